This is an optimization exercise on Yosys and OpenROAD, whose aim is small area, not a production implementation. Where RTL was checked, it was by simulation tests only, not by an equivalence proof against the original. Runs are listed by start time; runs that overlapped did not see each other's results, and the first one shown may already differ from the original design. The series may have gaps, and a smaller design here may also do less where the tests do not look. Only the layout flow was run in runs 4 to 6, 8 and 12; the RTL was not checked for function there. The clock input has no modelled driver; a real chip could not lean on it and would need a root buffer or a full tree. Power and IR drop assume default switching activity.

### run.sh
#!/bin/bash
# synth_recipe.tcl (not shown) runs the flow's synth.tcl, then flattens the netlist and writes it again
# the make line also repeats each setting of config.mk as NAME=value (left out here)
make -C /OpenROAD-flow-scripts/flow DESIGN_CONFIG=/design/flow/config.mk WORK_HOME=/design/flow/orfs CLKGATE_MAP_FILE= SYNTH_SCRIPT=/design/flow/synth_recipe.tcl finish
### config.mk
export PLATFORM = sky130hd
export DESIGN_NAME = rc5_decoder
export DESIGN_NICKNAME = rc5_decoder
export VERILOG_FILES = /design/flow/design.v
export SDC_FILE = /design/flow/constraint.sdc
export NUM_CORES = 4
export LEC_CHECK = 0
export CAP_MARGIN = 20
export CORE_MARGIN = 2
export CORE_UTILIZATION = 40
export SLEW_MARGIN = 20
### constraint.sdc
create_clock -name core_clock -period 8.0 [get_ports {clk}]
set_input_delay 1.6000 -clock core_clock [delete_from_list [all_inputs] [get_ports {clk}]]
set_output_delay 1.6000 -clock core_clock [all_outputs]
set_load 0.01 [all_outputs]
### design.v
module rc5_decoder (
    input  wire        clk,
    input  wire        rst,           
    input  wire        req_valid,
    input  wire [35:0] req,
    input  wire [31:0] LOW_BOUND,
    input  wire [31:0] HIGH_BOUND,
    output reg  [16:0] rsp,
    output wire        available,
    output wire        evt_en,
    output reg         tick_clr
);
    localparam [2:0] OP_NOP   = 3'b000,
                     OP_EDGE  = 3'b001,
                     OP_EVENT = 3'b010,
                     OP_ARM   = 3'b011,
                     OP_TAKE  = 3'b100,
                     OP_XCMD  = 3'b101,
                     OP_XTOG  = 3'b110,
                     OP_XADDR = 3'b111;
    localparam [2:0] S_START1 = 3'd0,
                     S_MID1   = 3'd1,
                     S_MID0   = 3'd2,
                     S_START0 = 3'd3,
                     S_BEGIN  = 3'd4,
                     S_END    = 3'd5;
    localparam [1:0] EV_SS = 2'd0,
                     EV_SP = 2'd1,
                     EV_LS = 2'd2,
                     EV_LP = 2'd3;
    reg [2:0]  state;
    reg [3:0]  cnt;
    reg [13:0] acc;
    reg [13:0] word;
    reg        avail;
    reg        evt_en_r;
    assign available = avail;
    assign evt_en    = evt_en_r;
    wire [2:0]  op    = req[35:33];
    wire        level = req[32];
    wire [31:0] ticks = req[31:0];
    wire [1:0]  ev_in = req[1:0];
    wire [15:0] w     = req[15:0];
    wire        is_long  = (ticks > LOW_BOUND) && (ticks < HIGH_BOUND);
    wire [1:0]  edge_ev  = {is_long, level};
    wire        is_edge  = req_valid && (op == OP_EDGE);
    wire        is_event = req_valid && (op == OP_EVENT);
    wire        is_arm   = req_valid && (op == OP_ARM);
    wire        deliver  = (is_edge || is_event) && evt_en_r;
    wire [1:0]  ev       = is_edge ? edge_ev : ev_in;
    function [2:0] next_state;
        input [2:0] s;
        input [1:0] e;
        begin
            next_state = s;
            case (s)
                S_START1: if (e == EV_SS) next_state = S_MID1;
                S_MID1:   if (e == EV_SP) next_state = S_START1;
                          else if (e == EV_LP) next_state = S_MID0;
                S_MID0:   if (e == EV_SS) next_state = S_START0;
                          else if (e == EV_LS) next_state = S_MID1;
                S_START0: if (e == EV_SP) next_state = S_MID0;
                default:  next_state = s;
            endcase
        end
    endfunction
    wire [2:0]  ns       = next_state(state, ev);
    wire        emit     = (ns == S_MID0) || (ns == S_MID1);
    wire        err_self = (ns == state);
    wire        err_ovr  = emit && (cnt == 4'd0);
    wire [3:0]  cnt_dec  = cnt - 4'd1;
    wire [3:0]  cnt_nx   = emit ? cnt_dec : cnt;
    wire [13:0] bit_mask = 14'd1 << cnt_dec;
    wire [13:0] acc_nx   = (ns == S_MID1) ? (acc | bit_mask) : acc;
    wire        complete = (cnt_nx == 4'd0) && ((ns == S_START1) || (ns == S_MID0));
    always @(posedge clk) begin
        if (rst) begin
            state    <= S_BEGIN;
            cnt      <= 4'd14;
            acc      <= 14'd0;
            word     <= 14'd0;
            avail    <= 1'b0;
            evt_en_r <= 1'b0;
        end else if (is_arm) begin
            state    <= S_BEGIN;
            cnt      <= 4'd14;
            acc      <= 14'd0;
            word     <= 14'd0;
            avail    <= 1'b0;
            evt_en_r <= 1'b1;
        end else if (deliver) begin
            if (state == S_BEGIN) begin
                cnt   <= cnt_dec;
                acc   <= acc | bit_mask;
                state <= S_MID1;
            end else if (err_self || err_ovr) begin
                state    <= S_BEGIN;
                cnt      <= 4'd14;
                acc      <= 14'd0;
                word     <= 14'd0;
                avail    <= 1'b0;
                evt_en_r <= 1'b1;
            end else begin
                cnt <= cnt_nx;
                acc <= acc_nx;
                if (complete) begin
                    state    <= S_END;
                    word     <= acc_nx;
                    avail    <= 1'b1;
                    evt_en_r <= 1'b0;
                end else begin
                    state <= ns;
                end
            end
        end
    end
    always @(*) begin
        rsp      = 17'd0;
        tick_clr = 1'b0;
        if (!rst && req_valid) begin
            case (op)
                OP_EDGE, OP_EVENT: tick_clr = evt_en_r;
                OP_TAKE:  rsp = avail ? {1'b1, 2'b00, word} : 17'd0;
                OP_XCMD:  rsp = {1'b1, 10'd0, w[5:0]};
                OP_XTOG:  rsp = {1'b1, 15'd0, w[11]};
                OP_XADDR: rsp = {1'b1, 11'd0, w[10:6]};
                default:  ;
            endcase
        end
    end
endmodule
==> run summary, run 1 <==
* Status: finished clean
* Vias in the first global route at 3,784
* Share of synthesized area spent on multiplexers at 1.53%
* Worst-margin pin slew at 1.01 ns
* Resize count post-CTS at 0
* # rows at 36
* P&R area growth vs syn at 35.7%
* Worst setup SP type: primary input
* Mapped Area at 3940 um^2
* Dpl cells at 727
* Most used cell, CP: clkdlybuf4s50_1
* P_leak at 2.30 nW
* Largest family of logic cells by synthesized area: compound AO/OA/AOI/OAI gates
* Cts bufs inserted at 5
* Slowest CP cell: nor4b_1
* MaxCap Viol Count at 0
* RSZ-0062 raised after global routing: false
* IO Port Bufs at 120
* Final Cycle Share at 72.5%
* # nets final at 772
* Delay-heaviest family, CP: simple AND/OR/NAND/NOR gates
* Post-synthesis adder-cell area fraction at 21.6%
* Critical path class: in -> out
* Final Instance Count excl. Fillers at 735
* Antenna Nets Post-Route at 0
* Detailed Place HPWL at 9010 um
* WL final at 10,600 um
* Vias per cell at 5.18
* Initial Utilization at 40.6%
* CP arrival at 4.20 ns
* Pre-antenna DRT Iters at 4
* Slew headroom at 31.9%
* Minimum clock period at 5.80 ns
* Clock transition at path regs at 0.08 ns
* Fmax at 173 MHz
* ANT cells at 0
* Simple-Gate Fraction of Synth Area at 18.5%
* CP Max Fanout at 8
* Clock buffer depth at 2
* Register area share after synthesis at 18.8%
* Clk latency of the worst-skew pair at 0.30 ns
* Crit path buffers/inverters at 2
* Pin count of the biggest net entering global routing at 16
* Syn Inst Count at 487
* Asr flop ratio synth at 0%
* DR vias at 3,808
* Hold Crit Class: reg -> reg
* Die Span Y at 103 um
* Synth Flop Type: dfxtp_1
* Crit end category: output port
* Ys Warns at 1
* Antenna violations before repair at 0
* Initial DRC count at 80
* CTS Root Cell: clkbuf_8
* Most common cell after layout, fill and taps aside: clkdlybuf4s50_1
* Commonest cells after routing, fill and taps aside: 120 x clkdlybuf4s50_1, 70 x inv_1, 68 x ha_1
* Post-synth EDFFs at 0
* Worst hold slack at 0.464 ns
* Largest stage delay, worst path at 0.89 ns
* Synth Register Bits at 37
* Endpoints failing hold at 0
* Cts hold-fix bufs at 0
* Setup violators final at 0
* WL/cell at 14.5 um
* DRC viols at 0
* Sink Count at 37
* TritonCTS clock tree: built
* Post-synthesis cell type count at 70
* Core area at 9680 um^2
* Slew Limit Fails at 0
* Gpl congestion at 0.906
* Final clock skew at 0.0106 ns
* Min setup slack post-route at 2.20 ns
* Syn_area_per_cell at 8.08 um^2
* Compound-Gate Fraction of Synth Area at 30.1%
* Total power at 0.512 mW
* GR Overflow Total at 0
* H-tree Lvls at 2
* Setup slack at placement at 2.21 ns
* Fillcell total at 885
* Post-CTS Setup Inserts at 0
* First-pass GRT wire length at 17,300 um
* Synth top area cells: ha_1 22%, dfxtp_1 19%, inv_1 6.7%, a21oi_1 6.1%, o2bb2ai_2 3.8%
* Share of post-route cells with drive strength above 1 at 6.64%
* PD cells at 95.8 nW/um^2
* Synth top area share at 21.6%
* Die width at 103 um
* Required time of the critical path at 6.40 ns
* IO Pins at 123
* Synth area leader: ha_1
* GRT Overall Usage at 20.3%
* Setup TNS at 0 ns
* Post-synthesis xor/xnor area fraction at 0.668%
* Max IR drop VDD at 61.6 uV
* Crit-path cells: clkdlybuf4s50_1, nand3b_1, nor4b_1, and2_1, clkdlybuf4s50_1
* Die area at 10,700 um^2
==> stage by stage <==
stage          util [%]  instance area (um^2)
2_1_floorplan         -                  3940
3_3_place_gp       54.0                  5230
3_5_place_dp       54.0                  5230
4_1_cts            55.2                  5340
5_1_grt            55.2                  5340
6_report           55.2                  5340
==> path summary, 6_finish.rpt <==
| kind | from | endpoint | slack [ns] | cells past startpoint |
|---|---|---|---|---|
| max | rst | rsp[13] | 2.20 | 5 |
| min | word[13] | word[13] | 0.46 | 1 |
| max reg2reg | cnt[0] | avail | 4.80 | 8 |
| min reg2reg | word[13] | word[13] | 0.46 | 1 |
==> layer usage <==
layer	part of all wire, %	vias up	GRT usage, %
met5	0	-	0
met4	1.1	0	4.55
met3	6.7	12	4.57
met2	47	108	35.4
met1	45	1718	25.7
li1	-	1970	-
==> cell type report <==
type | instances | area (um^2) | share of cell area (%)
inverters | 70 | 263 | 4.92
well taps | 133 | 166 | 3.11
flip-flops and latches | 37 | 741 | 13.9
repair buffers | 120 | 1200 | 22.5
clock inverters | 3 | 46.3 | 0.867
clock buffers | 5 | 68.8 | 1.29
multi-input cells | 367 | 2860 | 53.5
==> power breakdown <==
group / total (mW) / internal (mW) / switching, mW
registers: 0.185 / 0.184 / 0.000754
logic: 0.159 / 0.0849 / 0.0737
clock network: 0.168 / 0.0933 / 0.0749
total: 0.512 / 0.363 / 0.149
==> kinds of logic after synthesis <==
group | count (synthesis)
compound gates | 145
simple gates | 143
buf+inv | 84
fa+ha+maj | 68
flops | 37
mux | 6
xor+xnor | 3
other cells | 1
==> flip-flops by register name, indices dropped and copies added (netlist names) <==
register  count
acc          14
avail         1
cnt           4
evt_en_r      1
state         3
word         14
==> Yosys cell counts (all sizes together) (12+ instances only) <==
master	count
o21ai	12
nor2	39
a22o	14
a21oi	52
nor3	13
o2bb2ai	15
ha	68
nand2	38
dfxtp	37
inv	70
nand4	12
==> inputs of run 2 (changes only) <==
==> design.v (replaced) <==
module rc5_decoder (
    input  wire        clk,
    input  wire        rst,           
    input  wire        req_valid,
    input  wire [35:0] req,
    input  wire [31:0] LOW_BOUND,
    input  wire [31:0] HIGH_BOUND,
    output reg  [16:0] rsp,
    output wire        available,
    output wire        evt_en,
    output reg         tick_clr
);
    localparam [2:0] OP_EDGE  = 3'b001,
                     OP_EVENT = 3'b010,
                     OP_ARM   = 3'b011,
                     OP_TAKE  = 3'b100,
                     OP_XCMD  = 3'b101,
                     OP_XTOG  = 3'b110,
                     OP_XADDR = 3'b111;
    localparam [1:0] P_IDLE  = 2'b00,
                     P_BEGIN = 2'b01,
                     P_START = 2'b10,
                     P_MID   = 2'b11;
    reg [1:0]  phase;
    reg [13:0] sh;
    wire [2:0]  op    = req[35:33];
    wire [31:0] ticks = req[31:0];
    wire [15:0] w     = req[15:0];
    wire        en_r  = (phase != P_IDLE);
    wire        avail = (phase == P_IDLE) && sh[13];
    assign available = avail;
    assign evt_en    = en_r;
    wire        is_long = (ticks > LOW_BOUND) && (ticks < HIGH_BOUND);
    wire        e_long  = op[0] ? is_long : req[1];
    wire        e_pulse = op[0] ? req[32] : req[0];
    wire        deliver = req_valid && (op == OP_EDGE || op == OP_EVENT) && en_r;
    wire        is_arm  = req_valid && (op == OP_ARM);
    wire        b       = sh[0];       
    wire        full    = sh[13];      
    wire        last    = sh[12];      
    wire        in_mid  = phase[0];
    wire        ok      = in_mid ? (e_pulse == b) : (!e_long && (e_pulse != b));
    wire        emit    = !in_mid || e_long;
    wire        nbit    = in_mid ? !b : b;
    wire        err     = !ok || (emit && full);
    wire        done    = in_mid ? (b && (e_long ? last : full)) : (!b && last);
    wire        clr     = rst || is_arm || (deliver && phase[1] && err);
    wire        shift   = deliver && (phase == P_BEGIN || (phase[1] && emit));
    always @(posedge clk) begin
        if (clr)
            sh <= 14'd0;
        else if (shift)
            sh <= {sh[12:0], (phase == P_BEGIN) | nbit};
    end
    always @(posedge clk) begin
        if (rst)
            phase <= P_IDLE;
        else if (is_arm)
            phase <= P_BEGIN;
        else if (deliver) begin
            if (phase == P_BEGIN)
                phase <= P_MID;
            else if (err)
                phase <= P_BEGIN;
            else if (done)
                phase <= P_IDLE;
            else
                phase <= emit ? P_MID : P_START;
        end
    end
    always @(*) begin
        rsp      = 17'd0;
        tick_clr = 1'b0;
        if (!rst && req_valid) begin
            case (op)
                OP_EDGE, OP_EVENT: tick_clr = en_r;
                OP_TAKE:  rsp = avail ? {1'b1, 2'b00, sh} : 17'd0;
                OP_XCMD:  rsp = {1'b1, 10'd0, w[5:0]};
                OP_XTOG:  rsp = {1'b1, 15'd0, w[11]};
                OP_XADDR: rsp = {1'b1, 11'd0, w[10:6]};
                default:  ;
            endcase
        end
    end
endmodule
==> run 2 against run 1 <==
Net effect:
- cell count shrank 24%
- total power shrank 42%
- combinational power fell by 6%
- area after synthesis down 31%
- via count decreased by 25%
- die area decreased by 30%
- utilization increased by 4.7 points
- clock-buffer cell count fell by 1
- clock power shrank 58%
==> run summary, run 2 <==
* Vias in the first global route at 2,790 (was 3,784)
* Resize count post-CTS at 0 (unchanged)
* Antenna violations before repair at 0 (unchanged)
* MaxCap Viol Count at 0 (unchanged)
* R2R cell count at 7 (was 8)
* Die width at 86.5 um (was 103 um)
* Pre-antenna DRT Iters at 4 (unchanged)
* Synth top area share at 29.0% (was 21.6%)
* Gpl congestion at 0.827 (was 0.906)
* Antenna Nets Post-Route at 0 (unchanged)
* Critical path class: in -> out (unchanged)
* Most common cell after layout, fill and taps aside: clkdlybuf4s50_1 (unchanged)
* Sink Count at 16 (was 37)
* Delay-heaviest family, CP: buffers and inverters (was simple AND/OR/NAND/NOR gates)
* WHS Path Cells at 2 (was 1)
* IO Port Bufs at 120 (unchanged)
* Hold Crit Class: reg -> reg (unchanged)
* Vias per cell at 5.09 (was 5.18)
* Syn Inst Count at 365 (was 487)
* WL/cell at 13.3 um (was 14.5 um)
* TritonCTS clock tree: built (unchanged)
* Slew headroom at 50.5% (was 31.9%)
* Die area at 7480 um^2 (was 10,700 um^2)
* Initial Utilization at 40.7% (was 40.6%)
* Minimum clock period at 5.35 ns (was 5.80 ns)
* Final clock skew at 0.00328 ns (was 0.0106 ns)
* Required time of the critical path at 6.40 ns (about the same)
* Largest registers: sh (14), phase (2) (was acc (14), word (14), cnt (4))
* Critical Path Source: req[34] (was rst)
* Pin count of the biggest net entering global routing at 15 (was 16)
* Worst r2r src: phase[0] (was cnt[0])
* Max IR drop VDD at 34.3 uV (was 61.6 uV)
* Clock buffer depth at 2 (unchanged)
* DR vias at 2,845 (was 3,808)
* Max FFs per register at 14
* Flop-to-flop setup slack at 5.68 ns (was 4.80 ns)
* GRT Overall Usage at 20.2% (was 20.3%)
* Most common cell in the synthesized netlist: inv_1 (unchanged)
* Setup TNS at 0 ns (unchanged)
* Post-CTS Setup Inserts at 0 (unchanged)
* Hold_sp: sh[9] (was word[13])
* # rows at 30 (was 36)
* Worst-margin pin slew at 0.743 ns (was 1.01 ns)
* Cts hold-fix bufs at 0 (unchanged)
* Ys Warns at 1 (unchanged)
* P&R area growth vs syn at 46.9% (was 35.7%)
* Die Span Y at 86.5 um (was 103 um)
* Initial DRC count at 38 (was 80)
* Slowest CP cell: clkdlybuf4s50_1 (was nor4b_1)
* Crit path buffers/inverters at 2 (unchanged)
* CP arrival at 3.75 ns (was 4.20 ns)
* Synth area leader: ha_1 (unchanged)
* Cts bufs inserted at 3 (was 5)
* RSZ-0062 raised after global routing: false (unchanged)
* Largest stage delay, worst path at 0.63 ns (was 0.89 ns)
* Register area share after synthesis at 11.8% (was 18.8%)
* CTS Root Cell: clkbuf_8 (unchanged)
* Crit-path cells: clkdlybuf4s50_1, nor2_1, and3_1, and3b_1, and2_1, clkdlybuf4s50_1 (was clkdlybuf4s50_1, nand3b_1, nor4b_1, and2_1, clkdlybuf4s50_1)
* H-tree Lvls at 1 (was 2)
* P_leak at 1.88 nW (was 2.30 nW)
* Crit end category: output port (unchanged)
* Final Cycle Share at 66.8% (was 72.5%)
* Detailed Place HPWL at 6800 um (was 9010 um)
* Synth top area cells: ha_1 29%, dfxtp_1 12%, inv_1 9.0%, mux2i_1 6.3%, a21oi_1 5.7% (was ha_1 22%, dfxtp_1 19%, inv_1 6.7%, a21oi_1 6.1%, o2bb2ai_2 3.8%)
* Asr flop ratio synth at 0% (unchanged)
* Fillcell total at 641 (was 885)
* Share of post-route cells with drive strength above 1 at 2.51% (was 6.64%)
* # nets final at 646 (was 772)
* ANT cells at 0 (unchanged)
* Final Instance Count excl. Fillers at 559 (was 735)
* Post-synthesis cell type count at 52 (was 70)
* CP Max Fanout at 10 (was 8)
* Synth top cells by count: 65 x inv_1, 63 x ha_1, 37 x nor2_1 (was 70 x inv_1, 68 x ha_1, 48 x a21oi_1)
* Clk latency of the worst-skew pair at 0.24 ns (was 0.30 ns)
* Syn_area_per_cell at 7.46 um^2 (was 8.08 um^2)
* GR Overflow Total at 0 (unchanged)
* Commonest cells after routing, fill and taps aside: 120 x clkdlybuf4s50_1, 65 x inv_1, 63 x ha_1 (was 120 x clkdlybuf4s50_1, 70 x inv_1, 68 x ha_1)
* Core area at 6680 um^2 (was 9680 um^2)
* Status: finished clean (unchanged)
* WHS Endpoint: sh[9] (was word[13])
* Worst R2R End: sh[3] (was avail)
* Setup violators final at 0 (unchanged)
* Slew Limit Fails at 0 (unchanged)
* WL final at 7430 um (was 10,600 um)
* DRC viols at 0 (unchanged)
* Largest Register: sh
* Clock transition at path regs at 0.06 ns (was 0.08 ns)
* Post-synth EDFFs at 0 (unchanged)
* Dpl cells at 555 (was 727)
* Mapped Area at 2720 um^2 (was 3940 um^2)
* Most used cell, CP: clkdlybuf4s50_1 (unchanged)
* IO Pins at 123 (unchanged)
* Endpoints failing hold at 0 (unchanged)
* Worst setup SP type: primary input (unchanged)
* Synth Register Bits at 16 (was 37)
* First-pass GRT wire length at 12,400 um (was 17,300 um)
* PD cells at 74.9 nW/um^2 (was 95.8 nW/um^2)
* Synth Flop Type: dfxtp_1 (unchanged)
* Fmax at 187 MHz (was 173 MHz)
[run 2: changes by cell type in the layout (fill, tap and decap cells not counted), sizes merged, moves of 4 or more]
cell,previous run,this run
nand2,38,21
a211oi,8,4
dfxtp,37,16
a21oi,52,32
ha,68,63
nor3,13,5
a22o,14,0
o2bb2ai,15,0
mux2i,6,18
a22oi,0,4
inv,70,66
[run 2: worst max path at each step]
stage          endpoint  slack, ns  cells past startpoint
2_1_floorplan   rsp[10]       3.56                      7
3_3_place_gp    rsp[12]       2.68                      6
3_5_place_dp    rsp[10]       2.64                      6
4_1_cts         rsp[10]       2.64                      6
5_1_grt         rsp[11]       2.48                      6
6_report        rsp[10]       2.65                      6
[run 2: logic make-up (layout without fill, tap and decap cells)]
| kind of cell | count (synthesis) | after routing | synth area share, % |
|---|---|---|---|
| buf+inv | 77 | 190 | 12.2 |
| xor+xnor | 3 | 3 | 0.966 |
| compound gates | 78 | 78 | 19.8 |
| flops | 16 | 16 | 11.8 |
| mux | 18 | 18 | 6.76 |
| fa+ha+maj | 63 | 63 | 29.0 |
| simple gates | 109 | 109 | 19.4 |
| other cells | 1 | 2 | 0.138 |
[run 2: cell type report]
type | count | area [um^2] | share of cell area, %
clock buffer | 4 | 55.1 | 1.38
inverter | 66 | 248 | 6.20
timing repair buffer | 120 | 1200 | 30.0
tap | 80 | 100 | 2.50
sequential | 16 | 320 | 8.01
multi-input combinational | 273 | 2070 | 51.9
[run 2: through the flow]
| step | instance area [um^2] | power, mW | hold slack, ns | setup slack, ns | utilization (%) |
|---|---|---|---|---|---|
| after floorplan | 2730 | 0.158 | 0.474 | 3.56 | - |
| after global placement | 3940 | 0.229 | 0.500 | 2.68 | 59.0 |
| after detailed placement | 3940 | 0.232 | 0.513 | 2.64 | 59.0 |
| after CTS | 4000 | 0.304 | 0.531 | 2.64 | 59.8 |
| after global routing | 4000 | 0.325 | 0.547 | 2.48 | 59.8 |
| final | 4000 | 0.299 | 0.524 | 2.65 | 59.8 |
[run 2: routing by layer]
metal  part of all wire (%)  vias to the layer above  track usage, %
met4                    1.0                        0            4.40
met5                      0                        -               0
met1                     46                     1271            25.7
li1                       -                     1508               -
met2                     49                       60            36.4
met3                    4.4                        6            2.19
[run 2: report_power, final]
part           switching [mW]  internal, mW
logic                  0.0652        0.0836
clock network          0.0262        0.0436
registers            0.000883        0.0800
total                  0.0923         0.207
[run 2: worst min-delay path, cell delays in order (launching register included)]
cell	delay, ns
dfxtp_1	0.35
mux2i_1	0.07
nor2_1	0.07
==> inputs of run 3 (changes only) <==
--- a/design.v
+++ b/design.v
@@ -31,5 +31,15 @@
     assign available = avail;
     assign evt_en    = en_r;
-    wire        is_long = (ticks > LOW_BOUND) && (ticks < HIGH_BOUND);
+    wire [32:0] lo_c, hi_c;
+    assign lo_c[0] = 1'b0;
+    assign hi_c[0] = 1'b0;
+    genvar i;
+    generate
+        for (i = 0; i < 32; i = i + 1) begin : g_cmp
+            assign lo_c[i+1] = (ticks[i] & ~LOW_BOUND[i]) | ((ticks[i] | ~LOW_BOUND[i]) & lo_c[i]);
+            assign hi_c[i+1] = (HIGH_BOUND[i] & ~ticks[i]) | ((HIGH_BOUND[i] | ~ticks[i]) & hi_c[i]);
+        end
+    endgenerate
+    wire        is_long = lo_c[32] & hi_c[32];
     wire        e_long  = op[0] ? is_long : req[1];
     wire        e_pulse = op[0] ? req[32] : req[0];
==> flow/run.sh (new file) <==
#!/bin/bash
set -euo pipefail
bash standard.sh "BUFFER_PORTS_ARGS=-buffer_cell sky130_fd_sc_hd__buf_1" finish > standard_flow.log 2>&1
==> standard.sh (new file) <==
#!/bin/bash
# synth_recipe.tcl (not shown) runs the flow's synth.tcl, then flattens the netlist and writes it again
# the make line also repeats each setting of config.mk as NAME=value (left out here)
make -C /OpenROAD-flow-scripts/flow DESIGN_CONFIG=/design/flow/config.mk WORK_HOME=/design/flow/orfs CLKGATE_MAP_FILE= SYNTH_SCRIPT=/design/flow/synth_recipe.tcl "${@:-finish}"
removed: run.sh
==> run 3 against run 2 <==
Net effect:
- still clean on timing, DRC and antenna
- global-route usage shrank 0.078 points
- sequential share of layout area grew 3.5 points
- utilization shrank 8.9 points
- area after synthesis shrank 18%
- routed wire length shrank 13%
- largest cell class unchanged
- largest power group unchanged
==> run summary, run 3 <==
* Status: finished clean (unchanged)
* Met2 Resource Use GR at 36.0% (was 36.4%)
* Post-synthesis cell type count at 62 (was 52)
* Synth area leader: dfxtp_1 (was ha_1)
* DR vias at 2,727 (was 2,845)
* Minimum clock period at 4.68 ns (was 5.35 ns)
* Slew Limit Fails at 0 (unchanged)
* M1 GR Usage at 25.1% (was 25.7%)
* Setup TNS at 0 ns (unchanged)
* IO Port Bufs at 120 (unchanged)
* Synth top area share at 14.3% (was 29.0%)
* Synth Flop Type: dfxtp_1 (unchanged)
* RSZ-0062 raised after global routing: false (unchanged)
* Setup violators final at 0 (unchanged)
* CP arrival at 3.08 ns (was 3.75 ns)
* Initial Utilization at 41.1% (was 40.7%)
* Worst setup SP type: primary input (unchanged)
* Required time of the critical path at 6.40 ns (about the same)
* Antenna violations before repair at 0 (unchanged)
* Critical path class: in -> out (unchanged)
* CP Max Fanout at 12 (was 10)
* Clock buffer depth at 2 (unchanged)
* Met3 Resource Use GR at 2.50% (was 2.19%)
* Largest registers: sh (14), phase (2) (unchanged)
* Clk latency of the worst-skew pair at 0.25 ns (was 0.24 ns)
* # nets final at 537 (was 646)
* Die Span Y at 78.8 um (was 86.5 um)
* Max FFs per register at 14 (unchanged)
* WHS Path Cells at 2 (unchanged)
* Synth Register Bits at 16 (unchanged)
* Crit end category: output port (unchanged)
* Syn_area_per_cell at 7.04 um^2 (was 7.46 um^2)
* GR Overflow Total at 0 (unchanged)
* H-tree Lvls at 1 (unchanged)
* Synth top cells by count: 36 x inv_1, 25 x nor2_1, 19 x nand2_1, 19 x nor2b_1, 18 x a21oi_1 (was 65 x inv_1, 63 x ha_1, 37 x nor2_1)
* Initial DRC count at 131 (was 38)
* Setup slack at placement at 3.13 ns (was 2.64 ns)
* Largest Register: sh (unchanged)
* Die area at 6210 um^2 (was 7480 um^2)
* Flop pwr share at 32.0% (was 27.0%)
* Most common cell after layout, fill and taps aside: buf_1 (was clkdlybuf4s50_1)
* P&R area growth vs syn at 23.9% (was 46.9%)
* Synth top area cells: dfxtp_1 14%, mux2i_1 7.6%, inv_1 6.0%, nor2b_1 5.3%, nor2_1 4.2% (was ha_1 29%, dfxtp_1 12%, inv_1 9.0%, mux2i_1 6.3%, a21oi_1 5.7%)
* DRC viols at 0 (unchanged)
* Worst R2R End: sh[0] (was sh[3])
* Vias in the first global route at 2,405 (was 2,790)
* GRT busiest layer: met2 (unchanged)
* Clock network fraction of total power at 28.7% (was 23.3%)
* Switching share of power at 33.3% (was 30.8%)
* Max IR drop VDD at 57.5 uV (was 34.3 uV)
* WL/cell at 12.8 um (was 13.3 um)
* R2R cell count at 7 (unchanged)
* Clock transition at path regs at 0.06 ns (about the same)
* Resize count post-CTS at 0 (unchanged)
* IO Pins at 123 (unchanged)
* Detailed Place HPWL at 5450 um (was 6800 um)
* First-pass GRT wire length at 10,300 um (was 12,400 um)
* Vias per cell at 5.40 (was 5.09)
* Cts bufs inserted at 3 (unchanged)
* Syn Inst Count at 318 (was 365)
* Pre-antenna DRT Iters at 4 (unchanged)
* Worst-margin pin slew at 0.801 ns (was 0.743 ns)
* Pin count of the biggest net entering global routing at 15 (unchanged)
* P_int at 0.168 mW (was 0.207 mW)
* Flop-to-flop setup slack at 5.91 ns (was 5.68 ns)
* P_leak at 1.00 nW (was 1.88 nW)
* Endpoints failing hold at 0 (unchanged)
* CTS Root Cell: clkbuf_8 (unchanged)
* GRT Overall Usage at 20.1% (was 20.2%)
* # rows at 27 (was 30)
* Share of post-route cells with drive strength above 1 at 6.70% (was 2.51%)
* TritonCTS clock tree: built (unchanged)
* Core area at 5440 um^2 (was 6680 um^2)
* Sink Count at 16 (unchanged)
* Gpl congestion at 0.857 (was 0.827)
* WHS Endpoint: sh[8] (was sh[9])
* Fmax at 214 MHz (was 187 MHz)
* WL final at 6440 um (was 7430 um)
* Net load switching power at 0.0837 mW (was 0.0923 mW)
* Most common cell in the synthesized netlist: inv_1 (unchanged)
* Antenna Nets Post-Route at 0 (unchanged)
* Ys Warns at 1 (unchanged)
* PD cells at 90.7 nW/um^2 (was 74.9 nW/um^2)
* ANT cells at 0 (unchanged)
* Post-CTS Setup Inserts at 0 (unchanged)
* Min setup slack post-route at 3.32 ns (was 2.65 ns)
* Commonest cells after routing, fill and taps aside: 120 x buf_1, 36 x inv_1, 25 x nor2_1 (was 120 x clkdlybuf4s50_1, 65 x inv_1, 63 x ha_1)
* Hold_sp: sh[8] (was sh[9])
* Hold Crit Class: reg -> reg (unchanged)
* Asr flop ratio synth at 0% (unchanged)
* Die width at 78.8 um (was 86.5 um)
* Post-synth EDFFs at 0 (unchanged)
* Worst r2r src: sh[0] (was phase[0])
* Cts hold-fix bufs at 0 (unchanged)
* Register area share after synthesis at 14.3% (was 11.8%)
* Final Cycle Share at 58.5% (was 66.8%)
* Comb pwr share at 39.3% (was 49.7%)
* MaxCap Viol Count at 0 (unchanged)
* Mapped Area at 2240 um^2 (was 2720 um^2)
* Final clock skew at 0.00197 ns (was 0.00328 ns)
* Slew headroom at 46.6% (was 50.5%)
[run 3: stage by stage]
step	area, um^2	util [%]	instances	hold slack [ns]	power (mW)
after floorplan	2240	-	319	0.483	0.144
final	2770	51.0	505	0.514	0.251
after global routing	2770	51.0	505	0.550	0.269
after CTS	2770	51.0	505	0.519	0.253
after global placement	2720	49.9	501	0.502	0.180
after detailed placement	2720	49.9	501	0.503	0.181
[run 3: area by class of cell]
cell class,count,area (um^2)
Multi-Input combinational cell,252,1690
Sequential cell,16,320
Inverter,41,168
Timing Repair Buffer,120,450
Fill cell,598,2670
Tap cell,72,90.1
Clock buffer,4,55.1
[run 3: worst max-delay path: stages]
cell and delay [ns]:
buf_1 0.26, nor2_1 0.23, and3_1 0.34, and3b_1 0.33, and2_1 0.16, buf_1 0.15
[run 3: how the worst max path moves through the flow]
stage | startpoint | endpoint | depth (start not counted)
4_1_cts | req[33] | rsp[8] | 6
3_3_place_gp | LOW_BOUND[21] | sh[0] | 12
5_1_grt | req[12] | sh[0] | 12
3_5_place_dp | LOW_BOUND[21] | sh[0] | 12
2_1_floorplan | req[34] | rsp[10] | 7
6_report | req[33] | rsp[8] | 6
[run 3: routing by layer]
layer	part of all wire, %	up-vias
met5	0	-
met2	50	87
met3	5.5	11
met1	43	1240
li1	-	1389
met4	1.4	0
[run 3: power groups by stage]
stage | clock [mW] | sequential (mW) | combinational [mW]
finish | 0.0720 | 0.0805 | 0.0989
global route | 0.0779 | 0.0804 | 0.111
CTS | 0.0737 | 0.0805 | 0.0991
detailed placement | 0 | 0.0822 | 0.0985
global placement | 0 | 0.0822 | 0.0975
floorplan | 0 | 0.0818 | 0.0620
[run 3: kinds of logic (layout without fill, tap and decap cells)]
family | count (synthesis) | in the layout | synth area share [%]
flip-flops | 16 | 16 | 14.3
XOR/XNOR | 2 | 2 | 0.783
multiplexers | 17 | 17 | 7.61
other | 1 | 2 | 0.168
AND/OR/NAND/NOR | 113 | 113 | 27.0
buffers and inverters | 51 | 165 | 10.4
adder cells (fa/ha/maj) | 14 | 14 | 6.54
AO/OA/AOI/OAI | 104 | 104 | 33.2
==> inputs of run 4 (changes only) <==
==> design.v (replaced) <==
module rc5_decoder (
    input  wire        clk,
    input  wire        rst,           
    input  wire        req_valid,
    input  wire [35:0] req,
    input  wire [31:0] LOW_BOUND,
    input  wire [31:0] HIGH_BOUND,
    output wire [16:0] rsp,
    output wire        available,
    output wire        evt_en,
    output wire        tick_clr
);
    reg        p1, p0;
    reg [13:0] sh;
    wire [2:0]  op    = req[35:33];
    wire [31:0] ticks = req[31:0];
    wire [15:0] w     = req[15:0];
    wire        en_r  = p1 | p0;
    wire        avail = !p1 && !p0 && sh[13];
    assign available = avail;
    assign evt_en    = en_r;
    wire [32:0] lc, hc;
    assign lc[0] = 1'b1;
    assign hc[0] = 1'b0;
    genvar i;
    generate
        for (i = 0; i < 32; i = i + 1) begin : g_cmp
            if (i % 2 == 0) begin : g_even
                wire lb_n, hb_n, l_and, l_or, h_and, h_or;
                rc5_inv   u_li (.a(LOW_BOUND[i]),  .y(lb_n));
                rc5_inv   u_hi (.a(HIGH_BOUND[i]), .y(hb_n));
                rc5_nor2  u_la (.a(ticks[i]), .b(lb_n), .y(l_and));
                rc5_nand2 u_lo (.a(ticks[i]), .b(lb_n), .y(l_or));
                rc5_nor2  u_ha (.a(ticks[i]), .b(hb_n), .y(h_and));
                rc5_nand2 u_ho (.a(ticks[i]), .b(hb_n), .y(h_or));
                rc5_o21ai u_lc (.a1(l_and), .a2(lc[i]), .b1(l_or), .y(lc[i+1]));
                rc5_o21ai u_hc (.a1(h_and), .a2(hc[i]), .b1(h_or), .y(hc[i+1]));
            end else begin : g_odd
                wire t_n, l_nor, l_nand, h_nor, h_nand;
                rc5_inv   u_ti (.a(ticks[i]), .y(t_n));
                rc5_nor2  u_lo (.a(t_n), .b(LOW_BOUND[i]),  .y(l_nor));
                rc5_nand2 u_la (.a(t_n), .b(LOW_BOUND[i]),  .y(l_nand));
                rc5_nor2  u_ho (.a(t_n), .b(HIGH_BOUND[i]), .y(h_nor));
                rc5_nand2 u_ha (.a(t_n), .b(HIGH_BOUND[i]), .y(h_nand));
                rc5_o21ai u_lc (.a1(l_nor), .a2(lc[i]), .b1(l_nand), .y(lc[i+1]));
                rc5_o21ai u_hc (.a1(h_nor), .a2(hc[i]), .b1(h_nand), .y(hc[i+1]));
            end
        end
    endgenerate
    wire        is_long = !lc[32] && hc[32];
    wire        evd     = !op[2] && (op[1] ^ op[0]);        
    wire        deliver = req_valid && evd && en_r;
    wire        is_arm  = req_valid && !op[2] && op[1] && op[0];
    wire        e_long  = op[0] ? is_long : req[1];
    wire        e_pulse = op[0] ? req[32] : req[0];
    wire        b       = sh[0];       
    wire        full    = sh[13];      
    wire        last    = sh[12];      
    wire        ok      = p0 ? (e_pulse == b) : (!e_long && (e_pulse != b));
    wire        emit    = !p0 || e_long;
    wire        err     = !ok || (emit && full);
    wire        done    = p0 ? (b && (e_long ? last : full)) : (!b && last);
    wire        step    = deliver && p1;
    wire        clr     = rst || is_arm || (step && err);
    wire        shift   = deliver && (!p1 || emit);
    wire        sft     = shift && !clr;
    wire        hold    = !shift && !clr;
    wire        nbit    = b ^ p0;
    wire [13:0] sh_in   = {sh[12:0], nbit};
    wire [13:0] sh_nx;
    genvar k;
    generate
        for (k = 0; k < 14; k = k + 1) begin : g_sh
            rc5_a22o u_sh (.a1(sft), .a2(sh_in[k]), .b1(hold), .b2(sh[k]), .y(sh_nx[k]));
        end
    endgenerate
    wire        p1_nx   = !rst && !is_arm && (deliver ? (!p1 || (!err && !done)) : p1);
    wire        p0_nx   = !rst && (is_arm || (deliver ? (!p1 || err || (!done && emit)) : p0));
    always @(posedge clk) begin
        p1 <= p1_nx;
        p0 <= p0_nx;
        sh <= sh_nx;
    end
    wire        g       = !rst && req_valid && op[2];
    wire        take    = g && !op[1] && !op[0] && avail;
    wire        xcmd    = g && !op[1] &&  op[0];
    wire        xtog    = g &&  op[1] && !op[0];
    wire        xaddr   = g &&  op[1] &&  op[0];
    assign rsp[16]    = g && (op[1] || op[0] || avail);
    assign rsp[15:14] = 2'b00;
    generate
        for (k = 6; k < 14; k = k + 1) begin : g_rw
            rc5_and2 u_r (.a(take), .b(sh[k]), .y(rsp[k]));
        end
        for (k = 1; k < 5; k = k + 1) begin : g_rc
            rc5_a222o u_r (.a1(take), .a2(sh[k]), .b1(xcmd), .b2(w[k]), .c1(xaddr), .c2(w[k+6]), .y(rsp[k]));
        end
    endgenerate
    rc5_a22o  u_r5 (.a1(take), .a2(sh[5]), .b1(xcmd), .b2(w[5]), .y(rsp[5]));
    rc5_a2222o u_r0 (.a1(take), .a2(sh[0]), .b1(xcmd), .b2(w[0]), .c1(xtog), .c2(w[11]),
                     .d1(xaddr), .d2(w[6]), .y(rsp[0]));
    assign tick_clr = !rst && deliver;
endmodule
module rc5_inv (input wire a, output wire y);
    assign y = ~a;
endmodule
module rc5_nand2 (input wire a, input wire b, output wire y);
    assign y = ~(a & b);
endmodule
module rc5_nor2 (input wire a, input wire b, output wire y);
    assign y = ~(a | b);
endmodule
module rc5_and2 (input wire a, input wire b, output wire y);
    assign y = a & b;
endmodule
module rc5_o21ai (input wire a1, input wire a2, input wire b1, output wire y);
    assign y = ~((a1 | a2) & b1);
endmodule
module rc5_a22o (input wire a1, input wire a2, input wire b1, input wire b2, output wire y);
    assign y = (a1 & a2) | (b1 & b2);
endmodule
module rc5_a222o (input wire a1, input wire a2, input wire b1, input wire b2,
                  input wire c1, input wire c2, output wire y);
    assign y = (a1 & a2) | (b1 & b2) | (c1 & c2);
endmodule
module rc5_a2222o (input wire a1, input wire a2, input wire b1, input wire b2,
                   input wire c1, input wire c2, input wire d1, input wire d2, output wire y);
    assign y = (a1 & a2) | (b1 & b2) | (c1 & c2) | (d1 & d2);
endmodule
--- a/config.mk
+++ b/config.mk
@@ -10,2 +10,4 @@
 export CORE_UTILIZATION = 40
 export SLEW_MARGIN = 20
+export SYNTH_HIERARCHICAL = 1
+export SYNTH_MINIMUM_KEEP_SIZE = 0
==> run 4 against run 3 <==
Net effect:
- critical path depth rose by 35
- largest cell class unchanged
- sequential cell count did not move
- design area fell by 9.5%
- fmax fell by 28%
==> run summary, run 4 <==
* Asr flop ratio synth at 0% (unchanged)
* P_int at 0.161 mW (was 0.168 mW)
* Register area share after synthesis at 16.7% (was 14.3%)
* Synth area leader: dfxtp_1 (unchanged)
* Comb pwr share at 36.6% (was 39.3%)
* ANT cells at 0 (unchanged)
* H-tree Lvls at 1 (unchanged)
* Die area at 5380 um^2 (was 6210 um^2)
* Synth top area cells: dfxtp_1 17%, o21ai_1 17%, nand2_1 14%, nor2_1 13%, inv_1 11% (was dfxtp_1 14%, mux2i_1 7.6%, inv_1 6.0%, nor2b_1 5.3%, nor2_1 4.2%)
* Vias per cell at 4.78 (was 5.40)
* Post-route met1 wirelength at 2570 um (was 2780 um)
* CP Max Fanout at 14 (was 12)
* DRC viols at 0 (unchanged)
* Clock buffer depth at 2 (unchanged)
* TritonCTS clock tree: built (unchanged)
* Die width at 73.3 um (was 78.8 um)
* Net load switching power at 0.0759 mW (was 0.0837 mW)
* Share of post-route cells with drive strength above 1 at 2.97% (was 6.70%)
* Crit end category: flip-flop (was output port)
* Mapped Area at 1920 um^2 (was 2240 um^2)
* Most common cell in the synthesized netlist: nand2_1 (was inv_1)
* Largest stage delay, worst path at 0.27 ns (was 0.34 ns)
* Largest Register: sh (unchanged)
* Synth top cells by count: 72 x nand2_1, 69 x nor2_1, 64 x o21ai_1 (was 36 x inv_1, 25 x nor2_1, 19 x nand2_1, 19 x nor2b_1, 18 x a21oi_1)
* Antenna Nets Post-Route at 0 (unchanged)
* Post-synthesis cell type count at 39 (was 62)
* Top routing layer in use: met4 (unchanged)
* PD cells at 94.6 nW/um^2 (was 90.7 nW/um^2)
* Core area at 4690 um^2 (was 5440 um^2)
* Critical path class: in -> reg (was in -> out)
* Hold Crit Class: reg -> reg (unchanged)
* Clk latency of the worst-skew pair at 0.24 ns (was 0.25 ns)
* Commonest cells after routing, fill and taps aside: 120 x buf_1, 72 x nand2_1, 69 x nor2_1 (was 120 x buf_1, 36 x inv_1, 25 x nor2_1)
* P_leak at 1.20 nW (was 1.00 nW)
* Die Span Y at 73.3 um (was 78.8 um)
* Sink Count at 16 (unchanged)
* Worst setup SP type: primary input (unchanged)
* RSZ-0062 raised after global routing: false (unchanged)
* Setup violators final at 0 (unchanged)
* Most common cell after layout, fill and taps aside: buf_1 (unchanged)
* Cts hold-fix bufs at 0 (unchanged)
* Fmax at 154 MHz (was 214 MHz)
* Pin count of the biggest net entering global routing at 15 (unchanged)
* GRT Overall Usage at 19.8% (was 20.1%)
* Synth top area share at 16.7% (was 14.3%)
* Switching share of power at 32.0% (was 33.3%)
* Synth Register Bits at 16 (unchanged)
* Met3 Routed Length at 375 um (was 352 um)
* Syn Inst Count at 346 (was 318)
* Cts bufs inserted at 3 (unchanged)
* MaxCap Viol Count at 0 (unchanged)
* Minimum clock period at 6.49 ns (was 4.68 ns)
* Slew headroom at 52.9% (was 46.6%)
* Endpoints failing hold at 0 (unchanged)
* Worst hold slack at 0.495 ns (was 0.514 ns)
* Fillcell total at 518 (was 598)
* Antenna violations before repair at 0 (unchanged)
* # nets final at 576 (was 537)
* IO Pins at 123 (unchanged)
* Worst-margin pin slew at 0.701 ns (was 0.801 ns)
* Largest registers: sh (14), p0 (1), p1 (1) (was sh (14), phase (2))
* Slowest CP cell: a41o_1 (was and3_1)
* Gpl congestion at 0.869 (was 0.857)
* Required time of the critical path at 8.19 ns (was 6.40 ns)
* Max FFs per register at 14 (unchanged)
* GR Overflow Total at 0 (unchanged)
* Detailed Place HPWL at 4640 um (was 5450 um)
* CP arrival at 6.68 ns (was 3.08 ns)
* IO Port Bufs at 120 (unchanged)
* Pre-antenna DRT Iters at 5 (was 4)
* Final clock skew at 0.00164 ns (was 0.00197 ns)
* Clock network fraction of total power at 29.1% (was 28.7%)
* Initial Utilization at 41.0% (was 41.1%)
* Max IR drop VDD at 119 uV (was 57.5 uV)
* CTS Root Cell: clkbuf_8 (unchanged)
* Clock transition at path regs at 0.06 ns (about the same)
* Synth Flop Type: dfxtp_1 (unchanged)
* Ys Warns at 7 (was 1)
* Vias in the first global route at 2,078 (was 2,405)
* Initial DRC count at 82 (was 131)
* Most used cell, CP: o21ai_1 (was buf_1)
* Final Cycle Share at 81.1% (was 58.5%)
* DR vias at 2,511 (was 2,727)
* WL final at 5430 um (was 6440 um)
* # rows at 25 (was 27)
* WL/cell at 10.3 um (was 12.8 um)
* First-pass GRT wire length at 8670 um (was 10,300 um)
* Met2 wire length at 2450 um (was 3220 um)
* Syn_area_per_cell at 5.56 um^2 (was 7.04 um^2)
* Flop pwr share at 34.2% (was 32.0%)
* Setup TNS at 0 ns (unchanged)
* Post-synth EDFFs at 0 (unchanged)
* P&R area growth vs syn at 30.4% (was 23.9%)
* Post-CTS Setup Inserts at 0 (unchanged)
* Slew Limit Fails at 0 (unchanged)
* Resize count post-CTS at 0 (unchanged)
* Status: finished clean (unchanged)
-- run 4: changes by cell type in the layout (fill, tap and decap cells not counted), sizes merged, moves of 15 or more --
cell	change
nand2	+53
o21ai	+48
nor2	+34
inv	+18
nor2b	-18
a21oi	-15
mux2i	-15
-- run 4: per-stage QoR --
stage	power [mW]	utilization, %	worst slack (ns)	instances	cell area, um^2
finish	0.237	53.4	1.51	525	2510
detailed placement	0.170	52.1	1.19	521	2440
global route	0.256	53.4	0.773	525	2510
global placement	0.170	52.1	1.27	521	2440
CTS	0.239	53.3	1.44	525	2500
floorplan	0.136	-	1.71	348	1930
-- run 4: path summary, 6_finish.rpt --
path	start	to	slack [ns]	cells past startpoint
hold reg to reg	sh[11]	sh[11]	0.50	1
setup / recovery	req[0]	sh[4]	1.51	41
setup reg to reg	sh[0]	sh[4]	6.29	6
hold / removal	sh[11]	sh[11]	0.50	1
-- run 4: per-layer routing --
| metal | track usage (%) | vias to the layer above |
|---|---|---|
| met5 | 0 | - |
| met1 | 25.9 | 1032 |
| met4 | 3.23 | 0 |
| met3 | 1.10 | 4 |
| met2 | 36.1 | 96 |
| li1 | - | 1379 |
-- run 4: kinds of logic after synthesis --
logic type,synth area share (%)
xor gates and xnor gates,0.911
and+or+nand+nor,36.8
other,0.391
buffers and inverters,12.5
adders and majority gates,0.651
AOI/OAI and AO/OA,30.4
muxes,1.63
DFF,16.7
-- run 4: power groups by stage --
stage          logic, mW  clock network, mW  registers (mW)
5_1_grt            0.101             0.0740          0.0813
2_1_floorplan     0.0540                  0          0.0824
4_1_cts           0.0876             0.0706          0.0812
6_report          0.0869             0.0691          0.0812
3_3_place_gp      0.0865                  0          0.0830
3_5_place_dp      0.0871                  0          0.0830
-- run 4: worst max-delay path: cells and delay by family --
| kind | cells | cell delay, ns |
|---|---|---|
| AO/OA/AOI/OAI | 34 | 3.91 |
| buffers and inverters | 2 | 0.41 |
| AND/OR/NAND/NOR | 5 | 0.77 |
-- run 4: area by class of cell --
cell class	count	area, um^2	area share, %
multi-input cells	272	1390	55.2
repair buffers	122	465	18.6
flip-flops and latches	16	320	12.8
inverters	57	214	8.53
well taps	54	67.6	2.69
clock buffers	4	55.1	2.20
-- run 4: modules after synthesis, one instance, submodules excluded --
module	copies in the design	flops+latches
rc5_a2222o	1	0
rc5_and2	8	0
rc5_decoder	1	16
rc5_nor2	64	0
rc5_a22o	15	0
rc5_nand2	64	0
rc5_a222o	4	0
rc5_o21ai	64	0
rc5_inv	48	0
==> inputs of run 5 (changes only) <==
==> design.v (replaced) <==
module rc5_decoder (
    input  wire        clk,
    input  wire        rst,           
    input  wire        req_valid,
    input  wire [35:0] req,
    input  wire [31:0] LOW_BOUND,
    input  wire [31:0] HIGH_BOUND,
    output wire [16:0] rsp,
    output wire        available,
    output wire        evt_en,
    output wire        tick_clr
);
    reg        p1, p0;
    reg [13:0] sh;
    wire [31:0] ticks = req[31:0];
    wire [15:0] w     = req[15:0];
    wire        o2    = req[35];
    wire        o1    = req[34];
    wire        o0    = req[33];
    wire [32:0] lc, hc;
    assign lc[0] = 1'b1;
    assign hc[0] = 1'b0;
    genvar i;
    generate
        for (i = 0; i < 32; i = i + 1) begin : g_cmp
            if (i == 0) begin : g_first
                wire t_n;
                rc5_inv   u_ti (.a(ticks[0]), .y(t_n));
                rc5_nor2  u_lc (.a(t_n), .b(LOW_BOUND[0]),  .y(lc[1]));
                rc5_nand2 u_hc (.a(t_n), .b(HIGH_BOUND[0]), .y(hc[1]));
            end else if (i % 2 == 0) begin : g_even
                wire lb_n, hb_n, l_and, l_or, h_and, h_or;
                rc5_inv   u_li (.a(LOW_BOUND[i]),  .y(lb_n));
                rc5_inv   u_hi (.a(HIGH_BOUND[i]), .y(hb_n));
                rc5_nor2  u_la (.a(ticks[i]), .b(lb_n), .y(l_and));
                rc5_nand2 u_lo (.a(ticks[i]), .b(lb_n), .y(l_or));
                rc5_nor2  u_ha (.a(ticks[i]), .b(hb_n), .y(h_and));
                rc5_nand2 u_ho (.a(ticks[i]), .b(hb_n), .y(h_or));
                rc5_o21ai u_lc (.a1(l_and), .a2(lc[i]), .b1(l_or), .y(lc[i+1]));
                rc5_o21ai u_hc (.a1(h_and), .a2(hc[i]), .b1(h_or), .y(hc[i+1]));
            end else begin : g_odd
                wire t_n, l_nor, l_nand, h_nor, h_nand;
                rc5_inv   u_ti (.a(ticks[i]), .y(t_n));
                rc5_nor2  u_lo (.a(t_n), .b(LOW_BOUND[i]),  .y(l_nor));
                rc5_nand2 u_la (.a(t_n), .b(LOW_BOUND[i]),  .y(l_nand));
                rc5_nor2  u_ho (.a(t_n), .b(HIGH_BOUND[i]), .y(h_nor));
                rc5_nand2 u_ha (.a(t_n), .b(HIGH_BOUND[i]), .y(h_nand));
                rc5_o21ai u_lc (.a1(l_nor), .a2(lc[i]), .b1(l_nand), .y(lc[i+1]));
                rc5_o21ai u_hc (.a1(h_nor), .a2(hc[i]), .b1(h_nand), .y(hc[i+1]));
            end
        end
    endgenerate
    wire is_long;
    rc5_nor2b u_long (.a(lc[32]), .b(hc[32]), .y(is_long));
    wire en, x10, nd, deliver, arm_n;
    rc5_or2    u_en   (.a(p1), .b(p0), .y(en));                        
    rc5_xor2   u_x10  (.a(o1), .b(o0), .y(x10));
    rc5_nand3  u_nd   (.a(req_valid), .b(x10), .c(en), .y(nd));
    rc5_nor2   u_dlv  (.a(nd), .b(o2), .y(deliver));                   
    rc5_nor3   u_tclr (.a(nd), .b(o2), .c(rst), .y(tick_clr));         
    rc5_nand4b u_arm  (.a(o2), .b(req_valid), .c(o1), .d(o0), .y(arm_n));  
    wire eL, eP;
    rc5_mux2   u_el   (.s(o0), .a1(is_long), .a0(req[1]), .y(eL));
    rc5_mux2   u_ep   (.s(o0), .a1(req[32]), .a0(req[0]), .y(eP));
    wire nb, y_bad, p0_n, m_err, err, emit, d_a, d_b, done;
    rc5_xor2   u_nb   (.a(sh[0]), .b(p0), .y(nb));                     
    rc5_xnor2  u_ybad (.a(eP), .b(nb), .y(y_bad));                     
    rc5_inv    u_p0n  (.a(p0), .y(p0_n));
    rc5_maj3   u_merr (.a(eL), .b(sh[13]), .c(p0_n), .y(m_err));       
    rc5_or2    u_err  (.a(y_bad), .b(m_err), .y(err));
    rc5_or2    u_emit (.a(p0_n), .b(eL), .y(emit));
    rc5_nor2b  u_da   (.a(nb), .b(sh[12]), .y(d_a));                   
    rc5_and2   u_db   (.a(sh[0]), .b(sh[13]), .y(d_b));                
    rc5_mux2   u_done (.s(emit), .a1(d_a), .a0(d_b), .y(done));
    wire ed, p1_d, p1_m_n, z, p0_d, p0_m_n, p1_nx, p0_nx;
    rc5_or2    u_ed   (.a(err), .b(done), .y(ed));
    rc5_nand2  u_p1d  (.a(p1), .b(ed), .y(p1_d));                      
    rc5_mux2i  u_p1m  (.s(deliver), .a1(p1_d), .a0(p1), .y(p1_m_n));
    rc5_nor3b  u_p1n  (.a(rst), .b(p1_m_n), .c(arm_n), .y(p1_nx));
    rc5_nor2b  u_z    (.a(done), .b(emit), .y(z));                     
    rc5_or3b   u_p0d  (.a(err), .b(z), .c(p1), .y(p0_d));              
    rc5_mux2i  u_p0m  (.s(deliver), .a1(p0_d), .a0(p0), .y(p0_m_n));
    rc5_a21oi  u_p0n2 (.a1(arm_n), .a2(p0_m_n), .b1(rst), .y(p0_nx));    
    wire p1_n, sft, hold, hold13, nbit;
    rc5_inv    u_p1n2 (.a(p1), .y(p1_n));
    rc5_and3   u_sft  (.a(deliver), .b(p1), .c(emit), .y(sft));
    rc5_o21ai  u_hold (.a1(p1_n), .a2(emit), .b1(deliver), .y(hold));    
    rc5_nor2b  u_h13  (.a(rst), .b(hold), .y(hold13));                 
    rc5_or2    u_nbit (.a(p1_n), .b(nb), .y(nbit));                    
    wire [13:0] sh_nx;
    genvar k;
    generate
        for (k = 1; k < 13; k = k + 1) begin : g_sh
            rc5_a22o u_sh (.a1(sft), .a2(sh[k-1]), .b1(hold), .b2(sh[k]), .y(sh_nx[k]));
        end
    endgenerate
    rc5_mux2 u_sh0  (.s(hold), .a1(sh[0]), .a0(nbit), .y(sh_nx[0]));
    rc5_a22o u_sh13 (.a1(sft), .a2(sh[12]), .b1(hold13), .b2(sh[13]), .y(sh_nx[13]));
    always @(posedge clk) begin
        p1 <= p1_nx;
        p0 <= p0_nx;
        sh <= sh_nx;
    end
    wire g_n, g, avail, avail_n, take, xcmd, xtog, xaddr;
    rc5_nand3b u_gn   (.a(rst), .b(req_valid), .c(o2), .y(g_n));       
    rc5_inv    u_g    (.a(g_n), .y(g));
    rc5_nor2b  u_av   (.a(en), .b(sh[13]), .y(avail));
    rc5_nand2b u_avn  (.a(en), .b(sh[13]), .y(avail_n));
    rc5_nor4   u_take (.a(o1), .b(o0), .c(g_n), .d(avail_n), .y(take));
    rc5_and3b  u_xc   (.a(o1), .b(g), .c(o0), .y(xcmd));
    rc5_and3b  u_xt   (.a(o0), .b(g), .c(o1), .y(xtog));
    rc5_and3   u_xa   (.a(g), .b(o1), .c(o0), .y(xaddr));
    assign available = avail;
    assign evt_en    = en;
    rc5_o31a   u_r16  (.a1(o1), .a2(o0), .a3(avail), .b1(g), .y(rsp[16]));
    assign rsp[15:14] = 2'b00;
    generate
        for (k = 6; k < 14; k = k + 1) begin : g_rw
            rc5_and2 u_r (.a(take), .b(sh[k]), .y(rsp[k]));
        end
        for (k = 1; k < 5; k = k + 1) begin : g_rc
            wire r_n;
            rc5_a222oi u_r (.a1(take), .a2(sh[k]), .b1(xcmd), .b2(w[k]), .c1(xaddr), .c2(w[k+6]), .y(r_n));
            rc5_inv    u_i (.a(r_n), .y(rsp[k]));
        end
    endgenerate
    rc5_a22o   u_r5  (.a1(take), .a2(sh[5]), .b1(xcmd), .b2(w[5]), .y(rsp[5]));
    wire r0_a, r0_b;
    rc5_a22oi  u_r0a (.a1(take), .a2(sh[0]), .b1(xcmd), .b2(w[0]), .y(r0_a));
    rc5_a22oi  u_r0b (.a1(xtog), .a2(w[11]), .b1(xaddr), .b2(w[6]), .y(r0_b));
    rc5_nand2  u_r0  (.a(r0_a), .b(r0_b), .y(rsp[0]));
endmodule
module rc5_inv    (input wire a, output wire y);                          assign y = ~a;                  endmodule
module rc5_nand2  (input wire a, input wire b, output wire y);            assign y = ~(a & b);            endmodule
module rc5_nor2   (input wire a, input wire b, output wire y);            assign y = ~(a | b);            endmodule
module rc5_and2   (input wire a, input wire b, output wire y);            assign y = a & b;               endmodule
module rc5_or2    (input wire a, input wire b, output wire y);            assign y = a | b;               endmodule
module rc5_xor2   (input wire a, input wire b, output wire y);            assign y = a ^ b;               endmodule
module rc5_xnor2  (input wire a, input wire b, output wire y);            assign y = ~(a ^ b);            endmodule
module rc5_nor2b  (input wire a, input wire b, output wire y);            assign y = ~a & b;              endmodule
module rc5_nand2b (input wire a, input wire b, output wire y);            assign y = a | ~b;              endmodule
module rc5_nand3  (input wire a, input wire b, input wire c, output wire y); assign y = ~(a & b & c);     endmodule
module rc5_nor3   (input wire a, input wire b, input wire c, output wire y); assign y = ~(a | b | c);     endmodule
module rc5_and3   (input wire a, input wire b, input wire c, output wire y); assign y = a & b & c;        endmodule
module rc5_and3b  (input wire a, input wire b, input wire c, output wire y); assign y = ~a & b & c;       endmodule
module rc5_nand3b (input wire a, input wire b, input wire c, output wire y); assign y = ~(~a & b & c);    endmodule
module rc5_nor3b  (input wire a, input wire b, input wire c, output wire y); assign y = ~a & ~b & c;      endmodule
module rc5_or3b   (input wire a, input wire b, input wire c, output wire y); assign y = a | b | ~c;       endmodule
module rc5_maj3   (input wire a, input wire b, input wire c, output wire y); assign y = (a & b) | (c & (a | b)); endmodule
module rc5_nor4   (input wire a, input wire b, input wire c, input wire d, output wire y); assign y = ~(a | b | c | d); endmodule
module rc5_nand4b (input wire a, input wire b, input wire c, input wire d, output wire y); assign y = ~(~a & b & c & d); endmodule
module rc5_mux2   (input wire s, input wire a1, input wire a0, output wire y); assign y = s ? a1 : a0;     endmodule
module rc5_mux2i  (input wire s, input wire a1, input wire a0, output wire y); assign y = ~(s ? a1 : a0);  endmodule
module rc5_o21ai  (input wire a1, input wire a2, input wire b1, output wire y); assign y = ~((a1 | a2) & b1); endmodule
module rc5_a21oi  (input wire a1, input wire a2, input wire b1, output wire y); assign y = ~((a1 & a2) | b1); endmodule
module rc5_o31a   (input wire a1, input wire a2, input wire a3, input wire b1, output wire y);
    assign y = (a1 | a2 | a3) & b1;
endmodule
module rc5_a22o   (input wire a1, input wire a2, input wire b1, input wire b2, output wire y);
    assign y = (a1 & a2) | (b1 & b2);
endmodule
module rc5_a22oi  (input wire a1, input wire a2, input wire b1, input wire b2, output wire y);
    assign y = ~((a1 & a2) | (b1 & b2));
endmodule
module rc5_a222oi (input wire a1, input wire a2, input wire b1, input wire b2,
                   input wire c1, input wire c2, output wire y);
    assign y = ~((a1 & a2) | (b1 & b2) | (c1 & c2));
endmodule
==> flow/run.sh (replaced) <==
#!/bin/bash
# The standard layout (standard.sh, standard synthesis script), with:
#  * DONT_USE_CELLS: the platform's list plus the larger drive strengths of
#    the logic cells (flow/dont_use.txt), so that synthesis maps the
#    single-gate modules of the RTL to the smallest cells;
#  * port buffers of the smallest buffer cell (buf_1) instead of the cell
#    buffer_ports picks by default;
#  * a clock tree of clkbuf_4 cells, one sink cluster and no dummy loads.
# The whole output of the flow goes to standard_flow.log; ORFS keeps each
# step's log under orfs/logs/.
set -euo pipefail
here=$(cd "$(dirname "$0")" && pwd)
DONT_USE=$(cat "$here/dont_use.txt")
CTS="-sink_clustering_enable -repair_clock_nets -dont_use_dummy_load"
CTS="$CTS -buf_list sky130_fd_sc_hd__clkbuf_4 -root_buf sky130_fd_sc_hd__clkbuf_4"
CTS="$CTS -sink_clustering_buffer sky130_fd_sc_hd__clkbuf_4"
CTS="$CTS -sink_clustering_size 30 -sink_clustering_max_diameter 300"
bash standard.sh "DONT_USE_CELLS=$DONT_USE" \
    "BUFFER_PORTS_ARGS=-buffer_cell sky130_fd_sc_hd__buf_1" \
    "CTS_ARGS=$CTS" finish > standard_flow.log 2>&1
==> flow/dont_use.txt (new file) <==
sky130_fd_sc_hd__probe_p_8 sky130_fd_sc_hd__probec_p_8 sky130_fd_sc_hd__lpflow_bleeder_1 sky130_fd_sc_hd__lpflow_bleeder_1 sky130_fd_sc_hd__lpflow_clkbufkapwr_1 sky130_fd_sc_hd__lpflow_clkbufkapwr_16 sky130_fd_sc_hd__lpflow_clkbufkapwr_2 sky130_fd_sc_hd__lpflow_clkbufkapwr_4 sky130_fd_sc_hd__lpflow_clkbufkapwr_8 sky130_fd_sc_hd__lpflow_clkinvkapwr_1 sky130_fd_sc_hd__lpflow_clkinvkapwr_16 sky130_fd_sc_hd__lpflow_clkinvkapwr_2 sky130_fd_sc_hd__lpflow_clkinvkapwr_4 sky130_fd_sc_hd__lpflow_clkinvkapwr_8 sky130_fd_sc_hd__lpflow_decapkapwr_12 sky130_fd_sc_hd__lpflow_decapkapwr_3 sky130_fd_sc_hd__lpflow_decapkapwr_4 sky130_fd_sc_hd__lpflow_decapkapwr_6 sky130_fd_sc_hd__lpflow_decapkapwr_8 sky130_fd_sc_hd__lpflow_inputiso0n_1 sky130_fd_sc_hd__lpflow_inputiso0p_1 sky130_fd_sc_hd__lpflow_inputiso1n_1 sky130_fd_sc_hd__lpflow_inputiso1p_1 sky130_fd_sc_hd__lpflow_inputisolatch_1 sky130_fd_sc_hd__lpflow_isobufsrc_1 sky130_fd_sc_hd__lpflow_isobufsrc_16 sky130_fd_sc_hd__lpflow_isobufsrc_2 sky130_fd_sc_hd__lpflow_isobufsrc_4 sky130_fd_sc_hd__lpflow_isobufsrc_8 sky130_fd_sc_hd__lpflow_isobufsrckapwr_16 sky130_fd_sc_hd__lpflow_lsbuf_lh_hl_isowell_tap_1 sky130_fd_sc_hd__lpflow_lsbuf_lh_hl_isowell_tap_2 sky130_fd_sc_hd__lpflow_lsbuf_lh_hl_isowell_tap_4 sky130_fd_sc_hd__lpflow_lsbuf_lh_isowell_4 sky130_fd_sc_hd__lpflow_lsbuf_lh_isowell_tap_1 sky130_fd_sc_hd__lpflow_lsbuf_lh_isowell_tap_2 sky130_fd_sc_hd__lpflow_lsbuf_lh_isowell_tap_4  sky130_fd_sc_hd__a2111o_2 sky130_fd_sc_hd__a2111o_4 sky130_fd_sc_hd__a2111oi_2 sky130_fd_sc_hd__a2111oi_4 sky130_fd_sc_hd__a211o_2 sky130_fd_sc_hd__a211o_4 sky130_fd_sc_hd__a211oi_2 sky130_fd_sc_hd__a211oi_4 sky130_fd_sc_hd__a21bo_2 sky130_fd_sc_hd__a21bo_4 sky130_fd_sc_hd__a21boi_2 sky130_fd_sc_hd__a21boi_4 sky130_fd_sc_hd__a21o_2 sky130_fd_sc_hd__a21o_4 sky130_fd_sc_hd__a21oi_2 sky130_fd_sc_hd__a21oi_4 sky130_fd_sc_hd__a221o_2 sky130_fd_sc_hd__a221o_4 sky130_fd_sc_hd__a221oi_2 sky130_fd_sc_hd__a221oi_4 sky130_fd_sc_hd__a22o_2 sky130_fd_sc_hd__a22o_4 sky130_fd_sc_hd__a22oi_2 sky130_fd_sc_hd__a22oi_4 sky130_fd_sc_hd__a2bb2o_2 sky130_fd_sc_hd__a2bb2o_4 sky130_fd_sc_hd__a2bb2oi_2 sky130_fd_sc_hd__a2bb2oi_4 sky130_fd_sc_hd__a311o_2 sky130_fd_sc_hd__a311o_4 sky130_fd_sc_hd__a311oi_2 sky130_fd_sc_hd__a311oi_4 sky130_fd_sc_hd__a31o_2 sky130_fd_sc_hd__a31o_4 sky130_fd_sc_hd__a31oi_2 sky130_fd_sc_hd__a31oi_4 sky130_fd_sc_hd__a32o_2 sky130_fd_sc_hd__a32o_4 sky130_fd_sc_hd__a32oi_2 sky130_fd_sc_hd__a32oi_4 sky130_fd_sc_hd__a41o_2 sky130_fd_sc_hd__a41o_4 sky130_fd_sc_hd__a41oi_2 sky130_fd_sc_hd__a41oi_4 sky130_fd_sc_hd__and2_2 sky130_fd_sc_hd__and2_4 sky130_fd_sc_hd__and2b_2 sky130_fd_sc_hd__and2b_4 sky130_fd_sc_hd__and3_2 sky130_fd_sc_hd__and3_4 sky130_fd_sc_hd__and3b_2 sky130_fd_sc_hd__and3b_4 sky130_fd_sc_hd__and4_2 sky130_fd_sc_hd__and4_4 sky130_fd_sc_hd__and4b_2 sky130_fd_sc_hd__and4b_4 sky130_fd_sc_hd__and4bb_2 sky130_fd_sc_hd__and4bb_4 sky130_fd_sc_hd__dfbbn_2 sky130_fd_sc_hd__dfrbp_2 sky130_fd_sc_hd__dfrtp_2 sky130_fd_sc_hd__dfrtp_4 sky130_fd_sc_hd__dfsbp_2 sky130_fd_sc_hd__dfstp_2 sky130_fd_sc_hd__dfstp_4 sky130_fd_sc_hd__dlclkp_2 sky130_fd_sc_hd__dlclkp_4 sky130_fd_sc_hd__dlrbn_2 sky130_fd_sc_hd__dlrbp_2 sky130_fd_sc_hd__dlrtn_2 sky130_fd_sc_hd__dlrtn_4 sky130_fd_sc_hd__dlrtp_2 sky130_fd_sc_hd__dlrtp_4 sky130_fd_sc_hd__dlxbn_2 sky130_fd_sc_hd__dlxtn_2 sky130_fd_sc_hd__dlxtn_4 sky130_fd_sc_hd__ebufn_2 sky130_fd_sc_hd__ebufn_4 sky130_fd_sc_hd__ebufn_8 sky130_fd_sc_hd__einvn_2 sky130_fd_sc_hd__einvn_4 sky130_fd_sc_hd__einvn_8 sky130_fd_sc_hd__einvp_2 sky130_fd_sc_hd__einvp_4 sky130_fd_sc_hd__einvp_8 sky130_fd_sc_hd__fa_2 sky130_fd_sc_hd__fa_4 sky130_fd_sc_hd__ha_2 sky130_fd_sc_hd__ha_4 sky130_fd_sc_hd__inv_12 sky130_fd_sc_hd__inv_16 sky130_fd_sc_hd__inv_2 sky130_fd_sc_hd__inv_4 sky130_fd_sc_hd__inv_6 sky130_fd_sc_hd__inv_8 sky130_fd_sc_hd__maj3_2 sky130_fd_sc_hd__maj3_4 sky130_fd_sc_hd__mux2_2 sky130_fd_sc_hd__mux2_4 sky130_fd_sc_hd__mux2_8 sky130_fd_sc_hd__mux2i_2 sky130_fd_sc_hd__mux2i_4 sky130_fd_sc_hd__mux4_2 sky130_fd_sc_hd__mux4_4 sky130_fd_sc_hd__nand2_2 sky130_fd_sc_hd__nand2_4 sky130_fd_sc_hd__nand2_8 sky130_fd_sc_hd__nand2b_2 sky130_fd_sc_hd__nand2b_4 sky130_fd_sc_hd__nand3_2 sky130_fd_sc_hd__nand3_4 sky130_fd_sc_hd__nand3b_2 sky130_fd_sc_hd__nand3b_4 sky130_fd_sc_hd__nand4_2 sky130_fd_sc_hd__nand4_4 sky130_fd_sc_hd__nand4b_2 sky130_fd_sc_hd__nand4b_4 sky130_fd_sc_hd__nand4bb_2 sky130_fd_sc_hd__nand4bb_4 sky130_fd_sc_hd__nor2_2 sky130_fd_sc_hd__nor2_4 sky130_fd_sc_hd__nor2_8 sky130_fd_sc_hd__nor2b_2 sky130_fd_sc_hd__nor2b_4 sky130_fd_sc_hd__nor3_2 sky130_fd_sc_hd__nor3_4 sky130_fd_sc_hd__nor3b_2 sky130_fd_sc_hd__nor3b_4 sky130_fd_sc_hd__nor4_2 sky130_fd_sc_hd__nor4_4 sky130_fd_sc_hd__nor4b_2 sky130_fd_sc_hd__nor4b_4 sky130_fd_sc_hd__nor4bb_2 sky130_fd_sc_hd__nor4bb_4 sky130_fd_sc_hd__o2111a_2 sky130_fd_sc_hd__o2111a_4 sky130_fd_sc_hd__o2111ai_2 sky130_fd_sc_hd__o2111ai_4 sky130_fd_sc_hd__o211a_2 sky130_fd_sc_hd__o211a_4 sky130_fd_sc_hd__o211ai_2 sky130_fd_sc_hd__o211ai_4 sky130_fd_sc_hd__o21a_2 sky130_fd_sc_hd__o21a_4 sky130_fd_sc_hd__o21ai_2 sky130_fd_sc_hd__o21ai_4 sky130_fd_sc_hd__o21ba_2 sky130_fd_sc_hd__o21ba_4 sky130_fd_sc_hd__o21bai_2 sky130_fd_sc_hd__o21bai_4 sky130_fd_sc_hd__o221a_2 sky130_fd_sc_hd__o221a_4 sky130_fd_sc_hd__o221ai_2 sky130_fd_sc_hd__o221ai_4 sky130_fd_sc_hd__o22a_2 sky130_fd_sc_hd__o22a_4 sky130_fd_sc_hd__o22ai_2 sky130_fd_sc_hd__o22ai_4 sky130_fd_sc_hd__o2bb2a_2 sky130_fd_sc_hd__o2bb2a_4 sky130_fd_sc_hd__o2bb2ai_2 sky130_fd_sc_hd__o2bb2ai_4 sky130_fd_sc_hd__o311a_2 sky130_fd_sc_hd__o311a_4 sky130_fd_sc_hd__o311ai_2 sky130_fd_sc_hd__o311ai_4 sky130_fd_sc_hd__o31a_2 sky130_fd_sc_hd__o31a_4 sky130_fd_sc_hd__o31ai_2 sky130_fd_sc_hd__o31ai_4 sky130_fd_sc_hd__o32a_2 sky130_fd_sc_hd__o32a_4 sky130_fd_sc_hd__o32ai_2 sky130_fd_sc_hd__o32ai_4 sky130_fd_sc_hd__o41a_2 sky130_fd_sc_hd__o41a_4 sky130_fd_sc_hd__o41ai_2 sky130_fd_sc_hd__o41ai_4 sky130_fd_sc_hd__or2_2 sky130_fd_sc_hd__or2_4 sky130_fd_sc_hd__or2b_2 sky130_fd_sc_hd__or2b_4 sky130_fd_sc_hd__or3_2 sky130_fd_sc_hd__or3_4 sky130_fd_sc_hd__or3b_2 sky130_fd_sc_hd__or3b_4 sky130_fd_sc_hd__or4_2 sky130_fd_sc_hd__or4_4 sky130_fd_sc_hd__or4b_2 sky130_fd_sc_hd__or4b_4 sky130_fd_sc_hd__or4bb_2 sky130_fd_sc_hd__or4bb_4 sky130_fd_sc_hd__sdfbbn_2 sky130_fd_sc_hd__sdfrbp_2 sky130_fd_sc_hd__sdfrtp_2 sky130_fd_sc_hd__sdfrtp_4 sky130_fd_sc_hd__sdfsbp_2 sky130_fd_sc_hd__sdfstp_2 sky130_fd_sc_hd__sdfstp_4 sky130_fd_sc_hd__sdfxbp_2 sky130_fd_sc_hd__sdfxtp_2 sky130_fd_sc_hd__sdfxtp_4 sky130_fd_sc_hd__sdlclkp_2 sky130_fd_sc_hd__sdlclkp_4 sky130_fd_sc_hd__sedfxbp_2 sky130_fd_sc_hd__sedfxtp_2 sky130_fd_sc_hd__sedfxtp_4 sky130_fd_sc_hd__xnor2_2 sky130_fd_sc_hd__xnor2_4 sky130_fd_sc_hd__xnor3_2 sky130_fd_sc_hd__xnor3_4 sky130_fd_sc_hd__xor2_2 sky130_fd_sc_hd__xor2_4 sky130_fd_sc_hd__xor3_2 sky130_fd_sc_hd__xor3_4
==> run 5 against run 4 <==
Net effect:
- synthesized cell count down 5.2%
- register-to-register slack worse by 0.07 ns
- total power down 12%
- via count is 4.5% lower
- critical path depth unchanged
- first-iteration DRC count is 84% higher
- cell count down 4.0%
- non-clock buffer count did not move
- clock power down 43%
- design area decreased by 5.1%
- largest cell class unchanged
- highest routed layer unchanged
- largest power group unchanged
- hold slack gained 0.0077 ns
- global-route usage rose by 1.2 points
==> run summary, run 5 <==
* Cts hold-fix bufs at 0 (unchanged)
* WL/cell at 10.8 um (was 10.3 um)
* P_leak at 1.13 nW (was 1.20 nW)
* Required time of the critical path at 8.15 ns (was 8.19 ns)
* Net load switching power at 0.0718 mW (was 0.0759 mW)
* Vias per cell at 4.76 (was 4.78)
* Max IR drop VDD at 112 uV (was 119 uV)
* Die width at 71.8 um (was 73.3 um)
* Switching share of power at 34.2% (was 32.0%)
* Max FFs per register at 14 (unchanged)
* Comb pwr share at 41.1% (was 36.6%)
* Initial Utilization at 41.9% (was 41.0%)
* Fillcell total at 499 (was 518)
* CP arrival at 6.98 ns (was 6.68 ns)
* IO Pins at 123 (unchanged)
* Commonest cells after routing, fill and taps aside: 120 x buf_1, 65 x nand2_1, 64 x nor2_1 (was 120 x buf_1, 72 x nand2_1, 69 x nor2_1)
* Flop pwr share at 40.1% (was 34.2%)
* Synth top area cells: dfxtp_1 17%, o21ai_1 17%, nand2_1 13%, nor2_1 13%, inv_1 11% (was dfxtp_1 17%, o21ai_1 17%, nand2_1 14%, nor2_1 13%, inv_1 11%)
* RSZ-0062 raised after global routing: false (unchanged)
* ANT cells at 0 (unchanged)
* Largest registers: sh (14), p0 (1), p1 (1) (unchanged)
* Final clock skew at 0.0173 ns (was 0.00164 ns)
* Layout Utilization at 54.3% (was 53.4%)
* Post-CTS Setup Inserts at 0 (unchanged)
* Die Span Y at 71.8 um (was 73.3 um)
* Crit end category: flip-flop (unchanged)
* Largest Register: sh (unchanged)
* Post-synthesis cell type count at 30 (was 39)
* Share of post-route cells with drive strength above 1 at 1.11% (was 2.97%)
* Worst setup SP type: primary input (unchanged)
* Slew headroom at 65.9% (was 52.9%)
* Slowest CP cell: or3b_1 (was a41o_1)
* Final Cycle Share at 85.3% (was 81.1%)
* Detailed Place HPWL at 4610 um (was 4640 um)
* CP Max Fanout at 4 (was 14)
* Status: finished clean (unchanged)
* Most common cell after layout, fill and taps aside: buf_1 (unchanged)
* Gpl congestion at 0.799 (was 0.869)
* Worst-margin pin slew at 0.512 ns (was 0.701 ns)
* Pre-antenna DRT Iters at 5 (unchanged)
* GR Overflow Total at 0 (unchanged)
* Minimum clock period at 6.82 ns (was 6.49 ns)
* Clock transition at path regs at 0.07 ns (was 0.06 ns)
* Critical path class: in -> reg (unchanged)
* Most used cell, CP: o21ai_1 (unchanged)
* Antenna Nets Post-Route at 0 (unchanged)
* Resize count post-CTS at 0 (unchanged)
* First-pass GRT wire length at 9000 um (was 8670 um)
* Endpoints failing hold at 0 (unchanged)
* Pin count of the biggest net entering global routing at 15 (unchanged)
* Synth area leader: dfxtp_1 (unchanged)
* Syn_area_per_cell at 5.60 um^2 (was 5.56 um^2)
* Synth Flop Type: dfxtp_1 (unchanged)
* GRT Overall Usage at 21.0% (was 19.8%)
* Sink Count at 16 (unchanged)
* Setup violators final at 0 (unchanged)
* Fmax at 147 MHz (was 154 MHz)
* TritonCTS clock tree: built (unchanged)
* Vias in the first global route at 2,089 (was 2,078)
* Post-synth EDFFs at 0 (unchanged)
* MaxCap Viol Count at 0 (unchanged)
* Clock network fraction of total power at 18.8% (was 29.1%)
* H-tree Lvls at 1 (unchanged)
* Synth top cells by count: 65 x nand2_1, 64 x nor2_1, 63 x o21ai_1 (was 72 x nand2_1, 69 x nor2_1, 64 x o21ai_1)
* Syn Inst Count at 328 (was 346)
* IO Port Bufs at 120 (unchanged)
* # nets final at 557 (was 576)
* Core area at 4380 um^2 (was 4690 um^2)
* Synth Register Bits at 16 (unchanged)
* Mapped Area at 1840 um^2 (was 1920 um^2)
* Clock buffer depth at 2 (unchanged)
* # rows at 24 (was 25)
* WL final at 5440 um (was 5430 um)
* CTS Root Cell: clkbuf_4 (was clkbuf_8)
* Synth top area share at 17.4% (was 16.7%)
* Setup TNS at 0 ns (unchanged)
* Antenna violations before repair at 0 (unchanged)
* DRC viols at 0 (unchanged)
* Register area share after synthesis at 17.4% (was 16.7%)
* P&R area growth vs syn at 29.5% (was 30.4%)
* Die area at 5150 um^2 (was 5380 um^2)
* Hold Crit Class: reg -> reg (unchanged)
* Slew Limit Fails at 0 (unchanged)
* Clk latency of the worst-skew pair at 0.28 ns (was 0.24 ns)
* P_int at 0.138 mW (was 0.161 mW)
* Largest stage delay, worst path at 0.34 ns (was 0.27 ns)
* Cts bufs inserted at 3 (unchanged)
* Asr flop ratio synth at 0% (unchanged)
* DR vias at 2,397 (was 2,511)
* PD cells at 88.1 nW/um^2 (was 94.6 nW/um^2)
* Worst hold slack at 0.503 ns (was 0.495 ns)
* Ys Warns at 7 (unchanged)
* Most common cell in the synthesized netlist: nand2_1 (unchanged)
* Initial DRC count at 151 (was 82)
[run 5: cell types whose count changed after synthesis, moves of 3 or more]
cell / change
nor2b_1: +4
nor2_1: -5
mux2_1: +3
inv_1: -3
nand2_1: -7
or2_1: +5
[run 5: layout make-up]
| class | instances | area (um^2) | area share [%] |
|---|---|---|---|
| multi-input cells | 257 | 1300 | 54.8 |
| repair buffers | 122 | 465 | 19.6 |
| flip-flops and latches | 16 | 320 | 13.5 |
| inverters | 54 | 203 | 8.52 |
| well taps | 52 | 65.1 | 2.73 |
| clock buffers | 3 | 22.5 | 0.946 |
[run 5: layer usage]
layer,part of all wire [%],GRT usage (%),vias to the layer above
li1,-,-,1316
met1,46,28.1,1004
met2,46,36.9,73
met3,6.5,1.55,4
met4,0.70,4.40,0
met5,0,0,-
[run 5: cells by family after synthesis]
family | after synthesis | share of synthesized area, %
xor gates and xnor gates | 3 | 1.43
other | 1 | 0.204
buffers and inverters | 56 | 11.8
muxes | 6 | 3.54
adders and majority gates | 1 | 0.545
and+or+nand+nor | 160 | 37.4
AOI/OAI and AO/OA | 85 | 27.6
DFF | 16 | 17.4
[run 5: Yosys stat by module (local to each module, per instance), excerpt]
module	cells	cell area, um^2	flops+latches	times used
rc5_mux2i	1	10.0	0	2
rc5_nand2b	1	6.26	0	1
rc5_nor3	1	5.00	0	1
rc5_or3b	1	8.76	0	1
rc5_xnor2	1	8.76	0	1
rc5_xor2	1	8.76	0	2
[run 5: through the flow]
| stage | area [um^2] | setup slack [ns] | total power, mW | instances |
|---|---|---|---|---|
| 2_1_floorplan | 1840 | 1.67 | 0.139 | 329 |
| 4_1_cts | 2380 | 1.12 | 0.212 | 504 |
| 5_1_grt | 2380 | 0.402 | 0.230 | 504 |
| 3_5_place_dp | 2360 | 0.869 | 0.172 | 501 |
| 3_3_place_gp | 2360 | 0.850 | 0.171 | 501 |
| 6_report | 2380 | 1.18 | 0.210 | 504 |
[run 5: worst max-delay path: cells and delay by family]
kind | cells | cell delay [ns]
simple gates | 4 | 0.80
buf+inv | 2 | 0.25
fa+ha+maj | 1 | 0.32
mux | 2 | 0.45
compound gates | 32 | 3.54
[run 5: power by group through the flow]
stage / Sequential, mW / Combinational [mW] / Clock, mW
after global placement: 0.0860 / 0.0855 / 0
after global routing: 0.0847 / 0.101 / 0.0448
final: 0.0841 / 0.0862 / 0.0393
after detailed placement: 0.0860 / 0.0864 / 0
after floorplan: 0.0853 / 0.0534 / 0
after CTS: 0.0841 / 0.0869 / 0.0405
[run 5: final timing paths]
path | startpoint | cells past startpoint | slack (ns) | endpoint
max reg2reg | p1 | 5 | 6.22 | sh[13]
max | req[1] | 41 | 1.18 | p0
min | sh[11] | 1 | 0.50 | sh[11]
min reg2reg | sh[11] | 1 | 0.50 | sh[11]
==> inputs of run 6 (changes only) <==
--- a/design.v
+++ b/design.v
@@ -18,45 +18,258 @@
     wire        o1    = req[34];
     wire        o0    = req[33];
-    wire [32:0] lc, hc;
-    assign lc[0] = 1'b1;
-    assign hc[0] = 1'b0;
-    genvar i;
-    generate
-        for (i = 0; i < 32; i = i + 1) begin : g_cmp
-            if (i == 0) begin : g_first
-                wire t_n;
-                rc5_inv   u_ti (.a(ticks[0]), .y(t_n));
-                rc5_nor2  u_lc (.a(t_n), .b(LOW_BOUND[0]),  .y(lc[1]));
-                rc5_nand2 u_hc (.a(t_n), .b(HIGH_BOUND[0]), .y(hc[1]));
-            end else if (i % 2 == 0) begin : g_even
-                wire lb_n, hb_n, l_and, l_or, h_and, h_or;
-                rc5_inv   u_li (.a(LOW_BOUND[i]),  .y(lb_n));
-                rc5_inv   u_hi (.a(HIGH_BOUND[i]), .y(hb_n));
-                rc5_nor2  u_la (.a(ticks[i]), .b(lb_n), .y(l_and));
-                rc5_nand2 u_lo (.a(ticks[i]), .b(lb_n), .y(l_or));
-                rc5_nor2  u_ha (.a(ticks[i]), .b(hb_n), .y(h_and));
-                rc5_nand2 u_ho (.a(ticks[i]), .b(hb_n), .y(h_or));
-                rc5_o21ai u_lc (.a1(l_and), .a2(lc[i]), .b1(l_or), .y(lc[i+1]));
-                rc5_o21ai u_hc (.a1(h_and), .a2(hc[i]), .b1(h_or), .y(hc[i+1]));
-            end else begin : g_odd
-                wire t_n, l_nor, l_nand, h_nor, h_nand;
-                rc5_inv   u_ti (.a(ticks[i]), .y(t_n));
-                rc5_nor2  u_lo (.a(t_n), .b(LOW_BOUND[i]),  .y(l_nor));
-                rc5_nand2 u_la (.a(t_n), .b(LOW_BOUND[i]),  .y(l_nand));
-                rc5_nor2  u_ho (.a(t_n), .b(HIGH_BOUND[i]), .y(h_nor));
-                rc5_nand2 u_ha (.a(t_n), .b(HIGH_BOUND[i]), .y(h_nand));
-                rc5_o21ai u_lc (.a1(l_nor), .a2(lc[i]), .b1(l_nand), .y(lc[i+1]));
-                rc5_o21ai u_hc (.a1(h_nor), .a2(hc[i]), .b1(h_nand), .y(hc[i+1]));
-            end
-        end
-    endgenerate
+    wire [32:1] lc, hc;
+    wire t_n0;
+    rc5_inv   u_ti0 (.a(ticks[0]), .y(t_n0));
+    rc5_nor2  u_lc0 (.a(t_n0), .b(LOW_BOUND[0]), .y(lc[1]));    
+    rc5_nand2 u_hc0 (.a(t_n0), .b(HIGH_BOUND[0]), .y(hc[1]));    
+    wire t_n1, l_nor1, l_nand1, h_nor1, h_nand1;
+    rc5_inv   u_ti1 (.a(ticks[1]), .y(t_n1));
+    rc5_nor2  u_lo1 (.a(t_n1), .b(LOW_BOUND[1]), .y(l_nor1));
+    rc5_nand2 u_la1 (.a(t_n1), .b(LOW_BOUND[1]), .y(l_nand1));
+    rc5_nor2  u_ho1 (.a(t_n1), .b(HIGH_BOUND[1]), .y(h_nor1));
+    rc5_nand2 u_ha1 (.a(t_n1), .b(HIGH_BOUND[1]), .y(h_nand1));
+    rc5_o21ai u_lc1 (.a1(l_nor1), .a2(lc[1]), .b1(l_nand1), .y(lc[2]));
+    rc5_o21ai u_hc1 (.a1(h_nor1), .a2(hc[1]), .b1(h_nand1), .y(hc[2]));
+    wire t_n2;
+    rc5_inv   u_ti2 (.a(ticks[2]), .y(t_n2));
+    rc5_maj3  u_lc2 (.a(t_n2), .b(LOW_BOUND[2]), .c(lc[2]), .y(lc[3]));
+    rc5_maj3  u_hc2 (.a(t_n2), .b(HIGH_BOUND[2]), .c(hc[2]), .y(hc[3]));
+    wire t_n3;
+    rc5_inv   u_ti3 (.a(ticks[3]), .y(t_n3));
+    rc5_maj3  u_lc3 (.a(t_n3), .b(LOW_BOUND[3]), .c(lc[3]), .y(lc[4]));
+    rc5_maj3  u_hc3 (.a(t_n3), .b(HIGH_BOUND[3]), .c(hc[3]), .y(hc[4]));
+    wire t_n4;
+    rc5_inv   u_ti4 (.a(ticks[4]), .y(t_n4));
+    rc5_maj3  u_lc4 (.a(t_n4), .b(LOW_BOUND[4]), .c(lc[4]), .y(lc[5]));
+    rc5_maj3  u_hc4 (.a(t_n4), .b(HIGH_BOUND[4]), .c(hc[4]), .y(hc[5]));
+    wire t_n5;
+    rc5_inv   u_ti5 (.a(ticks[5]), .y(t_n5));
+    rc5_maj3  u_lc5 (.a(t_n5), .b(LOW_BOUND[5]), .c(lc[5]), .y(lc[6]));
+    rc5_maj3  u_hc5 (.a(t_n5), .b(HIGH_BOUND[5]), .c(hc[5]), .y(hc[6]));
+    wire t_n6;
+    rc5_inv   u_ti6 (.a(ticks[6]), .y(t_n6));
+    rc5_maj3  u_lc6 (.a(t_n6), .b(LOW_BOUND[6]), .c(lc[6]), .y(lc[7]));
+    rc5_maj3  u_hc6 (.a(t_n6), .b(HIGH_BOUND[6]), .c(hc[6]), .y(hc[7]));
+    wire lb_n7, hb_n7, l_and7, l_or7, h_and7, h_or7;
+    rc5_inv   u_li7 (.a(LOW_BOUND[7]), .y(lb_n7));
+    rc5_inv   u_hi7 (.a(HIGH_BOUND[7]), .y(hb_n7));
+    rc5_nor2  u_la7 (.a(ticks[7]), .b(lb_n7), .y(l_and7));
+    rc5_nand2 u_lo7 (.a(ticks[7]), .b(lb_n7), .y(l_or7));
+    rc5_nor2  u_ha7 (.a(ticks[7]), .b(hb_n7), .y(h_and7));
+    rc5_nand2 u_ho7 (.a(ticks[7]), .b(hb_n7), .y(h_or7));
+    rc5_o21ai u_lc7 (.a1(l_and7), .a2(lc[7]), .b1(l_or7), .y(lc[8]));
+    rc5_o21ai u_hc7 (.a1(h_and7), .a2(hc[7]), .b1(h_or7), .y(hc[8]));
+    wire t_n8, l_nor8, l_nand8, h_nor8, h_nand8;
+    rc5_inv   u_ti8 (.a(ticks[8]), .y(t_n8));
+    rc5_nor2  u_lo8 (.a(t_n8), .b(LOW_BOUND[8]), .y(l_nor8));
+    rc5_nand2 u_la8 (.a(t_n8), .b(LOW_BOUND[8]), .y(l_nand8));
+    rc5_nor2  u_ho8 (.a(t_n8), .b(HIGH_BOUND[8]), .y(h_nor8));
+    rc5_nand2 u_ha8 (.a(t_n8), .b(HIGH_BOUND[8]), .y(h_nand8));
+    rc5_o21ai u_lc8 (.a1(l_nor8), .a2(lc[8]), .b1(l_nand8), .y(lc[9]));
+    rc5_o21ai u_hc8 (.a1(h_nor8), .a2(hc[8]), .b1(h_nand8), .y(hc[9]));
+    wire lb_n9, hb_n9, l_and9, l_or9, h_and9, h_or9;
+    rc5_inv   u_li9 (.a(LOW_BOUND[9]), .y(lb_n9));
+    rc5_inv   u_hi9 (.a(HIGH_BOUND[9]), .y(hb_n9));
+    rc5_nor2  u_la9 (.a(ticks[9]), .b(lb_n9), .y(l_and9));
+    rc5_nand2 u_lo9 (.a(ticks[9]), .b(lb_n9), .y(l_or9));
+    rc5_nor2  u_ha9 (.a(ticks[9]), .b(hb_n9), .y(h_and9));
+    rc5_nand2 u_ho9 (.a(ticks[9]), .b(hb_n9), .y(h_or9));
+    rc5_o21ai u_lc9 (.a1(l_and9), .a2(lc[9]), .b1(l_or9), .y(lc[10]));
+    rc5_o21ai u_hc9 (.a1(h_and9), .a2(hc[9]), .b1(h_or9), .y(hc[10]));
+    wire t_n10, l_nor10, l_nand10, h_nor10, h_nand10;
+    rc5_inv   u_ti10 (.a(ticks[10]), .y(t_n10));
+    rc5_nor2  u_lo10 (.a(t_n10), .b(LOW_BOUND[10]), .y(l_nor10));
+    rc5_nand2 u_la10 (.a(t_n10), .b(LOW_BOUND[10]), .y(l_nand10));
+    rc5_nor2  u_ho10 (.a(t_n10), .b(HIGH_BOUND[10]), .y(h_nor10));
+    rc5_nand2 u_ha10 (.a(t_n10), .b(HIGH_BOUND[10]), .y(h_nand10));
+    rc5_o21ai u_lc10 (.a1(l_nor10), .a2(lc[10]), .b1(l_nand10), .y(lc[11]));
+    rc5_o21ai u_hc10 (.a1(h_nor10), .a2(hc[10]), .b1(h_nand10), .y(hc[11]));
+    wire lb_n11, hb_n11, l_and11, l_or11, h_and11, h_or11;
+    rc5_inv   u_li11 (.a(LOW_BOUND[11]), .y(lb_n11));
+    rc5_inv   u_hi11 (.a(HIGH_BOUND[11]), .y(hb_n11));
+    rc5_nor2  u_la11 (.a(ticks[11]), .b(lb_n11), .y(l_and11));
+    rc5_nand2 u_lo11 (.a(ticks[11]), .b(lb_n11), .y(l_or11));
+    rc5_nor2  u_ha11 (.a(ticks[11]), .b(hb_n11), .y(h_and11));
+    rc5_nand2 u_ho11 (.a(ticks[11]), .b(hb_n11), .y(h_or11));
+    rc5_o21ai u_lc11 (.a1(l_and11), .a2(lc[11]), .b1(l_or11), .y(lc[12]));
+    rc5_o21ai u_hc11 (.a1(h_and11), .a2(hc[11]), .b1(h_or11), .y(hc[12]));
+    wire t_n12, l_nor12, l_nand12, h_nor12, h_nand12;
+    rc5_inv   u_ti12 (.a(ticks[12]), .y(t_n12));
+    rc5_nor2  u_lo12 (.a(t_n12), .b(LOW_BOUND[12]), .y(l_nor12));
+    rc5_nand2 u_la12 (.a(t_n12), .b(LOW_BOUND[12]), .y(l_nand12));
+    rc5_nor2  u_ho12 (.a(t_n12), .b(HIGH_BOUND[12]), .y(h_nor12));
+    rc5_nand2 u_ha12 (.a(t_n12), .b(HIGH_BOUND[12]), .y(h_nand12));
+    rc5_o21ai u_lc12 (.a1(l_nor12), .a2(lc[12]), .b1(l_nand12), .y(lc[13]));
+    rc5_o21ai u_hc12 (.a1(h_nor12), .a2(hc[12]), .b1(h_nand12), .y(hc[13]));
+    wire lb_n13, hb_n13, l_and13, l_or13, h_and13, h_or13;
+    rc5_inv   u_li13 (.a(LOW_BOUND[13]), .y(lb_n13));
+    rc5_inv   u_hi13 (.a(HIGH_BOUND[13]), .y(hb_n13));
+    rc5_nor2  u_la13 (.a(ticks[13]), .b(lb_n13), .y(l_and13));
+    rc5_nand2 u_lo13 (.a(ticks[13]), .b(lb_n13), .y(l_or13));
+    rc5_nor2  u_ha13 (.a(ticks[13]), .b(hb_n13), .y(h_and13));
+    rc5_nand2 u_ho13 (.a(ticks[13]), .b(hb_n13), .y(h_or13));
+    rc5_o21ai u_lc13 (.a1(l_and13), .a2(lc[13]), .b1(l_or13), .y(lc[14]));
+    rc5_o21ai u_hc13 (.a1(h_and13), .a2(hc[13]), .b1(h_or13), .y(hc[14]));
+    wire t_n14, l_nor14, l_nand14, h_nor14, h_nand14;
+    rc5_inv   u_ti14 (.a(ticks[14]), .y(t_n14));
+    rc5_nor2  u_lo14 (.a(t_n14), .b(LOW_BOUND[14]), .y(l_nor14));
+    rc5_nand2 u_la14 (.a(t_n14), .b(LOW_BOUND[14]), .y(l_nand14));
+    rc5_nor2  u_ho14 (.a(t_n14), .b(HIGH_BOUND[14]), .y(h_nor14));
+    rc5_nand2 u_ha14 (.a(t_n14), .b(HIGH_BOUND[14]), .y(h_nand14));
+    rc5_o21ai u_lc14 (.a1(l_nor14), .a2(lc[14]), .b1(l_nand14), .y(lc[15]));
+    rc5_o21ai u_hc14 (.a1(h_nor14), .a2(hc[14]), .b1(h_nand14), .y(hc[15]));
+    wire lb_n15, hb_n15, l_and15, l_or15, h_and15, h_or15;
+    rc5_inv   u_li15 (.a(LOW_BOUND[15]), .y(lb_n15));
+    rc5_inv   u_hi15 (.a(HIGH_BOUND[15]), .y(hb_n15));
+    rc5_nor2  u_la15 (.a(ticks[15]), .b(lb_n15), .y(l_and15));
+    rc5_nand2 u_lo15 (.a(ticks[15]), .b(lb_n15), .y(l_or15));
+    rc5_nor2  u_ha15 (.a(ticks[15]), .b(hb_n15), .y(h_and15));
+    rc5_nand2 u_ho15 (.a(ticks[15]), .b(hb_n15), .y(h_or15));
+    rc5_o21ai u_lc15 (.a1(l_and15), .a2(lc[15]), .b1(l_or15), .y(lc[16]));
+    rc5_o21ai u_hc15 (.a1(h_and15), .a2(hc[15]), .b1(h_or15), .y(hc[16]));
+    wire t_n16, l_nor16, l_nand16, h_nor16, h_nand16;
+    rc5_inv   u_ti16 (.a(ticks[16]), .y(t_n16));
+    rc5_nor2  u_lo16 (.a(t_n16), .b(LOW_BOUND[16]), .y(l_nor16));
+    rc5_nand2 u_la16 (.a(t_n16), .b(LOW_BOUND[16]), .y(l_nand16));
+    rc5_nor2  u_ho16 (.a(t_n16), .b(HIGH_BOUND[16]), .y(h_nor16));
+    rc5_nand2 u_ha16 (.a(t_n16), .b(HIGH_BOUND[16]), .y(h_nand16));
+    rc5_o21ai u_lc16 (.a1(l_nor16), .a2(lc[16]), .b1(l_nand16), .y(lc[17]));
+    rc5_o21ai u_hc16 (.a1(h_nor16), .a2(hc[16]), .b1(h_nand16), .y(hc[17]));
+    wire lb_n17, hb_n17, l_and17, l_or17, h_and17, h_or17;
+    rc5_inv   u_li17 (.a(LOW_BOUND[17]), .y(lb_n17));
+    rc5_inv   u_hi17 (.a(HIGH_BOUND[17]), .y(hb_n17));
+    rc5_nor2  u_la17 (.a(ticks[17]), .b(lb_n17), .y(l_and17));
+    rc5_nand2 u_lo17 (.a(ticks[17]), .b(lb_n17), .y(l_or17));
+    rc5_nor2  u_ha17 (.a(ticks[17]), .b(hb_n17), .y(h_and17));
+    rc5_nand2 u_ho17 (.a(ticks[17]), .b(hb_n17), .y(h_or17));
+    rc5_o21ai u_lc17 (.a1(l_and17), .a2(lc[17]), .b1(l_or17), .y(lc[18]));
+    rc5_o21ai u_hc17 (.a1(h_and17), .a2(hc[17]), .b1(h_or17), .y(hc[18]));
+    wire t_n18, l_nor18, l_nand18, h_nor18, h_nand18;
+    rc5_inv   u_ti18 (.a(ticks[18]), .y(t_n18));
+    rc5_nor2  u_lo18 (.a(t_n18), .b(LOW_BOUND[18]), .y(l_nor18));
+    rc5_nand2 u_la18 (.a(t_n18), .b(LOW_BOUND[18]), .y(l_nand18));
+    rc5_nor2  u_ho18 (.a(t_n18), .b(HIGH_BOUND[18]), .y(h_nor18));
+    rc5_nand2 u_ha18 (.a(t_n18), .b(HIGH_BOUND[18]), .y(h_nand18));
+    rc5_o21ai u_lc18 (.a1(l_nor18), .a2(lc[18]), .b1(l_nand18), .y(lc[19]));
+    rc5_o21ai u_hc18 (.a1(h_nor18), .a2(hc[18]), .b1(h_nand18), .y(hc[19]));
+    wire lb_n19, hb_n19, l_and19, l_or19, h_and19, h_or19;
+    rc5_inv   u_li19 (.a(LOW_BOUND[19]), .y(lb_n19));
+    rc5_inv   u_hi19 (.a(HIGH_BOUND[19]), .y(hb_n19));
+    rc5_nor2  u_la19 (.a(ticks[19]), .b(lb_n19), .y(l_and19));
+    rc5_nand2 u_lo19 (.a(ticks[19]), .b(lb_n19), .y(l_or19));
+    rc5_nor2  u_ha19 (.a(ticks[19]), .b(hb_n19), .y(h_and19));
+    rc5_nand2 u_ho19 (.a(ticks[19]), .b(hb_n19), .y(h_or19));
+    rc5_o21ai u_lc19 (.a1(l_and19), .a2(lc[19]), .b1(l_or19), .y(lc[20]));
+    rc5_o21ai u_hc19 (.a1(h_and19), .a2(hc[19]), .b1(h_or19), .y(hc[20]));
+    wire t_n20, l_nor20, l_nand20, h_nor20, h_nand20;
+    rc5_inv   u_ti20 (.a(ticks[20]), .y(t_n20));
+    rc5_nor2  u_lo20 (.a(t_n20), .b(LOW_BOUND[20]), .y(l_nor20));
+    rc5_nand2 u_la20 (.a(t_n20), .b(LOW_BOUND[20]), .y(l_nand20));
+    rc5_nor2  u_ho20 (.a(t_n20), .b(HIGH_BOUND[20]), .y(h_nor20));
+    rc5_nand2 u_ha20 (.a(t_n20), .b(HIGH_BOUND[20]), .y(h_nand20));
+    rc5_o21ai u_lc20 (.a1(l_nor20), .a2(lc[20]), .b1(l_nand20), .y(lc[21]));
+    rc5_o21ai u_hc20 (.a1(h_nor20), .a2(hc[20]), .b1(h_nand20), .y(hc[21]));
+    wire lb_n21, hb_n21, l_and21, l_or21, h_and21, h_or21;
+    rc5_inv   u_li21 (.a(LOW_BOUND[21]), .y(lb_n21));
+    rc5_inv   u_hi21 (.a(HIGH_BOUND[21]), .y(hb_n21));
+    rc5_nor2  u_la21 (.a(ticks[21]), .b(lb_n21), .y(l_and21));
+    rc5_nand2 u_lo21 (.a(ticks[21]), .b(lb_n21), .y(l_or21));
+    rc5_nor2  u_ha21 (.a(ticks[21]), .b(hb_n21), .y(h_and21));
+    rc5_nand2 u_ho21 (.a(ticks[21]), .b(hb_n21), .y(h_or21));
+    rc5_o21ai u_lc21 (.a1(l_and21), .a2(lc[21]), .b1(l_or21), .y(lc[22]));
+    rc5_o21ai u_hc21 (.a1(h_and21), .a2(hc[21]), .b1(h_or21), .y(hc[22]));
+    wire t_n22, l_nor22, l_nand22, h_nor22, h_nand22;
+    rc5_inv   u_ti22 (.a(ticks[22]), .y(t_n22));
+    rc5_nor2  u_lo22 (.a(t_n22), .b(LOW_BOUND[22]), .y(l_nor22));
+    rc5_nand2 u_la22 (.a(t_n22), .b(LOW_BOUND[22]), .y(l_nand22));
+    rc5_nor2  u_ho22 (.a(t_n22), .b(HIGH_BOUND[22]), .y(h_nor22));
+    rc5_nand2 u_ha22 (.a(t_n22), .b(HIGH_BOUND[22]), .y(h_nand22));
+    rc5_o21ai u_lc22 (.a1(l_nor22), .a2(lc[22]), .b1(l_nand22), .y(lc[23]));
+    rc5_o21ai u_hc22 (.a1(h_nor22), .a2(hc[22]), .b1(h_nand22), .y(hc[23]));
+    wire lb_n23, hb_n23, l_and23, l_or23, h_and23, h_or23;
+    rc5_inv   u_li23 (.a(LOW_BOUND[23]), .y(lb_n23));
+    rc5_inv   u_hi23 (.a(HIGH_BOUND[23]), .y(hb_n23));
+    rc5_nor2  u_la23 (.a(ticks[23]), .b(lb_n23), .y(l_and23));
+    rc5_nand2 u_lo23 (.a(ticks[23]), .b(lb_n23), .y(l_or23));
+    rc5_nor2  u_ha23 (.a(ticks[23]), .b(hb_n23), .y(h_and23));
+    rc5_nand2 u_ho23 (.a(ticks[23]), .b(hb_n23), .y(h_or23));
+    rc5_o21ai u_lc23 (.a1(l_and23), .a2(lc[23]), .b1(l_or23), .y(lc[24]));
+    rc5_o21ai u_hc23 (.a1(h_and23), .a2(hc[23]), .b1(h_or23), .y(hc[24]));
+    wire t_n24, l_nor24, l_nand24, h_nor24, h_nand24;
+    rc5_inv   u_ti24 (.a(ticks[24]), .y(t_n24));
+    rc5_nor2  u_lo24 (.a(t_n24), .b(LOW_BOUND[24]), .y(l_nor24));
+    rc5_nand2 u_la24 (.a(t_n24), .b(LOW_BOUND[24]), .y(l_nand24));
+    rc5_nor2  u_ho24 (.a(t_n24), .b(HIGH_BOUND[24]), .y(h_nor24));
+    rc5_nand2 u_ha24 (.a(t_n24), .b(HIGH_BOUND[24]), .y(h_nand24));
+    rc5_o21ai u_lc24 (.a1(l_nor24), .a2(lc[24]), .b1(l_nand24), .y(lc[25]));
+    rc5_o21ai u_hc24 (.a1(h_nor24), .a2(hc[24]), .b1(h_nand24), .y(hc[25]));
+    wire lb_n25, hb_n25, l_and25, l_or25, h_and25, h_or25;
+    rc5_inv   u_li25 (.a(LOW_BOUND[25]), .y(lb_n25));
+    rc5_inv   u_hi25 (.a(HIGH_BOUND[25]), .y(hb_n25));
+    rc5_nor2  u_la25 (.a(ticks[25]), .b(lb_n25), .y(l_and25));
+    rc5_nand2 u_lo25 (.a(ticks[25]), .b(lb_n25), .y(l_or25));
+    rc5_nor2  u_ha25 (.a(ticks[25]), .b(hb_n25), .y(h_and25));
+    rc5_nand2 u_ho25 (.a(ticks[25]), .b(hb_n25), .y(h_or25));
+    rc5_o21ai u_lc25 (.a1(l_and25), .a2(lc[25]), .b1(l_or25), .y(lc[26]));
+    rc5_o21ai u_hc25 (.a1(h_and25), .a2(hc[25]), .b1(h_or25), .y(hc[26]));
+    wire t_n26, l_nor26, l_nand26, h_nor26, h_nand26;
+    rc5_inv   u_ti26 (.a(ticks[26]), .y(t_n26));
+    rc5_nor2  u_lo26 (.a(t_n26), .b(LOW_BOUND[26]), .y(l_nor26));
+    rc5_nand2 u_la26 (.a(t_n26), .b(LOW_BOUND[26]), .y(l_nand26));
+    rc5_nor2  u_ho26 (.a(t_n26), .b(HIGH_BOUND[26]), .y(h_nor26));
+    rc5_nand2 u_ha26 (.a(t_n26), .b(HIGH_BOUND[26]), .y(h_nand26));
+    rc5_o21ai u_lc26 (.a1(l_nor26), .a2(lc[26]), .b1(l_nand26), .y(lc[27]));
+    rc5_o21ai u_hc26 (.a1(h_nor26), .a2(hc[26]), .b1(h_nand26), .y(hc[27]));
+    wire lb_n27, hb_n27, l_and27, l_or27, h_and27, h_or27;
+    rc5_inv   u_li27 (.a(LOW_BOUND[27]), .y(lb_n27));
+    rc5_inv   u_hi27 (.a(HIGH_BOUND[27]), .y(hb_n27));
+    rc5_nor2  u_la27 (.a(ticks[27]), .b(lb_n27), .y(l_and27));
+    rc5_nand2 u_lo27 (.a(ticks[27]), .b(lb_n27), .y(l_or27));
+    rc5_nor2  u_ha27 (.a(ticks[27]), .b(hb_n27), .y(h_and27));
+    rc5_nand2 u_ho27 (.a(ticks[27]), .b(hb_n27), .y(h_or27));
+    rc5_o21ai u_lc27 (.a1(l_and27), .a2(lc[27]), .b1(l_or27), .y(lc[28]));
+    rc5_o21ai u_hc27 (.a1(h_and27), .a2(hc[27]), .b1(h_or27), .y(hc[28]));
+    wire t_n28, l_nor28, l_nand28, h_nor28, h_nand28;
+    rc5_inv   u_ti28 (.a(ticks[28]), .y(t_n28));
+    rc5_nor2  u_lo28 (.a(t_n28), .b(LOW_BOUND[28]), .y(l_nor28));
+    rc5_nand2 u_la28 (.a(t_n28), .b(LOW_BOUND[28]), .y(l_nand28));
+    rc5_nor2  u_ho28 (.a(t_n28), .b(HIGH_BOUND[28]), .y(h_nor28));
+    rc5_nand2 u_ha28 (.a(t_n28), .b(HIGH_BOUND[28]), .y(h_nand28));
+    rc5_o21ai u_lc28 (.a1(l_nor28), .a2(lc[28]), .b1(l_nand28), .y(lc[29]));
+    rc5_o21ai u_hc28 (.a1(h_nor28), .a2(hc[28]), .b1(h_nand28), .y(hc[29]));
+    wire lb_n29, hb_n29, l_and29, l_or29, h_and29, h_or29;
+    rc5_inv   u_li29 (.a(LOW_BOUND[29]), .y(lb_n29));
+    rc5_inv   u_hi29 (.a(HIGH_BOUND[29]), .y(hb_n29));
+    rc5_nor2  u_la29 (.a(ticks[29]), .b(lb_n29), .y(l_and29));
+    rc5_nand2 u_lo29 (.a(ticks[29]), .b(lb_n29), .y(l_or29));
+    rc5_nor2  u_ha29 (.a(ticks[29]), .b(hb_n29), .y(h_and29));
+    rc5_nand2 u_ho29 (.a(ticks[29]), .b(hb_n29), .y(h_or29));
+    rc5_o21ai u_lc29 (.a1(l_and29), .a2(lc[29]), .b1(l_or29), .y(lc[30]));
+    rc5_o21ai u_hc29 (.a1(h_and29), .a2(hc[29]), .b1(h_or29), .y(hc[30]));
+    wire t_n30, l_nor30, l_nand30, h_nor30, h_nand30;
+    rc5_inv   u_ti30 (.a(ticks[30]), .y(t_n30));
+    rc5_nor2  u_lo30 (.a(t_n30), .b(LOW_BOUND[30]), .y(l_nor30));
+    rc5_nand2 u_la30 (.a(t_n30), .b(LOW_BOUND[30]), .y(l_nand30));
+    rc5_nor2  u_ho30 (.a(t_n30), .b(HIGH_BOUND[30]), .y(h_nor30));
+    rc5_nand2 u_ha30 (.a(t_n30), .b(HIGH_BOUND[30]), .y(h_nand30));
+    rc5_o21ai u_lc30 (.a1(l_nor30), .a2(lc[30]), .b1(l_nand30), .y(lc[31]));
+    rc5_o21ai u_hc30 (.a1(h_nor30), .a2(hc[30]), .b1(h_nand30), .y(hc[31]));
+    wire lb_n31, hb_n31, l_and31, l_or31, h_and31, h_or31;
+    rc5_inv   u_li31 (.a(LOW_BOUND[31]), .y(lb_n31));
+    rc5_inv   u_hi31 (.a(HIGH_BOUND[31]), .y(hb_n31));
+    rc5_nor2  u_la31 (.a(ticks[31]), .b(lb_n31), .y(l_and31));
+    rc5_nand2 u_lo31 (.a(ticks[31]), .b(lb_n31), .y(l_or31));
+    rc5_nor2  u_ha31 (.a(ticks[31]), .b(hb_n31), .y(h_and31));
+    rc5_nand2 u_ho31 (.a(ticks[31]), .b(hb_n31), .y(h_or31));
+    rc5_o21ai u_lc31 (.a1(l_and31), .a2(lc[31]), .b1(l_or31), .y(lc[32]));
+    rc5_o21ai u_hc31 (.a1(h_and31), .a2(hc[31]), .b1(h_or31), .y(hc[32]));
     wire is_long;
-    rc5_nor2b u_long (.a(lc[32]), .b(hc[32]), .y(is_long));
+    rc5_nor2b u_long (.a(hc[32]), .b(lc[32]), .y(is_long));    
     wire en, x10, nd, deliver, arm_n;
     rc5_or2    u_en   (.a(p1), .b(p0), .y(en));                        
     rc5_xor2   u_x10  (.a(o1), .b(o0), .y(x10));
     rc5_nand3  u_nd   (.a(req_valid), .b(x10), .c(en), .y(nd));
-    rc5_nor2   u_dlv  (.a(nd), .b(o2), .y(deliver));                   
-    rc5_nor3   u_tclr (.a(nd), .b(o2), .c(rst), .y(tick_clr));         
+    rc5_nor3   u_dlv  (.a(nd), .b(o2), .c(rst), .y(deliver));
+    assign tick_clr = deliver;
     rc5_nand4b u_arm  (.a(o2), .b(req_valid), .c(o1), .d(o0), .y(arm_n));  
     wire eL, eP;
==> run 6 against run 5 <==
Net effect:
- still clean
- clock-buffer cell count unchanged
- die area down 1.9%
- total power down 2.7%
- hold slack worse by 0.00094 ns
- area after synthesis down 2.0%
- synthesized cell count down 7.0%
- cell count down 3.8%
- register-to-register slack worse by 0.20 ns
- utilization up 0.37 points
- critical endpoint unchanged
- largest cell class unchanged
==> run summary, run 6 <==
* Most common cell after layout, fill and taps aside: buf_1 (unchanged)
* Area of the multi-input gates at 1270 um^2 (was 1300 um^2)
* Synth top area cells: dfxtp_1 18%, o21ai_1 15%, nand2_1 11%, nor2_1 11%, inv_1 11% (was dfxtp_1 17%, o21ai_1 17%, nand2_1 13%, nor2_1 13%, inv_1 11%)
* GRT Overall Usage at 20.1% (was 21.0%)
* Worst setup SP type: primary input (unchanged)
* Hold Crit Class: reg -> reg (unchanged)
* Antenna violations before repair at 0 (unchanged)
* Syn Inst Count at 305 (was 328)
* Comb pwr share at 40.3% (was 41.1%)
* Asr flop ratio synth at 0% (unchanged)
* Switching share of power at 33.2% (was 34.2%)
* Die Span Y at 71.1 um (was 71.8 um)
* Post-synthesis adder-cell area fraction at 6.11% (was 0.545%)
* Vias in the first global route at 2,000 (was 2,089)
* Most common cell in the synthesized netlist: nand2_1 (unchanged)
* Ys Warns at 7 (unchanged)
* Synth Register Bits at 16 (unchanged)
* ANT cells at 0 (unchanged)
* H-tree Lvls at 1 (unchanged)
* Delay-heaviest family, CP: compound AO/OA/AOI/OAI gates (unchanged)
* Clock buffer depth at 2 (unchanged)
* Dpl cells at 480 (was 501)
* Register area at 320 um^2 (unchanged)
* Gpl congestion at 0.917 (was 0.799)
* Pre-antenna DRT Iters at 7 (was 5)
* WL final at 5360 um (was 5440 um)
* # nets final at 538 (was 557)
* Final Instance Count excl. Fillers at 485 (was 504)
* GR Overflow Total at 0 (unchanged)
* Endpoints failing hold at 0 (unchanged)
* Slew headroom at 61.1% (was 65.9%)
* Crit end category: flip-flop (unchanged)
* DRC viols at 0 (unchanged)
* Max IR drop VDD at 78.9 uV (was 112 uV)
* Min setup slack post-route at 0.522 ns (was 1.18 ns)
* P_leak at 1.10 nW (was 1.13 nW)
* Share of post-route cells with drive strength above 1 at 2.54% (was 1.11%)
* Clock transition at path regs at 0.09 ns (was 0.07 ns)
* Compound-Gate Fraction of Synth Area at 25.3% (was 27.6%)
* Setup slack at placement at 0.0209 ns (was 0.869 ns)
* Final Cell Area at 2380 um^2 (unchanged)
* DR vias at 2,308 (was 2,397)
* MaxCap Viol Count at 0 (unchanged)
* CP arrival at 7.63 ns (was 6.98 ns)
* Post-synth EDFFs at 0 (unchanged)
* Post-synthesis xor/xnor area fraction at 1.46% (was 1.43%)
* Synth top area share at 17.8% (was 17.4%)
* CP Max Fanout at 4 (unchanged)
* Total power at 0.204 mW (was 0.210 mW)
* WL/cell at 11.0 um (was 10.8 um)
* PD cells at 85.7 nW/um^2 (was 88.1 nW/um^2)
* Clock network fraction of total power at 19.3% (was 18.8%)
* Critical path class: in -> reg (unchanged)
* Mapped Area at 1800 um^2 (was 1840 um^2)
* Flop pwr share at 40.4% (was 40.1%)
* Initial DRC count at 116 (was 151)
* Setup violators final at 0 (unchanged)
* Required time of the critical path at 8.16 ns (was 8.15 ns)
* Register area share after synthesis at 17.8% (was 17.4%)
* Slowest CP cell: maj3_1 (was or3b_1)
* Share of synthesized area spent on multiplexers at 3.61% (was 3.54%)
* CTS Root Cell: clkbuf_4 (unchanged)
* Largest family of logic cells by synthesized area: simple AND/OR/NAND/NOR gates (unchanged)
* Vias per cell at 4.76 (about the same)
* Syn_area_per_cell at 5.91 um^2 (was 5.60 um^2)
* Synth Flop Type: dfxtp_1 (unchanged)
* Post-synthesis cell type count at 30 (unchanged)
* Minimum clock period at 7.48 ns (was 6.82 ns)
* Detailed Place HPWL at 4510 um (was 4610 um)
* Fillcell total at 479 (was 499)
* Worst-margin pin slew at 0.579 ns (was 0.512 ns)
* Commonest cells after routing, fill and taps aside: 119 x buf_1, 55 x nand2_1, 53 x nor2_1, 53 x o21ai_1, 51 x inv_1 (was 120 x buf_1, 65 x nand2_1, 64 x nor2_1)
* Core area at 4350 um^2 (was 4380 um^2)
* Largest Register: sh (unchanged)
* Fmax at 134 MHz (was 147 MHz)
* Final Cycle Share at 93.5% (was 85.3%)
* Synth area leader: dfxtp_1 (unchanged)
* Status: finished clean (unchanged)
* Initial Utilization at 41.4% (was 41.9%)
* Largest registers: sh (14), p0 (1), p1 (1) (unchanged)
* Largest stage delay, worst path at 0.37 ns (was 0.34 ns)
* IO Pins at 123 (unchanged)
* Slew Limit Fails at 0 (unchanged)
* Final clock skew at 0.0104 ns (was 0.0173 ns)
* Most used cell, CP: o21ai_1 (unchanged)
* Net load switching power at 0.0677 mW (was 0.0718 mW)
* Die width at 71.1 um (was 71.8 um)
* P&R area growth vs syn at 32.1% (was 29.5%)
* # rows at 24 (unchanged)
* First-pass GRT wire length at 8540 um (was 9000 um)
* Area post-placement at 2340 um^2 (was 2360 um^2)
* P_int at 0.136 mW (was 0.138 mW)
* Flop-to-flop setup slack at 6.02 ns (was 6.22 ns)
* Pin count of the biggest net entering global routing at 15 (unchanged)
* Clk latency of the worst-skew pair at 0.27 ns (was 0.28 ns)
* TritonCTS clock tree: built (unchanged)
* IO Port Bufs at 120 (unchanged)
* Crit path buffers/inverters at 2 (unchanged)
* Max FFs per register at 14 (unchanged)
* Synth top cells by count: 55 x nand2_1, 53 x nor2_1, 53 x o21ai_1 (was 65 x nand2_1, 64 x nor2_1, 63 x o21ai_1)
* Antenna Nets Post-Route at 0 (unchanged)
* Sink Count at 16 (unchanged)
* Die area at 5060 um^2 (was 5150 um^2)
* Simple-Gate Fraction of Synth Area at 33.8% (was 37.4%)
* Cts bufs inserted at 3 (unchanged)
* Setup TNS at 0 ns (unchanged)
## run 6: changes by cell type in the layout (fill, tap and decap cells not counted), sizes merged
| cell | delta |
|---|---|
| nand2 | -10 |
| nor2 | -11 |
| buf | +4 |
| clkinv | +1 |
| o21ai | -10 |
| inv | -3 |
| maj3 | +10 |
## run 6: worst paths after layout
path	startpoint	to	cells past startpoint
worst max-delay path	req[1]	p0	41
worst min-delay path	sh[6]	sh[6]	1
worst max register to register	p0	sh[12]	5
worst min register to register	sh[6]	sh[6]	1
## run 6: per-stage QoR
stage	hold WS (ns)	utilization (%)
final	0.502	54.7
after global routing	0.528	54.7
after CTS	0.501	54.2
after detailed placement	0.477	53.6
after global placement	0.479	53.6
after floorplan	0.454	-
## run 6: modules after synthesis, one instance, submodules excluded, excerpt
| module | flip-flops and latches | area (um^2) | times used |
|---|---|---|---|
| rc5_and3b | 0 | 8.76 | 2 |
| rc5_a22o | 0 | 8.76 | 14 |
| rc5_a222oi | 0 | 10.0 | 4 |
| rc5_decoder | 16 | 339 | 1 |
| rc5_a21oi | 0 | 5.00 | 1 |
| rc5_xnor2 | 0 | 8.76 | 1 |
| rc5_xor2 | 0 | 8.76 | 2 |
| rc5_nand3 | 0 | 5.00 | 1 |
| rc5_nor2b | 0 | 6.26 | 5 |
| rc5_or2 | 0 | 6.26 | 5 |
| rc5_maj3 | 0 | 10.0 | 11 |
| rc5_and2 | 0 | 6.26 | 9 |
| rc5_or3b | 0 | 8.76 | 1 |
## run 6: repair_timing
action / 4_1_cts / 5_1_grt
setup endpoints to repair: 0 / 16
setup buffers: 0 / 2
hold endpoints to repair: 0 / 0
hold buffers: 0 / 0
resized for setup: 0 / 4
## run 6: logic make-up after synthesis
family / after synthesis
xor+xnor: 3
simple gates: 139
other cells: 1
mux: 6
buf+inv: 54
compound gates: 75
flops: 16
fa+ha+maj: 11
## run 6: area by class of cell
type	instances	area share, %
inverters	52	8.41
flip-flops and latches	16	13.5
clock buffers	3	0.946
multi-input cells	236	53.6
well taps	52	2.73
repair buffers	126	20.9
## run 6: power groups by stage
| stage | clock, mW | sequential, mW | combinational (mW) |
|---|---|---|---|
| 6_report | 0.0393 | 0.0823 | 0.0822 |
| 4_1_cts | 0.0415 | 0.0823 | 0.0824 |
| 3_5_place_dp | 0 | 0.0842 | 0.0815 |
| 5_1_grt | 0.0455 | 0.0825 | 0.0946 |
| 2_1_floorplan | 0 | 0.0838 | 0.0497 |
| 3_3_place_gp | 0 | 0.0843 | 0.0815 |
## run 6: layer usage
layer | track usage, % | routed length, um | vias to the layer above
met5 | 0 | 0 | -
met4 | 4.40 | 26 | 0
met3 | 3.28 | 464 | 4
met2 | 34.6 | 2450 | 67
met1 | 26.5 | 2420 | 981
li1 | - | - | 1256
==> inputs of run 7 (changes only) <==
--- a/design.v
+++ b/design.v
@@ -43,12 +43,21 @@
     rc5_maj3  u_lc4 (.a(t_n4), .b(LOW_BOUND[4]), .c(lc[4]), .y(lc[5]));
     rc5_maj3  u_hc4 (.a(t_n4), .b(HIGH_BOUND[4]), .c(hc[4]), .y(hc[5]));
-    wire t_n5;
-    rc5_inv   u_ti5 (.a(ticks[5]), .y(t_n5));
-    rc5_maj3  u_lc5 (.a(t_n5), .b(LOW_BOUND[5]), .c(lc[5]), .y(lc[6]));
-    rc5_maj3  u_hc5 (.a(t_n5), .b(HIGH_BOUND[5]), .c(hc[5]), .y(hc[6]));
-    wire t_n6;
+    wire lb_n5, hb_n5, l_and5, l_or5, h_and5, h_or5;
+    rc5_inv   u_li5 (.a(LOW_BOUND[5]), .y(lb_n5));
+    rc5_inv   u_hi5 (.a(HIGH_BOUND[5]), .y(hb_n5));
+    rc5_nor2  u_la5 (.a(ticks[5]), .b(lb_n5), .y(l_and5));
+    rc5_nand2 u_lo5 (.a(ticks[5]), .b(lb_n5), .y(l_or5));
+    rc5_nor2  u_ha5 (.a(ticks[5]), .b(hb_n5), .y(h_and5));
+    rc5_nand2 u_ho5 (.a(ticks[5]), .b(hb_n5), .y(h_or5));
+    rc5_o21ai u_lc5 (.a1(l_and5), .a2(lc[5]), .b1(l_or5), .y(lc[6]));
+    rc5_o21ai u_hc5 (.a1(h_and5), .a2(hc[5]), .b1(h_or5), .y(hc[6]));
+    wire t_n6, l_nor6, l_nand6, h_nor6, h_nand6;
     rc5_inv   u_ti6 (.a(ticks[6]), .y(t_n6));
-    rc5_maj3  u_lc6 (.a(t_n6), .b(LOW_BOUND[6]), .c(lc[6]), .y(lc[7]));
-    rc5_maj3  u_hc6 (.a(t_n6), .b(HIGH_BOUND[6]), .c(hc[6]), .y(hc[7]));
+    rc5_nor2  u_lo6 (.a(t_n6), .b(LOW_BOUND[6]), .y(l_nor6));
+    rc5_nand2 u_la6 (.a(t_n6), .b(LOW_BOUND[6]), .y(l_nand6));
+    rc5_nor2  u_ho6 (.a(t_n6), .b(HIGH_BOUND[6]), .y(h_nor6));
+    rc5_nand2 u_ha6 (.a(t_n6), .b(HIGH_BOUND[6]), .y(h_nand6));
+    rc5_o21ai u_lc6 (.a1(l_nor6), .a2(lc[6]), .b1(l_nand6), .y(lc[7]));
+    rc5_o21ai u_hc6 (.a1(h_nor6), .a2(hc[6]), .b1(h_nand6), .y(hc[7]));
     wire lb_n7, hb_n7, l_and7, l_or7, h_and7, h_or7;
     rc5_inv   u_li7 (.a(LOW_BOUND[7]), .y(lb_n7));
==> run 7 against run 6 <==
Net effect:
- sequential cell count unchanged
- via count down 0.52%
- still clean on timing, DRC and antenna
- design area down 0.89%
- fmax up 2.8%
- critical path depth up 1
- cell count up 1.0%
==> run summary, run 7 <==
* RSZ-0062 raised after global routing: false
* Worst setup SP type: primary input (unchanged)
* CTS Root Cell: clkbuf_4 (unchanged)
* Sink Count at 16 (unchanged)
* Share of post-route cells with drive strength above 1 at 1.37% (was 2.54%)
* Register area at 320 um^2 (unchanged)
* Initial DRC count at 83 (was 116)
* Most used cell, CP: o21ai_1 (unchanged)
* Initial Utilization at 41.7% (was 41.4%)
* Synth Flop Type: dfxtp_1 (unchanged)
* Post-synth EDFFs at 0 (unchanged)
* Slowest CP cell: maj3_1 (unchanged)
* Mapped Area at 1820 um^2 (was 1800 um^2)
* Flop pwr share at 40.8% (was 40.4%)
* Critical path class: in -> reg (unchanged)
* Cts bufs inserted at 3 (unchanged)
* Syn Inst Count at 314 (was 305)
* Status: finished clean (unchanged)
* Most common cell in the synthesized netlist: nand2_1 (unchanged)
* Max IR drop VDD at 94.5 uV (was 78.9 uV)
* CP arrival at 7.45 ns (was 7.63 ns)
* P_int at 0.135 mW (was 0.136 mW)
* Clock buffer depth at 2 (unchanged)
* Final Cycle Share at 90.9% (was 93.5%)
* Die area at 5090 um^2 (was 5060 um^2)
* Area post-placement at 2330 um^2 (was 2340 um^2)
* Pin count of the biggest net entering global routing at 15 (unchanged)
* Crit end category: flip-flop (unchanged)
* ANT cells at 0 (unchanged)
* Synth area leader: dfxtp_1 (unchanged)
* First-pass GRT wire length at 8890 um (was 8540 um)
* Critical Path Source: req[1] (unchanged)
* Cts hold-fix bufs at 0 (unchanged)
* Synth top cells by count: 59 x nand2_1, 57 x nor2_1, 57 x o21ai_1 (was 55 x nand2_1, 53 x nor2_1, 53 x o21ai_1)
* Clk latency of the worst-skew pair at 0.27 ns (about the same)
* Antenna violations before repair at 0 (unchanged)
* Largest Register: sh (unchanged)
* Endpoints failing hold at 0 (unchanged)
* Vias in the first global route at 2,129 (was 2,000)
* # nets final at 543 (was 538)
* Register area share after synthesis at 17.6% (was 17.8%)
* DR vias at 2,296 (was 2,308)
* Slew Limit Fails at 0 (unchanged)
* Fmax at 137 MHz (was 134 MHz)
* P&R area growth vs syn at 29.9% (was 32.1%)
* WL/cell at 10.5 um (was 11.0 um)
* Synth Register Bits at 16 (unchanged)
* Synth top area share at 17.6% (was 17.8%)
* Ys Warns at 7 (unchanged)
* PD cells at 85.7 nW/um^2 (about the same)
* Post-synthesis cell type count at 30 (unchanged)
* Vias per cell at 4.69 (was 4.76)
* Detailed Place HPWL at 4480 um (was 4510 um)
* Gpl congestion at 0.900 (was 0.917)
* IO Pins at 123 (unchanged)
* Setup TNS at 0 ns (unchanged)
* Core area at 4350 um^2 (unchanged)
* Resize count post-CTS at 0 (unchanged)
* Largest stage delay, worst path at 0.37 ns (about the same)
* Largest registers: sh (14), p0 (1), p1 (1) (unchanged)
* TritonCTS clock tree: built (unchanged)
* Clock network fraction of total power at 18.9% (was 19.3%)
* Worst r2r src: p0 (unchanged)
* Die Span Y at 71.4 um (was 71.1 um)
* Synth top area cells: dfxtp_1 18%, o21ai_1 16%, nand2_1 12%, nor2_1 12%, inv_1 11% (was dfxtp_1 18%, o21ai_1 15%, nand2_1 11%, nor2_1 11%, inv_1 11%)
* Pre-antenna DRT Iters at 5 (was 7)
* Die width at 71.4 um (was 71.1 um)
* Asr flop ratio synth at 0% (unchanged)
* Switching share of power at 33.0% (was 33.2%)
* Commonest cells after routing, fill and taps aside: 119 x buf_1, 59 x nand2_1, 57 x nor2_1, 57 x o21ai_1, 53 x inv_1 (was 119 x buf_1, 55 x nand2_1, 53 x nor2_1, 53 x o21ai_1, 51 x inv_1)
* P_leak at 1.11 nW (was 1.10 nW)
* Antenna Nets Post-Route at 0 (unchanged)
* Most common cell after layout, fill and taps aside: buf_1 (unchanged)
* Net load switching power at 0.0666 mW (was 0.0677 mW)
* Worst-margin pin slew at 0.609 ns (was 0.579 ns)
* GRT Overall Usage at 20.6% (was 20.1%)
* GR Overflow Total at 0 (unchanged)
* MaxCap Viol Count at 0 (unchanged)
* Final Cell Area at 2360 um^2 (was 2380 um^2)
* DRC viols at 0 (unchanged)
* H-tree Lvls at 1 (unchanged)
* Syn_area_per_cell at 5.78 um^2 (was 5.91 um^2)
* CP Max Fanout at 4 (unchanged)
* Layout Utilization at 54.2% (was 54.7%)
* Post-CTS Setup Inserts at 0 (unchanged)
* Clock transition at path regs at 0.07 ns (was 0.09 ns)
* Required time of the critical path at 8.17 ns (was 8.16 ns)
* Hold Crit Class: reg -> reg (unchanged)
* Area of the multi-input gates at 1280 um^2 (was 1270 um^2)
* Comb pwr share at 40.3% (about the same)
* IO Port Bufs at 120 (unchanged)
* Slew headroom at 59.1% (was 61.1%)
* WL final at 5160 um (was 5360 um)
* # rows at 24 (unchanged)
* Hold_sp: sh[11] (was sh[6])
* Setup violators final at 0 (unchanged)
* Final clock skew at 0.0141 ns (was 0.0104 ns)
* Minimum clock period at 7.27 ns (was 7.48 ns)
* Max FFs per register at 14 (unchanged)
* Fillcell total at 491 (was 479)
-- run 7: per-stage QoR --
step                      hold slack, ns  setup slack (ns)  power [mW]  instances
after floorplan                    0.454             0.933       0.134        315
after global placement             0.478             0.137       0.166        487
after detailed placement           0.480             0.230       0.166        487
after CTS                          0.506             0.463       0.205        490
after global routing               0.523           0.00888       0.223        490
final                              0.506             0.726       0.202        490
-- run 7: path summary, 6_finish.rpt --
| check | endpoint | slack [ns] | cells after the start |
|---|---|---|---|
| max reg2reg | sh[12] | 6.00 | 5 |
| min reg2reg | sh[11] | 0.51 | 1 |
| max | p1 | 0.73 | 42 |
| min | sh[11] | 0.51 | 1 |
-- run 7: modules after synthesis (local to each module, per instance), a selection --
module      cell area, um^2  cells  copies in the design
rc5_a222oi             10.0      1                     4
rc5_a22o               8.76      1                    14
rc5_and2               6.26      1                     9
rc5_and3b              8.76      1                     2
rc5_maj3               10.0      1                     7
rc5_mux2               11.3      1                     4
rc5_nand3              5.00      1                     1
rc5_nand4b             8.76      1                     1
rc5_nor2b              6.26      1                     5
rc5_nor3b              7.51      1                     1
rc5_nor4               6.26      1                     1
rc5_o21ai              5.00      1                    57
rc5_xor2               8.76      1                     2
-- run 7: logic make-up after synthesis --
logic type / synth area share (%)
buffers and inverters: 11.8
and+or+nand+nor: 35.2
AOI/OAI and AO/OA: 26.3
xor gates and xnor gates: 1.45
muxes: 3.58
other: 0.207
DFF: 17.6
adders and majority gates: 3.86
-- run 7: power groups by stage --
stage | Sequential (mW) | Combinational [mW] | Clock, mW
final | 0.0824 | 0.0815 | 0.0381
after global routing | 0.0827 | 0.0956 | 0.0444
after CTS | 0.0824 | 0.0827 | 0.0401
after detailed placement | 0.0843 | 0.0821 | 0
after global placement | 0.0843 | 0.0813 | 0
after floorplan | 0.0838 | 0.0501 | 0
-- run 7: per-layer routing --
layer | vias up | global-route usage [%] | share of wire, %
li1 | 1271 | - | -
met1 | 947 | 26.4 | 44
met2 | 70 | 36.9 | 48
met3 | 8 | 1.27 | 6.4
met4 | 0 | 6.29 | 1.5
met5 | - | 0 | 0
-- run 7: final cells by class --
class	instances	area share, %
repair buffers	122	19.8
clock buffers	3	0.955
flip-flops and latches	16	13.6
multi-input cells	244	54.5
well taps	52	2.76
inverters	53	8.44
-- run 7: critical path, delay by kind of cell --
kind            cells  cell delay (ns)
buf+inv             2             0.20
compound gates     28             2.97
simple gates        6             0.90
fa+ha+maj           3             1.08
mux                 3             0.70
==> inputs of run 8 (changes only) <==
--- a/design.v
+++ b/design.v
@@ -12,5 +12,5 @@
 );
     reg        p1, p0;
-    reg [13:0] sh;
+    reg [13:0] shn;                  
     wire [31:0] ticks = req[31:0];
     wire [15:0] w     = req[15:0];
@@ -43,21 +43,12 @@
     rc5_maj3  u_lc4 (.a(t_n4), .b(LOW_BOUND[4]), .c(lc[4]), .y(lc[5]));
     rc5_maj3  u_hc4 (.a(t_n4), .b(HIGH_BOUND[4]), .c(hc[4]), .y(hc[5]));
-    wire lb_n5, hb_n5, l_and5, l_or5, h_and5, h_or5;
-    rc5_inv   u_li5 (.a(LOW_BOUND[5]), .y(lb_n5));
-    rc5_inv   u_hi5 (.a(HIGH_BOUND[5]), .y(hb_n5));
-    rc5_nor2  u_la5 (.a(ticks[5]), .b(lb_n5), .y(l_and5));
-    rc5_nand2 u_lo5 (.a(ticks[5]), .b(lb_n5), .y(l_or5));
-    rc5_nor2  u_ha5 (.a(ticks[5]), .b(hb_n5), .y(h_and5));
-    rc5_nand2 u_ho5 (.a(ticks[5]), .b(hb_n5), .y(h_or5));
-    rc5_o21ai u_lc5 (.a1(l_and5), .a2(lc[5]), .b1(l_or5), .y(lc[6]));
-    rc5_o21ai u_hc5 (.a1(h_and5), .a2(hc[5]), .b1(h_or5), .y(hc[6]));
-    wire t_n6, l_nor6, l_nand6, h_nor6, h_nand6;
+    wire t_n5;
+    rc5_inv   u_ti5 (.a(ticks[5]), .y(t_n5));
+    rc5_maj3  u_lc5 (.a(t_n5), .b(LOW_BOUND[5]), .c(lc[5]), .y(lc[6]));
+    rc5_maj3  u_hc5 (.a(t_n5), .b(HIGH_BOUND[5]), .c(hc[5]), .y(hc[6]));
+    wire t_n6;
     rc5_inv   u_ti6 (.a(ticks[6]), .y(t_n6));
-    rc5_nor2  u_lo6 (.a(t_n6), .b(LOW_BOUND[6]), .y(l_nor6));
-    rc5_nand2 u_la6 (.a(t_n6), .b(LOW_BOUND[6]), .y(l_nand6));
-    rc5_nor2  u_ho6 (.a(t_n6), .b(HIGH_BOUND[6]), .y(h_nor6));
-    rc5_nand2 u_ha6 (.a(t_n6), .b(HIGH_BOUND[6]), .y(h_nand6));
-    rc5_o21ai u_lc6 (.a1(l_nor6), .a2(lc[6]), .b1(l_nand6), .y(lc[7]));
-    rc5_o21ai u_hc6 (.a1(h_nor6), .a2(hc[6]), .b1(h_nand6), .y(hc[7]));
+    rc5_maj3  u_lc6 (.a(t_n6), .b(LOW_BOUND[6]), .c(lc[6]), .y(lc[7]));
+    rc5_maj3  u_hc6 (.a(t_n6), .b(HIGH_BOUND[6]), .c(hc[6]), .y(hc[7]));
     wire lb_n7, hb_n7, l_and7, l_or7, h_and7, h_or7;
     rc5_inv   u_li7 (.a(LOW_BOUND[7]), .y(lb_n7));
@@ -282,16 +273,15 @@
     assign tick_clr = deliver;
     rc5_nand4b u_arm  (.a(o2), .b(req_valid), .c(o1), .d(o0), .y(arm_n));  
-    wire eL, eP;
-    rc5_mux2   u_el   (.s(o0), .a1(is_long), .a0(req[1]), .y(eL));
+    wire eL_n, eP;
+    rc5_mux2i  u_el   (.s(o0), .a1(is_long), .a0(req[1]), .y(eL_n));    
     rc5_mux2   u_ep   (.s(o0), .a1(req[32]), .a0(req[0]), .y(eP));
-    wire nb, y_bad, p0_n, m_err, err, emit, d_a, d_b, done;
-    rc5_xor2   u_nb   (.a(sh[0]), .b(p0), .y(nb));                     
+    wire nb, y_bad, m_err_n, err, emit, d_a, d_b, done;
+    rc5_xnor2  u_nb   (.a(shn[0]), .b(p0), .y(nb));                    
     rc5_xnor2  u_ybad (.a(eP), .b(nb), .y(y_bad));                     
-    rc5_inv    u_p0n  (.a(p0), .y(p0_n));
-    rc5_maj3   u_merr (.a(eL), .b(sh[13]), .c(p0_n), .y(m_err));       
-    rc5_or2    u_err  (.a(y_bad), .b(m_err), .y(err));
-    rc5_or2    u_emit (.a(p0_n), .b(eL), .y(emit));
-    rc5_nor2b  u_da   (.a(nb), .b(sh[12]), .y(d_a));                   
-    rc5_and2   u_db   (.a(sh[0]), .b(sh[13]), .y(d_b));                
+    rc5_maj3   u_merr (.a(eL_n), .b(shn[13]), .c(p0), .y(m_err_n));
+    rc5_nand2b u_err  (.a(y_bad), .b(m_err_n), .y(err));               
+    rc5_nand2  u_emit (.a(p0), .b(eL_n), .y(emit));                    
+    rc5_nor2   u_da   (.a(nb), .b(shn[12]), .y(d_a));                  
+    rc5_nor2   u_db   (.a(shn[0]), .b(shn[13]), .y(d_b));              
     rc5_mux2   u_done (.s(emit), .a1(d_a), .a0(d_b), .y(done));
     wire ed, p1_d, p1_m_n, z, p0_d, p0_m_n, p1_nx, p0_nx;
@@ -304,30 +294,29 @@
     rc5_mux2i  u_p0m  (.s(deliver), .a1(p0_d), .a0(p0), .y(p0_m_n));
     rc5_a21oi  u_p0n2 (.a1(arm_n), .a2(p0_m_n), .b1(rst), .y(p0_nx));    
-    wire p1_n, sft, hold, hold13, nbit;
+    wire p1_n, sft_n, shift, h13_n, nbit_n;
     rc5_inv    u_p1n2 (.a(p1), .y(p1_n));
-    rc5_and3   u_sft  (.a(deliver), .b(p1), .c(emit), .y(sft));
-    rc5_o21ai  u_hold (.a1(p1_n), .a2(emit), .b1(deliver), .y(hold));    
-    rc5_nor2b  u_h13  (.a(rst), .b(hold), .y(hold13));                 
-    rc5_or2    u_nbit (.a(p1_n), .b(nb), .y(nbit));                    
-    wire [13:0] sh_nx;
+    rc5_nand3  u_sft  (.a(deliver), .b(p1), .c(emit), .y(sft_n));      
+    rc5_o21a   u_shf  (.a1(p1_n), .a2(emit), .b1(deliver), .y(shift));  
+    rc5_or2    u_h13  (.a(shift), .b(rst), .y(h13_n));                 
+    rc5_nor2b  u_nbit (.a(nb), .b(p1), .y(nbit_n));                    
+    wire [13:0] shn_nx;
     genvar k;
     generate
         for (k = 1; k < 13; k = k + 1) begin : g_sh
-            rc5_a22o u_sh (.a1(sft), .a2(sh[k-1]), .b1(hold), .b2(sh[k]), .y(sh_nx[k]));
+            rc5_o22a u_sh (.a1(sft_n), .a2(shn[k-1]), .b1(shift), .b2(shn[k]), .y(shn_nx[k]));
         end
     endgenerate
-    rc5_mux2 u_sh0  (.s(hold), .a1(sh[0]), .a0(nbit), .y(sh_nx[0]));
-    rc5_a22o u_sh13 (.a1(sft), .a2(sh[12]), .b1(hold13), .b2(sh[13]), .y(sh_nx[13]));
+    rc5_mux2 u_sh0  (.s(shift), .a1(nbit_n), .a0(shn[0]), .y(shn_nx[0]));
+    rc5_o22a u_sh13 (.a1(sft_n), .a2(shn[12]), .b1(h13_n), .b2(shn[13]), .y(shn_nx[13]));
     always @(posedge clk) begin
-        p1 <= p1_nx;
-        p0 <= p0_nx;
-        sh <= sh_nx;
+        p1  <= p1_nx;
+        p0  <= p0_nx;
+        shn <= shn_nx;
     end
-    wire g_n, g, avail, avail_n, take, xcmd, xtog, xaddr;
-    rc5_nand3b u_gn   (.a(rst), .b(req_valid), .c(o2), .y(g_n));       
-    rc5_inv    u_g    (.a(g_n), .y(g));
-    rc5_nor2b  u_av   (.a(en), .b(sh[13]), .y(avail));
-    rc5_nand2b u_avn  (.a(en), .b(sh[13]), .y(avail_n));
-    rc5_nor4   u_take (.a(o1), .b(o0), .c(g_n), .d(avail_n), .y(take));
+    wire g, avail, ga_n, take_n, xcmd, xtog, xaddr;
+    rc5_and3b  u_g    (.a(rst), .b(req_valid), .c(o2), .y(g));         
+    rc5_nor2   u_av   (.a(en), .b(shn[13]), .y(avail));                
+    rc5_nand2  u_ga   (.a(g), .b(avail), .y(ga_n));
+    rc5_or3    u_take (.a(o1), .b(o0), .c(ga_n), .y(take_n));          
     rc5_and3b  u_xc   (.a(o1), .b(g), .c(o0), .y(xcmd));
     rc5_and3b  u_xt   (.a(o0), .b(g), .c(o1), .y(xtog));
@@ -339,17 +328,19 @@
     generate
         for (k = 6; k < 14; k = k + 1) begin : g_rw
-            rc5_and2 u_r (.a(take), .b(sh[k]), .y(rsp[k]));
+            rc5_nor2 u_r (.a(take_n), .b(shn[k]), .y(rsp[k]));
         end
         for (k = 1; k < 5; k = k + 1) begin : g_rc
-            wire r_n;
-            rc5_a222oi u_r (.a1(take), .a2(sh[k]), .b1(xcmd), .b2(w[k]), .c1(xaddr), .c2(w[k+6]), .y(r_n));
-            rc5_inv    u_i (.a(r_n), .y(rsp[k]));
+            wire c_n, a_n;
+            rc5_nand2  u_c (.a(xcmd), .b(w[k]), .y(c_n));
+            rc5_nand2  u_a (.a(xaddr), .b(w[k+6]), .y(a_n));
+            rc5_o211ai u_r (.a1(take_n), .a2(shn[k]), .b1(c_n), .c1(a_n), .y(rsp[k]));
         end
     endgenerate
-    rc5_a22o   u_r5  (.a1(take), .a2(sh[5]), .b1(xcmd), .b2(w[5]), .y(rsp[5]));
-    wire r0_a, r0_b;
-    rc5_a22oi  u_r0a (.a1(take), .a2(sh[0]), .b1(xcmd), .b2(w[0]), .y(r0_a));
-    rc5_a22oi  u_r0b (.a1(xtog), .a2(w[11]), .b1(xaddr), .b2(w[6]), .y(r0_b));
-    rc5_nand2  u_r0  (.a(r0_a), .b(r0_b), .y(rsp[0]));
+    wire r5_c, r0_ct, r0_a;
+    rc5_nand2  u_r5c (.a(xcmd), .b(w[5]), .y(r5_c));
+    rc5_o21ai  u_r5  (.a1(take_n), .a2(shn[5]), .b1(r5_c), .y(rsp[5]));
+    rc5_a22oi  u_r0c (.a1(xcmd), .a2(w[0]), .b1(xtog), .b2(w[11]), .y(r0_ct));
+    rc5_nand2  u_r0a (.a(xaddr), .b(w[6]), .y(r0_a));
+    rc5_o211ai u_r0  (.a1(take_n), .a2(shn[0]), .b1(r0_ct), .c1(r0_a), .y(rsp[0]));
 endmodule
 module rc5_inv    (input wire a, output wire y);                          assign y = ~a;                  endmodule
@@ -375,4 +366,12 @@
 module rc5_mux2i  (input wire s, input wire a1, input wire a0, output wire y); assign y = ~(s ? a1 : a0);  endmodule
 module rc5_o21ai  (input wire a1, input wire a2, input wire b1, output wire y); assign y = ~((a1 | a2) & b1); endmodule
+module rc5_or3    (input wire a, input wire b, input wire c, output wire y); assign y = a | b | c;        endmodule
+module rc5_o21a   (input wire a1, input wire a2, input wire b1, output wire y); assign y = (a1 | a2) & b1;  endmodule
+module rc5_o22a   (input wire a1, input wire a2, input wire b1, input wire b2, output wire y);
+    assign y = (a1 | a2) & (b1 | b2);
+endmodule
+module rc5_o211ai (input wire a1, input wire a2, input wire b1, input wire c1, output wire y);
+    assign y = ~((a1 | a2) & b1 & c1);
+endmodule
 module rc5_a21oi  (input wire a1, input wire a2, input wire b1, output wire y); assign y = ~((a1 & a2) | b1); endmodule
 module rc5_o31a   (input wire a1, input wire a2, input wire a3, input wire b1, output wire y);
==> run 8 against run 7 <==
Net effect:
- synthesized cell count shrank 1.9%
- fmax shrank 2.1%
- cell count shrank 1.0%
- utilization is essentially flat
- clock-buffer cell count is the same
- design area shrank 1.3%
- setup slack lost 0.16 ns
- routed wire length shrank 0.52%
- clock skew shrank 0.0027 ns
- total power grew 13%
- area after synthesis shrank 2.6%
- critical endpoint is now p0
- largest cell class unchanged
- largest power group unchanged
==> run summary, run 8 <==
* Vias per cell at 4.63 (was 4.69)
* MaxCap Viol Count at 0 (unchanged)
* Hold Crit Class: reg -> reg (unchanged)
* Flop pwr share at 44.1% (was 40.8%)
* Area post-placement at 2290 um^2 (was 2330 um^2)
* Syn Inst Count at 308 (was 314)
* Slew Limit Fails at 0 (unchanged)
* Antenna Nets Post-Route at 0 (unchanged)
* Sink Count at 16 (unchanged)
* Post-synthesis cell type count at 29 (was 30)
* Register area share after synthesis at 18.1% (was 17.6%)
* Initial DRC count at 87 (was 83)
* Ys Warns at 7 (unchanged)
* Worst setup SP type: primary input (unchanged)
* Post-synth EDFFs at 0 (unchanged)
* RSZ-0062 raised after global routing: false (unchanged)
* Minimum clock period at 7.43 ns (was 7.27 ns)
* Switching share of power at 33.0% (about the same)
* WHS Path Cells at 1 (unchanged)
* Fmax at 135 MHz (was 137 MHz)
* Final clock skew at 0.0114 ns (was 0.0141 ns)
* CP Max Fanout at 4 (unchanged)
* Antenna violations before repair at 0 (unchanged)
* DR vias at 2,247 (was 2,296)
* IO Pins at 123 (unchanged)
* Most common cell in the synthesized netlist: nand2_1 (unchanged)
* Hold_sp: shn[4] (was sh[11])
* Final Cycle Share at 92.9% (was 90.9%)
* Clock network fraction of total power at 17.0% (was 18.9%)
* Gpl congestion at 0.888 (was 0.900)
* Initial Utilization at 41.2% (was 41.7%)
* Clk latency of the worst-skew pair at 0.27 ns (about the same)
* ANT cells at 0 (unchanged)
* Worst R2R End: shn[2] (was sh[12])
* WL final at 5140 um (was 5160 um)
* Slew headroom at 56.7% (was 59.1%)
* Cts bufs inserted at 3 (unchanged)
* Worst-margin pin slew at 0.644 ns (was 0.609 ns)
* # nets final at 538 (was 543)
* CTS Root Cell: clkbuf_4 (unchanged)
* IO Port Bufs at 120 (unchanged)
* Asr flop ratio synth at 0% (unchanged)
* P_leak at 1.04 nW (was 1.11 nW)
* Most used cell, CP: o21ai_1 (unchanged)
* WL/cell at 10.6 um (was 10.5 um)
* WHS Endpoint: shn[4] (was sh[11])
* Comb pwr share at 38.9% (was 40.3%)
* Critical path class: in -> reg (unchanged)
* Commonest cells after routing, fill and taps aside: 118 x buf_1, 66 x nand2_1, 64 x nor2_1 (was 119 x buf_1, 59 x nand2_1, 57 x nor2_1, 57 x o21ai_1, 53 x inv_1)
* Final Instance Count excl. Fillers at 485 (was 490)
* Worst r2r src: p1 (was p0)
* Die area at 4970 um^2 (was 5090 um^2)
* Detailed Place HPWL at 4470 um (was 4480 um)
* First-pass GRT wire length at 8270 um (was 8890 um)
* Largest registers: shn (14), p0 (1), p1 (1) (was sh (14), p0 (1), p1 (1))
* Die width at 70.5 um (was 71.4 um)
* P_int at 0.153 mW (was 0.135 mW)
* GR Overflow Total at 0 (unchanged)
* Status: finished clean (unchanged)
* Flop-to-flop setup slack at 5.79 ns (was 6.00 ns)
* Endpoints failing hold at 0 (unchanged)
* Clock transition at path regs at 0.09 ns (was 0.07 ns)
* Vias in the first global route at 1,899 (was 2,129)
* Share of post-route cells with drive strength above 1 at 2.08% (was 1.37%)
* TritonCTS clock tree: built (unchanged)
* Pre-antenna DRT Iters at 5 (unchanged)
* Final Cell Area at 2330 um^2 (was 2360 um^2)
* CP arrival at 7.59 ns (was 7.45 ns)
* Crit end category: flip-flop (unchanged)
* Core area at 4290 um^2 (was 4350 um^2)
* R2R cell count at 5 (unchanged)
* Synth Flop Type: dfxtp_1 (unchanged)
* Die Span Y at 70.5 um (was 71.4 um)
* Most common cell after layout, fill and taps aside: buf_1 (unchanged)
* Min setup slack post-route at 0.570 ns (was 0.726 ns)
* Max IR drop VDD at 87.6 uV (was 94.5 uV)
* Dpl cells at 481 (was 487)
* Largest Register: shn (was sh)
* Setup violators final at 0 (unchanged)
* Max FFs per register at 14 (unchanged)
* Total power at 0.229 mW (was 0.202 mW)
* Syn_area_per_cell at 5.74 um^2 (was 5.78 um^2)
* Largest stage delay, worst path at 0.36 ns (was 0.37 ns)
* Synth area leader: dfxtp_1 (unchanged)
* Synth Register Bits at 16 (unchanged)
* Mapped Area at 1770 um^2 (was 1820 um^2)
* GRT Overall Usage at 19.7% (was 20.6%)
* Slowest CP cell: maj3_1 (unchanged)
* Synth top area share at 18.1% (was 17.6%)
* P&R area growth vs syn at 31.6% (was 29.9%)
* Setup slack at placement at 0.0363 ns (was 0.230 ns)
* Net load switching power at 0.0755 mW (was 0.0666 mW)
* PD cells at 98.3 nW/um^2 (was 85.7 nW/um^2)
* Synth top cells by count: 66 x nand2_1, 64 x nor2_1, 53 x o21ai_1 (was 59 x nand2_1, 57 x nor2_1, 57 x o21ai_1)
* # rows at 24 (unchanged)
* DRC viols at 0 (unchanged)
* H-tree Lvls at 1 (unchanged)
* Synth top area cells: dfxtp_1 18%, o21ai_1 15%, nand2_1 14%, nor2_1 14%, inv_1 9.8% (was dfxtp_1 18%, o21ai_1 16%, nand2_1 12%, nor2_1 12%, inv_1 11%)
* Clock buffer depth at 2 (unchanged)
* Pin count of the biggest net entering global routing at 15 (unchanged)
* Required time of the critical path at 8.16 ns (was 8.17 ns)
run 8: power by group through the flow:
stage | Combinational, mW | Clock, mW | Sequential, mW
2_1_floorplan | 0.0558 | 0 | 0.101
4_1_cts | 0.0886 | 0.0421 | 0.101
3_3_place_gp | 0.0867 | 0 | 0.103
3_5_place_dp | 0.0877 | 0 | 0.103
5_1_grt | 0.103 | 0.0450 | 0.103
6_report | 0.0889 | 0.0389 | 0.101
run 8: final cells by class:
type	instances	area [um^2]
fill	482	1970
inverter	46	178
multi-input combinational	245	1260
tap	52	65.1
timing repair buffer	123	478
clock buffer	3	22.5
sequential	16	320
run 8: stage by stage:
step	TNS [ns]	hold WS [ns]	utilization [%]
3_5_place_dp	0	0.495	53.3
3_3_place_gp	-0.0630	0.497	53.3
5_1_grt	0	0.545	54.2
2_1_floorplan	0	0.474	-
4_1_cts	0	0.518	53.8
6_report	0	0.516	54.2
run 8: cells by family (layout without fill, tap and decap cells):
| kind of cell | after synthesis | in the layout | synth area share (%) |
|---|---|---|---|
| simple gates | 148 | 148 | 34.5 |
| other cells | 1 | 2 | 0.212 |
| buf+inv | 48 | 172 | 10.6 |
| flops | 16 | 16 | 18.1 |
| xor+xnor | 3 | 3 | 1.49 |
| compound gates | 75 | 75 | 25.2 |
| mux | 6 | 6 | 3.61 |
| fa+ha+maj | 11 | 11 | 6.23 |
run 8: how the worst max path moves through the flow:
| stage | startpoint | end | slack, ns | depth (start not counted) |
|---|---|---|---|---|
| after floorplan | req[1] | p1 | 0.82 | 41 |
| after global placement | req[0] | p1 | -0.06 | 42 |
| after detailed placement | req[0] | p1 | 0.04 | 42 |
| after CTS | req[0] | p1 | 0.23 | 42 |
| after global routing | req[1] | p1 | 0.02 | 42 |
| final | req[1] | p0 | 0.57 | 42 |
run 8: per-module statistics from Yosys (local to each module, per instance), a selection:
module	flip-flops and latches	area [um^2]
rc5_and3b	0	8.76
rc5_nand3	0	5.00
rc5_or3	0	6.26
rc5_nand4b	0	8.76
rc5_o22a	0	8.76
rc5_maj3	0	10.0
rc5_nand2b	0	6.26
rc5_a21oi	0	5.00
rc5_nor3	0	5.00
rc5_inv	0	3.75
rc5_or3b	0	8.76
rc5_and3	0	6.26
rc5_nand2	0	3.75
rc5_a22oi	0	7.51
rc5_o211ai	0	7.51
run 8: routing by layer:
metal / global-route usage [%] / wire length [um]
met5: 0 / 0
met4: 3.21 / 9
met3: 1.44 / 340
met2: 33.6 / 2400
met1: 27.5 / 2380
run 8: repair_timing:
| action | in CTS | in global routing |
|---|---|---|
| gates resized for setup | 0 | 6 |
| setup endpoints to repair | 0 | 16 |
| hold buffers | 0 | 0 |
| setup buffers | 0 | 1 |
run 8: worst max-delay path, delay by kind of cell:
family / cells / cell delay, ns
buf+inv: 2 / 0.15
fa+ha+maj: 5 / 1.78
compound gates: 27 / 2.85
simple gates: 5 / 0.68
mux: 3 / 0.55
==> inputs of run 9 (changes only) <==
--- a/design.v
+++ b/design.v
@@ -285,10 +285,9 @@
     rc5_nor2   u_db   (.a(shn[0]), .b(shn[13]), .y(d_b));              
     rc5_mux2   u_done (.s(emit), .a1(d_a), .a0(d_b), .y(done));
-    wire ed, p1_d, p1_m_n, z, p0_d, p0_m_n, p1_nx, p0_nx;
-    rc5_or2    u_ed   (.a(err), .b(done), .y(ed));
-    rc5_nand2  u_p1d  (.a(p1), .b(ed), .y(p1_d));                      
+    wire p1_d, p1_m_n, z, p0_d, p0_m_n, p1_nx, p0_nx;
+    rc5_o21ai  u_p1d  (.a1(err), .a2(done), .b1(p1), .y(p1_d));         
     rc5_mux2i  u_p1m  (.s(deliver), .a1(p1_d), .a0(p1), .y(p1_m_n));
     rc5_nor3b  u_p1n  (.a(rst), .b(p1_m_n), .c(arm_n), .y(p1_nx));
-    rc5_nor2b  u_z    (.a(done), .b(emit), .y(z));                     
+    rc5_nor2b  u_z    (.a(d_a), .b(emit), .y(z));                      
     rc5_or3b   u_p0d  (.a(err), .b(z), .c(p1), .y(p0_d));              
     rc5_mux2i  u_p0m  (.s(deliver), .a1(p0_d), .a0(p0), .y(p0_m_n));
@@ -347,5 +346,4 @@
 module rc5_nand2  (input wire a, input wire b, output wire y);            assign y = ~(a & b);            endmodule
 module rc5_nor2   (input wire a, input wire b, output wire y);            assign y = ~(a | b);            endmodule
-module rc5_and2   (input wire a, input wire b, output wire y);            assign y = a & b;               endmodule
 module rc5_or2    (input wire a, input wire b, output wire y);            assign y = a | b;               endmodule
 module rc5_xor2   (input wire a, input wire b, output wire y);            assign y = a ^ b;               endmodule
@@ -357,9 +355,7 @@
 module rc5_and3   (input wire a, input wire b, input wire c, output wire y); assign y = a & b & c;        endmodule
 module rc5_and3b  (input wire a, input wire b, input wire c, output wire y); assign y = ~a & b & c;       endmodule
-module rc5_nand3b (input wire a, input wire b, input wire c, output wire y); assign y = ~(~a & b & c);    endmodule
 module rc5_nor3b  (input wire a, input wire b, input wire c, output wire y); assign y = ~a & ~b & c;      endmodule
 module rc5_or3b   (input wire a, input wire b, input wire c, output wire y); assign y = a | b | ~c;       endmodule
 module rc5_maj3   (input wire a, input wire b, input wire c, output wire y); assign y = (a & b) | (c & (a | b)); endmodule
-module rc5_nor4   (input wire a, input wire b, input wire c, input wire d, output wire y); assign y = ~(a | b | c | d); endmodule
 module rc5_nand4b (input wire a, input wire b, input wire c, input wire d, output wire y); assign y = ~(~a & b & c & d); endmodule
 module rc5_mux2   (input wire s, input wire a1, input wire a0, output wire y); assign y = s ? a1 : a0;     endmodule
@@ -378,12 +374,5 @@
     assign y = (a1 | a2 | a3) & b1;
 endmodule
-module rc5_a22o   (input wire a1, input wire a2, input wire b1, input wire b2, output wire y);
-    assign y = (a1 & a2) | (b1 & b2);
-endmodule
 module rc5_a22oi  (input wire a1, input wire a2, input wire b1, input wire b2, output wire y);
     assign y = ~((a1 & a2) | (b1 & b2));
 endmodule
-module rc5_a222oi (input wire a1, input wire a2, input wire b1, input wire b2,
-                   input wire c1, input wire c2, output wire y);
-    assign y = ~((a1 & a2) | (b1 & b2) | (c1 & c2));
-endmodule
==> run 9 against run 8 <==
Net effect:
- largest cell class unchanged
- clock-buffer cell count unchanged
- clock skew up 0.00066 ns
- total power about the same
==> run summary, run 9 <==
* Max IR drop VDD at 107 uV (was 87.6 uV)
* Syn Inst Count at 307 (was 308)
* Synth top cells by count: 65 x nand2_1, 64 x nor2_1, 54 x o21ai_1 (was 66 x nand2_1, 64 x nor2_1, 53 x o21ai_1)
* Max FFs per register at 14 (unchanged)
* H-tree Lvls at 1 (unchanged)
* Setup violators final at 0 (unchanged)
* Core area at 4290 um^2 (unchanged)
* Slowest CP cell: or3b_1 (was maj3_1)
* CP arrival at 7.47 ns (was 7.59 ns)
* WHS Endpoint: shn[10] (was shn[4])
* TritonCTS clock tree: built (unchanged)
* DRC viols at 0 (unchanged)
* Vias per cell at 4.75 (was 4.63)
* Most used cell, CP: o21ai_1 (unchanged)
* Cts bufs inserted at 3 (unchanged)
* WL final at 5180 um (was 5140 um)
* Slew Limit Fails at 0 (unchanged)
* Die Span Y at 70.4 um (was 70.5 um)
* Final Instance Count excl. Fillers at 484 (was 485)
* Most common cell after layout, fill and taps aside: buf_1 (unchanged)
* Most common cell in the synthesized netlist: nand2_1 (unchanged)
* ANT cells at 0 (unchanged)
* MaxCap Viol Count at 0 (unchanged)
* Largest stage delay, worst path at 0.37 ns (was 0.36 ns)
* Syn_area_per_cell at 5.74 um^2 (about the same)
* Delay-heaviest family, CP: compound AO/OA/AOI/OAI gates (unchanged)
* Pre-antenna DRT Iters at 4 (was 5)
* Setup TNS at 0 ns (unchanged)
* WHS Path Cells at 1 (unchanged)
* Status: finished clean (unchanged)
* CTS Root Cell: clkbuf_4 (unchanged)
* Final clock skew at 0.0120 ns (was 0.0114 ns)
* PD cells at 98.5 nW/um^2 (was 98.3 nW/um^2)
* Dpl cells at 480 (was 481)
* Worst r2r src: p0 (was p1)
* Vias in the first global route at 2,071 (was 1,899)
* Synth top area cells: dfxtp_1 18%, o21ai_1 15%, nand2_1 14%, nor2_1 14%, inv_1 9.8% (unchanged)
* Clk latency of the worst-skew pair at 0.28 ns (was 0.27 ns)
* Synth Register Bits at 16 (unchanged)
* Required time of the critical path at 8.16 ns (about the same)
* Die area at 4950 um^2 (was 4970 um^2)
* Clock transition at path regs at 0.09 ns (about the same)
* Final Cycle Share at 91.4% (was 92.9%)
* # nets final at 537 (was 538)
* Worst-margin pin slew at 0.616 ns (was 0.644 ns)
* Crit end category: flip-flop (unchanged)
* IO Port Bufs at 120 (unchanged)
* Worst setup SP type: primary input (unchanged)
* Synth top area share at 18.2% (was 18.1%)
* Share of post-route cells with drive strength above 1 at 2.08% (about the same)
* Antenna Nets Post-Route at 0 (unchanged)
* Synth area leader: dfxtp_1 (unchanged)
* IO Pins at 123 (unchanged)
* GRT Overall Usage at 20.2% (was 19.7%)
* Mapped Area at 1760 um^2 (was 1770 um^2)
* RSZ-0062 raised after global routing: false (unchanged)
* Flop-to-flop setup slack at 6.11 ns (was 5.79 ns)
* Fmax at 137 MHz (was 135 MHz)
* Antenna violations before repair at 0 (unchanged)
* Sink Count at 16 (unchanged)
* Minimum clock period at 7.31 ns (was 7.43 ns)
* CP Max Fanout at 4 (unchanged)
* Initial DRC count at 119 (was 87)
* Endpoints failing hold at 0 (unchanged)
* Slew headroom at 58.6% (was 56.7%)
* Layout Utilization at 54.1% (was 54.2%)
* Largest registers: shn (14), p0 (1), p1 (1) (unchanged)
* R2R cell count at 5 (unchanged)
* # rows at 24 (unchanged)
* Die width at 70.4 um (was 70.5 um)
* First-pass GRT wire length at 8480 um (was 8270 um)
* Post-synthesis cell type count at 29 (unchanged)
* P_leak at 1.03 nW (was 1.04 nW)
* Hold Crit Class: reg -> reg (unchanged)
* Post-synth EDFFs at 0 (unchanged)
* WL/cell at 10.7 um (was 10.6 um)
* Clock buffer depth at 2 (unchanged)
* P&R area growth vs syn at 31.7% (was 31.6%)
* Initial Utilization at 41.1% (was 41.2%)
* Asr flop ratio synth at 0% (unchanged)
* GR Overflow Total at 0 (unchanged)
* Largest Register: shn (unchanged)
* DR vias at 2,300 (was 2,247)
* Synth Flop Type: dfxtp_1 (unchanged)
* Commonest cells after routing, fill and taps aside: 118 x buf_1, 65 x nand2_1, 64 x nor2_1 (was 118 x buf_1, 66 x nand2_1, 64 x nor2_1)
* Ys Warns at 7 (unchanged)
* Hold_sp: shn[9] (was shn[4])
* Pin count of the biggest net entering global routing at 15 (unchanged)
* Register area share after synthesis at 18.2% (was 18.1%)
* Detailed Place HPWL at 4420 um (was 4470 um)
* Fillcell total at 467 (was 482)
* Critical path class: in -> reg (unchanged)
* Worst R2R End: shn[0] (was shn[2])
* Gpl congestion at 0.855 (was 0.888)
* Crit path buffers/inverters at 2 (unchanged)
## run 9: changes by cell type in the layout (fill, tap and decap cells not counted), sizes merged
cell / before / now
o21ai: 53 / 54
nand2: 66 / 65
or2: 3 / 2
## run 9: per-stage QoR
step	area (um^2)	hold slack, ns	setup slack, ns	power, mW
2_1_floorplan	1770	0.474	0.926	0.156
3_3_place_gp	2280	0.496	0.0407	0.189
3_5_place_dp	2280	0.492	0.0296	0.190
4_1_cts	2300	0.517	0.297	0.231
5_1_grt	2320	0.541	0.000295	0.251
6_report	2320	0.510	0.691	0.229
## run 9: worst reg2reg max path: stages (launching register included)
cell and delay, ns:
dfxtp_1 0.41, or2_1 0.17, nand3_1 0.09, nor3_1 0.52, o21a_1 0.26, mux2_1 0.32
## run 9: cell type report
| type | instances | area [um^2] | area share [%] |
|---|---|---|---|
| Tap cell | 52 | 65.1 | 2.80 |
| Clock buffer | 3 | 22.5 | 0.970 |
| Timing Repair Buffer | 123 | 478 | 20.6 |
| Inverter | 46 | 178 | 7.65 |
| Multi-Input combinational cell | 244 | 1260 | 54.2 |
| Sequential cell | 16 | 320 | 13.8 |
## run 9: per-module statistics from Yosys, one instance, submodules excluded, excerpt
| module | flip-flops and latches | cells inside | copies in the design |
|---|---|---|---|
| rc5_inv | 0 | 1 | 46 |
| rc5_maj3 | 0 | 1 | 11 |
| rc5_nand2 | 0 | 1 | 65 |
| rc5_nand3 | 0 | 1 | 2 |
| rc5_nand4b | 0 | 1 | 1 |
| rc5_nor2 | 0 | 1 | 64 |
| rc5_nor2b | 0 | 1 | 3 |
| rc5_o21ai | 0 | 1 | 54 |
| rc5_o22a | 0 | 1 | 13 |
| rc5_or3b | 0 | 1 | 1 |
## run 9: routing by layer
layer | GRT usage [%] | part of all wire [%] | vias to the layer above
li1 | - | - | 1251
met3 | 2.74 | 8.3 | 4
met2 | 36.6 | 47 | 67
met1 | 25.0 | 44 | 978
met4 | 4.91 | 0.73 | 0
met5 | 0 | 0 | -
## run 9: how the worst max path moves through the flow
| stage | startpoint | endpoint | slack (ns) | cells after the start |
|---|---|---|---|---|
| floorplan | req[1] | shn[13] | 0.93 | 39 |
| global placement | req[1] | p0 | 0.04 | 41 |
| detailed placement | req[1] | p0 | 0.03 | 41 |
| CTS | req[1] | p0 | 0.30 | 41 |
| global route | req[1] | p0 | 0.0003 | 41 |
| finish | req[1] | p0 | 0.69 | 41 |
## run 9: power breakdown
part | leakage [nW] | switching [mW] | internal (mW)
clock | 0.0138 | 0.0222 | 0.0174
sequential | 0.132 | 0.00907 | 0.0918
combinational | 0.889 | 0.0447 | 0.0435
total | 1.03 | 0.0760 | 0.153
## run 9: cells by family (layout without fill, tap and decap cells)
kind of cell	Yosys count	count (layout)	share of synthesized area, %
muxes	6	6	3.62
xor gates and xnor gates	3	3	1.49
and+or+nand+nor	146	146	34.1
adders and majority gates	11	11	6.25
buffers and inverters	48	172	10.6
other	1	2	0.213
DFF	16	16	18.2
AOI/OAI and AO/OA	76	76	25.6
## run 9: repair_timing
action,CTS,global route
resized for setup,0,6
hold endpoints to repair,0,0
endpoints found under the setup margin,0,16
setup buffers,0,1
hold buffers,0,0
==> inputs of run 10 (changes only) <==
==> design.v (replaced) <==
module rc5_decoder (
    input  wire        clk,
    input  wire        rst,           
    input  wire        req_valid,
    input  wire [35:0] req,
    input  wire [31:0] LOW_BOUND,
    input  wire [31:0] HIGH_BOUND,
    output wire [16:0] rsp,
    output wire        available,
    output wire        evt_en,
    output wire        tick_clr
);
    reg        p1, p0;
    reg [13:0] shn;                  
    wire [31:0] ticks = req[31:0];
    wire [15:0] w     = req[15:0];
    wire        o2    = req[35];
    wire        o1    = req[34];
    wire        o0    = req[33];
    wire [32:1] lc, hc;
    wire t_n0;
    rc5_inv   u_ti0 (.a(ticks[0]), .y(t_n0));
    rc5_nor2  u_lc0 (.a(t_n0), .b(LOW_BOUND[0]), .y(lc[1]));    
    rc5_nand2 u_hc0 (.a(t_n0), .b(HIGH_BOUND[0]), .y(hc[1]));    
    wire t_n1, l_nor1, l_nand1, h_nor1, h_nand1;
    rc5_inv   u_ti1 (.a(ticks[1]), .y(t_n1));
    rc5_nor2  u_lo1 (.a(t_n1), .b(LOW_BOUND[1]), .y(l_nor1));
    rc5_nand2 u_la1 (.a(t_n1), .b(LOW_BOUND[1]), .y(l_nand1));
    rc5_nor2  u_ho1 (.a(t_n1), .b(HIGH_BOUND[1]), .y(h_nor1));
    rc5_nand2 u_ha1 (.a(t_n1), .b(HIGH_BOUND[1]), .y(h_nand1));
    rc5_o21ai u_lc1 (.a1(l_nor1), .a2(lc[1]), .b1(l_nand1), .y(lc[2]));
    rc5_o21ai u_hc1 (.a1(h_nor1), .a2(hc[1]), .b1(h_nand1), .y(hc[2]));
    wire t_n2;
    rc5_inv   u_ti2 (.a(ticks[2]), .y(t_n2));
    rc5_maj3  u_lc2 (.a(t_n2), .b(LOW_BOUND[2]), .c(lc[2]), .y(lc[3]));
    rc5_maj3  u_hc2 (.a(t_n2), .b(HIGH_BOUND[2]), .c(hc[2]), .y(hc[3]));
    wire t_n3;
    rc5_inv   u_ti3 (.a(ticks[3]), .y(t_n3));
    rc5_maj3  u_lc3 (.a(t_n3), .b(LOW_BOUND[3]), .c(lc[3]), .y(lc[4]));
    rc5_maj3  u_hc3 (.a(t_n3), .b(HIGH_BOUND[3]), .c(hc[3]), .y(hc[4]));
    wire t_n4;
    rc5_inv   u_ti4 (.a(ticks[4]), .y(t_n4));
    rc5_maj3  u_lc4 (.a(t_n4), .b(LOW_BOUND[4]), .c(lc[4]), .y(lc[5]));
    rc5_maj3  u_hc4 (.a(t_n4), .b(HIGH_BOUND[4]), .c(hc[4]), .y(hc[5]));
    wire t_n5;
    rc5_inv   u_ti5 (.a(ticks[5]), .y(t_n5));
    rc5_maj3  u_lc5 (.a(t_n5), .b(LOW_BOUND[5]), .c(lc[5]), .y(lc[6]));
    rc5_maj3  u_hc5 (.a(t_n5), .b(HIGH_BOUND[5]), .c(hc[5]), .y(hc[6]));
    wire lb_n6, hb_n6, l_and6, l_or6, h_and6, h_or6;
    rc5_inv   u_li6 (.a(LOW_BOUND[6]), .y(lb_n6));
    rc5_inv   u_hi6 (.a(HIGH_BOUND[6]), .y(hb_n6));
    rc5_nor2  u_la6 (.a(ticks[6]), .b(lb_n6), .y(l_and6));
    rc5_nand2 u_lo6 (.a(ticks[6]), .b(lb_n6), .y(l_or6));
    rc5_nor2  u_ha6 (.a(ticks[6]), .b(hb_n6), .y(h_and6));
    rc5_nand2 u_ho6 (.a(ticks[6]), .b(hb_n6), .y(h_or6));
    rc5_o21ai u_lc6 (.a1(l_and6), .a2(lc[6]), .b1(l_or6), .y(lc[7]));
    rc5_o21ai u_hc6 (.a1(h_and6), .a2(hc[6]), .b1(h_or6), .y(hc[7]));
    wire t_n7, l_nor7, l_nand7, h_nor7, h_nand7;
    rc5_inv   u_ti7 (.a(ticks[7]), .y(t_n7));
    rc5_nor2  u_lo7 (.a(t_n7), .b(LOW_BOUND[7]), .y(l_nor7));
    rc5_nand2 u_la7 (.a(t_n7), .b(LOW_BOUND[7]), .y(l_nand7));
    rc5_nor2  u_ho7 (.a(t_n7), .b(HIGH_BOUND[7]), .y(h_nor7));
    rc5_nand2 u_ha7 (.a(t_n7), .b(HIGH_BOUND[7]), .y(h_nand7));
    rc5_o21ai u_lc7 (.a1(l_nor7), .a2(lc[7]), .b1(l_nand7), .y(lc[8]));
    rc5_o21ai u_hc7 (.a1(h_nor7), .a2(hc[7]), .b1(h_nand7), .y(hc[8]));
    wire lb_n8, hb_n8, l_and8, l_or8, h_and8, h_or8;
    rc5_inv   u_li8 (.a(LOW_BOUND[8]), .y(lb_n8));
    rc5_inv   u_hi8 (.a(HIGH_BOUND[8]), .y(hb_n8));
    rc5_nor2  u_la8 (.a(ticks[8]), .b(lb_n8), .y(l_and8));
    rc5_nand2 u_lo8 (.a(ticks[8]), .b(lb_n8), .y(l_or8));
    rc5_nor2  u_ha8 (.a(ticks[8]), .b(hb_n8), .y(h_and8));
    rc5_nand2 u_ho8 (.a(ticks[8]), .b(hb_n8), .y(h_or8));
    rc5_o21ai u_lc8 (.a1(l_and8), .a2(lc[8]), .b1(l_or8), .y(lc[9]));
    rc5_o21ai u_hc8 (.a1(h_and8), .a2(hc[8]), .b1(h_or8), .y(hc[9]));
    wire t_n9, l_nor9, l_nand9, h_nor9, h_nand9;
    rc5_inv   u_ti9 (.a(ticks[9]), .y(t_n9));
    rc5_nor2  u_lo9 (.a(t_n9), .b(LOW_BOUND[9]), .y(l_nor9));
    rc5_nand2 u_la9 (.a(t_n9), .b(LOW_BOUND[9]), .y(l_nand9));
    rc5_nor2  u_ho9 (.a(t_n9), .b(HIGH_BOUND[9]), .y(h_nor9));
    rc5_nand2 u_ha9 (.a(t_n9), .b(HIGH_BOUND[9]), .y(h_nand9));
    rc5_o21ai u_lc9 (.a1(l_nor9), .a2(lc[9]), .b1(l_nand9), .y(lc[10]));
    rc5_o21ai u_hc9 (.a1(h_nor9), .a2(hc[9]), .b1(h_nand9), .y(hc[10]));
    wire lb_n10, hb_n10, l_and10, l_or10, h_and10, h_or10;
    rc5_inv   u_li10 (.a(LOW_BOUND[10]), .y(lb_n10));
    rc5_inv   u_hi10 (.a(HIGH_BOUND[10]), .y(hb_n10));
    rc5_nor2  u_la10 (.a(ticks[10]), .b(lb_n10), .y(l_and10));
    rc5_nand2 u_lo10 (.a(ticks[10]), .b(lb_n10), .y(l_or10));
    rc5_nor2  u_ha10 (.a(ticks[10]), .b(hb_n10), .y(h_and10));
    rc5_nand2 u_ho10 (.a(ticks[10]), .b(hb_n10), .y(h_or10));
    rc5_o21ai u_lc10 (.a1(l_and10), .a2(lc[10]), .b1(l_or10), .y(lc[11]));
    rc5_o21ai u_hc10 (.a1(h_and10), .a2(hc[10]), .b1(h_or10), .y(hc[11]));
    wire t_n11, l_nor11, l_nand11, h_nor11, h_nand11;
    rc5_inv   u_ti11 (.a(ticks[11]), .y(t_n11));
    rc5_nor2  u_lo11 (.a(t_n11), .b(LOW_BOUND[11]), .y(l_nor11));
    rc5_nand2 u_la11 (.a(t_n11), .b(LOW_BOUND[11]), .y(l_nand11));
    rc5_nor2  u_ho11 (.a(t_n11), .b(HIGH_BOUND[11]), .y(h_nor11));
    rc5_nand2 u_ha11 (.a(t_n11), .b(HIGH_BOUND[11]), .y(h_nand11));
    rc5_o21ai u_lc11 (.a1(l_nor11), .a2(lc[11]), .b1(l_nand11), .y(lc[12]));
    rc5_o21ai u_hc11 (.a1(h_nor11), .a2(hc[11]), .b1(h_nand11), .y(hc[12]));
    wire lb_n12, hb_n12, l_and12, l_or12, h_and12, h_or12;
    rc5_inv   u_li12 (.a(LOW_BOUND[12]), .y(lb_n12));
    rc5_inv   u_hi12 (.a(HIGH_BOUND[12]), .y(hb_n12));
    rc5_nor2  u_la12 (.a(ticks[12]), .b(lb_n12), .y(l_and12));
    rc5_nand2 u_lo12 (.a(ticks[12]), .b(lb_n12), .y(l_or12));
    rc5_nor2  u_ha12 (.a(ticks[12]), .b(hb_n12), .y(h_and12));
    rc5_nand2 u_ho12 (.a(ticks[12]), .b(hb_n12), .y(h_or12));
    rc5_o21ai u_lc12 (.a1(l_and12), .a2(lc[12]), .b1(l_or12), .y(lc[13]));
    rc5_o21ai u_hc12 (.a1(h_and12), .a2(hc[12]), .b1(h_or12), .y(hc[13]));
    wire t_n13, l_nor13, l_nand13, h_nor13, h_nand13;
    rc5_inv   u_ti13 (.a(ticks[13]), .y(t_n13));
    rc5_nor2  u_lo13 (.a(t_n13), .b(LOW_BOUND[13]), .y(l_nor13));
    rc5_nand2 u_la13 (.a(t_n13), .b(LOW_BOUND[13]), .y(l_nand13));
    rc5_nor2  u_ho13 (.a(t_n13), .b(HIGH_BOUND[13]), .y(h_nor13));
    rc5_nand2 u_ha13 (.a(t_n13), .b(HIGH_BOUND[13]), .y(h_nand13));
    rc5_o21ai u_lc13 (.a1(l_nor13), .a2(lc[13]), .b1(l_nand13), .y(lc[14]));
    rc5_o21ai u_hc13 (.a1(h_nor13), .a2(hc[13]), .b1(h_nand13), .y(hc[14]));
    wire lb_n14, hb_n14, l_and14, l_or14, h_and14, h_or14;
    rc5_inv   u_li14 (.a(LOW_BOUND[14]), .y(lb_n14));
    rc5_inv   u_hi14 (.a(HIGH_BOUND[14]), .y(hb_n14));
    rc5_nor2  u_la14 (.a(ticks[14]), .b(lb_n14), .y(l_and14));
    rc5_nand2 u_lo14 (.a(ticks[14]), .b(lb_n14), .y(l_or14));
    rc5_nor2  u_ha14 (.a(ticks[14]), .b(hb_n14), .y(h_and14));
    rc5_nand2 u_ho14 (.a(ticks[14]), .b(hb_n14), .y(h_or14));
    rc5_o21ai u_lc14 (.a1(l_and14), .a2(lc[14]), .b1(l_or14), .y(lc[15]));
    rc5_o21ai u_hc14 (.a1(h_and14), .a2(hc[14]), .b1(h_or14), .y(hc[15]));
    wire t_n15, l_nor15, l_nand15, h_nor15, h_nand15;
    rc5_inv   u_ti15 (.a(ticks[15]), .y(t_n15));
    rc5_nor2  u_lo15 (.a(t_n15), .b(LOW_BOUND[15]), .y(l_nor15));
    rc5_nand2 u_la15 (.a(t_n15), .b(LOW_BOUND[15]), .y(l_nand15));
    rc5_nor2  u_ho15 (.a(t_n15), .b(HIGH_BOUND[15]), .y(h_nor15));
    rc5_nand2 u_ha15 (.a(t_n15), .b(HIGH_BOUND[15]), .y(h_nand15));
    rc5_o21ai u_lc15 (.a1(l_nor15), .a2(lc[15]), .b1(l_nand15), .y(lc[16]));
    rc5_o21ai u_hc15 (.a1(h_nor15), .a2(hc[15]), .b1(h_nand15), .y(hc[16]));
    wire lb_n16, hb_n16, l_and16, l_or16, h_and16, h_or16;
    rc5_inv   u_li16 (.a(LOW_BOUND[16]), .y(lb_n16));
    rc5_inv   u_hi16 (.a(HIGH_BOUND[16]), .y(hb_n16));
    rc5_nor2  u_la16 (.a(ticks[16]), .b(lb_n16), .y(l_and16));
    rc5_nand2 u_lo16 (.a(ticks[16]), .b(lb_n16), .y(l_or16));
    rc5_nor2  u_ha16 (.a(ticks[16]), .b(hb_n16), .y(h_and16));
    rc5_nand2 u_ho16 (.a(ticks[16]), .b(hb_n16), .y(h_or16));
    rc5_o21ai u_lc16 (.a1(l_and16), .a2(lc[16]), .b1(l_or16), .y(lc[17]));
    rc5_o21ai u_hc16 (.a1(h_and16), .a2(hc[16]), .b1(h_or16), .y(hc[17]));
    wire t_n17, l_nor17, l_nand17, h_nor17, h_nand17;
    rc5_inv   u_ti17 (.a(ticks[17]), .y(t_n17));
    rc5_nor2  u_lo17 (.a(t_n17), .b(LOW_BOUND[17]), .y(l_nor17));
    rc5_nand2 u_la17 (.a(t_n17), .b(LOW_BOUND[17]), .y(l_nand17));
    rc5_nor2  u_ho17 (.a(t_n17), .b(HIGH_BOUND[17]), .y(h_nor17));
    rc5_nand2 u_ha17 (.a(t_n17), .b(HIGH_BOUND[17]), .y(h_nand17));
    rc5_o21ai u_lc17 (.a1(l_nor17), .a2(lc[17]), .b1(l_nand17), .y(lc[18]));
    rc5_o21ai u_hc17 (.a1(h_nor17), .a2(hc[17]), .b1(h_nand17), .y(hc[18]));
    wire lb_n18, hb_n18, l_and18, l_or18, h_and18, h_or18;
    rc5_inv   u_li18 (.a(LOW_BOUND[18]), .y(lb_n18));
    rc5_inv   u_hi18 (.a(HIGH_BOUND[18]), .y(hb_n18));
    rc5_nor2  u_la18 (.a(ticks[18]), .b(lb_n18), .y(l_and18));
    rc5_nand2 u_lo18 (.a(ticks[18]), .b(lb_n18), .y(l_or18));
    rc5_nor2  u_ha18 (.a(ticks[18]), .b(hb_n18), .y(h_and18));
    rc5_nand2 u_ho18 (.a(ticks[18]), .b(hb_n18), .y(h_or18));
    rc5_o21ai u_lc18 (.a1(l_and18), .a2(lc[18]), .b1(l_or18), .y(lc[19]));
    rc5_o21ai u_hc18 (.a1(h_and18), .a2(hc[18]), .b1(h_or18), .y(hc[19]));
    wire t_n19, l_nor19, l_nand19, h_nor19, h_nand19;
    rc5_inv   u_ti19 (.a(ticks[19]), .y(t_n19));
    rc5_nor2  u_lo19 (.a(t_n19), .b(LOW_BOUND[19]), .y(l_nor19));
    rc5_nand2 u_la19 (.a(t_n19), .b(LOW_BOUND[19]), .y(l_nand19));
    rc5_nor2  u_ho19 (.a(t_n19), .b(HIGH_BOUND[19]), .y(h_nor19));
    rc5_nand2 u_ha19 (.a(t_n19), .b(HIGH_BOUND[19]), .y(h_nand19));
    rc5_o21ai u_lc19 (.a1(l_nor19), .a2(lc[19]), .b1(l_nand19), .y(lc[20]));
    rc5_o21ai u_hc19 (.a1(h_nor19), .a2(hc[19]), .b1(h_nand19), .y(hc[20]));
    wire lb_n20, hb_n20, l_and20, l_or20, h_and20, h_or20;
    rc5_inv   u_li20 (.a(LOW_BOUND[20]), .y(lb_n20));
    rc5_inv   u_hi20 (.a(HIGH_BOUND[20]), .y(hb_n20));
    rc5_nor2  u_la20 (.a(ticks[20]), .b(lb_n20), .y(l_and20));
    rc5_nand2 u_lo20 (.a(ticks[20]), .b(lb_n20), .y(l_or20));
    rc5_nor2  u_ha20 (.a(ticks[20]), .b(hb_n20), .y(h_and20));
    rc5_nand2 u_ho20 (.a(ticks[20]), .b(hb_n20), .y(h_or20));
    rc5_o21ai u_lc20 (.a1(l_and20), .a2(lc[20]), .b1(l_or20), .y(lc[21]));
    rc5_o21ai u_hc20 (.a1(h_and20), .a2(hc[20]), .b1(h_or20), .y(hc[21]));
    wire t_n21, l_nor21, l_nand21, h_nor21, h_nand21;
    rc5_inv   u_ti21 (.a(ticks[21]), .y(t_n21));
    rc5_nor2  u_lo21 (.a(t_n21), .b(LOW_BOUND[21]), .y(l_nor21));
    rc5_nand2 u_la21 (.a(t_n21), .b(LOW_BOUND[21]), .y(l_nand21));
    rc5_nor2  u_ho21 (.a(t_n21), .b(HIGH_BOUND[21]), .y(h_nor21));
    rc5_nand2 u_ha21 (.a(t_n21), .b(HIGH_BOUND[21]), .y(h_nand21));
    rc5_o21ai u_lc21 (.a1(l_nor21), .a2(lc[21]), .b1(l_nand21), .y(lc[22]));
    rc5_o21ai u_hc21 (.a1(h_nor21), .a2(hc[21]), .b1(h_nand21), .y(hc[22]));
    wire lb_n22, hb_n22, l_and22, l_or22, h_and22, h_or22;
    rc5_inv   u_li22 (.a(LOW_BOUND[22]), .y(lb_n22));
    rc5_inv   u_hi22 (.a(HIGH_BOUND[22]), .y(hb_n22));
    rc5_nor2  u_la22 (.a(ticks[22]), .b(lb_n22), .y(l_and22));
    rc5_nand2 u_lo22 (.a(ticks[22]), .b(lb_n22), .y(l_or22));
    rc5_nor2  u_ha22 (.a(ticks[22]), .b(hb_n22), .y(h_and22));
    rc5_nand2 u_ho22 (.a(ticks[22]), .b(hb_n22), .y(h_or22));
    rc5_o21ai u_lc22 (.a1(l_and22), .a2(lc[22]), .b1(l_or22), .y(lc[23]));
    rc5_o21ai u_hc22 (.a1(h_and22), .a2(hc[22]), .b1(h_or22), .y(hc[23]));
    wire t_n23, l_nor23, l_nand23, h_nor23, h_nand23;
    rc5_inv   u_ti23 (.a(ticks[23]), .y(t_n23));
    rc5_nor2  u_lo23 (.a(t_n23), .b(LOW_BOUND[23]), .y(l_nor23));
    rc5_nand2 u_la23 (.a(t_n23), .b(LOW_BOUND[23]), .y(l_nand23));
    rc5_nor2  u_ho23 (.a(t_n23), .b(HIGH_BOUND[23]), .y(h_nor23));
    rc5_nand2 u_ha23 (.a(t_n23), .b(HIGH_BOUND[23]), .y(h_nand23));
    rc5_o21ai u_lc23 (.a1(l_nor23), .a2(lc[23]), .b1(l_nand23), .y(lc[24]));
    rc5_o21ai u_hc23 (.a1(h_nor23), .a2(hc[23]), .b1(h_nand23), .y(hc[24]));
    wire lb_n24, hb_n24, l_and24, l_or24, h_and24, h_or24;
    rc5_inv   u_li24 (.a(LOW_BOUND[24]), .y(lb_n24));
    rc5_inv   u_hi24 (.a(HIGH_BOUND[24]), .y(hb_n24));
    rc5_nor2  u_la24 (.a(ticks[24]), .b(lb_n24), .y(l_and24));
    rc5_nand2 u_lo24 (.a(ticks[24]), .b(lb_n24), .y(l_or24));
    rc5_nor2  u_ha24 (.a(ticks[24]), .b(hb_n24), .y(h_and24));
    rc5_nand2 u_ho24 (.a(ticks[24]), .b(hb_n24), .y(h_or24));
    rc5_o21ai u_lc24 (.a1(l_and24), .a2(lc[24]), .b1(l_or24), .y(lc[25]));
    rc5_o21ai u_hc24 (.a1(h_and24), .a2(hc[24]), .b1(h_or24), .y(hc[25]));
    wire t_n25, l_nor25, l_nand25, h_nor25, h_nand25;
    rc5_inv   u_ti25 (.a(ticks[25]), .y(t_n25));
    rc5_nor2  u_lo25 (.a(t_n25), .b(LOW_BOUND[25]), .y(l_nor25));
    rc5_nand2 u_la25 (.a(t_n25), .b(LOW_BOUND[25]), .y(l_nand25));
    rc5_nor2  u_ho25 (.a(t_n25), .b(HIGH_BOUND[25]), .y(h_nor25));
    rc5_nand2 u_ha25 (.a(t_n25), .b(HIGH_BOUND[25]), .y(h_nand25));
    rc5_o21ai u_lc25 (.a1(l_nor25), .a2(lc[25]), .b1(l_nand25), .y(lc[26]));
    rc5_o21ai u_hc25 (.a1(h_nor25), .a2(hc[25]), .b1(h_nand25), .y(hc[26]));
    wire lb_n26, hb_n26, l_and26, l_or26, h_and26, h_or26;
    rc5_inv   u_li26 (.a(LOW_BOUND[26]), .y(lb_n26));
    rc5_inv   u_hi26 (.a(HIGH_BOUND[26]), .y(hb_n26));
    rc5_nor2  u_la26 (.a(ticks[26]), .b(lb_n26), .y(l_and26));
    rc5_nand2 u_lo26 (.a(ticks[26]), .b(lb_n26), .y(l_or26));
    rc5_nor2  u_ha26 (.a(ticks[26]), .b(hb_n26), .y(h_and26));
    rc5_nand2 u_ho26 (.a(ticks[26]), .b(hb_n26), .y(h_or26));
    rc5_o21ai u_lc26 (.a1(l_and26), .a2(lc[26]), .b1(l_or26), .y(lc[27]));
    rc5_o21ai u_hc26 (.a1(h_and26), .a2(hc[26]), .b1(h_or26), .y(hc[27]));
    wire t_n27, l_nor27, l_nand27, h_nor27, h_nand27;
    rc5_inv   u_ti27 (.a(ticks[27]), .y(t_n27));
    rc5_nor2  u_lo27 (.a(t_n27), .b(LOW_BOUND[27]), .y(l_nor27));
    rc5_nand2 u_la27 (.a(t_n27), .b(LOW_BOUND[27]), .y(l_nand27));
    rc5_nor2  u_ho27 (.a(t_n27), .b(HIGH_BOUND[27]), .y(h_nor27));
    rc5_nand2 u_ha27 (.a(t_n27), .b(HIGH_BOUND[27]), .y(h_nand27));
    rc5_o21ai u_lc27 (.a1(l_nor27), .a2(lc[27]), .b1(l_nand27), .y(lc[28]));
    rc5_o21ai u_hc27 (.a1(h_nor27), .a2(hc[27]), .b1(h_nand27), .y(hc[28]));
    wire lb_n28, hb_n28, l_and28, l_or28, h_and28, h_or28;
    rc5_inv   u_li28 (.a(LOW_BOUND[28]), .y(lb_n28));
    rc5_inv   u_hi28 (.a(HIGH_BOUND[28]), .y(hb_n28));
    rc5_nor2  u_la28 (.a(ticks[28]), .b(lb_n28), .y(l_and28));
    rc5_nand2 u_lo28 (.a(ticks[28]), .b(lb_n28), .y(l_or28));
    rc5_nor2  u_ha28 (.a(ticks[28]), .b(hb_n28), .y(h_and28));
    rc5_nand2 u_ho28 (.a(ticks[28]), .b(hb_n28), .y(h_or28));
    rc5_o21ai u_lc28 (.a1(l_and28), .a2(lc[28]), .b1(l_or28), .y(lc[29]));
    rc5_o21ai u_hc28 (.a1(h_and28), .a2(hc[28]), .b1(h_or28), .y(hc[29]));
    wire t_n29, l_nor29, l_nand29, h_nor29, h_nand29;
    rc5_inv   u_ti29 (.a(ticks[29]), .y(t_n29));
    rc5_nor2  u_lo29 (.a(t_n29), .b(LOW_BOUND[29]), .y(l_nor29));
    rc5_nand2 u_la29 (.a(t_n29), .b(LOW_BOUND[29]), .y(l_nand29));
    rc5_nor2  u_ho29 (.a(t_n29), .b(HIGH_BOUND[29]), .y(h_nor29));
    rc5_nand2 u_ha29 (.a(t_n29), .b(HIGH_BOUND[29]), .y(h_nand29));
    rc5_o21ai u_lc29 (.a1(l_nor29), .a2(lc[29]), .b1(l_nand29), .y(lc[30]));
    rc5_o21ai u_hc29 (.a1(h_nor29), .a2(hc[29]), .b1(h_nand29), .y(hc[30]));
    wire lb_n30, hb_n30, l_and30, l_or30, h_and30, h_or30;
    rc5_inv   u_li30 (.a(LOW_BOUND[30]), .y(lb_n30));
    rc5_inv   u_hi30 (.a(HIGH_BOUND[30]), .y(hb_n30));
    rc5_nor2  u_la30 (.a(ticks[30]), .b(lb_n30), .y(l_and30));
    rc5_nand2 u_lo30 (.a(ticks[30]), .b(lb_n30), .y(l_or30));
    rc5_nor2  u_ha30 (.a(ticks[30]), .b(hb_n30), .y(h_and30));
    rc5_nand2 u_ho30 (.a(ticks[30]), .b(hb_n30), .y(h_or30));
    rc5_o21ai u_lc30 (.a1(l_and30), .a2(lc[30]), .b1(l_or30), .y(lc[31]));
    rc5_o21ai u_hc30 (.a1(h_and30), .a2(hc[30]), .b1(h_or30), .y(hc[31]));
    wire t_n31, l_nor31, l_nand31, h_nor31, h_nand31;
    rc5_inv   u_ti31 (.a(ticks[31]), .y(t_n31));
    rc5_nor2  u_lo31 (.a(t_n31), .b(LOW_BOUND[31]), .y(l_nor31));
    rc5_nand2 u_la31 (.a(t_n31), .b(LOW_BOUND[31]), .y(l_nand31));
    rc5_nor2  u_ho31 (.a(t_n31), .b(HIGH_BOUND[31]), .y(h_nor31));
    rc5_nand2 u_ha31 (.a(t_n31), .b(HIGH_BOUND[31]), .y(h_nand31));
    rc5_o21ai u_lc31 (.a1(l_nor31), .a2(lc[31]), .b1(l_nand31), .y(lc[32]));
    rc5_o21ai u_hc31 (.a1(h_nor31), .a2(hc[31]), .b1(h_nand31), .y(hc[32]));
    wire is_long;
    rc5_nor2b u_long (.a(lc[32]), .b(hc[32]), .y(is_long));    
    wire en, x10, nd, deliver, arm_n;
    rc5_or2    u_en   (.a(p1), .b(p0), .y(en));                        
    rc5_xor2   u_x10  (.a(o1), .b(o0), .y(x10));
    rc5_nand3  u_nd   (.a(req_valid), .b(x10), .c(en), .y(nd));
    rc5_nor3   u_dlv  (.a(nd), .b(o2), .c(rst), .y(deliver));
    assign tick_clr = deliver;
    rc5_nand4b u_arm  (.a(o2), .b(req_valid), .c(o1), .d(o0), .y(arm_n));  
    wire eL_n, eP;
    rc5_mux2i  u_el   (.s(o0), .a1(is_long), .a0(req[1]), .y(eL_n));    
    rc5_mux2   u_ep   (.s(o0), .a1(req[32]), .a0(req[0]), .y(eP));
    wire nb, y_bad, m_err_n, err, emit, d_a, d_b, done;
    rc5_xnor2  u_nb   (.a(shn[0]), .b(p0), .y(nb));                    
    rc5_xnor2  u_ybad (.a(eP), .b(nb), .y(y_bad));                     
    rc5_maj3   u_merr (.a(eL_n), .b(shn[13]), .c(p0), .y(m_err_n));
    rc5_nand2b u_err  (.a(y_bad), .b(m_err_n), .y(err));               
    rc5_nand2  u_emit (.a(p0), .b(eL_n), .y(emit));                    
    rc5_nor2   u_da   (.a(nb), .b(shn[12]), .y(d_a));                  
    rc5_nor2   u_db   (.a(shn[0]), .b(shn[13]), .y(d_b));              
    rc5_mux2   u_done (.s(emit), .a1(d_a), .a0(d_b), .y(done));
    wire p1_d, p1_m_n, z, p0_d, p0_m_n, p1_nx, p0_nx;
    rc5_o21ai  u_p1d  (.a1(err), .a2(done), .b1(p1), .y(p1_d));         
    rc5_mux2i  u_p1m  (.s(deliver), .a1(p1_d), .a0(p1), .y(p1_m_n));
    rc5_nor3b  u_p1n  (.a(rst), .b(p1_m_n), .c(arm_n), .y(p1_nx));
    rc5_nor2b  u_z    (.a(d_a), .b(emit), .y(z));                      
    rc5_or3b   u_p0d  (.a(err), .b(z), .c(p1), .y(p0_d));              
    rc5_mux2i  u_p0m  (.s(deliver), .a1(p0_d), .a0(p0), .y(p0_m_n));
    rc5_a21oi  u_p0n2 (.a1(arm_n), .a2(p0_m_n), .b1(rst), .y(p0_nx));    
    wire p1_n, sft_n, shift, h13_n, nbit_n;
    rc5_inv    u_p1n2 (.a(p1), .y(p1_n));
    rc5_nand3  u_sft  (.a(deliver), .b(p1), .c(emit), .y(sft_n));      
    rc5_o21a   u_shf  (.a1(p1_n), .a2(emit), .b1(deliver), .y(shift));  
    rc5_or2    u_h13  (.a(shift), .b(rst), .y(h13_n));                 
    rc5_nor2b  u_nbit (.a(nb), .b(p1), .y(nbit_n));                    
    wire [13:0] shn_nx;
    genvar k;
    generate
        for (k = 1; k < 13; k = k + 1) begin : g_sh
            rc5_o22a u_sh (.a1(sft_n), .a2(shn[k-1]), .b1(shift), .b2(shn[k]), .y(shn_nx[k]));
        end
    endgenerate
    rc5_mux2 u_sh0  (.s(shift), .a1(nbit_n), .a0(shn[0]), .y(shn_nx[0]));
    rc5_o22a u_sh13 (.a1(sft_n), .a2(shn[12]), .b1(h13_n), .b2(shn[13]), .y(shn_nx[13]));
    always @(posedge clk) begin
        p1  <= p1_nx;
        p0  <= p0_nx;
        shn <= shn_nx;
    end
    wire g, avail, ga_n, take_n, xcmd, xtog, xaddr;
    rc5_and3b  u_g    (.a(rst), .b(req_valid), .c(o2), .y(g));         
    rc5_nor2   u_av   (.a(en), .b(shn[13]), .y(avail));                
    rc5_nand2  u_ga   (.a(g), .b(avail), .y(ga_n));
    rc5_or3    u_take (.a(o1), .b(o0), .c(ga_n), .y(take_n));          
    rc5_and3b  u_xc   (.a(o1), .b(g), .c(o0), .y(xcmd));
    rc5_and3b  u_xt   (.a(o0), .b(g), .c(o1), .y(xtog));
    rc5_and3   u_xa   (.a(g), .b(o1), .c(o0), .y(xaddr));
    assign available = avail;
    assign evt_en    = en;
    rc5_o31a   u_r16  (.a1(o1), .a2(o0), .a3(avail), .b1(g), .y(rsp[16]));
    assign rsp[15:14] = 2'b00;
    generate
        for (k = 6; k < 14; k = k + 1) begin : g_rw
            rc5_nor2 u_r (.a(take_n), .b(shn[k]), .y(rsp[k]));
        end
        for (k = 1; k < 5; k = k + 1) begin : g_rc
            wire c_n, a_n;
            rc5_nand2  u_c (.a(xcmd), .b(w[k]), .y(c_n));
            rc5_nand2  u_a (.a(xaddr), .b(w[k+6]), .y(a_n));
            rc5_o211ai u_r (.a1(take_n), .a2(shn[k]), .b1(c_n), .c1(a_n), .y(rsp[k]));
        end
    endgenerate
    wire r5_c, r0_ct, r0_a;
    rc5_nand2  u_r5c (.a(xcmd), .b(w[5]), .y(r5_c));
    rc5_o21ai  u_r5  (.a1(take_n), .a2(shn[5]), .b1(r5_c), .y(rsp[5]));
    rc5_a22oi  u_r0c (.a1(xcmd), .a2(w[0]), .b1(xtog), .b2(w[11]), .y(r0_ct));
    rc5_nand2  u_r0a (.a(xaddr), .b(w[6]), .y(r0_a));
    rc5_o211ai u_r0  (.a1(take_n), .a2(shn[0]), .b1(r0_ct), .c1(r0_a), .y(rsp[0]));
endmodule
module rc5_inv    (input wire a, output wire y);                          assign y = ~a;                  endmodule
module rc5_nand2  (input wire a, input wire b, output wire y);            assign y = ~(a & b);            endmodule
module rc5_nor2   (input wire a, input wire b, output wire y);            assign y = ~(a | b);            endmodule
module rc5_or2    (input wire a, input wire b, output wire y);            assign y = a | b;               endmodule
module rc5_xor2   (input wire a, input wire b, output wire y);            assign y = a ^ b;               endmodule
module rc5_xnor2  (input wire a, input wire b, output wire y);            assign y = ~(a ^ b);            endmodule
module rc5_nor2b  (input wire a, input wire b, output wire y);            assign y = ~a & b;              endmodule
module rc5_nand2b (input wire a, input wire b, output wire y);            assign y = a | ~b;              endmodule
module rc5_nand3  (input wire a, input wire b, input wire c, output wire y); assign y = ~(a & b & c);     endmodule
module rc5_nor3   (input wire a, input wire b, input wire c, output wire y); assign y = ~(a | b | c);     endmodule
module rc5_and3   (input wire a, input wire b, input wire c, output wire y); assign y = a & b & c;        endmodule
module rc5_and3b  (input wire a, input wire b, input wire c, output wire y); assign y = ~a & b & c;       endmodule
module rc5_nor3b  (input wire a, input wire b, input wire c, output wire y); assign y = ~a & ~b & c;      endmodule
module rc5_or3b   (input wire a, input wire b, input wire c, output wire y); assign y = a | b | ~c;       endmodule
module rc5_maj3   (input wire a, input wire b, input wire c, output wire y); assign y = (a & b) | (c & (a | b)); endmodule
module rc5_nand4b (input wire a, input wire b, input wire c, input wire d, output wire y); assign y = ~(~a & b & c & d); endmodule
module rc5_mux2   (input wire s, input wire a1, input wire a0, output wire y); assign y = s ? a1 : a0;     endmodule
module rc5_mux2i  (input wire s, input wire a1, input wire a0, output wire y); assign y = ~(s ? a1 : a0);  endmodule
module rc5_o21ai  (input wire a1, input wire a2, input wire b1, output wire y); assign y = ~((a1 | a2) & b1); endmodule
module rc5_or3    (input wire a, input wire b, input wire c, output wire y); assign y = a | b | c;        endmodule
module rc5_o21a   (input wire a1, input wire a2, input wire b1, output wire y); assign y = (a1 | a2) & b1;  endmodule
module rc5_o22a   (input wire a1, input wire a2, input wire b1, input wire b2, output wire y);
    assign y = (a1 | a2) & (b1 | b2);
endmodule
module rc5_o211ai (input wire a1, input wire a2, input wire b1, input wire c1, output wire y);
    assign y = ~((a1 | a2) & b1 & c1);
endmodule
module rc5_a21oi  (input wire a1, input wire a2, input wire b1, output wire y); assign y = ~((a1 & a2) | b1); endmodule
module rc5_o31a   (input wire a1, input wire a2, input wire a3, input wire b1, output wire y);
    assign y = (a1 | a2 | a3) & b1;
endmodule
module rc5_a22oi  (input wire a1, input wire a2, input wire b1, input wire b2, output wire y);
    assign y = ~((a1 & a2) | (b1 & b2));
endmodule
==> run 10 against run 9 <==
Net effect:
- still clean
- combinational power decreased by 1%
- synthesized cell count increased by 1.3%
- clock-buffer cell count unchanged
- critical path depth unchanged
- via count decreased by 0.48%
- die area increased by 0.27%
- first-iteration DRC count decreased by 39%
- hold slack improved by 0.0035 ns
- sequential cell count unchanged
- highest routed layer unchanged
==> run summary, run 10 <==
* Status: finished clean (unchanged)
* P_leak at 1.03 nW (about the same)
* Sink Count at 16 (unchanged)
* Post-synthesis cell type count at 29 (unchanged)
* Ys Warns at 7 (unchanged)
* Most used cell, CP: o21ai_1 (unchanged)
* Min setup slack post-route at 0.671 ns (was 0.691 ns)
* Comb pwr share at 38.4% (was 38.6%)
* MaxCap Viol Count at 0 (unchanged)
* Largest registers: shn (14), p0 (1), p1 (1) (unchanged)
* Final clock skew at 0.0104 ns (was 0.0120 ns)
* Antenna violations before repair at 0 (unchanged)
* Initial Utilization at 41.2% (was 41.1%)
* Share of post-route cells with drive strength above 1 at 1.15% (was 2.08%)
* Cts bufs inserted at 3 (unchanged)
* Switching share of power at 33.0% (was 33.2%)
* Final Instance Count excl. Fillers at 487 (was 484)
* P_int at 0.152 mW (was 0.153 mW)
* PD cells at 98.3 nW/um^2 (was 98.5 nW/um^2)
* Gpl congestion at 0.870 (was 0.855)
* WL/cell at 10.6 um (was 10.7 um)
* Critical path class: in -> reg (unchanged)
* Commonest cells after routing, fill and taps aside: 120 x buf_1, 67 x nand2_1, 66 x nor2_1 (was 118 x buf_1, 65 x nand2_1, 64 x nor2_1)
* Most common cell in the synthesized netlist: nand2_1 (unchanged)
* P&R area growth vs syn at 30.6% (was 31.7%)
* First-pass GRT wire length at 8650 um (was 8480 um)
* Synth Register Bits at 16 (unchanged)
* Slew headroom at 58.8% (was 58.6%)
* Worst setup SP type: primary input (unchanged)
* Largest stage delay, worst path at 0.37 ns (about the same)
* WL final at 5190 um (was 5180 um)
* Slowest CP cell: maj3_1 (was or3b_1)
* Asr flop ratio synth at 0% (unchanged)
* Setup slack at placement at 0.286 ns (was 0.0296 ns)
* Max IR drop VDD at 122 uV (was 107 uV)
* Synth top cells by count: 67 x nand2_1, 66 x nor2_1, 56 x o21ai_1 (was 65 x nand2_1, 64 x nor2_1, 54 x o21ai_1)
* Endpoints failing hold at 0 (unchanged)
* Setup violators final at 0 (unchanged)
* Net load switching power at 0.0750 mW (was 0.0760 mW)
* Antenna Nets Post-Route at 0 (unchanged)
* Clock buffer depth at 2 (unchanged)
* TritonCTS clock tree: built (unchanged)
* CP arrival at 7.49 ns (was 7.47 ns)
* Die Span Y at 70.5 um (was 70.4 um)
* Setup TNS at 0 ns (unchanged)
* Syn Inst Count at 311 (was 307)
* Syn_area_per_cell at 5.68 um^2 (was 5.74 um^2)
* Die area at 4970 um^2 (was 4950 um^2)
* ANT cells at 0 (unchanged)
* Required time of the critical path at 8.16 ns (about the same)
* IO Pins at 123 (unchanged)
* Worst hold slack at 0.513 ns (was 0.510 ns)
* RSZ-0062 raised after global routing: false (unchanged)
* Dpl cells at 482 (was 480)
* Final Cycle Share at 91.6% (was 91.4%)
* Clock transition at path regs at 0.07 ns (was 0.09 ns)
* Slew Limit Fails at 0 (unchanged)
* Die width at 70.5 um (was 70.4 um)
* Synth Flop Type: dfxtp_1 (unchanged)
* Vias per cell at 4.70 (was 4.75)
* Max FFs per register at 14 (unchanged)
* DR vias at 2,289 (was 2,300)
* Clock network fraction of total power at 17.0% (was 17.3%)
* Clk latency of the worst-skew pair at 0.28 ns (about the same)
* Delay-heaviest family, CP: compound AO/OA/AOI/OAI gates (unchanged)
* H-tree Lvls at 1 (unchanged)
* Worst-margin pin slew at 0.613 ns (was 0.616 ns)
* Detailed Place HPWL at 4480 um (was 4420 um)
* Largest Register: shn (unchanged)
* Fillcell total at 490 (was 467)
* Pin count of the biggest net entering global routing at 15 (unchanged)
* Synth top area cells: dfxtp_1 18%, o21ai_1 16%, nand2_1 14%, nor2_1 14%, inv_1 9.8% (was dfxtp_1 18%, o21ai_1 15%, nand2_1 14%, nor2_1 14%, inv_1 9.8%)
* Crit path buffers/inverters at 2 (unchanged)
* # nets final at 540 (was 537)
* Hold Crit Class: reg -> reg (unchanged)
* CP Max Fanout at 4 (unchanged)
* Synth area leader: dfxtp_1 (unchanged)
* Core area at 4290 um^2 (unchanged)
* Cts hold-fix bufs at 0 (unchanged)
* Synth top area share at 18.1% (was 18.2%)
* Most common cell after layout, fill and taps aside: buf_1 (unchanged)
* Mapped Area at 1770 um^2 (was 1760 um^2)
* CTS Root Cell: clkbuf_4 (unchanged)
* Crit end category: flip-flop (unchanged)
* Vias in the first global route at 2,060 (was 2,071)
* # rows at 24 (unchanged)
* Initial DRC count at 73 (was 119)
* Fmax at 136 MHz (was 137 MHz)
* DRC viols at 0 (unchanged)
* Flop pwr share at 44.6% (was 44.1%)
* GRT Overall Usage at 20.5% (was 20.2%)
* Post-synth EDFFs at 0 (unchanged)
* Register area share after synthesis at 18.1% (was 18.2%)
* Total power at 0.227 mW (was 0.229 mW)
* Minimum clock period at 7.33 ns (was 7.31 ns)
* GR Overflow Total at 0 (unchanged)
* Pre-antenna DRT Iters at 4 (unchanged)
* IO Port Bufs at 120 (unchanged)
run 10: changes by cell type after synthesis:
cell,change
nor2_1,+2
nand2_1,+2
o21ai_1,+2
maj3_1,-2
run 10: area by class of cell:
cell class	count	area (um^2)	share of cell area, %
tap	52	65.1	2.82
inverter	46	173	7.48
multi-input combinational	248	1260	54.7
sequential	16	320	13.9
timing repair buffer	122	465	20.2
clock buffer	3	22.5	0.975
run 10: power by group through the flow:
stage	combinational [mW]	clock, mW	sequential [mW]
after floorplan	0.0556	0	0.101
after global placement	0.0859	0	0.103
after detailed placement	0.0872	0	0.103
after CTS	0.0879	0.0411	0.101
after global routing	0.101	0.0431	0.103
final	0.0872	0.0386	0.101
run 10: what timing repair did:
item                                    4_1_cts  5_1_grt
resized for setup                             0        0
endpoints found under the setup margin        0        4
setup buffers                                 0        2
run 10: cell families (layout without fill, tap and decap cells):
logic type                 Yosys count  in the layout  synth area share, %
and+or+nand+nor                    150            150                 34.8
AOI/OAI and AO/OA                   78             78                 26.0
buffers and inverters               48            171                 10.6
DFF                                 16             16                 18.1
adders and majority gates            9              9                 5.10
muxes                                6              6                 3.61
xor gates and xnor gates             3              3                 1.49
other                                1              2                0.212
run 10: path summary, 6_finish.rpt:
check	startpoint	to	slack, ns	depth (start not counted)
worst min-delay path	shn[11]	shn[11]	0.51	1
worst max register to register	p1	shn[13]	5.83	5
worst max-delay path	req[1]	p0	0.67	41
worst min register to register	shn[11]	shn[11]	0.51	1
run 10: per-layer routing:
| layer | routed length (um) | global-route usage (%) | vias to the layer above |
|---|---|---|---|
| li1 | - | - | 1259 |
| met1 | 2400 | 27.7 | 948 |
| met2 | 2310 | 34.6 | 72 |
| met3 | 384 | 1.88 | 10 |
| met4 | 89 | 5.77 | 0 |
| met5 | 0 | 0 | - |
run 10: Yosys stat by module, one instance, submodules excluded, excerpt:
module	area, um^2	flops+latches	copies in the design	cells
rc5_xnor2	8.76	0	2	1
rc5_nand2b	6.26	0	1	1
rc5_o31a	8.76	0	1	1
rc5_nor3	5.00	0	1	1
rc5_or2	6.26	0	2	1
rc5_or3	6.26	0	1	1
rc5_nor2b	6.26	0	3	1
rc5_nand3	5.00	0	2	1
rc5_o22a	8.76	0	13	1
rc5_nand2	3.75	0	67	1
rc5_inv	3.75	0	46	1
rc5_decoder	339	16	1	19
rc5_a21oi	5.00	0	1	1
rc5_a22oi	7.51	0	1	1
rc5_nand4b	8.76	0	1	1
rc5_xor2	8.76	0	1	1
run 10: through the flow:
stage | utilization (%) | area, um^2
final | 53.8 | 2310
after global routing | 53.8 | 2310
after CTS | 53.4 | 2290
after detailed placement | 52.9 | 2270
after global placement | 52.9 | 2270
after floorplan | - | 1770
==> inputs of run 11 (changes only) <==
==> design.v: back to that of run 9 <==
--- a/config.mk
+++ b/config.mk
@@ -9,4 +9,5 @@
 export CORE_MARGIN = 2
 export CORE_UTILIZATION = 40
+export SETUP_SLACK_MARGIN = -0.4
 export SLEW_MARGIN = 20
 export SYNTH_HIERARCHICAL = 1
==> run 11 against run 10 <==
Net effect:
- still clean
- sequential cell count is the same
- hold slack lost 0.0037 ns
- clock-buffer cell count is the same
- sequential power is essentially flat
- synthesized cell count shrank 1.3%
- critical path depth is the same
- routed wire length shrank 0.60%
- non-clock buffer count is the same
- via count is essentially flat
- register-to-register slack gained 0.28 ns
- setup slack lost 0.33 ns
- global-route usage shrank 0.30 points
- highest routed layer unchanged
==> run summary, run 11 <==
* MaxCap Viol Count at 0 (unchanged)
* Status: finished clean (unchanged)
* Worst-margin pin slew at 0.622 ns (was 0.613 ns)
* # nets final at 536 (was 540)
* Clk latency of the worst-skew pair at 0.28 ns (about the same)
* Pre-antenna DRT Iters at 5 (was 4)
* DR vias at 2,288 (was 2,289)
* GR Overflow Total at 0 (unchanged)
* Synth top area share at 18.2% (was 18.1%)
* WL final at 5160 um (was 5190 um)
* Post-CTS Setup Inserts at 0 (unchanged)
* Slew headroom at 58.2% (was 58.8%)
* Endpoints failing hold at 0 (unchanged)
* Vias per cell at 4.74 (was 4.70)
* PD cells at 98.7 nW/um^2 (was 98.3 nW/um^2)
* Antenna violations before repair at 0 (unchanged)
* Fillcell total at 468 (was 490)
* CP Max Fanout at 4 (unchanged)
* Gpl congestion at 0.855 (was 0.870)
* Post-synthesis cell type count at 29 (unchanged)
* Minimum clock period at 7.66 ns (was 7.33 ns)
* Antenna Nets Post-Route at 0 (unchanged)
* Final clock skew at 0.0123 ns (was 0.0104 ns)
* Cts hold-fix bufs at 0 (unchanged)
* Resize count post-CTS at 0 (unchanged)
* Pin count of the biggest net entering global routing at 15 (unchanged)
* Required time of the critical path at 8.16 ns (about the same)
* Initial Utilization at 41.1% (was 41.2%)
* Critical Path Stages at 41 (unchanged)
* Sink Count at 16 (unchanged)
* Die area at 4950 um^2 (was 4970 um^2)
* Synth top cells by count: 65 x nand2_1, 64 x nor2_1, 54 x o21ai_1 (was 67 x nand2_1, 66 x nor2_1, 56 x o21ai_1)
* Most common cell in the synthesized netlist: nand2_1 (unchanged)
* IO Pins at 123 (unchanged)
* Cts bufs inserted at 3 (unchanged)
* Post-synth EDFFs at 0 (unchanged)
* Detailed Place HPWL at 4420 um (was 4480 um)
* Final Instance Count excl. Fillers at 483 (was 487)
* Fmax at 131 MHz (was 136 MHz)
* Synth area leader: dfxtp_1 (unchanged)
* WL/cell at 10.7 um (was 10.6 um)
* DRC viols at 0 (unchanged)
* Mapped Area at 1760 um^2 (was 1770 um^2)
* P_leak at 1.03 nW (about the same)
* IO Port Bufs at 120 (unchanged)
* Layout Utilization at 53.7% (was 53.8%)
* Largest registers: shn (14), p0 (1), p1 (1) (unchanged)
* Initial DRC count at 113 (was 73)
* GRT Overall Usage at 20.2% (was 20.5%)
* Setup violators final at 0 (unchanged)
* Slowest CP cell: or3b_1 (was maj3_1)
* Syn_area_per_cell at 5.74 um^2 (was 5.68 um^2)
* # rows at 24 (unchanged)
* Die Span Y at 70.4 um (was 70.5 um)
* ANT cells at 0 (unchanged)
* R2R cell count at 5 (unchanged)
* Vias in the first global route at 2,071 (was 2,060)
* Crit end category: flip-flop (unchanged)
* Synth Register Bits at 16 (unchanged)
* Asr flop ratio synth at 0% (unchanged)
* Final Cycle Share at 95.8% (was 91.6%)
* Ys Warns at 7 (unchanged)
* Crit path buffers/inverters at 2 (unchanged)
* P&R area growth vs syn at 30.7% (was 30.6%)
* H-tree Lvls at 1 (unchanged)
* CP arrival at 7.82 ns (was 7.49 ns)
* First-pass GRT wire length at 8480 um (was 8650 um)
* Setup TNS at 0 ns (unchanged)
* Max IR drop VDD at 107 uV (was 122 uV)
* Largest Register: shn (unchanged)
* Die width at 70.4 um (was 70.5 um)
* Register area share after synthesis at 18.2% (was 18.1%)
* Commonest cells after routing, fill and taps aside: 120 x buf_1, 65 x nand2_1, 64 x nor2_1 (was 120 x buf_1, 67 x nand2_1, 66 x nor2_1)
* Dpl cells at 480 (was 482)
* Slew Limit Fails at 0 (unchanged)
* Synth Flop Type: dfxtp_1 (unchanged)
* Worst setup SP type: primary input (unchanged)
* Register area at 320 um^2 (unchanged)
* CTS Root Cell: clkbuf_4 (unchanged)
* TritonCTS clock tree: built (unchanged)
* Hold Crit Class: reg -> reg (unchanged)
* Clock transition at path regs at 0.09 ns (was 0.07 ns)
* Syn Inst Count at 307 (was 311)
* Largest stage delay, worst path at 0.37 ns (about the same)
* Most common cell after layout, fill and taps aside: buf_1 (unchanged)
* Delay-heaviest family, CP: compound AO/OA/AOI/OAI gates (unchanged)
* Max FFs per register at 14 (unchanged)
* Synth top area cells: dfxtp_1 18%, o21ai_1 15%, nand2_1 14%, nor2_1 14%, inv_1 9.8% (was dfxtp_1 18%, o21ai_1 16%, nand2_1 14%, nor2_1 14%, inv_1 9.8%)
* Clock buffer depth at 2 (unchanged)
* Core area at 4290 um^2 (unchanged)
* Most used cell, CP: o21ai_1 (unchanged)
* WHS Path Cells at 1 (unchanged)
* Area of the multi-input gates at 1260 um^2 (about the same)
* Share of post-route cells with drive strength above 1 at 1.16% (was 1.15%)
* Critical path class: in -> reg (unchanged)
[run 11: cell count changes after synthesis]
| cell | previous run | this run |
|---|---|---|
| maj3_1 | 9 | 11 |
| nor2_1 | 66 | 64 |
| o21ai_1 | 56 | 54 |
| nand2_1 | 67 | 65 |
[run 11: layout make-up]
| class | instances | area share [%] |
|---|---|---|
| multi-input cells | 244 | 54.6 |
| inverters | 46 | 7.49 |
| flip-flops and latches | 16 | 13.9 |
| well taps | 52 | 2.82 |
| repair buffers | 122 | 20.2 |
| clock buffers | 3 | 0.977 |
[run 11: path summary, 6_finish.rpt]
path	start	endpoint	slack (ns)
worst max-delay path	req[1]	p0	0.34
worst min-delay path	shn[9]	shn[10]	0.51
worst max register to register	p1	shn[0]	6.11
worst min register to register	shn[9]	shn[10]	0.51
[run 11: kinds of logic (layout without fill, tap and decap cells)]
family,count (synthesis),in the layout,synth area share (%)
AO/OA/AOI/OAI,76,76,25.6
XOR/XNOR,3,3,1.49
adder cells (fa/ha/maj),11,11,6.25
buffers and inverters,48,171,10.6
flip-flops,16,16,18.2
multiplexers,6,6,3.62
other,1,2,0.213
AND/OR/NAND/NOR,146,146,34.1
[run 11: where the power goes]
group | total (mW) | leakage [nW] | internal [mW] | switching, mW
Sequential | 0.101 | 0.132 | 0.0918 | 0.00905
Clock | 0.0396 | 0.0138 | 0.0174 | 0.0222
Combinational | 0.0870 | 0.880 | 0.0428 | 0.0442
Total | 0.227 | 1.03 | 0.152 | 0.0754
[run 11: through the flow]
stage	hold WS, ns	setup WS, ns	cell area (um^2)	power, mW
2_1_floorplan	0.474	0.926	1770	0.156
3_3_place_gp	0.496	0.0407	2280	0.189
3_5_place_dp	0.492	0.0296	2280	0.190
4_1_cts	0.517	0.297	2300	0.231
5_1_grt	0.541	-0.394	2300	0.250
6_report	0.510	0.339	2300	0.227
[run 11: worst register-to-register path, cell delays in order, from the launching register on]
cell and delay, ns:
dfxtp_1 0.42, or2_1 0.17, nand3_1 0.09, nor3_1 0.53, o21a_1 0.26, mux2_1 0.32
[run 11: routing by layer]
metal,GRT usage (%),up-vias,wire [um]
li1,-,1248,-
met1,25.0,969,2310
met2,36.6,67,2390
met3,2.74,4,418
met4,4.91,0,38
met5,0,-,0
[run 11: modules after synthesis, one instance, submodules excluded, a selection]
module / flip-flops and latches / cells inside
rc5_nor2b: 0 / 1
rc5_nand2b: 0 / 1
rc5_maj3: 0 / 1
rc5_o21ai: 0 / 1
rc5_mux2i: 0 / 1
rc5_a21oi: 0 / 1
rc5_o21a: 0 / 1
rc5_or3b: 0 / 1
rc5_inv: 0 / 1
rc5_xnor2: 0 / 1
rc5_and3: 0 / 1
rc5_o31a: 0 / 1
rc5_o211ai: 0 / 1
rc5_nor3b: 0 / 1
rc5_o22a: 0 / 1
==> inputs of run 12 (changes only) <==
==> design.v (replaced) <==
module rc5_decoder (
    input  wire        clk,
    input  wire        rst,           
    input  wire        req_valid,
    input  wire [35:0] req,
    input  wire [31:0] LOW_BOUND,
    input  wire [31:0] HIGH_BOUND,
    output wire [16:0] rsp,
    output wire        available,
    output wire        evt_en,
    output wire        tick_clr
);
    reg        p1, p0;
    reg [13:0] shn;                  
    wire [31:0] ticks = req[31:0];
    wire [15:0] w     = req[15:0];
    wire        o2    = req[35];
    wire        o1    = req[34];
    wire        o0    = req[33];
    wire [32:1] lc, hc;
    wire t_n0;
    rc5_inv   u_ti0 (.a(ticks[0]), .y(t_n0));
    rc5_nor2  u_lc0 (.a(t_n0), .b(LOW_BOUND[0]), .y(lc[1]));    
    rc5_nand2 u_hc0 (.a(t_n0), .b(HIGH_BOUND[0]), .y(hc[1]));    
    wire t_n1, l_nor1, l_nand1, h_nor1, h_nand1;
    rc5_inv   u_ti1 (.a(ticks[1]), .y(t_n1));
    rc5_nor2  u_lo1 (.a(t_n1), .b(LOW_BOUND[1]), .y(l_nor1));
    rc5_nand2 u_la1 (.a(t_n1), .b(LOW_BOUND[1]), .y(l_nand1));
    rc5_nor2  u_ho1 (.a(t_n1), .b(HIGH_BOUND[1]), .y(h_nor1));
    rc5_nand2 u_ha1 (.a(t_n1), .b(HIGH_BOUND[1]), .y(h_nand1));
    rc5_o21ai u_lc1 (.a1(l_nor1), .a2(lc[1]), .b1(l_nand1), .y(lc[2]));
    rc5_o21ai u_hc1 (.a1(h_nor1), .a2(hc[1]), .b1(h_nand1), .y(hc[2]));
    wire t_n2;
    rc5_inv   u_ti2 (.a(ticks[2]), .y(t_n2));
    rc5_maj3  u_lc2 (.a(t_n2), .b(LOW_BOUND[2]), .c(lc[2]), .y(lc[3]));
    rc5_maj3  u_hc2 (.a(t_n2), .b(HIGH_BOUND[2]), .c(hc[2]), .y(hc[3]));
    wire t_n3;
    rc5_inv   u_ti3 (.a(ticks[3]), .y(t_n3));
    rc5_maj3  u_lc3 (.a(t_n3), .b(LOW_BOUND[3]), .c(lc[3]), .y(lc[4]));
    rc5_maj3  u_hc3 (.a(t_n3), .b(HIGH_BOUND[3]), .c(hc[3]), .y(hc[4]));
    wire t_n4;
    rc5_inv   u_ti4 (.a(ticks[4]), .y(t_n4));
    rc5_maj3  u_lc4 (.a(t_n4), .b(LOW_BOUND[4]), .c(lc[4]), .y(lc[5]));
    rc5_maj3  u_hc4 (.a(t_n4), .b(HIGH_BOUND[4]), .c(hc[4]), .y(hc[5]));
    wire t_n5;
    rc5_inv   u_ti5 (.a(ticks[5]), .y(t_n5));
    rc5_maj3  u_lc5 (.a(t_n5), .b(LOW_BOUND[5]), .c(lc[5]), .y(lc[6]));
    rc5_maj3  u_hc5 (.a(t_n5), .b(HIGH_BOUND[5]), .c(hc[5]), .y(hc[6]));
    wire t_n6;
    rc5_inv   u_ti6 (.a(ticks[6]), .y(t_n6));
    rc5_maj3  u_lc6 (.a(t_n6), .b(LOW_BOUND[6]), .c(lc[6]), .y(lc[7]));
    rc5_maj3  u_hc6 (.a(t_n6), .b(HIGH_BOUND[6]), .c(hc[6]), .y(hc[7]));
    wire t_n7;
    rc5_inv   u_ti7 (.a(ticks[7]), .y(t_n7));
    rc5_maj3  u_lc7 (.a(t_n7), .b(LOW_BOUND[7]), .c(lc[7]), .y(lc[8]));
    rc5_maj3  u_hc7 (.a(t_n7), .b(HIGH_BOUND[7]), .c(hc[7]), .y(hc[8]));
    wire lb_n8, hb_n8, l_and8, l_or8, h_and8, h_or8;
    rc5_inv   u_li8 (.a(LOW_BOUND[8]), .y(lb_n8));
    rc5_inv   u_hi8 (.a(HIGH_BOUND[8]), .y(hb_n8));
    rc5_nor2  u_la8 (.a(ticks[8]), .b(lb_n8), .y(l_and8));
    rc5_nand2 u_lo8 (.a(ticks[8]), .b(lb_n8), .y(l_or8));
    rc5_nor2  u_ha8 (.a(ticks[8]), .b(hb_n8), .y(h_and8));
    rc5_nand2 u_ho8 (.a(ticks[8]), .b(hb_n8), .y(h_or8));
    rc5_o21ai u_lc8 (.a1(l_and8), .a2(lc[8]), .b1(l_or8), .y(lc[9]));
    rc5_o21ai u_hc8 (.a1(h_and8), .a2(hc[8]), .b1(h_or8), .y(hc[9]));
    wire t_n9, l_nor9, l_nand9, h_nor9, h_nand9;
    rc5_inv   u_ti9 (.a(ticks[9]), .y(t_n9));
    rc5_nor2  u_lo9 (.a(t_n9), .b(LOW_BOUND[9]), .y(l_nor9));
    rc5_nand2 u_la9 (.a(t_n9), .b(LOW_BOUND[9]), .y(l_nand9));
    rc5_nor2  u_ho9 (.a(t_n9), .b(HIGH_BOUND[9]), .y(h_nor9));
    rc5_nand2 u_ha9 (.a(t_n9), .b(HIGH_BOUND[9]), .y(h_nand9));
    rc5_o21ai u_lc9 (.a1(l_nor9), .a2(lc[9]), .b1(l_nand9), .y(lc[10]));
    rc5_o21ai u_hc9 (.a1(h_nor9), .a2(hc[9]), .b1(h_nand9), .y(hc[10]));
    wire lb_n10, hb_n10, l_and10, l_or10, h_and10, h_or10;
    rc5_inv   u_li10 (.a(LOW_BOUND[10]), .y(lb_n10));
    rc5_inv   u_hi10 (.a(HIGH_BOUND[10]), .y(hb_n10));
    rc5_nor2  u_la10 (.a(ticks[10]), .b(lb_n10), .y(l_and10));
    rc5_nand2 u_lo10 (.a(ticks[10]), .b(lb_n10), .y(l_or10));
    rc5_nor2  u_ha10 (.a(ticks[10]), .b(hb_n10), .y(h_and10));
    rc5_nand2 u_ho10 (.a(ticks[10]), .b(hb_n10), .y(h_or10));
    rc5_o21ai u_lc10 (.a1(l_and10), .a2(lc[10]), .b1(l_or10), .y(lc[11]));
    rc5_o21ai u_hc10 (.a1(h_and10), .a2(hc[10]), .b1(h_or10), .y(hc[11]));
    wire t_n11, l_nor11, l_nand11, h_nor11, h_nand11;
    rc5_inv   u_ti11 (.a(ticks[11]), .y(t_n11));
    rc5_nor2  u_lo11 (.a(t_n11), .b(LOW_BOUND[11]), .y(l_nor11));
    rc5_nand2 u_la11 (.a(t_n11), .b(LOW_BOUND[11]), .y(l_nand11));
    rc5_nor2  u_ho11 (.a(t_n11), .b(HIGH_BOUND[11]), .y(h_nor11));
    rc5_nand2 u_ha11 (.a(t_n11), .b(HIGH_BOUND[11]), .y(h_nand11));
    rc5_o21ai u_lc11 (.a1(l_nor11), .a2(lc[11]), .b1(l_nand11), .y(lc[12]));
    rc5_o21ai u_hc11 (.a1(h_nor11), .a2(hc[11]), .b1(h_nand11), .y(hc[12]));
    wire lb_n12, hb_n12, l_and12, l_or12, h_and12, h_or12;
    rc5_inv   u_li12 (.a(LOW_BOUND[12]), .y(lb_n12));
    rc5_inv   u_hi12 (.a(HIGH_BOUND[12]), .y(hb_n12));
    rc5_nor2  u_la12 (.a(ticks[12]), .b(lb_n12), .y(l_and12));
    rc5_nand2 u_lo12 (.a(ticks[12]), .b(lb_n12), .y(l_or12));
    rc5_nor2  u_ha12 (.a(ticks[12]), .b(hb_n12), .y(h_and12));
    rc5_nand2 u_ho12 (.a(ticks[12]), .b(hb_n12), .y(h_or12));
    rc5_o21ai u_lc12 (.a1(l_and12), .a2(lc[12]), .b1(l_or12), .y(lc[13]));
    rc5_o21ai u_hc12 (.a1(h_and12), .a2(hc[12]), .b1(h_or12), .y(hc[13]));
    wire t_n13, l_nor13, l_nand13, h_nor13, h_nand13;
    rc5_inv   u_ti13 (.a(ticks[13]), .y(t_n13));
    rc5_nor2  u_lo13 (.a(t_n13), .b(LOW_BOUND[13]), .y(l_nor13));
    rc5_nand2 u_la13 (.a(t_n13), .b(LOW_BOUND[13]), .y(l_nand13));
    rc5_nor2  u_ho13 (.a(t_n13), .b(HIGH_BOUND[13]), .y(h_nor13));
    rc5_nand2 u_ha13 (.a(t_n13), .b(HIGH_BOUND[13]), .y(h_nand13));
    rc5_o21ai u_lc13 (.a1(l_nor13), .a2(lc[13]), .b1(l_nand13), .y(lc[14]));
    rc5_o21ai u_hc13 (.a1(h_nor13), .a2(hc[13]), .b1(h_nand13), .y(hc[14]));
    wire lb_n14, hb_n14, l_and14, l_or14, h_and14, h_or14;
    rc5_inv   u_li14 (.a(LOW_BOUND[14]), .y(lb_n14));
    rc5_inv   u_hi14 (.a(HIGH_BOUND[14]), .y(hb_n14));
    rc5_nor2  u_la14 (.a(ticks[14]), .b(lb_n14), .y(l_and14));
    rc5_nand2 u_lo14 (.a(ticks[14]), .b(lb_n14), .y(l_or14));
    rc5_nor2  u_ha14 (.a(ticks[14]), .b(hb_n14), .y(h_and14));
    rc5_nand2 u_ho14 (.a(ticks[14]), .b(hb_n14), .y(h_or14));
    rc5_o21ai u_lc14 (.a1(l_and14), .a2(lc[14]), .b1(l_or14), .y(lc[15]));
    rc5_o21ai u_hc14 (.a1(h_and14), .a2(hc[14]), .b1(h_or14), .y(hc[15]));
    wire t_n15, l_nor15, l_nand15, h_nor15, h_nand15;
    rc5_inv   u_ti15 (.a(ticks[15]), .y(t_n15));
    rc5_nor2  u_lo15 (.a(t_n15), .b(LOW_BOUND[15]), .y(l_nor15));
    rc5_nand2 u_la15 (.a(t_n15), .b(LOW_BOUND[15]), .y(l_nand15));
    rc5_nor2  u_ho15 (.a(t_n15), .b(HIGH_BOUND[15]), .y(h_nor15));
    rc5_nand2 u_ha15 (.a(t_n15), .b(HIGH_BOUND[15]), .y(h_nand15));
    rc5_o21ai u_lc15 (.a1(l_nor15), .a2(lc[15]), .b1(l_nand15), .y(lc[16]));
    rc5_o21ai u_hc15 (.a1(h_nor15), .a2(hc[15]), .b1(h_nand15), .y(hc[16]));
    wire lb_n16, hb_n16, l_and16, l_or16, h_and16, h_or16;
    rc5_inv   u_li16 (.a(LOW_BOUND[16]), .y(lb_n16));
    rc5_inv   u_hi16 (.a(HIGH_BOUND[16]), .y(hb_n16));
    rc5_nor2  u_la16 (.a(ticks[16]), .b(lb_n16), .y(l_and16));
    rc5_nand2 u_lo16 (.a(ticks[16]), .b(lb_n16), .y(l_or16));
    rc5_nor2  u_ha16 (.a(ticks[16]), .b(hb_n16), .y(h_and16));
    rc5_nand2 u_ho16 (.a(ticks[16]), .b(hb_n16), .y(h_or16));
    rc5_o21ai u_lc16 (.a1(l_and16), .a2(lc[16]), .b1(l_or16), .y(lc[17]));
    rc5_o21ai u_hc16 (.a1(h_and16), .a2(hc[16]), .b1(h_or16), .y(hc[17]));
    wire t_n17, l_nor17, l_nand17, h_nor17, h_nand17;
    rc5_inv   u_ti17 (.a(ticks[17]), .y(t_n17));
    rc5_nor2  u_lo17 (.a(t_n17), .b(LOW_BOUND[17]), .y(l_nor17));
    rc5_nand2 u_la17 (.a(t_n17), .b(LOW_BOUND[17]), .y(l_nand17));
    rc5_nor2  u_ho17 (.a(t_n17), .b(HIGH_BOUND[17]), .y(h_nor17));
    rc5_nand2 u_ha17 (.a(t_n17), .b(HIGH_BOUND[17]), .y(h_nand17));
    rc5_o21ai u_lc17 (.a1(l_nor17), .a2(lc[17]), .b1(l_nand17), .y(lc[18]));
    rc5_o21ai u_hc17 (.a1(h_nor17), .a2(hc[17]), .b1(h_nand17), .y(hc[18]));
    wire lb_n18, hb_n18, l_and18, l_or18, h_and18, h_or18;
    rc5_inv   u_li18 (.a(LOW_BOUND[18]), .y(lb_n18));
    rc5_inv   u_hi18 (.a(HIGH_BOUND[18]), .y(hb_n18));
    rc5_nor2  u_la18 (.a(ticks[18]), .b(lb_n18), .y(l_and18));
    rc5_nand2 u_lo18 (.a(ticks[18]), .b(lb_n18), .y(l_or18));
    rc5_nor2  u_ha18 (.a(ticks[18]), .b(hb_n18), .y(h_and18));
    rc5_nand2 u_ho18 (.a(ticks[18]), .b(hb_n18), .y(h_or18));
    rc5_o21ai u_lc18 (.a1(l_and18), .a2(lc[18]), .b1(l_or18), .y(lc[19]));
    rc5_o21ai u_hc18 (.a1(h_and18), .a2(hc[18]), .b1(h_or18), .y(hc[19]));
    wire t_n19, l_nor19, l_nand19, h_nor19, h_nand19;
    rc5_inv   u_ti19 (.a(ticks[19]), .y(t_n19));
    rc5_nor2  u_lo19 (.a(t_n19), .b(LOW_BOUND[19]), .y(l_nor19));
    rc5_nand2 u_la19 (.a(t_n19), .b(LOW_BOUND[19]), .y(l_nand19));
    rc5_nor2  u_ho19 (.a(t_n19), .b(HIGH_BOUND[19]), .y(h_nor19));
    rc5_nand2 u_ha19 (.a(t_n19), .b(HIGH_BOUND[19]), .y(h_nand19));
    rc5_o21ai u_lc19 (.a1(l_nor19), .a2(lc[19]), .b1(l_nand19), .y(lc[20]));
    rc5_o21ai u_hc19 (.a1(h_nor19), .a2(hc[19]), .b1(h_nand19), .y(hc[20]));
    wire lb_n20, hb_n20, l_and20, l_or20, h_and20, h_or20;
    rc5_inv   u_li20 (.a(LOW_BOUND[20]), .y(lb_n20));
    rc5_inv   u_hi20 (.a(HIGH_BOUND[20]), .y(hb_n20));
    rc5_nor2  u_la20 (.a(ticks[20]), .b(lb_n20), .y(l_and20));
    rc5_nand2 u_lo20 (.a(ticks[20]), .b(lb_n20), .y(l_or20));
    rc5_nor2  u_ha20 (.a(ticks[20]), .b(hb_n20), .y(h_and20));
    rc5_nand2 u_ho20 (.a(ticks[20]), .b(hb_n20), .y(h_or20));
    rc5_o21ai u_lc20 (.a1(l_and20), .a2(lc[20]), .b1(l_or20), .y(lc[21]));
    rc5_o21ai u_hc20 (.a1(h_and20), .a2(hc[20]), .b1(h_or20), .y(hc[21]));
    wire t_n21, l_nor21, l_nand21, h_nor21, h_nand21;
    rc5_inv   u_ti21 (.a(ticks[21]), .y(t_n21));
    rc5_nor2  u_lo21 (.a(t_n21), .b(LOW_BOUND[21]), .y(l_nor21));
    rc5_nand2 u_la21 (.a(t_n21), .b(LOW_BOUND[21]), .y(l_nand21));
    rc5_nor2  u_ho21 (.a(t_n21), .b(HIGH_BOUND[21]), .y(h_nor21));
    rc5_nand2 u_ha21 (.a(t_n21), .b(HIGH_BOUND[21]), .y(h_nand21));
    rc5_o21ai u_lc21 (.a1(l_nor21), .a2(lc[21]), .b1(l_nand21), .y(lc[22]));
    rc5_o21ai u_hc21 (.a1(h_nor21), .a2(hc[21]), .b1(h_nand21), .y(hc[22]));
    wire lb_n22, hb_n22, l_and22, l_or22, h_and22, h_or22;
    rc5_inv   u_li22 (.a(LOW_BOUND[22]), .y(lb_n22));
    rc5_inv   u_hi22 (.a(HIGH_BOUND[22]), .y(hb_n22));
    rc5_nor2  u_la22 (.a(ticks[22]), .b(lb_n22), .y(l_and22));
    rc5_nand2 u_lo22 (.a(ticks[22]), .b(lb_n22), .y(l_or22));
    rc5_nor2  u_ha22 (.a(ticks[22]), .b(hb_n22), .y(h_and22));
    rc5_nand2 u_ho22 (.a(ticks[22]), .b(hb_n22), .y(h_or22));
    rc5_o21ai u_lc22 (.a1(l_and22), .a2(lc[22]), .b1(l_or22), .y(lc[23]));
    rc5_o21ai u_hc22 (.a1(h_and22), .a2(hc[22]), .b1(h_or22), .y(hc[23]));
    wire t_n23, l_nor23, l_nand23, h_nor23, h_nand23;
    rc5_inv   u_ti23 (.a(ticks[23]), .y(t_n23));
    rc5_nor2  u_lo23 (.a(t_n23), .b(LOW_BOUND[23]), .y(l_nor23));
    rc5_nand2 u_la23 (.a(t_n23), .b(LOW_BOUND[23]), .y(l_nand23));
    rc5_nor2  u_ho23 (.a(t_n23), .b(HIGH_BOUND[23]), .y(h_nor23));
    rc5_nand2 u_ha23 (.a(t_n23), .b(HIGH_BOUND[23]), .y(h_nand23));
    rc5_o21ai u_lc23 (.a1(l_nor23), .a2(lc[23]), .b1(l_nand23), .y(lc[24]));
    rc5_o21ai u_hc23 (.a1(h_nor23), .a2(hc[23]), .b1(h_nand23), .y(hc[24]));
    wire lb_n24, hb_n24, l_and24, l_or24, h_and24, h_or24;
    rc5_inv   u_li24 (.a(LOW_BOUND[24]), .y(lb_n24));
    rc5_inv   u_hi24 (.a(HIGH_BOUND[24]), .y(hb_n24));
    rc5_nor2  u_la24 (.a(ticks[24]), .b(lb_n24), .y(l_and24));
    rc5_nand2 u_lo24 (.a(ticks[24]), .b(lb_n24), .y(l_or24));
    rc5_nor2  u_ha24 (.a(ticks[24]), .b(hb_n24), .y(h_and24));
    rc5_nand2 u_ho24 (.a(ticks[24]), .b(hb_n24), .y(h_or24));
    rc5_o21ai u_lc24 (.a1(l_and24), .a2(lc[24]), .b1(l_or24), .y(lc[25]));
    rc5_o21ai u_hc24 (.a1(h_and24), .a2(hc[24]), .b1(h_or24), .y(hc[25]));
    wire t_n25, l_nor25, l_nand25, h_nor25, h_nand25;
    rc5_inv   u_ti25 (.a(ticks[25]), .y(t_n25));
    rc5_nor2  u_lo25 (.a(t_n25), .b(LOW_BOUND[25]), .y(l_nor25));
    rc5_nand2 u_la25 (.a(t_n25), .b(LOW_BOUND[25]), .y(l_nand25));
    rc5_nor2  u_ho25 (.a(t_n25), .b(HIGH_BOUND[25]), .y(h_nor25));
    rc5_nand2 u_ha25 (.a(t_n25), .b(HIGH_BOUND[25]), .y(h_nand25));
    rc5_o21ai u_lc25 (.a1(l_nor25), .a2(lc[25]), .b1(l_nand25), .y(lc[26]));
    rc5_o21ai u_hc25 (.a1(h_nor25), .a2(hc[25]), .b1(h_nand25), .y(hc[26]));
    wire lb_n26, hb_n26, l_and26, l_or26, h_and26, h_or26;
    rc5_inv   u_li26 (.a(LOW_BOUND[26]), .y(lb_n26));
    rc5_inv   u_hi26 (.a(HIGH_BOUND[26]), .y(hb_n26));
    rc5_nor2  u_la26 (.a(ticks[26]), .b(lb_n26), .y(l_and26));
    rc5_nand2 u_lo26 (.a(ticks[26]), .b(lb_n26), .y(l_or26));
    rc5_nor2  u_ha26 (.a(ticks[26]), .b(hb_n26), .y(h_and26));
    rc5_nand2 u_ho26 (.a(ticks[26]), .b(hb_n26), .y(h_or26));
    rc5_o21ai u_lc26 (.a1(l_and26), .a2(lc[26]), .b1(l_or26), .y(lc[27]));
    rc5_o21ai u_hc26 (.a1(h_and26), .a2(hc[26]), .b1(h_or26), .y(hc[27]));
    wire t_n27, l_nor27, l_nand27, h_nor27, h_nand27;
    rc5_inv   u_ti27 (.a(ticks[27]), .y(t_n27));
    rc5_nor2  u_lo27 (.a(t_n27), .b(LOW_BOUND[27]), .y(l_nor27));
    rc5_nand2 u_la27 (.a(t_n27), .b(LOW_BOUND[27]), .y(l_nand27));
    rc5_nor2  u_ho27 (.a(t_n27), .b(HIGH_BOUND[27]), .y(h_nor27));
    rc5_nand2 u_ha27 (.a(t_n27), .b(HIGH_BOUND[27]), .y(h_nand27));
    rc5_o21ai u_lc27 (.a1(l_nor27), .a2(lc[27]), .b1(l_nand27), .y(lc[28]));
    rc5_o21ai u_hc27 (.a1(h_nor27), .a2(hc[27]), .b1(h_nand27), .y(hc[28]));
    wire lb_n28, hb_n28, l_and28, l_or28, h_and28, h_or28;
    rc5_inv   u_li28 (.a(LOW_BOUND[28]), .y(lb_n28));
    rc5_inv   u_hi28 (.a(HIGH_BOUND[28]), .y(hb_n28));
    rc5_nor2  u_la28 (.a(ticks[28]), .b(lb_n28), .y(l_and28));
    rc5_nand2 u_lo28 (.a(ticks[28]), .b(lb_n28), .y(l_or28));
    rc5_nor2  u_ha28 (.a(ticks[28]), .b(hb_n28), .y(h_and28));
    rc5_nand2 u_ho28 (.a(ticks[28]), .b(hb_n28), .y(h_or28));
    rc5_o21ai u_lc28 (.a1(l_and28), .a2(lc[28]), .b1(l_or28), .y(lc[29]));
    rc5_o21ai u_hc28 (.a1(h_and28), .a2(hc[28]), .b1(h_or28), .y(hc[29]));
    wire t_n29, l_nor29, l_nand29, h_nor29, h_nand29;
    rc5_inv   u_ti29 (.a(ticks[29]), .y(t_n29));
    rc5_nor2  u_lo29 (.a(t_n29), .b(LOW_BOUND[29]), .y(l_nor29));
    rc5_nand2 u_la29 (.a(t_n29), .b(LOW_BOUND[29]), .y(l_nand29));
    rc5_nor2  u_ho29 (.a(t_n29), .b(HIGH_BOUND[29]), .y(h_nor29));
    rc5_nand2 u_ha29 (.a(t_n29), .b(HIGH_BOUND[29]), .y(h_nand29));
    rc5_o21ai u_lc29 (.a1(l_nor29), .a2(lc[29]), .b1(l_nand29), .y(lc[30]));
    rc5_o21ai u_hc29 (.a1(h_nor29), .a2(hc[29]), .b1(h_nand29), .y(hc[30]));
    wire lb_n30, hb_n30, l_and30, l_or30, h_and30, h_or30;
    rc5_inv   u_li30 (.a(LOW_BOUND[30]), .y(lb_n30));
    rc5_inv   u_hi30 (.a(HIGH_BOUND[30]), .y(hb_n30));
    rc5_nor2  u_la30 (.a(ticks[30]), .b(lb_n30), .y(l_and30));
    rc5_nand2 u_lo30 (.a(ticks[30]), .b(lb_n30), .y(l_or30));
    rc5_nor2  u_ha30 (.a(ticks[30]), .b(hb_n30), .y(h_and30));
    rc5_nand2 u_ho30 (.a(ticks[30]), .b(hb_n30), .y(h_or30));
    rc5_o21ai u_lc30 (.a1(l_and30), .a2(lc[30]), .b1(l_or30), .y(lc[31]));
    rc5_o21ai u_hc30 (.a1(h_and30), .a2(hc[30]), .b1(h_or30), .y(hc[31]));
    wire t_n31, l_nor31, l_nand31, h_nor31, h_nand31;
    rc5_inv   u_ti31 (.a(ticks[31]), .y(t_n31));
    rc5_nor2  u_lo31 (.a(t_n31), .b(LOW_BOUND[31]), .y(l_nor31));
    rc5_nand2 u_la31 (.a(t_n31), .b(LOW_BOUND[31]), .y(l_nand31));
    rc5_nor2  u_ho31 (.a(t_n31), .b(HIGH_BOUND[31]), .y(h_nor31));
    rc5_nand2 u_ha31 (.a(t_n31), .b(HIGH_BOUND[31]), .y(h_nand31));
    rc5_o21ai u_lc31 (.a1(l_nor31), .a2(lc[31]), .b1(l_nand31), .y(lc[32]));
    rc5_o21ai u_hc31 (.a1(h_nor31), .a2(hc[31]), .b1(h_nand31), .y(hc[32]));
    wire is_long;
    rc5_nor2b u_long (.a(lc[32]), .b(hc[32]), .y(is_long));    
    wire en, x10, nd, deliver, arm_n;
    rc5_or2    u_en   (.a(p1), .b(p0), .y(en));                        
    rc5_xor2   u_x10  (.a(o1), .b(o0), .y(x10));
    rc5_nand3  u_nd   (.a(req_valid), .b(x10), .c(en), .y(nd));
    rc5_nor3   u_dlv  (.a(nd), .b(o2), .c(rst), .y(deliver));
    assign tick_clr = deliver;
    rc5_nand4b u_arm  (.a(o2), .b(req_valid), .c(o1), .d(o0), .y(arm_n));  
    wire eL_n, eP;
    rc5_mux2i  u_el   (.s(o0), .a1(is_long), .a0(req[1]), .y(eL_n));    
    rc5_mux2   u_ep   (.s(o0), .a1(req[32]), .a0(req[0]), .y(eP));
    wire nb, y_bad, m_err_n, err, emit, d_a, d_b, done;
    rc5_xnor2  u_nb   (.a(shn[0]), .b(p0), .y(nb));                    
    rc5_xnor2  u_ybad (.a(eP), .b(nb), .y(y_bad));                     
    rc5_maj3   u_merr (.a(eL_n), .b(shn[13]), .c(p0), .y(m_err_n));
    rc5_nand2b u_err  (.a(y_bad), .b(m_err_n), .y(err));               
    rc5_nand2  u_emit (.a(p0), .b(eL_n), .y(emit));                    
    rc5_nor2   u_da   (.a(nb), .b(shn[12]), .y(d_a));                  
    rc5_nor2   u_db   (.a(shn[0]), .b(shn[13]), .y(d_b));              
    rc5_mux2   u_done (.s(emit), .a1(d_a), .a0(d_b), .y(done));
    wire p1_d, p1_m_n, z, p0_d, p0_m_n, p1_nx, p0_nx;
    rc5_o21ai  u_p1d  (.a1(err), .a2(done), .b1(p1), .y(p1_d));         
    rc5_mux2i  u_p1m  (.s(deliver), .a1(p1_d), .a0(p1), .y(p1_m_n));
    rc5_nor3b  u_p1n  (.a(rst), .b(p1_m_n), .c(arm_n), .y(p1_nx));
    rc5_nor2b  u_z    (.a(d_a), .b(emit), .y(z));                      
    rc5_or3b   u_p0d  (.a(err), .b(z), .c(p1), .y(p0_d));              
    rc5_mux2i  u_p0m  (.s(deliver), .a1(p0_d), .a0(p0), .y(p0_m_n));
    rc5_a21oi  u_p0n2 (.a1(arm_n), .a2(p0_m_n), .b1(rst), .y(p0_nx));    
    wire p1_n, sft_n, shift, h13_n, nbit_n;
    rc5_inv    u_p1n2 (.a(p1), .y(p1_n));
    rc5_nand3  u_sft  (.a(deliver), .b(p1), .c(emit), .y(sft_n));      
    rc5_o21a   u_shf  (.a1(p1_n), .a2(emit), .b1(deliver), .y(shift));  
    rc5_or2    u_h13  (.a(shift), .b(rst), .y(h13_n));                 
    rc5_nor2b  u_nbit (.a(nb), .b(p1), .y(nbit_n));                    
    wire [13:0] shn_nx;
    genvar k;
    generate
        for (k = 1; k < 13; k = k + 1) begin : g_sh
            rc5_o22a u_sh (.a1(sft_n), .a2(shn[k-1]), .b1(shift), .b2(shn[k]), .y(shn_nx[k]));
        end
    endgenerate
    rc5_mux2 u_sh0  (.s(shift), .a1(nbit_n), .a0(shn[0]), .y(shn_nx[0]));
    rc5_o22a u_sh13 (.a1(sft_n), .a2(shn[12]), .b1(h13_n), .b2(shn[13]), .y(shn_nx[13]));
    always @(posedge clk) begin
        p1  <= p1_nx;
        p0  <= p0_nx;
        shn <= shn_nx;
    end
    wire g, avail, ga_n, take_n, xcmd, xtog, xaddr;
    rc5_and3b  u_g    (.a(rst), .b(req_valid), .c(o2), .y(g));         
    rc5_nor2   u_av   (.a(en), .b(shn[13]), .y(avail));                
    rc5_nand2  u_ga   (.a(g), .b(avail), .y(ga_n));
    rc5_or3    u_take (.a(o1), .b(o0), .c(ga_n), .y(take_n));          
    rc5_and3b  u_xc   (.a(o1), .b(g), .c(o0), .y(xcmd));
    rc5_and3b  u_xt   (.a(o0), .b(g), .c(o1), .y(xtog));
    rc5_and3   u_xa   (.a(g), .b(o1), .c(o0), .y(xaddr));
    assign available = avail;
    assign evt_en    = en;
    rc5_o31a   u_r16  (.a1(o1), .a2(o0), .a3(avail), .b1(g), .y(rsp[16]));
    assign rsp[15:14] = 2'b00;
    generate
        for (k = 6; k < 14; k = k + 1) begin : g_rw
            rc5_nor2 u_r (.a(take_n), .b(shn[k]), .y(rsp[k]));
        end
        for (k = 1; k < 5; k = k + 1) begin : g_rc
            wire c_n, a_n;
            rc5_nand2  u_c (.a(xcmd), .b(w[k]), .y(c_n));
            rc5_nand2  u_a (.a(xaddr), .b(w[k+6]), .y(a_n));
            rc5_o211ai u_r (.a1(take_n), .a2(shn[k]), .b1(c_n), .c1(a_n), .y(rsp[k]));
        end
    endgenerate
    wire r5_c, r0_ct, r0_a;
    rc5_nand2  u_r5c (.a(xcmd), .b(w[5]), .y(r5_c));
    rc5_o21ai  u_r5  (.a1(take_n), .a2(shn[5]), .b1(r5_c), .y(rsp[5]));
    rc5_a22oi  u_r0c (.a1(xcmd), .a2(w[0]), .b1(xtog), .b2(w[11]), .y(r0_ct));
    rc5_nand2  u_r0a (.a(xaddr), .b(w[6]), .y(r0_a));
    rc5_o211ai u_r0  (.a1(take_n), .a2(shn[0]), .b1(r0_ct), .c1(r0_a), .y(rsp[0]));
endmodule
module rc5_inv    (input wire a, output wire y);                          assign y = ~a;                  endmodule
module rc5_nand2  (input wire a, input wire b, output wire y);            assign y = ~(a & b);            endmodule
module rc5_nor2   (input wire a, input wire b, output wire y);            assign y = ~(a | b);            endmodule
module rc5_or2    (input wire a, input wire b, output wire y);            assign y = a | b;               endmodule
module rc5_xor2   (input wire a, input wire b, output wire y);            assign y = a ^ b;               endmodule
module rc5_xnor2  (input wire a, input wire b, output wire y);            assign y = ~(a ^ b);            endmodule
module rc5_nor2b  (input wire a, input wire b, output wire y);            assign y = ~a & b;              endmodule
module rc5_nand2b (input wire a, input wire b, output wire y);            assign y = a | ~b;              endmodule
module rc5_nand3  (input wire a, input wire b, input wire c, output wire y); assign y = ~(a & b & c);     endmodule
module rc5_nor3   (input wire a, input wire b, input wire c, output wire y); assign y = ~(a | b | c);     endmodule
module rc5_and3   (input wire a, input wire b, input wire c, output wire y); assign y = a & b & c;        endmodule
module rc5_and3b  (input wire a, input wire b, input wire c, output wire y); assign y = ~a & b & c;       endmodule
module rc5_nor3b  (input wire a, input wire b, input wire c, output wire y); assign y = ~a & ~b & c;      endmodule
module rc5_or3b   (input wire a, input wire b, input wire c, output wire y); assign y = a | b | ~c;       endmodule
module rc5_maj3   (input wire a, input wire b, input wire c, output wire y); assign y = (a & b) | (c & (a | b)); endmodule
module rc5_nand4b (input wire a, input wire b, input wire c, input wire d, output wire y); assign y = ~(~a & b & c & d); endmodule
module rc5_mux2   (input wire s, input wire a1, input wire a0, output wire y); assign y = s ? a1 : a0;     endmodule
module rc5_mux2i  (input wire s, input wire a1, input wire a0, output wire y); assign y = ~(s ? a1 : a0);  endmodule
module rc5_o21ai  (input wire a1, input wire a2, input wire b1, output wire y); assign y = ~((a1 | a2) & b1); endmodule
module rc5_or3    (input wire a, input wire b, input wire c, output wire y); assign y = a | b | c;        endmodule
module rc5_o21a   (input wire a1, input wire a2, input wire b1, output wire y); assign y = (a1 | a2) & b1;  endmodule
module rc5_o22a   (input wire a1, input wire a2, input wire b1, input wire b2, output wire y);
    assign y = (a1 | a2) & (b1 | b2);
endmodule
module rc5_o211ai (input wire a1, input wire a2, input wire b1, input wire c1, output wire y);
    assign y = ~((a1 | a2) & b1 & c1);
endmodule
module rc5_a21oi  (input wire a1, input wire a2, input wire b1, output wire y); assign y = ~((a1 & a2) | b1); endmodule
module rc5_o31a   (input wire a1, input wire a2, input wire a3, input wire b1, output wire y);
    assign y = (a1 | a2 | a3) & b1;
endmodule
module rc5_a22oi  (input wire a1, input wire a2, input wire b1, input wire b2, output wire y);
    assign y = ~((a1 & a2) | (b1 & b2));
endmodule
==> run 12 against run 11 <==
Net effect:
- critical path depth is the same
- setup slack worse by 0.14 ns
- non-clock buffer count grew 4
- critical endpoint unchanged
==> run summary, run 12 <==
* Worst hold slack at 0.511 ns (was 0.510 ns)
* Setup violators final at 0 (unchanged)
* Crit path buffers/inverters at 2 (unchanged)
* Largest stage delay, worst path at 0.37 ns (about the same)
* Cts bufs inserted at 3 (unchanged)
* P&R area growth vs syn at 32.6% (was 30.7%)
* Clock transition at path regs at 0.08 ns (was 0.09 ns)
* Asr flop ratio synth at 0% (unchanged)
* Die area at 4930 um^2 (was 4950 um^2)
* IO Pins at 123 (unchanged)
* Antenna Nets Post-Route at 0 (unchanged)
* Status: finished clean (unchanged)
* Clk latency of the worst-skew pair at 0.28 ns (about the same)
* Vias in the first global route at 2,006 (was 2,071)
* Clock network fraction of total power at 17.5% (was 17.4%)
* Commonest cells after routing, fill and taps aside: 120 x buf_1, 63 x nand2_1, 62 x nor2_1 (was 120 x buf_1, 65 x nand2_1, 64 x nor2_1)
* Final Cycle Share at 97.5% (was 95.8%)
* Initial DRC count at 91 (was 113)
* Most common cell after layout, fill and taps aside: buf_1 (unchanged)
* Synth top area cells: dfxtp_1 18%, o21ai_1 15%, nand2_1 13%, nor2_1 13%, inv_1 9.6% (was dfxtp_1 18%, o21ai_1 15%, nand2_1 14%, nor2_1 14%, inv_1 9.8%)
* Syn Inst Count at 302 (was 307)
* Endpoints failing hold at 0 (unchanged)
* Fmax at 128 MHz (was 131 MHz)
* Pre-antenna DRT Iters at 4 (was 5)
* Final Instance Count excl. Fillers at 482 (was 483)
* Antenna violations before repair at 0 (unchanged)
* CP arrival at 7.96 ns (was 7.82 ns)
* GRT Overall Usage at 21.0% (was 20.2%)
* Worst setup SP type: primary input (unchanged)
* DR vias at 2,260 (was 2,288)
* Fillcell total at 488 (was 468)
* Post-synthesis cell type count at 29 (unchanged)
* Synth area leader: dfxtp_1 (unchanged)
* Resize count post-CTS at 0 (unchanged)
* CTS Root Cell: clkbuf_4 (unchanged)
* Dpl cells at 478 (was 480)
* Detailed Place HPWL at 4440 um (was 4420 um)
* IO Port Bufs at 120 (unchanged)
* GR Overflow Total at 0 (unchanged)
* Vias per cell at 4.69 (was 4.74)
* PD cells at 98.2 nW/um^2 (was 98.7 nW/um^2)
* Slew headroom at 58.9% (was 58.2%)
* Slowest CP cell: maj3_1 (was or3b_1)
* Slew Limit Fails at 0 (unchanged)
* Synth Register Bits at 16 (unchanged)
* Setup slack at placement at -0.187 ns (was 0.0296 ns)
* P_int at 0.153 mW (was 0.152 mW)
* Pin count of the biggest net entering global routing at 15 (unchanged)
* Most used cell, CP: o21ai_1 (unchanged)
* First-pass GRT wire length at 8710 um (was 8480 um)
* WL/cell at 10.6 um (was 10.7 um)
* Required time of the critical path at 8.16 ns (about the same)
* Share of post-route cells with drive strength above 1 at 2.09% (was 1.16%)
* Register area share after synthesis at 18.3% (was 18.2%)
* Net load switching power at 0.0756 mW (was 0.0754 mW)
* ANT cells at 0 (unchanged)
* Layout Utilization at 54.2% (was 53.7%)
* Total power at 0.228 mW (was 0.227 mW)
* Switching share of power at 33.1% (was 33.2%)
* Gpl congestion at 0.880 (was 0.855)
* Largest Register: shn (unchanged)
* CP Max Fanout at 4 (unchanged)
* Worst r2r src: p0 (was p1)
* Flop pwr share at 44.2% (was 44.3%)
* DRC viols at 0 (unchanged)
* Final clock skew at 0.0105 ns (was 0.0123 ns)
* Synth top cells by count: 63 x nand2_1, 62 x nor2_1, 52 x o21ai_1 (was 65 x nand2_1, 64 x nor2_1, 54 x o21ai_1)
* H-tree Lvls at 1 (unchanged)
* Delay-heaviest family, CP: compound AO/OA/AOI/OAI gates (unchanged)
* Crit end category: flip-flop (unchanged)
* Hold_sp: shn[11] (was shn[9])
* Final Cell Area at 2330 um^2 (was 2300 um^2)
* Comb pwr share at 38.4% (was 38.3%)
* Area post-placement at 2300 um^2 (was 2280 um^2)
* Most common cell in the synthesized netlist: nand2_1 (unchanged)
* Initial Utilization at 40.9% (was 41.1%)
* WHS Path Cells at 1 (unchanged)
* Die width at 70.2 um (was 70.4 um)
* Largest registers: shn (14), p0 (1), p1 (1) (unchanged)
* Core area at 4290 um^2 (unchanged)
* Post-synth EDFFs at 0 (unchanged)
* Critical path class: in -> reg (unchanged)
* # rows at 24 (unchanged)
* Clock buffer depth at 2 (unchanged)
* Critical Path Stages at 41 (unchanged)
* Min setup slack post-route at 0.200 ns (was 0.339 ns)
* Cts hold-fix bufs at 0 (unchanged)
* Hold Crit Class: reg -> reg (unchanged)
* Syn_area_per_cell at 5.81 um^2 (was 5.74 um^2)
* TritonCTS clock tree: built (unchanged)
* Synth Flop Type: dfxtp_1 (unchanged)
* Worst R2R End: shn[0] (unchanged)
* Mapped Area at 1750 um^2 (was 1760 um^2)
* WHS Endpoint: shn[11] (was shn[10])
* Sink Count at 16 (unchanged)
* Flop-to-flop setup slack at 6.12 ns (was 6.11 ns)
* Ys Warns at 7 (unchanged)
* R2R cell count at 5 (unchanged)
* Minimum clock period at 7.80 ns (was 7.66 ns)
* Worst-margin pin slew at 0.612 ns (was 0.622 ns)
* P_leak at 1.03 nW (about the same)
* WL final at 5130 um (was 5160 um)
* Synth top area share at 18.3% (was 18.2%)
* Die Span Y at 70.2 um (was 70.4 um)
* Max IR drop VDD at 88.0 uV (was 107 uV)
* Max FFs per register at 14 (unchanged)
* # nets final at 535 (was 536)
* MaxCap Viol Count at 0 (unchanged)
* Setup TNS at 0 ns (unchanged)
[run 12: changes by cell type after synthesis, sizes merged]
cell	previous run	this run
maj3	11	13
nand2	65	63
nor2	64	62
o21ai	54	52
inv	46	45
[run 12: worst max path at each step]
stage,slack (ns),to,startpoint
after floorplan,0.63,shn[13],req[1]
after global placement,-0.20,p0,req[1]
after detailed placement,-0.19,p0,req[1]
after CTS,0.08,p0,req[1]
after global routing,-0.37,p0,req[1]
final,0.20,p0,req[1]
[run 12: cell families after synthesis]
kind of cell / count (synthesis) / share of synthesized area, %
simple gates: 142 / 33.4
mux: 6 / 3.64
fa+ha+maj: 13 / 7.42
xor+xnor: 3 / 1.50
flops: 16 / 18.3
buf+inv: 47 / 10.5
other cells: 1 / 0.214
compound gates: 74 / 25.1
[run 12: cell type report]
class,instances,area (um^2),share of cell area (%)
Multi-Input combinational cell,240,1250,53.9
Timing Repair Buffer,126,495,21.3
Sequential cell,16,320,13.8
Inverter,45,169,7.26
Tap cell,52,65.1,2.80
Clock buffer,3,22.5,0.968
[run 12: timing repair]
item / 4_1_cts / 5_1_grt
setup buffers: 0 / 1
hold endpoints to repair: 0 / 0
setup endpoints to repair: 0 / 2
[run 12: power by group through the flow]
stage               clock network (mW)  logic (mW)  registers [mW]
finish                          0.0399      0.0877           0.101
global route                    0.0456       0.102           0.103
CTS                             0.0422      0.0877           0.101
detailed placement                   0      0.0870           0.103
global placement                     0      0.0863           0.103
floorplan                            0      0.0553           0.101
[run 12: routing by layer]
layer / share of wire (%) / vias up / global-route usage (%)
met4: 0.27 / 0 / 4.70
met1: 47 / 942 / 28.2
met5: 0 / - / 0
li1: - / 1242 / -
met3: 6.6 / 2 / 1.73
met2: 46 / 74 / 36.4
[run 12: per-module statistics from Yosys (local to each module, per instance), a selection]
module,area [um^2],flops+latches,cells,copies in the design
rc5_xor2,8.76,0,1,1
rc5_nor2,3.75,0,1,62
rc5_nand3,5.00,0,1,2
rc5_a22oi,7.51,0,1,1
rc5_or2,6.26,0,1,2
rc5_maj3,10.0,0,1,13
rc5_or3b,8.76,0,1,1
rc5_inv,3.75,0,1,45
rc5_nand2b,6.26,0,1,1
rc5_o211ai,7.51,0,1,5
rc5_o22a,8.76,0,1,13
rc5_and3,6.26,0,1,1
rc5_nand4b,8.76,0,1,1
rc5_nor3,5.00,0,1,1
rc5_mux2,11.3,0,1,3
[run 12: worst register-to-register path, delay by kind of cell (launching register included)]
family	cells	cell delay, ns
and+or+nand+nor	3	0.77
DFF	1	0.42
muxes	1	0.33
AOI/OAI and AO/OA	1	0.26
==> inputs of run 13 (changes only) <==
--- a/design.v
+++ b/design.v
@@ -47,12 +47,21 @@
     rc5_maj3  u_lc5 (.a(t_n5), .b(LOW_BOUND[5]), .c(lc[5]), .y(lc[6]));
     rc5_maj3  u_hc5 (.a(t_n5), .b(HIGH_BOUND[5]), .c(hc[5]), .y(hc[6]));
-    wire t_n6;
-    rc5_inv   u_ti6 (.a(ticks[6]), .y(t_n6));
-    rc5_maj3  u_lc6 (.a(t_n6), .b(LOW_BOUND[6]), .c(lc[6]), .y(lc[7]));
-    rc5_maj3  u_hc6 (.a(t_n6), .b(HIGH_BOUND[6]), .c(hc[6]), .y(hc[7]));
-    wire t_n7;
+    wire lb_n6, hb_n6, l_and6, l_or6, h_and6, h_or6;
+    rc5_inv   u_li6 (.a(LOW_BOUND[6]), .y(lb_n6));
+    rc5_inv   u_hi6 (.a(HIGH_BOUND[6]), .y(hb_n6));
+    rc5_nor2  u_la6 (.a(ticks[6]), .b(lb_n6), .y(l_and6));
+    rc5_nand2 u_lo6 (.a(ticks[6]), .b(lb_n6), .y(l_or6));
+    rc5_nor2  u_ha6 (.a(ticks[6]), .b(hb_n6), .y(h_and6));
+    rc5_nand2 u_ho6 (.a(ticks[6]), .b(hb_n6), .y(h_or6));
+    rc5_o21ai u_lc6 (.a1(l_and6), .a2(lc[6]), .b1(l_or6), .y(lc[7]));
+    rc5_o21ai u_hc6 (.a1(h_and6), .a2(hc[6]), .b1(h_or6), .y(hc[7]));
+    wire t_n7, l_nor7, l_nand7, h_nor7, h_nand7;
     rc5_inv   u_ti7 (.a(ticks[7]), .y(t_n7));
-    rc5_maj3  u_lc7 (.a(t_n7), .b(LOW_BOUND[7]), .c(lc[7]), .y(lc[8]));
-    rc5_maj3  u_hc7 (.a(t_n7), .b(HIGH_BOUND[7]), .c(hc[7]), .y(hc[8]));
+    rc5_nor2  u_lo7 (.a(t_n7), .b(LOW_BOUND[7]), .y(l_nor7));
+    rc5_nand2 u_la7 (.a(t_n7), .b(LOW_BOUND[7]), .y(l_nand7));
+    rc5_nor2  u_ho7 (.a(t_n7), .b(HIGH_BOUND[7]), .y(h_nor7));
+    rc5_nand2 u_ha7 (.a(t_n7), .b(HIGH_BOUND[7]), .y(h_nand7));
+    rc5_o21ai u_lc7 (.a1(l_nor7), .a2(lc[7]), .b1(l_nand7), .y(lc[8]));
+    rc5_o21ai u_hc7 (.a1(h_nor7), .a2(hc[7]), .b1(h_nand7), .y(hc[8]));
     wire lb_n8, hb_n8, l_and8, l_or8, h_and8, h_or8;
     rc5_inv   u_li8 (.a(LOW_BOUND[8]), .y(lb_n8));
@@ -261,5 +270,5 @@
     wire is_long;
     rc5_nor2b u_long (.a(lc[32]), .b(hc[32]), .y(is_long));    
-    wire en, x10, nd, deliver, arm_n;
+    wire en, x10, nd, deliver, arm;
     rc5_or2    u_en   (.a(p1), .b(p0), .y(en));                        
     rc5_xor2   u_x10  (.a(o1), .b(o0), .y(x10));
@@ -267,5 +276,5 @@
     rc5_nor3   u_dlv  (.a(nd), .b(o2), .c(rst), .y(deliver));
     assign tick_clr = deliver;
-    rc5_nand4b u_arm  (.a(o2), .b(req_valid), .c(o1), .d(o0), .y(arm_n));  
+    rc5_and4b  u_arm  (.a(o2), .b(req_valid), .c(o1), .d(o0), .y(arm));    
     wire eL_n, eP;
     rc5_mux2i  u_el   (.s(o0), .a1(is_long), .a0(req[1]), .y(eL_n));    
@@ -280,12 +289,13 @@
     rc5_nor2   u_db   (.a(shn[0]), .b(shn[13]), .y(d_b));              
     rc5_mux2   u_done (.s(emit), .a1(d_a), .a0(d_b), .y(done));
-    wire p1_d, p1_m_n, z, p0_d, p0_m_n, p1_nx, p0_nx;
+    wire p1_d, p1_m_n, z, dp_n, x_n, w_n, p1_nx, p0_nx;
     rc5_o21ai  u_p1d  (.a1(err), .a2(done), .b1(p1), .y(p1_d));         
     rc5_mux2i  u_p1m  (.s(deliver), .a1(p1_d), .a0(p1), .y(p1_m_n));
-    rc5_nor3b  u_p1n  (.a(rst), .b(p1_m_n), .c(arm_n), .y(p1_nx));
-    rc5_nor2b  u_z    (.a(d_a), .b(emit), .y(z));                      
-    rc5_or3b   u_p0d  (.a(err), .b(z), .c(p1), .y(p0_d));              
-    rc5_mux2i  u_p0m  (.s(deliver), .a1(p0_d), .a0(p0), .y(p0_m_n));
-    rc5_a21oi  u_p0n2 (.a1(arm_n), .a2(p0_m_n), .b1(rst), .y(p0_nx));    
+    rc5_nor3   u_p1n  (.a(rst), .b(arm), .c(p1_m_n), .y(p1_nx));
+    rc5_a21oi  u_z    (.a1(p0), .a2(eL_n), .b1(d_a), .y(z));            
+    rc5_nand2  u_dp   (.a(deliver), .b(p1), .y(dp_n));
+    rc5_a21oi  u_x    (.a1(p0), .a2(dp_n), .b1(arm), .y(x_n));
+    rc5_o21ai  u_w    (.a1(err), .a2(z), .b1(deliver), .y(w_n));
+    rc5_a21oi  u_p0n  (.a1(x_n), .a2(w_n), .b1(rst), .y(p0_nx));
     wire p1_n, sft_n, shift, h13_n, nbit_n;
     rc5_inv    u_p1n2 (.a(p1), .y(p1_n));
@@ -353,5 +363,5 @@
 module rc5_or3b   (input wire a, input wire b, input wire c, output wire y); assign y = a | b | ~c;       endmodule
 module rc5_maj3   (input wire a, input wire b, input wire c, output wire y); assign y = (a & b) | (c & (a | b)); endmodule
-module rc5_nand4b (input wire a, input wire b, input wire c, input wire d, output wire y); assign y = ~(~a & b & c & d); endmodule
+module rc5_and4b  (input wire a, input wire b, input wire c, input wire d, output wire y); assign y = ~a & b & c & d;    endmodule
 module rc5_mux2   (input wire s, input wire a1, input wire a0, output wire y); assign y = s ? a1 : a0;     endmodule
 module rc5_mux2i  (input wire s, input wire a1, input wire a0, output wire y); assign y = ~(s ? a1 : a0);  endmodule
--- a/config.mk
+++ b/config.mk
@@ -9,5 +9,4 @@
 export CORE_MARGIN = 2
 export CORE_UTILIZATION = 40
-export SETUP_SLACK_MARGIN = -0.4
 export SLEW_MARGIN = 20
 export SYNTH_HIERARCHICAL = 1
==> run 13 against run 12 <==
Net effect:
- hold slack barely moved
- sequential cell count did not move
- synthesized cell count rose by 3.3%
- die area rose by 0.34%
- via count increased by 1.2%
- non-clock buffer count is 4 lower
- cell count increased by 1.2%
- register-to-register slack lost 0.29 ns
- clock skew decreased by 0.0020 ns
- sequential power barely moved
- total power shrank 0.49%
- largest cell class unchanged
- highest routed layer unchanged
==> run summary, run 13 <==
* Vias per cell at 4.69 (about the same)
* WL final at 5010 um (was 5130 um)
* Crit path capture: shn[13] (was p0)
* Gpl congestion at 0.840 (was 0.880)
* Synth Register Bits at 16 (unchanged)
* Share of post-route cells with drive strength above 1 at 1.61% (was 2.09%)
* Critical Path Source: req[1] (unchanged)
* P&R area growth vs syn at 30.9% (was 32.6%)
* Commonest cells after routing, fill and taps aside: 118 x buf_1, 68 x nand2_1, 66 x nor2_1 (was 120 x buf_1, 63 x nand2_1, 62 x nor2_1)
* Compound-Gate Fraction of Synth Area at 27.0% (was 25.1%)
* Register area share after synthesis at 18.2% (was 18.3%)
* First-pass GRT wire length at 8380 um (was 8710 um)
* Vias in the first global route at 1,961 (was 2,006)
* Pre-antenna DRT Iters at 4 (unchanged)
* Post-synthesis adder-cell area fraction at 5.12% (was 7.42%)
* Worst r2r src: p0 (unchanged)
* Cts hold-fix bufs at 0 (unchanged)
* Fmax at 140 MHz (was 128 MHz)
* Share of synthesized area spent on multiplexers at 3.06% (was 3.64%)
* Slew Limit Fails at 0 (unchanged)
* Asr flop ratio synth at 0% (unchanged)
* Initial DRC count at 95 (was 91)
* WHS Path Cells at 1 (unchanged)
* IO Pins at 123 (unchanged)
* Mapped Area at 1760 um^2 (was 1750 um^2)
* Critical path class: in -> reg (unchanged)
* Slowest CP cell: maj3_1 (unchanged)
* Die area at 4950 um^2 (was 4930 um^2)
* Final Cycle Share at 89.4% (was 97.5%)
* Post-synth EDFFs at 0 (unchanged)
* CP Max Fanout at 9 (was 4)
* Endpoints failing hold at 0 (unchanged)
* Largest registers: shn (14), p0 (1), p1 (1) (unchanged)
* Synth Flop Type: dfxtp_1 (unchanged)
* Antenna Nets Post-Route at 0 (unchanged)
* Setup violators final at 0 (unchanged)
* Ys Warns at 7 (unchanged)
* Post-synthesis xor/xnor area fraction at 1.49% (was 1.50%)
* WL/cell at 10.3 um (was 10.6 um)
* Most common cell after layout, fill and taps aside: buf_1 (unchanged)
* Syn Inst Count at 312 (was 302)
* # rows at 24 (unchanged)
* Antenna violations before repair at 0 (unchanged)
* Status: finished clean (unchanged)
* IO Port Bufs at 120 (unchanged)
* RSZ-0062 raised after global routing: false
* Clock buffer depth at 2 (unchanged)
* GR Overflow Total at 0 (unchanged)
* Core area at 4290 um^2 (unchanged)
* Simple-Gate Fraction of Synth Area at 34.3% (was 33.4%)
* Max IR drop VDD at 94.5 uV (was 88.0 uV)
* ANT cells at 0 (unchanged)
* Synth area leader: dfxtp_1 (unchanged)
* Final clock skew at 0.00849 ns (was 0.0105 ns)
* Worst setup SP type: primary input (unchanged)
* Largest stage delay, worst path at 0.36 ns (was 0.37 ns)
* GRT Overall Usage at 20.1% (was 21.0%)
* R2R cell count at 5 (unchanged)
* Layout Utilization at 53.7% (was 54.2%)
* Required time of the critical path at 8.17 ns (was 8.16 ns)
* CP arrival at 7.32 ns (was 7.96 ns)
* P_leak at 1.04 nW (was 1.03 nW)
* Most common cell in the synthesized netlist: nand2_1 (unchanged)
* Worst-margin pin slew at 0.603 ns (was 0.612 ns)
* Synth top area cells: dfxtp_1 18%, o21ai_1 16%, nand2_1 14%, nor2_1 14%, inv_1 9.8% (was dfxtp_1 18%, o21ai_1 15%, nand2_1 13%, nor2_1 13%, inv_1 9.6%)
* # nets final at 541 (was 535)
* Die Span Y at 70.3 um (was 70.2 um)
* Final Instance Count excl. Fillers at 488 (was 482)
* Worst R2R End: shn[4] (was shn[0])
* Clk latency of the worst-skew pair at 0.28 ns (about the same)
* Cts bufs inserted at 3 (unchanged)
* Die width at 70.3 um (was 70.2 um)
* Minimum clock period at 7.15 ns (was 7.80 ns)
* Sink Count at 16 (unchanged)
* Syn_area_per_cell at 5.64 um^2 (was 5.81 um^2)
* CTS Root Cell: clkbuf_4 (unchanged)
* Dpl cells at 484 (was 478)
* Hold Crit Class: reg -> reg (unchanged)
* Largest Register: shn (unchanged)
* Flop-to-flop setup slack at 5.83 ns (was 6.12 ns)
* Post-synthesis cell type count at 27 (was 29)
* Detailed Place HPWL at 4450 um (was 4440 um)
* Slew headroom at 59.5% (was 58.9%)
* Setup TNS at 0 ns (unchanged)
* Min setup slack post-route at 0.850 ns (was 0.200 ns)
* Crit end category: flip-flop (unchanged)
* PD cells at 98.7 nW/um^2 (was 98.2 nW/um^2)
* Synth top area share at 18.2% (was 18.3%)
* MaxCap Viol Count at 0 (unchanged)
* Setup slack at placement at 0.266 ns (was -0.187 ns)
* Max FFs per register at 14 (unchanged)
* Clock transition at path regs at 0.08 ns (about the same)
* TritonCTS clock tree: built (unchanged)
* DRC viols at 0 (unchanged)
* Initial Utilization at 41.0% (was 40.9%)
* Fillcell total at 519 (was 488)
* Synth top cells by count: 68 x nand2_1, 66 x nor2_1, 57 x o21ai_1 (was 63 x nand2_1, 62 x nor2_1, 52 x o21ai_1)
* Most used cell, CP: o21ai_1 (unchanged)
* Largest family of logic cells by synthesized area: simple AND/OR/NAND/NOR gates (unchanged)
* Pin count of the biggest net entering global routing at 15 (unchanged)
* DR vias at 2,288 (was 2,260)
* H-tree Lvls at 1 (unchanged)
run 13: cell count changes in the layout (fill, tap and decap cells not counted), sizes merged, moves of 2 or more:
cell and delta:
o21ai +5, nand2 +5, clkbuf +2, buf -6, a21oi +2, nor2 +4
maj3 -4
run 13: worst min path at each step:
stage,slack (ns),endpoint,startpoint
global route,0.55,shn[9],shn[9]
global placement,0.50,shn[4],shn[4]
CTS,0.51,shn[10],shn[9]
finish,0.51,shn[10],shn[9]
floorplan,0.47,shn[5],shn[5]
detailed placement,0.50,shn[8],shn[8]
run 13: per-layer routing:
metal | vias to the layer above | part of all wire, % | global-route usage (%)
li1 | 1267 | - | -
met4 | 0 | 0.20 | 4.27
met5 | - | 0 | 0
met1 | 954 | 47 | 26.6
met2 | 65 | 46 | 35.0
met3 | 2 | 6.9 | 2.31
run 13: critical path: cells and delay by family:
family	cells	cell delay, ns
compound gates	29	3.29
simple gates	4	0.59
fa+ha+maj	4	1.42
buf+inv	2	0.17
mux	1	0.24
run 13: stage by stage:
stage,instance area [um^2],total power [mW],hold WS [ns]
after floorplan,1760,0.156,0.474
after global placement,2270,0.189,0.497
after detailed placement,2270,0.190,0.495
after CTS,2290,0.231,0.515
after global routing,2300,0.252,0.549
final,2300,0.227,0.511
run 13: where the power goes:
part	internal (mW)	total [mW]	switching [mW]	leakage [nW]
clock network	0.0174	0.0389	0.0215	0.0138
logic	0.0432	0.0874	0.0441	0.896
registers	0.0918	0.101	0.00933	0.132
run 13: cell type report:
cell class,count,area (um^2),area share [%]
clock buffers,3,22.5,0.977
inverters,46,173,7.49
multi-input cells,249,1260,54.5
flip-flops and latches,16,320,13.9
well taps,52,65.1,2.82
repair buffers,122,468,20.3
run 13: what timing repair did:
action                     in CTS  in global routing
setup buffers                   0                  1
hold endpoints to repair        0                  0
setup endpoints to repair       0                 15
gates resized for setup         0                  2
run 13: Yosys stat by module, one instance, submodules excluded, a selection:
| module | flops+latches | times used | cells inside | cell area [um^2] |
|---|---|---|---|---|
| rc5_nand3 | 0 | 2 | 1 | 5.00 |
| rc5_o22a | 0 | 13 | 1 | 8.76 |
| rc5_nor3 | 0 | 2 | 1 | 5.00 |
| rc5_decoder | 16 | 1 | 19 | 339 |
| rc5_nand2b | 0 | 1 | 1 | 6.26 |
| rc5_o21ai | 0 | 57 | 1 | 5.00 |
| rc5_nor2b | 0 | 2 | 1 | 6.26 |
| rc5_and3b | 0 | 3 | 1 | 8.76 |
| rc5_maj3 | 0 | 9 | 1 | 10.0 |
| rc5_and3 | 0 | 1 | 1 | 6.26 |
| rc5_a21oi | 0 | 3 | 1 | 5.00 |
| rc5_xnor2 | 0 | 2 | 1 | 8.76 |
| rc5_o31a | 0 | 1 | 1 | 8.76 |
| rc5_mux2i | 0 | 2 | 1 | 10.0 |
run 13: kinds of logic (layout without fill, tap and decap cells):
group           count (synthesis)  count (layout)
buf+inv                        48             171
other cells                     1               2
compound gates                 81              81
flops                          16              16
mux                             5               5
fa+ha+maj                       9               9
xor+xnor                        3               3
simple gates                  149             149
==> inputs of run 14 (changes only) <==
--- a/design.v
+++ b/design.v
@@ -298,10 +298,10 @@
     rc5_o21ai  u_w    (.a1(err), .a2(z), .b1(deliver), .y(w_n));
     rc5_a21oi  u_p0n  (.a1(x_n), .a2(w_n), .b1(rst), .y(p0_nx));
-    wire p1_n, sft_n, shift, h13_n, nbit_n;
+    wire p1_n, sft_n, hold, shift, h13_n;
     rc5_inv    u_p1n2 (.a(p1), .y(p1_n));
     rc5_nand3  u_sft  (.a(deliver), .b(p1), .c(emit), .y(sft_n));      
-    rc5_o21a   u_shf  (.a1(p1_n), .a2(emit), .b1(deliver), .y(shift));  
+    rc5_o21ai  u_hold (.a1(p1_n), .a2(emit), .b1(deliver), .y(hold));  
+    rc5_inv    u_shf  (.a(hold), .y(shift));
     rc5_or2    u_h13  (.a(shift), .b(rst), .y(h13_n));                 
-    rc5_nor2b  u_nbit (.a(nb), .b(p1), .y(nbit_n));                    
     wire [13:0] shn_nx;
     genvar k;
@@ -311,5 +311,5 @@
         end
     endgenerate
-    rc5_mux2 u_sh0  (.s(shift), .a1(nbit_n), .a0(shn[0]), .y(shn_nx[0]));
+    rc5_a2bb2o u_sh0 (.a1_n(sft_n), .a2_n(nb), .b1(hold), .b2(shn[0]), .y(shn_nx[0]));
     rc5_o22a u_sh13 (.a1(sft_n), .a2(shn[12]), .b1(h13_n), .b2(shn[13]), .y(shn_nx[13]));
     always @(posedge clk) begin
@@ -375,4 +375,7 @@
     assign y = ~((a1 | a2) & b1 & c1);
 endmodule
+module rc5_a2bb2o (input wire a1_n, input wire a2_n, input wire b1, input wire b2, output wire y);
+    assign y = (~a1_n & ~a2_n) | (b1 & b2);
+endmodule
 module rc5_a21oi  (input wire a1, input wire a2, input wire b1, output wire y); assign y = ~((a1 & a2) | b1); endmodule
 module rc5_o31a   (input wire a1, input wire a2, input wire a3, input wire b1, output wire y);
==> run 14 against run 13 <==
Net effect:
- still clean
- routed wire length rose by 0.26%
- sequential cell count unchanged
- clock skew grew 0.0045 ns
- critical path type unchanged
==> run summary, run 14 <==
* WL/cell at 10.3 um (about the same)
* MaxCap Viol Count at 0 (unchanged)
* Net load switching power at 0.0751 mW (was 0.0749 mW)
* Post-route met1 wirelength at 2250 um (was 2330 um)
* Largest registers: shn (14), p0 (1), p1 (1) (unchanged)
* Met3 Routed Length at 467 um (was 344 um)
* Synth top area cells: dfxtp_1 18%, o21ai_1 17%, nand2_1 15%, nor2_1 14%, inv_1 10% (was dfxtp_1 18%, o21ai_1 16%, nand2_1 14%, nor2_1 14%, inv_1 9.8%)
* Slew headroom at 59.0% (was 59.5%)
* Most common cell in the synthesized netlist: nand2_1 (unchanged)
* Synth top area share at 18.3% (was 18.2%)
* DRC viols at 0 (unchanged)
* Commonest cells after routing, fill and taps aside: 119 x buf_1, 68 x nand2_1, 66 x nor2_1 (was 118 x buf_1, 68 x nand2_1, 66 x nor2_1)
* Post-synthesis adder-cell area fraction at 5.14% (was 5.12%)
* Mapped Area at 1750 um^2 (was 1760 um^2)
* DR vias at 2,259 (was 2,288)
* ANT cells at 0 (unchanged)
* Clk latency of the worst-skew pair at 0.28 ns (about the same)
* Switching share of power at 33.1% (was 33.0%)
* Cts bufs inserted at 3 (unchanged)
* Worst-margin pin slew at 0.610 ns (was 0.603 ns)
* Most common cell after layout, fill and taps aside: buf_1 (unchanged)
* Vias in the first global route at 1,871 (was 1,961)
* Syn Inst Count at 312 (unchanged)
* P_leak at 1.04 nW (about the same)
* Antenna violations before repair at 0 (unchanged)
* Core area at 4290 um^2 (unchanged)
* Worst setup SP type: primary input (unchanged)
* # rows at 24 (unchanged)
* Final Cycle Share at 91.8% (was 89.4%)
* Clock buffer depth at 2 (unchanged)
* Required time of the critical path at 8.16 ns (was 8.17 ns)
* Crit path buffers/inverters at 3 (was 2)
* Post-synthesis xor/xnor area fraction at 1.50% (was 1.49%)
* Die Span Y at 70.2 um (was 70.3 um)
* TritonCTS clock tree: built (unchanged)
* P&R area growth vs syn at 31.3% (was 30.9%)
* Final clock skew at 0.0130 ns (was 0.00849 ns)
* Pre-antenna DRT Iters at 5 (was 4)
* Asr flop ratio synth at 0% (unchanged)
* Flop pwr share at 44.4% (was 44.5%)
* Met2 wire length at 2230 um (was 2320 um)
* Share of post-route cells with drive strength above 1 at 1.38% (was 1.61%)
* Delay-heaviest family, CP: compound AO/OA/AOI/OAI gates (unchanged)
* GRT Overall Usage at 19.6% (was 20.1%)
* GR Overflow Total at 0 (unchanged)
* Largest Register: shn (unchanged)
* Status: finished clean (unchanged)
* Vias per cell at 4.64 (was 4.69)
* Clock network fraction of total power at 17.3% (was 17.1%)
* Clock transition at path regs at 0.07 ns (was 0.08 ns)
* Post-synth EDFFs at 0 (unchanged)
* H-tree Lvls at 1 (unchanged)
* Synth top cells by count: 68 x nand2_1, 66 x nor2_1, 58 x o21ai_1 (was 68 x nand2_1, 66 x nor2_1, 57 x o21ai_1)
* Post-synthesis cell type count at 27 (unchanged)
* Syn_area_per_cell at 5.62 um^2 (was 5.64 um^2)
* Slew Limit Fails at 0 (unchanged)
* Max IR drop VDD at 100 uV (was 94.5 uV)
* Crit end category: flip-flop (unchanged)
* Top routing layer in use: met4 (unchanged)
* Most used cell, CP: o21ai_1 (unchanged)
* Endpoints failing hold at 0 (unchanged)
* Detailed Place HPWL at 4410 um (was 4450 um)
* Synth area leader: dfxtp_1 (unchanged)
* Simple-Gate Fraction of Synth Area at 34.0% (was 34.3%)
* Setup violators final at 0 (unchanged)
* Synth Register Bits at 16 (unchanged)
* CTS Root Cell: clkbuf_4 (unchanged)
* Max FFs per register at 14 (unchanged)
* IO Port Bufs at 120 (unchanged)
* Setup TNS at 0 ns (unchanged)
* Initial Utilization at 40.8% (was 41.0%)
* # nets final at 540 (was 541)
* Antenna Nets Post-Route at 0 (unchanged)
* Share of synthesized area spent on multiplexers at 2.43% (was 3.06%)
* First-pass GRT wire length at 8140 um (was 8380 um)
* RSZ-0062 raised after global routing: false (unchanged)
* Gpl congestion at 0.886 (was 0.840)
* Worst hold slack at 0.511 ns (about the same)
* PD cells at 98.6 nW/um^2 (was 98.7 nW/um^2)
* Die width at 70.2 um (was 70.3 um)
* Ys Warns at 7 (unchanged)
* Sink Count at 16 (unchanged)
* Slowest CP cell: maj3_1 (unchanged)
* Setup slack at placement at 0.173 ns (was 0.266 ns)
* Synth Flop Type: dfxtp_1 (unchanged)
* Initial DRC count at 83 (was 95)
* Minimum clock period at 7.34 ns (was 7.15 ns)
* CP Max Fanout at 4 (was 9)
* Largest family of logic cells by synthesized area: simple AND/OR/NAND/NOR gates (unchanged)
* Comb pwr share at 38.3% (was 38.4%)
* Cts hold-fix bufs at 0 (unchanged)
* Die area at 4930 um^2 (was 4950 um^2)
* Pin count of the biggest net entering global routing at 15 (unchanged)
* WL final at 5020 um (was 5010 um)
* CP arrival at 7.51 ns (was 7.32 ns)
* Min setup slack post-route at 0.655 ns (was 0.850 ns)
* IO Pins at 123 (unchanged)
* Largest stage delay, worst path at 0.37 ns (was 0.36 ns)
* Fmax at 136 MHz (was 140 MHz)
* Register area share after synthesis at 18.3% (was 18.2%)
* Compound-Gate Fraction of Synth Area at 27.5% (was 27.0%)
* Hold Crit Class: reg -> reg (unchanged)
* Critical path class: in -> reg (unchanged)
* P_int at 0.152 mW (about the same)
-- run 14: cell count changes after synthesis --
cell | before | now
inv_1 | 46 | 47
mux2_1 | 3 | 2
nor2b_1 | 2 | 1
o21a_1 | 1 | 0
o21ai_1 | 57 | 58
o2bb2ai_1 | 0 | 1
-- run 14: final timing paths --
check	from	slack, ns	end	cells past startpoint
setup / recovery	req[1]	0.66	shn[13]	41
hold / removal	shn[11]	0.51	shn[11]	1
setup reg to reg	p0	5.78	shn[11]	5
hold reg to reg	shn[11]	0.51	shn[11]	1
-- run 14: cells by family (layout without fill, tap and decap cells) --
logic type / Yosys count / after routing
fa+ha+maj: 9 / 9
mux: 4 / 4
flops: 16 / 16
simple gates: 148 / 148
other cells: 1 / 2
xor+xnor: 3 / 3
buf+inv: 49 / 171
compound gates: 82 / 82
-- run 14: what timing repair did --
item                                    in CTS  in global routing
setup buffers                                0                  1
hold endpoints to repair                     0                  0
endpoints found under the setup margin       0                 14
gates resized for setup                      0                  3
-- run 14: modules after synthesis, one instance, submodules excluded, excerpt --
module / flops+latches / copies in the design / cells inside
rc5_and3: 0 / 1 / 1
rc5_decoder: 16 / 1 / 19
rc5_inv: 0 / 47 / 1
rc5_a21oi: 0 / 3 / 1
rc5_nand3: 0 / 2 / 1
rc5_mux2: 0 / 2 / 1
rc5_mux2i: 0 / 2 / 1
rc5_nand2b: 0 / 1 / 1
rc5_nor3: 0 / 2 / 1
rc5_and4b: 0 / 1 / 1
rc5_a2bb2o: 0 / 1 / 1
rc5_nor2b: 0 / 1 / 1
rc5_or2: 0 / 2 / 1
-- run 14: layout make-up --
type | count | area (um^2)
timing repair buffer | 121 | 459
inverter | 47 | 190
fill | 517 | 1990
clock buffer | 3 | 22.5
tap | 52 | 65.1
multi-input combinational | 248 | 1240
sequential | 16 | 320
-- run 14: power by group through the flow --
stage          registers [mW]  clock network (mW)  logic, mW
6_report                0.101              0.0392     0.0869
5_1_grt                 0.103              0.0445      0.101
4_1_cts                 0.101              0.0419     0.0876
3_5_place_dp            0.103                   0     0.0871
3_3_place_gp            0.103                   0     0.0854
2_1_floorplan           0.101                   0     0.0558
-- run 14: per-layer routing --
metal,up-vias,GRT usage (%)
li1,1262,-
met1,918,26.3
met2,71,31.7
met3,8,3.90
met4,0,6.20
met5,-,0
-- run 14: stage by stage --
step	power (mW)	area (um^2)	utilization, %	std cells
after floorplan	0.156	1760	-	313
after global routing	0.248	2300	53.6	487
after CTS	0.230	2280	53.1	486
after global placement	0.188	2260	52.6	483
after detailed placement	0.190	2260	52.6	483
final	0.227	2300	53.6	487
==> inputs of run 15 (changes only) <==
--- a/flow/run.sh
+++ b/flow/run.sh
@@ -6,5 +6,7 @@
 #  * port buffers of the smallest buffer cell (buf_1) instead of the cell
 #    buffer_ports picks by default;
-#  * a clock tree of clkbuf_4 cells, one sink cluster and no dummy loads.
+#  * a clock tree of clkbuf_4 cells, one sink cluster and no dummy loads,
+#    which flow/post_cts.tcl (run at the end of the CTS step) collapses to
+#    its root buffer, sized to clkbuf_8, driving all 16 registers.
 # The whole output of the flow goes to standard_flow.log; ORFS keeps each
 # step's log under orfs/logs/.
@@ -18,3 +20,3 @@
 bash standard.sh "DONT_USE_CELLS=$DONT_USE" \
     "BUFFER_PORTS_ARGS=-buffer_cell sky130_fd_sc_hd__buf_1" \
-    "CTS_ARGS=$CTS" finish > standard_flow.log 2>&1
+    "CTS_ARGS=$CTS" "POST_CTS_TCL=$here/post_cts.tcl" finish > standard_flow.log 2>&1
==> flow/post_cts.tcl (new file) <==
# Run by the CTS step after clock_tree_synthesis (POST_CTS_TCL): collapse
# the two-level clock tree built for these 16 registers to its root
# buffer, sized up to clkbuf_8, which then drives every register.
set db    [ord::get_db]
set block [ord::get_db_block]
set clk_port_net [$block findNet clk]
set roots {}
foreach it [$clk_port_net getITerms] {
  lappend roots [$it getInst]
}
if { [llength $roots] == 1 } {
  set root [lindex $roots 0]
  set root_net [[$root findITerm X] getNet]
  set leaves {}
  foreach it [$root_net getITerms] {
    set inst [$it getInst]
    if { [$it isInputSignal] && [string match "*clkbuf*" [[$inst getMaster] getName]] } {
      lappend leaves $inst
    }
  }
  foreach inst $leaves {
    set leaf_net [[$inst findITerm X] getNet]
    set sinks {}
    foreach s [$leaf_net getITerms] {
      if { [$s isInputSignal] } { lappend sinks $s }
    }
    foreach s $sinks {
      $s disconnect
      $s connect $root_net
    }
    puts "post_cts: removed [$inst getName] ([[$inst getMaster] getName]), [llength $sinks] sinks moved to [$root_net getName]"
    odb::dbInst_destroy $inst
    odb::dbNet_destroy $leaf_net
  }
  $root swapMaster [$db findMaster sky130_fd_sc_hd__clkbuf_8]
  puts "post_cts: root [$root getName] is now [[$root getMaster] getName]"
  detailed_placement
  check_placement -verbose
  estimate_parasitics -placement
  report_clock_skew
  report_worst_slack -max
  report_worst_slack -min
} else {
  puts "post_cts: clock port drives [llength $roots] cells, left as it is"
}
==> run 15 against run 14 <==
Net effect:
- combinational power about the same
- sequential power about the same
- first-iteration DRC count unchanged
- clock skew down 0.011 ns
- via count down 0.35%
- routed wire length up 0.20%
- largest cell class unchanged
- largest power group unchanged
- highest routed layer unchanged
==> run summary, run 15 <==
* Status: finished clean (unchanged)
* Worst setup SP type: primary input (unchanged)
* Setup violators final at 0 (unchanged)
* Most common cell in the synthesized netlist: nand2_1 (unchanged)
* Syn Inst Count at 312 (unchanged)
* Pre-antenna DRT Iters at 5 (unchanged)
* Area of the multi-input gates at 1240 um^2 (unchanged)
* Final clock skew at 0.00191 ns (was 0.0130 ns)
* Post-synth EDFFs at 0 (unchanged)
* Detailed Place HPWL at 4410 um (unchanged)
* Die Span Y at 70.2 um (unchanged)
* Core area at 4290 um^2 (unchanged)
* Register area share after synthesis at 18.3% (unchanged)
* Max IR drop VDD at 138 uV (was 100 uV)
* Vias in the first global route at 1,859 (was 1,871)
* Share of post-route cells with drive strength above 1 at 0.924% (was 1.38%)
* DRC viols at 0 (unchanged)
* Worst hold slack at 0.510 ns (was 0.511 ns)
* Minimum clock period at 7.34 ns (about the same)
* Synth Register Bits at 16 (unchanged)
* Largest stage delay, worst path at 0.37 ns (about the same)
* Most common cell after layout, fill and taps aside: buf_1 (unchanged)
* First-pass GRT wire length at 8160 um (was 8140 um)
* Post-synthesis cell type count at 27 (unchanged)
* Vias per cell at 4.64 (about the same)
* Critical path class: in -> reg (unchanged)
* RSZ-0062 raised after global routing: false (unchanged)
* Clk latency of the worst-skew pair at 0.15 ns (was 0.28 ns)
* Die width at 70.2 um (unchanged)
* WL final at 5030 um (was 5020 um)
* Mapped Area at 1750 um^2 (unchanged)
* Commonest cells after routing, fill and taps aside: 119 x buf_1, 68 x nand2_1, 66 x nor2_1 (unchanged)
* Asr flop ratio synth at 0% (unchanged)
* Setup TNS at 0 ns (unchanged)
* Synth top cells by count: 68 x nand2_1, 66 x nor2_1, 58 x o21ai_1 (unchanged)
* DR vias at 2,251 (was 2,259)
* Sink Count at 16 (unchanged)
* Most used cell, CP: o21ai_1 (unchanged)
* # nets final at 538 (was 540)
* Hold Crit Class: reg -> reg (unchanged)
* Initial DRC count at 83 (unchanged)
* Slew Limit Fails at 0 (unchanged)
* Required time of the critical path at 8.05 ns (was 8.16 ns)
* CP Max Fanout at 4 (unchanged)
* Register area at 320 um^2 (unchanged)
* Slew headroom at 59.0% (about the same)
* PD cells at 94.9 nW/um^2 (was 98.6 nW/um^2)
* Crit path buffers/inverters at 3 (unchanged)
* Delay-heaviest family, CP: compound AO/OA/AOI/OAI gates (unchanged)
* Worst-margin pin slew at 0.611 ns (was 0.610 ns)
* Synth top area cells: dfxtp_1 18%, o21ai_1 17%, nand2_1 15%, nor2_1 14%, inv_1 10% (unchanged)
* IO Pins at 123 (unchanged)
* Pin count of the biggest net entering global routing at 17 (was 15)
* MaxCap Viol Count at 0 (unchanged)
* Antenna Nets Post-Route at 0 (unchanged)
* ANT cells at 0 (unchanged)
* Ys Warns at 7 (unchanged)
* Synth area leader: dfxtp_1 (unchanged)
* Synth Flop Type: dfxtp_1 (unchanged)
* P_leak at 1.04 nW (about the same)
* Largest registers: shn (14), p0 (1), p1 (1) (unchanged)
* CP arrival at 7.39 ns (was 7.51 ns)
* Antenna violations before repair at 0 (unchanged)
* Largest Register: shn (unchanged)
* Final Cycle Share at 91.7% (was 91.8%)
* Endpoints failing hold at 0 (unchanged)
* GR Overflow Total at 0 (unchanged)
* Fillcell total at 515 (was 517)
* Gpl congestion at 0.886 (unchanged)
* Fmax at 136 MHz (about the same)
* Synth top area share at 18.3% (unchanged)
* GRT Overall Usage at 20.5% (was 19.6%)
* # rows at 24 (unchanged)
* IO Port Bufs at 120 (unchanged)
* Syn_area_per_cell at 5.62 um^2 (unchanged)
* P&R area growth vs syn at 30.8% (was 31.3%)
* Slowest CP cell: maj3_1 (unchanged)
* Max FFs per register at 14 (unchanged)
* Clock transition at path regs at 0.09 ns (was 0.07 ns)
* Initial Utilization at 40.8% (unchanged)
* Die area at 4930 um^2 (unchanged)
* WL/cell at 10.4 um (was 10.3 um)
* Crit end category: flip-flop (unchanged)
run 15: cell types whose count changed in the layout (fill, tap and decap cells not counted), sizes merged:
cell,change
clkbuf,-2
run 15: power by group:
group / internal [mW] / switching, mW / total, mW / leakage (nW)
clock: 0.0115 / 0.0181 / 0.0296 / 0.00719
combinational: 0.0425 / 0.0444 / 0.0870 / 0.898
sequential: 0.0918 / 0.00917 / 0.101 / 0.132
run 15: per-stage QoR:
step                power [mW]  instance area (um^2)  util [%]  setup WS, ns  cells
global placement         0.188                  2260      52.6         0.120    483
floorplan                0.156                  1760         -          1.10    313
finish                   0.218                  2290      53.4         0.662    485
global route             0.239                  2290      53.4        0.0362    485
detailed placement       0.190                  2260      52.6         0.173    483
run 15: path summary, 6_finish.rpt:
| kind | startpoint | to | slack [ns] | cells past startpoint |
|---|---|---|---|---|
| setup / recovery | req[1] | shn[13] | 0.66 | 41 |
| hold / removal | shn[10] | shn[10] | 0.51 | 1 |
| setup reg to reg | p0 | shn[11] | 5.79 | 5 |
| hold reg to reg | shn[10] | shn[10] | 0.51 | 1 |
run 15: worst reg2reg max path: stages, from the launching register on:
cell and delay, ns:
dfxtp_1 0.43, or2_1 0.18, nand3_1 0.08, nor3_1 0.52
nand3_1 0.53, o22a_1 0.37
run 15: cell families after synthesis:
family	after synthesis	share of synthesized area (%)
simple gates	148	34.0
compound gates	82	27.5
buf+inv	49	10.9
flops	16	18.3
fa+ha+maj	9	5.14
mux	4	2.43
xor+xnor	3	1.50
other cells	1	0.214
run 15: cell type report:
class	count	share of cell area (%)
multi-input cells	248	54.3
repair buffers	121	20.0
flip-flops and latches	16	14.0
inverters	47	8.29
well taps	52	2.84
clock buffers	1	0.600
run 15: per-module statistics from Yosys, one instance, submodules excluded, excerpt:
module | cell area, um^2 | flops+latches | copies in the design
rc5_a21oi | 5.00 | 0 | 3
rc5_and4b | 10.0 | 0 | 1
rc5_nand3 | 5.00 | 0 | 2
rc5_nor2b | 6.26 | 0 | 1
rc5_or2 | 6.26 | 0 | 2
rc5_or3 | 6.26 | 0 | 1
run 15: per-layer routing:
layer / track usage, % / wire, um / share of wire [%]
met1: 27.8 / 2260 / 45
met2: 34.2 / 2270 / 45
met3: 3.75 / 427 / 8.5
met4: 3.63 / 78 / 1.5
met5: 0 / 0 / 0
==> inputs of run 16 (changes only) <==
--- a/flow/run.sh
+++ b/flow/run.sh
@@ -6,7 +6,5 @@
 #  * port buffers of the smallest buffer cell (buf_1) instead of the cell
 #    buffer_ports picks by default;
-#  * a clock tree of clkbuf_4 cells, one sink cluster and no dummy loads,
-#    which flow/post_cts.tcl (run at the end of the CTS step) collapses to
-#    its root buffer, sized to clkbuf_8, driving all 16 registers.
+#  * a clock tree of clkbuf_4 cells, one sink cluster and no dummy loads.
 # The whole output of the flow goes to standard_flow.log; ORFS keeps each
 # step's log under orfs/logs/.
@@ -20,3 +18,3 @@
 bash standard.sh "DONT_USE_CELLS=$DONT_USE" \
     "BUFFER_PORTS_ARGS=-buffer_cell sky130_fd_sc_hd__buf_1" \
-    "CTS_ARGS=$CTS" "POST_CTS_TCL=$here/post_cts.tcl" finish > standard_flow.log 2>&1
+    "CTS_ARGS=$CTS" finish > standard_flow.log 2>&1
--- a/config.mk
+++ b/config.mk
@@ -6,8 +6,9 @@
 export NUM_CORES = 4
 export LEC_CHECK = 0
-export CAP_MARGIN = 20
+export CAP_MARGIN = 0
 export CORE_MARGIN = 2
 export CORE_UTILIZATION = 40
-export SLEW_MARGIN = 20
+export SETUP_SLACK_MARGIN = -0.3
+export SLEW_MARGIN = 0
 export SYNTH_HIERARCHICAL = 1
 export SYNTH_MINIMUM_KEEP_SIZE = 0
removed: flow/post_cts.tcl
==> run 16 against run 15 <==
Net effect:
- still clean on timing, DRC and antenna
- register-to-register slack hardly changed
- area after synthesis stayed put
- die area stayed put
- setup slack worse by 0.18 ns
- total power grew 4.2%
- first-iteration DRC count is 8.4% lower
- routed wire length fell by 0.42%
- clock skew up 0.012 ns
- critical path depth stayed put
- combinational power barely moved
- sequential cell count unchanged
- clock power rose by 32%
- critical path type unchanged
==> run summary, run 16 <==
* Status: finished clean (unchanged)
* GRT Overall Usage at 19.6% (was 20.5%)
* Clock transition at path regs at 0.07 ns (was 0.09 ns)
* CP arrival at 7.68 ns (was 7.39 ns)
* Most common cell in the synthesized netlist: nand2_1 (unchanged)
* Flop pwr share at 44.5% (was 46.4%)
* Clock network fraction of total power at 17.2% (was 13.6%)
* Antenna Nets Post-Route at 0 (unchanged)
* DRC viols at 0 (unchanged)
* P_int at 0.152 mW (was 0.146 mW)
* Worst setup SP type: primary input (unchanged)
* PD cells at 98.9 nW/um^2 (was 94.9 nW/um^2)
* Fillcell total at 516 (was 515)
* H-tree Lvls at 1
* Antenna violations before repair at 0 (unchanged)
* ANT cells at 0 (unchanged)
* Vias per cell at 4.67 (was 4.64)
* Final Cell Area at 2290 um^2 (unchanged)
* Post-synth EDFFs at 0 (unchanged)
* CP Max Fanout at 13 (was 4)
* Setup violators final at 0 (unchanged)
* WL/cell at 10.3 um (was 10.4 um)
* Initial Utilization at 40.8% (unchanged)
* Commonest cells after routing, fill and taps aside: 120 x buf_1, 68 x nand2_1, 66 x nor2_1 (was 119 x buf_1, 68 x nand2_1, 66 x nor2_1)
* Crit end category: flip-flop (unchanged)
* Pre-antenna DRT Iters at 5 (unchanged)
* Ys Warns at 7 (unchanged)
* Pin count of the biggest net entering global routing at 15 (was 17)
* Mapped Area at 1750 um^2 (unchanged)
* Minimum clock period at 7.51 ns (was 7.34 ns)
* Setup TNS at 0 ns (unchanged)
* Largest registers: shn (14), p0 (1), p1 (1) (unchanged)
* Hold Crit Class: reg -> reg (unchanged)
* Syn Inst Count at 312 (unchanged)
* Clk latency of the worst-skew pair at 0.28 ns (was 0.15 ns)
* Asr flop ratio synth at 0% (unchanged)
* Final Cycle Share at 93.9% (was 91.7%)
* CTS Root Cell: clkbuf_4
* Gpl congestion at 0.886 (unchanged)
* Largest Register: shn (unchanged)
* P&R area growth vs syn at 30.8% (unchanged)
* Top routing layer in use: met4 (unchanged)
* Share of post-route cells with drive strength above 1 at 0.922% (was 0.924%)
* Critical path class: in -> reg (unchanged)
* Required time of the critical path at 8.16 ns (was 8.05 ns)
* Most common cell after layout, fill and taps aside: buf_1 (unchanged)
* Endpoints failing hold at 0 (unchanged)
* Synth area leader: dfxtp_1 (unchanged)
* Hold_sp: shn[10] (unchanged)
* Synth top area cells: dfxtp_1 18%, o21ai_1 17%, nand2_1 15%, nor2_1 14%, inv_1 10% (unchanged)
* Slew headroom at 58.8% (was 59.0%)
* Synth Flop Type: dfxtp_1 (unchanged)
* Synth top cells by count: 68 x nand2_1, 66 x nor2_1, 58 x o21ai_1 (unchanged)
* First-pass GRT wire length at 8140 um (was 8160 um)
* Worst r2r src: p0 (unchanged)
* Net load switching power at 0.0748 mW (was 0.0717 mW)
* Die Span Y at 70.2 um (unchanged)
* Cts bufs inserted at 3
* Synth Register Bits at 16 (unchanged)
* # nets final at 539 (was 538)
* Clock buffer depth at 2
* DR vias at 2,271 (was 2,251)
* Slew Limit Fails at 0 (unchanged)
* Vias in the first global route at 1,871 (was 1,859)
* Final clock skew at 0.0138 ns (was 0.00191 ns)
* Switching share of power at 33.0% (about the same)
* Detailed Place HPWL at 4410 um (unchanged)
* MaxCap Viol Count at 0 (unchanged)
* Area post-placement at 2260 um^2 (unchanged)
* Initial DRC count at 76 (was 83)
* WHS Path Cells at 1 (unchanged)
* P_leak at 1.04 nW (about the same)
* Register area share after synthesis at 18.3% (unchanged)
* Die width at 70.2 um (unchanged)
* GR Overflow Total at 0 (unchanged)
* Synth top area share at 18.3% (unchanged)
* Comb pwr share at 38.3% (was 40.0%)
* Fmax at 133 MHz (was 136 MHz)
* Worst-margin pin slew at 0.613 ns (was 0.611 ns)
* WHS Endpoint: shn[10] (unchanged)
* IO Pins at 123 (unchanged)
* IO Port Bufs at 120 (unchanged)
* # rows at 24 (unchanged)
* Worst R2R End: shn[11] (unchanged)
* Max FFs per register at 14 (unchanged)
* Die area at 4930 um^2 (unchanged)
* R2R cell count at 5 (unchanged)
* Max IR drop VDD at 100 uV (was 138 uV)
* TritonCTS clock tree: built
* Core area at 4290 um^2 (unchanged)
* Post-synthesis cell type count at 27 (unchanged)
* Syn_area_per_cell at 5.62 um^2 (unchanged)
* Slowest CP cell: maj3_1 (unchanged)
* Most used cell, CP: o21ai_1 (unchanged)
* Post-route met1 wirelength at 2260 um (about the same)
* Largest stage delay, worst path at 0.37 ns (about the same)
* Post-CTS Setup Inserts at 0
* Layout Utilization at 53.4% (unchanged)
* Flop-to-flop setup slack at 5.78 ns (was 5.79 ns)
* Met3 Routed Length at 445 um (was 427 um)
* WL final at 5010 um (was 5030 um)
* Sink Count at 16 (unchanged)
* Met2 wire length at 2230 um (was 2270 um)
run 16: final cells by class:
type	count	area (um^2)	share of cell area, %
Multi-Input combinational cell	248	1240	54.3
Timing Repair Buffer	120	450	19.6
Sequential cell	16	320	14.0
Inverter	47	190	8.29
Tap cell	52	65.1	2.84
Clock buffer	3	22.5	0.982
run 16: kinds of logic after synthesis:
kind of cell | after synthesis | share of synthesized area [%]
mux | 4 | 2.43
compound gates | 82 | 27.5
xor+xnor | 3 | 1.50
simple gates | 148 | 34.0
buf+inv | 49 | 10.9
other cells | 1 | 0.214
flops | 16 | 18.3
fa+ha+maj | 9 | 5.14
run 16: critical path: cells and delay by family:
family	cells	cell delay [ns]
AO/OA/AOI/OAI	29	3.40
multiplexers	1	0.22
adder cells (fa/ha/maj)	4	1.44
AND/OR/NAND/NOR	4	0.55
buffers and inverters	3	0.45
run 16: metal layers:
metal	global-route usage, %	vias up
met3	3.90	8
met5	0	-
li1	-	1262
met2	31.7	69
met4	6.20	0
met1	26.3	932
run 16: through the flow:
step                total power [mW]  hold WS (ns)  cells  setup slack [ns]
finish                         0.227         0.506    486             0.486
global placement               0.188         0.493    483             0.120
detailed placement             0.190         0.495    483             0.173
CTS                            0.230         0.515    486             0.426
floorplan                      0.156         0.474    313              1.10
global route                   0.249         0.535    486            -0.244
run 16: worst max-delay path by stage:
| stage | start | to | slack, ns | cells past startpoint |
|---|---|---|---|---|
| 2_1_floorplan | req[1] | shn[13] | 1.10 | 40 |
| 3_3_place_gp | req[1] | shn[13] | 0.12 | 41 |
| 3_5_place_dp | req[1] | shn[13] | 0.17 | 41 |
| 4_1_cts | req[1] | shn[13] | 0.43 | 41 |
| 5_1_grt | req[1] | shn[13] | -0.24 | 41 |
| 6_report | req[1] | shn[13] | 0.49 | 41 |
run 16: power groups by stage:
stage | logic (mW) | registers (mW) | clock network [mW]
6_report | 0.0869 | 0.101 | 0.0390
5_1_grt | 0.101 | 0.103 | 0.0445
4_1_cts | 0.0876 | 0.101 | 0.0419
3_5_place_dp | 0.0871 | 0.103 | 0
3_3_place_gp | 0.0854 | 0.103 | 0
2_1_floorplan | 0.0558 | 0.101 | 0
run 16: what timing repair did:
| item | in CTS | in global routing |
|---|---|---|
| resized for setup | 0 | 2 |
| setup endpoints to repair | 0 | 1 |
| endpoints found under the hold margin | 0 | 0 |
| hold buffers | 0 | 0 |
run 16: per-module statistics from Yosys (local to each module, per instance), a selection:
module,times used,cells inside
rc5_inv,47,1
rc5_nor2b,1,1
rc5_a21oi,3,1
rc5_xor2,1,1
rc5_nand2,68,1
rc5_o22a,13,1
rc5_nor2,66,1
rc5_mux2,2,1
rc5_o31a,1,1
rc5_mux2i,2,1
rc5_xnor2,2,1
rc5_and3,1,1
rc5_and3b,3,1
rc5_a2bb2o,1,1
==> inputs of run 17 (changes only) <==
--- a/config.mk
+++ b/config.mk
@@ -9,5 +9,5 @@
 export CORE_MARGIN = 2
 export CORE_UTILIZATION = 40
-export SETUP_SLACK_MARGIN = -0.3
+export SETUP_SLACK_MARGIN = -1.0
 export SLEW_MARGIN = 0
 export SYNTH_HIERARCHICAL = 1
==> run 17 against run 16 <==
Net effect:
- global-route usage stayed put
- critical path type unchanged
- hold slack better by 0.0049 ns
- critical path depth did not move
- cell count unchanged
- still clean on timing, DRC and antenna
- routed wire length shrank 0.54%
==> run summary, run 17 <==
* Status: finished clean (unchanged)
* Register area share after synthesis at 18.3% (unchanged)
* Commonest cells after routing, fill and taps aside: 120 x buf_1, 68 x nand2_1, 66 x nor2_1 (unchanged)
* Clock transition at path regs at 0.07 ns (about the same)
* Endpoints failing hold at 0 (unchanged)
* GR Overflow Total at 0 (unchanged)
* Clock network fraction of total power at 17.3% (was 17.2%)
* Initial DRC count at 81 (was 76)
* Final Cell Area at 2280 um^2 (was 2290 um^2)
* Worst setup SP type: primary input (unchanged)
* # nets final at 539 (unchanged)
* Antenna Nets Post-Route at 0 (unchanged)
* Post-CTS Setup Inserts at 0 (unchanged)
* Worst r2r src: p0 (unchanged)
* MaxCap Viol Count at 0 (unchanged)
* Die area at 4930 um^2 (unchanged)
* Setup violators final at 0 (unchanged)
* Most common cell in the synthesized netlist: nand2_1 (unchanged)
* Synth top area share at 18.3% (unchanged)
* DR vias at 2,264 (was 2,271)
* Most common cell after layout, fill and taps aside: buf_1 (unchanged)
* Slew Limit Fails at 0 (unchanged)
* Mapped Area at 1750 um^2 (unchanged)
* Final clock skew at 0.0131 ns (was 0.0138 ns)
* Post-synth EDFFs at 0 (unchanged)
* Vias per cell at 4.66 (was 4.67)
* DRC viols at 0 (unchanged)
* Synth area leader: dfxtp_1 (unchanged)
* Synth Flop Type: dfxtp_1 (unchanged)
* Area of the multi-input gates at 1240 um^2 (unchanged)
* Core area at 4290 um^2 (unchanged)
* Syn_area_per_cell at 5.62 um^2 (unchanged)
* Post-synthesis cell type count at 27 (unchanged)
* CTS Root Cell: clkbuf_4 (unchanged)
* Min setup slack post-route at 0.443 ns (was 0.486 ns)
* Pin count of the biggest net entering global routing at 15 (unchanged)
* ANT cells at 0 (unchanged)
* PD cells at 99.5 nW/um^2 (was 98.9 nW/um^2)
* Final Cycle Share at 94.5% (was 93.9%)
* Slowest CP cell: maj3_1 (unchanged)
* Share of post-route cells with drive strength above 1 at 0.691% (was 0.922%)
* Final Instance Count excl. Fillers at 486 (unchanged)
* Ys Warns at 7 (unchanged)
* GRT Overall Usage at 19.6% (unchanged)
* Asr flop ratio synth at 0% (unchanged)
* R2R cell count at 5 (unchanged)
* WL final at 4990 um (was 5010 um)
* Area post-placement at 2260 um^2 (unchanged)
* Register area at 320 um^2 (unchanged)
* IO Pins at 123 (unchanged)
* Comb pwr share at 38.3% (about the same)
* First-pass GRT wire length at 8140 um (unchanged)
* IO Port Bufs at 120 (unchanged)
* Die Span Y at 70.2 um (unchanged)
* Resize count post-CTS at 0 (unchanged)
* Critical path class: in -> reg (unchanged)
* CP Max Fanout at 13 (unchanged)
* Detailed Place HPWL at 4410 um (unchanged)
* Cts bufs inserted at 3 (unchanged)
* P&R area growth vs syn at 30.1% (was 30.8%)
* Worst-margin pin slew at 0.586 ns (was 0.613 ns)
* Max IR drop VDD at 100 uV (about the same)
* Most used cell, CP: o21ai_1 (unchanged)
* P_int at 0.152 mW (about the same)
* Setup slack at placement at 0.173 ns (unchanged)
* Minimum clock period at 7.56 ns (was 7.51 ns)
* Hold Crit Class: reg -> reg (unchanged)
* Largest stage delay, worst path at 0.37 ns (about the same)
* WHS Path Cells at 1 (unchanged)
* Critical Path Source: req[1] (unchanged)
* Net load switching power at 0.0750 mW (was 0.0748 mW)
* Synth top cells by count: 68 x nand2_1, 66 x nor2_1, 58 x o21ai_1 (unchanged)
* Die width at 70.2 um (unchanged)
* Largest registers: shn (14), p0 (1), p1 (1) (unchanged)
* Slew headroom at 60.7% (was 58.8%)
* H-tree Lvls at 1 (unchanged)
* Largest Register: shn (unchanged)
* Cts hold-fix bufs at 0 (unchanged)
* Synth top area cells: dfxtp_1 18%, o21ai_1 17%, nand2_1 15%, nor2_1 14%, inv_1 10% (unchanged)
* Initial Utilization at 40.8% (unchanged)
* TritonCTS clock tree: built (unchanged)
* Required time of the critical path at 8.16 ns (about the same)
* Fillcell total at 517 (was 516)
* Syn Inst Count at 312 (unchanged)
* Switching share of power at 33.0% (about the same)
* Hold_sp: shn[10] (unchanged)
* Sink Count at 16 (unchanged)
* WL/cell at 10.3 um (about the same)
* CP arrival at 7.72 ns (was 7.68 ns)
* Clock buffer depth at 2 (unchanged)
* Flop pwr share at 44.5% (about the same)
* Pre-antenna DRT Iters at 5 (unchanged)
* Gpl congestion at 0.886 (unchanged)
* Total power at 0.227 mW (about the same)
* # rows at 24 (unchanged)
* Vias in the first global route at 1,871 (unchanged)
* P_leak at 1.03 nW (was 1.04 nW)
* Crit end category: flip-flop (unchanged)
* Worst hold slack at 0.511 ns (was 0.506 ns)
* Dpl cells at 483 (unchanged)
* Clk latency of the worst-skew pair at 0.28 ns (about the same)
* Antenna violations before repair at 0 (unchanged)
* Synth Register Bits at 16 (unchanged)
* Max FFs per register at 14 (unchanged)
* Fmax at 132 MHz (was 133 MHz)
-- run 17: cell counts after synthesis --
Identical to the previous run, type by type.
-- run 17: power groups by stage --
stage / combinational, mW / sequential, mW / clock [mW]
after CTS: 0.0876 / 0.101 / 0.0419
final: 0.0868 / 0.101 / 0.0392
after floorplan: 0.0558 / 0.101 / 0
after detailed placement: 0.0871 / 0.103 / 0
after global placement: 0.0854 / 0.103 / 0
after global routing: 0.101 / 0.103 / 0.0445
-- run 17: path summary, 6_finish.rpt --
| kind | endpoint | slack (ns) |
|---|---|---|
| max | shn[13] | 0.44 |
| min | shn[10] | 0.51 |
| max reg2reg | shn[11] | 5.81 |
| min reg2reg | shn[10] | 0.51 |
-- run 17: per-layer routing --
metal | vias to the layer above | track usage, % | routed length, um
li1 | 1259 | - | -
met1 | 928 | 26.3 | 2250
met2 | 69 | 31.7 | 2220
met3 | 8 | 3.90 | 444
met4 | 0 | 6.20 | 78
met5 | - | 0 | 0
-- run 17: logic make-up (layout without fill, tap and decap cells) --
family          after synthesis  count (layout)  synth area share (%)
buf+inv                      49             170                  10.9
simple gates                148             148                  34.0
mux                           4               4                  2.43
other cells                   1               2                 0.214
flops                        16              16                  18.3
compound gates               82              82                  27.5
xor+xnor                      3               3                  1.50
fa+ha+maj                     9               9                  5.14
-- run 17: worst max-delay path, delay by kind of cell --
| family | cells | cell delay [ns] |
|---|---|---|
| AO/OA/AOI/OAI | 29 | 3.40 |
| multiplexers | 1 | 0.22 |
| AND/OR/NAND/NOR | 4 | 0.62 |
| buffers and inverters | 3 | 0.43 |
| adder cells (fa/ha/maj) | 4 | 1.44 |
-- run 17: modules after synthesis (local to each module, per instance), a selection --
| module | area, um^2 | copies in the design |
|---|---|---|
| rc5_and3b | 8.76 | 3 |
| rc5_nand3 | 5.00 | 2 |
| rc5_xor2 | 8.76 | 1 |
| rc5_mux2 | 11.3 | 2 |
| rc5_nor3 | 5.00 | 2 |
| rc5_and4b | 10.0 | 1 |
-- run 17: layout make-up --
class / count / area share, %
clock buffer: 3 / 0.988
sequential: 16 / 14.1
tap: 52 / 2.85
inverter: 47 / 7.74
timing repair buffer: 120 / 19.8
multi-input combinational: 248 / 54.6
-- run 17: per-stage QoR --
step,utilization [%],TNS [ns]
2_1_floorplan,-,0
3_3_place_gp,52.6,0
3_5_place_dp,52.6,0
4_1_cts,53.1,0
5_1_grt,53.1,-1.61
6_report,53.1,0
==> inputs of run 18 (changes only) <==
--- a/flow/run.sh
+++ b/flow/run.sh
@@ -6,5 +6,7 @@
 #  * port buffers of the smallest buffer cell (buf_1) instead of the cell
 #    buffer_ports picks by default;
-#  * a clock tree of clkbuf_4 cells, one sink cluster and no dummy loads.
+#  * a clock tree of clkbuf_4 cells, one sink cluster and no dummy loads,
+#    which flow/post_cts.tcl (run at the end of the CTS step) collapses to
+#    its root buffer, sized to clkbuf_8, driving all 16 registers.
 # The whole output of the flow goes to standard_flow.log; ORFS keeps each
 # step's log under orfs/logs/.
@@ -18,3 +20,3 @@
 bash standard.sh "DONT_USE_CELLS=$DONT_USE" \
     "BUFFER_PORTS_ARGS=-buffer_cell sky130_fd_sc_hd__buf_1" \
-    "CTS_ARGS=$CTS" finish > standard_flow.log 2>&1
+    "CTS_ARGS=$CTS" "POST_CTS_TCL=$here/post_cts.tcl" finish > standard_flow.log 2>&1
==> flow/post_cts.tcl (new file) <==
# Run by the CTS step after clock_tree_synthesis (POST_CTS_TCL): collapse
# the two-level clock tree built for these 16 registers to its root
# buffer, sized up to clkbuf_8, which then drives every register.
set db    [ord::get_db]
set block [ord::get_db_block]
set clk_port_net [$block findNet clk]
set roots {}
foreach it [$clk_port_net getITerms] {
  lappend roots [$it getInst]
}
if { [llength $roots] == 1 } {
  set root [lindex $roots 0]
  set root_net [[$root findITerm X] getNet]
  set leaves {}
  foreach it [$root_net getITerms] {
    set inst [$it getInst]
    if { [$it isInputSignal] && [string match "*clkbuf*" [[$inst getMaster] getName]] } {
      lappend leaves $inst
    }
  }
  foreach inst $leaves {
    set leaf_net [[$inst findITerm X] getNet]
    set sinks {}
    foreach s [$leaf_net getITerms] {
      if { [$s isInputSignal] } { lappend sinks $s }
    }
    foreach s $sinks {
      $s disconnect
      $s connect $root_net
    }
    puts "post_cts: removed [$inst getName] ([[$inst getMaster] getName]), [llength $sinks] sinks moved to [$root_net getName]"
    odb::dbInst_destroy $inst
    odb::dbNet_destroy $leaf_net
  }
  $root swapMaster [$db findMaster sky130_fd_sc_hd__clkbuf_8]
  puts "post_cts: root [$root getName] is now [[$root getMaster] getName]"
  detailed_placement
  check_placement -verbose
  estimate_parasitics -placement
  report_clock_skew
  report_worst_slack -max
  report_worst_slack -min
} else {
  puts "post_cts: clock port drives [llength $roots] cells, left as it is"
}
==> run 18 against run 17 <==
Net effect:
- fmax fell by 1.4%
- area after synthesis unchanged
- non-clock buffer count stayed put
- critical endpoint unchanged
- largest cell class unchanged
==> run summary, run 18 <==
* Worst setup SP type: primary input (unchanged)
* Setup slack at placement at 0.173 ns (unchanged)
* Slew Limit Fails at 0 (unchanged)
* Net load switching power at 0.0718 mW (was 0.0750 mW)
* CP arrival at 7.72 ns (about the same)
* Antenna Nets Post-Route at 0 (unchanged)
* Synth top area cells: dfxtp_1 18%, o21ai_1 17%, nand2_1 15%, nor2_1 14%, inv_1 10% (unchanged)
* Most used cell, CP: o21ai_1 (unchanged)
* Share of post-route cells with drive strength above 1 at 0.231% (was 0.691%)
* Worst-margin pin slew at 0.588 ns (was 0.586 ns)
* Post-synth EDFFs at 0 (unchanged)
* Initial Utilization at 40.8% (unchanged)
* Die Span Y at 70.2 um (unchanged)
* Final Cycle Share at 95.8% (was 94.5%)
* # rows at 24 (unchanged)
* Minimum clock period at 7.67 ns (was 7.56 ns)
* IO Pins at 123 (unchanged)
* DRC viols at 0 (unchanged)
* PD cells at 95.9 nW/um^2 (was 99.5 nW/um^2)
* Final clock skew at 0.00232 ns (was 0.0131 ns)
* Antenna violations before repair at 0 (unchanged)
* Register area share after synthesis at 18.3% (unchanged)
* Largest Register: shn (unchanged)
* GRT Overall Usage at 20.5% (was 19.6%)
* Largest stage delay, worst path at 0.37 ns (about the same)
* Syn_area_per_cell at 5.62 um^2 (unchanged)
* Endpoints failing hold at 0 (unchanged)
* Hold Crit Class: reg -> reg (unchanged)
* Clock transition at path regs at 0.09 ns (was 0.07 ns)
* Largest registers: shn (14), p0 (1), p1 (1) (unchanged)
* Synth Register Bits at 16 (unchanged)
* Vias in the first global route at 1,859 (was 1,871)
* Slew headroom at 60.5% (was 60.7%)
* Min setup slack post-route at 0.335 ns (was 0.443 ns)
* Gpl congestion at 0.886 (unchanged)
* P_int at 0.146 mW (was 0.152 mW)
* Die area at 4930 um^2 (unchanged)
* Initial DRC count at 97 (was 81)
* Clock network fraction of total power at 13.7% (was 17.3%)
* GR Overflow Total at 0 (unchanged)
* ANT cells at 0 (unchanged)
* Synth top area share at 18.3% (unchanged)
* Core area at 4290 um^2 (unchanged)
* Pin count of the biggest net entering global routing at 17 (was 15)
* P&R area growth vs syn at 29.6% (was 30.1%)
* P_leak at 1.02 nW (was 1.03 nW)
* Synth top cells by count: 68 x nand2_1, 66 x nor2_1, 58 x o21ai_1 (unchanged)
* Crit end category: flip-flop (unchanged)
* First-pass GRT wire length at 8160 um (was 8140 um)
* Synth area leader: dfxtp_1 (unchanged)
* Critical path class: in -> reg (unchanged)
* Sink Count at 16 (unchanged)
* Pre-antenna DRT Iters at 5 (unchanged)
* Commonest cells after routing, fill and taps aside: 120 x buf_1, 68 x nand2_1, 66 x nor2_1 (unchanged)
* Most common cell in the synthesized netlist: nand2_1 (unchanged)
* WL/cell at 10.3 um (about the same)
* Die width at 70.2 um (unchanged)
* Setup TNS at 0 ns (unchanged)
* Setup violators final at 0 (unchanged)
* IO Port Bufs at 120 (unchanged)
* Comb pwr share at 40.0% (was 38.3%)
* Max FFs per register at 14 (unchanged)
* Syn Inst Count at 312 (unchanged)
* Flop-to-flop setup slack at 5.80 ns (was 5.81 ns)
* Most common cell after layout, fill and taps aside: buf_1 (unchanged)
* Fillcell total at 518 (was 517)
* Required time of the critical path at 8.05 ns (was 8.16 ns)
* Synth Flop Type: dfxtp_1 (unchanged)
* Total power at 0.218 mW (was 0.227 mW)
* Mapped Area at 1750 um^2 (unchanged)
* Layout Utilization at 52.9% (was 53.1%)
* Detailed Place HPWL at 4410 um (unchanged)
* Ys Warns at 7 (unchanged)
* Fmax at 130 MHz (was 132 MHz)
* Asr flop ratio synth at 0% (unchanged)
* Clk latency of the worst-skew pair at 0.15 ns (was 0.28 ns)
* Switching share of power at 32.9% (was 33.0%)
* WL final at 4990 um (about the same)
* Vias per cell at 4.66 (about the same)
* Max IR drop VDD at 143 uV (was 100 uV)
* Flop pwr share at 46.4% (was 44.5%)
* Status: finished clean (unchanged)
* DR vias at 2,254 (was 2,264)
* MaxCap Viol Count at 0 (unchanged)
* Post-synthesis cell type count at 27 (unchanged)
* CP Max Fanout at 13 (unchanged)
* Slowest CP cell: maj3_1 (unchanged)
* # nets final at 537 (was 539)
[run 18: cell types whose count changed in the layout (fill, tap and decap cells not counted)]
cell | before | now
clkbuf_4 | 3 | 0
clkbuf_8 | 0 | 1
[run 18: power by group through the flow]
stage	clock network, mW	registers [mW]	logic (mW)
after floorplan	0	0.101	0.0558
after global placement	0	0.103	0.0854
after detailed placement	0	0.103	0.0871
after global routing	0.0349	0.103	0.101
final	0.0298	0.101	0.0870
[run 18: layout make-up]
type                    count  area (um^2)  area share, %
repair buffers            120          450           19.8
well taps                  52         65.1           2.87
flip-flops and latches     16          320           14.1
inverters                  47          176           7.77
multi-input cells         248         1240           54.8
clock buffers               1         13.8          0.606
[run 18: critical path: cells and delay by family]
family	cells	cell delay, ns
adders and majority gates	4	1.44
AOI/OAI and AO/OA	29	3.40
buffers and inverters	3	0.43
and+or+nand+nor	4	0.62
muxes	1	0.22
[run 18: modules after synthesis (local to each module, per instance), excerpt]
module / cells / flops+latches / area (um^2) / times used
rc5_a22oi: 1 / 0 / 7.51 / 1
rc5_and3: 1 / 0 / 6.26 / 1
rc5_and4b: 1 / 0 / 10.0 / 1
rc5_mux2i: 1 / 0 / 10.0 / 2
rc5_nand2: 1 / 0 / 3.75 / 68
rc5_nand3: 1 / 0 / 5.00 / 2
rc5_nor2: 1 / 0 / 3.75 / 66
rc5_nor2b: 1 / 0 / 6.26 / 1
rc5_o22a: 1 / 0 / 8.76 / 13
rc5_or3: 1 / 0 / 6.26 / 1
rc5_xnor2: 1 / 0 / 8.76 / 2
rc5_xor2: 1 / 0 / 8.76 / 1
[run 18: metrics by stage]
stage	area (um^2)	hold WS (ns)	instances
after global routing	2270	0.537	484
final	2270	0.512	484
after floorplan	1760	0.474	313
after global placement	2260	0.493	483
after detailed placement	2260	0.495	483
[run 18: metal layers]
metal	vias to the layer above	wire length, um	global-route usage [%]
met3	8	454	3.75
met4	0	78	3.63
li1	1254	-	-
met2	79	2210	34.2
met1	913	2240	27.8
met5	-	0	0
[run 18: final timing paths]
check	start	end	cells after the start
setup / recovery	req[1]	shn[13]	41
hold / removal	shn[10]	shn[10]	1
setup reg to reg	p0	shn[11]	5
hold reg to reg	shn[10]	shn[10]	1
[run 18: kinds of logic after synthesis]
logic type,after synthesis,synth area share [%]
AO/OA/AOI/OAI,82,27.5
XOR/XNOR,3,1.50
adder cells (fa/ha/maj),9,5.14
buffers and inverters,49,10.9
flip-flops,16,18.3
multiplexers,4,2.43
other,1,0.214
AND/OR/NAND/NOR,148,34.0
==> inputs of run 19 (changes only) <==
--- a/design.v
+++ b/design.v
@@ -303,5 +303,5 @@
     rc5_o21ai  u_hold (.a1(p1_n), .a2(emit), .b1(deliver), .y(hold));  
     rc5_inv    u_shf  (.a(hold), .y(shift));
-    rc5_or2    u_h13  (.a(shift), .b(rst), .y(h13_n));                 
+    rc5_nand2b u_h13  (.a(rst), .b(hold), .y(h13_n));                  
     wire [13:0] shn_nx;
     genvar k;
==> run 19 against run 18 <==
Net effect:
- die area unchanged
- utilization is the same
- first-iteration DRC count rose by 18%
- critical path depth shrank 1
- non-clock buffer count did not move
- clock-buffer cell count unchanged
- hold slack better by 0.0098 ns
- largest power group unchanged
- sequential share of layout area stayed put
- sequential cell count is the same
- still clean on timing, DRC and antenna
- highest routed layer unchanged
- total power up 0.66%
==> run summary, run 19 <==
* Syn Inst Count at 312 (unchanged)
* Status: finished clean (unchanged)
* M1 GR Usage at 29.1% (was 27.8%)
* CP arrival at 7.61 ns (was 7.72 ns)
* Share of post-route cells with drive strength above 1 at 0.231% (unchanged)
* Setup violators final at 0 (unchanged)
* # rows at 24 (unchanged)
* Fmax at 132 MHz (was 130 MHz)
* Antenna violations before repair at 0 (unchanged)
* Largest stage delay, worst path at 0.36 ns (was 0.37 ns)
* WL final at 5100 um (was 4990 um)
* GR Overflow Total at 0 (unchanged)
* Layout Utilization at 52.9% (unchanged)
* Most used cell, CP: o21ai_1 (unchanged)
* Pre-antenna DRT Iters at 5 (unchanged)
* Largest Register: shn (unchanged)
* Total power at 0.219 mW (was 0.218 mW)
* Slowest CP cell: maj3_1 (unchanged)
* Slew Limit Fails at 0 (unchanged)
* Largest registers: shn (14), p0 (1), p1 (1) (unchanged)
* Detailed Place HPWL at 4430 um (was 4410 um)
* Synth Register Bits at 16 (unchanged)
* IO Pins at 123 (unchanged)
* Endpoints failing hold at 0 (unchanged)
* Minimum clock period at 7.56 ns (was 7.67 ns)
* Clock transition at path regs at 0.09 ns (about the same)
* Crit end category: flip-flop (unchanged)
* Synth Flop Type: dfxtp_1 (unchanged)
* Most common cell after layout, fill and taps aside: buf_1 (unchanged)
* Ys Warns at 7 (unchanged)
* Post-synth EDFFs at 0 (unchanged)
* MaxCap Viol Count at 0 (unchanged)
* Synth top area cells: dfxtp_1 18%, o21ai_1 17%, nand2_1 15%, nor2_1 14%, inv_1 10% (unchanged)
* Fillcell total at 489 (was 518)
* WL/cell at 10.5 um (was 10.3 um)
* DRC viols at 0 (unchanged)
* Max FFs per register at 14 (unchanged)
* First-pass GRT wire length at 8420 um (was 8160 um)
* Final clock skew at 0.000574 ns (was 0.00232 ns)
* Slew headroom at 62.0% (was 60.5%)
* Met2 Resource Use GR at 35.7% (was 34.2%)
* ANT cells at 0 (unchanged)
* DR vias at 2,278 (was 2,254)
* Vias in the first global route at 1,925 (was 1,859)
* Synth top area share at 18.3% (unchanged)
* Required time of the critical path at 8.05 ns (about the same)
* Post-synthesis cell type count at 27 (unchanged)
* Worst hold slack at 0.522 ns (was 0.512 ns)
* Core area at 4290 um^2 (unchanged)
* Register area at 320 um^2 (unchanged)
* Worst setup SP type: primary input (unchanged)
* Setup TNS at 0 ns (unchanged)
* PD cells at 96.6 nW/um^2 (was 95.9 nW/um^2)
* Initial Utilization at 40.8% (unchanged)
* Area of the multi-input gates at 1240 um^2 (unchanged)
* Die width at 70.2 um (unchanged)
* Met3 Resource Use GR at 2.02% (was 3.75%)
* Vias per cell at 4.71 (was 4.66)
* Critical path class: in -> reg (unchanged)
* Most common cell in the synthesized netlist: nand2_1 (unchanged)
* Worst-margin pin slew at 0.566 ns (was 0.588 ns)
* P&R area growth vs syn at 29.6% (unchanged)
* Die Span Y at 70.2 um (unchanged)
* Pin count of the biggest net entering global routing at 17 (unchanged)
* GRT busiest layer: met2 (unchanged)
* Mapped Area at 1750 um^2 (unchanged)
* Hold Crit Class: reg -> reg (unchanged)
* Die area at 4930 um^2 (unchanged)
* Clk latency of the worst-skew pair at 0.15 ns (about the same)
* Sink Count at 16 (unchanged)
* Synth area leader: dfxtp_1 (unchanged)
* Register area share after synthesis at 18.3% (unchanged)
* Final Cycle Share at 94.5% (was 95.8%)
* Antenna Nets Post-Route at 0 (unchanged)
* Max IR drop VDD at 122 uV (was 143 uV)
* IO Port Bufs at 120 (unchanged)
* Asr flop ratio synth at 0% (unchanged)
* P_leak at 1.02 nW (about the same)
* # nets final at 537 (unchanged)
* Gpl congestion at 0.838 (was 0.886)
* Syn_area_per_cell at 5.62 um^2 (unchanged)
* CP Max Fanout at 12 (was 13)
* GRT Overall Usage at 21.0% (was 20.5%)
* Initial DRC count at 114 (was 97)
* Synth top cells by count: 68 x nand2_1, 66 x nor2_1, 58 x o21ai_1 (unchanged)
* Commonest cells after routing, fill and taps aside: 120 x buf_1, 68 x nand2_1, 66 x nor2_1 (unchanged)
## run 19: final cells by class
| class | instances | share of cell area, % |
|---|---|---|
| repair buffers | 120 | 19.8 |
| flip-flops and latches | 16 | 14.1 |
| multi-input cells | 248 | 54.8 |
| clock buffers | 1 | 0.606 |
| well taps | 52 | 2.87 |
| inverters | 47 | 7.77 |
## run 19: cell families after synthesis
logic type      Yosys count  share of synthesized area (%)
simple gates            148                           34.0
compound gates           82                           27.5
buf+inv                  49                           10.9
flops                    16                           18.3
fa+ha+maj                 9                           5.14
mux                       4                           2.43
xor+xnor                  3                           1.50
other cells               1                          0.214
## run 19: metal layers
layer  share of wire, %  vias to the layer above  routed length, um
met1                 47                      934               2380
met2                 45                       81               2280
li1                   -                     1255                  -
met4                1.5                        0                 77
met3                7.1                        8                362
met5                  0                        -                  0
## run 19: final timing paths
kind           from  endpoint  slack (ns)  cells after the start
max          req[1]   shn[11]        0.44                     40
min          shn[1]    shn[1]        0.52                      1
max reg2reg      p0   shn[11]        5.80                      5
min reg2reg  shn[1]    shn[1]        0.52                      1
## run 19: report_power, final
group | switching (mW) | internal, mW | total (mW)
clock | 0.0191 | 0.0116 | 0.0307
sequential | 0.00941 | 0.0918 | 0.101
combinational | 0.0446 | 0.0427 | 0.0874
## run 19: worst max-delay path: cells and delay by family
family,cells,cell delay [ns]
compound gates,29,3.50
fa+ha+maj,4,1.42
buf+inv,3,0.46
simple gates,3,0.37
mux,1,0.23
## run 19: modules after synthesis, one instance, submodules excluded, excerpt
module       area [um^2]  flops+latches
rc5_nand2           3.75              0
rc5_decoder          339             16
rc5_mux2i           10.0              0
rc5_a21oi           5.00              0
rc5_inv             3.75              0
rc5_nand2b          6.26              0
rc5_o31a            8.76              0
rc5_and4b           10.0              0
## run 19: through the flow
step / setup WS (ns) / instances / area (um^2)
floorplan: 1.21 / 313 / 1760
global placement: 0.307 / 483 / 2260
detailed placement: 0.261 / 483 / 2260
global route: -0.399 / 484 / 2270
finish: 0.442 / 484 / 2270
==> inputs of run 20 (changes only) <==
==> design.v (replaced) <==
module rc5_decoder (
    input  wire        clk,
    input  wire        rst,           
    input  wire        req_valid,
    input  wire [35:0] req,
    input  wire [31:0] LOW_BOUND,
    input  wire [31:0] HIGH_BOUND,
    output wire [16:0] rsp,
    output wire        available,
    output wire        evt_en,
    output wire        tick_clr
);
    reg        p1, p0;
    reg [13:0] shn;                  
    wire [31:0] ticks = req[31:0];
    wire [15:0] w     = req[15:0];
    wire        o2    = req[35];
    wire        o1    = req[34];
    wire        o0    = req[33];
    wire [32:1] lc, hc;
    wire t_n0;
    rc5_inv   u_ti0 (.a(ticks[0]), .y(t_n0));
    rc5_nor2  u_lc0 (.a(t_n0), .b(LOW_BOUND[0]), .y(lc[1]));    
    rc5_nand2 u_hc0 (.a(t_n0), .b(HIGH_BOUND[0]), .y(hc[1]));    
    wire t_n1, l_nor1, l_nand1, h_nor1, h_nand1;
    rc5_inv   u_ti1 (.a(ticks[1]), .y(t_n1));
    rc5_nor2  u_lo1 (.a(t_n1), .b(LOW_BOUND[1]), .y(l_nor1));
    rc5_nand2 u_la1 (.a(t_n1), .b(LOW_BOUND[1]), .y(l_nand1));
    rc5_nor2  u_ho1 (.a(t_n1), .b(HIGH_BOUND[1]), .y(h_nor1));
    rc5_nand2 u_ha1 (.a(t_n1), .b(HIGH_BOUND[1]), .y(h_nand1));
    rc5_o21ai u_lc1 (.a1(l_nor1), .a2(lc[1]), .b1(l_nand1), .y(lc[2]));
    rc5_o21ai u_hc1 (.a1(h_nor1), .a2(hc[1]), .b1(h_nand1), .y(hc[2]));
    wire t_n2;
    rc5_inv   u_ti2 (.a(ticks[2]), .y(t_n2));
    rc5_maj3  u_lc2 (.a(t_n2), .b(LOW_BOUND[2]), .c(lc[2]), .y(lc[3]));
    rc5_maj3  u_hc2 (.a(t_n2), .b(HIGH_BOUND[2]), .c(hc[2]), .y(hc[3]));
    wire t_n3;
    rc5_inv   u_ti3 (.a(ticks[3]), .y(t_n3));
    rc5_maj3  u_lc3 (.a(t_n3), .b(LOW_BOUND[3]), .c(lc[3]), .y(lc[4]));
    rc5_maj3  u_hc3 (.a(t_n3), .b(HIGH_BOUND[3]), .c(hc[3]), .y(hc[4]));
    wire t_n4;
    rc5_inv   u_ti4 (.a(ticks[4]), .y(t_n4));
    rc5_maj3  u_lc4 (.a(t_n4), .b(LOW_BOUND[4]), .c(lc[4]), .y(lc[5]));
    rc5_maj3  u_hc4 (.a(t_n4), .b(HIGH_BOUND[4]), .c(hc[4]), .y(hc[5]));
    wire t_n5;
    rc5_inv   u_ti5 (.a(ticks[5]), .y(t_n5));
    rc5_maj3  u_lc5 (.a(t_n5), .b(LOW_BOUND[5]), .c(lc[5]), .y(lc[6]));
    rc5_maj3  u_hc5 (.a(t_n5), .b(HIGH_BOUND[5]), .c(hc[5]), .y(hc[6]));
    wire t_n6;
    rc5_inv   u_ti6 (.a(ticks[6]), .y(t_n6));
    rc5_maj3  u_lc6 (.a(t_n6), .b(LOW_BOUND[6]), .c(lc[6]), .y(lc[7]));
    rc5_maj3  u_hc6 (.a(t_n6), .b(HIGH_BOUND[6]), .c(hc[6]), .y(hc[7]));
    wire lb_n7, hb_n7, l_and7, l_or7, h_and7, h_or7;
    rc5_inv   u_li7 (.a(LOW_BOUND[7]), .y(lb_n7));
    rc5_inv   u_hi7 (.a(HIGH_BOUND[7]), .y(hb_n7));
    rc5_nor2  u_la7 (.a(ticks[7]), .b(lb_n7), .y(l_and7));
    rc5_nand2 u_lo7 (.a(ticks[7]), .b(lb_n7), .y(l_or7));
    rc5_nor2  u_ha7 (.a(ticks[7]), .b(hb_n7), .y(h_and7));
    rc5_nand2 u_ho7 (.a(ticks[7]), .b(hb_n7), .y(h_or7));
    rc5_o21ai u_lc7 (.a1(l_and7), .a2(lc[7]), .b1(l_or7), .y(lc[8]));
    rc5_o21ai u_hc7 (.a1(h_and7), .a2(hc[7]), .b1(h_or7), .y(hc[8]));
    wire t_n8, l_nor8, l_nand8, h_nor8, h_nand8;
    rc5_inv   u_ti8 (.a(ticks[8]), .y(t_n8));
    rc5_nor2  u_lo8 (.a(t_n8), .b(LOW_BOUND[8]), .y(l_nor8));
    rc5_nand2 u_la8 (.a(t_n8), .b(LOW_BOUND[8]), .y(l_nand8));
    rc5_nor2  u_ho8 (.a(t_n8), .b(HIGH_BOUND[8]), .y(h_nor8));
    rc5_nand2 u_ha8 (.a(t_n8), .b(HIGH_BOUND[8]), .y(h_nand8));
    rc5_o21ai u_lc8 (.a1(l_nor8), .a2(lc[8]), .b1(l_nand8), .y(lc[9]));
    rc5_o21ai u_hc8 (.a1(h_nor8), .a2(hc[8]), .b1(h_nand8), .y(hc[9]));
    wire lb_n9, hb_n9, l_and9, l_or9, h_and9, h_or9;
    rc5_inv   u_li9 (.a(LOW_BOUND[9]), .y(lb_n9));
    rc5_inv   u_hi9 (.a(HIGH_BOUND[9]), .y(hb_n9));
    rc5_nor2  u_la9 (.a(ticks[9]), .b(lb_n9), .y(l_and9));
    rc5_nand2 u_lo9 (.a(ticks[9]), .b(lb_n9), .y(l_or9));
    rc5_nor2  u_ha9 (.a(ticks[9]), .b(hb_n9), .y(h_and9));
    rc5_nand2 u_ho9 (.a(ticks[9]), .b(hb_n9), .y(h_or9));
    rc5_o21ai u_lc9 (.a1(l_and9), .a2(lc[9]), .b1(l_or9), .y(lc[10]));
    rc5_o21ai u_hc9 (.a1(h_and9), .a2(hc[9]), .b1(h_or9), .y(hc[10]));
    wire t_n10, l_nor10, l_nand10, h_nor10, h_nand10;
    rc5_inv   u_ti10 (.a(ticks[10]), .y(t_n10));
    rc5_nor2  u_lo10 (.a(t_n10), .b(LOW_BOUND[10]), .y(l_nor10));
    rc5_nand2 u_la10 (.a(t_n10), .b(LOW_BOUND[10]), .y(l_nand10));
    rc5_nor2  u_ho10 (.a(t_n10), .b(HIGH_BOUND[10]), .y(h_nor10));
    rc5_nand2 u_ha10 (.a(t_n10), .b(HIGH_BOUND[10]), .y(h_nand10));
    rc5_o21ai u_lc10 (.a1(l_nor10), .a2(lc[10]), .b1(l_nand10), .y(lc[11]));
    rc5_o21ai u_hc10 (.a1(h_nor10), .a2(hc[10]), .b1(h_nand10), .y(hc[11]));
    wire lb_n11, hb_n11, l_and11, l_or11, h_and11, h_or11;
    rc5_inv   u_li11 (.a(LOW_BOUND[11]), .y(lb_n11));
    rc5_inv   u_hi11 (.a(HIGH_BOUND[11]), .y(hb_n11));
    rc5_nor2  u_la11 (.a(ticks[11]), .b(lb_n11), .y(l_and11));
    rc5_nand2 u_lo11 (.a(ticks[11]), .b(lb_n11), .y(l_or11));
    rc5_nor2  u_ha11 (.a(ticks[11]), .b(hb_n11), .y(h_and11));
    rc5_nand2 u_ho11 (.a(ticks[11]), .b(hb_n11), .y(h_or11));
    rc5_o21ai u_lc11 (.a1(l_and11), .a2(lc[11]), .b1(l_or11), .y(lc[12]));
    rc5_o21ai u_hc11 (.a1(h_and11), .a2(hc[11]), .b1(h_or11), .y(hc[12]));
    wire t_n12, l_nor12, l_nand12, h_nor12, h_nand12;
    rc5_inv   u_ti12 (.a(ticks[12]), .y(t_n12));
    rc5_nor2  u_lo12 (.a(t_n12), .b(LOW_BOUND[12]), .y(l_nor12));
    rc5_nand2 u_la12 (.a(t_n12), .b(LOW_BOUND[12]), .y(l_nand12));
    rc5_nor2  u_ho12 (.a(t_n12), .b(HIGH_BOUND[12]), .y(h_nor12));
    rc5_nand2 u_ha12 (.a(t_n12), .b(HIGH_BOUND[12]), .y(h_nand12));
    rc5_o21ai u_lc12 (.a1(l_nor12), .a2(lc[12]), .b1(l_nand12), .y(lc[13]));
    rc5_o21ai u_hc12 (.a1(h_nor12), .a2(hc[12]), .b1(h_nand12), .y(hc[13]));
    wire lb_n13, hb_n13, l_and13, l_or13, h_and13, h_or13;
    rc5_inv   u_li13 (.a(LOW_BOUND[13]), .y(lb_n13));
    rc5_inv   u_hi13 (.a(HIGH_BOUND[13]), .y(hb_n13));
    rc5_nor2  u_la13 (.a(ticks[13]), .b(lb_n13), .y(l_and13));
    rc5_nand2 u_lo13 (.a(ticks[13]), .b(lb_n13), .y(l_or13));
    rc5_nor2  u_ha13 (.a(ticks[13]), .b(hb_n13), .y(h_and13));
    rc5_nand2 u_ho13 (.a(ticks[13]), .b(hb_n13), .y(h_or13));
    rc5_o21ai u_lc13 (.a1(l_and13), .a2(lc[13]), .b1(l_or13), .y(lc[14]));
    rc5_o21ai u_hc13 (.a1(h_and13), .a2(hc[13]), .b1(h_or13), .y(hc[14]));
    wire t_n14, l_nor14, l_nand14, h_nor14, h_nand14;
    rc5_inv   u_ti14 (.a(ticks[14]), .y(t_n14));
    rc5_nor2  u_lo14 (.a(t_n14), .b(LOW_BOUND[14]), .y(l_nor14));
    rc5_nand2 u_la14 (.a(t_n14), .b(LOW_BOUND[14]), .y(l_nand14));
    rc5_nor2  u_ho14 (.a(t_n14), .b(HIGH_BOUND[14]), .y(h_nor14));
    rc5_nand2 u_ha14 (.a(t_n14), .b(HIGH_BOUND[14]), .y(h_nand14));
    rc5_o21ai u_lc14 (.a1(l_nor14), .a2(lc[14]), .b1(l_nand14), .y(lc[15]));
    rc5_o21ai u_hc14 (.a1(h_nor14), .a2(hc[14]), .b1(h_nand14), .y(hc[15]));
    wire lb_n15, hb_n15, l_and15, l_or15, h_and15, h_or15;
    rc5_inv   u_li15 (.a(LOW_BOUND[15]), .y(lb_n15));
    rc5_inv   u_hi15 (.a(HIGH_BOUND[15]), .y(hb_n15));
    rc5_nor2  u_la15 (.a(ticks[15]), .b(lb_n15), .y(l_and15));
    rc5_nand2 u_lo15 (.a(ticks[15]), .b(lb_n15), .y(l_or15));
    rc5_nor2  u_ha15 (.a(ticks[15]), .b(hb_n15), .y(h_and15));
    rc5_nand2 u_ho15 (.a(ticks[15]), .b(hb_n15), .y(h_or15));
    rc5_o21ai u_lc15 (.a1(l_and15), .a2(lc[15]), .b1(l_or15), .y(lc[16]));
    rc5_o21ai u_hc15 (.a1(h_and15), .a2(hc[15]), .b1(h_or15), .y(hc[16]));
    wire t_n16, l_nor16, l_nand16, h_nor16, h_nand16;
    rc5_inv   u_ti16 (.a(ticks[16]), .y(t_n16));
    rc5_nor2  u_lo16 (.a(t_n16), .b(LOW_BOUND[16]), .y(l_nor16));
    rc5_nand2 u_la16 (.a(t_n16), .b(LOW_BOUND[16]), .y(l_nand16));
    rc5_nor2  u_ho16 (.a(t_n16), .b(HIGH_BOUND[16]), .y(h_nor16));
    rc5_nand2 u_ha16 (.a(t_n16), .b(HIGH_BOUND[16]), .y(h_nand16));
    rc5_o21ai u_lc16 (.a1(l_nor16), .a2(lc[16]), .b1(l_nand16), .y(lc[17]));
    rc5_o21ai u_hc16 (.a1(h_nor16), .a2(hc[16]), .b1(h_nand16), .y(hc[17]));
    wire lb_n17, hb_n17, l_and17, l_or17, h_and17, h_or17;
    rc5_inv   u_li17 (.a(LOW_BOUND[17]), .y(lb_n17));
    rc5_inv   u_hi17 (.a(HIGH_BOUND[17]), .y(hb_n17));
    rc5_nor2  u_la17 (.a(ticks[17]), .b(lb_n17), .y(l_and17));
    rc5_nand2 u_lo17 (.a(ticks[17]), .b(lb_n17), .y(l_or17));
    rc5_nor2  u_ha17 (.a(ticks[17]), .b(hb_n17), .y(h_and17));
    rc5_nand2 u_ho17 (.a(ticks[17]), .b(hb_n17), .y(h_or17));
    rc5_o21ai u_lc17 (.a1(l_and17), .a2(lc[17]), .b1(l_or17), .y(lc[18]));
    rc5_o21ai u_hc17 (.a1(h_and17), .a2(hc[17]), .b1(h_or17), .y(hc[18]));
    wire t_n18, l_nor18, l_nand18, h_nor18, h_nand18;
    rc5_inv   u_ti18 (.a(ticks[18]), .y(t_n18));
    rc5_nor2  u_lo18 (.a(t_n18), .b(LOW_BOUND[18]), .y(l_nor18));
    rc5_nand2 u_la18 (.a(t_n18), .b(LOW_BOUND[18]), .y(l_nand18));
    rc5_nor2  u_ho18 (.a(t_n18), .b(HIGH_BOUND[18]), .y(h_nor18));
    rc5_nand2 u_ha18 (.a(t_n18), .b(HIGH_BOUND[18]), .y(h_nand18));
    rc5_o21ai u_lc18 (.a1(l_nor18), .a2(lc[18]), .b1(l_nand18), .y(lc[19]));
    rc5_o21ai u_hc18 (.a1(h_nor18), .a2(hc[18]), .b1(h_nand18), .y(hc[19]));
    wire lb_n19, hb_n19, l_and19, l_or19, h_and19, h_or19;
    rc5_inv   u_li19 (.a(LOW_BOUND[19]), .y(lb_n19));
    rc5_inv   u_hi19 (.a(HIGH_BOUND[19]), .y(hb_n19));
    rc5_nor2  u_la19 (.a(ticks[19]), .b(lb_n19), .y(l_and19));
    rc5_nand2 u_lo19 (.a(ticks[19]), .b(lb_n19), .y(l_or19));
    rc5_nor2  u_ha19 (.a(ticks[19]), .b(hb_n19), .y(h_and19));
    rc5_nand2 u_ho19 (.a(ticks[19]), .b(hb_n19), .y(h_or19));
    rc5_o21ai u_lc19 (.a1(l_and19), .a2(lc[19]), .b1(l_or19), .y(lc[20]));
    rc5_o21ai u_hc19 (.a1(h_and19), .a2(hc[19]), .b1(h_or19), .y(hc[20]));
    wire t_n20, l_nor20, l_nand20, h_nor20, h_nand20;
    rc5_inv   u_ti20 (.a(ticks[20]), .y(t_n20));
    rc5_nor2  u_lo20 (.a(t_n20), .b(LOW_BOUND[20]), .y(l_nor20));
    rc5_nand2 u_la20 (.a(t_n20), .b(LOW_BOUND[20]), .y(l_nand20));
    rc5_nor2  u_ho20 (.a(t_n20), .b(HIGH_BOUND[20]), .y(h_nor20));
    rc5_nand2 u_ha20 (.a(t_n20), .b(HIGH_BOUND[20]), .y(h_nand20));
    rc5_o21ai u_lc20 (.a1(l_nor20), .a2(lc[20]), .b1(l_nand20), .y(lc[21]));
    rc5_o21ai u_hc20 (.a1(h_nor20), .a2(hc[20]), .b1(h_nand20), .y(hc[21]));
    wire lb_n21, hb_n21, l_and21, l_or21, h_and21, h_or21;
    rc5_inv   u_li21 (.a(LOW_BOUND[21]), .y(lb_n21));
    rc5_inv   u_hi21 (.a(HIGH_BOUND[21]), .y(hb_n21));
    rc5_nor2  u_la21 (.a(ticks[21]), .b(lb_n21), .y(l_and21));
    rc5_nand2 u_lo21 (.a(ticks[21]), .b(lb_n21), .y(l_or21));
    rc5_nor2  u_ha21 (.a(ticks[21]), .b(hb_n21), .y(h_and21));
    rc5_nand2 u_ho21 (.a(ticks[21]), .b(hb_n21), .y(h_or21));
    rc5_o21ai u_lc21 (.a1(l_and21), .a2(lc[21]), .b1(l_or21), .y(lc[22]));
    rc5_o21ai u_hc21 (.a1(h_and21), .a2(hc[21]), .b1(h_or21), .y(hc[22]));
    wire t_n22, l_nor22, l_nand22, h_nor22, h_nand22;
    rc5_inv   u_ti22 (.a(ticks[22]), .y(t_n22));
    rc5_nor2  u_lo22 (.a(t_n22), .b(LOW_BOUND[22]), .y(l_nor22));
    rc5_nand2 u_la22 (.a(t_n22), .b(LOW_BOUND[22]), .y(l_nand22));
    rc5_nor2  u_ho22 (.a(t_n22), .b(HIGH_BOUND[22]), .y(h_nor22));
    rc5_nand2 u_ha22 (.a(t_n22), .b(HIGH_BOUND[22]), .y(h_nand22));
    rc5_o21ai u_lc22 (.a1(l_nor22), .a2(lc[22]), .b1(l_nand22), .y(lc[23]));
    rc5_o21ai u_hc22 (.a1(h_nor22), .a2(hc[22]), .b1(h_nand22), .y(hc[23]));
    wire lb_n23, hb_n23, l_and23, l_or23, h_and23, h_or23;
    rc5_inv   u_li23 (.a(LOW_BOUND[23]), .y(lb_n23));
    rc5_inv   u_hi23 (.a(HIGH_BOUND[23]), .y(hb_n23));
    rc5_nor2  u_la23 (.a(ticks[23]), .b(lb_n23), .y(l_and23));
    rc5_nand2 u_lo23 (.a(ticks[23]), .b(lb_n23), .y(l_or23));
    rc5_nor2  u_ha23 (.a(ticks[23]), .b(hb_n23), .y(h_and23));
    rc5_nand2 u_ho23 (.a(ticks[23]), .b(hb_n23), .y(h_or23));
    rc5_o21ai u_lc23 (.a1(l_and23), .a2(lc[23]), .b1(l_or23), .y(lc[24]));
    rc5_o21ai u_hc23 (.a1(h_and23), .a2(hc[23]), .b1(h_or23), .y(hc[24]));
    wire t_n24, l_nor24, l_nand24, h_nor24, h_nand24;
    rc5_inv   u_ti24 (.a(ticks[24]), .y(t_n24));
    rc5_nor2  u_lo24 (.a(t_n24), .b(LOW_BOUND[24]), .y(l_nor24));
    rc5_nand2 u_la24 (.a(t_n24), .b(LOW_BOUND[24]), .y(l_nand24));
    rc5_nor2  u_ho24 (.a(t_n24), .b(HIGH_BOUND[24]), .y(h_nor24));
    rc5_nand2 u_ha24 (.a(t_n24), .b(HIGH_BOUND[24]), .y(h_nand24));
    rc5_o21ai u_lc24 (.a1(l_nor24), .a2(lc[24]), .b1(l_nand24), .y(lc[25]));
    rc5_o21ai u_hc24 (.a1(h_nor24), .a2(hc[24]), .b1(h_nand24), .y(hc[25]));
    wire lb_n25, hb_n25, l_and25, l_or25, h_and25, h_or25;
    rc5_inv   u_li25 (.a(LOW_BOUND[25]), .y(lb_n25));
    rc5_inv   u_hi25 (.a(HIGH_BOUND[25]), .y(hb_n25));
    rc5_nor2  u_la25 (.a(ticks[25]), .b(lb_n25), .y(l_and25));
    rc5_nand2 u_lo25 (.a(ticks[25]), .b(lb_n25), .y(l_or25));
    rc5_nor2  u_ha25 (.a(ticks[25]), .b(hb_n25), .y(h_and25));
    rc5_nand2 u_ho25 (.a(ticks[25]), .b(hb_n25), .y(h_or25));
    rc5_o21ai u_lc25 (.a1(l_and25), .a2(lc[25]), .b1(l_or25), .y(lc[26]));
    rc5_o21ai u_hc25 (.a1(h_and25), .a2(hc[25]), .b1(h_or25), .y(hc[26]));
    wire t_n26, l_nor26, l_nand26, h_nor26, h_nand26;
    rc5_inv   u_ti26 (.a(ticks[26]), .y(t_n26));
    rc5_nor2  u_lo26 (.a(t_n26), .b(LOW_BOUND[26]), .y(l_nor26));
    rc5_nand2 u_la26 (.a(t_n26), .b(LOW_BOUND[26]), .y(l_nand26));
    rc5_nor2  u_ho26 (.a(t_n26), .b(HIGH_BOUND[26]), .y(h_nor26));
    rc5_nand2 u_ha26 (.a(t_n26), .b(HIGH_BOUND[26]), .y(h_nand26));
    rc5_o21ai u_lc26 (.a1(l_nor26), .a2(lc[26]), .b1(l_nand26), .y(lc[27]));
    rc5_o21ai u_hc26 (.a1(h_nor26), .a2(hc[26]), .b1(h_nand26), .y(hc[27]));
    wire lb_n27, hb_n27, l_and27, l_or27, h_and27, h_or27;
    rc5_inv   u_li27 (.a(LOW_BOUND[27]), .y(lb_n27));
    rc5_inv   u_hi27 (.a(HIGH_BOUND[27]), .y(hb_n27));
    rc5_nor2  u_la27 (.a(ticks[27]), .b(lb_n27), .y(l_and27));
    rc5_nand2 u_lo27 (.a(ticks[27]), .b(lb_n27), .y(l_or27));
    rc5_nor2  u_ha27 (.a(ticks[27]), .b(hb_n27), .y(h_and27));
    rc5_nand2 u_ho27 (.a(ticks[27]), .b(hb_n27), .y(h_or27));
    rc5_o21ai u_lc27 (.a1(l_and27), .a2(lc[27]), .b1(l_or27), .y(lc[28]));
    rc5_o21ai u_hc27 (.a1(h_and27), .a2(hc[27]), .b1(h_or27), .y(hc[28]));
    wire t_n28, l_nor28, l_nand28, h_nor28, h_nand28;
    rc5_inv   u_ti28 (.a(ticks[28]), .y(t_n28));
    rc5_nor2  u_lo28 (.a(t_n28), .b(LOW_BOUND[28]), .y(l_nor28));
    rc5_nand2 u_la28 (.a(t_n28), .b(LOW_BOUND[28]), .y(l_nand28));
    rc5_nor2  u_ho28 (.a(t_n28), .b(HIGH_BOUND[28]), .y(h_nor28));
    rc5_nand2 u_ha28 (.a(t_n28), .b(HIGH_BOUND[28]), .y(h_nand28));
    rc5_o21ai u_lc28 (.a1(l_nor28), .a2(lc[28]), .b1(l_nand28), .y(lc[29]));
    rc5_o21ai u_hc28 (.a1(h_nor28), .a2(hc[28]), .b1(h_nand28), .y(hc[29]));
    wire lb_n29, hb_n29, l_and29, l_or29, h_and29, h_or29;
    rc5_inv   u_li29 (.a(LOW_BOUND[29]), .y(lb_n29));
    rc5_inv   u_hi29 (.a(HIGH_BOUND[29]), .y(hb_n29));
    rc5_nor2  u_la29 (.a(ticks[29]), .b(lb_n29), .y(l_and29));
    rc5_nand2 u_lo29 (.a(ticks[29]), .b(lb_n29), .y(l_or29));
    rc5_nor2  u_ha29 (.a(ticks[29]), .b(hb_n29), .y(h_and29));
    rc5_nand2 u_ho29 (.a(ticks[29]), .b(hb_n29), .y(h_or29));
    rc5_o21ai u_lc29 (.a1(l_and29), .a2(lc[29]), .b1(l_or29), .y(lc[30]));
    rc5_o21ai u_hc29 (.a1(h_and29), .a2(hc[29]), .b1(h_or29), .y(hc[30]));
    wire t_n30, l_nor30, l_nand30, h_nor30, h_nand30;
    rc5_inv   u_ti30 (.a(ticks[30]), .y(t_n30));
    rc5_nor2  u_lo30 (.a(t_n30), .b(LOW_BOUND[30]), .y(l_nor30));
    rc5_nand2 u_la30 (.a(t_n30), .b(LOW_BOUND[30]), .y(l_nand30));
    rc5_nor2  u_ho30 (.a(t_n30), .b(HIGH_BOUND[30]), .y(h_nor30));
    rc5_nand2 u_ha30 (.a(t_n30), .b(HIGH_BOUND[30]), .y(h_nand30));
    rc5_o21ai u_lc30 (.a1(l_nor30), .a2(lc[30]), .b1(l_nand30), .y(lc[31]));
    rc5_o21ai u_hc30 (.a1(h_nor30), .a2(hc[30]), .b1(h_nand30), .y(hc[31]));
    wire lb_n31, hb_n31, l_and31, l_or31, h_and31, h_or31;
    rc5_inv   u_li31 (.a(LOW_BOUND[31]), .y(lb_n31));
    rc5_inv   u_hi31 (.a(HIGH_BOUND[31]), .y(hb_n31));
    rc5_nor2  u_la31 (.a(ticks[31]), .b(lb_n31), .y(l_and31));
    rc5_nand2 u_lo31 (.a(ticks[31]), .b(lb_n31), .y(l_or31));
    rc5_nor2  u_ha31 (.a(ticks[31]), .b(hb_n31), .y(h_and31));
    rc5_nand2 u_ho31 (.a(ticks[31]), .b(hb_n31), .y(h_or31));
    rc5_o21ai u_lc31 (.a1(l_and31), .a2(lc[31]), .b1(l_or31), .y(lc[32]));
    rc5_o21ai u_hc31 (.a1(h_and31), .a2(hc[31]), .b1(h_or31), .y(hc[32]));
    wire is_long;
    rc5_nor2b u_long (.a(hc[32]), .b(lc[32]), .y(is_long));    
    wire en, x10, nd, deliver, arm;
    rc5_or2    u_en   (.a(p1), .b(p0), .y(en));                        
    rc5_xor2   u_x10  (.a(o1), .b(o0), .y(x10));
    rc5_nand3  u_nd   (.a(req_valid), .b(x10), .c(en), .y(nd));
    rc5_nor3   u_dlv  (.a(nd), .b(o2), .c(rst), .y(deliver));
    assign tick_clr = deliver;
    rc5_and4b  u_arm  (.a(o2), .b(req_valid), .c(o1), .d(o0), .y(arm));    
    wire eL_n, eP;
    rc5_mux2i  u_el   (.s(o0), .a1(is_long), .a0(req[1]), .y(eL_n));    
    rc5_mux2   u_ep   (.s(o0), .a1(req[32]), .a0(req[0]), .y(eP));
    wire nb, y_bad, m_err_n, err, emit, d_a, d_b, done;
    rc5_xnor2  u_nb   (.a(shn[0]), .b(p0), .y(nb));                    
    rc5_xnor2  u_ybad (.a(eP), .b(nb), .y(y_bad));                     
    rc5_maj3   u_merr (.a(eL_n), .b(shn[13]), .c(p0), .y(m_err_n));
    rc5_nand2b u_err  (.a(y_bad), .b(m_err_n), .y(err));               
    rc5_nand2  u_emit (.a(p0), .b(eL_n), .y(emit));                    
    rc5_nor2   u_da   (.a(nb), .b(shn[12]), .y(d_a));                  
    rc5_nor2   u_db   (.a(shn[0]), .b(shn[13]), .y(d_b));              
    rc5_mux2   u_done (.s(emit), .a1(d_a), .a0(d_b), .y(done));
    wire p1_d, p1_m_n, z, dp_n, x_n, w_n, p1_nx, p0_nx;
    rc5_o21ai  u_p1d  (.a1(err), .a2(done), .b1(p1), .y(p1_d));         
    rc5_mux2i  u_p1m  (.s(deliver), .a1(p1_d), .a0(p1), .y(p1_m_n));
    rc5_nor3   u_p1n  (.a(rst), .b(arm), .c(p1_m_n), .y(p1_nx));
    rc5_a21oi  u_z    (.a1(p0), .a2(eL_n), .b1(d_a), .y(z));            
    rc5_nand2  u_dp   (.a(deliver), .b(p1), .y(dp_n));
    rc5_a21oi  u_x    (.a1(p0), .a2(dp_n), .b1(arm), .y(x_n));
    rc5_o21ai  u_w    (.a1(err), .a2(z), .b1(deliver), .y(w_n));
    rc5_a21oi  u_p0n  (.a1(x_n), .a2(w_n), .b1(rst), .y(p0_nx));
    wire p1_n, sft_n, hold, shift, h13_n;
    rc5_inv    u_p1n2 (.a(p1), .y(p1_n));
    rc5_nand3  u_sft  (.a(deliver), .b(p1), .c(emit), .y(sft_n));      
    rc5_o21ai  u_hold (.a1(p1_n), .a2(emit), .b1(deliver), .y(hold));  
    rc5_inv    u_shf  (.a(hold), .y(shift));
    rc5_nand2b u_h13  (.a(rst), .b(hold), .y(h13_n));                  
    wire [13:0] shn_nx;
    genvar k;
    generate
        for (k = 1; k < 13; k = k + 1) begin : g_sh
            rc5_o22a u_sh (.a1(sft_n), .a2(shn[k-1]), .b1(shift), .b2(shn[k]), .y(shn_nx[k]));
        end
    endgenerate
    rc5_a2bb2o u_sh0 (.a1_n(sft_n), .a2_n(nb), .b1(hold), .b2(shn[0]), .y(shn_nx[0]));
    rc5_o22a u_sh13 (.a1(sft_n), .a2(shn[12]), .b1(h13_n), .b2(shn[13]), .y(shn_nx[13]));
    always @(posedge clk) begin
        p1  <= p1_nx;
        p0  <= p0_nx;
        shn <= shn_nx;
    end
    wire g, avail, ga_n, take_n, xcmd, xtog, xaddr;
    rc5_and3b  u_g    (.a(rst), .b(req_valid), .c(o2), .y(g));         
    rc5_nor2   u_av   (.a(en), .b(shn[13]), .y(avail));                
    rc5_nand2  u_ga   (.a(g), .b(avail), .y(ga_n));
    rc5_or3    u_take (.a(o1), .b(o0), .c(ga_n), .y(take_n));          
    rc5_and3b  u_xc   (.a(o1), .b(g), .c(o0), .y(xcmd));
    rc5_and3b  u_xt   (.a(o0), .b(g), .c(o1), .y(xtog));
    rc5_and3   u_xa   (.a(g), .b(o1), .c(o0), .y(xaddr));
    assign available = avail;
    assign evt_en    = en;
    rc5_o31a   u_r16  (.a1(o1), .a2(o0), .a3(avail), .b1(g), .y(rsp[16]));
    assign rsp[15:14] = 2'b00;
    generate
        for (k = 6; k < 14; k = k + 1) begin : g_rw
            rc5_nor2 u_r (.a(take_n), .b(shn[k]), .y(rsp[k]));
        end
        for (k = 1; k < 5; k = k + 1) begin : g_rc
            wire c_n, a_n;
            rc5_nand2  u_c (.a(xcmd), .b(w[k]), .y(c_n));
            rc5_nand2  u_a (.a(xaddr), .b(w[k+6]), .y(a_n));
            rc5_o211ai u_r (.a1(take_n), .a2(shn[k]), .b1(c_n), .c1(a_n), .y(rsp[k]));
        end
    endgenerate
    wire r5_c, r0_ct, r0_a;
    rc5_nand2  u_r5c (.a(xcmd), .b(w[5]), .y(r5_c));
    rc5_o21ai  u_r5  (.a1(take_n), .a2(shn[5]), .b1(r5_c), .y(rsp[5]));
    rc5_a22oi  u_r0c (.a1(xcmd), .a2(w[0]), .b1(xtog), .b2(w[11]), .y(r0_ct));
    rc5_nand2  u_r0a (.a(xaddr), .b(w[6]), .y(r0_a));
    rc5_o211ai u_r0  (.a1(take_n), .a2(shn[0]), .b1(r0_ct), .c1(r0_a), .y(rsp[0]));
endmodule
module rc5_inv    (input wire a, output wire y);                          assign y = ~a;                  endmodule
module rc5_nand2  (input wire a, input wire b, output wire y);            assign y = ~(a & b);            endmodule
module rc5_nor2   (input wire a, input wire b, output wire y);            assign y = ~(a | b);            endmodule
module rc5_or2    (input wire a, input wire b, output wire y);            assign y = a | b;               endmodule
module rc5_xor2   (input wire a, input wire b, output wire y);            assign y = a ^ b;               endmodule
module rc5_xnor2  (input wire a, input wire b, output wire y);            assign y = ~(a ^ b);            endmodule
module rc5_nor2b  (input wire a, input wire b, output wire y);            assign y = ~a & b;              endmodule
module rc5_nand2b (input wire a, input wire b, output wire y);            assign y = a | ~b;              endmodule
module rc5_nand3  (input wire a, input wire b, input wire c, output wire y); assign y = ~(a & b & c);     endmodule
module rc5_nor3   (input wire a, input wire b, input wire c, output wire y); assign y = ~(a | b | c);     endmodule
module rc5_and3   (input wire a, input wire b, input wire c, output wire y); assign y = a & b & c;        endmodule
module rc5_and3b  (input wire a, input wire b, input wire c, output wire y); assign y = ~a & b & c;       endmodule
module rc5_nor3b  (input wire a, input wire b, input wire c, output wire y); assign y = ~a & ~b & c;      endmodule
module rc5_or3b   (input wire a, input wire b, input wire c, output wire y); assign y = a | b | ~c;       endmodule
module rc5_maj3   (input wire a, input wire b, input wire c, output wire y); assign y = (a & b) | (c & (a | b)); endmodule
module rc5_and4b  (input wire a, input wire b, input wire c, input wire d, output wire y); assign y = ~a & b & c & d;    endmodule
module rc5_mux2   (input wire s, input wire a1, input wire a0, output wire y); assign y = s ? a1 : a0;     endmodule
module rc5_mux2i  (input wire s, input wire a1, input wire a0, output wire y); assign y = ~(s ? a1 : a0);  endmodule
module rc5_o21ai  (input wire a1, input wire a2, input wire b1, output wire y); assign y = ~((a1 | a2) & b1); endmodule
module rc5_or3    (input wire a, input wire b, input wire c, output wire y); assign y = a | b | c;        endmodule
module rc5_o21a   (input wire a1, input wire a2, input wire b1, output wire y); assign y = (a1 | a2) & b1;  endmodule
module rc5_o22a   (input wire a1, input wire a2, input wire b1, input wire b2, output wire y);
    assign y = (a1 | a2) & (b1 | b2);
endmodule
module rc5_o211ai (input wire a1, input wire a2, input wire b1, input wire c1, output wire y);
    assign y = ~((a1 | a2) & b1 & c1);
endmodule
module rc5_a2bb2o (input wire a1_n, input wire a2_n, input wire b1, input wire b2, output wire y);
    assign y = (~a1_n & ~a2_n) | (b1 & b2);
endmodule
module rc5_a21oi  (input wire a1, input wire a2, input wire b1, output wire y); assign y = ~((a1 & a2) | b1); endmodule
module rc5_o31a   (input wire a1, input wire a2, input wire a3, input wire b1, output wire y);
    assign y = (a1 | a2 | a3) & b1;
endmodule
module rc5_a22oi  (input wire a1, input wire a2, input wire b1, input wire b2, output wire y);
    assign y = ~((a1 & a2) | (b1 & b2));
endmodule
==> run 20 against run 19 <==
Net effect:
- clock-buffer cell count unchanged
- area after synthesis down 0.29%
- utilization up 0.058 points
- fmax down 3.5%
- still clean on timing, DRC and antenna
- sequential power about the same
- die area down 0.27%
- critical endpoint unchanged
- sequential cell count unchanged
- via count up 1.3%
- routed wire length up 3.8%
==> run summary, run 20 <==
* Die Span Y at 70.1 um (was 70.2 um)
* Synth top area share at 18.3% (about the same)
* Synth Register Bits at 16 (unchanged)
* # nets final at 534 (was 537)
* Hold Crit Class: reg -> reg (unchanged)
* Setup TNS at 0 ns (unchanged)
* Syn_area_per_cell at 5.68 um^2 (was 5.62 um^2)
* CP arrival at 7.88 ns (was 7.61 ns)
* Worst-margin pin slew at 0.634 ns (was 0.566 ns)
* Die width at 70.1 um (was 70.2 um)
* Slowest CP cell: maj3_1 (unchanged)
* Endpoints failing hold at 0 (unchanged)
* Worst R2R End: shn[11] (unchanged)
* Dpl cells at 480 (was 483)
* Slew Limit Fails at 0 (unchanged)
* P&R area growth vs syn at 30.1% (was 29.6%)
* Synth top cells by count: 66 x nand2_1, 64 x nor2_1, 56 x o21ai_1 (was 68 x nand2_1, 66 x nor2_1, 58 x o21ai_1)
* Asr flop ratio synth at 0% (unchanged)
* Clk latency of the worst-skew pair at 0.15 ns (about the same)
* GR Overflow Total at 0 (unchanged)
* Clock transition at path regs at 0.09 ns (about the same)
* Post-synth EDFFs at 0 (unchanged)
* Largest Register: shn (unchanged)
* Mapped Area at 1750 um^2 (about the same)
* Worst r2r src: p0 (unchanged)
* Max IR drop VDD at 127 uV (was 122 uV)
* Vias in the first global route at 2,002 (was 1,925)
* WHS Path Cells at 1 (unchanged)
* DR vias at 2,307 (was 2,278)
* Commonest cells after routing, fill and taps aside: 120 x buf_1, 66 x nand2_1, 64 x nor2_1 (was 120 x buf_1, 68 x nand2_1, 66 x nor2_1)
* Total power at 0.219 mW (about the same)
* Post-synthesis cell type count at 27 (unchanged)
* Antenna violations before repair at 0 (unchanged)
* CP Max Fanout at 12 (unchanged)
* Setup violators final at 0 (unchanged)
* First-pass GRT wire length at 8650 um (was 8420 um)
* PD cells at 96.1 nW/um^2 (was 96.6 nW/um^2)
* IO Port Bufs at 120 (unchanged)
* # rows at 24 (unchanged)
* Crit end category: flip-flop (unchanged)
* ANT cells at 0 (unchanged)
* GRT Overall Usage at 21.6% (was 21.0%)
* Final Cycle Share at 97.9% (was 94.5%)
* DRC viols at 0 (unchanged)
* IO Pins at 123 (unchanged)
* Required time of the critical path at 8.04 ns (was 8.05 ns)
* Core area at 4290 um^2 (unchanged)
* Final Instance Count excl. Fillers at 481 (was 484)
* Minimum clock period at 7.83 ns (was 7.56 ns)
* Fmax at 128 MHz (was 132 MHz)
* Vias per cell at 4.80 (was 4.71)
* WL final at 5290 um (was 5100 um)
* Pin count of the biggest net entering global routing at 17 (unchanged)
* Largest registers: shn (14), p0 (1), p1 (1) (unchanged)
* WL/cell at 11.0 um (was 10.5 um)
* Share of post-route cells with drive strength above 1 at 0.466% (was 0.231%)
* Most common cell after layout, fill and taps aside: buf_1 (unchanged)
* Initial DRC count at 92 (was 114)
* Die area at 4910 um^2 (was 4930 um^2)
* Syn Inst Count at 308 (was 312)
* Area post-placement at 2260 um^2 (about the same)
* Hold_sp: shn[6] (was shn[1])
* Sink Count at 16 (unchanged)
* Synth Flop Type: dfxtp_1 (unchanged)
* P_leak at 1.02 nW (about the same)
* MaxCap Viol Count at 0 (unchanged)
* Final Cell Area at 2270 um^2 (about the same)
* Max FFs per register at 14 (unchanged)
* Antenna Nets Post-Route at 0 (unchanged)
* Slew headroom at 57.4% (was 62.0%)
* Pre-antenna DRT Iters at 5 (unchanged)
* Worst hold slack at 0.514 ns (was 0.522 ns)
* Most used cell, CP: o21ai_1 (unchanged)
* Critical path class: in -> reg (unchanged)
* R2R cell count at 6 (was 5)
* Synth area leader: dfxtp_1 (unchanged)
* Flop-to-flop setup slack at 5.95 ns (was 5.80 ns)
* Detailed Place HPWL at 4570 um (was 4430 um)
* Most common cell in the synthesized netlist: nand2_1 (unchanged)
* Final clock skew at 0.000614 ns (was 0.000574 ns)
* Gpl congestion at 0.817 (was 0.838)
* WHS Endpoint: shn[6] (was shn[1])
* Largest stage delay, worst path at 0.37 ns (was 0.36 ns)
* Status: finished clean (unchanged)
* Initial Utilization at 40.7% (was 40.8%)
* Synth top area cells: dfxtp_1 18%, o21ai_1 16%, nand2_1 14%, nor2_1 14%, inv_1 10% (was dfxtp_1 18%, o21ai_1 17%, nand2_1 15%, nor2_1 14%, inv_1 10%)
* Ys Warns at 7 (unchanged)
* Register area share after synthesis at 18.3% (about the same)
* Worst setup SP type: primary input (unchanged)
==> run 20: cell types whose count changed after synthesis <==
cell / before / now
maj3_1: 9 / 11
o21ai_1: 58 / 56
nor2_1: 66 / 64
nand2_1: 68 / 66
==> run 20: cell type report <==
| cell class | instances | area, um^2 |
|---|---|---|
| inverters | 47 | 176 |
| multi-input cells | 244 | 1240 |
| well taps | 52 | 65.1 |
| fillers | 496 | 2020 |
| clock buffers | 1 | 13.8 |
| repair buffers | 121 | 458 |
| flip-flops and latches | 16 | 320 |
==> run 20: worst max path at each step <==
stage               startpoint  endpoint  slack [ns]  cells after the start
floorplan               req[1]        p1        0.99                     40
global placement        req[1]    shn[6]        0.02                     40
detailed placement      req[1]        p1       0.006                     41
global route            req[1]        p1       -0.54                     41
finish                  req[1]   shn[11]        0.17                     40
==> run 20: routing by layer <==
layer,global-route usage (%),wire [um]
met5,0,0
met4,3.42,55
met3,2.16,446
met2,35.7,2360
met1,30.9,2430
==> run 20: metrics by stage <==
step           utilization, %  worst slack [ns]
2_1_floorplan               -             0.990
3_3_place_gp             52.6            0.0152
5_1_grt                  52.9            -0.540
6_report                 52.9             0.167
3_5_place_dp             52.6           0.00629
==> run 20: cells by family after synthesis <==
kind of cell               count (synthesis)  synth area share (%)
AOI/OAI and AO/OA                         80                  27.0
xor gates and xnor gates                   3                  1.50
adders and majority gates                 11                  6.30
buffers and inverters                     49                  11.0
DFF                                       16                  18.3
muxes                                      4                  2.43
other                                      1                 0.215
and+or+nand+nor                          144                  33.3
==> run 20: where the power goes <==
group | switching (mW) | internal (mW) | total (mW) | leakage, nW
Clock | 0.0179 | 0.0115 | 0.0295 | 0.00719
Sequential | 0.00966 | 0.0918 | 0.101 | 0.132
Combinational | 0.0448 | 0.0428 | 0.0876 | 0.881
==> run 20: modules after synthesis (local to each module, per instance), a selection <==
| module | copies in the design | area, um^2 | cells inside |
|---|---|---|---|
| rc5_mux2 | 2 | 11.3 | 1 |
| rc5_and4b | 1 | 10.0 | 1 |
| rc5_o22a | 13 | 8.76 | 1 |
| rc5_a22oi | 1 | 7.51 | 1 |
| rc5_o211ai | 5 | 7.51 | 1 |
| rc5_and3 | 1 | 6.26 | 1 |
| rc5_nand2b | 2 | 6.26 | 1 |
| rc5_or3 | 1 | 6.26 | 1 |
| rc5_nand2 | 66 | 3.75 | 1 |
==> run 20: critical path: cells and delay by family <==
kind                       cells  cell delay (ns)
muxes                          1             0.26
AOI/OAI and AO/OA             28             3.43
buffers and inverters          3             0.46
and+or+nand+nor                3             0.30
adders and majority gates      5             1.82
==> inputs of run 21 (changes only) <==
==> design.v: back to that of run 19 <==
==> flow/dont_use.txt (replaced) <==
sky130_fd_sc_hd__probe_p_8 sky130_fd_sc_hd__probec_p_8 sky130_fd_sc_hd__lpflow_bleeder_1 sky130_fd_sc_hd__lpflow_bleeder_1 sky130_fd_sc_hd__lpflow_clkbufkapwr_1 sky130_fd_sc_hd__lpflow_clkbufkapwr_16 sky130_fd_sc_hd__lpflow_clkbufkapwr_2 sky130_fd_sc_hd__lpflow_clkbufkapwr_4 sky130_fd_sc_hd__lpflow_clkbufkapwr_8 sky130_fd_sc_hd__lpflow_clkinvkapwr_1 sky130_fd_sc_hd__lpflow_clkinvkapwr_16 sky130_fd_sc_hd__lpflow_clkinvkapwr_2 sky130_fd_sc_hd__lpflow_clkinvkapwr_4 sky130_fd_sc_hd__lpflow_clkinvkapwr_8 sky130_fd_sc_hd__lpflow_decapkapwr_12 sky130_fd_sc_hd__lpflow_decapkapwr_3 sky130_fd_sc_hd__lpflow_decapkapwr_4 sky130_fd_sc_hd__lpflow_decapkapwr_6 sky130_fd_sc_hd__lpflow_decapkapwr_8 sky130_fd_sc_hd__lpflow_inputiso0n_1 sky130_fd_sc_hd__lpflow_inputiso0p_1 sky130_fd_sc_hd__lpflow_inputiso1n_1 sky130_fd_sc_hd__lpflow_inputiso1p_1 sky130_fd_sc_hd__lpflow_inputisolatch_1 sky130_fd_sc_hd__lpflow_isobufsrc_1 sky130_fd_sc_hd__lpflow_isobufsrc_16 sky130_fd_sc_hd__lpflow_isobufsrc_2 sky130_fd_sc_hd__lpflow_isobufsrc_4 sky130_fd_sc_hd__lpflow_isobufsrc_8 sky130_fd_sc_hd__lpflow_isobufsrckapwr_16 sky130_fd_sc_hd__lpflow_lsbuf_lh_hl_isowell_tap_1 sky130_fd_sc_hd__lpflow_lsbuf_lh_hl_isowell_tap_2 sky130_fd_sc_hd__lpflow_lsbuf_lh_hl_isowell_tap_4 sky130_fd_sc_hd__lpflow_lsbuf_lh_isowell_4 sky130_fd_sc_hd__lpflow_lsbuf_lh_isowell_tap_1 sky130_fd_sc_hd__lpflow_lsbuf_lh_isowell_tap_2 sky130_fd_sc_hd__lpflow_lsbuf_lh_isowell_tap_4 sky130_fd_sc_hd__a2111o_2 sky130_fd_sc_hd__a2111o_4 sky130_fd_sc_hd__a2111oi_2 sky130_fd_sc_hd__a2111oi_4 sky130_fd_sc_hd__a211o_2 sky130_fd_sc_hd__a211o_4 sky130_fd_sc_hd__a211oi_2 sky130_fd_sc_hd__a211oi_4 sky130_fd_sc_hd__a21bo_2 sky130_fd_sc_hd__a21bo_4 sky130_fd_sc_hd__a21boi_2 sky130_fd_sc_hd__a21boi_4 sky130_fd_sc_hd__a21o_2 sky130_fd_sc_hd__a21o_4 sky130_fd_sc_hd__a21oi_2 sky130_fd_sc_hd__a21oi_4 sky130_fd_sc_hd__a221o_2 sky130_fd_sc_hd__a221o_4 sky130_fd_sc_hd__a221oi_2 sky130_fd_sc_hd__a221oi_4 sky130_fd_sc_hd__a22o_2 sky130_fd_sc_hd__a22o_4 sky130_fd_sc_hd__a22oi_2 sky130_fd_sc_hd__a22oi_4 sky130_fd_sc_hd__a2bb2o_2 sky130_fd_sc_hd__a2bb2o_4 sky130_fd_sc_hd__a2bb2oi_2 sky130_fd_sc_hd__a2bb2oi_4 sky130_fd_sc_hd__a311o_2 sky130_fd_sc_hd__a311o_4 sky130_fd_sc_hd__a311oi_2 sky130_fd_sc_hd__a311oi_4 sky130_fd_sc_hd__a31o_2 sky130_fd_sc_hd__a31o_4 sky130_fd_sc_hd__a31oi_2 sky130_fd_sc_hd__a31oi_4 sky130_fd_sc_hd__a32o_2 sky130_fd_sc_hd__a32o_4 sky130_fd_sc_hd__a32oi_2 sky130_fd_sc_hd__a32oi_4 sky130_fd_sc_hd__a41o_2 sky130_fd_sc_hd__a41o_4 sky130_fd_sc_hd__a41oi_2 sky130_fd_sc_hd__a41oi_4 sky130_fd_sc_hd__and2_2 sky130_fd_sc_hd__and2_4 sky130_fd_sc_hd__and2b_2 sky130_fd_sc_hd__and2b_4 sky130_fd_sc_hd__and3_2 sky130_fd_sc_hd__and3_4 sky130_fd_sc_hd__and3b_2 sky130_fd_sc_hd__and3b_4 sky130_fd_sc_hd__and4_2 sky130_fd_sc_hd__and4_4 sky130_fd_sc_hd__and4b_2 sky130_fd_sc_hd__and4b_4 sky130_fd_sc_hd__and4bb_2 sky130_fd_sc_hd__and4bb_4 sky130_fd_sc_hd__dfbbn_2 sky130_fd_sc_hd__dfrbp_2 sky130_fd_sc_hd__dfrtp_2 sky130_fd_sc_hd__dfrtp_4 sky130_fd_sc_hd__dfsbp_2 sky130_fd_sc_hd__dfstp_2 sky130_fd_sc_hd__dfstp_4 sky130_fd_sc_hd__dlclkp_2 sky130_fd_sc_hd__dlclkp_4 sky130_fd_sc_hd__dlrbn_2 sky130_fd_sc_hd__dlrbp_2 sky130_fd_sc_hd__dlrtn_2 sky130_fd_sc_hd__dlrtn_4 sky130_fd_sc_hd__dlrtp_2 sky130_fd_sc_hd__dlrtp_4 sky130_fd_sc_hd__dlxbn_2 sky130_fd_sc_hd__dlxtn_2 sky130_fd_sc_hd__dlxtn_4 sky130_fd_sc_hd__ebufn_2 sky130_fd_sc_hd__ebufn_4 sky130_fd_sc_hd__ebufn_8 sky130_fd_sc_hd__einvn_2 sky130_fd_sc_hd__einvn_4 sky130_fd_sc_hd__einvn_8 sky130_fd_sc_hd__einvp_2 sky130_fd_sc_hd__einvp_4 sky130_fd_sc_hd__einvp_8 sky130_fd_sc_hd__fa_2 sky130_fd_sc_hd__fa_4 sky130_fd_sc_hd__ha_2 sky130_fd_sc_hd__ha_4 sky130_fd_sc_hd__inv_12 sky130_fd_sc_hd__inv_16 sky130_fd_sc_hd__inv_2 sky130_fd_sc_hd__inv_4 sky130_fd_sc_hd__inv_6 sky130_fd_sc_hd__inv_8 sky130_fd_sc_hd__maj3_2 sky130_fd_sc_hd__maj3_4 sky130_fd_sc_hd__mux2_2 sky130_fd_sc_hd__mux2_4 sky130_fd_sc_hd__mux2_8 sky130_fd_sc_hd__mux2i_2 sky130_fd_sc_hd__mux2i_4 sky130_fd_sc_hd__mux4_2 sky130_fd_sc_hd__mux4_4 sky130_fd_sc_hd__nand2_2 sky130_fd_sc_hd__nand2_4 sky130_fd_sc_hd__nand2_8 sky130_fd_sc_hd__nand2b_2 sky130_fd_sc_hd__nand2b_4 sky130_fd_sc_hd__nand3_2 sky130_fd_sc_hd__nand3_4 sky130_fd_sc_hd__nand3b_2 sky130_fd_sc_hd__nand3b_4 sky130_fd_sc_hd__nand4_2 sky130_fd_sc_hd__nand4_4 sky130_fd_sc_hd__nand4b_2 sky130_fd_sc_hd__nand4b_4 sky130_fd_sc_hd__nand4bb_2 sky130_fd_sc_hd__nand4bb_4 sky130_fd_sc_hd__nor2_2 sky130_fd_sc_hd__nor2_4 sky130_fd_sc_hd__nor2_8 sky130_fd_sc_hd__nor2b_2 sky130_fd_sc_hd__nor2b_4 sky130_fd_sc_hd__nor3_2 sky130_fd_sc_hd__nor3_4 sky130_fd_sc_hd__nor3b_2 sky130_fd_sc_hd__nor3b_4 sky130_fd_sc_hd__nor4_2 sky130_fd_sc_hd__nor4_4 sky130_fd_sc_hd__nor4b_2 sky130_fd_sc_hd__nor4b_4 sky130_fd_sc_hd__nor4bb_2 sky130_fd_sc_hd__nor4bb_4 sky130_fd_sc_hd__o2111a_2 sky130_fd_sc_hd__o2111a_4 sky130_fd_sc_hd__o2111ai_2 sky130_fd_sc_hd__o2111ai_4 sky130_fd_sc_hd__o211a_2 sky130_fd_sc_hd__o211a_4 sky130_fd_sc_hd__o211ai_2 sky130_fd_sc_hd__o211ai_4 sky130_fd_sc_hd__o21a_2 sky130_fd_sc_hd__o21a_4 sky130_fd_sc_hd__o21ai_2 sky130_fd_sc_hd__o21ai_4 sky130_fd_sc_hd__o21ba_2 sky130_fd_sc_hd__o21ba_4 sky130_fd_sc_hd__o21bai_2 sky130_fd_sc_hd__o21bai_4 sky130_fd_sc_hd__o221a_2 sky130_fd_sc_hd__o221a_4 sky130_fd_sc_hd__o221ai_2 sky130_fd_sc_hd__o221ai_4 sky130_fd_sc_hd__o22a_2 sky130_fd_sc_hd__o22a_4 sky130_fd_sc_hd__o22ai_2 sky130_fd_sc_hd__o22ai_4 sky130_fd_sc_hd__o2bb2a_2 sky130_fd_sc_hd__o2bb2a_4 sky130_fd_sc_hd__o2bb2ai_2 sky130_fd_sc_hd__o2bb2ai_4 sky130_fd_sc_hd__o311a_2 sky130_fd_sc_hd__o311a_4 sky130_fd_sc_hd__o311ai_2 sky130_fd_sc_hd__o311ai_4 sky130_fd_sc_hd__o31a_2 sky130_fd_sc_hd__o31a_4 sky130_fd_sc_hd__o31ai_2 sky130_fd_sc_hd__o31ai_4 sky130_fd_sc_hd__o32a_2 sky130_fd_sc_hd__o32a_4 sky130_fd_sc_hd__o32ai_2 sky130_fd_sc_hd__o32ai_4 sky130_fd_sc_hd__o41a_2 sky130_fd_sc_hd__o41a_4 sky130_fd_sc_hd__o41ai_2 sky130_fd_sc_hd__o41ai_4 sky130_fd_sc_hd__or2_2 sky130_fd_sc_hd__or2_4 sky130_fd_sc_hd__or2b_2 sky130_fd_sc_hd__or2b_4 sky130_fd_sc_hd__or3_2 sky130_fd_sc_hd__or3_4 sky130_fd_sc_hd__or3b_2 sky130_fd_sc_hd__or3b_4 sky130_fd_sc_hd__or4_2 sky130_fd_sc_hd__or4_4 sky130_fd_sc_hd__or4b_2 sky130_fd_sc_hd__or4b_4 sky130_fd_sc_hd__or4bb_2 sky130_fd_sc_hd__or4bb_4 sky130_fd_sc_hd__sdfbbn_2 sky130_fd_sc_hd__sdfrbp_2 sky130_fd_sc_hd__sdfrtp_2 sky130_fd_sc_hd__sdfrtp_4 sky130_fd_sc_hd__sdfsbp_2 sky130_fd_sc_hd__sdfstp_2 sky130_fd_sc_hd__sdfstp_4 sky130_fd_sc_hd__sdfxbp_2 sky130_fd_sc_hd__sdfxtp_2 sky130_fd_sc_hd__sdfxtp_4 sky130_fd_sc_hd__sdlclkp_2 sky130_fd_sc_hd__sdlclkp_4 sky130_fd_sc_hd__sedfxbp_2 sky130_fd_sc_hd__sedfxtp_2 sky130_fd_sc_hd__sedfxtp_4 sky130_fd_sc_hd__xnor2_2 sky130_fd_sc_hd__xnor2_4 sky130_fd_sc_hd__xnor3_2 sky130_fd_sc_hd__xnor3_4 sky130_fd_sc_hd__xor2_2 sky130_fd_sc_hd__xor2_4 sky130_fd_sc_hd__xor3_2 sky130_fd_sc_hd__xor3_4
==> run 21 against run 20 <==
Net effect:
- still clean
- critical path depth unchanged
- sequential share of layout area is essentially flat
- total power up 0.34%
- via count fell by 1.3%
- clock power grew 4%
- cell count grew 0.62%
- hold slack improved by 0.0077 ns
- design area down 0.11%
- routed wire length down 3.6%
- combinational power is essentially flat
- largest power group unchanged
==> run summary, run 21 <==
* WL/cell at 10.5 um (was 11.0 um)
* Die area at 4930 um^2 (was 4910 um^2)
* Initial Utilization at 40.8% (was 40.7%)
* Most common cell after layout, fill and taps aside: buf_1 (unchanged)
* Worst-margin pin slew at 0.566 ns (was 0.634 ns)
* Post-synth EDFFs at 0 (unchanged)
* Max IR drop VDD at 122 uV (was 127 uV)
* Area post-placement at 2260 um^2 (about the same)
* Dpl cells at 483 (was 480)
* Fmax at 132 MHz (was 128 MHz)
* Switching share of power at 33.4% (was 33.1%)
* Max FFs per register at 14 (unchanged)
* Crit end category: flip-flop (unchanged)
* Vias per cell at 4.71 (was 4.80)
* Antenna Nets Post-Route at 0 (unchanged)
* Simple-Gate Fraction of Synth Area at 34.0% (was 33.3%)
* Post-synthesis cell type count at 27 (unchanged)
* # rows at 24 (unchanged)
* Slew headroom at 62.0% (was 57.4%)
* P&R area growth vs syn at 29.6% (was 30.1%)
* Commonest cells after routing, fill and taps aside: 120 x buf_1, 68 x nand2_1, 66 x nor2_1 (was 120 x buf_1, 66 x nand2_1, 64 x nor2_1)
* Synth area leader: dfxtp_1 (unchanged)
* Clock transition at path regs at 0.09 ns (about the same)
* Synth top area cells: dfxtp_1 18%, o21ai_1 17%, nand2_1 15%, nor2_1 14%, inv_1 10% (was dfxtp_1 18%, o21ai_1 16%, nand2_1 14%, nor2_1 14%, inv_1 10%)
* Largest family of logic cells by synthesized area: simple AND/OR/NAND/NOR gates (unchanged)
* Compound-Gate Fraction of Synth Area at 27.5% (was 27.0%)
* Clock network fraction of total power at 14.0% (was 13.5%)
* P_int at 0.146 mW (about the same)
* Setup slack at placement at 0.261 ns (was 0.00629 ns)
* CP Max Fanout at 12 (unchanged)
* Most common cell in the synthesized netlist: nand2_1 (unchanged)
* Endpoints failing hold at 0 (unchanged)
* Synth top cells by count: 68 x nand2_1, 66 x nor2_1, 58 x o21ai_1 (was 66 x nand2_1, 64 x nor2_1, 56 x o21ai_1)
* Final Cell Area at 2270 um^2 (about the same)
* Flop pwr share at 46.2% (was 46.4%)
* Most used cell, CP: o21ai_1 (unchanged)
* IO Pins at 123 (unchanged)
* Sink Count at 16 (unchanged)
* Die Span Y at 70.2 um (was 70.1 um)
* Final clock skew at 0.000574 ns (was 0.000614 ns)
* Die width at 70.2 um (was 70.1 um)
* Net load switching power at 0.0732 mW (was 0.0724 mW)
* Core area at 4290 um^2 (unchanged)
* Synth Register Bits at 16 (unchanged)
* GRT Overall Usage at 21.0% (was 21.6%)
* Status: finished clean (unchanged)
* Syn_area_per_cell at 5.62 um^2 (was 5.68 um^2)
* Worst setup SP type: primary input (unchanged)
* Mapped Area at 1750 um^2 (about the same)
* GR Overflow Total at 0 (unchanged)
* Critical path class: in -> reg (unchanged)
* Register area share after synthesis at 18.3% (about the same)
* Slowest CP cell: maj3_1 (unchanged)
* DR vias at 2,278 (was 2,307)
* Pre-antenna DRT Iters at 5 (unchanged)
* Pin count of the biggest net entering global routing at 17 (unchanged)
* DRC viols at 0 (unchanged)
* Detailed Place HPWL at 4430 um (was 4570 um)
* Clk latency of the worst-skew pair at 0.15 ns (about the same)
* Post-synthesis xor/xnor area fraction at 1.50% (about the same)
* Final Instance Count excl. Fillers at 484 (was 481)
* Syn Inst Count at 312 (was 308)
* Min setup slack post-route at 0.442 ns (was 0.167 ns)
* Largest Register: shn (unchanged)
* ANT cells at 0 (unchanged)
* Synth top area share at 18.3% (about the same)
* Slew Limit Fails at 0 (unchanged)
* Comb pwr share at 39.8% (was 40.1%)
* Largest stage delay, worst path at 0.36 ns (was 0.37 ns)
* WL final at 5100 um (was 5290 um)
* Minimum clock period at 7.56 ns (was 7.83 ns)
* Ys Warns at 7 (unchanged)
* CP arrival at 7.61 ns (was 7.88 ns)
* Setup violators final at 0 (unchanged)
* Gpl congestion at 0.838 (was 0.817)
* Share of synthesized area spent on multiplexers at 2.43% (about the same)
* Share of post-route cells with drive strength above 1 at 0.231% (was 0.466%)
* Required time of the critical path at 8.05 ns (was 8.04 ns)
* Largest registers: shn (14), p0 (1), p1 (1) (unchanged)
* IO Port Bufs at 120 (unchanged)
* Final Cycle Share at 94.5% (was 97.9%)
* Initial DRC count at 114 (was 92)
* PD cells at 96.6 nW/um^2 (was 96.1 nW/um^2)
* Vias in the first global route at 1,925 (was 2,002)
* Asr flop ratio synth at 0% (unchanged)
* Layout Utilization at 52.9% (about the same)
* P_leak at 1.02 nW (about the same)
* Total power at 0.219 mW (about the same)
* Antenna violations before repair at 0 (unchanged)
* MaxCap Viol Count at 0 (unchanged)
* # nets final at 537 (was 534)
* First-pass GRT wire length at 8420 um (was 8650 um)
* Synth Flop Type: dfxtp_1 (unchanged)
* Post-synthesis adder-cell area fraction at 5.14% (was 6.30%)
* Hold Crit Class: reg -> reg (unchanged)
run 21: cell types whose count changed after synthesis, sizes merged:
cell,change
maj3,-2
nand2,+2
nor2,+2
o21ai,+2
run 21: cell type report:
class,count,area (um^2)
clock buffers,1,13.8
fillers,489,2020
inverters,47,176
multi-input cells,248,1240
flip-flops and latches,16,320
well taps,52,65.1
repair buffers,120,450
run 21: Yosys stat by module (local to each module, per instance), a selection:
module,times used,flip-flops and latches,cells inside
rc5_xnor2,2,0,1
rc5_nor2,66,0,1
rc5_a22oi,1,0,1
rc5_a21oi,3,0,1
rc5_decoder,1,16,19
rc5_and3,1,0,1
run 21: cells by family (layout without fill, tap and decap cells):
kind of cell	after synthesis	count (layout)
AO/OA/AOI/OAI	82	82
XOR/XNOR	3	3
adder cells (fa/ha/maj)	9	9
buffers and inverters	49	168
flip-flops	16	16
multiplexers	4	4
other	1	2
AND/OR/NAND/NOR	148	148
run 21: final timing paths:
| path | start | end | slack (ns) | cells after the start |
|---|---|---|---|---|
| setup / recovery | req[1] | shn[11] | 0.44 | 40 |
| hold / removal | shn[1] | shn[1] | 0.52 | 1 |
| setup reg to reg | p0 | shn[11] | 5.80 | 5 |
| hold reg to reg | shn[1] | shn[1] | 0.52 | 1 |
run 21: critical path, delay by kind of cell:
kind	cells	cell delay [ns]
AO/OA/AOI/OAI	29	3.50
adder cells (fa/ha/maj)	4	1.42
buffers and inverters	3	0.46
multiplexers	1	0.23
AND/OR/NAND/NOR	3	0.37
run 21: per-stage QoR:
stage | hold slack [ns] | setup TNS [ns]
6_report | 0.522 | 0
5_1_grt | 0.546 | -5.36
3_5_place_dp | 0.495 | 0
3_3_place_gp | 0.495 | 0
2_1_floorplan | 0.474 | 0
run 21: power groups by stage:
stage / combinational [mW] / sequential, mW / clock (mW)
final: 0.0874 / 0.101 / 0.0307
after global routing: 0.102 / 0.103 / 0.0349
after detailed placement: 0.0872 / 0.103 / 0
after global placement: 0.0857 / 0.103 / 0
after floorplan: 0.0558 / 0.101 / 0
run 21: routing by layer:
layer | wire length, um | share of wire (%) | track usage [%] | up-vias
met5 | 0 | 0 | 0 | -
met4 | 77 | 1.5 | 3.85 | 0
met3 | 362 | 7.1 | 2.02 | 8
met2 | 2280 | 45 | 35.7 | 81
met1 | 2380 | 47 | 29.1 | 934
li1 | - | - | - | 1255
==> inputs of run 22 (changes only) <==
==> design.v: back to that of run 20 <==
--- a/config.mk
+++ b/config.mk
@@ -8,5 +8,5 @@
 export CAP_MARGIN = 0
 export CORE_MARGIN = 2
-export CORE_UTILIZATION = 40
+export CORE_UTILIZATION = 50
 export SETUP_SLACK_MARGIN = -1.0
 export SLEW_MARGIN = 0
==> run 22 against run 21 <==
Net effect:
- routed wire length down 8.3%
- design area is 0.55% lower
- clock-buffer cell count unchanged
- non-clock buffer count unchanged
- clock power is 3% higher
- die area fell by 19%
- combinational power shrank 0.9%
- critical path type unchanged
- critical endpoint is now shn[8]
- largest cell class unchanged
==> run summary, run 22 <==
* Synth top area share at 18.3% (about the same)
* PD cells at 97.5 nW/um^2 (was 96.6 nW/um^2)
* CP arrival at 7.70 ns (was 7.61 ns)
* Clk latency of the worst-skew pair at 0.15 ns (about the same)
* First-pass GRT wire length at 7410 um (was 8420 um)
* Sink Count at 16 (unchanged)
* Post-synth EDFFs at 0 (unchanged)
* Total power at 0.220 mW (was 0.219 mW)
* Synth top area cells: dfxtp_1 18%, o21ai_1 16%, nand2_1 14%, nor2_1 14%, inv_1 10% (was dfxtp_1 18%, o21ai_1 17%, nand2_1 15%, nor2_1 14%, inv_1 10%)
* Slew headroom at 57.3% (was 62.0%)
* Asr flop ratio synth at 0% (unchanged)
* Commonest cells after routing, fill and taps aside: 120 x buf_1, 66 x nand2_1, 64 x nor2_1 (was 120 x buf_1, 68 x nand2_1, 66 x nor2_1)
* IO Port Bufs at 120 (unchanged)
* Core area at 3340 um^2 (was 4290 um^2)
* # rows at 21 (was 24)
* Worst r2r src: p0 (unchanged)
* GRT Overall Usage at 22.9% (was 21.0%)
* Flop-to-flop setup slack at 5.72 ns (was 5.80 ns)
* CP Max Fanout at 14 (was 12)
* DR vias at 2,294 (was 2,278)
* MaxCap Viol Count at 0 (unchanged)
* Detailed Place HPWL at 3930 um (was 4430 um)
* Pin count of the biggest net entering global routing at 17 (unchanged)
* Clock transition at path regs at 0.10 ns (was 0.09 ns)
* Post-synthesis cell type count at 27 (unchanged)
* Synth Flop Type: dfxtp_1 (unchanged)
* Initial DRC count at 132 (was 114)
* WHS Path Cells at 1 (unchanged)
* Register area share after synthesis at 18.3% (about the same)
* Worst R2R End: shn[8] (was shn[11])
* R2R cell count at 5 (unchanged)
* Worst-margin pin slew at 0.636 ns (was 0.566 ns)
* Synth area leader: dfxtp_1 (unchanged)
* Hold Crit Class: reg -> reg (unchanged)
* Antenna violations before repair at 0 (unchanged)
* Max IR drop VDD at 153 uV (was 122 uV)
* Minimum clock period at 7.65 ns (was 7.56 ns)
* Slowest CP cell: nand3_1 (was maj3_1)
* WL/cell at 9.87 um (was 10.5 um)
* Endpoints failing hold at 0 (unchanged)
* Most common cell after layout, fill and taps aside: buf_1 (unchanged)
* Syn Inst Count at 308 (was 312)
* Fillcell total at 354 (was 489)
* Die area at 3980 um^2 (was 4930 um^2)
* Ys Warns at 7 (unchanged)
* Die Span Y at 63.1 um (was 70.2 um)
* Layout Utilization at 67.7% (was 52.9%)
* # nets final at 533 (was 537)
* ANT cells at 0 (unchanged)
* Worst setup SP type: primary input (unchanged)
* Syn_area_per_cell at 5.68 um^2 (was 5.62 um^2)
* Slew Limit Fails at 0 (unchanged)
* Setup violators final at 0 (unchanged)
* GR Overflow Total at 0 (unchanged)
* Fmax at 131 MHz (was 132 MHz)
* Largest stage delay, worst path at 0.39 ns (was 0.36 ns)
* P_leak at 1.02 nW (about the same)
* WL final at 4680 um (was 5100 um)
* Final Cycle Share at 95.7% (was 94.5%)
* Share of post-route cells with drive strength above 1 at 0.234% (was 0.231%)
* Max FFs per register at 14 (unchanged)
* IO Pins at 123 (unchanged)
* Largest registers: shn (14), p0 (1), p1 (1) (unchanged)
* Most common cell in the synthesized netlist: nand2_1 (unchanged)
* Crit end category: flip-flop (unchanged)
* Hold_sp: shn[11] (was shn[1])
* Mapped Area at 1750 um^2 (about the same)
* Antenna Nets Post-Route at 0 (unchanged)
* Required time of the critical path at 8.05 ns (about the same)
* Final clock skew at 0.000244 ns (was 0.000574 ns)
* Synth top cells by count: 66 x nand2_1, 64 x nor2_1, 56 x o21ai_1 (was 68 x nand2_1, 66 x nor2_1, 58 x o21ai_1)
* Critical path class: in -> reg (unchanged)
* Status: finished clean (unchanged)
* Initial Utilization at 52.4% (was 40.8%)
* WHS Endpoint: shn[11] (was shn[1])
* P&R area growth vs syn at 29.2% (was 29.6%)
* Vias in the first global route at 1,927 (was 1,925)
* Die width at 63.1 um (was 70.2 um)
* Pre-antenna DRT Iters at 5 (unchanged)
* Synth Register Bits at 16 (unchanged)
* Vias per cell at 4.84 (was 4.71)
* Largest Register: shn (unchanged)
* DRC viols at 0 (unchanged)
* Most used cell, CP: o21ai_1 (unchanged)
* Gpl congestion at 0.814 (was 0.838)
## run 22: metal layers
metal / wire (um) / vias up / track usage, %
li1: - / 1244 / -
met1: 2030 / 934 / 29.2
met2: 2150 / 100 / 40.6
met3: 393 / 16 / 2.32
met4: 105 / 0 / 6.39
met5: 0 / - / 0
## run 22: layout make-up
cell class / count / area, um^2 / share of cell area, %
Inverter: 47 / 176 / 7.81
Multi-Input combinational cell: 244 / 1240 / 54.9
Timing Repair Buffer: 120 / 450 / 19.9
Sequential cell: 16 / 320 / 14.2
Tap cell: 46 / 57.6 / 2.55
Clock buffer: 1 / 13.8 / 0.609
## run 22: worst max-delay path by stage
stage,from,endpoint,slack (ns),cells past startpoint
3_3_place_gp,req[1],shn[13],0.15,39
3_5_place_dp,req[1],shn[3],0.18,39
6_report,req[0],shn[8],0.35,39
5_1_grt,req[1],shn[8],-0.45,39
2_1_floorplan,req[1],p1,0.99,40
## run 22: logic make-up after synthesis
logic type / share of synthesized area [%]
AOI/OAI and AO/OA: 27.0
xor gates and xnor gates: 1.50
adders and majority gates: 6.30
buffers and inverters: 11.0
DFF: 18.3
muxes: 2.43
other: 0.215
and+or+nand+nor: 33.3
## run 22: critical path: cells and delay by family
family                   cells  cell delay (ns)
AND/OR/NAND/NOR              4             0.75
multiplexers                 1             0.11
AO/OA/AOI/OAI               27             3.19
adder cells (fa/ha/maj)      5             1.81
buffers and inverters        2             0.22
## run 22: modules after synthesis, one instance, submodules excluded, a selection
module | cells | flops+latches | cell area (um^2)
rc5_nand3 | 1 | 0 | 5.00
rc5_nor3 | 1 | 0 | 5.00
rc5_nand2b | 1 | 0 | 6.26
rc5_or3 | 1 | 0 | 6.26
rc5_o31a | 1 | 0 | 8.76
rc5_o211ai | 1 | 0 | 7.51
rc5_and3b | 1 | 0 | 8.76
rc5_a22oi | 1 | 0 | 7.51
rc5_xnor2 | 1 | 0 | 8.76
rc5_a21oi | 1 | 0 | 5.00
rc5_o21ai | 1 | 0 | 5.00
rc5_nor2b | 1 | 0 | 6.26
rc5_or2 | 1 | 0 | 6.26
rc5_maj3 | 1 | 0 | 10.0
rc5_mux2 | 1 | 0 | 11.3
## run 22: metrics by stage
step           hold slack (ns)  instance area, um^2  setup slack [ns]  std cells  setup TNS (ns)
2_1_floorplan            0.474                 1750             0.990        309               0
3_3_place_gp             0.491                 2240             0.155        473               0
3_5_place_dp             0.491                 2240             0.176        473               0
5_1_grt                  0.541                 2260            -0.450        474           -6.44
6_report                 0.521                 2260             0.348        474               0
## run 22: power breakdown
group          internal, mW  switching (mW)  leakage, nW
registers            0.0918          0.0102        0.132
clock network        0.0116          0.0200      0.00719
logic                0.0429          0.0437        0.877
total                 0.146          0.0739         1.02
==> inputs of run 23 (changes only) <==
--- a/design.v
+++ b/design.v
@@ -356,6 +356,4 @@
 module rc5_and3   (input wire a, input wire b, input wire c, output wire y); assign y = a & b & c;        endmodule
 module rc5_and3b  (input wire a, input wire b, input wire c, output wire y); assign y = ~a & b & c;       endmodule
-module rc5_nor3b  (input wire a, input wire b, input wire c, output wire y); assign y = ~a & ~b & c;      endmodule
-module rc5_or3b   (input wire a, input wire b, input wire c, output wire y); assign y = a | b | ~c;       endmodule
 module rc5_maj3   (input wire a, input wire b, input wire c, output wire y); assign y = (a & b) | (c & (a | b)); endmodule
 module rc5_and4b  (input wire a, input wire b, input wire c, input wire d, output wire y); assign y = ~a & b & c & d;    endmodule
@@ -364,5 +362,4 @@
 module rc5_o21ai  (input wire a1, input wire a2, input wire b1, output wire y); assign y = ~((a1 | a2) & b1); endmodule
 module rc5_or3    (input wire a, input wire b, input wire c, output wire y); assign y = a | b | c;        endmodule
-module rc5_o21a   (input wire a1, input wire a2, input wire b1, output wire y); assign y = (a1 | a2) & b1;  endmodule
 module rc5_o22a   (input wire a1, input wire a2, input wire b1, input wire b2, output wire y);
     assign y = (a1 | a2) & (b1 | b2);
==> run 23 against run 22 <==
Net effect:
- largest cell class unchanged
- sequential power is essentially flat
- sequential cell count stayed put
- clock skew is the same
- sequential share of layout area unchanged
- via count unchanged
- critical endpoint unchanged
- critical path depth is the same
- area after synthesis is the same
- global-route usage unchanged
- clock power barely moved
- combinational power about the same
- still clean on timing, DRC and antenna
==> run summary, run 23 <==
* Status: finished clean (unchanged)
* Initial DRC count at 132 (unchanged)
* Area of the multi-input gates at 1240 um^2 (unchanged)
* First-pass GRT wire length at 7410 um (unchanged)
* Worst hold slack at 0.521 ns (unchanged)
* CP Max Fanout at 14 (unchanged)
* DR vias at 2,294 (unchanged)
* Mapped Area at 1750 um^2 (unchanged)
* Worst-margin pin slew at 0.636 ns (unchanged)
* IO Port Bufs at 120 (unchanged)
* Die area at 3980 um^2 (unchanged)
* Slew headroom at 57.3% (unchanged)
* # nets final at 533 (unchanged)
* PD cells at 97.5 nW/um^2 (unchanged)
* P_leak at 1.02 nW (unchanged)
* Die Span Y at 63.1 um (unchanged)
* Most common cell in the synthesized netlist: nand2_1 (unchanged)
* Clk latency of the worst-skew pair at 0.15 ns (about the same)
* P&R area growth vs syn at 29.2% (unchanged)
* Most used cell, CP: o21ai_1 (unchanged)
* Clock transition at path regs at 0.10 ns (about the same)
* Largest stage delay, worst path at 0.39 ns (about the same)
* Register area at 320 um^2 (unchanged)
* Final Cell Area at 2260 um^2 (unchanged)
* Synth Flop Type: dfxtp_1 (unchanged)
* MaxCap Viol Count at 0 (unchanged)
* Synth area leader: dfxtp_1 (unchanged)
* Flop-to-flop setup slack at 5.72 ns (about the same)
* Total power at 0.220 mW (unchanged)
* Post-synth EDFFs at 0 (unchanged)
* Gpl congestion at 0.814 (unchanged)
* GRT Overall Usage at 22.9% (unchanged)
* Asr flop ratio synth at 0% (unchanged)
* Required time of the critical path at 8.05 ns (about the same)
* Vias in the first global route at 1,927 (unchanged)
* Crit end category: flip-flop (unchanged)
* Slew Limit Fails at 0 (unchanged)
* Most common cell after layout, fill and taps aside: buf_1 (unchanged)
* Hold Crit Class: reg -> reg (unchanged)
* Synth top area share at 18.3% (unchanged)
* Minimum clock period at 7.65 ns (unchanged)
* Detailed Place HPWL at 3930 um (unchanged)
* Core area at 3340 um^2 (unchanged)
* Fillcell total at 354 (unchanged)
* Area post-placement at 2240 um^2 (unchanged)
* IO Pins at 123 (unchanged)
* Share of post-route cells with drive strength above 1 at 0.234% (unchanged)
* Final clock skew at 0.000244 ns (unchanged)
* Synth Register Bits at 16 (unchanged)
* Largest registers: shn (14), p0 (1), p1 (1) (unchanged)
* Synth top area cells: dfxtp_1 18%, o21ai_1 16%, nand2_1 14%, nor2_1 14%, inv_1 10% (unchanged)
* Antenna Nets Post-Route at 0 (unchanged)
* Worst R2R End: shn[8] (unchanged)
* Worst r2r src: p0 (unchanged)
* Fmax at 131 MHz (unchanged)
* Setup TNS at 0 ns (unchanged)
* Slowest CP cell: nand3_1 (unchanged)
* DRC viols at 0 (unchanged)
* Sink Count at 16 (unchanged)
* Crit path buffers/inverters at 2 (unchanged)
* Worst setup SP type: primary input (unchanged)
* Setup violators final at 0 (unchanged)
* Post-synthesis cell type count at 27 (unchanged)
* Commonest cells after routing, fill and taps aside: 120 x buf_1, 66 x nand2_1, 64 x nor2_1 (unchanged)
* WHS Path Cells at 1 (unchanged)
* Antenna violations before repair at 0 (unchanged)
* Critical path class: in -> reg (unchanged)
* ANT cells at 0 (unchanged)
* Delay-heaviest family, CP: compound AO/OA/AOI/OAI gates (unchanged)
* Pin count of the biggest net entering global routing at 17 (unchanged)
* WL/cell at 9.87 um (unchanged)
* # rows at 21 (unchanged)
* WHS Endpoint: shn[11] (unchanged)
* Initial Utilization at 52.4% (unchanged)
* Dpl cells at 473 (unchanged)
* R2R cell count at 5 (unchanged)
* Die width at 63.1 um (unchanged)
* Max IR drop VDD at 153 uV (unchanged)
* Final Instance Count excl. Fillers at 474 (unchanged)
* Register area share after synthesis at 18.3% (unchanged)
* Largest Register: shn (unchanged)
* WL final at 4680 um (unchanged)
* Synth top cells by count: 66 x nand2_1, 64 x nor2_1, 56 x o21ai_1 (unchanged)
* Vias per cell at 4.84 (unchanged)
* CP arrival at 7.70 ns (about the same)
* GR Overflow Total at 0 (unchanged)
* Max FFs per register at 14 (unchanged)
* Ys Warns at 7 (unchanged)
* Final Cycle Share at 95.7% (unchanged)
* Endpoints failing hold at 0 (unchanged)
* Syn_area_per_cell at 5.68 um^2 (unchanged)
* Hold_sp: shn[11] (unchanged)
* Syn Inst Count at 308 (unchanged)
* Pre-antenna DRT Iters at 5 (unchanged)
==> run 23: metal layers <==
metal	vias up	track usage [%]	wire, um
li1	1244	-	-
met1	934	29.2	2030
met2	100	40.6	2150
met3	16	2.32	393
met4	0	6.39	105
met5	-	0	0
==> run 23: worst max path at each step <==
stage,cells after the start,slack [ns],start,endpoint
2_1_floorplan,40,0.99,req[1],p1
3_3_place_gp,39,0.15,req[1],shn[13]
3_5_place_dp,39,0.18,req[1],shn[3]
5_1_grt,39,-0.45,req[1],shn[8]
6_report,39,0.35,req[0],shn[8]
==> run 23: Yosys stat by module, one instance, submodules excluded, a selection <==
module / copies in the design / flops+latches / area (um^2)
rc5_o22a: 13 / 0 / 8.76
rc5_and4b: 1 / 0 / 10.0
rc5_a21oi: 3 / 0 / 5.00
rc5_o31a: 1 / 0 / 8.76
rc5_xor2: 1 / 0 / 8.76
rc5_o211ai: 5 / 0 / 7.51
rc5_or2: 1 / 0 / 6.26
rc5_a22oi: 1 / 0 / 7.51
rc5_and3b: 3 / 0 / 8.76
rc5_and3: 1 / 0 / 6.26
rc5_o21ai: 56 / 0 / 5.00
rc5_nor3: 2 / 0 / 5.00
==> run 23: area by class of cell <==
cell class / count / share of cell area (%)
multi-input combinational: 244 / 54.9
timing repair buffer: 120 / 19.9
sequential: 16 / 14.2
inverter: 47 / 7.81
tap: 46 / 2.55
clock buffer: 1 / 0.609
==> run 23: logic make-up after synthesis <==
| family | share of synthesized area [%] |
|---|---|
| simple gates | 33.3 |
| compound gates | 27.0 |
| buf+inv | 11.0 |
| flops | 18.3 |
| fa+ha+maj | 6.30 |
| mux | 2.43 |
| xor+xnor | 1.50 |
| other cells | 0.215 |
==> run 23: power breakdown <==
group	leakage, nW	total, mW	switching, mW	internal (mW)
Clock	0.00719	0.0316	0.0200	0.0116
Sequential	0.132	0.102	0.0102	0.0918
Combinational	0.877	0.0866	0.0437	0.0429
Total	1.02	0.220	0.0739	0.146
==> run 23: metrics by stage <==
| step | utilization, % | worst slack, ns |
|---|---|---|
| after floorplan | - | 0.990 |
| after global placement | 67.3 | 0.155 |
| after detailed placement | 67.3 | 0.176 |
| after global routing | 67.7 | -0.450 |
| final | 67.7 | 0.348 |

afterwards: timing with drivers on the ports:
How much do the figures lean on ideal ports? The routed layouts below were timed once more, with nothing changed but the port constraints.
Step 1, drivers: a clkbuf_16 drives clk and a buf_2 each remaining input, both assumed.
Step 2 times the ports against the registers' clock, not the clock port: input delays grow and output delays shrink by t, the midpoint of the rising clock arrivals with the driver on.
a / b / c = ideal / step 1 / step 2; a / b = the first two.
run | t, ns | setup WS [ns] | worst hold slack (ns) | worst setup path after step 2 | worst slew at a driven data input, ns
run 1 | 0.326 | 2.203 / 2.182 / 2.182 | 0.464 / 0.464 / 0.464 | input to output | 0.05
run 2 | 0.266 | 2.653 / 2.629 / 2.629 | 0.524 / 0.524 / 0.524 | input to output | 0.05
run 3 | 0.276 | 3.317 / 3.284 / 3.132 | 0.514 / 0.514 / 0.514 | input to register | 0.05
run 4 | 0.262 | 1.510 / 1.508 / 1.247 | 0.495 / 0.495 / 0.495 | input to register | 0.04
run 5 | 0.292 | 1.178 / 1.167 / 0.875 | 0.503 / 0.503 / 0.503 | input to register | 0.05
run 6 | 0.285 | 0.522 / 0.506 / 0.220 | 0.502 / 0.502 / 0.502 | input to register | 0.08
run 7 | 0.284 | 0.726 / 0.721 / 0.437 | 0.506 / 0.506 / 0.506 | input to register | 0.05
run 8 | 0.285 | 0.570 / 0.547 / 0.262 | 0.516 / 0.516 / 0.516 | input to register | 0.06
run 9 | 0.289 | 0.691 / 0.673 / 0.384 | 0.510 / 0.510 / 0.510 | input to register | 0.05
run 10 | 0.288 | 0.671 / 0.657 / 0.369 | 0.513 / 0.513 / 0.513 | input to register | 0.05
run 11 | 0.288 | 0.339 / 0.324 / 0.036 | 0.510 / 0.510 / 0.510 | input to register | 0.05
run 12 | 0.292 | 0.200 / 0.177 / -0.116 | 0.511 / 0.511 / 0.511 | input to register | 0.06
run 13 | 0.288 | 0.850 / 0.833 / 0.545 | 0.511 / 0.511 / 0.511 | input to register | 0.06
run 14 | 0.288 | 0.655 / 0.641 / 0.352 | 0.511 / 0.511 / 0.511 | input to register | 0.06
run 15 | 0.168 | 0.662 / 0.650 / 0.483 | 0.510 / 0.510 / 0.510 | input to register | 0.05
run 16 | 0.288 | 0.486 / 0.472 / 0.183 | 0.506 / 0.506 / 0.506 | input to register | 0.06
run 17 | 0.288 | 0.443 / 0.428 / 0.140 | 0.511 / 0.511 / 0.511 | input to register | 0.06
run 18 | 0.168 | 0.335 / 0.323 / 0.155 | 0.512 / 0.512 / 0.512 | input to register | 0.06
run 19 | 0.171 | 0.442 / 0.430 / 0.259 | 0.522 / 0.522 / 0.522 | input to register | 0.06
run 20 | 0.167 | 0.167 / 0.156 / -0.010 | 0.514 / 0.514 / 0.514 | input to register | 0.06
run 21 | 0.171 | 0.442 / 0.430 / 0.259 | 0.522 / 0.522 / 0.522 | input to register | 0.06
run 22 | 0.173 | 0.348 / 0.314 / 0.140 | 0.521 / 0.521 / 0.521 | input to register | 0.05
run 23 | 0.173 | 0.348 / 0.314 / 0.140 | 0.521 / 0.521 / 0.521 | input to register | 0.05
With both steps, setup timing fails in run 12 and run 20, where it was met with ideal ports. The setup slack of run 12, which loses most, moves by -0.023 ns with the drivers and by -0.316 ns with both steps.
